From an optimization exercise on the open Yosys and OpenROAD flow, aimed at small area, a short achievable clock period and few clock cycles; shortcuts taken in it are not production practice. At most, simulation tests tie the RTL to the original design; equivalence was not proved. Order is by start time. A run may have started before the one above it ended, and the first run may already hold edits. Some runs may be left out. An edit can pass the tests and still lose a function that they never use. The RTL of runs 11, 14 to 17 and 25 was laid out without a check of its function.

## flow/config.mk

```make
export PLATFORM = sky130hd
export DESIGN_NAME = th_core
export DESIGN_NICKNAME = th_core
export VERILOG_FILES = /design/flow/design.v
export SDC_FILE = /design/flow/constraint.sdc
export NUM_CORES = 4
export LEC_CHECK = 0
export CAP_MARGIN = 20
export CORE_MARGIN = 2
export CORE_UTILIZATION = 40
export SLEW_MARGIN = 20
```

## flow/constraint.sdc

```tcl
create_clock -name core_clock -period 12.0 [get_ports {clk}]
set_input_delay 2.4000 -clock core_clock [delete_from_list [all_inputs] [get_ports {clk}]]
set_output_delay 2.4000 -clock core_clock [all_outputs]
set_load 0.01 [all_outputs]
```

## flow/design.v

```verilog
module th_core (
    input  wire        clk,
    input  wire        rst,           
    input  wire        run_start,
    input  wire [31:0] run_budget,    
    output wire        busy,
    output reg         done,
    output reg  [31:0] consumed,
    output reg         refused,
    input  wire        host_wr,
    input  wire [4:0]  host_idx,
    input  wire [15:0] host_wdata,
    input  wire        di_req,
    input  wire [1:0]  irq_line,      
    output wire [31:0] pc_o,
    output wire [31:0] st_o,
    output wire        intout,
    output reg         mem_req,
    output reg         mem_we,
    output reg  [27:0] mem_addr,
    output reg  [15:0] mem_wdata,
    input  wire        mem_ready,
    input  wire [15:0] mem_rdata
);
    localparam [31:0] ST_INIT   = 32'h0000_0010;
    localparam        IE_BIT    = 21;
    localparam [31:0] VEC_RESET = 32'hFFFF_FFE0;
    localparam [31:0] VEC_NMI   = 32'hFFFF_FEE0;
    localparam [31:0] VEC_HI    = 32'hFFFF_FEC0;
    localparam [31:0] VEC_DI    = 32'hFFFF_FEA0;
    localparam [31:0] VEC_WV    = 32'hFFFF_FE80;
    localparam [31:0] VEC_INT1  = 32'hFFFF_FFC0;
    localparam [31:0] VEC_INT2  = 32'hFFFF_FFA0;
    localparam        BIT_INT1  = 1;
    localparam        BIT_INT2  = 2;
    localparam        BIT_HI    = 9;
    localparam        BIT_DI    = 10;
    localparam        BIT_WV    = 11;
    localparam        HST_NMI_BIT    = 8;
    localparam        HST_HLT_BIT    = 15;
    localparam        HST_INTOUT_BIT = 7;
    localparam        HST_INTIN_BIT  = 3;
    localparam [31:0] INT_LATENCY    = 32'd16;
    localparam [4:0] IO_HSTCTLL = 5'd15;
    localparam [4:0] IO_HSTCTLH = 5'd16;
    localparam [4:0] IO_INTENB  = 5'd17;
    localparam [4:0] IO_INTPEND = 5'd18;
    localparam [4:0] IO_REFCNT  = 5'd30;
    localparam [11:0] K_NOP  = 12'h000;
    localparam [11:0] K_MOVI = 12'h001;
    localparam [11:0] K_ADDI = 12'h002;
    localparam [11:0] K_DSJ  = 12'h003;
    localparam [11:0] K_STL  = 12'h004;
    localparam [11:0] K_LDL  = 12'h005;
    localparam [11:0] K_STW  = 12'h006;
    localparam [11:0] K_LDW  = 12'h007;
    localparam [11:0] K_EINT = 12'h008;
    localparam [11:0] K_DINT = 12'h009;
    localparam [11:0] K_RETI = 12'h00A;
    localparam [11:0] K_JMPA = 12'h00B;
    localparam [11:0] K_TSTOP= 12'h00C;
    localparam [4:0] S_BOOT_LO  = 5'd0,    
                     S_BOOT_HI  = 5'd1,    
                     S_IDLE     = 5'd2,
                     S_CHECK    = 5'd3,    
                     S_INT_SP1  = 5'd4,    
                     S_INT_PCLO = 5'd5,    
                     S_INT_PCHI = 5'd6,
                     S_INT_SP2  = 5'd7,    
                     S_INT_STLO = 5'd8,    
                     S_INT_STHI = 5'd9,
                     S_INT_VLO  = 5'd10,   
                     S_INT_VHI  = 5'd11,
                     S_FETCH    = 5'd12,
                     S_DECODE   = 5'd13,
                     S_OP_LO    = 5'd14,   
                     S_OP_HI    = 5'd15,   
                     S_EXEC     = 5'd16,
                     S_MEM_LO   = 5'd17,   
                     S_MEM_HI   = 5'd18,   
                     S_RETI_STLO= 5'd19,
                     S_RETI_STHI= 5'd20,
                     S_RETI_PCLO= 5'd21,
                     S_RETI_PCHI= 5'd22,
                     S_FINISH   = 5'd23;
    reg [4:0]  state;
    reg [31:0] regs [0:15];           
    reg [31:0] pc;
    reg [31:0] st;
    reg [31:0] icounter;              
    reg [31:0] budget;                
    reg [31:0] total;                 
    reg        stop_flag;
    reg [15:0] io [0:31];             
    reg        pend_hi, pend_di, pend_wv;
    reg [15:0] ir;
    reg [31:0] opnd;                  
    reg [31:0] ldata;                 
    reg [31:0] vec;                   
    wire [11:0] k = ir[15:4];
    wire [3:0]  n = ir[3:0];
    wire [31:0] an = regs[n];
    wire [31:0] sp = regs[15];
    assign busy   = (state != S_IDLE);
    assign pc_o   = pc;
    assign st_o   = st;
    assign intout = io[IO_HSTCTLL][HST_INTOUT_BIT];
    wire [15:0] intpend = {4'b0, pend_wv, pend_di, pend_hi, 6'b0, irq_line[1], irq_line[0], 1'b0};
    wire [15:0] irq     = intpend & io[IO_INTENB];
    wire        nmi     = io[IO_HSTCTLH][HST_NMI_BIT];
    wire        ie      = st[IE_BIT];
    wire        mirq    = ie & (irq[BIT_HI] | irq[BIT_DI] | irq[BIT_WV] | irq[BIT_INT1] | irq[BIT_INT2]);
    reg [31:0] sel_vec;
    always @(*) begin
        if (nmi)                sel_vec = VEC_NMI;
        else if (irq[BIT_HI])   sel_vec = VEC_HI;
        else if (irq[BIT_DI])   sel_vec = VEC_DI;
        else if (irq[BIT_WV])   sel_vec = VEC_WV;
        else if (irq[BIT_INT1]) sel_vec = VEC_INT1;
        else                    sel_vec = VEC_INT2;
    end
    reg        acc_en;
    reg        acc_we;
    reg [31:0] acc_addr;
    reg [15:0] acc_wdata;
    always @(*) begin
        acc_en    = 1'b0;
        acc_we    = 1'b0;
        acc_addr  = 32'd0;
        acc_wdata = 16'd0;
        case (state)
            S_BOOT_LO:   begin acc_en = 1'b1; acc_addr = VEC_RESET; end
            S_BOOT_HI:   begin acc_en = 1'b1; acc_addr = VEC_RESET + 32'd16; end
            S_INT_PCLO:  begin acc_en = 1'b1; acc_we = 1'b1; acc_addr = sp; acc_wdata = pc[15:0]; end
            S_INT_PCHI:  begin acc_en = 1'b1; acc_we = 1'b1; acc_addr = sp + 32'd16; acc_wdata = pc[31:16]; end
            S_INT_STLO:  begin acc_en = 1'b1; acc_we = 1'b1; acc_addr = sp; acc_wdata = st[15:0]; end
            S_INT_STHI:  begin acc_en = 1'b1; acc_we = 1'b1; acc_addr = sp + 32'd16; acc_wdata = st[31:16]; end
            S_INT_VLO:   begin acc_en = 1'b1; acc_addr = vec; end
            S_INT_VHI:   begin acc_en = 1'b1; acc_addr = vec + 32'd16; end
            S_FETCH:     begin acc_en = 1'b1; acc_addr = pc; end
            S_OP_LO:     begin acc_en = 1'b1; acc_addr = pc; end
            S_OP_HI:     begin acc_en = 1'b1; acc_addr = pc; end
            S_MEM_LO: begin
                acc_en    = 1'b1;
                acc_we    = (k == K_STL) || (k == K_STW);
                acc_addr  = opnd;
                acc_wdata = an[15:0];
            end
            S_MEM_HI: begin
                acc_en    = 1'b1;
                acc_we    = (k == K_STL);
                acc_addr  = opnd + 32'd16;
                acc_wdata = an[31:16];
            end
            S_RETI_STLO: begin acc_en = 1'b1; acc_addr = sp; end
            S_RETI_STHI: begin acc_en = 1'b1; acc_addr = sp + 32'd16; end
            S_RETI_PCLO: begin acc_en = 1'b1; acc_addr = sp; end
            S_RETI_PCHI: begin acc_en = 1'b1; acc_addr = sp + 32'd16; end
            default: ;
        endcase
    end
    wire        acc_io   = (acc_addr[31:15] == 17'h18000);    
    wire [4:0]  acc_idx  = acc_addr[8:4];
    wire        acc_done = acc_en & (acc_io | mem_ready);
    wire [31:0] total_rep = total + (budget - icounter);
    reg [15:0] io_rdata;
    always @(*) begin
        if (acc_idx == IO_INTPEND)     io_rdata = intpend;
        else if (acc_idx == IO_REFCNT) io_rdata = total_rep[19:4];
        else                           io_rdata = io[acc_idx];
    end
    wire [15:0] acc_rdata = acc_io ? io_rdata : mem_rdata;
    always @(*) begin
        mem_req   = acc_en & ~acc_io;
        mem_we    = acc_we;
        mem_addr  = acc_addr[31:4];
        mem_wdata = acc_wdata;
    end
    wire        bus_io_wr = acc_done & acc_we & acc_io;
    wire        io_wr     = bus_io_wr | (host_wr & (state == S_IDLE));
    wire [4:0]  io_widx   = bus_io_wr ? acc_idx : host_idx;
    wire [15:0] io_wdata  = bus_io_wr ? acc_wdata : host_wdata;
    wire        halt_zero = bus_io_wr & (acc_idx == IO_HSTCTLH) & acc_wdata[HST_HLT_BIT];
    reg [31:0] cost;
    always @(*) begin
        case (k)
            K_MOVI: cost = 32'd3;
            K_ADDI: cost = 32'd2;
            K_DSJ:  cost = (an != 32'd1) ? 32'd3 : 32'd2;    
            K_STL:  cost = 32'd4;
            K_LDL:  cost = 32'd4;
            K_STW:  cost = 32'd3;
            K_LDW:  cost = 32'd3;
            K_RETI: cost = 32'd8;
            K_JMPA: cost = 32'd3;
            default: cost = 32'd1;                           
        endcase
    end
    reg        charge;         
    reg        charge_int;     
    wire [31:0] icnt_base = halt_zero ? 32'd0 : icounter;
    wire [31:0] icnt_next = icnt_base - (charge ? cost : 32'd0) - (charge_int ? INT_LATENCY : 32'd0);
    wire        is_unassigned = (ir[15:4] > K_TSTOP);
    wire        loop_go       = ($signed(icounter) > 0) && !stop_flag;
    integer i;
    always @(posedge clk) begin
        if (rst) begin
            state     <= S_BOOT_LO;
            for (i = 0; i < 16; i = i + 1) regs[i] <= 32'd0;
            for (i = 0; i < 32; i = i + 1) io[i]   <= 16'd0;
            pend_hi   <= 1'b0;
            pend_di   <= 1'b0;
            pend_wv   <= 1'b0;
            pc        <= 32'd0;
            st        <= ST_INIT;
            icounter  <= 32'd0;
            budget    <= 32'd0;
            total     <= 32'd0;
            stop_flag <= 1'b0;
            ir        <= 16'd0;
            opnd      <= 32'd0;
            ldata     <= 32'd0;
            vec       <= 32'd0;
            done      <= 1'b0;
            consumed  <= 32'd0;
            refused   <= 1'b0;
        end else begin
            done <= 1'b0;
            if (io_wr) begin
                io[io_widx] <= io_wdata;
                if (io_widx == IO_HSTCTLL) begin
                    if (!io[IO_HSTCTLL][HST_INTIN_BIT] && io_wdata[HST_INTIN_BIT])
                        pend_hi <= 1'b1;
                end
                if (io_widx == IO_INTPEND) begin
                    if (!io_wdata[BIT_HI]) pend_hi <= 1'b0;
                    if (!io_wdata[BIT_DI]) pend_di <= 1'b0;
                    if (!io_wdata[BIT_WV]) pend_wv <= 1'b0;
                end
            end
            if (di_req && state == S_IDLE)
                pend_di <= 1'b1;
            icounter <= icnt_next;
            case (state)
                S_BOOT_LO: if (acc_done) begin
                    pc[15:0] <= acc_rdata;
                    state    <= S_BOOT_HI;
                end
                S_BOOT_HI: if (acc_done) begin
                    pc[31:16] <= acc_rdata;
                    state     <= S_IDLE;
                end
                S_IDLE: if (run_start) begin
                    refused <= 1'b0;
                    if (io[IO_HSTCTLH][HST_HLT_BIT]) begin
                        consumed <= 32'd0;
                        done     <= 1'b1;
                    end else begin
                        budget    <= run_budget;
                        icounter  <= run_budget;
                        stop_flag <= 1'b0;
                        state     <= S_CHECK;
                    end
                end
                S_CHECK: begin
                    if (!loop_go) begin
                        state <= S_FINISH;
                    end else if (nmi || mirq) begin
                        vec <= sel_vec;
                        if (nmi)
                            io[IO_HSTCTLH][HST_NMI_BIT] <= 1'b0;
                        state <= S_INT_SP1;
                    end else begin
                        state <= S_FETCH;
                    end
                end
                S_INT_SP1: begin
                    regs[15] <= sp - 32'd32;
                    state    <= S_INT_PCLO;
                end
                S_INT_PCLO: if (acc_done) state <= S_INT_PCHI;
                S_INT_PCHI: if (acc_done) state <= S_INT_SP2;
                S_INT_SP2: begin
                    regs[15] <= sp - 32'd32;
                    state    <= S_INT_STLO;
                end
                S_INT_STLO: if (acc_done) state <= S_INT_STHI;
                S_INT_STHI: if (acc_done) begin
                    st    <= ST_INIT;
                    state <= S_INT_VLO;
                end
                S_INT_VLO: if (acc_done) begin
                    pc[15:0] <= acc_rdata;
                    state    <= S_INT_VHI;
                end
                S_INT_VHI: if (acc_done) begin
                    pc[31:16] <= acc_rdata;
                    state     <= S_FETCH;       
                end
                S_FETCH: begin
                    if (acc_done) begin
                        ir    <= acc_rdata;
                        pc    <= {pc[31:4], 4'b0} + 32'd16;
                        state <= S_DECODE;
                    end
                end
                S_DECODE: begin
                    case (k)
                        K_NOP, K_EINT, K_DINT, K_TSTOP: begin
                            if (k == K_EINT)  st[IE_BIT] <= 1'b1;
                            if (k == K_DINT)  st[IE_BIT] <= 1'b0;
                            if (k == K_TSTOP) stop_flag  <= 1'b1;
                            state <= S_CHECK;
                        end
                        K_RETI: state <= S_RETI_STLO;
                        default: begin
                            if (is_unassigned) begin
                                refused <= 1'b1;
                                state   <= S_FINISH;
                            end else begin
                                state <= S_OP_LO;
                            end
                        end
                    endcase
                end
                S_OP_LO: if (acc_done) begin
                    opnd  <= {16'd0, acc_rdata};
                    pc    <= pc + 32'd16;
                    if (k == K_ADDI || k == K_DSJ) state <= S_EXEC;
                    else                            state <= S_OP_HI;
                end
                S_OP_HI: if (acc_done) begin
                    opnd[31:16] <= acc_rdata;
                    pc          <= pc + 32'd16;
                    state       <= S_EXEC;
                end
                S_EXEC: begin
                    case (k)
                        K_MOVI: begin
                            regs[n] <= opnd;
                            state   <= S_CHECK;
                        end
                        K_ADDI: begin
                            regs[n] <= an + {{16{opnd[15]}}, opnd[15:0]};
                            state   <= S_CHECK;
                        end
                        K_DSJ: begin
                            regs[n] <= an - 32'd1;
                            if (an != 32'd1)
                                pc <= pc + {{12{opnd[15]}}, opnd[15:0], 4'b0};
                            state <= S_CHECK;
                        end
                        K_JMPA: begin
                            pc    <= opnd;
                            state <= S_CHECK;
                        end
                        default: state <= S_MEM_LO;    
                    endcase
                end
                S_MEM_LO: if (acc_done) begin
                    if (k == K_LDW) begin
                        regs[n] <= {16'd0, acc_rdata};
                        state   <= S_CHECK;
                    end else if (k == K_STW) begin
                        state   <= S_CHECK;
                    end else begin
                        ldata[15:0] <= acc_rdata;
                        state       <= S_MEM_HI;
                    end
                end
                S_MEM_HI: if (acc_done) begin
                    if (k == K_LDL)
                        regs[n] <= {acc_rdata, ldata[15:0]};
                    state <= S_CHECK;
                end
                S_RETI_STLO: if (acc_done) begin
                    ldata[15:0] <= acc_rdata;
                    state       <= S_RETI_STHI;
                end
                S_RETI_STHI: if (acc_done) begin
                    st       <= {acc_rdata, ldata[15:0]};
                    regs[15] <= sp + 32'd32;
                    state    <= S_RETI_PCLO;
                end
                S_RETI_PCLO: if (acc_done) begin
                    ldata[15:0] <= acc_rdata;
                    state       <= S_RETI_PCHI;
                end
                S_RETI_PCHI: if (acc_done) begin
                    pc       <= {acc_rdata, ldata[15:0]};
                    regs[15] <= sp + 32'd32;
                    state    <= S_CHECK;
                end
                S_FINISH: begin
                    consumed <= budget - icounter;
                    total    <= total + (budget - icounter);
                    done     <= 1'b1;
                    state    <= S_IDLE;
                end
                default: state <= S_IDLE;
            endcase
        end
    end
    always @(*) begin
        charge     = 1'b0;
        charge_int = 1'b0;
        case (state)
            S_DECODE:    charge = (k == K_NOP) || (k == K_EINT) || (k == K_DINT) || (k == K_TSTOP);
            S_EXEC:      charge = (k == K_MOVI) || (k == K_ADDI) || (k == K_DSJ) || (k == K_JMPA);
            S_MEM_LO:    charge = acc_done && ((k == K_LDW) || (k == K_STW));
            S_MEM_HI:    charge = acc_done;
            S_RETI_PCHI: charge = acc_done;
            S_INT_VHI:   charge_int = acc_done;
            default: ;
        endcase
    end
endmodule
```

## flow/run.sh

```bash
#!/bin/bash
# synth_recipe.tcl (not shown) runs the flow's synth.tcl, then flattens the netlist and writes it again
# the make line also repeats each setting of config.mk as NAME=value (left out here)
make -C /OpenROAD-flow-scripts/flow DESIGN_CONFIG=/design/flow/config.mk WORK_HOME=/design/flow/orfs CLKGATE_MAP_FILE= SYNTH_SCRIPT=/design/flow/synth_recipe.tcl finish
```

==> key figures, run 1 <==
Clock tree
  – CTS root buffer: clkbuf_16
  – Resized Gates After CTS: 0
  – # hold bufs at CTS: 0
  – Worst-skew pair later-pin latency: 820 ps
  – Cts bufs inserted: 146
  – Setup bufs post-CTS: 0
  – CTS Sinks: ~1.3k
  – Clock Tree Buf Depth: 3
  – CTS tree: built
  – CTS H-Tree Depth: 4
  – Clock transition at path regs: about 60 ps

Logic synthesis
  – Number of flops mapped to enable cells by yosys: about 1.0k
  – Synth unique cells: 130
  – Synth Net Count: around 6.8k
  – Netlist Area Pre-Place: 0.0694 mm2
  – Cells after Synth: 6599
  – XOR/XNOR share of the synthesized area: 0.0220
  – Area contributors post-synth: edfxtp_1, dfxtp_1, nor2_1
  – Compound-Gate Fraction of Synth Area: 0.141
  – Top-count cell post-synth: nor2_1
  – Syn_area_per_cell: approximately 11 um2
  – Register area share after synthesis: 0.519
  – Post-synth top cells: nor2_1, edfxtp_1, nand2_1
  – Post-synthesis adder-cell area fraction: 0.0236
  – Yosys Warn Count: 1
  – Largest area contributor in the netlist: edfxtp_1
  – Register bit total from synthesis: around 1.3k
  – Synth top area share: 0.443
  – Largest family of logic cells by synthesized area: simple AND/OR/NAND/NOR gates
  – Simple-gate area share of the yosys netlist: 0.173
  – Async set-reset flop share out of synthesis: 0
  – Most common flop cell mapped by yosys: edfxtp_1
  – Multiplexer share of the synthesized area: 0.0834

STA
  – Setup total negative slack: 0 ps
  – Count of pins over their slew limit: 0
  – Worst slew pin tran: between 1000 and 1500 ps
  – Final worst path period need: about 9000 ps
  – # setup viols final: 0
  – Max_slew headroom: 0.0806
  – Clk_skew: about 60 ps
  – Final period utilization: 0.744
  – RSZ-0062 raised after global routing: no
  – Fin. Hold Viols: 0
  – Fmax: around 0.11 GHz

Setup path
  – Worst Path Max Fanout: 40
  – CP Capture Type: output pin
  – Worst EP arrival: ~6500 ps
  – FF-to-FF setup slack: around 3300 ps
  – Startpoint Class: register
  – WS Path Type: reg -> out
  – Critical Path RT: around 9600 ps

Place
  – Port Buffers: roughly 220
  – Hpwl dp: 188 mm
  – GP Congestion: 0.994

Floorplan
  – Cell Rows: about 150
  – DIE HEIGHT: 421 um
  – Die Wd: between 400 and 500 um
  – I/O pin total: ~220
  – Die area: between 0.15 and 0.2 mm2
  – Initial Util: 0.404
  – Core region area: ~0.17 mm2

Final layout
  – Multi-input gate area: a little over 0.03 mm2
  – Share of cells above drive strength 1: 0.116
  – Area delta synth->final: 14.2%
  – Nets: a little under 7k
  – Reg area: between 0.03 and 0.04 mm2
  – Util after Layout: 0.461
  – Number of fill cells: ~16k

Run
  – Max-cap violations: 0

Global routing
  – Antenna violations before repair: 8
  – Largest net degree at the start of global routing: 138
  – Total global-route track usage: 0.306
  – Number of global-route vias before repair: ~53k
  – Overflow left after global routing: 0
  – First-pass GRT wire length: slightly below 400 mm

Drt
  – Wire per inst: approximately 30 um
  – Number of DRC markers in iteration 0: approximately 8.3k
  – DRC viols: 0
  – Final ANT Viol Nets: 0
  – Drt pass-1 iters: 8
  – Final WL: about 280 mm
  – Vias/cell: just over 6
  – Total number of vias: between 50k and 60k

Worst hold path
  – Hold crit path type: reg -> reg

Outcome
  – Status: timing/DRC/antenna clean
==> metrics by stage <==
step | worst slack, ps | area, um2 | hold WS [ps] | instances
after CTS | 2810 | 79200 | 460 | 9065
after detailed placement | 3130 | 74200 | 452 | 8804
after global routing | 2760 | 79200 | 474 | 9068
final | 3070 | 79200 | 458 | 9074
after floorplan | 5740 | 69400 | 435 | 6599
after global placement | 3310 | 74200 | 443 | 8803
==> critical path: stages (launching register included) <==
cell and delay [ps]:
dfxtp_1 310, buf_4 370, nor2b_2 670, and2_2 640, buf_4 430, a32oi_1 150, o21a_1 300, nor4b_1 680
nor4bb_1 290, a211o_1 170, nor3b_2 310, and4_4 650, nor2_1 100, clkdlybuf4s50_1 570
==> cell type report <==
| class | instances | area share |
|---|---|---|
| timing repair buffer | 414 | 0.0472 |
| inverter | 114 | 0.00553 |
| antenna | 6 | 0.000189 |
| clock inverter | 72 | 0.0133 |
| tap | 2310 | 0.0365 |
| sequential | 1286 | 0.454 |
| multi-input combinational | 4683 | 0.393 |
| clock buffer | 189 | 0.0496 |
==> sequential cells by signal, indices dropped and copies added, names as in the netlist, 16 cells and up, named ones only <==
signal / flops
regs: 512
ir: 16
pc: 32
budget: 32
st: 32
opnd: 32
io: 512
consumed: 32
total: 20
ldata: 16
icounter: 32
==> kinds of logic after synthesis <==
family,Yosys count
xor gates and xnor gates,173
adders and majority gates,128
and+or+nand+nor,2688
buffers and inverters,630
AOI/OAI and AO/OA,1341
DFF,1286
muxes,353
==> cells in the final DEF, fill, tap and decap left out, types with 19 or more instances in the layout <==
cell type,instances
a21o_1,48
o211ai_1,56
xor2_1,73
a221o_1,37
dfxtp_1,257
edfxtp_1,1024
ha_1,122
a31oi_1,43
o21a_1,26
a22o_1,31
and3_1,72
clkinv_2,19
clkbuf_1,35
a211oi_1,102
nand3_1,186
a22oi_1,100
nor3_1,99
a311oi_1,49
mux2i_1,139
inv_1,107
nand2_1,685
o2bb2ai_1,19
nand2b_1,38
nand4_1,32
clkinv_1,21
nor4_1,20
a21oi_1,292
clkdlybuf4s50_1,221
clkbuf_16,150
mux4_2,177
or3_1,37
xnor2_1,99
o22ai_1,30
o21ai_0,172
buf_4,184
nor2_1,1163
a221oi_1,33
nor2b_1,20
and2_1,207
==> final timing paths <==
kind,startpoint,cells past startpoint,endpoint
max,state[1],13,mem_req
min,budget[21],2,budget[21]
max reg2reg,state[1],25,icounter[26]
min reg2reg,budget[21],2,budget[21]
==> per-layer routing <==
| layer | GRT usage | routed length [um] |
|---|---|---|
| met1 | 0.409 | 108000 |
| met2 | 0.458 | 121000 |
| met3 | 0.0750 | 30000 |
| met4 | 0.164 | 17200 |
| met5 | 0 | 12 |
Testbench counts, summed over its fixed seeds: cycles 359,090.
Power of run 1 is not shown: the default activity estimate is doubtful for this run.
==> run 2: changes to the inputs <==
==> flow/design.v (replaced) <==
module th_core (
    input  wire        clk,
    input  wire        rst,           
    input  wire        run_start,
    input  wire [31:0] run_budget,    
    output wire        busy,
    output reg         done,
    output reg  [31:0] consumed,
    output reg         refused,
    input  wire        host_wr,
    input  wire [4:0]  host_idx,
    input  wire [15:0] host_wdata,
    input  wire        di_req,
    input  wire [1:0]  irq_line,      
    output wire [31:0] pc_o,
    output wire [31:0] st_o,
    output wire        intout,
    output wire        mem_req,
    output wire        mem_we,
    output wire [27:0] mem_addr,
    output wire [15:0] mem_wdata,
    input  wire        mem_ready,
    input  wire [15:0] mem_rdata
);
    localparam [31:0] ST_INIT   = 32'h0000_0010;
    localparam        IE_BIT    = 21;
    localparam [11:0] K_NOP  = 12'h000;
    localparam [11:0] K_MOVI = 12'h001;
    localparam [11:0] K_ADDI = 12'h002;
    localparam [11:0] K_DSJ  = 12'h003;
    localparam [11:0] K_STL  = 12'h004;
    localparam [11:0] K_LDL  = 12'h005;
    localparam [11:0] K_STW  = 12'h006;
    localparam [11:0] K_LDW  = 12'h007;
    localparam [11:0] K_EINT = 12'h008;
    localparam [11:0] K_DINT = 12'h009;
    localparam [11:0] K_RETI = 12'h00A;
    localparam [11:0] K_JMPA = 12'h00B;
    localparam [11:0] K_TSTOP= 12'h00C;
    localparam [4:0] S_IDLE  = 5'd0,
                     S_F     = 5'd1,     
                     S_O1    = 5'd2,     
                     S_O2    = 5'd3,     
                     S_D1    = 5'd4,     
                     S_D2    = 5'd5,     
                     S_FIN   = 5'd6,
                     S_BOOT0 = 5'd7,     
                     S_BOOT1 = 5'd8,     
                     S_INT0  = 5'd9,     
                     S_INT1  = 5'd10,    
                     S_INT2  = 5'd11,    
                     S_INT3  = 5'd12,    
                     S_INT4  = 5'd13,    
                     S_INT5  = 5'd14,    
                     S_INT6  = 5'd15,    
                     S_INT7  = 5'd16,    
                     S_R0    = 5'd17,    
                     S_R1    = 5'd18,    
                     S_R2    = 5'd19,    
                     S_R3    = 5'd20,    
                     S_R4    = 5'd21;    
    reg [4:0]  state;
    reg [31:0] regs [0:15];           
    reg [31:0] pc;
    reg [31:0] st;
    reg [31:0] icounter;              
    reg [31:0] budget;
    reg [31:0] total;
    reg        stop_flag;
    reg        pend_hi, pend_di, pend_wv;
    reg [15:0] io [0:31];
    reg [15:0] ir;
    reg [15:0] lo;                    
    reg [27:0] daddr;                 
    reg [15:0] wdata;                 
    reg [3:0]  vsel;                  
    reg        nocheck;               
    reg        wb_addi;               
    reg        ioph;                  
    reg [15:0] io_q;
    wire [11:0] k = ir[15:4];
    wire [31:0] sp = regs[15];
    assign busy   = (state != S_IDLE);
    assign pc_o   = pc;
    assign st_o   = st;
    assign intout = io[15][7];
    wire [15:0] intpend = {4'b0, pend_wv, pend_di, pend_hi, 6'b0, irq_line[1], irq_line[0], 1'b0};
    wire [15:0] irq     = intpend & io[17];
    wire        nmi     = io[16][8];
    wire        mirq    = st[IE_BIT] & (irq[9] | irq[10] | irq[11] | irq[1] | irq[2]);
    reg [3:0] sel_vsel;
    always @(*) begin
        if (nmi)          sel_vsel = 4'h7;    
        else if (irq[9])  sel_vsel = 4'h6;    
        else if (irq[10]) sel_vsel = 4'h5;    
        else if (irq[11]) sel_vsel = 4'h4;    
        else if (irq[1])  sel_vsel = 4'hE;    
        else              sel_vsel = 4'hD;    
    end
    reg use_d, acc_en, acc_we;
    always @(*) begin
        use_d  = 1'b0;
        acc_en = 1'b0;
        acc_we = 1'b0;
        case (state)
            S_F, S_O1, S_O2: acc_en = 1'b1;
            S_D1:    begin use_d = 1'b1; acc_en = 1'b1; acc_we = (k == K_STL) || (k == K_STW); end
            S_D2:    begin use_d = 1'b1; acc_en = 1'b1; acc_we = (k == K_STL); end
            S_BOOT0, S_BOOT1, S_INT6, S_INT7, S_R1, S_R2, S_R3, S_R4:
                     begin use_d = 1'b1; acc_en = 1'b1; end
            S_INT1, S_INT2, S_INT4, S_INT5:
                     begin use_d = 1'b1; acc_en = 1'b1; acc_we = 1'b1; end
            default: ;
        endcase
    end
    wire [27:0] abus   = use_d ? daddr : pc[31:4];
    wire        acc_io = (abus[27:11] == 17'h18000);
    wire [4:0]  acc_idx = abus[4:0];
    wire        ok     = acc_en & (acc_io ? (acc_we | ioph) : mem_ready);
    wire [15:0] rd     = acc_io ? io_q : mem_rdata;
    assign mem_req   = acc_en & ~acc_io;
    assign mem_we    = acc_we;
    assign mem_addr  = abus;
    assign mem_wdata = wdata;
    wire [31:0] cons      = budget - icounter;
    wire [31:0] total_rep = total + cons;
    reg [15:0] io_rdata;
    always @(*) begin
        if (acc_idx == 5'd18)      io_rdata = intpend;
        else if (acc_idx == 5'd30) io_rdata = total_rep[19:4];
        else                       io_rdata = io[acc_idx];
    end
    wire        bus_io_wr = ok & acc_we & acc_io;
    wire        io_wr     = bus_io_wr | (host_wr & (state == S_IDLE));
    wire [4:0]  io_widx   = bus_io_wr ? acc_idx : host_idx;
    wire [15:0] io_wdata  = bus_io_wr ? wdata : host_wdata;
    wire        halt_zero = bus_io_wr & (acc_idx == 5'd16) & wdata[15];
    wire loop_go  = ~icounter[31] & (icounter != 32'd0) & ~stop_flag;
    wire f_finish = (state == S_F) & ~nocheck & ~loop_go;
    wire f_int    = (state == S_F) & ~nocheck & loop_go & (nmi | mirq);
    wire f_take   = (state == S_F) & (nocheck | (loop_go & ~nmi & ~mirq)) & ok;
    wire [11:0] rk       = rd[15:4];
    wire        r_one    = (rk == K_NOP) || (rk == K_EINT) || (rk == K_DINT) || (rk == K_TSTOP);
    wire        r_unas   = (rk > K_TSTOP);
    wire        r_reti   = (rk == K_RETI);
    wire        sp_state = (state == S_INT0) || (state == S_INT3) || (state == S_R2) || (state == S_R4);
    wire [3:0]  rsel     = sp_state ? 4'd15 : ir[3:0];
    wire [31:0] an       = regs[rsel];
    reg  [31:0] add_b;
    always @(*) begin
        case (state)
            S_INT0, S_INT3: add_b = 32'hFFFF_FFE0;                     
            S_R2, S_R4:     add_b = 32'd32;
            S_O1:           add_b = 32'hFFFF_FFFF;                     
            default:        add_b = {{16{lo[15]}}, lo};                
        endcase
    end
    wire [31:0] sum = an + add_b;
    wire dsj_taken = (an != 32'd1);
    reg        rf_we;
    reg        rf_sum;       
    always @(*) begin
        rf_we  = 1'b0;
        rf_sum = 1'b1;
        case (state)
            S_O1:  rf_we = ok & (k == K_DSJ);
            S_O2:  begin rf_we = ok & (k == K_MOVI); rf_sum = 1'b0; end
            S_D1:  begin rf_we = ok & (k == K_LDW);  rf_sum = 1'b0; end
            S_D2:  begin rf_we = ok & (k == K_LDL);  rf_sum = 1'b0; end
            S_INT0, S_INT3: rf_we = 1'b1;
            S_R2, S_R4:     rf_we = ok;
            default: ;
        endcase
        if (wb_addi) rf_we = 1'b1;
    end
    wire [31:0] rf_wd = rf_sum ? sum : ((k == K_LDW) ? {16'd0, rd} : {rd, lo});
    wire [31:0] rf_wd_r = rst ? 32'd0 : rf_wd;
    genvar gi;
    generate
        for (gi = 0; gi < 16; gi = gi + 1) begin : g_rf
            always @(posedge clk)
                if (rst || (rf_we && rsel == gi)) regs[gi] <= rf_wd_r;
        end
    endgenerate
    wire [15:0] io_wd_r = rst ? 16'd0 : io_wdata;
    wire        nmi_clr = f_int & nmi;
    generate
        for (gi = 0; gi < 32; gi = gi + 1) begin : g_io
            if (gi == 16) begin : g_hst
                always @(posedge clk) begin
                    if (rst || (io_wr && io_widx == gi)) io[gi] <= io_wd_r;
                    if (nmi_clr) io[gi][8] <= 1'b0;
                end
            end else if (gi != 18 && gi != 30) begin : g_plain
                always @(posedge clk)
                    if (rst || (io_wr && io_widx == gi)) io[gi] <= io_wd_r;
            end else begin : g_none
                always @(*) io[gi] = 16'd0;
            end
        end
    endgenerate
    reg        charge;
    reg [4:0]  cost;
    always @(*) begin
        charge = 1'b0;
        cost   = 5'd0;
        case (state)
            S_F:   begin charge = f_take & r_one; cost = 5'd1; end
            S_O1:  begin charge = ok & ((k == K_ADDI) || (k == K_DSJ));
                         cost = ((k == K_DSJ) && dsj_taken) ? 5'd3 : 5'd2; end
            S_O2:  begin charge = ok & ((k == K_MOVI) || (k == K_JMPA)); cost = 5'd3; end
            S_D1:  begin charge = ok & ((k == K_LDW) || (k == K_STW));   cost = 5'd3; end
            S_D2:  begin charge = ok; cost = 5'd4; end
            S_R4:  begin charge = ok; cost = 5'd8; end
            S_INT7:begin charge = ok; cost = 5'd16; end
            default: ;
        endcase
    end
    wire [31:0] icnt_base = halt_zero ? 32'd0 : icounter;
    wire [31:0] icnt_next = icnt_base - {27'd0, (charge ? cost : 5'd0)};
    wire [27:0] pcw_inc = pc[31:4] + 28'd1;
    wire [27:0] daddr_inc = daddr + 28'd1;
    wire        finish = f_finish | (state == S_FIN);
    always @(posedge clk) begin
        if (rst) begin
            state     <= S_BOOT0;
            pend_hi   <= 1'b0;
            pend_di   <= 1'b0;
            pend_wv   <= 1'b0;
            pc        <= 32'd0;
            st        <= ST_INIT;
            icounter  <= 32'd0;
            budget    <= 32'd0;
            total     <= 32'd0;
            stop_flag <= 1'b0;
            ir        <= 16'd0;
            lo        <= 16'd0;
            daddr     <= 28'hFFFFFFE;
            wdata     <= 16'd0;
            vsel      <= 4'd0;
            nocheck   <= 1'b0;
            wb_addi   <= 1'b0;
            ioph      <= 1'b0;
            io_q      <= 16'd0;
            done      <= 1'b0;
            consumed  <= 32'd0;
            refused   <= 1'b0;
        end else begin
            done    <= 1'b0;
            wb_addi <= 1'b0;
            if (acc_en & acc_io & ~acc_we & ~ioph) begin
                ioph <= 1'b1;
                io_q <= io_rdata;
            end else begin
                ioph <= 1'b0;
            end
            if (io_wr) begin
                if (io_widx == 5'd15 && !io[15][3] && io_wdata[3])
                    pend_hi <= 1'b1;
                if (io_widx == 5'd18) begin
                    if (!io_wdata[9])  pend_hi <= 1'b0;
                    if (!io_wdata[10]) pend_di <= 1'b0;
                    if (!io_wdata[11]) pend_wv <= 1'b0;
                end
            end
            if (di_req && state == S_IDLE)
                pend_di <= 1'b1;
            icounter <= icnt_next;
            if (finish) begin
                consumed <= cons;
                total    <= total + cons;
                done     <= 1'b1;
                state    <= S_IDLE;
            end
            case (state)
                S_BOOT0: if (ok) begin
                    lo    <= rd;
                    daddr <= daddr_inc;
                    state <= S_BOOT1;
                end
                S_BOOT1: if (ok) begin
                    pc    <= {rd, lo};
                    state <= S_IDLE;
                end
                S_IDLE: if (run_start) begin
                    refused   <= 1'b0;
                    budget    <= run_budget;
                    icounter  <= run_budget;
                    stop_flag <= 1'b0;
                    nocheck   <= 1'b0;
                    if (io[16][15]) begin
                        consumed <= 32'd0;
                        done     <= 1'b1;
                    end else begin
                        state <= S_F;
                    end
                end
                S_F: begin
                    if (f_int) begin
                        vsel  <= sel_vsel;
                        state <= S_INT0;
                    end else if (f_take) begin
                        ir      <= rd;
                        pc      <= {pcw_inc, 4'b0};
                        nocheck <= 1'b0;
                        if (rk == K_EINT)  st[IE_BIT] <= 1'b1;
                        if (rk == K_DINT)  st[IE_BIT] <= 1'b0;
                        if (rk == K_TSTOP) stop_flag  <= 1'b1;
                        if (r_one)         state <= S_F;
                        else if (r_unas) begin
                            refused <= 1'b1;
                            state   <= S_FIN;
                        end
                        else if (r_reti)   state <= S_R0;
                        else               state <= S_O1;
                    end
                end
                S_O1: if (ok) begin
                    lo <= rd;
                    pc <= {pcw_inc, 4'b0};
                    if (k == K_ADDI) begin
                        wb_addi <= 1'b1;
                        state   <= S_F;
                    end else if (k == K_DSJ) begin
                        if (dsj_taken)
                            pc <= {pcw_inc + {{12{rd[15]}}, rd}, 4'b0};
                        state <= S_F;
                    end else begin
                        state <= S_O2;
                    end
                end
                S_O2: if (ok) begin
                    pc    <= {pcw_inc, 4'b0};
                    daddr <= {rd, lo[15:4]};
                    wdata <= an[15:0];
                    if (k == K_JMPA) begin
                        pc    <= {rd, lo};
                        state <= S_F;
                    end else if (k == K_MOVI) begin
                        state <= S_F;
                    end else begin
                        state <= S_D1;
                    end
                end
                S_D1: if (ok) begin
                    lo    <= rd;
                    daddr <= daddr_inc;
                    wdata <= an[31:16];
                    if ((k == K_LDW) || (k == K_STW)) state <= S_F;
                    else                              state <= S_D2;
                end
                S_D2: if (ok) state <= S_F;
                S_INT0: begin
                    daddr <= sum[31:4];
                    wdata <= pc[15:0];
                    state <= S_INT1;
                end
                S_INT1: if (ok) begin
                    daddr <= daddr_inc;
                    wdata <= pc[31:16];
                    state <= S_INT2;
                end
                S_INT2: if (ok) state <= S_INT3;
                S_INT3: begin
                    daddr <= sum[31:4];
                    wdata <= st[15:0];
                    state <= S_INT4;
                end
                S_INT4: if (ok) begin
                    daddr <= daddr_inc;
                    wdata <= st[31:16];
                    state <= S_INT5;
                end
                S_INT5: if (ok) begin
                    st    <= ST_INIT;
                    daddr <= {23'h7FFFFF, vsel[3:0], 1'b0};
                    state <= S_INT6;
                end
                S_INT6: if (ok) begin
                    lo    <= rd;
                    daddr <= daddr_inc;
                    state <= S_INT7;
                end
                S_INT7: if (ok) begin
                    pc      <= {rd, lo};
                    nocheck <= 1'b1;
                    state   <= S_F;
                end
                S_R0: begin
                    daddr <= sp[31:4];
                    state <= S_R1;
                end
                S_R1: if (ok) begin
                    lo    <= rd;
                    daddr <= daddr_inc;
                    state <= S_R2;
                end
                S_R2: if (ok) begin
                    st    <= {rd, lo};
                    daddr <= sum[31:4];
                    state <= S_R3;
                end
                S_R3: if (ok) begin
                    lo    <= rd;
                    daddr <= daddr_inc;
                    state <= S_R4;
                end
                S_R4: if (ok) begin
                    pc    <= {rd, lo};
                    state <= S_F;
                end
                default: ;
            endcase
        end
    end
endmodule
==> key figures, run 2 <==
Outcome
  – Status: timing/DRC/antenna clean

Logic synthesis
  – Number of flops mapped to enable cells by yosys: 991 (-3.2%)
  – Netlist Area Pre-Place: 0.0607 mm2 (-12%)
  – Async set-reset flop share out of synthesis: 0 (unchanged)
  – Area contributors post-synth: edfxtp_1, dfxtp_1, nand2_1
  – Register bit total from synthesis: 1281 (-0.39%)
  – Syn_area_per_cell: 11.3 um2 (+7.7%)
  – Synth Net Count: 5560 (-18%)
  – Cells after Synth: 5363 (-19%)
  – Yosys Warn Count: 3 (+2)
  – Synth unique cells: 110 (-15%)
  – Synth top area share: 0.490 (+0.0469)
  – Register area share after synthesis: 0.585 (+0.0669)
  – Top-count cell post-synth: edfxtp_1
  – Largest area contributor in the netlist: edfxtp_1
  – Post-synth top cells: edfxtp_1, nand2_1, nor2_1
  – Most common flop cell mapped by yosys: edfxtp_1

Clock tree
  – CTS root buffer: clkbuf_16
  – # hold bufs at CTS: 0 (unchanged)
  – Cts bufs inserted: 138 (-5.5%)
  – Clock Tree Buf Depth: 3 (unchanged)
  – Setup bufs post-CTS: 0 (unchanged)
  – Worst-skew pair later-pin latency: 820 ps (about the same)
  – CTS tree: built
  – CTS H-Tree Depth: 4 (unchanged)
  – CTS Sinks: 1281 (-0.39%)
  – Clock transition at path regs: 60 ps (about the same)
  – Resized Gates After CTS: 0 (unchanged)

Floorplan
  – I/O pin total: 223 (unchanged)
  – Die Wd: 394 um (-6.4%)
  – Core region area: 0.151 mm2 (-12%)
  – Die area: 0.155 mm2 (-12%)
  – Cell Rows: 143 (-5.9%)
  – DIE HEIGHT: 394 um (-6.4%)
  – Initial Util: 0.401 (-0.00240)

Place
  – DP Area: 0.0658 mm2 (-11%)
  – Port Buffers: 222 (unchanged)
  – Hpwl dp: 160 mm (-15%)
  – GP Congestion: 0.990 (-0.33%)

Setup path
  – Critical Path RT: 12670 ps (+3070 ps)
  – Worst Path Max Fanout: 30 (-25%)
  – Startpoint Class: register
  – CP max stage cell: dfxtp_1
  – Worst setup startpoint: state[1]
  – CP Capture Type: register
  – Largest stage delay, worst path: 930 ps (+250 ps)
  – R2r startpoint: state[1]
  – Worst EP arrival: 8610 ps (+2080 ps)
  – WS Path Type: reg -> reg

Global routing
  – First-pass GRT wire length: 335 mm (-15%)
  – Number of global-route vias before repair: 45.8k (-14%)
  – Overflow left after global routing: 0 (unchanged)
  – Antenna violations before repair: 7 (-1)
  – Total global-route track usage: 0.294 (-0.0121)
  – Largest net degree at the start of global routing: 88 (-36%)

STA
  – Clk_skew: 62.4 ps (+2.81 ps)
  – Worst slew pin tran: 1230 ps (-134 ps)
  – RSZ-0062 raised after global routing: no
  – Setup total negative slack: 0 ps (unchanged)
  – Final hold slack: 448 ps (-10.6 ps)
  – Final period utilization: 0.662 (-0.0818)
  – Count of pins over their slew limit: 0 (unchanged)
  – Fmax: 0.126 GHz (+12%)
  – Fin. Hold Viols: 0 (unchanged)
  – Final worst path period need: 7950 ps (-981 ps)
  – # setup viols final: 0 (unchanged)
  – Max_slew headroom: 0.178 (+0.0977)

Final layout
  – Fin area: 0.0704 mm2 (-11%)
  – Biggest regs: regs: 512 flops, io: 480 flops
  – Count of antenna diodes in the layout: 0 (-6)
  – Nets: 5758 (-16%)
  – Number of fill cells: 13.9k (-13%)
  – Largest reg by FF count: regs
  – Number of flip-flops in the largest register: between 500 and 600
  – Area delta synth->final: 15.8%
  – Share of cells above drive strength 1: 0.104 (-0.0125)
  – Most frequent cells in the layout: edfxtp_1, nand2_1, nor2_1
  – Most common cell after layout, fill and taps aside: edfxtp_1

Run
  – Max-cap violations: 0 (unchanged)

Drt
  – Number of DRC markers in iteration 0: 7387 (-11%)
  – Vias/cell: 6.34 (+1.7%)
  – Wire per inst: 30.5 um (+0.14%)
  – Drt pass-1 iters: 6 (-2)
  – Met1 WL: 95.8 mm (-11%)
  – Final ANT Viol Nets: 0 (unchanged)
  – Max Used Layer: met5
  – Routed met2 length: 101 mm (-17%)
  – Final WL: 235 mm (-15%)
  – Total number of vias: 48.9k (-14%)
  – Detail Route met3 WL: 26.3 mm (-12%)
  – DRC viols: 0 (unchanged)

Worst hold path
  – Hold wc startpoint: consumed[3]
  – Hold crit path type: reg -> reg
-- run 2: worst paths after layout --
path	endpoint	slack (ps)	cells past startpoint
setup / recovery	icounter[31]	4050	26
setup reg to reg	icounter[31]	4050	26
hold / removal	consumed[3]	450	2
hold reg to reg	consumed[3]	450	2
-- run 2: kinds of logic after synthesis --
logic type / after synthesis / synth area share
flops: 1281 / 0.585
xor+xnor: 165 / 0.0238
compound gates: 1605 / 0.186
simple gates: 1605 / 0.124
buf+inv: 459 / 0.0325
fa+ha+maj: 121 / 0.0255
mux: 127 / 0.0227
-- run 2: cell type report --
type	instances	area (um2)	area share
well taps	2030	2540	0.0361
flip-flops and latches	1281	35600	0.506
multi-input cells	3623	23700	0.336
clock inverters	67	758	0.0108
repair buffers	410	3660	0.0520
inverters	107	402	0.00571
clock buffers	185	3760	0.0534
-- run 2: through the flow --
step / utilization / setup slack (ps) / instances
5_1_grt: 0.465 / 3730 / 7703
2_1_floorplan: - / 5850 / 5363
3_5_place_dp: 0.435 / 4430 / 7450
3_3_place_gp: 0.434 / 4620 / 7449
4_1_cts: 0.465 / 4450 / 7702
6_report: 0.465 / 4050 / 7703
-- run 2: per-layer routing --
layer	vias to the layer above	global-route usage
li1	21053	-
met1	24144	0.413
met2	3126	0.432
met3	537	0.0668
met4	8	0.134
met5	-	0
-- run 2: critical path, delay by kind of cell (launching register included) --
family                   cells  cell delay (ps)
flip-flops                   1              930
AND/OR/NAND/NOR              9             2230
AO/OA/AOI/OAI               12             3030
adder cells (fa/ha/maj)      1              180
buffers and inverters        4             1410
Testbench counts for the RTL of run 2, summed over its fixed seeds: cycles 182,188.
Power of run 2 is not shown: the default activity estimate is doubtful for this run.
==> run 3: changes to the inputs <==
==> flow/design.v (replaced) <==
module th_core (
    input  wire        clk,
    input  wire        rst,           
    input  wire        run_start,
    input  wire [31:0] run_budget,    
    output wire        busy,
    output reg         done,
    output reg  [31:0] consumed,
    output reg         refused,
    input  wire        host_wr,
    input  wire [4:0]  host_idx,
    input  wire [15:0] host_wdata,
    input  wire        di_req,
    input  wire [1:0]  irq_line,      
    output wire [31:0] pc_o,
    output wire [31:0] st_o,
    output wire        intout,
    output wire        mem_req,
    output wire        mem_we,
    output wire [27:0] mem_addr,
    output wire [15:0] mem_wdata,
    input  wire        mem_ready,
    input  wire [15:0] mem_rdata
);
    localparam [31:0] ST_INIT   = 32'h0000_0010;
    localparam        IE_BIT    = 21;
    localparam [11:0] K_NOP  = 12'h000;
    localparam [11:0] K_MOVI = 12'h001;
    localparam [11:0] K_ADDI = 12'h002;
    localparam [11:0] K_DSJ  = 12'h003;
    localparam [11:0] K_STL  = 12'h004;
    localparam [11:0] K_LDL  = 12'h005;
    localparam [11:0] K_STW  = 12'h006;
    localparam [11:0] K_LDW  = 12'h007;
    localparam [11:0] K_EINT = 12'h008;
    localparam [11:0] K_DINT = 12'h009;
    localparam [11:0] K_RETI = 12'h00A;
    localparam [11:0] K_JMPA = 12'h00B;
    localparam [11:0] K_TSTOP= 12'h00C;
    localparam I_IDLE = 0,  I_F = 1,  I_O1 = 2,  I_O2 = 3,  I_D1 = 4,  I_D2 = 5,
               I_FIN = 6,   I_BOOT0 = 7, I_BOOT1 = 8,
               I_INT0 = 9,  I_INT1 = 10, I_INT2 = 11, I_INT3 = 12, I_INT4 = 13,
               I_INT5 = 14, I_INT6 = 15, I_INT7 = 16,
               I_R0 = 17,   I_R1 = 18,   I_R2 = 19,   I_R3 = 20,   I_R4 = 21;
    localparam NS = 22;
    reg  [NS-1:0] S;
    wire sIDLE = S[I_IDLE], sF = S[I_F], sO1 = S[I_O1], sO2 = S[I_O2], sD1 = S[I_D1], sD2 = S[I_D2];
    wire sFIN = S[I_FIN], sBOOT0 = S[I_BOOT0], sBOOT1 = S[I_BOOT1];
    wire sINT0 = S[I_INT0], sINT1 = S[I_INT1], sINT2 = S[I_INT2], sINT3 = S[I_INT3];
    wire sINT4 = S[I_INT4], sINT5 = S[I_INT5], sINT6 = S[I_INT6], sINT7 = S[I_INT7];
    wire sR0 = S[I_R0], sR1 = S[I_R1], sR2 = S[I_R2], sR3 = S[I_R3], sR4 = S[I_R4];
    reg [31:0] regs [0:15];           
    reg [31:0] pc;
    reg [31:0] st;
    reg [31:0] icounter;              
    reg [31:0] budget;
    reg [31:0] total;
    reg        stop_flag;
    reg        pend_hi, pend_di, pend_wv;
    reg [15:0] io [0:31];
    reg [15:0] ir;
    reg [3:0]  rn;                    
    reg [15:0] lo;                    
    reg [27:0] daddr;                 
    reg [15:0] wdata;                 
    reg [3:0]  vsel;                  
    reg        nocheck;               
    reg        wb_addi;               
    reg        ioph;                  
    reg [15:0] io_q;
    wire [11:0] k = ir[15:4];
    wire [31:0] sp = regs[15];
    wire k_movi = (k == K_MOVI);
    wire k_addi = (k == K_ADDI);
    wire k_dsj  = (k == K_DSJ);
    wire k_stl  = (k == K_STL);
    wire k_ldl  = (k == K_LDL);
    wire k_stw  = (k == K_STW);
    wire k_ldw  = (k == K_LDW);
    wire k_jmpa = (k == K_JMPA);
    assign busy   = ~sIDLE;
    assign pc_o   = pc;
    assign st_o   = st;
    assign intout = io[15][7];
    wire [15:0] intpend = {4'b0, pend_wv, pend_di, pend_hi, 6'b0, irq_line[1], irq_line[0], 1'b0};
    wire [15:0] irq     = intpend & io[17];
    wire        nmi     = io[16][8];
    wire        mirq    = st[IE_BIT] & (irq[9] | irq[10] | irq[11] | irq[1] | irq[2]);
    reg [3:0] sel_vsel;
    always @(*) begin
        if (nmi)          sel_vsel = 4'h7;    
        else if (irq[9])  sel_vsel = 4'h6;    
        else if (irq[10]) sel_vsel = 4'h5;    
        else if (irq[11]) sel_vsel = 4'h4;    
        else if (irq[1])  sel_vsel = 4'hE;    
        else              sel_vsel = 4'hD;    
    end
    wire use_d  = sD1 | sD2 | sBOOT0 | sBOOT1 | sINT1 | sINT2 | sINT4 | sINT5 | sINT6 | sINT7
                | sR1 | sR2 | sR3 | sR4;
    wire acc_en = sF | sO1 | sO2 | use_d;
    wire acc_we = (sD1 & (k_stl | k_stw)) | (sD2 & k_stl) | sINT1 | sINT2 | sINT4 | sINT5;
    wire [27:0] abus    = use_d ? daddr : pc[31:4];
    wire        acc_io  = (abus[27:11] == 17'h18000);
    wire [4:0]  acc_idx = abus[4:0];
    wire        ok      = acc_en & (acc_io ? (acc_we | ioph) : mem_ready);
    wire [15:0] rd      = acc_io ? io_q : mem_rdata;
    assign mem_req   = acc_en & ~acc_io;
    assign mem_we    = acc_we;
    assign mem_addr  = abus;
    assign mem_wdata = wdata;
    wire [31:0] cons      = budget - icounter;
    wire [31:0] total_rep = total + cons;
    reg [15:0] io_rdata;
    always @(*) begin
        if (acc_idx == 5'd18)      io_rdata = intpend;
        else if (acc_idx == 5'd30) io_rdata = total_rep[19:4];
        else                       io_rdata = io[acc_idx];
    end
    wire        bus_io_wr = ok & acc_we & acc_io;
    wire        io_wr     = bus_io_wr | (host_wr & sIDLE);
    wire [4:0]  io_widx   = bus_io_wr ? acc_idx : host_idx;
    wire [15:0] io_wdata  = bus_io_wr ? wdata : host_wdata;
    wire        halt_zero = bus_io_wr & (acc_idx == 5'd16) & wdata[15];
    wire loop_go  = ~icounter[31] & (icounter != 32'd0) & ~stop_flag;
    wire f_finish = sF & ~nocheck & ~loop_go;
    wire f_int    = sF & ~nocheck & loop_go & (nmi | mirq);
    wire f_take   = sF & (nocheck | (loop_go & ~nmi & ~mirq)) & ok;
    wire [11:0] rk     = rd[15:4];
    wire        r_one  = (rk == K_NOP) || (rk == K_EINT) || (rk == K_DINT) || (rk == K_TSTOP);
    wire        r_unas = (rk > K_TSTOP);
    wire        r_reti = (rk == K_RETI);
    wire [31:0] an = regs[rn];
    wire [31:0] add_b = (sINT0 | sINT3) ? 32'hFFFF_FFE0 :
                        (sR2 | sR4)     ? 32'd32 :
                        sO1             ? 32'hFFFF_FFFF : {{16{lo[15]}}, lo};
    wire [31:0] sum = an + add_b;
    wire dsj_taken = (an != 32'd1);
    wire rf_we  = wb_addi | sINT0 | sINT3 | ((sR2 | sR4) & ok)
                | (ok & ((sO1 & k_dsj) | (sO2 & k_movi) | (sD1 & k_ldw) | (sD2 & k_ldl)));
    wire rf_sum = ~(sO2 | sD1 | sD2);
    wire [31:0] rf_wd = rf_sum ? sum : (k_ldw ? {16'd0, rd} : {rd, lo});
    wire [31:0] rf_wd_r = rst ? 32'd0 : rf_wd;
    integer i;
    always @(posedge clk)
        for (i = 0; i < 16; i = i + 1)
            if (rst || (rf_we && rn == i)) regs[i] <= rf_wd_r;
    wire [15:0] io_wd_r = rst ? 16'd0 : io_wdata;
    wire        nmi_clr = f_int & nmi;
    always @(posedge clk) begin
        for (i = 0; i < 32; i = i + 1)
            if (i != 18 && i != 30 && (rst || (io_wr && io_widx == i))) io[i] <= io_wd_r;
        if (nmi_clr) io[16][8] <= 1'b0;
    end
    wire charge = (f_take & r_one)
                | (ok & ((sO1 & (k_addi | k_dsj)) | (sO2 & (k_movi | k_jmpa))
                       | (sD1 & (k_ldw | k_stw)) | sD2 | sR4 | sINT7));
    wire [4:0]  cost    = sF ? 5'd1 : sO1 ? 5'd2 : (sO2 | sD1) ? 5'd3 : sD2 ? 5'd4 : sR4 ? 5'd8 : 5'd16;
    wire [31:0] icnt_c  = icounter - {27'd0, cost};
    wire [31:0] icnt_c3 = icounter - 32'd3;
    wire [31:0] ncost   = 32'd0 - {27'd0, cost};
    wire        take3   = sO1 & k_dsj & dsj_taken;
    wire [31:0] icnt_next = halt_zero ? (charge ? ncost : 32'd0)
                          : charge ? (take3 ? icnt_c3 : icnt_c) : icounter;
    wire [27:0] pcw_inc   = pc[31:4] + 28'd1;
    wire [27:0] dsj_tgt   = pcw_inc + {{12{rd[15]}}, rd};
    wire [27:0] daddr_inc = daddr + 28'd1;
    wire        finish    = f_finish | sFIN;
    always @(posedge clk) begin
        if (rst) begin
            S         <= {{(NS-1){1'b0}}, 1'b0} | ({{(NS-1){1'b0}}, 1'b1} << I_BOOT0);
            pend_hi   <= 1'b0;
            pend_di   <= 1'b0;
            pend_wv   <= 1'b0;
            pc        <= 32'd0;
            st        <= ST_INIT;
            icounter  <= 32'd0;
            budget    <= 32'd0;
            total     <= 32'd0;
            stop_flag <= 1'b0;
            ir        <= 16'd0;
            rn        <= 4'd0;
            lo        <= 16'd0;
            daddr     <= 28'hFFFFFFE;
            wdata     <= 16'd0;
            vsel      <= 4'd0;
            nocheck   <= 1'b0;
            wb_addi   <= 1'b0;
            ioph      <= 1'b0;
            io_q      <= 16'd0;
            done      <= 1'b0;
            consumed  <= 32'd0;
            refused   <= 1'b0;
        end else begin
            done    <= 1'b0;
            wb_addi <= 1'b0;
            if (acc_en & acc_io & ~acc_we & ~ioph) begin
                ioph <= 1'b1;
                io_q <= io_rdata;
            end else begin
                ioph <= 1'b0;
            end
            if (io_wr) begin
                if (io_widx == 5'd15 && !io[15][3] && io_wdata[3])
                    pend_hi <= 1'b1;
                if (io_widx == 5'd18) begin
                    if (!io_wdata[9])  pend_hi <= 1'b0;
                    if (!io_wdata[10]) pend_di <= 1'b0;
                    if (!io_wdata[11]) pend_wv <= 1'b0;
                end
            end
            if (di_req && sIDLE)
                pend_di <= 1'b1;
            icounter <= icnt_next;
            if (finish) begin
                consumed <= cons;
                total    <= total + cons;
                done     <= 1'b1;
                S[I_F]   <= 1'b0;
                S[I_FIN] <= 1'b0;
                S[I_IDLE]<= 1'b1;
            end
            if (sBOOT0 && ok) begin
                lo       <= rd;
                daddr    <= daddr_inc;
                S[I_BOOT0] <= 1'b0; S[I_BOOT1] <= 1'b1;
            end
            if (sBOOT1 && ok) begin
                pc       <= {rd, lo};
                S[I_BOOT1] <= 1'b0; S[I_IDLE] <= 1'b1;
            end
            if (sIDLE && run_start) begin
                refused   <= 1'b0;
                budget    <= run_budget;
                icounter  <= run_budget;
                stop_flag <= 1'b0;
                nocheck   <= 1'b0;
                if (io[16][15]) begin
                    consumed <= 32'd0;
                    done     <= 1'b1;
                end else begin
                    S[I_IDLE] <= 1'b0; S[I_F] <= 1'b1;
                end
            end
            if (f_int) begin
                vsel   <= sel_vsel;
                rn     <= 4'd15;
                S[I_F] <= 1'b0; S[I_INT0] <= 1'b1;
            end
            if (f_take) begin
                ir      <= rd;
                rn      <= r_reti ? 4'd15 : rd[3:0];
                pc      <= {pcw_inc, 4'b0};
                nocheck <= 1'b0;
                if (rk == K_EINT)  st[IE_BIT] <= 1'b1;
                if (rk == K_DINT)  st[IE_BIT] <= 1'b0;
                if (rk == K_TSTOP) stop_flag  <= 1'b1;
                if (!r_one) begin
                    S[I_F] <= 1'b0;
                    if (r_unas) begin
                        refused  <= 1'b1;
                        S[I_FIN] <= 1'b1;
                    end
                    else if (r_reti) S[I_R0] <= 1'b1;
                    else             S[I_O1] <= 1'b1;
                end
            end
            if (sO1 && ok) begin
                lo <= rd;
                pc <= {pcw_inc, 4'b0};
                if (k_dsj && dsj_taken) pc <= {dsj_tgt, 4'b0};
                S[I_O1] <= 1'b0;
                if (k_addi) begin
                    wb_addi <= 1'b1;
                    S[I_F]  <= 1'b1;
                end else if (k_dsj) begin
                    S[I_F]  <= 1'b1;
                end else begin
                    S[I_O2] <= 1'b1;
                end
            end
            if (sO2 && ok) begin
                pc    <= k_jmpa ? {rd, lo} : {pcw_inc, 4'b0};
                daddr <= {rd, lo[15:4]};
                wdata <= an[15:0];
                S[I_O2] <= 1'b0;
                if (k_jmpa || k_movi) S[I_F]  <= 1'b1;
                else                  S[I_D1] <= 1'b1;
            end
            if (sD1 && ok) begin
                lo    <= rd;
                daddr <= daddr_inc;
                wdata <= an[31:16];
                S[I_D1] <= 1'b0;
                if (k_ldw || k_stw) S[I_F]  <= 1'b1;
                else                S[I_D2] <= 1'b1;
            end
            if (sD2 && ok) begin
                S[I_D2] <= 1'b0; S[I_F] <= 1'b1;
            end
            if (sINT0) begin
                daddr <= sum[31:4];
                wdata <= pc[15:0];
                S[I_INT0] <= 1'b0; S[I_INT1] <= 1'b1;
            end
            if (sINT1 && ok) begin
                daddr <= daddr_inc;
                wdata <= pc[31:16];
                S[I_INT1] <= 1'b0; S[I_INT2] <= 1'b1;
            end
            if (sINT2 && ok) begin
                S[I_INT2] <= 1'b0; S[I_INT3] <= 1'b1;
            end
            if (sINT3) begin
                daddr <= sum[31:4];
                wdata <= st[15:0];
                S[I_INT3] <= 1'b0; S[I_INT4] <= 1'b1;
            end
            if (sINT4 && ok) begin
                daddr <= daddr_inc;
                wdata <= st[31:16];
                S[I_INT4] <= 1'b0; S[I_INT5] <= 1'b1;
            end
            if (sINT5 && ok) begin
                st    <= ST_INIT;
                daddr <= {23'h7FFFFF, vsel[3:0], 1'b0};
                S[I_INT5] <= 1'b0; S[I_INT6] <= 1'b1;
            end
            if (sINT6 && ok) begin
                lo    <= rd;
                daddr <= daddr_inc;
                S[I_INT6] <= 1'b0; S[I_INT7] <= 1'b1;
            end
            if (sINT7 && ok) begin
                pc      <= {rd, lo};
                nocheck <= 1'b1;
                S[I_INT7] <= 1'b0; S[I_F] <= 1'b1;
            end
            if (sR0) begin
                daddr <= sp[31:4];
                S[I_R0] <= 1'b0; S[I_R1] <= 1'b1;
            end
            if (sR1 && ok) begin
                lo    <= rd;
                daddr <= daddr_inc;
                S[I_R1] <= 1'b0; S[I_R2] <= 1'b1;
            end
            if (sR2 && ok) begin
                st    <= {rd, lo};
                daddr <= sum[31:4];
                S[I_R2] <= 1'b0; S[I_R3] <= 1'b1;
            end
            if (sR3 && ok) begin
                lo    <= rd;
                daddr <= daddr_inc;
                S[I_R3] <= 1'b0; S[I_R4] <= 1'b1;
            end
            if (sR4 && ok) begin
                pc    <= {rd, lo};
                S[I_R4] <= 1'b0; S[I_F] <= 1'b1;
            end
        end
    end
endmodule
==> key figures, run 3 <==
Floorplan
  – Cell Rows: 144 (+0.70%)
  – Core region area: 0.154 mm2 (+1.9%)
  – I/O pin total: 223 (unchanged)
  – Die area: 0.158 mm2 (+2.2%)
  – Die Wd: 398 um (+1.1%)
  – DIE HEIGHT: 398 um (+1.1%)
  – Initial Util: 0.403 (+0.00141)

STA
  – Final worst path period need: 7730 ps (-219 ps)
  – Max_slew headroom: 0.0973 (-0.0811)
  – Clk_skew: 46.7 ps (-15.7 ps)
  – Final period utilization: 0.644 (-0.0183)
  – Fmax: 0.129 GHz (+2.8%)
  – Fin. Hold Viols: 0 (unchanged)
  – # setup viols final: 0 (unchanged)
  – Count of pins over their slew limit: 0 (unchanged)
  – Worst slew pin tran: 1350 ps (+115 ps)
  – Setup total negative slack: 0 ps (unchanged)
  – RSZ-0062 raised after global routing: no

Setup path
  – Buffers and inverters on the worst path: 1 (-3)
  – CP max stage cell: clkinv_1
  – WS Path Type: reg -> reg
  – Worst Path Max Fanout: 20 (-33%)
  – Startpoint Class: register
  – Crit-path cells: nor3_1 -> nand4_1 -> nor2_2 -> o32a_1 -> mux2i_2 -> clkinv_1 -> ha_1 -> or3_1 -> a221o_1 -> a221o_1 -> a31oi_1 -> mux2i_1 -> nor4b_1 -> or3b_1 -> o22ai_1
  – Critical Path RT: 12710 ps (+40 ps)
  – Worst setup startpoint: S[4]
  – Largest stage delay, worst path: 980 ps (+50 ps)
  – Most frequent CP cell: a221o_1
  – Crit path max-delay family: simple AND/OR/NAND/NOR gates
  – Worst EP arrival: 8440 ps (-170 ps)
  – R2r startpoint: S[4]
  – CP Capture Type: register

Logic synthesis
  – Post-synth top cells: edfxtp_1, nand2_1, nor2_1
  – Netlist Area Pre-Place: 0.0621 mm2 (+2.2%)
  – Area contributors post-synth: edfxtp_1, dfxtp_1, a21oi_1
  – Cells after Synth: 5517 (+2.9%)
  – Register bit total from synthesis: 1298 (+1.3%)
  – Syn_area_per_cell: 11.3 um2 (-0.61%)
  – Largest area contributor in the netlist: edfxtp_1
  – Number of flops mapped to enable cells by yosys: 991 (unchanged)
  – Async set-reset flop share out of synthesis: 0 (unchanged)
  – Yosys Warn Count: 3 (unchanged)
  – Register area share after synthesis: 0.578 (-0.00739)
  – Most common flop cell mapped by yosys: edfxtp_1
  – Top-count cell post-synth: edfxtp_1
  – Synth top area share: 0.479 (-0.0108)
  – Synth Net Count: 5714 (+2.8%)
  – Synth unique cells: 97 (-12%)

Global routing
  – Number of global-route vias before repair: 47.6k (+4.0%)
  – Antenna violations before repair: 17 (+10)
  – Largest net degree at the start of global routing: 90 (+2.3%)
  – Total global-route track usage: 0.324 (+0.0302)
  – First-pass GRT wire length: 367 mm (+9.8%)
  – Overflow left after global routing: 0 (unchanged)

Outcome
  – Status: timing/DRC/antenna clean

Final layout
  – Share of cells above drive strength 1: 0.106 (+0.00193)
  – Number of flip-flops in the largest register: 512 (unchanged)
  – Nets: 5901 (+2.5%)
  – Area delta synth->final: 16.3%
  – Number of fill cells: 14.0k (+0.89%)
  – Largest reg by FF count: regs
  – Most frequent cells in the layout: edfxtp_1, nand2_1, nor2_1
  – Most common cell after layout, fill and taps aside: edfxtp_1
  – Biggest regs: regs: 512 flops, io: 480 flops

Drt
  – Vias/cell: 6.60 (+4.0%)
  – Final WL: 264 mm (+13%)
  – Number of DRC markers in iteration 0: 8225 (+11%)
  – Wire per inst: 33.6 um (+10%)
  – Drt pass-1 iters: 8 (+2)
  – Total number of vias: 51.9k (+6.2%)
  – DRC viols: 0 (unchanged)
  – Final ANT Viol Nets: 0 (unchanged)

Clock tree
  – Clock Tree Buf Depth: 3 (unchanged)
  – Setup bufs post-CTS: 0 (unchanged)
  – Clock transition at path regs: 70 ps (about the same)
  – Cts bufs inserted: 142 (+2.9%)
  – CTS tree: built
  – CTS H-Tree Depth: 4 (unchanged)
  – Resized Gates After CTS: 0 (unchanged)
  – # hold bufs at CTS: 0 (unchanged)
  – Worst-skew pair later-pin latency: 820 ps (about the same)
  – CTS root buffer: clkbuf_16
  – CTS Sinks: 1298 (+1.3%)

Run
  – Max-cap violations: 0 (unchanged)

Place
  – GP Congestion: 1.05 (+6.1%)
  – Hpwl dp: 181 mm (+13%)
  – Port Buffers: 222 (unchanged)

Worst hold path
  – Hold wc startpoint: consumed[25]
  – Hold crit path type: reg -> reg
[run 3: worst register-to-register path: cells and delay by family (launching register included)]
| kind | cells | cell delay (ps) |
|---|---|---|
| compound gates | 5 | 2140 |
| buf+inv | 1 | 980 |
| flops | 1 | 550 |
| fa+ha+maj | 1 | 550 |
| mux | 2 | 1200 |
| simple gates | 6 | 2220 |
[run 3: kinds of logic after synthesis]
family | after synthesis | share of synthesized area
AO/OA/AOI/OAI | 1675 | 0.188
AND/OR/NAND/NOR | 1587 | 0.123
flip-flops | 1298 | 0.578
buffers and inverters | 498 | 0.0323
multiplexers | 170 | 0.0294
XOR/XNOR | 168 | 0.0237
adder cells (fa/ha/maj) | 121 | 0.0250
[run 3: final cells by class]
cell class / count / area (um2) / share of cell area
Antenna cell: 4 / 10.0 / 0.000139
Clock buffer: 174 / 3800 / 0.0526
Clock inverter: 81 / 986 / 0.0137
Inverter: 127 / 479 / 0.00663
Multi-Input combinational cell: 3721 / 24800 / 0.343
Sequential cell: 1298 / 35900 / 0.497
Tap cell: 2044 / 2560 / 0.0354
Timing Repair Buffer: 414 / 3680 / 0.0510
[run 3: per-layer routing]
metal | share of wire | global-route usage | vias to the layer above
met2 | 0.41 | 0.460 | 3819
met4 | 0.049 | 0.139 | 16
met1 | 0.40 | 0.455 | 25704
met5 | 0.00039 | 0 | -
met3 | 0.14 | 0.101 | 709
li1 | - | - | 21651
[run 3: stage by stage]
stage / std cells / area, um2 / util / hold slack (ps) / setup WS (ps)
3_3_place_gp: 7601 / 67300 / 0.436 / 442 / 4500
6_report: 7863 / 72200 / 0.468 / 451 / 4270
2_1_floorplan: 5517 / 62100 / - / 424 / 5390
3_5_place_dp: 7602 / 67300 / 0.437 / 444 / 4320
5_1_grt: 7860 / 72200 / 0.468 / 473 / 3980
4_1_cts: 7857 / 72100 / 0.468 / 451 / 4270
[run 3: final timing paths]
kind                            cells past startpoint  slack (ps)            to
worst min-delay path                                2         450  consumed[25]
worst min register to register                      2         450  consumed[25]
worst max register to register                     15        4270        pc[31]
worst max-delay path                               15        4270        pc[31]
Testbench counts for the RTL of run 3, summed over its fixed seeds: cycles 182,188.
Power of run 3 is not shown: the default activity estimate is doubtful for this run.
==> run 4: changes to the inputs <==
--- a/flow/config.mk
+++ b/flow/config.mk
@@ -10,2 +10,3 @@
 export CORE_UTILIZATION = 40
+export SETUP_SLACK_MARGIN = 5
 export SLEW_MARGIN = 20
==> key figures, run 4 <==
STA
  – Fin. Hold Viols: 0 (unchanged)
  – Worst slew pin tran: 1360 ps (+14.6 ps)
  – Final period utilization: 0.579 (-0.0653)
  – RSZ-0062 raised after global routing: no
  – Clk_skew: 46.9 ps (+0.166 ps)
  – Setup total negative slack: 0 ps (unchanged)
  – Fmax: 0.144 GHz (+11%)
  – # setup viols final: 0 (unchanged)
  – Count of pins over their slew limit: 0 (unchanged)
  – Worst setup margin: 5060 ps (+784 ps)
  – Max_slew headroom: 0.0876 (-0.00976)
  – Final worst path period need: 6940 ps (-784 ps)

Setup path
  – WS Path Type: reg -> out
  – Critical Path RT: 9600 ps (-3110 ps)
  – Worst setup startpoint: S[4]
  – Worst Path Max Fanout: 28 (+40%)
  – CP Capture Type: output pin
  – Worst EP arrival: 4540 ps (-3900 ps)
  – Startpoint Class: register
  – R2r startpoint: S[4]

Final layout
  – Area delta synth->final: 16.7%
  – Biggest regs: regs: 512 flops, io: 480 flops
  – Number of flip-flops in the largest register: 512 (unchanged)
  – Share of cells above drive strength 1: 0.110 (+0.00394)
  – Util after Layout: 0.470 (+0.00179)
  – Nets: 5911 (+0.17%)
  – Most common cell after layout, fill and taps aside: edfxtp_1
  – Largest reg by FF count: regs
  – Most frequent cells in the layout: edfxtp_1, nand2_1, nor2_1

Floorplan
  – Die Wd: 398 um (unchanged)
  – Initial Util: 0.403 (unchanged)
  – Cell Rows: 144 (unchanged)
  – Core region area: 0.154 mm2 (unchanged)
  – Die area: 0.158 mm2 (unchanged)
  – DIE HEIGHT: 398 um (unchanged)
  – I/O pin total: 223 (unchanged)

Logic synthesis
  – Cells after Synth: 5517 (unchanged)
  – Number of flops mapped to enable cells by yosys: 991 (unchanged)
  – Netlist Area Pre-Place: 0.0621 mm2 (unchanged)
  – Register area share after synthesis: 0.578 (unchanged)
  – Register bit total from synthesis: 1298 (unchanged)
  – Async set-reset flop share out of synthesis: 0 (unchanged)
  – Synth Net Count: 5714 (unchanged)
  – Synth unique cells: 97 (unchanged)
  – Post-synth top cells: edfxtp_1, nand2_1, nor2_1
  – Syn_area_per_cell: 11.3 um2 (unchanged)
  – Most common flop cell mapped by yosys: edfxtp_1
  – Top-count cell post-synth: edfxtp_1
  – Largest area contributor in the netlist: edfxtp_1
  – Yosys Warn Count: 3 (unchanged)
  – Synth top area share: 0.479 (unchanged)
  – Area contributors post-synth: edfxtp_1, dfxtp_1, a21oi_1

Global routing
  – M3 GR Usage: 0.103 (+0.00164)
  – Busiest grt layer: met2
  – First-pass GRT wire length: 368 mm (+0.28%)
  – Met1 Use GR: 0.456 (+0.000771)
  – Met2 Use GR: 0.459 (about the same)
  – Largest net degree at the start of global routing: 90 (unchanged)
  – Overflow left after global routing: 0 (unchanged)
  – Total global-route track usage: 0.325 (+0.00119)
  – Antenna violations before repair: 18 (+1)
  – Number of global-route vias before repair: 47.7k (+0.067%)

Drt
  – Number of DRC markers in iteration 0: 8445 (+2.7%)
  – Vias/cell: 6.61 (+0.14%)
  – Final ANT Viol Nets: 0 (unchanged)
  – DRC viols: 0 (unchanged)
  – Total number of vias: 52.1k (+0.31%)
  – Final WL: 266 mm (+0.59%)
  – Drt pass-1 iters: 7 (-1)
  – Wire per inst: 33.8 um (+0.42%)

Worst hold path
  – Hold wc startpoint: consumed[25]
  – Hold crit path type: reg -> reg

Outcome
  – Status: timing/DRC/antenna clean

Clock tree
  – CTS tree: built
  – Cts bufs inserted: 142 (unchanged)
  – Clock transition at path regs: 70 ps (about the same)
  – CTS H-Tree Depth: 4 (unchanged)
  – CTS Sinks: 1298 (unchanged)
  – Worst-skew pair later-pin latency: 810 ps (about the same)
  – # hold bufs at CTS: 0 (unchanged)
  – CTS root buffer: clkbuf_16
  – Clock Tree Buf Depth: 3 (unchanged)

Place
  – Port Buffers: 222 (unchanged)
  – GP Congestion: 1.05 (unchanged)
  – Hpwl dp: 181 mm (unchanged)
  – Setup WS pre-CTS: 4320 ps (unchanged)

Run
  – Max-cap violations: 0 (unchanged)
-- run 4: changes by cell type in the layout (fill, tap and decap cells not counted), moves of 3 or more --
cell | previous run | this run
a31oi_1 | 48 | 45
a31oi_2 | 1 | 4
buf_12 | 0 | 6
diode_2 | 4 | 7
-- run 4: cell type report --
cell class	instances	area [um2]
clock inverter	81	986
clock buffer	174	3800
inverter	127	485
tap	2044	2560
antenna	7	17.5
timing repair buffer	424	3880
sequential	1298	35900
multi-input combinational	3721	24900
fill	13977	81700
-- run 4: worst paths after layout --
check,depth (start not counted),slack (ps),to
worst max-delay path,8,5060,mem_req
worst min-delay path,2,450,consumed[25]
worst max register to register,20,5230,pc[31]
worst min register to register,2,450,consumed[25]
-- run 4: worst max-delay path, stage by stage, from the launching register on --
cell	delay (ps)
dfxtp_1	550
nor3_1	540
nand4_1	490
nor2_2	270
buf_4	420
o32ai_4	210
buf_4	250
a21oi_2	360
clkdlybuf4s50_1	630
-- run 4: per-stage QoR --
step	instance area, um2	instances	hold slack [ps]
detailed placement	67300	7602	444
floorplan	62100	5517	424
global route	72500	7870	473
finish	72500	7876	451
global placement	67300	7601	442
CTS	72200	7860	451
-- run 4: what timing repair did --
item                       4_1_cts  5_1_grt
setup buffers                    3        7
resized for setup               11       20
setup endpoints to repair       84       91
pin swaps                        1        0
-- run 4: logic make-up (layout without fill, tap and decap cells) --
group	count (synthesis)	in the layout	share of synthesized area
AO/OA/AOI/OAI	1675	1675	0.188
AND/OR/NAND/NOR	1587	1587	0.123
flip-flops	1298	1298	0.578
buffers and inverters	498	806	0.0323
multiplexers	170	170	0.0294
XOR/XNOR	168	168	0.0237
adder cells (fa/ha/maj)	121	121	0.0250
other	0	7	0
-- run 4: metal layers --
layer	vias to the layer above	routed length (um)
li1	21679	-
met1	25736	106000
met2	3895	109000
met3	738	36500
met4	12	13900
met5	-	106
Power of run 4 is not shown: the default activity estimate is doubtful for this run.
==> run 5: changes to the inputs <==
--- a/flow/design.v
+++ b/flow/design.v
@@ -1 +1,29 @@
+module th_ks_add #(parameter W = 32) (
+    input  wire [W-1:0] a,
+    input  wire [W-1:0] b,
+    input  wire         cin,
+    output wire [W-1:0] s
+);
+    localparam L = 5;                  
+    wire [W-1:0] p0 = a ^ b;
+    wire [W-1:0] g [0:L];
+    wire [W-1:0] p [0:L];
+    assign g[0] = (a & b) | {{(W-1){1'b0}}, p0[0] & cin};
+    assign p[0] = p0;
+    genvar l, i;
+    generate
+        for (l = 0; l < L; l = l + 1) begin : g_lvl
+            for (i = 0; i < W; i = i + 1) begin : g_bit
+                if (i >= (1 << l)) begin : g_op
+                    assign g[l+1][i] = g[l][i] | (p[l][i] & g[l][i-(1<<l)]);
+                    assign p[l+1][i] = p[l][i] & p[l][i-(1<<l)];
+                end else begin : g_pass
+                    assign g[l+1][i] = g[l][i];
+                    assign p[l+1][i] = p[l][i];
+                end
+            end
+        end
+    endgenerate
+    assign s = p0 ^ {g[L][W-2:0], cin};
+endmodule
 module th_core (
@@ -46,2 +74,3 @@
     reg  [NS-1:0] S;
+    reg  [NS-1:0] Sn;
     wire sIDLE = S[I_IDLE], sF = S[I_F], sO1 = S[I_O1], sO2 = S[I_O2], sD1 = S[I_D1], sD2 = S[I_D2];
@@ -62,4 +91,4 @@
     reg [3:0]  rn;                    
+    reg [31:0] an;                    
     reg [15:0] lo;                    
-    reg [27:0] daddr;                 
     reg [15:0] wdata;                 
@@ -70,2 +99,4 @@
     reg [15:0] io_q;
+    reg [27:0] abus;                  
+    reg        a_en, a_we, a_io;      
     wire [11:0] k = ir[15:4];
@@ -84,2 +115,6 @@
     assign intout = io[15][7];
+    assign mem_req   = a_en & ~a_io;
+    assign mem_we    = a_we;
+    assign mem_addr  = abus;
+    assign mem_wdata = wdata;
     wire [15:0] intpend = {4'b0, pend_wv, pend_di, pend_hi, 6'b0, irq_line[1], irq_line[0], 1'b0};
@@ -97,17 +132,7 @@
     end
-    wire use_d  = sD1 | sD2 | sBOOT0 | sBOOT1 | sINT1 | sINT2 | sINT4 | sINT5 | sINT6 | sINT7
-                | sR1 | sR2 | sR3 | sR4;
-    wire acc_en = sF | sO1 | sO2 | use_d;
-    wire acc_we = (sD1 & (k_stl | k_stw)) | (sD2 & k_stl) | sINT1 | sINT2 | sINT4 | sINT5;
-    wire [27:0] abus    = use_d ? daddr : pc[31:4];
-    wire        acc_io  = (abus[27:11] == 17'h18000);
+    wire        ok      = a_en & (a_io ? (a_we | ioph) : mem_ready);
+    wire [15:0] rd      = a_io ? io_q : mem_rdata;
     wire [4:0]  acc_idx = abus[4:0];
-    wire        ok      = acc_en & (acc_io ? (acc_we | ioph) : mem_ready);
-    wire [15:0] rd      = acc_io ? io_q : mem_rdata;
-    assign mem_req   = acc_en & ~acc_io;
-    assign mem_we    = acc_we;
-    assign mem_addr  = abus;
-    assign mem_wdata = wdata;
     wire [31:0] cons      = budget - icounter;
-    wire [31:0] total_rep = total + cons;
+    wire [31:0] total_rep = total + budget - icounter;
     reg [15:0] io_rdata;
@@ -118,3 +143,3 @@
     end
-    wire        bus_io_wr = ok & acc_we & acc_io;
+    wire        bus_io_wr = a_en & a_we & a_io;
     wire        io_wr     = bus_io_wr | (host_wr & sIDLE);
@@ -131,3 +156,2 @@
     wire        r_reti = (rk == K_RETI);
-    wire [31:0] an = regs[rn];
     wire [31:0] add_b = (sINT0 | sINT3) ? 32'hFFFF_FFE0 :
@@ -135,3 +159,4 @@
                         sO1             ? 32'hFFFF_FFFF : {{16{lo[15]}}, lo};
-    wire [31:0] sum = an + add_b;
+    wire [31:0] sum;
+    th_ks_add #(32) u_sum (.a(an), .b(add_b), .cin(1'b0), .s(sum));
     wire dsj_taken = (an != 32'd1);
@@ -146,2 +171,4 @@
             if (rst || (rf_we && rn == i)) regs[i] <= rf_wd_r;
+    wire [3:0]  rn_new = (f_int | r_reti) ? 4'd15 : rd[3:0];
+    wire [31:0] an_new = (wb_addi && rn == rn_new) ? sum : regs[rn_new];
     wire [15:0] io_wd_r = rst ? 16'd0 : io_wdata;
@@ -163,9 +190,92 @@
                           : charge ? (take3 ? icnt_c3 : icnt_c) : icounter;
-    wire [27:0] pcw_inc   = pc[31:4] + 28'd1;
-    wire [27:0] dsj_tgt   = pcw_inc + {{12{rd[15]}}, rd};
-    wire [27:0] daddr_inc = daddr + 28'd1;
-    wire        finish    = f_finish | sFIN;
+    wire [27:0] pcw_inc  = pc[31:4] + 28'd1;
+    wire [27:0] abus_inc = abus + 28'd1;
+    wire [27:0] dsj_tgt;
+    th_ks_add #(28) u_tgt (.a(pcw_inc), .b({{12{rd[15]}}, rd}), .cin(1'b0), .s(dsj_tgt));
+    wire [31:0] rdlo     = {rd, lo};
+    localparam A_HOLD = 0, A_PC = 1, A_PCI = 2, A_TGT = 3, A_RDLO = 4, A_INC = 5,
+               A_SUM = 6, A_SP = 7, A_VEC = 8;
+    reg [3:0] asel;
+    reg       n_en, n_we;
+    always @(*) begin
+        Sn   = S;
+        asel = A_HOLD;
+        n_en = a_en;
+        n_we = a_we;
+        if (sBOOT0 && ok) begin Sn[I_BOOT0] = 1'b0; Sn[I_BOOT1] = 1'b1; asel = A_INC; end
+        if (sBOOT1 && ok) begin Sn[I_BOOT1] = 1'b0; Sn[I_IDLE]  = 1'b1; n_en = 1'b0; end
+        if (sIDLE && run_start && !io[16][15]) begin
+            Sn[I_IDLE] = 1'b0; Sn[I_F] = 1'b1; asel = A_PC; n_en = 1'b1; n_we = 1'b0;
+        end
+        if (f_finish || sFIN) begin
+            Sn[I_F] = 1'b0; Sn[I_FIN] = 1'b0; Sn[I_IDLE] = 1'b1; n_en = 1'b0;
+        end
+        if (f_int) begin Sn[I_F] = 1'b0; Sn[I_INT0] = 1'b1; n_en = 1'b0; end
+        if (f_take) begin
+            asel = A_PCI;
+            if (!r_one) begin
+                Sn[I_F] = 1'b0;
+                if (r_unas)      begin Sn[I_FIN] = 1'b1; n_en = 1'b0; end
+                else if (r_reti) begin Sn[I_R0]  = 1'b1; n_en = 1'b0; end
+                else                   Sn[I_O1]  = 1'b1;
+            end
+        end
+        if (sO1 && ok) begin
+            Sn[I_O1] = 1'b0;
+            asel = (k_dsj && dsj_taken) ? A_TGT : A_PCI;
+            if (k_addi || k_dsj) Sn[I_F]  = 1'b1;
+            else                 Sn[I_O2] = 1'b1;
+        end
+        if (sO2 && ok) begin
+            Sn[I_O2] = 1'b0;
+            if (k_movi)      begin Sn[I_F] = 1'b1; asel = A_PCI; end
+            else if (k_jmpa) begin Sn[I_F] = 1'b1; asel = A_RDLO; end
+            else begin
+                Sn[I_D1] = 1'b1; asel = A_RDLO;
+                n_we = k_stl | k_stw;
+            end
+        end
+        if (sD1 && ok) begin
+            Sn[I_D1] = 1'b0;
+            if (k_ldw || k_stw) begin Sn[I_F] = 1'b1; asel = A_PC; n_we = 1'b0; end
+            else                begin Sn[I_D2] = 1'b1; asel = A_INC; end
+        end
+        if (sD2 && ok) begin Sn[I_D2] = 1'b0; Sn[I_F] = 1'b1; asel = A_PC; n_we = 1'b0; end
+        if (sINT0) begin Sn[I_INT0] = 1'b0; Sn[I_INT1] = 1'b1; asel = A_SUM; n_en = 1'b1; n_we = 1'b1; end
+        if (sINT1 && ok) begin Sn[I_INT1] = 1'b0; Sn[I_INT2] = 1'b1; asel = A_INC; end
+        if (sINT2 && ok) begin Sn[I_INT2] = 1'b0; Sn[I_INT3] = 1'b1; n_en = 1'b0; end
+        if (sINT3) begin Sn[I_INT3] = 1'b0; Sn[I_INT4] = 1'b1; asel = A_SUM; n_en = 1'b1; n_we = 1'b1; end
+        if (sINT4 && ok) begin Sn[I_INT4] = 1'b0; Sn[I_INT5] = 1'b1; asel = A_INC; end
+        if (sINT5 && ok) begin Sn[I_INT5] = 1'b0; Sn[I_INT6] = 1'b1; asel = A_VEC; n_we = 1'b0; end
+        if (sINT6 && ok) begin Sn[I_INT6] = 1'b0; Sn[I_INT7] = 1'b1; asel = A_INC; end
+        if (sINT7 && ok) begin Sn[I_INT7] = 1'b0; Sn[I_F] = 1'b1; asel = A_RDLO; end
+        if (sR0) begin Sn[I_R0] = 1'b0; Sn[I_R1] = 1'b1; asel = A_SP; n_en = 1'b1; n_we = 1'b0; end
+        if (sR1 && ok) begin Sn[I_R1] = 1'b0; Sn[I_R2] = 1'b1; asel = A_INC; end
+        if (sR2 && ok) begin Sn[I_R2] = 1'b0; Sn[I_R3] = 1'b1; asel = A_SUM; end
+        if (sR3 && ok) begin Sn[I_R3] = 1'b0; Sn[I_R4] = 1'b1; asel = A_INC; end
+        if (sR4 && ok) begin Sn[I_R4] = 1'b0; Sn[I_F] = 1'b1; asel = A_RDLO; end
+    end
+    reg [27:0] na;
+    always @(*) begin
+        case (asel)
+            A_PC:    na = pc[31:4];
+            A_PCI:   na = pcw_inc;
+            A_TGT:   na = dsj_tgt;
+            A_RDLO:  na = rdlo[31:4];
+            A_INC:   na = abus_inc;
+            A_SUM:   na = sum[31:4];
+            A_SP:    na = sp[31:4];
+            A_VEC:   na = {23'h7FFFFF, vsel[3:0], 1'b0};
+            default: na = abus;
+        endcase
+    end
+    wire na_io = (na[27:11] == 17'h18000);
+    wire finish = f_finish | sFIN;
     always @(posedge clk) begin
         if (rst) begin
-            S         <= {{(NS-1){1'b0}}, 1'b0} | ({{(NS-1){1'b0}}, 1'b1} << I_BOOT0);
+            S         <= {{(NS-1){1'b0}}, 1'b1} << I_BOOT0;
+            abus      <= 28'hFFFFFFE;
+            a_en      <= 1'b1;
+            a_we      <= 1'b0;
+            a_io      <= 1'b0;
             pend_hi   <= 1'b0;
@@ -181,4 +291,4 @@
             rn        <= 4'd0;
+            an        <= 32'd0;
             lo        <= 16'd0;
-            daddr     <= 28'hFFFFFFE;
             wdata     <= 16'd0;
@@ -193,5 +303,10 @@
         end else begin
+            S       <= Sn;
+            abus    <= na;
+            a_io    <= na_io;
+            a_en    <= n_en;
+            a_we    <= n_we;
             done    <= 1'b0;
             wb_addi <= 1'b0;
-            if (acc_en & acc_io & ~acc_we & ~ioph) begin
+            if (a_en & a_io & ~a_we & ~ioph) begin
                 ioph <= 1'b1;
@@ -213,19 +328,15 @@
             icounter <= icnt_next;
+            if (f_take || f_int) begin
+                rn <= rn_new;
+                an <= an_new;
+            end else if (rf_we) begin
+                an <= rf_wd;
+            end
             if (finish) begin
                 consumed <= cons;
-                total    <= total + cons;
+                total    <= total_rep;
                 done     <= 1'b1;
-                S[I_F]   <= 1'b0;
-                S[I_FIN] <= 1'b0;
-                S[I_IDLE]<= 1'b1;
-            end
-            if (sBOOT0 && ok) begin
-                lo       <= rd;
-                daddr    <= daddr_inc;
-                S[I_BOOT0] <= 1'b0; S[I_BOOT1] <= 1'b1;
-            end
-            if (sBOOT1 && ok) begin
-                pc       <= {rd, lo};
-                S[I_BOOT1] <= 1'b0; S[I_IDLE] <= 1'b1;
             end
+            if (sBOOT0 && ok) lo <= rd;
+            if (sBOOT1 && ok) pc <= rdlo;
             if (sIDLE && run_start) begin
@@ -239,14 +350,7 @@
                     done     <= 1'b1;
-                end else begin
-                    S[I_IDLE] <= 1'b0; S[I_F] <= 1'b1;
                 end
             end
-            if (f_int) begin
-                vsel   <= sel_vsel;
-                rn     <= 4'd15;
-                S[I_F] <= 1'b0; S[I_INT0] <= 1'b1;
-            end
+            if (f_int) vsel <= sel_vsel;
             if (f_take) begin
                 ir      <= rd;
-                rn      <= r_reti ? 4'd15 : rd[3:0];
                 pc      <= {pcw_inc, 4'b0};
@@ -256,11 +360,3 @@
                 if (rk == K_TSTOP) stop_flag  <= 1'b1;
-                if (!r_one) begin
-                    S[I_F] <= 1'b0;
-                    if (r_unas) begin
-                        refused  <= 1'b1;
-                        S[I_FIN] <= 1'b1;
-                    end
-                    else if (r_reti) S[I_R0] <= 1'b1;
-                    else             S[I_O1] <= 1'b1;
-                end
+                if (r_unas)        refused    <= 1'b1;
             end
@@ -268,21 +364,8 @@
                 lo <= rd;
-                pc <= {pcw_inc, 4'b0};
-                if (k_dsj && dsj_taken) pc <= {dsj_tgt, 4'b0};
-                S[I_O1] <= 1'b0;
-                if (k_addi) begin
-                    wb_addi <= 1'b1;
-                    S[I_F]  <= 1'b1;
-                end else if (k_dsj) begin
-                    S[I_F]  <= 1'b1;
-                end else begin
-                    S[I_O2] <= 1'b1;
-                end
+                pc <= (k_dsj && dsj_taken) ? {dsj_tgt, 4'b0} : {pcw_inc, 4'b0};
+                if (k_addi) wb_addi <= 1'b1;
             end
             if (sO2 && ok) begin
-                pc    <= k_jmpa ? {rd, lo} : {pcw_inc, 4'b0};
-                daddr <= {rd, lo[15:4]};
+                pc    <= k_jmpa ? rdlo : {pcw_inc, 4'b0};
                 wdata <= an[15:0];
-                S[I_O2] <= 1'b0;
-                if (k_jmpa || k_movi) S[I_F]  <= 1'b1;
-                else                  S[I_D1] <= 1'b1;
             end
@@ -290,72 +373,18 @@
                 lo    <= rd;
-                daddr <= daddr_inc;
                 wdata <= an[31:16];
-                S[I_D1] <= 1'b0;
-                if (k_ldw || k_stw) S[I_F]  <= 1'b1;
-                else                S[I_D2] <= 1'b1;
-            end
-            if (sD2 && ok) begin
-                S[I_D2] <= 1'b0; S[I_F] <= 1'b1;
-            end
-            if (sINT0) begin
-                daddr <= sum[31:4];
-                wdata <= pc[15:0];
-                S[I_INT0] <= 1'b0; S[I_INT1] <= 1'b1;
-            end
-            if (sINT1 && ok) begin
-                daddr <= daddr_inc;
-                wdata <= pc[31:16];
-                S[I_INT1] <= 1'b0; S[I_INT2] <= 1'b1;
-            end
-            if (sINT2 && ok) begin
-                S[I_INT2] <= 1'b0; S[I_INT3] <= 1'b1;
-            end
-            if (sINT3) begin
-                daddr <= sum[31:4];
-                wdata <= st[15:0];
-                S[I_INT3] <= 1'b0; S[I_INT4] <= 1'b1;
-            end
-            if (sINT4 && ok) begin
-                daddr <= daddr_inc;
-                wdata <= st[31:16];
-                S[I_INT4] <= 1'b0; S[I_INT5] <= 1'b1;
-            end
-            if (sINT5 && ok) begin
-                st    <= ST_INIT;
-                daddr <= {23'h7FFFFF, vsel[3:0], 1'b0};
-                S[I_INT5] <= 1'b0; S[I_INT6] <= 1'b1;
-            end
-            if (sINT6 && ok) begin
-                lo    <= rd;
-                daddr <= daddr_inc;
-                S[I_INT6] <= 1'b0; S[I_INT7] <= 1'b1;
             end
+            if (sINT0)        wdata <= pc[15:0];
+            if (sINT1 && ok)  wdata <= pc[31:16];
+            if (sINT3)        wdata <= st[15:0];
+            if (sINT4 && ok)  wdata <= st[31:16];
+            if (sINT5 && ok)  st    <= ST_INIT;
+            if (sINT6 && ok)  lo    <= rd;
             if (sINT7 && ok) begin
-                pc      <= {rd, lo};
+                pc      <= rdlo;
                 nocheck <= 1'b1;
-                S[I_INT7] <= 1'b0; S[I_F] <= 1'b1;
-            end
-            if (sR0) begin
-                daddr <= sp[31:4];
-                S[I_R0] <= 1'b0; S[I_R1] <= 1'b1;
-            end
-            if (sR1 && ok) begin
-                lo    <= rd;
-                daddr <= daddr_inc;
-                S[I_R1] <= 1'b0; S[I_R2] <= 1'b1;
-            end
-            if (sR2 && ok) begin
-                st    <= {rd, lo};
-                daddr <= sum[31:4];
-                S[I_R2] <= 1'b0; S[I_R3] <= 1'b1;
-            end
-            if (sR3 && ok) begin
-                lo    <= rd;
-                daddr <= daddr_inc;
-                S[I_R3] <= 1'b0; S[I_R4] <= 1'b1;
-            end
-            if (sR4 && ok) begin
-                pc    <= {rd, lo};
-                S[I_R4] <= 1'b0; S[I_F] <= 1'b1;
             end
+            if (sR1 && ok) lo <= rd;
+            if (sR2 && ok) st <= rdlo;
+            if (sR3 && ok) lo <= rd;
+            if (sR4 && ok) pc <= rdlo;
         end
--- a/flow/config.mk
+++ b/flow/config.mk
@@ -10,3 +10,2 @@
 export CORE_UTILIZATION = 40
-export SETUP_SLACK_MARGIN = 5
 export SLEW_MARGIN = 20
==> key figures, run 5 <==
STA
  – # setup viols final: 0 (unchanged)
  – Fin. Hold Viols: 0 (unchanged)
  – Final worst path period need: 7660 ps (+720 ps)
  – Final hold slack: 451 ps (-0.555 ps)
  – Fmax: 0.131 GHz (-9.4%)
  – Final period utilization: 0.639 (+0.0600)
  – Setup total negative slack: 0 ps (unchanged)
  – RSZ-0062 raised after global routing: no
  – Worst slew pin tran: 1230 ps (-133 ps)
  – Count of pins over their slew limit: 0 (unchanged)
  – Max_slew headroom: 0.181 (+0.0939)
  – Clk_skew: 56.3 ps (+9.36 ps)

Clock tree
  – Setup bufs post-CTS: 0 (-3)
  – CTS root buffer: clkbuf_16
  – Clock Tree Buf Depth: 3 (unchanged)
  – # hold bufs at CTS: 0 (unchanged)
  – Worst-skew pair later-pin latency: 830 ps (+20 ps)
  – Clock transition at path regs: 70 ps (about the same)
  – CTS H-Tree Depth: 4 (unchanged)
  – CTS Sinks: 1333 (+2.7%)
  – CTS tree: built
  – Cts bufs inserted: 144 (+1.4%)
  – Resized Gates After CTS: 0 (-11)

Logic synthesis
  – Netlist Area Pre-Place: 0.0615 mm2 (-1.1%)
  – Synth unique cells: 98 (+1.0%)
  – Synth top area share: 0.484 (+0.00513)
  – Post-synth top cells: edfxtp_1, nor2_1, nand2_1
  – Top-count cell post-synth: edfxtp_1
  – Area contributors post-synth: edfxtp_1, dfxtp_1, a22oi_1
  – Most common flop cell mapped by yosys: edfxtp_1
  – Async set-reset flop share out of synthesis: 0 (unchanged)
  – Synth Net Count: 5793 (+1.4%)
  – Largest area contributor in the netlist: edfxtp_1
  – Number of flops mapped to enable cells by yosys: 991 (unchanged)
  – Register bit total from synthesis: 1333 (+2.7%)
  – Syn_area_per_cell: 11.0 um2 (-2.0%)
  – Register area share after synthesis: 0.596 (+0.0176)
  – Cells after Synth: 5572 (+1.0%)
  – Yosys Warn Count: 5 (+2)

Drt
  – DRC viols: 0 (unchanged)
  – Wire per inst: 31.4 um (-7.1%)
  – Final ANT Viol Nets: 0 (unchanged)
  – Vias/cell: 6.32 (-4.5%)
  – Total number of vias: 50.2k (-3.6%)
  – Final WL: 249 mm (-6.3%)
  – Drt pass-1 iters: 7 (unchanged)
  – Number of DRC markers in iteration 0: 6964 (-18%)

Final layout
  – Nets: 6016 (+1.8%)
  – Number of flip-flops in the largest register: 512 (unchanged)
  – Largest reg by FF count: regs
  – Number of fill cells: 13.9k (-0.62%)
  – Area delta synth->final: 17.0%
  – Most frequent cells in the layout: edfxtp_1, nor2_1, nand2_1
  – Biggest regs: regs: 512 flops, io: 480 flops
  – Share of cells above drive strength 1: 0.0927 (-0.0171)
  – Most common cell after layout, fill and taps aside: edfxtp_1

Place
  – GP Congestion: 0.983 (-6.5%)
  – Port Buffers: 222 (unchanged)
  – Hpwl dp: 169 mm (-6.7%)

Setup path
  – WS Path Type: in -> reg
  – Startpoint Class: input pin
  – Worst Path Max Fanout: 42 (+50%)
  – CP Capture Type: register
  – Critical Path RT: 12720 ps (+3120 ps)
  – Worst EP arrival: 8380 ps (+3840 ps)

Global routing
  – Number of global-route vias before repair: 46.6k (-2.2%)
  – Overflow left after global routing: 0 (unchanged)
  – First-pass GRT wire length: 350 mm (-5.0%)
  – Antenna violations before repair: 11 (-7)
  – Total global-route track usage: 0.310 (-0.0158)
  – Largest net degree at the start of global routing: 97 (+7.8%)

Floorplan
  – I/O pin total: 223 (unchanged)
  – Die Wd: 396 um (-0.53%)
  – Cell Rows: 143 (-0.69%)
  – Core region area: 0.152 mm2 (-1.3%)
  – Die area: 0.157 mm2 (-1.1%)
  – DIE HEIGHT: 396 um (-0.53%)
  – Initial Util: 0.404 (+0.000877)

Worst hold path
  – Hold crit path type: reg -> reg

Outcome
  – Status: timing/DRC/antenna clean

Run
  – Max-cap violations: 0 (unchanged)
[run 5: final cells by class]
class	instances	area, um2	area share
flip-flops and latches	1333	36600	0.509
multi-input cells	3737	23700	0.330
clock buffers	184	3840	0.0535
repair buffers	399	3570	0.0496
well taps	2030	2540	0.0353
clock inverters	76	948	0.0132
inverters	180	677	0.00941
diodes	6	15.0	0.000209
[run 5: worst max-delay path, stage by stage]
cell and delay, ps:
clkdlybuf4s50_1 540, mux2i_4 180, buf_4 520, inv_2 540, ha_1 520, o21a_1 200, o31a_1 130, o311a_1 380
o31a_1 380, or3_1 330, a31oi_1 200, xor2_1 350, o21ai_0 190, a22oi_1 220, a31oi_1 150, a2111o_1 370
or4_1 550, nor4_2 210
[run 5: routing by layer]
| metal | wire [um] | vias up | GRT usage |
|---|---|---|---|
| met5 | 87 | - | 0 |
| met4 | 11000 | 8 | 0.125 |
| met3 | 29200 | 533 | 0.0681 |
| met2 | 109000 | 3167 | 0.469 |
| met1 | 99700 | 24845 | 0.431 |
| li1 | - | 21623 | - |
[run 5: cells by family after synthesis]
family,count (synthesis),share of synthesized area
mux,67,0.0112
fa+ha+maj,144,0.0321
buf+inv,502,0.0310
compound gates,1702,0.185
flops,1333,0.596
xor+xnor,159,0.0227
simple gates,1665,0.123
[run 5: worst paths after layout]
kind | from | end | slack (ps) | depth (start not counted)
max reg2reg | a_io | a_io | 5400 | 18
min | consumed[17] | consumed[17] | 450 | 2
max | mem_rdata[3] | a_io | 4340 | 18
min reg2reg | consumed[17] | consumed[17] | 450 | 2
[run 5: stage by stage]
stage	cells	worst slack, ps	instance area, um2	util
finish	7945	4340	71900	0.472
global route	7941	4180	71900	0.472
CTS	7936	4440	71800	0.471
detailed placement	7676	3610	67000	0.440
global placement	7676	3580	67000	0.440
floorplan	5572	5200	61500	-
Testbench counts for the RTL of run 5, summed over its fixed seeds: cycles 182,188.
Power of run 5 is not shown: the default activity estimate is doubtful for this run.
==> run 6: changes to the inputs <==
--- a/flow/config.mk
+++ b/flow/config.mk
@@ -10,2 +10,3 @@
 export CORE_UTILIZATION = 40
+export SETUP_SLACK_MARGIN = 5
 export SLEW_MARGIN = 20
==> key figures, run 6 <==
Outcome
  – Status: timing/DRC/antenna clean

Logic synthesis
  – Number of flops mapped to enable cells by yosys: 991 (unchanged)
  – Async set-reset flop share out of synthesis: 0 (unchanged)
  – Register bit total from synthesis: 1333 (unchanged)
  – Syn_area_per_cell: 11.0 um2 (unchanged)
  – Post-synth top cells: edfxtp_1, nor2_1, nand2_1
  – Largest area contributor in the netlist: edfxtp_1
  – Most common flop cell mapped by yosys: edfxtp_1
  – Netlist Area Pre-Place: 0.0615 mm2 (unchanged)
  – Register area share after synthesis: 0.596 (unchanged)
  – Area contributors post-synth: edfxtp_1, dfxtp_1, a22oi_1
  – Synth top area share: 0.484 (unchanged)
  – Top-count cell post-synth: edfxtp_1
  – Yosys Warn Count: 5 (unchanged)
  – Synth Net Count: 5793 (unchanged)
  – Cells after Synth: 5572 (unchanged)
  – Synth unique cells: 98 (unchanged)

Run
  – Max-cap violations: 0 (unchanged)

Floorplan
  – Cell Rows: 143 (unchanged)
  – Core region area: 0.152 mm2 (unchanged)
  – I/O pin total: 223 (unchanged)
  – DIE HEIGHT: 396 um (unchanged)
  – Die area: 0.157 mm2 (unchanged)
  – Initial Util: 0.404 (unchanged)
  – Die Wd: 396 um (unchanged)

Setup path
  – R2r startpoint: S[21]
  – CP max stage cell: or4_1
  – WS Path Type: in -> reg
  – FF-to-FF path depth: 15 (-3)
  – Crit-path cells: clkdlybuf4s50_1 -> mux2i_2 -> buf_4 -> inv_2 -> buf_6 -> ha_1 -> nor2b_1 -> o31a_1 -> o311a_1 -> o31a_1 -> or3_1 -> a31oi_1 -> xor2_1 -> o21ai_0 -> a22oi_1 -> a31oi_1 -> a2111o_1 -> or4_1 -> nor4_2
  – Crit path max-delay family: compound AO/OA/AOI/OAI gates
  – Worst EP arrival: 7860 ps (-520 ps)
  – Critical Path RT: 12720 ps (about the same)
  – CP Capture Type: register
  – Startpoint Class: input pin
  – Largest stage delay, worst path: 550 ps (about the same)
  – Crit path depth: 19 (+1)
  – FF-to-FF setup slack: 5560 ps (+160 ps)
  – Buffers and inverters on the worst path: 4 (+1)
  – Worst Path Max Fanout: 39 (-7.1%)
  – Reg-to-Reg End: regs[4][26]

Final layout
  – Share of cells above drive strength 1: 0.0938 (+0.00102)
  – Biggest regs: regs: 512 flops, io: 480 flops
  – Most frequent cells in the layout: edfxtp_1, nor2_1, nand2_1
  – Number of fill cells: 13.9k (-0.036%)
  – Fin area: 0.0719 mm2 (about the same)
  – Multi-input gate area: 0.0237 mm2 (about the same)
  – Number of flip-flops in the largest register: 512 (unchanged)
  – Most common cell after layout, fill and taps aside: edfxtp_1
  – Final Non-Filler Cells: 7943 (-0.025%)
  – Largest reg by FF count: regs
  – Reg area: 0.0366 mm2 (unchanged)
  – Nets: 6016 (unchanged)
  – Area delta synth->final: 17.1% (about the same)

STA
  – Fmax: 0.140 GHz (+7.3%)
  – Final period utilization: 0.595 (-0.0433)
  – Max_slew headroom: 0.209 (+0.0278)
  – Setup total negative slack: 0 ps (unchanged)
  – Worst slew pin tran: 1180 ps (-46.2 ps)
  – # setup viols final: 0 (unchanged)
  – Clk_skew: 53.2 ps (-3.04 ps)
  – Final hold slack: 449 ps (-1.49 ps)
  – Final worst path period need: 7140 ps (-520 ps)
  – Count of pins over their slew limit: 0 (unchanged)
  – RSZ-0062 raised after global routing: yes
  – Fin. Hold Viols: 0 (unchanged)

Clock tree
  – Clock Tree Buf Depth: 3 (unchanged)
  – CTS Sinks: 1333 (unchanged)
  – Resized Gates After CTS: 8 (+8)
  – CTS H-Tree Depth: 4 (unchanged)
  – # hold bufs at CTS: 0 (unchanged)
  – Worst-skew pair later-pin latency: 830 ps (about the same)
  – CTS tree: built
  – Cts bufs inserted: 144 (unchanged)
  – CTS root buffer: clkbuf_16
  – Setup bufs post-CTS: 0 (unchanged)
  – Clock transition at path regs: 60 ps (about the same)

Worst hold path
  – Hold wc startpoint: consumed[17]
  – Number of cells on the worst hold path: 2 (unchanged)
  – Hold crit path type: reg -> reg
  – Hold endpoint: consumed[17]

Drt
  – Drt pass-1 iters: 9 (+2)
  – Final ANT Viol Nets: 0 (unchanged)
  – Number of DRC markers in iteration 0: 6741 (-3.2%)
  – Total number of vias: 50.1k (-0.20%)
  – DRC viols: 0 (unchanged)
  – Vias/cell: 6.30 (-0.18%)
  – Final WL: 249 mm (about the same)
  – Wire per inst: 31.3 um (about the same)

Place
  – Hpwl dp: 169 mm (unchanged)
  – Placed Cells incl. Taps: 7676 (unchanged)
  – GP Congestion: 0.983 (unchanged)
  – DP Area: 0.0670 mm2 (unchanged)
  – Port Buffers: 222 (unchanged)

Global routing
  – Total global-route track usage: 0.310 (about the same)
  – Antenna violations before repair: 11 (unchanged)
  – Number of global-route vias before repair: 46.6k (+0.021%)
  – Largest net degree at the start of global routing: 97 (unchanged)
  – First-pass GRT wire length: 350 mm (about the same)
  – Overflow left after global routing: 0 (unchanged)
run 6: stage by stage:
| step | util | setup slack (ps) |
|---|---|---|
| global placement | 0.440 | 3580 |
| finish | 0.473 | 4860 |
| detailed placement | 0.440 | 3610 |
| floorplan | - | 5200 |
| CTS | 0.471 | 5080 |
| global route | 0.472 | 4830 |
run 6: cells by family (layout without fill, tap and decap cells):
group	count (synthesis)	in the layout	share of synthesized area
fa+ha+maj	144	144	0.0321
buf+inv	502	839	0.0310
mux	67	67	0.0112
xor+xnor	159	159	0.0227
compound gates	1702	1702	0.185
other cells	0	4	0
flops	1333	1333	0.596
simple gates	1665	1665	0.123
run 6: per-layer routing:
metal  up-vias  GRT usage  wire [um]
met5         -          0        108
met4        10      0.124      10900
met3       540     0.0687      28200
met2      3064      0.470     109000
met1     24836      0.431     101000
li1      21625          -          -
run 6: area by class of cell:
type | instances | share of cell area
Inverter | 180 | 0.00951
Tap cell | 2030 | 0.0353
Clock buffer | 184 | 0.0534
Antenna cell | 4 | 0.000139
Sequential cell | 1333 | 0.509
Timing Repair Buffer | 399 | 0.0498
Clock inverter | 76 | 0.0132
Multi-Input combinational cell | 3737 | 0.330
run 6: worst max-delay path by stage:
stage / from / end / slack (ps)
after global routing: mem_rdata[0] / a_io / 4830
final: mem_rdata[2] / a_io / 4860
after global placement: mem_rdata[3] / a_io / 3580
after detailed placement: mem_rdata[3] / a_io / 3610
after CTS: mem_rdata[2] / a_io / 5080
after floorplan: mem_rdata[2] / a_io / 5200
run 6: worst min-delay path: cells and delay by family, from the launching register on:
kind / cells / cell delay, ps
AOI/OAI and AO/OA: 1 / 50
DFF: 1 / 310
and+or+nand+nor: 1 / 50
Power of run 6 is not shown: the default activity estimate is doubtful for this run.
==> run 7: changes to the inputs <==
==> flow/design.v: back to that of run 3 <==
==> flow/flow/run.sh (new file) <==
#!/bin/bash
set -euo pipefail
bash standard.sh SETUP_SLACK_MARGIN=8 finish > orfs_make.log 2>&1
==> flow/standard.sh (new file) <==
#!/bin/bash
# synth_recipe.tcl (not shown) runs the flow's synth.tcl, then flattens the netlist and writes it again
# the make line also repeats each setting of config.mk as NAME=value (left out here)
make -C /OpenROAD-flow-scripts/flow DESIGN_CONFIG=/design/flow/config.mk WORK_HOME=/design/flow/orfs CLKGATE_MAP_FILE= SYNTH_SCRIPT=/design/flow/synth_recipe.tcl "${@:-finish}"
--- a/flow/config.mk
+++ b/flow/config.mk
@@ -10,3 +10,2 @@
 export CORE_UTILIZATION = 40
-export SETUP_SLACK_MARGIN = 5
 export SLEW_MARGIN = 20
removed: flow/run.sh
==> key figures, run 7 <==
Outcome
  – Status: timing/DRC/antenna clean

Setup path
  – WS Path Type: reg -> reg
  – CP Capture Type: register
  – Critical Path RT: 12770 ps (+50 ps)
  – Worst EP arrival: 6170 ps (-1690 ps)
  – CP max stage cell: a222oi_1
  – Worst Path Max Fanout: 8 (-79%)
  – Largest stage delay, worst path: 720 ps (+170 ps)
  – Startpoint Class: register

Clock tree
  – CTS root buffer: clkbuf_16
  – Worst-skew pair later-pin latency: 850 ps (+20 ps)
  – CTS Sinks: 1298 (-2.6%)
  – # hold bufs at CTS: 0 (unchanged)
  – Clock Tree Buf Depth: 3 (unchanged)
  – Clock transition at path regs: 60 ps (about the same)
  – Cts bufs inserted: 142 (-1.4%)
  – CTS tree: built
  – CTS H-Tree Depth: 4 (unchanged)

Logic synthesis
  – Register area share after synthesis: 0.578 (-0.0176)
  – Largest area contributor in the netlist: edfxtp_1
  – Number of flops mapped to enable cells by yosys: 991 (unchanged)
  – Most common flop cell mapped by yosys: edfxtp_1
  – Cells after Synth: 5517 (-0.99%)
  – Top-count cell post-synth: edfxtp_1
  – Synth unique cells: 97 (-1.0%)
  – Yosys Warn Count: 3 (-2)
  – Register bit total from synthesis: 1298 (-2.6%)
  – Post-synth top cells: edfxtp_1, nand2_1, nor2_1
  – Synth Net Count: 5714 (-1.4%)
  – Synth top area share: 0.479 (-0.00513)
  – Async set-reset flop share out of synthesis: 0 (unchanged)
  – Area contributors post-synth: edfxtp_1, dfxtp_1, a21oi_1
  – Syn_area_per_cell: 11.3 um2 (+2.1%)
  – Netlist Area Pre-Place: 0.0621 mm2 (+1.1%)

Floorplan
  – Core region area: 0.154 mm2 (+1.3%)
  – I/O pin total: 223 (unchanged)
  – DIE HEIGHT: 398 um (+0.53%)
  – Initial Util: 0.403 (-0.000877)
  – Cell Rows: 144 (+0.70%)
  – Die area: 0.158 mm2 (+1.1%)
  – Die Wd: 398 um (+0.53%)

Drt
  – Final WL: 295 mm (+18%)
  – Drt pass-1 iters: 9 (unchanged)
  – Final ANT Viol Nets: 0 (unchanged)
  – Vias/cell: 6.66 (+5.7%)
  – DRC viols: 0 (unchanged)
  – Number of DRC markers in iteration 0: 8876 (+32%)
  – Total number of vias: 56.6k (+13%)
  – Wire per inst: 34.7 um (+11%)

STA
  – # setup viols final: 0 (unchanged)
  – Setup total negative slack: 0 ps (unchanged)
  – Final worst path period need: 5400 ps (-1740 ps)
  – Clk_skew: 86.8 ps (+33.6 ps)
  – Count of pins over their slew limit: 0 (unchanged)
  – Fmax: 0.185 GHz (+32%)
  – Max_slew headroom: 0.0724 (-0.137)
  – Final period utilization: 0.450 (-0.145)
  – Fin. Hold Viols: 0 (unchanged)
  – Worst slew pin tran: 1380 ps (+200 ps)
  – RSZ-0062 raised after global routing: yes

Final layout
  – Biggest regs: regs: 512 flops, io: 480 flops
  – Area delta synth->final: 37.9%
  – Share of cells above drive strength 1: 0.321 (+0.227)
  – Number of flip-flops in the largest register: 512 (unchanged)
  – Most frequent cells in the layout: edfxtp_1, buf_4, nand2_1
  – Most common cell after layout, fill and taps aside: edfxtp_1
  – Nets: 6521 (+8.4%)
  – Largest reg by FF count: regs

Global routing
  – Antenna violations before repair: 15 (+4)
  – First-pass GRT wire length: 399 mm (+14%)
  – Largest net degree at the start of global routing: 59 (-39%)
  – Number of global-route vias before repair: 51.9k (+11%)
  – Overflow left after global routing: 0 (unchanged)
  – Total global-route track usage: 0.354 (+0.0438)

Worst hold path
  – Hold crit path type: reg -> reg

Place
  – Hpwl dp: 178 mm (+5.5%)
  – Port Buffers: 222 (unchanged)
  – GP Congestion: 1.06 (+7.6%)

Run
  – Max-cap violations: 0 (unchanged)
## run 7: critical path, delay by kind of cell, from the launching register on
family,cells,cell delay (ps)
AOI/OAI and AO/OA,11,2640
and+or+nand+nor,8,1200
buffers and inverters,5,880
DFF,1,400
adders and majority gates,1,200
## run 7: final cells by class
type                    instances  area, um2
diodes                         10       25.0
clock buffers                 188       3790
repair inverters                1       5.00
flip-flops and latches       1298      36100
repair buffers               1025      11100
well taps                    2044       2560
multi-input cells            3729      30500
fillers                     12617      68500
clock inverters                71        948
inverters                     127        622
## run 7: cell families after synthesis
family          count (synthesis)  share of synthesized area
buf+inv                       498                     0.0323
xor+xnor                      168                     0.0237
mux                           170                     0.0294
fa+ha+maj                     121                     0.0250
simple gates                 1587                      0.123
flops                        1298                      0.578
compound gates               1675                      0.188
## run 7: layer usage
| metal | wire length [um] | GRT usage | part of all wire |
|---|---|---|---|
| met1 | 110000 | 0.475 | 0.37 |
| met2 | 121000 | 0.499 | 0.41 |
| met3 | 43200 | 0.123 | 0.15 |
| met4 | 20700 | 0.188 | 0.070 |
| met5 | 77 | 0 | 0.00026 |
## run 7: repair_timing
item / in CTS / in global routing
cloned: 39 / 10
setup buffers: 483 / 124
pin swaps: 407 / 254
resized for setup: 1449 / 360
setup endpoints to repair: 2228 / 1088
## run 7: stage by stage
stage                     hold WS (ps)  cell area, um2  worst slack [ps]  utilization  std cells
after floorplan                    425           64200              6810            -       5517
after global placement             412           68200              4860        0.442       7566
after detailed placement           413           68200              4910        0.442       7567
after CTS                          419           82800              6830        0.537       8348
after global routing               430           85700              6580        0.555       8486
final                              421           85700              6600        0.556       8493
## run 7: worst paths after layout
kind / from / endpoint / slack [ps] / depth (start not counted)
hold reg to reg: S[17] / S[17] / 420 / 1
setup reg to reg: rn[0] / icounter[29] / 6600 / 25
setup / recovery: rn[0] / icounter[29] / 6600 / 25
hold / removal: S[17] / S[17] / 420 / 1
Testbench counts for the RTL of run 7, summed over its fixed seeds: cycles 182,188.
Power of run 7 is not shown: the default activity estimate is doubtful for this run.
==> run 8: changes to the inputs <==
==> flow/design.v: back to that of run 5 <==
==> key figures, run 8 <==
Outcome
  – Status: timing/DRC/antenna clean

Final layout
  – Nets: 6417 (-1.6%)
  – Area delta synth->final: 32.5%
  – Number of flip-flops in the largest register: 512 (unchanged)
  – Number of fill cells: 12.9k (+2.1%)
  – Largest reg by FF count: regs
  – Biggest regs: regs: 512 flops, io: 480 flops
  – Most frequent cells in the layout: edfxtp_1, nand2_1, nor2_1
  – Most common cell after layout, fill and taps aside: edfxtp_1
  – Util after Layout: 0.535 (-0.0207)
  – Share of cells above drive strength 1: 0.267 (-0.0536)

STA
  – Max_slew headroom: 0.114 (+0.0419)
  – Worst slew pin tran: 1330 ps (-53.6 ps)
  – Fmax: 0.168 GHz (-9.4%)
  – Clk_skew: 63.3 ps (-23.5 ps)
  – Final period utilization: 0.497 (+0.0467)
  – Setup total negative slack: 0 ps (unchanged)
  – Count of pins over their slew limit: 0 (unchanged)
  – Fin. Hold Viols: 0 (unchanged)
  – Final worst path period need: 5960 ps (+560 ps)
  – # setup viols final: 0 (unchanged)
  – RSZ-0062 raised after global routing: yes

Floorplan
  – I/O pin total: 223 (unchanged)
  – Die Wd: 396 um (-0.53%)
  – Cell Rows: 143 (-0.69%)
  – Die area: 0.157 mm2 (-1.1%)
  – DIE HEIGHT: 396 um (-0.53%)
  – Core region area: 0.152 mm2 (-1.3%)
  – Initial Util: 0.404 (+0.000877)

Setup path
  – CP Capture Type: register
  – Buffers and inverters on the worst path: 6 (+1)
  – Critical Path RT: 12720 ps (-50 ps)
  – Crit path max-delay family: compound AO/OA/AOI/OAI gates
  – CP max stage cell: or4_1
  – WS Path Type: in -> reg
  – Startpoint Class: input pin
  – Crit-path cells: buf_8 -> mux2i_2 -> buf_6 -> inv_4 -> buf_12 -> ha_4 -> inv_2 -> fa_2 -> nor2b_4 -> o31a_1 -> o311a_4 -> buf_6 -> o221a_2 -> o21a_1 -> o31ai_4 -> mux2_4 -> o22ai_1 -> nor4_2 -> o221ai_1 -> a2111o_1 -> or4_1 -> nor4_2
  – Worst EP arrival: 6670 ps (+500 ps)
  – Largest stage delay, worst path: 430 ps (-290 ps)
  – Worst Path Max Fanout: 3 (-5)

Global routing
  – First-pass GRT wire length: 368 mm (-7.7%)
  – Total global-route track usage: 0.326 (-0.0281)
  – Number of global-route vias before repair: 49.1k (-5.4%)
  – Overflow left after global routing: 0 (unchanged)
  – Antenna violations before repair: 10 (-5)
  – Largest net degree at the start of global routing: 151 (+160%)

Logic synthesis
  – Most common flop cell mapped by yosys: edfxtp_1
  – Async set-reset flop share out of synthesis: 0 (unchanged)
  – Yosys Warn Count: 5 (+2)
  – Synth Net Count: 5793 (+1.4%)
  – Top-count cell post-synth: edfxtp_1
  – Number of flops mapped to enable cells by yosys: 991 (unchanged)
  – Synth top area share: 0.484 (+0.00513)
  – Syn_area_per_cell: 11.0 um2 (-2.0%)
  – Register bit total from synthesis: 1333 (+2.7%)
  – Post-synth top cells: edfxtp_1, nor2_1, nand2_1
  – Synth unique cells: 98 (+1.0%)
  – Netlist Area Pre-Place: 0.0615 mm2 (-1.1%)
  – Cells after Synth: 5572 (+1.0%)
  – Largest area contributor in the netlist: edfxtp_1
  – Area contributors post-synth: edfxtp_1, dfxtp_1, a22oi_1
  – Register area share after synthesis: 0.596 (+0.0176)

Drt
  – Final WL: 275 mm (-6.6%)
  – Vias/cell: 6.48 (-2.7%)
  – Routed met2 length: 118 mm (-2.3%)
  – Met1 WL: 106 mm (-3.7%)
  – Detail Route met3 WL: 34.9 mm (-19%)
  – Max Used Layer: met5
  – Total number of vias: 54.2k (-4.3%)
  – Number of DRC markers in iteration 0: 8160 (-8.1%)
  – Drt pass-1 iters: 6 (-3)
  – Wire per inst: 33.0 um (-5.1%)
  – DRC viols: 0 (unchanged)
  – Final ANT Viol Nets: 0 (unchanged)

Place
  – GP Congestion: 0.978 (-7.5%)
  – Port Buffers: 222 (unchanged)
  – Hpwl dp: 165 mm (-7.3%)

Clock tree
  – Clock transition at path regs: 60 ps (about the same)
  – CTS root buffer: clkbuf_16
  – # hold bufs at CTS: 0 (unchanged)
  – Clock Tree Buf Depth: 3 (unchanged)
  – CTS H-Tree Depth: 4 (unchanged)
  – Worst-skew pair later-pin latency: 820 ps (-30 ps)
  – Cts bufs inserted: 146 (+2.8%)
  – CTS tree: built
  – CTS Sinks: 1333 (+2.7%)

Run
  – Max-cap violations: 0 (unchanged)

Worst hold path
  – Hold crit path type: reg -> reg
==> run 8: cell count changes after synthesis, moves of 48 or more <==
| cell | before | now |
|---|---|---|
| nand4_1 | 60 | 110 |
| nand2_1 | 445 | 535 |
| a21oi_1 | 339 | 482 |
| a22oi_1 | 208 | 324 |
| inv_1 | 118 | 176 |
| buf_2 | 68 | 8 |
| a22o_1 | 94 | 46 |
| mux2_2 | 57 | 3 |
| nor2_1 | 439 | 570 |
==> run 8: worst paths after layout <==
path | start | to | slack [ps] | cells past startpoint
worst min-delay path | consumed[25] | consumed[25] | 450 | 2
worst min register to register | consumed[25] | consumed[25] | 450 | 2
worst max-delay path | mem_rdata[0] | a_io | 6040 | 22
worst max register to register | pc[13] | abus[26] | 6420 | 17
==> run 8: logic make-up (layout without fill, tap and decap cells) <==
| group | after synthesis | in the layout | share of synthesized area |
|---|---|---|---|
| AO/OA/AOI/OAI | 1702 | 1703 | 0.185 |
| AND/OR/NAND/NOR | 1665 | 1675 | 0.123 |
| flip-flops | 1333 | 1333 | 0.596 |
| buffers and inverters | 502 | 1235 | 0.0310 |
| XOR/XNOR | 159 | 159 | 0.0227 |
| adder cells (fa/ha/maj) | 144 | 144 | 0.0321 |
| multiplexers | 67 | 67 | 0.0112 |
| other | 0 | 9 | 0 |
==> run 8: per-layer routing <==
layer,vias to the layer above,track usage
met3,831,0.0913
met2,3908,0.486
li1,22537,-
met1,26888,0.438
met4,8,0.150
met5,-,0
==> run 8: final cells by class <==
class / count / area (um2) / area share
Sequential cell: 1333 / 36900 / 0.453
Multi-Input combinational cell: 3748 / 28100 / 0.345
Timing Repair Buffer: 787 / 8280 / 0.102
Clock buffer: 188 / 3910 / 0.0481
Tap cell: 2030 / 2540 / 0.0312
Clock inverter: 80 / 942 / 0.0116
Inverter: 180 / 778 / 0.00956
Antenna cell: 9 / 22.5 / 0.000277
==> run 8: tightest hold or removal path, stage by stage, from the launching register on <==
cell and delay, ps:
dfxtp_1 310, nand2_1 50, a21oi_1 50
==> run 8: stage by stage <==
| stage | instances | hold slack, ps | setup WS, ps | instance area, um2 |
|---|---|---|---|---|
| 2_1_floorplan | 5572 | 432 | 5790 | 62800 |
| 3_3_place_gp | 7645 | 439 | 4320 | 67400 |
| 3_5_place_dp | 7647 | 446 | 4270 | 67400 |
| 4_1_cts | 8187 | 450 | 6040 | 77400 |
| 5_1_grt | 8350 | 463 | 5910 | 81400 |
| 6_report | 8355 | 447 | 6040 | 81400 |
==> run 8: what timing repair did <==
item,in CTS,in global routing
cloned,16,26
setup buffers,256,133
pin swaps,166,284
gates resized for setup,959,579
endpoints found under the setup margin,1996,1062
Testbench counts for the RTL of run 8, summed over its fixed seeds: cycles 182,188.
Power of run 8 is not shown: the default activity estimate is doubtful for this run.
==> run 9: changes to the inputs <==
==> flow/design.v (replaced) <==
module th_core (
    input  wire        clk,
    input  wire        rst,           
    input  wire        run_start,
    input  wire [31:0] run_budget,    
    output wire        busy,
    output reg         done,
    output wire [31:0] consumed,
    output reg         refused,
    input  wire        host_wr,
    input  wire [4:0]  host_idx,
    input  wire [15:0] host_wdata,
    input  wire        di_req,
    input  wire [1:0]  irq_line,      
    output wire [31:0] pc_o,
    output wire [31:0] st_o,
    output wire        intout,
    output wire        mem_req,
    output wire        mem_we,
    output wire [27:0] mem_addr,
    output wire [15:0] mem_wdata,
    input  wire        mem_ready,
    input  wire [15:0] mem_rdata
);
    localparam [31:0] ST_INIT   = 32'h0000_0010;
    localparam        IE_BIT    = 21;
    localparam [11:0] K_NOP  = 12'h000;
    localparam [11:0] K_MOVI = 12'h001;
    localparam [11:0] K_ADDI = 12'h002;
    localparam [11:0] K_DSJ  = 12'h003;
    localparam [11:0] K_STL  = 12'h004;
    localparam [11:0] K_LDL  = 12'h005;
    localparam [11:0] K_STW  = 12'h006;
    localparam [11:0] K_LDW  = 12'h007;
    localparam [11:0] K_EINT = 12'h008;
    localparam [11:0] K_DINT = 12'h009;
    localparam [11:0] K_RETI = 12'h00A;
    localparam [11:0] K_JMPA = 12'h00B;
    localparam [11:0] K_TSTOP= 12'h00C;
    localparam I_IDLE = 0,  I_F = 1,  I_O1 = 2,  I_O2 = 3,  I_D1 = 4,  I_D2 = 5,
               I_FIN = 6,   I_BOOT0 = 7, I_BOOT1 = 8,
               I_INT0 = 9,  I_INT1 = 10, I_INT2 = 11, I_INT3 = 12, I_INT4 = 13,
               I_INT5 = 14, I_INT6 = 15, I_INT7 = 16,
               I_R0 = 17,   I_R1 = 18,   I_R2 = 19,   I_R3 = 20,   I_R4 = 21;
    localparam NS = 22;
    reg  [NS-1:0] S;
    wire sIDLE = S[I_IDLE], sF = S[I_F], sO1 = S[I_O1], sO2 = S[I_O2], sD1 = S[I_D1], sD2 = S[I_D2];
    wire sFIN = S[I_FIN], sBOOT0 = S[I_BOOT0], sBOOT1 = S[I_BOOT1];
    wire sINT0 = S[I_INT0], sINT1 = S[I_INT1], sINT2 = S[I_INT2], sINT3 = S[I_INT3];
    wire sINT4 = S[I_INT4], sINT5 = S[I_INT5], sINT6 = S[I_INT6], sINT7 = S[I_INT7];
    wire sR0 = S[I_R0], sR1 = S[I_R1], sR2 = S[I_R2], sR3 = S[I_R3], sR4 = S[I_R4];
    reg [31:0] regs [0:15];           
    reg [31:0] pc;
    reg [31:0] st;
    reg [31:0] icounter;              
    reg [31:0] budget;
    reg [31:0] total;
    reg        stop_flag;
    reg        pend_hi, pend_di, pend_wv;
    reg [15:0] io [0:31];
    reg        k_movi, k_addi, k_dsj, k_stl, k_ldl, k_stw, k_ldw, k_jmpa;    
    reg [3:0]  rn;                    
    reg [15:0] lo;                    
    reg [27:0] daddr;                 
    reg [15:0] wdata;                 
    reg [3:0]  vsel;                  
    reg        nocheck;               
    reg        wb_addi;               
    reg        ioph;                  
    reg [15:0] io_q;
    wire [31:0] sp = regs[15];
    assign busy   = ~sIDLE;
    assign consumed = budget;         
    assign pc_o   = pc;
    assign st_o   = st;
    assign intout = io[15][7];
    wire [15:0] intpend = {4'b0, pend_wv, pend_di, pend_hi, 6'b0, irq_line[1], irq_line[0], 1'b0};
    wire [15:0] irq     = intpend & io[17];
    wire        nmi     = io[16][8];
    wire        mirq    = st[IE_BIT] & (irq[9] | irq[10] | irq[11] | irq[1] | irq[2]);
    reg [3:0] sel_vsel;
    always @(*) begin
        if (nmi)          sel_vsel = 4'h7;    
        else if (irq[9])  sel_vsel = 4'h6;    
        else if (irq[10]) sel_vsel = 4'h5;    
        else if (irq[11]) sel_vsel = 4'h4;    
        else if (irq[1])  sel_vsel = 4'hE;    
        else              sel_vsel = 4'hD;    
    end
    wire use_d  = sD1 | sD2 | sBOOT0 | sBOOT1 | sINT1 | sINT2 | sINT4 | sINT5 | sINT6 | sINT7
                | sR1 | sR2 | sR3 | sR4;
    wire acc_en = sF | sO1 | sO2 | use_d;
    wire acc_we = (sD1 & (k_stl | k_stw)) | (sD2 & k_stl) | sINT1 | sINT2 | sINT4 | sINT5;
    wire [27:0] abus    = use_d ? daddr : pc[31:4];
    wire        acc_io  = (abus[27:11] == 17'h18000);
    wire [4:0]  acc_idx = abus[4:0];
    wire        ok      = acc_en & (acc_io ? (acc_we | ioph) : mem_ready);
    wire [15:0] rd      = acc_io ? io_q : mem_rdata;
    assign mem_req   = acc_en & ~acc_io;
    assign mem_we    = acc_we;
    assign mem_addr  = abus;
    assign mem_wdata = wdata;
    wire [31:0] cons      = budget - icounter;
    wire [31:0] total_rep = total + cons;
    reg [15:0] io_rdata;
    always @(*) begin
        if (acc_idx == 5'd18)      io_rdata = intpend;
        else if (acc_idx == 5'd30) io_rdata = total_rep[19:4];
        else                       io_rdata = io[acc_idx];
    end
    wire        bus_io_wr = ok & acc_we & acc_io;
    wire        io_wr     = bus_io_wr | (host_wr & sIDLE);
    wire [4:0]  io_widx   = bus_io_wr ? acc_idx : host_idx;
    wire [15:0] io_wdata  = bus_io_wr ? wdata : host_wdata;
    wire        halt_zero = bus_io_wr & (acc_idx == 5'd16) & wdata[15];
    wire loop_go  = ~icounter[31] & (icounter != 32'd0) & ~stop_flag;
    wire f_finish = sF & ~nocheck & ~loop_go;
    wire f_int    = sF & ~nocheck & loop_go & (nmi | mirq);
    wire f_take   = sF & (nocheck | (loop_go & ~nmi & ~mirq)) & ok;
    wire [11:0] rk     = rd[15:4];
    wire        r_one  = (rk == K_NOP) || (rk == K_EINT) || (rk == K_DINT) || (rk == K_TSTOP);
    wire        r_unas = (rk > K_TSTOP);
    wire        r_reti = (rk == K_RETI);
    wire [31:0] an = regs[rn];
    wire [31:0] add_b = (sINT0 | sINT3) ? 32'hFFFF_FFE0 :
                        (sR2 | sR4)     ? 32'd32 :
                        sO1             ? 32'hFFFF_FFFF : {{16{lo[15]}}, lo};
    wire [31:0] sum = an + add_b;
    wire dsj_taken = (an != 32'd1);
    wire rf_we  = wb_addi | sINT0 | sINT3 | ((sR2 | sR4) & ok)
                | (ok & ((sO1 & k_dsj) | (sO2 & k_movi) | (sD1 & k_ldw) | (sD2 & k_ldl)));
    wire rf_sum = ~(sO2 | sD1 | sD2);
    wire [31:0] rf_wd = rf_sum ? sum : (k_ldw ? {16'd0, rd} : {rd, lo});
    wire [31:0] rf_wd_r = rst ? 32'd0 : rf_wd;
    integer i;
    always @(posedge clk)
        for (i = 0; i < 16; i = i + 1)
            if (rst || (rf_we && rn == i)) regs[i] <= rf_wd_r;
    wire [15:0] io_wd_r = rst ? 16'd0 : io_wdata;
    wire        nmi_clr = f_int & nmi;
    always @(posedge clk) begin
        for (i = 0; i < 32; i = i + 1)
            if (i != 18 && i != 30 && (rst || (io_wr && io_widx == i))) io[i] <= io_wd_r;
        if (nmi_clr) io[16][8] <= 1'b0;
    end
    wire charge = (f_take & r_one)
                | (ok & ((sO1 & (k_addi | k_dsj)) | (sO2 & (k_movi | k_jmpa))
                       | (sD1 & (k_ldw | k_stw)) | sD2 | sR4 | sINT7));
    wire [4:0]  cost    = sF ? 5'd1 : sO1 ? 5'd2 : (sO2 | sD1) ? 5'd3 : sD2 ? 5'd4 : sR4 ? 5'd8 : 5'd16;
    wire [31:0] icnt_c  = icounter - {27'd0, cost};
    wire [31:0] icnt_c3 = icounter - 32'd3;
    wire [31:0] ncost   = 32'd0 - {27'd0, cost};
    wire        take3   = sO1 & k_dsj & dsj_taken;
    wire [31:0] icnt_next = halt_zero ? (charge ? ncost : 32'd0)
                          : charge ? (take3 ? icnt_c3 : icnt_c) : icounter;
    wire [27:0] pcw_inc   = pc[31:4] + 28'd1;
    wire [27:0] dsj_tgt   = pcw_inc + {{12{rd[15]}}, rd};
    wire [27:0] daddr_inc = daddr + 28'd1;
    wire        finish    = f_finish | sFIN;
    always @(posedge clk) begin
        if (rst) begin
            S         <= {{(NS-1){1'b0}}, 1'b0} | ({{(NS-1){1'b0}}, 1'b1} << I_BOOT0);
            pend_hi   <= 1'b0;
            pend_di   <= 1'b0;
            pend_wv   <= 1'b0;
            pc        <= 32'd0;
            st        <= ST_INIT;
            icounter  <= 32'd0;
            budget    <= 32'd0;
            total     <= 32'd0;
            stop_flag <= 1'b0;
            k_movi    <= 1'b0;
            k_addi    <= 1'b0;
            k_dsj     <= 1'b0;
            k_stl     <= 1'b0;
            k_ldl     <= 1'b0;
            k_stw     <= 1'b0;
            k_ldw     <= 1'b0;
            k_jmpa    <= 1'b0;
            rn        <= 4'd0;
            lo        <= 16'd0;
            daddr     <= 28'hFFFFFFE;
            wdata     <= 16'd0;
            vsel      <= 4'd0;
            nocheck   <= 1'b0;
            wb_addi   <= 1'b0;
            ioph      <= 1'b0;
            io_q      <= 16'd0;
            done      <= 1'b0;
            refused   <= 1'b0;
        end else begin
            done    <= 1'b0;
            wb_addi <= 1'b0;
            if (acc_en & acc_io & ~acc_we & ~ioph) begin
                ioph <= 1'b1;
                io_q <= io_rdata;
            end else begin
                ioph <= 1'b0;
            end
            if (io_wr) begin
                if (io_widx == 5'd15 && !io[15][3] && io_wdata[3])
                    pend_hi <= 1'b1;
                if (io_widx == 5'd18) begin
                    if (!io_wdata[9])  pend_hi <= 1'b0;
                    if (!io_wdata[10]) pend_di <= 1'b0;
                    if (!io_wdata[11]) pend_wv <= 1'b0;
                end
            end
            if (di_req && sIDLE)
                pend_di <= 1'b1;
            icounter <= icnt_next;
            if (finish) begin
                budget   <= cons;
                total    <= total + cons;
                done     <= 1'b1;
                S[I_F]   <= 1'b0;
                S[I_FIN] <= 1'b0;
                S[I_IDLE]<= 1'b1;
            end
            if (sBOOT0 && ok) begin
                lo       <= rd;
                daddr    <= daddr_inc;
                S[I_BOOT0] <= 1'b0; S[I_BOOT1] <= 1'b1;
            end
            if (sBOOT1 && ok) begin
                pc       <= {rd, lo};
                S[I_BOOT1] <= 1'b0; S[I_IDLE] <= 1'b1;
            end
            if (sIDLE && run_start) begin
                refused   <= 1'b0;
                budget    <= run_budget;
                icounter  <= run_budget;
                stop_flag <= 1'b0;
                nocheck   <= 1'b0;
                if (io[16][15]) begin
                    budget   <= 32'd0;
                    done     <= 1'b1;
                end else begin
                    S[I_IDLE] <= 1'b0; S[I_F] <= 1'b1;
                end
            end
            if (f_int) begin
                vsel   <= sel_vsel;
                rn     <= 4'd15;
                S[I_F] <= 1'b0; S[I_INT0] <= 1'b1;
            end
            if (f_take) begin
                k_movi  <= (rk == K_MOVI);
                k_addi  <= (rk == K_ADDI);
                k_dsj   <= (rk == K_DSJ);
                k_stl   <= (rk == K_STL);
                k_ldl   <= (rk == K_LDL);
                k_stw   <= (rk == K_STW);
                k_ldw   <= (rk == K_LDW);
                k_jmpa  <= (rk == K_JMPA);
                rn      <= r_reti ? 4'd15 : rd[3:0];
                pc      <= {pcw_inc, 4'b0};
                nocheck <= 1'b0;
                if (rk == K_EINT)  st[IE_BIT] <= 1'b1;
                if (rk == K_DINT)  st[IE_BIT] <= 1'b0;
                if (rk == K_TSTOP) stop_flag  <= 1'b1;
                if (!r_one) begin
                    S[I_F] <= 1'b0;
                    if (r_unas) begin
                        refused  <= 1'b1;
                        S[I_FIN] <= 1'b1;
                    end
                    else if (r_reti) S[I_R0] <= 1'b1;
                    else             S[I_O1] <= 1'b1;
                end
            end
            if (sO1 && ok) begin
                lo <= rd;
                pc <= {pcw_inc, 4'b0};
                if (k_dsj && dsj_taken) pc <= {dsj_tgt, 4'b0};
                S[I_O1] <= 1'b0;
                if (k_addi) begin
                    wb_addi <= 1'b1;
                    S[I_F]  <= 1'b1;
                end else if (k_dsj) begin
                    S[I_F]  <= 1'b1;
                end else begin
                    S[I_O2] <= 1'b1;
                end
            end
            if (sO2 && ok) begin
                pc    <= k_jmpa ? {rd, lo} : {pcw_inc, 4'b0};
                daddr <= {rd, lo[15:4]};
                wdata <= an[15:0];
                S[I_O2] <= 1'b0;
                if (k_jmpa || k_movi) S[I_F]  <= 1'b1;
                else                  S[I_D1] <= 1'b1;
            end
            if (sD1 && ok) begin
                lo    <= rd;
                daddr <= daddr_inc;
                wdata <= an[31:16];
                S[I_D1] <= 1'b0;
                if (k_ldw || k_stw) S[I_F]  <= 1'b1;
                else                S[I_D2] <= 1'b1;
            end
            if (sD2 && ok) begin
                S[I_D2] <= 1'b0; S[I_F] <= 1'b1;
            end
            if (sINT0) begin
                daddr <= sum[31:4];
                wdata <= pc[15:0];
                S[I_INT0] <= 1'b0; S[I_INT1] <= 1'b1;
            end
            if (sINT1 && ok) begin
                daddr <= daddr_inc;
                wdata <= pc[31:16];
                S[I_INT1] <= 1'b0; S[I_INT2] <= 1'b1;
            end
            if (sINT2 && ok) begin
                S[I_INT2] <= 1'b0; S[I_INT3] <= 1'b1;
            end
            if (sINT3) begin
                daddr <= sum[31:4];
                wdata <= st[15:0];
                S[I_INT3] <= 1'b0; S[I_INT4] <= 1'b1;
            end
            if (sINT4 && ok) begin
                daddr <= daddr_inc;
                wdata <= st[31:16];
                S[I_INT4] <= 1'b0; S[I_INT5] <= 1'b1;
            end
            if (sINT5 && ok) begin
                st    <= ST_INIT;
                daddr <= {23'h7FFFFF, vsel[3:0], 1'b0};
                S[I_INT5] <= 1'b0; S[I_INT6] <= 1'b1;
            end
            if (sINT6 && ok) begin
                lo    <= rd;
                daddr <= daddr_inc;
                S[I_INT6] <= 1'b0; S[I_INT7] <= 1'b1;
            end
            if (sINT7 && ok) begin
                pc      <= {rd, lo};
                nocheck <= 1'b1;
                S[I_INT7] <= 1'b0; S[I_F] <= 1'b1;
            end
            if (sR0) begin
                daddr <= sp[31:4];
                S[I_R0] <= 1'b0; S[I_R1] <= 1'b1;
            end
            if (sR1 && ok) begin
                lo    <= rd;
                daddr <= daddr_inc;
                S[I_R1] <= 1'b0; S[I_R2] <= 1'b1;
            end
            if (sR2 && ok) begin
                st    <= {rd, lo};
                daddr <= sum[31:4];
                S[I_R2] <= 1'b0; S[I_R3] <= 1'b1;
            end
            if (sR3 && ok) begin
                lo    <= rd;
                daddr <= daddr_inc;
                S[I_R3] <= 1'b0; S[I_R4] <= 1'b1;
            end
            if (sR4 && ok) begin
                pc    <= {rd, lo};
                S[I_R4] <= 1'b0; S[I_F] <= 1'b1;
            end
        end
    end
endmodule
==> flow/flow/run.sh (replaced) <==
#!/bin/bash
set -euo pipefail
bash standard.sh SETUP_SLACK_MARGIN=7 finish > orfs_make.log 2>&1
--- a/flow/config.mk
+++ b/flow/config.mk
@@ -11 +11,2 @@
 export SLEW_MARGIN = 20
+export TNS_END_PERCENT = 5
==> key figures, run 9 <==
Setup path
  – Crit path max-delay family: buffers and inverters
  – Most frequent CP cell: buf_4
  – Buffers and inverters on the worst path: 3 (-3)
  – Crit-path cells: clkdlybuf4s50_1 -> a211o_2 -> and2_2 -> a2111o_1 -> buf_4 -> nand2_1 -> a2111oi_2 -> buf_4 -> o21ai_0
  – Critical Path RT: 12660 ps (-60 ps)
  – Worst EP arrival: 6090 ps (-580 ps)
  – Startpoint Class: input pin
  – CP Capture Type: register
  – WS Path Type: in -> reg
  – Largest stage delay, worst path: 910 ps (+480 ps)
  – CP max stage cell: clkdlybuf4s50_1
  – Worst Path Max Fanout: 17 (+14)

Drt
  – Drt pass-1 iters: 8 (+2)
  – Wire per inst: 34.3 um (+3.9%)
  – Final WL: 277 mm (+0.71%)
  – Number of DRC markers in iteration 0: 8517 (+4.4%)
  – Total number of vias: 54.0k (-0.27%)
  – Final ANT Viol Nets: 0 (unchanged)
  – Vias/cell: 6.67 (+2.9%)
  – DRC viols: 0 (unchanged)

Logic synthesis
  – Syn_area_per_cell: 11.3 um2 (+2.1%)
  – Netlist Area Pre-Place: 0.0617 mm2 (+0.44%)
  – Simple-gate area share of the yosys netlist: 0.129 (+0.00619)
  – Async set-reset flop share out of synthesis: 0 (unchanged)
  – Multiplexer share of the synthesized area: 0.0267 (+0.0155)
  – Cells after Synth: 5483 (-1.6%)
  – Synth top area share: 0.482 (-0.00211)
  – Compound-Gate Fraction of Synth Area: 0.192 (+0.00759)
  – Most common flop cell mapped by yosys: edfxtp_1
  – Register area share after synthesis: 0.570 (-0.0256)
  – Synth Net Count: 5680 (-2.0%)
  – Post-synthesis adder-cell area fraction: 0.0251 (-0.00701)
  – XOR/XNOR share of the synthesized area: 0.0234 (+0.000753)
  – Largest area contributor in the netlist: edfxtp_1
  – Register bit total from synthesis: 1262 (-5.3%)
  – Area contributors post-synth: edfxtp_1, dfxtp_1, a22oi_1
  – Largest family of logic cells by synthesized area: compound AO/OA/AOI/OAI gates
  – Yosys Warn Count: 3 (-2)
  – Synth unique cells: 114 (+16%)
  – Post-synth top cells: edfxtp_1, nand2_1, nor2_1
  – Number of flops mapped to enable cells by yosys: 991 (unchanged)
  – Top-count cell post-synth: edfxtp_1

Final layout
  – Largest reg by FF count: regs
  – Number of flip-flops in the largest register: 512 (unchanged)
  – Biggest regs: regs: 512 flops, io: 480 flops
  – Most frequent cells in the layout: edfxtp_1, nand2_1, buf_4
  – Fin area: 0.0762 mm2 (-6.4%)
  – Nets: 6141 (-4.3%)
  – Area delta synth->final: 23.4%
  – Most common cell after layout, fill and taps aside: edfxtp_1
  – Share of cells above drive strength 1: 0.198 (-0.0694)

Floorplan
  – DIE HEIGHT: 397 um (+0.22%)
  – Cell Rows: 144 (+0.70%)
  – Core region area: 0.154 mm2 (+0.94%)
  – I/O pin total: 223 (unchanged)
  – Initial Util: 0.402 (-0.00199)
  – Die area: 0.157 mm2 (+0.43%)
  – Die Wd: 397 um (+0.22%)

Place
  – GP Congestion: 1.03 (+5.5%)
  – Port Buffers: 222 (unchanged)
  – Hpwl dp: 178 mm (+7.9%)
  – Setup WS pre-CTS: 4650 ps (+377 ps)
  – DP Area: 0.0670 mm2 (-0.61%)

STA
  – # setup viols final: 0 (unchanged)
  – Worst slew pin tran: 1180 ps (-150 ps)
  – Clk_skew: 33.8 ps (-29.5 ps)
  – Worst setup margin: 6560 ps (+520 ps)
  – RSZ-0062 raised after global routing: yes
  – Setup total negative slack: 0 ps (unchanged)
  – Fmax: 0.184 GHz (+9.6%)
  – Count of pins over their slew limit: 0 (unchanged)
  – Max_slew headroom: 0.208 (+0.0941)
  – Fin. Hold Viols: 0 (unchanged)
  – Final period utilization: 0.453 (-0.0433)
  – Final hold slack: 457 ps (+9.63 ps)
  – Final worst path period need: 5440 ps (-520 ps)

Clock tree
  – CTS Sinks: 1262 (-5.3%)
  – Worst-skew pair later-pin latency: 830 ps (about the same)
  – Clock transition at path regs: 60 ps (about the same)
  – CTS root buffer: clkbuf_16
  – Cts bufs inserted: 139 (-4.8%)
  – CTS H-Tree Depth: 4 (unchanged)
  – Clock Tree Buf Depth: 3 (unchanged)
  – CTS tree: built

Global routing
  – Number of global-route vias before repair: 49.4k (+0.51%)
  – Total global-route track usage: 0.338 (+0.0128)
  – First-pass GRT wire length: 381 mm (+3.4%)
  – Largest net degree at the start of global routing: 97 (-36%)
  – Overflow left after global routing: 0 (unchanged)
  – Antenna violations before repair: 13 (+3)

Run
  – Max-cap violations: 0 (unchanged)

Worst hold path
  – Hold crit path type: reg -> reg

Outcome
  – Status: timing/DRC/antenna clean
[run 9: changes by cell type in the layout (fill, tap and decap cells not counted), moves of 47 or more]
cell / change
nand3_1: +50
buf_12: -50
mux2_2: +50
dlygate4sd2_1: -110
clkdlybuf4s50_1: +129
o22ai_1: +47
dfxtp_2: -56
nor2_1: -119
nand2_1: -58
mux2i_1: +54
a21oi_1: -64
buf_6: -67
inv_1: -67
[run 9: worst reg2reg max path, delay by kind of cell, from the launching register on]
| family | cells | cell delay [ps] |
|---|---|---|
| AND/OR/NAND/NOR | 6 | 2030 |
| multiplexers | 1 | 440 |
| flip-flops | 1 | 460 |
| adder cells (fa/ha/maj) | 1 | 370 |
| buffers and inverters | 3 | 500 |
| AO/OA/AOI/OAI | 3 | 600 |
| XOR/XNOR | 1 | 530 |
[run 9: through the flow]
stage	cells	utilization
after floorplan	5483	-
after CTS	7983	0.484
after detailed placement	7584	0.436
final	8096	0.496
after global placement	7584	0.436
after global routing	8094	0.496
[run 9: per-layer routing]
metal / global-route usage / wire length (um) / up-vias
li1: - / - / 22227
met1: 0.448 / 104000 / 26645
met2: 0.503 / 119000 / 4262
met3: 0.101 / 38000 / 879
met4: 0.168 / 17200 / 12
met5: 0 / 71 / -
[run 9: repair_timing]
item / CTS / global route
resized for setup: 342 / 221
hold endpoints to repair: 0 / 0
pin swaps: 66 / 89
setup buffers: 136 / 106
hold buffers: 0 / 0
endpoints found under the setup margin: 1127 / 629
gates cloned: 18 / 3
[run 9: area by class of cell]
cell class | instances | area (um2)
flip-flops and latches | 1262 | 35200
repair buffers | 682 | 6670
clock buffers | 176 | 3680
diodes | 4 | 10.0
well taps | 2044 | 2560
fillers | 13539 | 77500
multi-input cells | 3739 | 26800
clock inverters | 69 | 711
inverters | 120 | 538
[run 9: logic make-up (layout without fill, tap and decap cells)]
family                     Yosys count  after routing
and+or+nand+nor                   1610           1614
adders and majority gates          121            121
muxes                              151            151
xor gates and xnor gates           165            165
AOI/OAI and AO/OA                 1687           1688
DFF                               1262           1262
other                                0              4
buffers and inverters              487           1047
[run 9: final timing paths]
kind                            startpoint  slack (ps)  depth (start not counted)           end
worst max-delay path             mem_ready        6560                          9     daddr[13]
worst min-delay path             total[10]         460                          2     total[10]
worst max register to register       rn[2]        6670                         15  regs[15][14]
worst min register to register   total[10]         460                          2     total[10]
Testbench counts for the RTL of run 9, summed over its fixed seeds: cycles 182,188.
Power of run 9 is not shown: the default activity estimate is doubtful for this run.
==> run 10: changes to the inputs <==
==> flow/flow/run.sh (replaced) <==
#!/bin/bash
set -euo pipefail
bash standard.sh SETUP_SLACK_MARGIN=8 finish > orfs_make.log 2>&1
==> key figures, run 10 <==
Clock tree
  – Worst-skew pair later-pin latency: 820 ps (about the same)
  – CTS H-Tree Depth: 4 (unchanged)
  – Clock Tree Buf Depth: 3 (unchanged)
  – CTS Sinks: 1262 (unchanged)
  – # hold bufs at CTS: 0 (unchanged)
  – CTS tree: built
  – Cts bufs inserted: 136 (-2.2%)
  – CTS root buffer: clkbuf_16
  – Clock transition at path regs: 60 ps (about the same)

Setup path
  – Buffers and inverters on the worst path: 9 (+6)
  – Critical Path RT: 12630 ps (-30 ps)
  – CP max stage cell: a222oi_1
  – CP Capture Type: register
  – Startpoint Class: register
  – Worst EP arrival: 5940 ps (-150 ps)
  – Most frequent CP cell: buf_4
  – WS Path Type: reg -> reg
  – Worst Path Max Fanout: 10 (-7)
  – FF-to-FF setup slack: 6690 ps (+20 ps)
  – Crit-path cells: buf_6 -> buf_12 -> buf_4 -> and2_4 -> buf_4 -> a22o_1 -> a222oi_1 -> a21oi_4 -> buf_4 -> ha_1 -> a21o_1 -> a221oi_4 -> a21oi_2 -> o211ai_1 -> buf_4 -> buf_4 -> buf_4 -> nand2_1 -> a21o_1 -> a21oi_2 -> xnor2_2 -> a22oi_2 -> nor2_4 -> buf_6
  – Crit path max-delay family: compound AO/OA/AOI/OAI gates
  – Largest stage delay, worst path: 560 ps (-350 ps)

Floorplan
  – Die Wd: 397 um (unchanged)
  – Initial Util: 0.402 (unchanged)
  – Core region area: 0.154 mm2 (unchanged)
  – I/O pin total: 223 (unchanged)
  – Cell Rows: 144 (unchanged)
  – DIE HEIGHT: 397 um (unchanged)
  – Die area: 0.157 mm2 (unchanged)

STA
  – Worst slew pin tran: 1220 ps (+45.3 ps)
  – Count of pins over their slew limit: 0 (unchanged)
  – Clk_skew: 39.1 ps (+5.32 ps)
  – Final hold slack: 456 ps (-0.543 ps)
  – RSZ-0062 raised after global routing: yes
  – Fmax: 0.188 GHz (+2.4%)
  – # setup viols final: 0 (unchanged)
  – Final period utilization: 0.442 (-0.0108)
  – Setup total negative slack: 0 ps (unchanged)
  – Fin. Hold Viols: 0 (unchanged)
  – Final worst path period need: 5310 ps (-130 ps)
  – Max_slew headroom: 0.183 (-0.0251)

Global routing
  – First-pass GRT wire length: 389 mm (+2.2%)
  – Overflow left after global routing: 0 (unchanged)
  – Antenna violations before repair: 13 (unchanged)
  – Total global-route track usage: 0.346 (+0.00804)
  – Largest net degree at the start of global routing: 89 (-8.2%)
  – Number of global-route vias before repair: 50.4k (+2.1%)

Place
  – GP Congestion: 1.00 (-2.9%)
  – Hpwl dp: 177 mm (-0.41%)
  – DP Area: 0.0673 mm2 (+0.38%)
  – Port Buffers: 222 (unchanged)

Logic synthesis
  – Synth unique cells: 114 (unchanged)
  – XOR/XNOR share of the synthesized area: 0.0234 (unchanged)
  – Post-synthesis adder-cell area fraction: 0.0251 (unchanged)
  – Cells after Synth: 5483 (unchanged)
  – Synth Net Count: 5680 (unchanged)
  – Syn_area_per_cell: 11.3 um2 (unchanged)
  – Top-count cell post-synth: edfxtp_1
  – Compound-Gate Fraction of Synth Area: 0.192 (unchanged)
  – Simple-gate area share of the yosys netlist: 0.129 (unchanged)
  – Most common flop cell mapped by yosys: edfxtp_1
  – Largest family of logic cells by synthesized area: compound AO/OA/AOI/OAI gates
  – Async set-reset flop share out of synthesis: 0 (unchanged)
  – Register bit total from synthesis: 1262 (unchanged)
  – Synth top area share: 0.482 (unchanged)
  – Largest area contributor in the netlist: edfxtp_1
  – Number of flops mapped to enable cells by yosys: 991 (unchanged)
  – Multiplexer share of the synthesized area: 0.0267 (unchanged)
  – Post-synth top cells: edfxtp_1, nand2_1, nor2_1
  – Register area share after synthesis: 0.570 (unchanged)
  – Yosys Warn Count: 3 (unchanged)
  – Netlist Area Pre-Place: 0.0617 mm2 (unchanged)
  – Area contributors post-synth: edfxtp_1, dfxtp_1, a22oi_1

Final layout
  – Largest reg by FF count: regs
  – Share of cells above drive strength 1: 0.220 (+0.0229)
  – Number of flip-flops in the largest register: 512 (unchanged)
  – Nets: 6204 (+1.0%)
  – Most frequent cells in the layout: edfxtp_1, nand2_1, buf_4
  – Fin area: 0.0777 mm2 (+2.0%)
  – Most common cell after layout, fill and taps aside: edfxtp_1
  – Area delta synth->final: 25.9%
  – Biggest regs: regs: 512 flops, io: 480 flops

Drt
  – Drt pass-1 iters: 7 (-1)
  – Final WL: 282 mm (+1.7%)
  – Number of DRC markers in iteration 0: 8660 (+1.7%)
  – DRC viols: 0 (unchanged)
  – Final ANT Viol Nets: 0 (unchanged)
  – Vias/cell: 6.65 (-0.30%)
  – Total number of vias: 54.3k (+0.54%)
  – Wire per inst: 34.6 um (+0.86%)

Outcome
  – Status: timing/DRC/antenna clean

Worst hold path
  – Hold crit path type: reg -> reg

Run
  – Max-cap violations: 0 (unchanged)
[run 10: cell counts after synthesis]
No cell type changed its count.
[run 10: repair_timing]
action	CTS	global route
setup buffers	231	78
gates cloned	19	4
resized for setup	516	230
pin swaps	116	71
endpoints found under the setup margin	2150	2018
[run 10: cell type report]
type / instances / area, um2
Clock inverter: 71 / 890
Timing Repair Buffer: 748 / 7360
Sequential cell: 1262 / 35200
Clock buffer: 175 / 3650
Tap cell: 2044 / 2560
Multi-Input combinational cell: 3739 / 27400
Inverter: 120 / 573
Fill cell: 13320 / 76000
Antenna cell: 5 / 12.5
[run 10: worst paths after layout]
check                end  startpoint  depth (start not counted)
max          regs[2][19]       rn[0]                         24
min            total[14]   total[14]                          2
max reg2reg  regs[2][19]       rn[0]                         24
min reg2reg    total[14]   total[14]                          2
[run 10: cells by family (layout without fill, tap and decap cells)]
logic type      count (synthesis)  count (layout)
compound gates               1687            1688
xor+xnor                      165             165
fa+ha+maj                     121             121
buf+inv                       487            1114
flops                        1262            1262
mux                           151             151
other cells                     0               5
simple gates                 1610            1614
[run 10: worst reg2reg max path: stages, from the launching register on]
cell and delay [ps]:
dfxtp_4 400, buf_6 140, buf_12 140, buf_4 150, and2_4 170, buf_4 150
a22o_1 180, a222oi_1 560, a21oi_4 180, buf_4 190, ha_1 270, a21o_1 210
a221oi_4 310, a21oi_2 130, o211ai_1 340, buf_4 180, buf_4 90, buf_4 90
nand2_1 90, a21o_1 230, a21oi_2 170, xnor2_2 180, a22oi_2 110, nor2_4 260
buf_6 230
[run 10: metal layers]
layer  GRT usage  up-vias  wire length, um
met5     0.00154        -               51
met4       0.181        6            17700
met3       0.118      972            40100
met2       0.515     4397           121000
met1       0.445    26558           103000
li1            -    22384                -
[run 10: through the flow]
stage          utilization  setup slack [ps]  std cells
4_1_cts              0.496              6780       8076
2_1_floorplan            -              7060       5483
3_3_place_gp         0.438              4670       7578
6_report             0.506              6690       8164
3_5_place_dp         0.438              4450       7580
5_1_grt              0.506              6630       8161
Power of run 10 is not shown: the default activity estimate is doubtful for this run.
==> run 11: changes to the inputs <==
--- a/flow/design.v
+++ b/flow/design.v
@@ -1 +1,46 @@
+module th_ks_add #(parameter W = 32, parameter L = 5) (    
+    input  wire [W-1:0] a,
+    input  wire [W-1:0] b,
+    input  wire         cin,
+    output wire [W-1:0] s,
+    output wire         cout
+);
+    wire [W-1:0] p0 = a ^ b;
+    wire [W-1:0] g [0:L];
+    wire [W-1:0] p [0:L];
+    assign g[0] = (a & b) | {{(W-1){1'b0}}, p0[0] & cin};
+    assign p[0] = p0;
+    genvar l, i;
+    generate
+        for (l = 0; l < L; l = l + 1) begin : g_lvl
+            for (i = 0; i < W; i = i + 1) begin : g_bit
+                if (i >= (1 << l)) begin : g_op
+                    assign g[l+1][i] = g[l][i] | (p[l][i] & g[l][i-(1<<l)]);
+                    assign p[l+1][i] = p[l][i] & p[l][i-(1<<l)];
+                end else begin : g_pass
+                    assign g[l+1][i] = g[l][i];
+                    assign p[l+1][i] = p[l][i];
+                end
+            end
+        end
+    endgenerate
+    assign s    = p0 ^ {g[L][W-2:0], cin};
+    assign cout = g[L][W-1];
+endmodule
+module th_br_tgt (
+    input  wire [27:0] base,
+    input  wire [15:0] d,
+    output wire [27:0] t
+);
+    wire [15:0] s;
+    wire        c;
+    th_ks_add #(16, 4) u_lo (.a(base[15:0]), .b(d), .cin(1'b0), .s(s), .cout(c));
+    wire [11:0] hi   = base[27:16];
+    wire [11:0] hi_p = hi + 12'd1;
+    wire [11:0] hi_m = ~(~hi + 12'd1);       
+    wire        up   = c & ~d[15];
+    wire        dn   = ~c & d[15];
+    assign t[15:0]  = s;
+    assign t[27:16] = (hi & {12{~up & ~dn}}) | (hi_p & {12{up}}) | (hi_m & {12{dn}});
+endmodule
 module th_core (
@@ -46,2 +91,3 @@
     reg  [NS-1:0] S;
+    reg  [NS-1:0] Sn;
     wire sIDLE = S[I_IDLE], sF = S[I_F], sO1 = S[I_O1], sO2 = S[I_O2], sD1 = S[I_D1], sD2 = S[I_D2];
@@ -62,4 +108,4 @@
     reg [3:0]  rn;                    
+    reg [31:0] an;                    
     reg [15:0] lo;                    
-    reg [27:0] daddr;                 
     reg [15:0] wdata;                 
@@ -70,5 +116,7 @@
     reg [15:0] io_q;
+    reg [27:0] abus;                  
+    reg        a_en, a_we;            
+    wire       a_io = (abus[27:11] == 17'h18000);    
     wire [31:0] sp = regs[15];
     assign busy   = ~sIDLE;
-    assign consumed = budget;         
     assign pc_o   = pc;
@@ -76,2 +124,7 @@
     assign intout = io[15][7];
+    assign consumed  = budget;         
+    assign mem_req   = a_en & ~a_io;
+    assign mem_we    = a_we;
+    assign mem_addr  = abus;
+    assign mem_wdata = wdata;
     wire [15:0] intpend = {4'b0, pend_wv, pend_di, pend_hi, 6'b0, irq_line[1], irq_line[0], 1'b0};
@@ -89,17 +142,7 @@
     end
-    wire use_d  = sD1 | sD2 | sBOOT0 | sBOOT1 | sINT1 | sINT2 | sINT4 | sINT5 | sINT6 | sINT7
-                | sR1 | sR2 | sR3 | sR4;
-    wire acc_en = sF | sO1 | sO2 | use_d;
-    wire acc_we = (sD1 & (k_stl | k_stw)) | (sD2 & k_stl) | sINT1 | sINT2 | sINT4 | sINT5;
-    wire [27:0] abus    = use_d ? daddr : pc[31:4];
-    wire        acc_io  = (abus[27:11] == 17'h18000);
+    wire        ok      = a_en & (a_io ? (a_we | ioph) : mem_ready);
+    wire [15:0] rd      = a_io ? io_q : mem_rdata;
     wire [4:0]  acc_idx = abus[4:0];
-    wire        ok      = acc_en & (acc_io ? (acc_we | ioph) : mem_ready);
-    wire [15:0] rd      = acc_io ? io_q : mem_rdata;
-    assign mem_req   = acc_en & ~acc_io;
-    assign mem_we    = acc_we;
-    assign mem_addr  = abus;
-    assign mem_wdata = wdata;
     wire [31:0] cons      = budget - icounter;
-    wire [31:0] total_rep = total + cons;
+    wire [31:0] total_rep = total + budget - icounter;
     reg [15:0] io_rdata;
@@ -110,3 +153,3 @@
     end
-    wire        bus_io_wr = ok & acc_we & acc_io;
+    wire        bus_io_wr = a_en & a_we & a_io;
     wire        io_wr     = bus_io_wr | (host_wr & sIDLE);
@@ -123,3 +166,2 @@
     wire        r_reti = (rk == K_RETI);
-    wire [31:0] an = regs[rn];
     wire [31:0] add_b = (sINT0 | sINT3) ? 32'hFFFF_FFE0 :
@@ -127,3 +169,4 @@
                         sO1             ? 32'hFFFF_FFFF : {{16{lo[15]}}, lo};
-    wire [31:0] sum = an + add_b;
+    wire [31:0] sum;
+    th_ks_add #(32, 5) u_sum (.a(an), .b(add_b), .cin(1'b0), .s(sum), .cout());
     wire dsj_taken = (an != 32'd1);
@@ -138,2 +181,4 @@
             if (rst || (rf_we && rn == i)) regs[i] <= rf_wd_r;
+    wire [3:0]  rn_new = (f_int | r_reti) ? 4'd15 : rd[3:0];
+    wire [31:0] an_new = (wb_addi && rn == rn_new) ? sum : regs[rn_new];
     wire [15:0] io_wd_r = rst ? 16'd0 : io_wdata;
@@ -155,9 +200,90 @@
                           : charge ? (take3 ? icnt_c3 : icnt_c) : icounter;
-    wire [27:0] pcw_inc   = pc[31:4] + 28'd1;
-    wire [27:0] dsj_tgt   = pcw_inc + {{12{rd[15]}}, rd};
-    wire [27:0] daddr_inc = daddr + 28'd1;
-    wire        finish    = f_finish | sFIN;
+    wire [27:0] pcw_inc  = pc[31:4] + 28'd1;
+    wire [27:0] abus_inc = abus + 28'd1;
+    wire [27:0] dsj_tgt;
+    th_br_tgt u_tgt (.base(pcw_inc), .d(rd), .t(dsj_tgt));
+    wire [31:0] rdlo     = {rd, lo};
+    localparam A_HOLD = 0, A_PC = 1, A_PCI = 2, A_TGT = 3, A_RDLO = 4, A_INC = 5,
+               A_SUM = 6, A_SP = 7, A_VEC = 8;
+    reg [3:0] asel;
+    reg       n_en, n_we;
+    always @(*) begin
+        Sn   = S;
+        asel = A_HOLD;
+        n_en = a_en;
+        n_we = a_we;
+        if (sBOOT0 && ok) begin Sn[I_BOOT0] = 1'b0; Sn[I_BOOT1] = 1'b1; asel = A_INC; end
+        if (sBOOT1 && ok) begin Sn[I_BOOT1] = 1'b0; Sn[I_IDLE]  = 1'b1; n_en = 1'b0; end
+        if (sIDLE && run_start && !io[16][15]) begin
+            Sn[I_IDLE] = 1'b0; Sn[I_F] = 1'b1; asel = A_PC; n_en = 1'b1; n_we = 1'b0;
+        end
+        if (f_finish || sFIN) begin
+            Sn[I_F] = 1'b0; Sn[I_FIN] = 1'b0; Sn[I_IDLE] = 1'b1; n_en = 1'b0;
+        end
+        if (f_int) begin Sn[I_F] = 1'b0; Sn[I_INT0] = 1'b1; n_en = 1'b0; end
+        if (f_take) begin
+            asel = A_PCI;
+            if (!r_one) begin
+                Sn[I_F] = 1'b0;
+                if (r_unas)      begin Sn[I_FIN] = 1'b1; n_en = 1'b0; end
+                else if (r_reti) begin Sn[I_R0]  = 1'b1; n_en = 1'b0; end
+                else                   Sn[I_O1]  = 1'b1;
+            end
+        end
+        if (sO1 && ok) begin
+            Sn[I_O1] = 1'b0;
+            asel = (k_dsj && dsj_taken) ? A_TGT : A_PCI;
+            if (k_addi || k_dsj) Sn[I_F]  = 1'b1;
+            else                 Sn[I_O2] = 1'b1;
+        end
+        if (sO2 && ok) begin
+            Sn[I_O2] = 1'b0;
+            if (k_movi)      begin Sn[I_F] = 1'b1; asel = A_PCI; end
+            else if (k_jmpa) begin Sn[I_F] = 1'b1; asel = A_RDLO; end
+            else begin
+                Sn[I_D1] = 1'b1; asel = A_RDLO;
+                n_we = k_stl | k_stw;
+            end
+        end
+        if (sD1 && ok) begin
+            Sn[I_D1] = 1'b0;
+            if (k_ldw || k_stw) begin Sn[I_F] = 1'b1; asel = A_PC; n_we = 1'b0; end
+            else                begin Sn[I_D2] = 1'b1; asel = A_INC; end
+        end
+        if (sD2 && ok) begin Sn[I_D2] = 1'b0; Sn[I_F] = 1'b1; asel = A_PC; n_we = 1'b0; end
+        if (sINT0) begin Sn[I_INT0] = 1'b0; Sn[I_INT1] = 1'b1; asel = A_SUM; n_en = 1'b1; n_we = 1'b1; end
+        if (sINT1 && ok) begin Sn[I_INT1] = 1'b0; Sn[I_INT2] = 1'b1; asel = A_INC; end
+        if (sINT2 && ok) begin Sn[I_INT2] = 1'b0; Sn[I_INT3] = 1'b1; n_en = 1'b0; end
+        if (sINT3) begin Sn[I_INT3] = 1'b0; Sn[I_INT4] = 1'b1; asel = A_SUM; n_en = 1'b1; n_we = 1'b1; end
+        if (sINT4 && ok) begin Sn[I_INT4] = 1'b0; Sn[I_INT5] = 1'b1; asel = A_INC; end
+        if (sINT5 && ok) begin Sn[I_INT5] = 1'b0; Sn[I_INT6] = 1'b1; asel = A_VEC; n_we = 1'b0; end
+        if (sINT6 && ok) begin Sn[I_INT6] = 1'b0; Sn[I_INT7] = 1'b1; asel = A_INC; end
+        if (sINT7 && ok) begin Sn[I_INT7] = 1'b0; Sn[I_F] = 1'b1; asel = A_RDLO; end
+        if (sR0) begin Sn[I_R0] = 1'b0; Sn[I_R1] = 1'b1; asel = A_SP; n_en = 1'b1; n_we = 1'b0; end
+        if (sR1 && ok) begin Sn[I_R1] = 1'b0; Sn[I_R2] = 1'b1; asel = A_INC; end
+        if (sR2 && ok) begin Sn[I_R2] = 1'b0; Sn[I_R3] = 1'b1; asel = A_SUM; end
+        if (sR3 && ok) begin Sn[I_R3] = 1'b0; Sn[I_R4] = 1'b1; asel = A_INC; end
+        if (sR4 && ok) begin Sn[I_R4] = 1'b0; Sn[I_F] = 1'b1; asel = A_RDLO; end
+    end
+    reg [27:0] na;
+    always @(*) begin
+        case (asel)
+            A_PC:    na = pc[31:4];
+            A_PCI:   na = pcw_inc;
+            A_TGT:   na = dsj_tgt;
+            A_RDLO:  na = rdlo[31:4];
+            A_INC:   na = abus_inc;
+            A_SUM:   na = sum[31:4];
+            A_SP:    na = sp[31:4];
+            A_VEC:   na = {23'h7FFFFF, vsel[3:0], 1'b0};
+            default: na = abus;
+        endcase
+    end
+    wire finish = f_finish | sFIN;
     always @(posedge clk) begin
         if (rst) begin
-            S         <= {{(NS-1){1'b0}}, 1'b0} | ({{(NS-1){1'b0}}, 1'b1} << I_BOOT0);
+            S         <= {{(NS-1){1'b0}}, 1'b1} << I_BOOT0;
+            abus      <= 28'hFFFFFFE;
+            a_en      <= 1'b1;
+            a_we      <= 1'b0;
             pend_hi   <= 1'b0;
@@ -180,4 +306,4 @@
             rn        <= 4'd0;
+            an        <= 32'd0;
             lo        <= 16'd0;
-            daddr     <= 28'hFFFFFFE;
             wdata     <= 16'd0;
@@ -191,5 +317,9 @@
         end else begin
+            S       <= Sn;
+            abus    <= na;
+            a_en    <= n_en;
+            a_we    <= n_we;
             done    <= 1'b0;
             wb_addi <= 1'b0;
-            if (acc_en & acc_io & ~acc_we & ~ioph) begin
+            if (a_en & a_io & ~a_we & ~ioph) begin
                 ioph <= 1'b1;
@@ -211,19 +341,15 @@
             icounter <= icnt_next;
+            if (f_take || f_int) begin
+                rn <= rn_new;
+                an <= an_new;
+            end else if (rf_we) begin
+                an <= rf_wd;
+            end
             if (finish) begin
                 budget   <= cons;
-                total    <= total + cons;
+                total    <= total_rep;
                 done     <= 1'b1;
-                S[I_F]   <= 1'b0;
-                S[I_FIN] <= 1'b0;
-                S[I_IDLE]<= 1'b1;
-            end
-            if (sBOOT0 && ok) begin
-                lo       <= rd;
-                daddr    <= daddr_inc;
-                S[I_BOOT0] <= 1'b0; S[I_BOOT1] <= 1'b1;
-            end
-            if (sBOOT1 && ok) begin
-                pc       <= {rd, lo};
-                S[I_BOOT1] <= 1'b0; S[I_IDLE] <= 1'b1;
             end
+            if (sBOOT0 && ok) lo <= rd;
+            if (sBOOT1 && ok) pc <= rdlo;
             if (sIDLE && run_start) begin
@@ -237,11 +363,5 @@
                     done     <= 1'b1;
-                end else begin
-                    S[I_IDLE] <= 1'b0; S[I_F] <= 1'b1;
                 end
             end
-            if (f_int) begin
-                vsel   <= sel_vsel;
-                rn     <= 4'd15;
-                S[I_F] <= 1'b0; S[I_INT0] <= 1'b1;
-            end
+            if (f_int) vsel <= sel_vsel;
             if (f_take) begin
@@ -255,3 +375,2 @@
                 k_jmpa  <= (rk == K_JMPA);
-                rn      <= r_reti ? 4'd15 : rd[3:0];
                 pc      <= {pcw_inc, 4'b0};
@@ -261,11 +380,3 @@
                 if (rk == K_TSTOP) stop_flag  <= 1'b1;
-                if (!r_one) begin
-                    S[I_F] <= 1'b0;
-                    if (r_unas) begin
-                        refused  <= 1'b1;
-                        S[I_FIN] <= 1'b1;
-                    end
-                    else if (r_reti) S[I_R0] <= 1'b1;
-                    else             S[I_O1] <= 1'b1;
-                end
+                if (r_unas)        refused    <= 1'b1;
             end
@@ -273,21 +384,8 @@
                 lo <= rd;
-                pc <= {pcw_inc, 4'b0};
-                if (k_dsj && dsj_taken) pc <= {dsj_tgt, 4'b0};
-                S[I_O1] <= 1'b0;
-                if (k_addi) begin
-                    wb_addi <= 1'b1;
-                    S[I_F]  <= 1'b1;
-                end else if (k_dsj) begin
-                    S[I_F]  <= 1'b1;
-                end else begin
-                    S[I_O2] <= 1'b1;
-                end
+                pc <= (k_dsj && dsj_taken) ? {dsj_tgt, 4'b0} : {pcw_inc, 4'b0};
+                if (k_addi) wb_addi <= 1'b1;
             end
             if (sO2 && ok) begin
-                pc    <= k_jmpa ? {rd, lo} : {pcw_inc, 4'b0};
-                daddr <= {rd, lo[15:4]};
+                pc    <= k_jmpa ? rdlo : {pcw_inc, 4'b0};
                 wdata <= an[15:0];
-                S[I_O2] <= 1'b0;
-                if (k_jmpa || k_movi) S[I_F]  <= 1'b1;
-                else                  S[I_D1] <= 1'b1;
             end
@@ -295,72 +393,18 @@
                 lo    <= rd;
-                daddr <= daddr_inc;
                 wdata <= an[31:16];
-                S[I_D1] <= 1'b0;
-                if (k_ldw || k_stw) S[I_F]  <= 1'b1;
-                else                S[I_D2] <= 1'b1;
-            end
-            if (sD2 && ok) begin
-                S[I_D2] <= 1'b0; S[I_F] <= 1'b1;
-            end
-            if (sINT0) begin
-                daddr <= sum[31:4];
-                wdata <= pc[15:0];
-                S[I_INT0] <= 1'b0; S[I_INT1] <= 1'b1;
-            end
-            if (sINT1 && ok) begin
-                daddr <= daddr_inc;
-                wdata <= pc[31:16];
-                S[I_INT1] <= 1'b0; S[I_INT2] <= 1'b1;
-            end
-            if (sINT2 && ok) begin
-                S[I_INT2] <= 1'b0; S[I_INT3] <= 1'b1;
-            end
-            if (sINT3) begin
-                daddr <= sum[31:4];
-                wdata <= st[15:0];
-                S[I_INT3] <= 1'b0; S[I_INT4] <= 1'b1;
-            end
-            if (sINT4 && ok) begin
-                daddr <= daddr_inc;
-                wdata <= st[31:16];
-                S[I_INT4] <= 1'b0; S[I_INT5] <= 1'b1;
-            end
-            if (sINT5 && ok) begin
-                st    <= ST_INIT;
-                daddr <= {23'h7FFFFF, vsel[3:0], 1'b0};
-                S[I_INT5] <= 1'b0; S[I_INT6] <= 1'b1;
-            end
-            if (sINT6 && ok) begin
-                lo    <= rd;
-                daddr <= daddr_inc;
-                S[I_INT6] <= 1'b0; S[I_INT7] <= 1'b1;
             end
+            if (sINT0)        wdata <= pc[15:0];
+            if (sINT1 && ok)  wdata <= pc[31:16];
+            if (sINT3)        wdata <= st[15:0];
+            if (sINT4 && ok)  wdata <= st[31:16];
+            if (sINT5 && ok)  st    <= ST_INIT;
+            if (sINT6 && ok)  lo    <= rd;
             if (sINT7 && ok) begin
-                pc      <= {rd, lo};
+                pc      <= rdlo;
                 nocheck <= 1'b1;
-                S[I_INT7] <= 1'b0; S[I_F] <= 1'b1;
-            end
-            if (sR0) begin
-                daddr <= sp[31:4];
-                S[I_R0] <= 1'b0; S[I_R1] <= 1'b1;
-            end
-            if (sR1 && ok) begin
-                lo    <= rd;
-                daddr <= daddr_inc;
-                S[I_R1] <= 1'b0; S[I_R2] <= 1'b1;
-            end
-            if (sR2 && ok) begin
-                st    <= {rd, lo};
-                daddr <= sum[31:4];
-                S[I_R2] <= 1'b0; S[I_R3] <= 1'b1;
-            end
-            if (sR3 && ok) begin
-                lo    <= rd;
-                daddr <= daddr_inc;
-                S[I_R3] <= 1'b0; S[I_R4] <= 1'b1;
-            end
-            if (sR4 && ok) begin
-                pc    <= {rd, lo};
-                S[I_R4] <= 1'b0; S[I_F] <= 1'b1;
             end
+            if (sR1 && ok) lo <= rd;
+            if (sR2 && ok) st <= rdlo;
+            if (sR3 && ok) lo <= rd;
+            if (sR4 && ok) pc <= rdlo;
         end
==> key figures, run 11 <==
Final layout
  – Final Non-Filler Cells: 8119 (-0.55%)
  – Largest reg by FF count: regs
  – Most frequent cells in the layout: edfxtp_1, nand2_1, nor2_1
  – Nets: 6183 (-0.34%)
  – Area delta synth->final: 23.6%
  – Share of cells above drive strength 1: 0.183 (-0.0378)
  – Number of flip-flops in the largest register: 512 (unchanged)
  – Most common cell after layout, fill and taps aside: edfxtp_1
  – Biggest regs: regs: 512 flops, io: 480 flops

Logic synthesis
  – Register area share after synthesis: 0.579 (+0.00874)
  – Most common flop cell mapped by yosys: edfxtp_1
  – Synth unique cells: 102 (-11%)
  – Synth top area share: 0.480 (-0.00190)
  – Cells after Synth: 5546 (+1.1%)
  – Syn_area_per_cell: 11.2 um2 (-0.75%)
  – Area contributors post-synth: edfxtp_1, dfxtp_1, a22oi_1
  – Largest area contributor in the netlist: edfxtp_1
  – Yosys Warn Count: 5 (+2)
  – Number of flops mapped to enable cells by yosys: 991 (unchanged)
  – Register bit total from synthesis: 1296 (+2.7%)
  – Async set-reset flop share out of synthesis: 0 (unchanged)
  – Top-count cell post-synth: edfxtp_1
  – Netlist Area Pre-Place: 0.0620 mm2 (+0.40%)
  – Synth Net Count: 5760 (+1.4%)
  – Post-synth top cells: edfxtp_1, nand2_1, nor2_1

STA
  – Fin. Hold Viols: 0 (unchanged)
  – Max_slew headroom: 0.179 (-0.00434)
  – Setup total negative slack: 0 ps (unchanged)
  – Clk_skew: 27.6 ps (-11.5 ps)
  – Worst setup margin: 6520 ps (-167 ps)
  – Fmax: 0.183 GHz (-3.1%)
  – Worst slew pin tran: 1220 ps (+0.444 ps)
  – Final period utilization: 0.456 (+0.0139)
  – # setup viols final: 0 (unchanged)
  – RSZ-0062 raised after global routing: yes
  – Count of pins over their slew limit: 0 (unchanged)
  – Final worst path period need: 5480 ps (+167 ps)

Place
  – Port Buffers: 222 (unchanged)
  – Setup WS pre-CTS: 4370 ps (-83.2 ps)
  – Placed Cells incl. Taps: 7638 (+0.77%)
  – GP Congestion: 1.02 (+1.7%)
  – Hpwl dp: 165 mm (-6.8%)

Clock tree
  – # hold bufs at CTS: 0 (unchanged)
  – CTS Sinks: 1296 (+2.7%)
  – Cts bufs inserted: 138 (+1.5%)
  – CTS tree: built
  – Clock Tree Buf Depth: 3 (unchanged)
  – Clock transition at path regs: 60 ps (about the same)
  – Worst-skew pair later-pin latency: 800 ps (-20 ps)
  – CTS H-Tree Depth: 4 (unchanged)
  – CTS root buffer: clkbuf_16

Floorplan
  – Core region area: 0.154 mm2 (+0.23%)
  – Die area: 0.158 mm2 (+0.39%)
  – Die Wd: 398 um (+0.20%)
  – Cell Rows: 144 (unchanged)
  – Initial Util: 0.402 (+0.000644)
  – DIE HEIGHT: 398 um (+0.20%)
  – I/O pin total: 223 (unchanged)

Drt
  – DRC viols: 0 (unchanged)
  – Drt pass-1 iters: 8 (+1)
  – Final ANT Viol Nets: 0 (unchanged)
  – Total number of vias: 53.2k (-2.1%)
  – Final WL: 265 mm (-6.1%)
  – Vias/cell: 6.55 (-1.5%)
  – Number of DRC markers in iteration 0: 8008 (-7.5%)
  – Wire per inst: 32.6 um (-5.6%)

Global routing
  – Antenna violations before repair: 6 (-7)
  – Largest net degree at the start of global routing: 129 (+45%)
  – Number of global-route vias before repair: 47.8k (-5.2%)
  – First-pass GRT wire length: 358 mm (-8.2%)
  – Overflow left after global routing: 0 (unchanged)
  – Total global-route track usage: 0.313 (-0.0338)

Setup path
  – Startpoint Class: input pin
  – Worst Path Max Fanout: 4 (-6)
  – Worst EP arrival: 6120 ps (+180 ps)
  – WS Path Type: in -> reg
  – Critical Path RT: 12650 ps (+20 ps)
  – CP Capture Type: register

Worst hold path
  – Hold crit path type: reg -> reg

Run
  – Max-cap violations: 0 (unchanged)

Outcome
  – Status: timing/DRC/antenna clean
-- run 11: cell count changes after synthesis, sizes merged, moves of 35 or more --
cell and delta:
a221oi +92, a22oi +45, buf -56, clkbuf +46, inv +64, mux2 -54, nor2 +54, o21ai +71
o22ai -35
-- run 11: kinds of logic (layout without fill, tap and decap cells) --
kind of cell | Yosys count | after routing | synth area share
adder cells (fa/ha/maj) | 137 | 137 | 0.0304
AND/OR/NAND/NOR | 1548 | 1551 | 0.118
multiplexers | 93 | 93 | 0.0154
AO/OA/AOI/OAI | 1776 | 1777 | 0.201
other | 0 | 2 | 0
buffers and inverters | 543 | 1066 | 0.0354
XOR/XNOR | 153 | 153 | 0.0216
flip-flops | 1296 | 1296 | 0.579
-- run 11: per-stage QoR --
| step | hold slack, ps | util | cell area, um2 |
|---|---|---|---|
| after floorplan | 432 | - | 62200 |
| after global placement | 438 | 0.437 | 67300 |
| after detailed placement | 445 | 0.437 | 67300 |
| after CTS | 452 | 0.477 | 73400 |
| after global routing | 472 | 0.497 | 76600 |
| final | 450 | 0.497 | 76600 |
-- run 11: layout make-up --
cell class,instances,area (um2)
Fill cell,13562,77400
Clock inverter,58,488
Sequential cell,1296,36000
Clock buffer,186,3800
Multi-Input combinational cell,3711,26600
Timing Repair Buffer,636,6410
Antenna cell,2,5.00
Inverter,186,762
Tap cell,2044,2560
-- run 11: worst paths after layout --
kind                 from   endpoint  slack [ps]  cells after the start
max          mem_rdata[0]     pc[21]        6520                     25
min             total[11]  total[11]         450                      2
max reg2reg      abus[18]     pc[21]        6600                     27
min reg2reg     total[11]  total[11]         450                      2
-- run 11: metal layers --
metal,part of all wire,GRT usage
met1,0.40,0.445
met2,0.43,0.467
met4,0.047,0.107
met5,0.00023,0
met3,0.13,0.0726
-- run 11: critical path, cell delays in order --
cell	delay [ps]
buf_12	80
mux2i_4	80
inv_4	120
ha_4	130
inv_2	30
fa_2	360
nor2b_4	150
o21ai_4	80
a21boi_4	140
o211ai_1	130
a21oi_2	250
nor3_4	70
o41ai_4	260
nand2_1	80
nand2_1	70
a21o_1	180
inv_2	60
ha_4	180
nor2b_4	120
a221o_1	320
a221oi_2	290
o21ai_1	80
a21boi_2	180
o221ai_2	190
a21oi_1	90
-- run 11: timing repair --
action,in CTS,in global routing
hold endpoints to repair,0,0
pin swaps,80,233
setup buffers,93,114
setup endpoints to repair,2019,1899
gates resized for setup,257,456
gates cloned,5,20
Power of run 11 is not shown: the default activity estimate is doubtful for this run.
==> run 12: changes to the inputs <==
--- a/flow/design.v
+++ b/flow/design.v
@@ -29,18 +29,2 @@
 endmodule
-module th_br_tgt (
-    input  wire [27:0] base,
-    input  wire [15:0] d,
-    output wire [27:0] t
-);
-    wire [15:0] s;
-    wire        c;
-    th_ks_add #(16, 4) u_lo (.a(base[15:0]), .b(d), .cin(1'b0), .s(s), .cout(c));
-    wire [11:0] hi   = base[27:16];
-    wire [11:0] hi_p = hi + 12'd1;
-    wire [11:0] hi_m = ~(~hi + 12'd1);       
-    wire        up   = c & ~d[15];
-    wire        dn   = ~c & d[15];
-    assign t[15:0]  = s;
-    assign t[27:16] = (hi & {12{~up & ~dn}}) | (hi_p & {12{up}}) | (hi_m & {12{dn}});
-endmodule
 module th_core (
@@ -202,4 +186,4 @@
     wire [27:0] abus_inc = abus + 28'd1;
-    wire [27:0] dsj_tgt;
-    th_br_tgt u_tgt (.base(pcw_inc), .d(rd), .t(dsj_tgt));
+    wire [27:0] dsj_tgt  = pcw_inc + {{12{rd[15]}}, rd};
+    wire        br_take  = sO1 & k_dsj & dsj_taken;    
     wire [31:0] rdlo     = {rd, lo};
@@ -234,3 +218,3 @@
             Sn[I_O1] = 1'b0;
-            asel = (k_dsj && dsj_taken) ? A_TGT : A_PCI;
+            asel = A_PCI;                     
             if (k_addi || k_dsj) Sn[I_F]  = 1'b1;
@@ -272,3 +256,2 @@
             A_PCI:   na = pcw_inc;
-            A_TGT:   na = dsj_tgt;
             A_RDLO:  na = rdlo[31:4];
@@ -384,3 +367,3 @@
                 lo <= rd;
-                pc <= (k_dsj && dsj_taken) ? {dsj_tgt, 4'b0} : {pcw_inc, 4'b0};
+                pc <= {pcw_inc, 4'b0};
                 if (k_addi) wb_addi <= 1'b1;
@@ -409,2 +392,6 @@
             if (sR4 && ok) pc <= rdlo;
+            if (br_take && ok) begin
+                pc   <= {dsj_tgt, 4'b0};
+                abus <= dsj_tgt;
+            end
         end
==> key figures, run 12 <==
STA
  – Worst slew pin tran: 1220 ps (-3.11 ps)
  – Fmax: 0.198 GHz (+8.5%)
  – Fin. Hold Viols: 0 (unchanged)
  – Setup total negative slack: 0 ps (unchanged)
  – # setup viols final: 0 (unchanged)
  – Count of pins over their slew limit: 0 (unchanged)
  – Clk_skew: 50.2 ps (+22.6 ps)
  – Final period utilization: 0.421 (-0.0356)
  – Final worst path period need: 5050 ps (-427 ps)
  – RSZ-0062 raised after global routing: yes
  – Max_slew headroom: 0.181 (+0.00209)
  – Worst setup margin: 6950 ps (+427 ps)

Logic synthesis
  – Register bit total from synthesis: 1296 (unchanged)
  – Yosys Warn Count: 4 (-1)
  – Netlist Area Pre-Place: 0.0601 mm2 (-3.0%)
  – Area contributors post-synth: edfxtp_1, dfxtp_1, a22oi_1
  – Top-count cell post-synth: edfxtp_1
  – Register area share after synthesis: 0.597 (+0.0179)
  – Number of flops mapped to enable cells by yosys: 991 (unchanged)
  – Cells after Synth: 5249 (-5.4%)
  – Synth top area share: 0.495 (+0.0148)
  – Most common flop cell mapped by yosys: edfxtp_1
  – Post-synth top cells: edfxtp_1, nor2_1, nand2_1
  – Largest area contributor in the netlist: edfxtp_1
  – Async set-reset flop share out of synthesis: 0 (unchanged)
  – Syn_area_per_cell: 11.5 um2 (+2.5%)
  – Synth unique cells: 94 (-7.8%)
  – Synth Net Count: 5470 (-5.0%)

Setup path
  – Critical Path RT: 9600 ps (-3050 ps)
  – WS Path Type: reg -> out
  – Reg-to-Reg End: abus[24]
  – Buffers and inverters on the worst path: 1 (-3)
  – Worst setup startpoint: abus[2]
  – R2r startpoint: abus[17]
  – CP max stage cell: clkdlybuf4s50_1
  – CP Capture Type: output pin
  – FF-to-FF path depth: 21 (-22%)
  – Crit path depth: 1 (-96%)
  – Crit path max-delay family: buffers and inverters
  – Largest stage delay, worst path: 1020 ps (+660 ps)
  – FF-to-FF setup slack: 7200 ps (+600 ps)
  – CP endpoint: mem_addr[2]
  – Crit-path cells: clkdlybuf4s50_1
  – Worst EP arrival: 2650 ps (-3470 ps)
  – Startpoint Class: register
  – Worst Path Max Fanout: 14 (+10)

Drt
  – Wire per inst: 32.7 um (+0.38%)
  – Number of DRC markers in iteration 0: 7737 (-3.4%)
  – Final ANT Viol Nets: 0 (unchanged)
  – Vias/cell: 6.48 (-1.1%)
  – Total number of vias: 50.6k (-4.9%)
  – DRC viols: 0 (unchanged)
  – Final WL: 256 mm (-3.4%)
  – Drt pass-1 iters: 6 (-2)

Clock tree
  – CTS H-Tree Depth: 4 (unchanged)
  – Cts bufs inserted: 137 (-0.72%)
  – CTS root buffer: clkbuf_16
  – CTS tree: built
  – Worst-skew pair later-pin latency: 830 ps (+30 ps)
  – CTS Sinks: 1296 (unchanged)
  – Clock transition at path regs: 60 ps (about the same)
  – Clock Tree Buf Depth: 3 (unchanged)

Place
  – Setup WS pre-CTS: 5280 ps (+912 ps)
  – Hpwl dp: 160 mm (-3.1%)
  – GP Congestion: 1.02 (-0.32%)
  – Port Buffers: 222 (unchanged)

Floorplan
  – Cell Rows: 142 (-1.4%)
  – Die Wd: 392 um (-1.5%)
  – Core region area: 0.150 mm2 (-2.9%)
  – Die area: 0.153 mm2 (-3.0%)
  – Initial Util: 0.402 (-0.000448)
  – I/O pin total: 223 (unchanged)
  – DIE HEIGHT: 392 um (-1.5%)

Final layout
  – Area delta synth->final: 23.2%
  – Largest reg by FF count: regs
  – Most frequent cells in the layout: edfxtp_1, nor2_1, nand2_1
  – Number of fill cells: 13.3k (-2.1%)
  – Nets: 5898 (-4.6%)
  – Number of flip-flops in the largest register: 512 (unchanged)
  – Most common cell after layout, fill and taps aside: edfxtp_1
  – Biggest regs: regs: 512 flops, io: 480 flops
  – Share of cells above drive strength 1: 0.171 (-0.0115)

Worst hold path
  – Hold crit path type: reg -> reg

Global routing
  – First-pass GRT wire length: 355 mm (-0.72%)
  – Antenna violations before repair: 18 (+12)
  – Largest net degree at the start of global routing: 147 (+14%)
  – Number of global-route vias before repair: 46.1k (-3.5%)
  – Total global-route track usage: 0.324 (+0.0112)
  – Overflow left after global routing: 0 (unchanged)

Outcome
  – Status: timing/DRC/antenna clean

Run
  – Max-cap violations: 0 (unchanged)
[run 12: changes by cell type in the layout (fill, tap and decap cells not counted), moves of 27 or more]
cell / before / now
nand2_1: 428 / 375
a21oi_1: 359 / 312
o21ai_0: 213 / 173
a221oi_2: 36 / 3
nor2_1: 414 / 447
a221oi_1: 107 / 134
[run 12: layout make-up]
| type | count | area, um2 | area share |
|---|---|---|---|
| clock buffers | 181 | 3670 | 0.0496 |
| well taps | 2016 | 2520 | 0.0341 |
| inverters | 162 | 668 | 0.00902 |
| clock inverters | 72 | 908 | 0.0123 |
| diodes | 6 | 15.0 | 0.000203 |
| repair buffers | 596 | 5830 | 0.0787 |
| flip-flops and latches | 1296 | 36000 | 0.486 |
| multi-input cells | 3484 | 24500 | 0.330 |
[run 12: cell families after synthesis]
kind of cell	after synthesis	synth area share
adder cells (fa/ha/maj)	144	0.0328
buffers and inverters	475	0.0310
XOR/XNOR	148	0.0216
AND/OR/NAND/NOR	1502	0.117
AO/OA/AOI/OAI	1609	0.188
flip-flops	1296	0.597
multiplexers	75	0.0127
[run 12: worst min-delay path by stage]
stage | cells after the start | endpoint | startpoint | slack, ps
4_1_cts | 2 | total[9] | total[9] | 450
3_5_place_dp | 2 | total[9] | total[9] | 450
5_1_grt | 2 | total[15] | total[15] | 470
3_3_place_gp | 2 | k_stl | k_stl | 440
2_1_floorplan | 2 | k_ldl | k_ldl | 430
6_report | 2 | total[0] | total[0] | 450
[run 12: metal layers]
metal	share of wire	routed length (um)	global-route usage	up-vias
li1	-	-	-	21234
met3	0.13	33300	0.0867	629
met5	0.00064	163	0	-
met4	0.052	13300	0.143	20
met1	0.40	101000	0.451	25140
met2	0.42	108000	0.473	3574
[run 12: stage by stage]
stage                     area, um2   util  std cells  hold slack (ps)
after global placement        65500  0.438       7324              439
final                         74100  0.495       7813              454
after floorplan               60600      -       5249              432
after CTS                     73000  0.488       7746              453
after global routing          74100  0.495       7809              472
after detailed placement      65500  0.438       7325              446
[run 12: repair_timing]
action,4_1_cts,5_1_grt
pin swaps,116,54
endpoints found under the setup margin,1945,2125
endpoints found under the hold margin,0,0
gates cloned,16,2
setup buffers,152,59
hold buffers,0,0
resized for setup,372,157
Testbench counts for the RTL of run 12, summed over its fixed seeds: cycles 182,188.
Power of run 12 is not shown: the default activity estimate is doubtful for this run.
==> run 13: changes to the inputs <==
==> flow/flow/run.sh (replaced) <==
#!/bin/bash
set -euo pipefail
bash standard.sh SETUP_SLACK_MARGIN=8 "BUFFER_PORTS_ARGS=-buffer_cell sky130_fd_sc_hd__buf_4" finish > orfs_make.log 2>&1
==> key figures, run 13 <==
Setup path
  – CP max stage cell: fa_2
  – Most frequent CP cell: a41o_1
  – Buffers and inverters on the worst path: 2 (+1)
  – Worst Path Max Fanout: 3 (-11)
  – FF-to-FF setup slack: 7240 ps (+40 ps)
  – Reg-to-Reg End: abus[25]
  – FF-to-FF path depth: 19 (-9.5%)
  – Startpoint Class: input pin
  – Crit path max-delay family: compound AO/OA/AOI/OAI gates
  – WS Path Type: in -> reg
  – R2r startpoint: abus[22]
  – Critical Path RT: 12720 ps (+3120 ps)
  – CP Capture Type: register
  – Largest stage delay, worst path: 370 ps (-650 ps)
  – Worst EP arrival: 5680 ps (+3030 ps)
  – Crit-path cells: buf_12 -> a21boi_4 -> nor2_4 -> clkinv_4 -> ha_4 -> fa_2 -> a211oi_2 -> o21ai_1 -> nand4_1 -> a32oi_2 -> a41o_1 -> a41o_1 -> o41ai_4 -> o21bai_1 -> a21oi_2 -> xor2_2 -> a221oi_1

Clock tree
  – Clock Tree Buf Depth: 3 (unchanged)
  – CTS root buffer: clkbuf_16
  – CTS Sinks: 1296 (unchanged)
  – CTS tree: built
  – Clock transition at path regs: 70 ps (about the same)
  – Worst-skew pair later-pin latency: 810 ps (-20 ps)
  – CTS H-Tree Depth: 4 (unchanged)
  – # hold bufs at CTS: 0 (unchanged)
  – Cts bufs inserted: 135 (-1.5%)

Drt
  – Vias/cell: 6.49 (+0.24%)
  – Final ANT Viol Nets: 0 (unchanged)
  – Wire per inst: 33.2 um (+1.3%)
  – Drt pass-1 iters: 9 (+3)
  – Number of DRC markers in iteration 0: 8243 (+6.5%)
  – Final WL: 260 mm (+1.5%)
  – DRC viols: 0 (unchanged)
  – Total number of vias: 50.8k (+0.49%)

Logic synthesis
  – Async set-reset flop share out of synthesis: 0 (unchanged)
  – Register area share after synthesis: 0.597 (unchanged)
  – Netlist Area Pre-Place: 0.0601 mm2 (unchanged)
  – Yosys Warn Count: 4 (unchanged)
  – Most common flop cell mapped by yosys: edfxtp_1
  – Post-synth top cells: edfxtp_1, nor2_1, nand2_1
  – Synth Net Count: 5470 (unchanged)
  – Synth top area share: 0.495 (unchanged)
  – Cells after Synth: 5249 (unchanged)
  – Synth unique cells: 94 (unchanged)
  – Largest area contributor in the netlist: edfxtp_1
  – Register bit total from synthesis: 1296 (unchanged)
  – Number of flops mapped to enable cells by yosys: 991 (unchanged)
  – Top-count cell post-synth: edfxtp_1
  – Area contributors post-synth: edfxtp_1, dfxtp_1, a22oi_1
  – Syn_area_per_cell: 11.5 um2 (unchanged)

Final layout
  – Most common cell after layout, fill and taps aside: edfxtp_1
  – Largest reg by FF count: regs
  – Share of cells above drive strength 1: 0.221 (+0.0498)
  – Biggest regs: regs: 512 flops, io: 480 flops
  – Final Non-Filler Cells: 7832 (+0.24%)
  – Number of fill cells: 13.2k (-0.56%)
  – Nets: 5924 (+0.44%)
  – Util after Layout: 0.497 (+0.00172)
  – Most frequent cells in the layout: edfxtp_1, buf_4, nor2_1
  – Area delta synth->final: 23.6%
  – Number of flip-flops in the largest register: 512 (unchanged)

STA
  – Clk_skew: 47.9 ps (-2.29 ps)
  – Worst slew pin tran: 1130 ps (-92.3 ps)
  – Max_slew headroom: 0.245 (+0.0638)
  – Setup total negative slack: 0 ps (unchanged)
  – # setup viols final: 0 (unchanged)
  – RSZ-0062 raised after global routing: yes
  – Fin. Hold Viols: 0 (unchanged)
  – Final worst path period need: 4960 ps (-88.2 ps)
  – Count of pins over their slew limit: 0 (unchanged)
  – Worst setup margin: 7040 ps (+88.2 ps)
  – Final period utilization: 0.413 (-0.00735)
  – Fmax: 0.202 GHz (+1.8%)

Worst hold path
  – Number of cells on the worst hold path: 2 (unchanged)
  – Hold endpoint: total[18]
  – Hold crit path type: reg -> reg
  – Hold wc startpoint: total[18]

Floorplan
  – DIE HEIGHT: 392 um (unchanged)
  – Initial Util: 0.402 (unchanged)
  – Die Wd: 392 um (unchanged)
  – Core region area: 0.150 mm2 (unchanged)
  – Cell Rows: 142 (unchanged)
  – Die area: 0.153 mm2 (unchanged)
  – I/O pin total: 223 (unchanged)

Global routing
  – Largest net degree at the start of global routing: 90 (-39%)
  – Total global-route track usage: 0.318 (-0.00598)
  – First-pass GRT wire length: 348 mm (-1.9%)
  – Antenna violations before repair: 15 (-3)
  – Overflow left after global routing: 0 (unchanged)
  – Number of global-route vias before repair: 45.7k (-0.89%)

Place
  – Setup WS pre-CTS: 5580 ps (+303 ps)
  – Port Buffers: 222 (unchanged)
  – GP Congestion: 1.01 (-0.47%)
  – Hpwl dp: 161 mm (+0.40%)
  – Placed Cells incl. Taps: 7330 (+0.068%)

Outcome
  – Status: timing/DRC/antenna clean

Run
  – Max-cap violations: 0 (unchanged)
run 13: cell types whose count changed in the layout (fill, tap and decap cells not counted), moves of 11 or more:
cell	change
buf_4	+223
a221oi_2	+22
a21oi_2	+11
a221oi_1	-25
clkbuf_16	+15
clkdlybuf4s50_1	-200
run 13: cells by family (layout without fill, tap and decap cells):
| group | count (synthesis) | after routing | share of synthesized area |
|---|---|---|---|
| compound gates | 1609 | 1609 | 0.188 |
| simple gates | 1502 | 1505 | 0.117 |
| xor+xnor | 148 | 148 | 0.0216 |
| other cells | 0 | 9 | 0 |
| flops | 1296 | 1296 | 0.597 |
| fa+ha+maj | 144 | 144 | 0.0328 |
| buf+inv | 475 | 1030 | 0.0310 |
| mux | 75 | 75 | 0.0127 |
run 13: cell type report:
class,instances,area (um2),share of cell area
Multi-Input combinational cell,3481,25000,0.336
Sequential cell,1296,36000,0.484
Inverter,162,667,0.00897
Tap cell,2016,2520,0.0339
Clock inverter,64,644,0.00867
Clock buffer,177,3690,0.0497
Antenna cell,9,22.5,0.000303
Timing Repair Buffer,627,5820,0.0784
run 13: timing repair:
action                                   CTS  global route
endpoints found under the setup margin  1701          1588
resized for setup                        199           393
pin swaps                                 63           172
hold endpoints to repair                   0             0
setup buffers                             94           128
cloned                                     8            22
run 13: worst max-delay path by stage:
stage / start / end / slack, ps / depth (start not counted)
after floorplan: mem_rdata[0] / pc[30] / 6460 / 16
after global placement: mem_ready / abus[24] / 5590 / 12
after detailed placement: mem_ready / abus[24] / 5580 / 12
after CTS: mem_rdata[0] / pc[28] / 7130 / 17
after global routing: mem_rdata[0] / abus[26] / 6970 / 18
final: mem_rdata[0] / pc[28] / 7040 / 17
run 13: per-layer routing:
layer  part of all wire  global-route usage  wire, um  vias to the layer above
met2               0.42               0.463    110000                     3778
met4              0.055               0.145     14300                       14
met5            0.00037                   0        96                        -
met1               0.38               0.441     99800                    25100
met3               0.14              0.0860     35200                      652
li1                   -                   -         -                    21299
run 13: worst reg2reg max path, cell delays in order (launching register included):
cell	delay, ps
dfxtp_1	400
nor3_4	300
nand3_2	410
nor2_1	220
buf_4	250
nand2_1	160
nand2_1	110
buf_4	290
ha_4	220
o21ai_1	100
or3b_4	380
or4_4	460
a31oi_4	210
o21ai_4	100
o21ai_4	190
o21ai_2	100
buf_4	140
xnor2_1	120
and2_4	180
o32a_1	280
run 13: per-stage QoR:
stage | area (um2) | hold WS [ps]
5_1_grt | 74300 | 476
2_1_floorplan | 60600 | 432
4_1_cts | 71200 | 451
3_5_place_dp | 65000 | 445
6_report | 74300 | 451
3_3_place_gp | 65000 | 439
Power of run 13 is not shown: the default activity estimate is doubtful for this run.
==> run 14: changes to the inputs <==
--- a/flow/design.v
+++ b/flow/design.v
@@ -94,3 +94,2 @@
     reg [15:0] lo;                    
-    reg [15:0] wdata;                 
     reg [3:0]  vsel;                  
@@ -112,2 +111,5 @@
     assign mem_addr  = abus;
+    wire [15:0] wdata = sD1   ? an[15:0]  : sD2   ? an[31:16] :
+                        sINT1 ? pc[15:0]  : sINT2 ? pc[31:16] :
+                        sINT4 ? st[15:0]  : st[31:16];
     assign mem_wdata = wdata;
@@ -130,3 +132,3 @@
     wire [31:0] cons      = budget - icounter;
-    wire [31:0] total_rep = total + budget - icounter;
+    wire [31:0] total_rep = total + cons;
     reg [15:0] io_rdata;
@@ -177,9 +179,8 @@
                        | (sD1 & (k_ldw | k_stw)) | sD2 | sR4 | sINT7));
-    wire [4:0]  cost    = sF ? 5'd1 : sO1 ? 5'd2 : (sO2 | sD1) ? 5'd3 : sD2 ? 5'd4 : sR4 ? 5'd8 : 5'd16;
+    wire [4:0]  cost    = sF ? 5'd1 : sO1 ? ((k_dsj & dsj_taken) ? 5'd3 : 5'd2) :
+                          (sO2 | sD1) ? 5'd3 : sD2 ? 5'd4 : sR4 ? 5'd8 : 5'd16;
     wire [31:0] icnt_c  = icounter - {27'd0, cost};
-    wire [31:0] icnt_c3 = icounter - 32'd3;
     wire [31:0] ncost   = 32'd0 - {27'd0, cost};
-    wire        take3   = sO1 & k_dsj & dsj_taken;
     wire [31:0] icnt_next = halt_zero ? (charge ? ncost : 32'd0)
-                          : charge ? (take3 ? icnt_c3 : icnt_c) : icounter;
+                          : charge ? icnt_c : icounter;
     wire [27:0] pcw_inc  = pc[31:4] + 28'd1;
@@ -291,3 +292,2 @@
             lo        <= 16'd0;
-            wdata     <= 16'd0;
             vsel      <= 4'd0;
@@ -372,3 +372,2 @@
                 pc    <= k_jmpa ? rdlo : {pcw_inc, 4'b0};
-                wdata <= an[15:0];
             end
@@ -376,8 +375,3 @@
                 lo    <= rd;
-                wdata <= an[31:16];
             end
-            if (sINT0)        wdata <= pc[15:0];
-            if (sINT1 && ok)  wdata <= pc[31:16];
-            if (sINT3)        wdata <= st[15:0];
-            if (sINT4 && ok)  wdata <= st[31:16];
             if (sINT5 && ok)  st    <= ST_INIT;
--- a/flow/config.mk
+++ b/flow/config.mk
@@ -10,2 +10,3 @@
 export CORE_UTILIZATION = 40
+export CTS_BUF_LIST = sky130_fd_sc_hd__clkbuf_8
 export SLEW_MARGIN = 20
==> key figures, run 14 <==
STA
  – Fin. Hold Viols: 0 (unchanged)
  – Final hold slack: 449 ps (-1.63 ps)
  – Worst slew pin tran: 1240 ps (+108 ps)
  – Setup total negative slack: 0 ps (unchanged)
  – Fmax: 0.186 GHz (-7.7%)
  – Max_slew headroom: 0.172 (-0.0724)
  – RSZ-0062 raised after global routing: yes
  – Clk_skew: 97.1 ps (+49.3 ps)
  – Final worst path period need: 5380 ps (+415 ps)
  – Count of pins over their slew limit: 0 (unchanged)
  – # setup viols final: 0 (unchanged)
  – Final period utilization: 0.448 (+0.0346)

Drt
  – Drt pass-1 iters: 9 (unchanged)
  – Wire per inst: 33.4 um (+0.57%)
  – DRC viols: 0 (unchanged)
  – Final WL: 258 mm (-0.60%)
  – Total number of vias: 50.7k (-0.27%)
  – Vias/cell: 6.55 (+0.91%)
  – Number of DRC markers in iteration 0: 7160 (-13%)
  – Final ANT Viol Nets: 0 (unchanged)

Clock tree
  – # hold bufs at CTS: 0 (unchanged)
  – CTS root buffer: clkbuf_8
  – Worst-skew pair later-pin latency: 1030 ps (+220 ps)
  – Cts bufs inserted: 210 (+56%)
  – CTS Sinks: 1280 (-1.2%)
  – Clock transition at path regs: 60 ps (about the same)
  – Clock Tree Buf Depth: 3 (unchanged)
  – CTS H-Tree Depth: 4 (unchanged)
  – CTS tree: built

Final layout
  – Final Non-Filler Cells: 7741 (-1.2%)
  – Multi-input gate area: 0.0245 mm2 (-2.2%)
  – Number of flip-flops in the largest register: 512 (unchanged)
  – Most common cell after layout, fill and taps aside: edfxtp_1
  – Share of cells above drive strength 1: 0.227 (+0.00576)
  – Reg area: 0.0356 mm2 (-0.94%)
  – Most frequent cells in the layout: edfxtp_1, buf_4, nor2_1
  – Nets: 5828 (-1.6%)
  – Number of fill cells: 13.1k (-0.98%)
  – Area delta synth->final: 22.1%
  – Biggest regs: regs: 512 flops, io: 480 flops
  – Largest reg by FF count: regs

Logic synthesis
  – Register area share after synthesis: 0.602 (+0.00499)
  – Most common flop cell mapped by yosys: edfxtp_1
  – Syn_area_per_cell: 11.4 um2 (-0.23%)
  – Cells after Synth: 5171 (-1.5%)
  – Top-count cell post-synth: edfxtp_1
  – Register bit total from synthesis: 1280 (-1.2%)
  – Yosys Warn Count: 4 (unchanged)
  – Post-synth top cells: edfxtp_1, nor2_1, nand2_1
  – Number of flops mapped to enable cells by yosys: 991 (unchanged)
  – Synth Net Count: 5374 (-1.8%)
  – Largest area contributor in the netlist: edfxtp_1
  – Netlist Area Pre-Place: 0.0591 mm2 (-1.7%)
  – Async set-reset flop share out of synthesis: 0 (unchanged)
  – Synth top area share: 0.504 (+0.00864)
  – Area contributors post-synth: edfxtp_1, dfxtp_1, a22oi_1
  – Synth unique cells: 89 (-5.3%)

Setup path
  – CP Capture Type: output pin
  – WS Path Type: reg -> out
  – Startpoint Class: register
  – Worst EP arrival: 2980 ps (-2700 ps)
  – FF-to-FF path depth: 21 (+2)
  – Critical Path RT: 9600 ps (-3120 ps)
  – Worst Path Max Fanout: 25 (+22)

Place
  – Port Buffers: 222 (unchanged)
  – Placed Cells incl. Taps: 7164 (-2.3%)
  – Hpwl dp: 166 mm (+3.3%)
  – GP Congestion: 1.02 (+1.2%)

Global routing
  – First-pass GRT wire length: 355 mm (+1.9%)
  – Total global-route track usage: 0.328 (+0.0100)
  – Largest net degree at the start of global routing: 129 (+43%)
  – Overflow left after global routing: 0 (unchanged)
  – Number of global-route vias before repair: 46.6k (+2.1%)
  – Antenna violations before repair: 12 (-3)

Floorplan
  – Die Wd: 388 um (-0.85%)
  – DIE HEIGHT: 388 um (-0.85%)
  – Initial Util: 0.402 (about the same)
  – Die area: 0.151 mm2 (-1.7%)
  – Core region area: 0.147 mm2 (-1.6%)
  – I/O pin total: 223 (unchanged)
  – Cell Rows: 141 (-0.70%)

Outcome
  – Status: timing/DRC/antenna clean

Run
  – Max-cap violations: 0 (unchanged)

Worst hold path
  – Hold crit path type: reg -> reg
  – Number of cells on the worst hold path: 1 (-1)
## run 14: cell count changes in the layout (fill, tap and decap cells not counted), moves of 23 or more
| cell | before | now |
|---|---|---|
| o22ai_1 | 11 | 34 |
| a21oi_1 | 302 | 269 |
| clkbuf_16 | 153 | 3 |
| buf_4 | 514 | 480 |
| nand2_1 | 380 | 431 |
| a22oi_1 | 265 | 293 |
| clkinv_1 | 14 | 43 |
| a221oi_1 | 109 | 147 |
| clkbuf_1 | 31 | 0 |
| clkbuf_8 | 7 | 229 |
## run 14: what timing repair did
item,CTS,global route
setup buffers,102,63
cloned,7,6
gates resized for setup,297,272
hold endpoints to repair,0,0
pin swaps,79,94
endpoints found under the setup margin,1964,1592
## run 14: worst paths after layout
path                  from           end  slack, ps
setup reg to reg  abus[17]        pc[24]       7240
hold reg to reg       S[9]          S[9]        450
hold / removal        S[9]          S[9]        450
setup / recovery      S[5]  mem_wdata[4]       6620
## run 14: kinds of logic (layout without fill, tap and decap cells)
family                     after synthesis  count (layout)  synth area share
and+or+nand+nor                       1521            1528             0.119
DFF                                   1280            1280             0.602
adders and majority gates              127             127            0.0275
buffers and inverters                  429            1056            0.0282
AOI/OAI and AO/OA                     1597            1597             0.190
muxes                                   56              56           0.00964
other                                    0               6                 0
xor gates and xnor gates               161             161            0.0239
## run 14: routing by layer
layer  global-route usage  vias up  share of wire
met4                0.149       10          0.052
met3                0.105      735           0.13
met5                    0        -        0.00021
li1                     -    21071              -
met1                0.436    25228           0.38
met2                0.487     3664           0.43
## run 14: stage by stage
stage	utilization	setup WS (ps)	area (um2)
after floorplan	-	6590	59400
after global placement	0.434	5520	63800
after detailed placement	0.434	5470	63800
after CTS	0.477	6600	70200
after global routing	0.490	6540	72100
final	0.490	6620	72100
## run 14: cell type report
type,count,share of cell area
Sequential cell,1280,0.494
Clock buffer,228,0.0435
Timing Repair Buffer,569,0.0683
Tap cell,1930,0.0335
Multi-Input combinational cell,3469,0.339
Inverter,95,0.00598
Clock inverter,164,0.0158
Antenna cell,6,0.000208
## run 14: critical path, stage by stage (launching register included)
cell and delay (ps):
dfxtp_2 680, buf_4 450, a21oi_1 170, o21ai_2 470, buf_4 220
Power of run 14 is not shown: the default activity estimate is doubtful for this run.
==> run 15: changes to the inputs <==
--- a/flow/config.mk
+++ b/flow/config.mk
@@ -9,4 +9,5 @@
 export CORE_MARGIN = 2
-export CORE_UTILIZATION = 40
+export CORE_UTILIZATION = 50
 export CTS_BUF_LIST = sky130_fd_sc_hd__clkbuf_8
+export PLACE_DENSITY = 0.65
 export SLEW_MARGIN = 20
==> key figures, run 15 <==
Logic synthesis
  – Area contributors post-synth: edfxtp_1, dfxtp_1, a22oi_1
  – Most common flop cell mapped by yosys: edfxtp_1
  – Synth Net Count: 5374 (unchanged)
  – Largest area contributor in the netlist: edfxtp_1
  – Synth unique cells: 89 (unchanged)
  – Register area share after synthesis: 0.602 (unchanged)
  – Synth top area share: 0.504 (unchanged)
  – Netlist Area Pre-Place: 0.0591 mm2 (unchanged)
  – Number of flops mapped to enable cells by yosys: 991 (unchanged)
  – Post-synth top cells: edfxtp_1, nor2_1, nand2_1
  – Top-count cell post-synth: edfxtp_1
  – Syn_area_per_cell: 11.4 um2 (unchanged)
  – Async set-reset flop share out of synthesis: 0 (unchanged)
  – Cells after Synth: 5171 (unchanged)
  – Yosys Warn Count: 4 (unchanged)
  – Register bit total from synthesis: 1280 (unchanged)

Final layout
  – Nets: 5919 (+1.6%)
  – Area delta synth->final: 23.6%
  – Share of cells above drive strength 1: 0.246 (+0.0193)
  – Largest reg by FF count: regs
  – Most common cell after layout, fill and taps aside: edfxtp_1
  – Most frequent cells in the layout: edfxtp_1, buf_4, nor2_1
  – Biggest regs: regs: 512 flops, io: 480 flops
  – Number of flip-flops in the largest register: 512 (unchanged)

STA
  – Fmax: 0.181 GHz (-2.6%)
  – RSZ-0062 raised after global routing: yes
  – Final hold slack: 460 ps (+10.6 ps)
  – Final worst path period need: 5520 ps (+145 ps)
  – # setup viols final: 0 (unchanged)
  – Max_slew headroom: 0.220 (+0.0479)
  – Worst setup margin: 6480 ps (-145 ps)
  – Fin. Hold Viols: 0 (unchanged)
  – Setup total negative slack: 0 ps (unchanged)
  – Count of pins over their slew limit: 0 (unchanged)
  – Clk_skew: 63.0 ps (-34.1 ps)
  – Final period utilization: 0.460 (+0.0121)
  – Worst slew pin tran: 1160 ps (-75.1 ps)

Place
  – Hpwl dp: 153 mm (-7.5%)
  – Port Buffers: 222 (unchanged)
  – GP Congestion: 1.04 (+2.0%)
  – Setup WS pre-CTS: 5390 ps (-75.7 ps)

Outcome
  – Status: timing/DRC/antenna clean

Floorplan
  – I/O pin total: 223 (unchanged)
  – DIE HEIGHT: 348 um (-10%)
  – Die Wd: 348 um (-10%)
  – Cell Rows: 126 (-11%)
  – Core region area: 0.118 mm2 (-20%)
  – Initial Util: 0.502 (+0.101)
  – Die area: 0.121 mm2 (-20%)

Drt
  – Number of DRC markers in iteration 0: 7970 (+11%)
  – DRC viols: 0 (unchanged)
  – Final ANT Viol Nets: 0 (unchanged)
  – Drt pass-1 iters: 11 (+2)
  – Final WL: 255 mm (-1.1%)
  – Total number of vias: 51.3k (+1.1%)
  – Vias/cell: 6.90 (+5.3%)
  – Wire per inst: 34.3 um (+2.9%)

Clock tree
  – CTS root buffer: clkbuf_8
  – Clock transition at path regs: 70 ps (about the same)
  – CTS Sinks: 1280 (unchanged)
  – Clock Tree Buf Depth: 3 (unchanged)
  – Cts bufs inserted: 204 (-2.9%)
  – CTS tree: built
  – CTS H-Tree Depth: 4 (unchanged)
  – Worst-skew pair later-pin latency: 1000 ps (-30 ps)

Setup path
  – Worst Path Max Fanout: 6 (-76%)
  – CP Capture Type: output pin
  – Worst EP arrival: 3120 ps (+140 ps)
  – Startpoint Class: register
  – Critical Path RT: 9600 ps (about the same)
  – WS Path Type: reg -> out

Run
  – Max-cap violations: 0 (unchanged)

Worst hold path
  – Hold crit path type: reg -> reg

Global routing
  – Total global-route track usage: 0.409 (+0.0813)
  – Met2 Use GR: 0.603 (+0.116)
  – Overflow left after global routing: 0 (unchanged)
  – M3 GR Usage: 0.130 (+0.0256)
  – Met1 Use GR: 0.529 (+0.0930)
  – Largest net degree at the start of global routing: 95 (-26%)
  – First-pass GRT wire length: 352 mm (-0.84%)
  – Number of global-route vias before repair: 47.2k (+1.3%)
  – Antenna violations before repair: 13 (+1)
  – Busiest grt layer: met2
-- run 15: path summary, 6_finish.rpt --
path	start	endpoint	slack, ps	depth (start not counted)
hold / removal	total[18]	total[18]	460	2
hold reg to reg	total[18]	total[18]	460	2
setup / recovery	S[13]	mem_wdata[5]	6480	11
setup reg to reg	abus[23]	pc[22]	7050	20
-- run 15: critical path, cell delays in order (launching register included) --
cell and delay, ps:
dfxtp_4 430, buf_12 160, mux2i_1 210, nor2_1 80
a21oi_2 300, nor2_1 110, a21oi_2 160, nor2_1 80
a21oi_2 230, o21ai_4 100, buf_6 160, buf_6 120
-- run 15: routing by layer --
layer / part of all wire / up-vias
met1: 0.37 / 25164
met3: 0.13 / 919
li1: - / 21285
met2: 0.43 / 3899
met5: 0.00022 / -
met4: 0.072 / 8
-- run 15: logic make-up after synthesis --
family,count (synthesis),synth area share
fa+ha+maj,127,0.0275
buf+inv,429,0.0282
mux,56,0.00964
xor+xnor,161,0.0239
simple gates,1521,0.119
compound gates,1597,0.190
flops,1280,0.602
-- run 15: metrics by stage --
stage / area [um2] / utilization / cells
global placement: 63300 / 0.538 / 6768
global route: 73000 / 0.621 / 7426
finish: 73000 / 0.621 / 7433
floorplan: 59400 / - / 5171
detailed placement: 63300 / 0.538 / 6768
CTS: 71600 / 0.609 / 7364
-- run 15: repair_timing --
action / in CTS / in global routing
hold buffers: 0 / 0
resized for setup: 482 / 219
gates cloned: 33 / 1
pin swaps: 160 / 82
endpoints found under the setup margin: 1716 / 1432
setup buffers: 186 / 58
-- run 15: final cells by class --
| cell class | count | area, um2 |
|---|---|---|
| Inverter | 95 | 414 |
| Fill cell | 9405 | 44600 |
| Multi-Input combinational cell | 3475 | 24800 |
| Tap cell | 1536 | 1920 |
| Antenna cell | 10 | 25.0 |
| Timing Repair Buffer | 660 | 6300 |
| Clock buffer | 216 | 2970 |
| Sequential cell | 1280 | 35600 |
| Clock inverter | 161 | 935 |
Power of run 15 is not shown: the default activity estimate is doubtful for this run.
==> run 16: changes to the inputs <==
--- a/flow/design.v
+++ b/flow/design.v
@@ -94,2 +94,3 @@
     reg [15:0] lo;                    
+    reg [15:0] wdata;                 
     reg [3:0]  vsel;                  
@@ -111,5 +112,2 @@
     assign mem_addr  = abus;
-    wire [15:0] wdata = sD1   ? an[15:0]  : sD2   ? an[31:16] :
-                        sINT1 ? pc[15:0]  : sINT2 ? pc[31:16] :
-                        sINT4 ? st[15:0]  : st[31:16];
     assign mem_wdata = wdata;
@@ -292,2 +290,3 @@
             lo        <= 16'd0;
+            wdata     <= 16'd0;
             vsel      <= 4'd0;
@@ -372,2 +371,3 @@
                 pc    <= k_jmpa ? rdlo : {pcw_inc, 4'b0};
+                wdata <= an[15:0];
             end
@@ -375,3 +375,8 @@
                 lo    <= rd;
+                wdata <= an[31:16];
             end
+            if (sINT0)        wdata <= pc[15:0];
+            if (sINT1 && ok)  wdata <= pc[31:16];
+            if (sINT3)        wdata <= st[15:0];
+            if (sINT4 && ok)  wdata <= st[31:16];
             if (sINT5 && ok)  st    <= ST_INIT;
--- a/flow/config.mk
+++ b/flow/config.mk
@@ -9,5 +9,4 @@
 export CORE_MARGIN = 2
-export CORE_UTILIZATION = 50
+export CORE_UTILIZATION = 40
 export CTS_BUF_LIST = sky130_fd_sc_hd__clkbuf_8
-export PLACE_DENSITY = 0.65
 export SLEW_MARGIN = 20
==> key figures, run 16 <==
Logic synthesis
  – Synth top area share: 0.500 (-0.00381)
  – Compound-Gate Fraction of Synth Area: 0.187 (-0.00312)
  – Synth Net Count: 5392 (+0.33%)
  – Multiplexer share of the synthesized area: 0.0159 (+0.00625)
  – Area contributors post-synth: edfxtp_1, dfxtp_1, a22oi_1
  – Netlist Area Pre-Place: 0.0595 mm2 (+0.76%)
  – Largest area contributor in the netlist: edfxtp_1
  – Top-count cell post-synth: edfxtp_1
  – Number of flops mapped to enable cells by yosys: 991 (unchanged)
  – Most common flop cell mapped by yosys: edfxtp_1
  – Async set-reset flop share out of synthesis: 0 (unchanged)
  – Post-synth top cells: edfxtp_1, nor2_1, nand2_1
  – Simple-gate area share of the yosys netlist: 0.117 (-0.00233)
  – XOR/XNOR share of the synthesized area: 0.0221 (-0.00180)
  – Syn_area_per_cell: 11.5 um2 (+0.41%)
  – Yosys Warn Count: 4 (unchanged)
  – Largest family of logic cells by synthesized area: compound AO/OA/AOI/OAI gates
  – Post-synthesis adder-cell area fraction: 0.0273 (-0.000208)
  – Synth unique cells: 93 (+4.5%)
  – Register bit total from synthesis: 1296 (+1.3%)
  – Register area share after synthesis: 0.602 (+0.000828)
  – Cells after Synth: 5189 (+0.35%)

STA
  – Final worst path period need: 4980 ps (-538 ps)
  – RSZ-0062 raised after global routing: yes
  – Fmax: 0.201 GHz (+11%)
  – Setup total negative slack: 0 ps (unchanged)
  – Worst slew pin tran: 1190 ps (+24.4 ps)
  – Clk_skew: 121 ps (+58.4 ps)
  – Final period utilization: 0.415 (-0.0448)
  – Fin. Hold Viols: 0 (unchanged)
  – # setup viols final: 0 (unchanged)
  – Count of pins over their slew limit: 0 (unchanged)
  – Max_slew headroom: 0.207 (-0.0130)

Final layout
  – Area delta synth->final: 24.6%
  – Number of fill cells: 13.1k (+39%)
  – Largest reg by FF count: regs
  – Most common cell after layout, fill and taps aside: edfxtp_1
  – Nets: 5928 (+0.15%)
  – Share of cells above drive strength 1: 0.234 (-0.0116)
  – Most frequent cells in the layout: edfxtp_1, buf_4, nand2_1
  – Number of flip-flops in the largest register: 512 (unchanged)
  – Biggest regs: regs: 512 flops, io: 480 flops

Clock tree
  – Clock transition at path regs: 90 ps (+20 ps)
  – Cts bufs inserted: 215 (+5.4%)
  – CTS root buffer: clkbuf_8
  – Worst-skew pair later-pin latency: 1030 ps (+30 ps)
  – CTS tree: built
  – Clock Tree Buf Depth: 3 (unchanged)
  – CTS H-Tree Depth: 4 (unchanged)
  – # hold bufs at CTS: 0 (unchanged)
  – CTS Sinks: 1296 (+1.3%)

Global routing
  – Total global-route track usage: 0.356 (-0.0535)
  – Overflow left after global routing: 0 (unchanged)
  – Antenna violations before repair: 17 (+4)
  – Largest net degree at the start of global routing: 81 (-15%)
  – Number of global-route vias before repair: 48.2k (+2.0%)
  – First-pass GRT wire length: 381 mm (+8.3%)

Floorplan
  – Die area: 0.152 mm2 (+26%)
  – I/O pin total: 223 (unchanged)
  – Initial Util: 0.403 (-0.0997)
  – Cell Rows: 141 (+12%)
  – DIE HEIGHT: 390 um (+12%)
  – Core region area: 0.148 mm2 (+26%)
  – Die Wd: 390 um (+12%)

Setup path
  – Worst Path Max Fanout: 2 (-4)
  – Startpoint Class: register
  – Critical Path RT: 9600 ps (about the same)
  – CP Capture Type: output pin
  – Worst EP arrival: 2580 ps (-540 ps)
  – WS Path Type: reg -> out

Drt
  – Vias/cell: 6.65 (-3.7%)
  – Drt pass-1 iters: 9 (-2)
  – Total number of vias: 52.1k (+1.6%)
  – DRC viols: 0 (unchanged)
  – Wire per inst: 35.5 um (+3.3%)
  – Number of DRC markers in iteration 0: 8106 (+1.7%)
  – Final WL: 278 mm (+9.0%)
  – Final ANT Viol Nets: 0 (unchanged)

Run
  – Max-cap violations: 0 (unchanged)

Outcome
  – Status: timing/DRC/antenna clean

Place
  – Hpwl dp: 172 mm (+12%)
  – GP Congestion: 0.967 (-7.3%)
  – Port Buffers: 222 (unchanged)

Worst hold path
  – Hold crit path type: reg -> reg
-- run 16: cell types whose count changed in the layout (fill, tap and decap cells not counted), moves of 23 or more --
cell / change
o21ai_0: +37
mux2i_1: +38
a21oi_2: -29
a21oi_1: +35
a221oi_1: -32
dfxtp_1: +34
a222oi_1: +33
buf_4: -23
-- run 16: layout make-up --
class                      instances  area [um2]  share of cell area
clock buffer                     234        3220              0.0434
antenna                           12        30.0            0.000405
sequential                      1296       35900               0.484
multi-input combinational       3465       24800               0.334
timing repair buffer             638        6120              0.0825
tap                             1930        2410              0.0326
inverter                         109         472             0.00636
clock inverter                   156        1200              0.0162
-- run 16: logic make-up after synthesis --
group / count (synthesis)
compound gates: 1588
xor+xnor: 150
fa+ha+maj: 127
buf+inv: 436
flops: 1296
mux: 93
simple gates: 1499
-- run 16: worst max-delay path, stage by stage, from the launching register on --
cell     delay [ps]
dfxtp_4         380
nor4_4          250
buf_4           190
nand3_4          80
nor4b_4         230
buf_6           150
buf_12          130
nor2b_4          60
buf_6           120
-- run 16: metrics by stage --
stage	setup slack (ps)	utilization	hold WS (ps)	area, um2	instances
2_1_floorplan	6490	-	428	59800	5189
3_3_place_gp	5350	0.435	442	64400	7202
3_5_place_dp	5180	0.435	453	64400	7202
4_1_cts	7010	0.494	460	73000	7787
5_1_grt	7000	0.502	481	74100	7830
6_report	7020	0.502	458	74200	7840
-- run 16: metal layers --
layer / track usage / vias to the layer above / share of wire
met5: 0 / - / 0.00058
met4: 0.194 / 16 / 0.063
met3: 0.110 / 846 / 0.13
met2: 0.522 / 4045 / 0.43
met1: 0.469 / 25861 / 0.38
li1: - / 21329 / -
-- run 16: final timing paths --
kind,from,endpoint,slack (ps),cells past startpoint
setup / recovery,abus[23],mem_req,7020,8
hold / removal,k_stl,k_stl,460,2
setup reg to reg,pc[5],pc[27],7050,17
hold reg to reg,k_stl,k_stl,460,2
-- run 16: timing repair --
action | 4_1_cts | 5_1_grt
setup buffers | 162 | 40
gates resized for setup | 475 | 138
pin swaps | 218 | 66
cloned | 33 | 0
endpoints found under the setup margin | 1982 | 1652
Power of run 16 is not shown: the default activity estimate is doubtful for this run.
==> run 17: changes to the inputs <==
==> flow/flow/run.sh (replaced) <==
#!/bin/bash
set -euo pipefail
bash standard.sh SETUP_SLACK_MARGIN=8 finish > orfs_make.log 2>&1
==> key figures, run 17 <==
Outcome
  – Status: timing/DRC/antenna clean

Clock tree
  – CTS tree: built
  – Clock transition at path regs: 70 ps (-20 ps)
  – CTS Sinks: 1296 (unchanged)
  – CTS root buffer: clkbuf_8
  – # hold bufs at CTS: 0 (unchanged)
  – CTS H-Tree Depth: 4 (unchanged)
  – Cts bufs inserted: 215 (unchanged)
  – Clock Tree Buf Depth: 3 (unchanged)
  – Worst-skew pair later-pin latency: 1000 ps (-30 ps)

Logic synthesis
  – Most common flop cell mapped by yosys: edfxtp_1
  – Number of flops mapped to enable cells by yosys: 991 (unchanged)
  – Async set-reset flop share out of synthesis: 0 (unchanged)
  – Largest area contributor in the netlist: edfxtp_1
  – Yosys Warn Count: 4 (unchanged)
  – Top-count cell post-synth: edfxtp_1
  – Register bit total from synthesis: 1296 (unchanged)
  – Synth unique cells: 93 (unchanged)
  – Cells after Synth: 5189 (unchanged)
  – Area contributors post-synth: edfxtp_1, dfxtp_1, a22oi_1
  – Syn_area_per_cell: 11.5 um2 (unchanged)
  – Synth Net Count: 5392 (unchanged)
  – Synth top area share: 0.500 (unchanged)
  – Netlist Area Pre-Place: 0.0595 mm2 (unchanged)
  – Post-synth top cells: edfxtp_1, nor2_1, nand2_1
  – Register area share after synthesis: 0.602 (unchanged)

Drt
  – Final WL: 270 mm (-2.8%)
  – Total number of vias: 51.5k (-1.2%)
  – Drt pass-1 iters: 6 (-3)
  – Wire per inst: 34.7 um (-2.3%)
  – Number of DRC markers in iteration 0: 8259 (+1.9%)
  – DRC viols: 0 (unchanged)
  – Final ANT Viol Nets: 0 (unchanged)
  – Vias/cell: 6.60 (-0.67%)

Worst hold path
  – Hold crit path type: reg -> reg
  – Hold endpoint: k_ldl
  – Hold wc startpoint: k_ldl
  – Number of cells on the worst hold path: 2 (unchanged)

Place
  – Port Buffers: 222 (unchanged)
  – Hpwl dp: 168 mm (-2.5%)
  – DP Area: 0.0649 mm2 (+0.81%)
  – GP Congestion: 0.987 (+2.1%)
  – Placed Cells incl. Taps: 7197 (-0.069%)

Global routing
  – Antenna violations before repair: 16 (-1)
  – First-pass GRT wire length: 369 mm (-3.2%)
  – Number of global-route vias before repair: 47.6k (-1.2%)
  – Largest net degree at the start of global routing: 179 (+120%)
  – Total global-route track usage: 0.343 (-0.0129)
  – Overflow left after global routing: 0 (unchanged)

Setup path
  – FF-to-FF path depth: 23 (+6)
  – Largest stage delay, worst path: 400 ps (+20 ps)
  – Crit path max-delay family: compound AO/OA/AOI/OAI gates
  – CP max stage cell: a2111oi_2
  – R2r startpoint: abus[19]
  – Worst EP arrival: 6030 ps (+3450 ps)
  – Startpoint Class: input pin
  – Crit-path cells: dlygate4sd2_1 -> mux2i_4 -> buf_8 -> clkinv_4 -> ha_4 -> o21ai_1 -> o21a_1 -> o31a_1 -> o211ai_1 -> a2111oi_2 -> o21ba_2 -> o31ai_4 -> buf_4 -> buf_12 -> a221oi_4 -> xnor2_2 -> o32ai_1 -> a21oi_1
  – Buffers and inverters on the worst path: 5 (+1)
  – Worst Path Max Fanout: 8 (+6)
  – Critical Path RT: 12840 ps (+3240 ps)
  – CP Capture Type: register
  – FF-to-FF setup slack: 6890 ps (-160 ps)
  – Reg-to-Reg End: abus[27]
  – WS Path Type: in -> reg

Floorplan
  – Initial Util: 0.403 (unchanged)
  – Cell Rows: 141 (unchanged)
  – Die Wd: 390 um (unchanged)
  – Die area: 0.152 mm2 (unchanged)
  – I/O pin total: 223 (unchanged)
  – DIE HEIGHT: 390 um (unchanged)
  – Core region area: 0.148 mm2 (unchanged)

STA
  – Final period utilization: 0.433 (+0.0175)
  – Fin. Hold Viols: 0 (unchanged)
  – Count of pins over their slew limit: 0 (unchanged)
  – Clk_skew: 79.9 ps (-41.6 ps)
  – Fmax: 0.193 GHz (-4.0%)
  – Final worst path period need: 5190 ps (+210 ps)
  – RSZ-0062 raised after global routing: yes
  – Max_slew headroom: 0.204 (-0.00317)
  – Worst slew pin tran: 1190 ps (+3.23 ps)
  – # setup viols final: 0 (unchanged)
  – Setup total negative slack: 0 ps (unchanged)

Final layout
  – Fin area: 0.0734 mm2 (-0.97%)
  – Biggest regs: regs: 512 flops, io: 480 flops
  – Final Non-Filler Cells: 7801 (-0.50%)
  – Area delta synth->final: 23.4%
  – Most frequent cells in the layout: edfxtp_1, nand2_1, nor2_1
  – Number of flip-flops in the largest register: 512 (unchanged)
  – Largest reg by FF count: regs
  – Nets: 5881 (-0.79%)
  – Most common cell after layout, fill and taps aside: edfxtp_1
  – Share of cells above drive strength 1: 0.180 (-0.0540)
  – Util after Layout: 0.497 (-0.00488)

Run
  – Max-cap violations: 0 (unchanged)
## run 17: cell families after synthesis
| group | after synthesis | share of synthesized area |
|---|---|---|
| adders and majority gates | 127 | 0.0273 |
| buffers and inverters | 436 | 0.0286 |
| DFF | 1296 | 0.602 |
| AOI/OAI and AO/OA | 1588 | 0.187 |
| and+or+nand+nor | 1499 | 0.117 |
| xor gates and xnor gates | 150 | 0.0221 |
| muxes | 93 | 0.0159 |
## run 17: final cells by class
class                           instances  area [um2]
Clock buffer                          235        3230
Antenna cell                           10        25.0
Multi-Input combinational cell       3462       24300
Fill cell                           13181       74400
Timing Repair Buffer                  594        6080
Tap cell                             1930        2410
Clock inverter                        165        1010
Sequential cell                      1296       35900
Inverter                              109         467
## run 17: metal layers
| metal | track usage | routed length, um |
|---|---|---|
| met5 | 0 | 42 |
| met3 | 0.101 | 35900 |
| met2 | 0.516 | 117000 |
| met1 | 0.442 | 100000 |
| met4 | 0.192 | 17100 |
## run 17: worst register-to-register path: cells and delay by family, from the launching register on
kind,cells,cell delay (ps)
AO/OA/AOI/OAI,10,2140
XOR/XNOR,1,120
adder cells (fa/ha/maj),1,280
buffers and inverters,7,1080
flip-flops,1,370
multiplexers,1,290
AND/OR/NAND/NOR,3,710
## run 17: how the worst max path moves through the flow
stage,start,slack [ps],end,depth (start not counted)
floorplan,mem_rdata[0],6490,pc[30],16
global placement,mem_rdata[0],4910,pc[30],16
detailed placement,mem_rdata[0],4830,pc[30],16
CTS,abus[19],6960,mem_req,7
global route,abus[19],6760,abus[27],23
finish,mem_rdata[2],6810,abus[27],18
## run 17: timing repair
action                     4_1_cts  5_1_grt
pin swaps                      141       65
setup buffers                  129       37
setup endpoints to repair     2072     1724
cloned                          21        6
resized for setup              428      125
## run 17: through the flow
stage | setup WS, ps | hold WS [ps]
global placement | 4910 | 443
floorplan | 6490 | 428
detailed placement | 4830 | 443
finish | 6810 | 455
global route | 6760 | 472
CTS | 6960 | 452
Power of run 17 is not shown: the default activity estimate is doubtful for this run.
==> run 18: changes to the inputs <==
--- a/flow/design.v
+++ b/flow/design.v
@@ -130,3 +130,3 @@
     wire [31:0] cons      = budget - icounter;
-    wire [31:0] total_rep = total + cons;
+    wire [31:0] total_rep = total + budget - icounter;
     reg [15:0] io_rdata;
@@ -177,8 +177,9 @@
                        | (sD1 & (k_ldw | k_stw)) | sD2 | sR4 | sINT7));
-    wire [4:0]  cost    = sF ? 5'd1 : sO1 ? ((k_dsj & dsj_taken) ? 5'd3 : 5'd2) :
-                          (sO2 | sD1) ? 5'd3 : sD2 ? 5'd4 : sR4 ? 5'd8 : 5'd16;
+    wire [4:0]  cost    = sF ? 5'd1 : sO1 ? 5'd2 : (sO2 | sD1) ? 5'd3 : sD2 ? 5'd4 : sR4 ? 5'd8 : 5'd16;
     wire [31:0] icnt_c  = icounter - {27'd0, cost};
+    wire [31:0] icnt_c3 = icounter - 32'd3;
     wire [31:0] ncost   = 32'd0 - {27'd0, cost};
+    wire        take3   = sO1 & k_dsj & dsj_taken;
     wire [31:0] icnt_next = halt_zero ? (charge ? ncost : 32'd0)
-                          : charge ? icnt_c : icounter;
+                          : charge ? (take3 ? icnt_c3 : icnt_c) : icounter;
     wire [27:0] pcw_inc  = pc[31:4] + 28'd1;
==> key figures, run 18 <==
Outcome
  – Status: timing/DRC/antenna clean

Place
  – Hpwl dp: 160 mm (-4.6%)
  – Port Buffers: 222 (unchanged)
  – GP Congestion: 1.02 (+2.8%)

Logic synthesis
  – Synth top area share: 0.495 (-0.00483)
  – Most common flop cell mapped by yosys: edfxtp_1
  – Async set-reset flop share out of synthesis: 0 (unchanged)
  – Syn_area_per_cell: 11.5 um2 (-0.18%)
  – Register area share after synthesis: 0.597 (-0.00582)
  – Synth Net Count: 5470 (+1.4%)
  – Largest area contributor in the netlist: edfxtp_1
  – Top-count cell post-synth: edfxtp_1
  – Number of flops mapped to enable cells by yosys: 991 (unchanged)
  – Area contributors post-synth: edfxtp_1, dfxtp_1, a22oi_1
  – Register bit total from synthesis: 1296 (unchanged)
  – Yosys Warn Count: 4 (unchanged)
  – Netlist Area Pre-Place: 0.0601 mm2 (+0.98%)
  – Cells after Synth: 5249 (+1.2%)
  – Synth unique cells: 94 (+1.1%)
  – Post-synth top cells: edfxtp_1, nor2_1, nand2_1

STA
  – Clk_skew: 52.7 ps (-27.2 ps)
  – RSZ-0062 raised after global routing: yes
  – Worst slew pin tran: 1230 ps (+45.6 ps)
  – Count of pins over their slew limit: 0 (unchanged)
  – Fmax: 0.203 GHz (+5.7%)
  – Setup total negative slack: 0 ps (unchanged)
  – Max_slew headroom: 0.174 (-0.0305)
  – Final period utilization: 0.410 (-0.0232)
  – Fin. Hold Viols: 0 (unchanged)
  – # setup viols final: 0 (unchanged)
  – Final worst path period need: 4910 ps (-278 ps)

Clock tree
  – CTS tree: built
  – CTS Sinks: 1296 (unchanged)
  – Clock transition at path regs: 60 ps (about the same)
  – CTS H-Tree Depth: 4 (unchanged)
  – Clock Tree Buf Depth: 3 (unchanged)
  – Worst-skew pair later-pin latency: 1000 ps (about the same)
  – CTS root buffer: clkbuf_8
  – Cts bufs inserted: 205 (-4.7%)

Floorplan
  – Core region area: 0.150 mm2 (+1.2%)
  – I/O pin total: 223 (unchanged)
  – Initial Util: 0.402 (-0.000854)
  – DIE HEIGHT: 392 um (+0.48%)
  – Die area: 0.153 mm2 (+0.96%)
  – Cell Rows: 142 (+0.71%)
  – Die Wd: 392 um (+0.48%)

Setup path
  – Largest stage delay, worst path: 850 ps (+450 ps)
  – Worst Path Max Fanout: 4 (-4)
  – CP max stage cell: dfxtp_1
  – FF-to-FF path depth: 19 (-17%)
  – Reg-to-Reg End: pc[30]
  – Startpoint Class: register
  – R2r startpoint: abus[11]
  – Crit path depth: 1 (-17)
  – Buffers and inverters on the worst path: 1 (-4)
  – FF-to-FF setup slack: 7290 ps (+400 ps)
  – CP Capture Type: output pin
  – Crit path max-delay family: flip-flops
  – Crit-path cells: clkdlybuf4s50_1
  – Worst EP arrival: 2510 ps (-3520 ps)
  – Critical Path RT: 9600 ps (-3240 ps)
  – Worst setup startpoint: wdata[13]
  – WS Path Type: reg -> out

Global routing
  – First-pass GRT wire length: 351 mm (-4.8%)
  – Number of global-route vias before repair: 46.3k (-2.8%)
  – Antenna violations before repair: 25 (+9)
  – Overflow left after global routing: 0 (unchanged)
  – Total global-route track usage: 0.320 (-0.0230)
  – Largest net degree at the start of global routing: 147 (-18%)

Final layout
  – Most common cell after layout, fill and taps aside: edfxtp_1
  – Largest reg by FF count: regs
  – Most frequent cells in the layout: edfxtp_1, nor2_1, nand2_1
  – Number of flip-flops in the largest register: 512 (unchanged)
  – Share of cells above drive strength 1: 0.184 (+0.00385)
  – Biggest regs: regs: 512 flops, io: 480 flops
  – Nets: 5973 (+1.6%)
  – Area delta synth->final: 22.5%

Drt
  – Final WL: 255 mm (-5.7%)
  – Final ANT Viol Nets: 0 (unchanged)
  – Total number of vias: 51.1k (-0.81%)
  – DRC viols: 0 (unchanged)
  – Vias/cell: 6.42 (-2.7%)
  – Number of DRC markers in iteration 0: 7347 (-11%)
  – Drt pass-1 iters: 7 (+1)
  – Wire per inst: 32.1 um (-7.4%)

Worst hold path
  – Hold crit path type: reg -> reg
  – Hold endpoint: total[0]
  – Number of cells on the worst hold path: 2 (unchanged)
  – Hold wc startpoint: total[0]

Run
  – Max-cap violations: 0 (unchanged)
==> run 18: changes by cell type in the layout (fill, tap and decap cells not counted), sizes merged, moves of 16 or more <==
| cell | change |
|---|---|
| a22o | +24 |
| a221oi | +20 |
| fa | +18 |
| o21ai | -25 |
| buf | +17 |
| mux2i | -17 |
| nor2 | +25 |
| a211oi | +16 |
| nand2 | -37 |
| a222oi | -17 |
| inv | +59 |
| a22oi | -16 |
==> run 18: worst reg2reg max path, cell delays in order (launching register included) <==
cell and delay [ps]:
dfxtp_2 430, nor2_1 90, and4_1 230, buf_12 170, nand2_4 100, buf_12 120
buf_8 220, mux2i_1 330, buf_4 340, inv_1 150, ha_1 440, a21o_1 200
a21o_1 170, a41o_1 230, a41o_1 230, o41ai_4 430, o21ai_2 90, xor2_1 230
nor2_1 90, a2111oi_2 330
==> run 18: worst max-delay path by stage <==
stage	to
final	mem_wdata[13]
after global routing	pc[30]
after CTS	mem_req
after detailed placement	abus[18]
after global placement	pc[30]
after floorplan	pc[30]
==> run 18: cell families (layout without fill, tap and decap cells) <==
family,count (synthesis),in the layout,share of synthesized area
AOI/OAI and AO/OA,1609,1611,0.188
and+or+nand+nor,1502,1508,0.117
buffers and inverters,475,1141,0.0310
muxes,75,75,0.0127
adders and majority gates,144,144,0.0328
other,0,12,0
xor gates and xnor gates,148,148,0.0216
DFF,1296,1296,0.597
==> run 18: layout make-up <==
| class | count | area (um2) |
|---|---|---|
| clock buffer | 219 | 3010 |
| clock inverter | 159 | 973 |
| tap | 2016 | 2520 |
| fill | 13464 | 76000 |
| inverter | 162 | 668 |
| timing repair buffer | 601 | 5700 |
| multi-input combinational | 3486 | 24800 |
| antenna | 12 | 30.0 |
| sequential | 1296 | 36000 |
==> run 18: stage by stage <==
stage	instance area, um2	worst slack [ps]	cells	hold WS (ps)	util
finish	73600	7090	7951	454	0.492
global placement	65500	5320	7324	439	0.438
floorplan	60600	6460	5249	432	-
detailed placement	65500	5280	7325	446	0.438
global route	73600	7000	7946	472	0.492
CTS	71200	7050	7792	454	0.476
==> run 18: routing by layer <==
layer	vias up	GRT usage	wire [um]
li1	21450	-	-
met1	25397	0.444	99700
met5	-	0	176
met3	612	0.0917	34600
met4	16	0.131	12100
met2	3599	0.468	109000
==> run 18: what timing repair did <==
item | 4_1_cts | 5_1_grt
setup endpoints to repair | 1838 | 1894
setup buffers | 79 | 139
resized for setup | 245 | 316
pin swaps | 62 | 90
hold buffers | 0 | 0
hold endpoints to repair | 0 | 0
cloned | 10 | 8
Testbench counts for the RTL of run 18, summed over its fixed seeds: cycles 182,188.
Power of run 18 is not shown: the default activity estimate is doubtful for this run.
==> run 19: changes to the inputs <==
==> flow/flow/run.sh (replaced) <==
#!/bin/bash
set -euo pipefail
bash standard.sh SETUP_SLACK_MARGIN=10 finish > orfs_make.log 2>&1
==> key figures, run 19 <==
Outcome
  – Status: timing/DRC/antenna clean

Place
  – Placed Cells incl. Taps: 7330 (+0.068%)
  – GP Congestion: 0.994 (-2.1%)
  – Port Buffers: 222 (unchanged)
  – Hpwl dp: 161 mm (+0.55%)

Drt
  – Drt pass-1 iters: 8 (+1)
  – Final ANT Viol Nets: 0 (unchanged)
  – Vias/cell: 6.37 (-0.80%)
  – Final WL: 258 mm (+1.3%)
  – Total number of vias: 51.1k (+0.045%)
  – Number of DRC markers in iteration 0: 7822 (+6.5%)
  – DRC viols: 0 (unchanged)
  – Wire per inst: 32.2 um (+0.42%)

Logic synthesis
  – Register area share after synthesis: 0.597 (unchanged)
  – Post-synthesis adder-cell area fraction: 0.0328 (unchanged)
  – Synth top area share: 0.495 (unchanged)
  – Register bit total from synthesis: 1296 (unchanged)
  – Async set-reset flop share out of synthesis: 0 (unchanged)
  – Netlist Area Pre-Place: 0.0601 mm2 (unchanged)
  – Synth unique cells: 94 (unchanged)
  – Top-count cell post-synth: edfxtp_1
  – Syn_area_per_cell: 11.5 um2 (unchanged)
  – Yosys Warn Count: 4 (unchanged)
  – Largest area contributor in the netlist: edfxtp_1
  – Post-synth top cells: edfxtp_1, nor2_1, nand2_1
  – Cells after Synth: 5249 (unchanged)
  – Compound-Gate Fraction of Synth Area: 0.188 (unchanged)
  – Largest family of logic cells by synthesized area: compound AO/OA/AOI/OAI gates
  – Synth Net Count: 5470 (unchanged)
  – Multiplexer share of the synthesized area: 0.0127 (unchanged)
  – Number of flops mapped to enable cells by yosys: 991 (unchanged)
  – Simple-gate area share of the yosys netlist: 0.117 (unchanged)
  – XOR/XNOR share of the synthesized area: 0.0216 (unchanged)
  – Area contributors post-synth: edfxtp_1, dfxtp_1, a22oi_1
  – Most common flop cell mapped by yosys: edfxtp_1

Floorplan
  – Initial Util: 0.402 (unchanged)
  – Die Wd: 392 um (unchanged)
  – I/O pin total: 223 (unchanged)
  – Core region area: 0.150 mm2 (unchanged)
  – Die area: 0.153 mm2 (unchanged)
  – Cell Rows: 142 (unchanged)
  – DIE HEIGHT: 392 um (unchanged)

Run
  – Max-cap violations: 0 (unchanged)

Final layout
  – Util after Layout: 0.501 (+0.00871)
  – Most frequent cells in the layout: edfxtp_1, nor2_1, nand2_1
  – Nets: 6052 (+1.3%)
  – Number of fill cells: 13.3k (-1.5%)
  – Number of flip-flops in the largest register: 512 (unchanged)
  – Share of cells above drive strength 1: 0.206 (+0.0220)
  – Final Non-Filler Cells: 8019 (+0.86%)
  – Area delta synth->final: 24.7%
  – Biggest regs: regs: 512 flops, io: 480 flops
  – Largest reg by FF count: regs
  – Most common cell after layout, fill and taps aside: edfxtp_1

Clock tree
  – CTS tree: built
  – Clock Tree Buf Depth: 3 (unchanged)
  – CTS H-Tree Depth: 4 (unchanged)
  – Cts bufs inserted: 207 (+0.98%)
  – CTS Sinks: 1296 (unchanged)
  – CTS root buffer: clkbuf_8
  – Clock transition at path regs: 70 ps (about the same)
  – Worst-skew pair later-pin latency: 990 ps (about the same)

STA
  – Fmax: 0.205 GHz (+0.61%)
  – Max_slew headroom: 0.208 (+0.0347)
  – Final period utilization: 0.407 (-0.00249)
  – # setup viols final: 0 (unchanged)
  – Final hold slack: 438 ps (-15.7 ps)
  – Clk_skew: 52.9 ps (+0.253 ps)
  – RSZ-0062 raised after global routing: yes
  – Final worst path period need: 4880 ps (-29.8 ps)
  – Count of pins over their slew limit: 0 (unchanged)
  – Setup total negative slack: 0 ps (unchanged)
  – Fin. Hold Viols: 0 (unchanged)
  – Worst slew pin tran: 1180 ps (-54.6 ps)

Global routing
  – Antenna violations before repair: 21 (-16%)
  – Overflow left after global routing: 0 (unchanged)
  – Total global-route track usage: 0.326 (+0.00636)
  – Largest net degree at the start of global routing: 68 (-54%)
  – Number of global-route vias before repair: 46.7k (+0.99%)
  – First-pass GRT wire length: 357 mm (+1.6%)

Setup path
  – Startpoint Class: register
  – Crit path depth: 1 (unchanged)
  – Crit path max-delay family: flip-flops
  – Critical Path RT: 9600 ps (about the same)
  – Buffers and inverters on the worst path: 1 (unchanged)
  – Worst EP arrival: 2480 ps (-30 ps)
  – FF-to-FF path depth: 17 (-2)
  – CP max stage cell: dfxtp_1
  – Largest stage delay, worst path: 820 ps (-30 ps)
  – Crit-path cells: clkdlybuf4s50_1
  – Worst Path Max Fanout: 9 (+5)
  – CP Capture Type: output pin
  – WS Path Type: reg -> out

Worst hold path
  – Number of cells on the worst hold path: 2 (unchanged)
  – Hold crit path type: reg -> reg
==> run 19: cell count changes in the layout (fill, tap and decap cells not counted), moves of 8 or more <==
cell      delta
buf_4       +45
inv_1       -22
buf_6       +18
a211oi_1    +12
a211oi_2    -12
a21oi_2     +12
nor2_1      -12
a21oi_1     -10
dfxtp_1      -9
dfxtp_4      +9
clkbuf_2     -8
nor2_4       +8
==> run 19: kinds of logic (layout without fill, tap and decap cells) <==
kind of cell,Yosys count,in the layout
simple gates,1502,1511
fa+ha+maj,144,144
mux,75,76
xor+xnor,148,148
flops,1296,1296
buf+inv,475,1200
other cells,0,19
compound gates,1609,1609
==> run 19: worst min-delay path: stages (launching register included) <==
cell,delay (ps)
dfxtp_1,330
nand2_1,60
nor3_1,40
==> run 19: worst paths after layout <==
path,from,endpoint,slack [ps]
setup reg to reg,pc[6],abus[26],7300
hold reg to reg,k_addi,wb_addi,440
setup / recovery,abus[1],mem_addr[1],7120
hold / removal,k_addi,wb_addi,440
==> run 19: area by class of cell <==
class                   count  area, um2  area share
flip-flops and latches   1296      36000       0.480
repair buffers            676       6660      0.0888
diodes                     19       47.5    0.000634
multi-input cells        3488      25200       0.336
clock buffers             224       3080      0.0411
clock inverters           138        759      0.0101
well taps                2016       2520      0.0337
inverters                 162        662     0.00883
==> run 19: routing by layer <==
metal | global-route usage | wire length, um | vias to the layer above
met5 | 0 | 49 | -
met4 | 0.138 | 12500 | 8
met3 | 0.0946 | 34500 | 603
met2 | 0.473 | 110000 | 3632
met1 | 0.454 | 102000 | 25267
li1 | - | - | 21587
==> run 19: what timing repair did <==
item                                   4_1_cts  5_1_grt
setup endpoints to repair                 2433     2433
gates resized for setup                    447      269
endpoints found under the hold margin        0        0
setup buffers                              190       90
pin swaps                                  141       83
hold buffers                                 0        0
gates cloned                                19        9
==> run 19: metrics by stage <==
| stage | instance area, um2 | setup WS (ps) |
|---|---|---|
| after floorplan | 60600 | 6460 |
| after global placement | 65500 | 5320 |
| after detailed placement | 65500 | 5250 |
| after CTS | 72900 | 7170 |
| after global routing | 74900 | 7070 |
| final | 74900 | 7120 |
Power of run 19 is not shown: the default activity estimate is doubtful for this run.
==> run 20: changes to the inputs <==
==> flow/flow/run.sh (replaced) <==
#!/bin/bash
set -euo pipefail
bash standard.sh SETUP_SLACK_MARGIN=8 finish > orfs_make.log 2>&1
--- a/flow/config.mk
+++ b/flow/config.mk
@@ -12,2 +12,2 @@
 export SLEW_MARGIN = 20
-export TNS_END_PERCENT = 5
+export TNS_END_PERCENT = 0
==> key figures, run 20 <==
Logic synthesis
  – Register area share after synthesis: 0.597 (unchanged)
  – Synth unique cells: 94 (unchanged)
  – Syn_area_per_cell: 11.5 um2 (unchanged)
  – Top-count cell post-synth: edfxtp_1
  – Most common flop cell mapped by yosys: edfxtp_1
  – Cells after Synth: 5249 (unchanged)
  – Yosys Warn Count: 4 (unchanged)
  – Register bit total from synthesis: 1296 (unchanged)
  – Post-synthesis adder-cell area fraction: 0.0328 (unchanged)
  – Synth Net Count: 5470 (unchanged)
  – Simple-gate area share of the yosys netlist: 0.117 (unchanged)
  – Post-synth top cells: edfxtp_1, nor2_1, nand2_1
  – Largest area contributor in the netlist: edfxtp_1
  – Multiplexer share of the synthesized area: 0.0127 (unchanged)
  – Async set-reset flop share out of synthesis: 0 (unchanged)
  – XOR/XNOR share of the synthesized area: 0.0216 (unchanged)
  – Netlist Area Pre-Place: 0.0601 mm2 (unchanged)
  – Largest family of logic cells by synthesized area: compound AO/OA/AOI/OAI gates
  – Compound-Gate Fraction of Synth Area: 0.188 (unchanged)
  – Area contributors post-synth: edfxtp_1, dfxtp_1, a22oi_1
  – Number of flops mapped to enable cells by yosys: 991 (unchanged)
  – Synth top area share: 0.495 (unchanged)

Final layout
  – Number of fill cells: 13.6k (+2.8%)
  – Multi-input gate area: 0.0236 mm2 (-6.4%)
  – Most frequent cells in the layout: edfxtp_1, nor2_1, nand2_1
  – Largest reg by FF count: regs
  – Most common cell after layout, fill and taps aside: edfxtp_1
  – Number of flip-flops in the largest register: 512 (unchanged)
  – Area delta synth->final: 17.9%
  – Reg area: 0.0359 mm2 (-0.31%)
  – Biggest regs: regs: 512 flops, io: 480 flops
  – Nets: 5830 (-3.7%)
  – Share of cells above drive strength 1: 0.134 (-0.0726)

Drt
  – Final WL: 249 mm (-3.5%)
  – Final ANT Viol Nets: 0 (unchanged)
  – DRC viols: 0 (unchanged)
  – Routed met2 length: 108 mm (-1.8%)
  – Wire per inst: 31.9 um (-0.85%)
  – Vias/cell: 6.36 (-0.25%)
  – Detail Route met3 WL: 31.0 mm (-10%)
  – Max Used Layer: met5
  – Total number of vias: 49.6k (-2.9%)
  – Met1 WL: 101 mm (-1.0%)
  – Drt pass-1 iters: 6 (-2)
  – Number of DRC markers in iteration 0: 7203 (-7.9%)

Place
  – Hpwl dp: 160 mm (-0.47%)
  – Port Buffers: 222 (unchanged)
  – GP Congestion: 0.994 (unchanged)

Setup path
  – Crit path max-delay family: compound AO/OA/AOI/OAI gates
  – Startpoint Class: input pin
  – Worst EP arrival: 5830 ps (+3350 ps)
  – CP max stage cell: clkdlybuf4s50_1
  – Worst Path Max Fanout: 32 (+23)
  – Most frequent CP cell: buf_4
  – Crit path depth: 15 (+14)
  – FF-to-FF path depth: 15 (-2)
  – Critical Path RT: 12790 ps (+3190 ps)
  – Buffers and inverters on the worst path: 4 (+3)
  – Crit-path cells: clkdlybuf4s50_1 -> nor4_2 -> nand2_2 -> a211o_1 -> a22oi_2 -> buf_4 -> clkbuf_16 -> nor4_4 -> buf_4 -> a22o_1 -> a221o_1 -> a211oi_1 -> nand4_1 -> o211ai_1 -> a221oi_1
  – WS Path Type: in -> reg
  – CP Capture Type: register
  – Largest stage delay, worst path: 520 ps (-300 ps)

Global routing
  – Overflow left after global routing: 0 (unchanged)
  – First-pass GRT wire length: 346 mm (-3.1%)
  – Total global-route track usage: 0.315 (-0.0107)
  – Antenna violations before repair: 17 (-19%)
  – Largest net degree at the start of global routing: 144 (+110%)
  – Number of global-route vias before repair: 45.8k (-1.9%)

Floorplan
  – Initial Util: 0.402 (unchanged)
  – Cell Rows: 142 (unchanged)
  – Die area: 0.153 mm2 (unchanged)
  – Core region area: 0.150 mm2 (unchanged)
  – DIE HEIGHT: 392 um (unchanged)
  – I/O pin total: 223 (unchanged)
  – Die Wd: 392 um (unchanged)

STA
  – Final period utilization: 0.421 (+0.0136)
  – Count of pins over their slew limit: 0 (unchanged)
  – RSZ-0062 raised after global routing: yes
  – # setup viols final: 0 (unchanged)
  – Clk_skew: 68.4 ps (+15.5 ps)
  – Max_slew headroom: 0.230 (+0.0212)
  – Setup total negative slack: 0 ps (unchanged)
  – Final worst path period need: 5050 ps (+163 ps)
  – Worst slew pin tran: 1150 ps (-27.4 ps)
  – Fin. Hold Viols: 0 (unchanged)
  – Fmax: 0.198 GHz (-3.2%)

Clock tree
  – # hold bufs at CTS: 0 (unchanged)
  – Worst-skew pair later-pin latency: 1010 ps (+20 ps)
  – CTS tree: built
  – CTS Sinks: 1296 (unchanged)
  – Clock transition at path regs: 60 ps (about the same)
  – CTS H-Tree Depth: 4 (unchanged)
  – Cts bufs inserted: 206 (-0.48%)
  – Clock Tree Buf Depth: 3 (unchanged)
  – CTS root buffer: clkbuf_8

Outcome
  – Status: timing/DRC/antenna clean

Worst hold path
  – Number of cells on the worst hold path: 2 (unchanged)
  – Hold crit path type: reg -> reg

Run
  – Max-cap violations: 0 (unchanged)
## run 20: final timing paths
kind                                     to  slack [ps]           from
worst max register to register  regs[4][20]        7100           S[9]
worst min-delay path               total[6]         450       total[6]
worst max-delay path                  an[3]        6950  mem_rdata[15]
worst min register to register     total[6]         450       total[6]
## run 20: routing by layer
layer,global-route usage,vias up
met5,0,-
met4,0.118,20
met3,0.0827,498
met2,0.467,3299
met1,0.443,24659
li1,-,21119
## run 20: final cells by class
type	instances	share of cell area
flip-flops and latches	1296	0.506
diodes	9	0.000318
multi-input cells	3482	0.333
clock inverters	154	0.0130
clock buffers	223	0.0433
well taps	2016	0.0356
repair buffers	461	0.0594
inverters	162	0.00915
## run 20: logic make-up after synthesis
group                    Yosys count
adder cells (fa/ha/maj)          144
AO/OA/AOI/OAI                   1609
AND/OR/NAND/NOR                 1502
multiplexers                      75
XOR/XNOR                         148
flip-flops                      1296
buffers and inverters            475
## run 20: stage by stage
step	utilization	hold WS, ps	worst slack [ps]	cells	area [um2]
finish	0.474	451	6950	7803	70900
detailed placement	0.437	443	4880	7343	65300
floorplan	-	432	6460	5249	60200
global route	0.474	471	6900	7798	70800
global placement	0.437	438	4950	7343	65300
CTS	0.470	452	7060	7770	70300
## run 20: what timing repair did
action / in CTS / in global routing
pin swaps: 27 / 29
gates cloned: 2 / 3
setup buffers: 48 / 19
setup endpoints to repair: 1905 / 1749
gates resized for setup: 171 / 74
## run 20: tightest hold or removal path: stages (launching register included)
cell and delay [ps]:
dfxtp_1 310, nand2_1 50, a21oi_1 50
Power of run 20 is not shown: the default activity estimate is doubtful for this run.
==> run 21: changes to the inputs <==
==> flow/flow/run.sh (replaced) <==
#!/bin/bash
set -euo pipefail
bash standard.sh SETUP_SLACK_MARGIN=7 finish > orfs_make.log 2>&1
--- a/flow/config.mk
+++ b/flow/config.mk
@@ -12,2 +12,2 @@
 export SLEW_MARGIN = 20
-export TNS_END_PERCENT = 0
+export TNS_END_PERCENT = 2
==> key figures, run 21 <==
Outcome
  – Status: timing/DRC/antenna clean

Final layout
  – Nets: 5792 (-0.65%)
  – Biggest regs: regs: 512 flops, io: 480 flops
  – Number of flip-flops in the largest register: 512 (unchanged)
  – Largest reg by FF count: regs
  – Most common cell after layout, fill and taps aside: edfxtp_1
  – Area delta synth->final: 16.9%
  – Share of cells above drive strength 1: 0.121 (-0.0124)
  – Most frequent cells in the layout: edfxtp_1, nor2_1, nand2_1
  – Final Non-Filler Cells: 7767 (-0.46%)

Setup path
  – WS Path Type: in -> reg
  – Worst EP arrival: 6200 ps (+370 ps)
  – Crit path max-delay family: simple AND/OR/NAND/NOR gates
  – Worst Path Max Fanout: 15 (-53%)
  – Startpoint Class: input pin
  – FF-to-FF setup slack: 6950 ps (-150 ps)
  – CP Capture Type: register
  – CP max stage cell: nor2_1
  – Critical Path RT: 12930 ps (+140 ps)
  – Buffers and inverters on the worst path: 2 (-2)
  – Largest stage delay, worst path: 950 ps (+430 ps)
  – FF-to-FF path depth: 15 (unchanged)
  – Crit-path cells: clkdlybuf4s50_1 -> o211ai_1 -> nand2_4 -> buf_4 -> nand2_1 -> a221oi_4 -> nand2_2 -> nor2_1 -> a221oi_1 -> a22o_1 -> o21ai_1
  – Crit path depth: 11 (-4)

Logic synthesis
  – Synth Net Count: 5470 (unchanged)
  – Most common flop cell mapped by yosys: edfxtp_1
  – Register area share after synthesis: 0.597 (unchanged)
  – Async set-reset flop share out of synthesis: 0 (unchanged)
  – Post-synth top cells: edfxtp_1, nor2_1, nand2_1
  – Register bit total from synthesis: 1296 (unchanged)
  – Yosys Warn Count: 4 (unchanged)
  – Top-count cell post-synth: edfxtp_1
  – Syn_area_per_cell: 11.5 um2 (unchanged)
  – Netlist Area Pre-Place: 0.0601 mm2 (unchanged)
  – Cells after Synth: 5249 (unchanged)
  – Number of flops mapped to enable cells by yosys: 991 (unchanged)
  – Area contributors post-synth: edfxtp_1, dfxtp_1, a22oi_1
  – Largest area contributor in the netlist: edfxtp_1
  – Synth top area share: 0.495 (unchanged)
  – Synth unique cells: 94 (unchanged)

Floorplan
  – I/O pin total: 223 (unchanged)
  – Initial Util: 0.402 (unchanged)
  – Die area: 0.153 mm2 (unchanged)
  – Die Wd: 392 um (unchanged)
  – Core region area: 0.150 mm2 (unchanged)
  – Cell Rows: 142 (unchanged)
  – DIE HEIGHT: 392 um (unchanged)

STA
  – Fmax: 0.190 GHz (-4.1%)
  – Fin. Hold Viols: 0 (unchanged)
  – Final period utilization: 0.439 (+0.0182)
  – Worst slew pin tran: 1170 ps (+14.8 ps)
  – Count of pins over their slew limit: 0 (unchanged)
  – Final worst path period need: 5270 ps (+218 ps)
  – Setup total negative slack: 0 ps (unchanged)
  – # setup viols final: 0 (unchanged)
  – Clk_skew: 66.7 ps (-1.67 ps)
  – Worst setup margin: 6730 ps (-218 ps)
  – RSZ-0062 raised after global routing: yes
  – Max_slew headroom: 0.219 (-0.0109)

Global routing
  – Overflow left after global routing: 0 (unchanged)
  – Antenna violations before repair: 14 (-3)
  – Total global-route track usage: 0.313 (-0.00191)
  – Largest net degree at the start of global routing: 144 (unchanged)
  – First-pass GRT wire length: 344 mm (-0.54%)
  – Number of global-route vias before repair: 45.6k (-0.40%)

Run
  – Max-cap violations: 0 (unchanged)

Clock tree
  – Worst-skew pair later-pin latency: 1000 ps (about the same)
  – # hold bufs at CTS: 0 (unchanged)
  – Clock transition at path regs: 60 ps (about the same)
  – CTS Sinks: 1296 (unchanged)
  – CTS tree: built
  – CTS root buffer: clkbuf_8
  – Cts bufs inserted: 206 (unchanged)
  – Clock Tree Buf Depth: 3 (unchanged)
  – CTS H-Tree Depth: 4 (unchanged)

Drt
  – Wire per inst: 31.8 um (-0.47%)
  – Drt pass-1 iters: 6 (unchanged)
  – Vias/cell: 6.37 (+0.29%)
  – Final ANT Viol Nets: 0 (unchanged)
  – DRC viols: 0 (unchanged)
  – Total number of vias: 49.5k (-0.18%)
  – Number of DRC markers in iteration 0: 7337 (+1.9%)
  – Final WL: 247 mm (-0.93%)

Place
  – Port Buffers: 222 (unchanged)
  – Hpwl dp: 160 mm (unchanged)
  – GP Congestion: 0.994 (unchanged)
  – Setup WS pre-CTS: 4880 ps (unchanged)
  – Placed Cells incl. Taps: 7343 (unchanged)

Worst hold path
  – Number of cells on the worst hold path: 2 (unchanged)
  – Hold crit path type: reg -> reg
-- run 21: area by class of cell --
type	instances	area (um2)
clock buffer	223	3070
multi-input combinational	3479	23300
sequential	1296	35900
clock inverter	154	921
tap	2016	2520
inverter	162	644
timing repair buffer	426	3840
antenna	11	27.5
fill	13681	79300
-- run 21: worst paths after layout --
check           endpoint      start
max             abus[10]  mem_ready
min             total[6]   total[6]
max reg2reg  regs[8][21]       S[9]
min reg2reg     total[6]   total[6]
-- run 21: cells by family after synthesis --
kind of cell	after synthesis	share of synthesized area
xor gates and xnor gates	148	0.0216
adders and majority gates	144	0.0328
and+or+nand+nor	1502	0.117
AOI/OAI and AO/OA	1609	0.188
muxes	75	0.0127
DFF	1296	0.597
buffers and inverters	475	0.0310
-- run 21: what timing repair did --
item	in CTS	in global routing
setup buffers	24	9
setup endpoints to repair	532	510
cloned	1	0
pin swaps	16	7
gates resized for setup	92	56
-- run 21: routing by layer --
metal	global-route usage	vias up	wire length, um
met1	0.442	24612	100000
met3	0.0819	494	30700
li1	-	21055	-
met4	0.120	18	9910
met2	0.461	3328	106000
met5	0	-	113
-- run 21: metrics by stage --
stage	utilization	instance area (um2)	hold slack, ps
6_report	0.470	70200	448
5_1_grt	0.469	70200	471
4_1_cts	0.467	69800	452
3_5_place_dp	0.437	65300	443
3_3_place_gp	0.437	65300	438
2_1_floorplan	-	60200	432
-- run 21: worst min-delay path: cells and delay by family, from the launching register on --
kind            cells  cell delay (ps)
flops               1              310
compound gates      1               50
simple gates        1               50
Power of run 21 is not shown: the default activity estimate is doubtful for this run.
==> run 22: changes to the inputs <==
==> flow/flow/run.sh (replaced) <==
#!/bin/bash
set -euo pipefail
bash standard.sh SETUP_SLACK_MARGIN=8 finish > orfs_make.log 2>&1
--- a/flow/config.mk
+++ b/flow/config.mk
@@ -10,3 +10,3 @@
 export CORE_UTILIZATION = 40
-export CTS_BUF_LIST = sky130_fd_sc_hd__clkbuf_8
+export CTS_CLUSTER_SIZE = 30
 export SLEW_MARGIN = 20
==> key figures, run 22 <==
STA
  – RSZ-0062 raised after global routing: yes
  – Fmax: 0.201 GHz (+5.7%)
  – Final worst path period need: 4980 ps (-284 ps)
  – Setup total negative slack: 0 ps (unchanged)
  – # setup viols final: 0 (unchanged)
  – Clk_skew: 30.3 ps (-36.5 ps)
  – Final period utilization: 0.415 (-0.0237)
  – Worst slew pin tran: 1230 ps (+64.3 ps)
  – Count of pins over their slew limit: 0 (unchanged)
  – Max_slew headroom: 0.171 (-0.0476)
  – Fin. Hold Viols: 0 (unchanged)

Place
  – GP Congestion: 0.996 (+0.17%)
  – Port Buffers: 222 (unchanged)
  – Hpwl dp: 159 mm (-0.39%)

Logic synthesis
  – Top-count cell post-synth: edfxtp_1
  – Synth top area share: 0.495 (unchanged)
  – Register bit total from synthesis: 1296 (unchanged)
  – Syn_area_per_cell: 11.5 um2 (unchanged)
  – Register area share after synthesis: 0.597 (unchanged)
  – Most common flop cell mapped by yosys: edfxtp_1
  – Yosys Warn Count: 4 (unchanged)
  – Netlist Area Pre-Place: 0.0601 mm2 (unchanged)
  – Number of flops mapped to enable cells by yosys: 991 (unchanged)
  – Async set-reset flop share out of synthesis: 0 (unchanged)
  – Cells after Synth: 5249 (unchanged)
  – Post-synth top cells: edfxtp_1, nor2_1, nand2_1
  – Synth unique cells: 94 (unchanged)
  – Synth Net Count: 5470 (unchanged)
  – Largest area contributor in the netlist: edfxtp_1
  – Area contributors post-synth: edfxtp_1, dfxtp_1, a22oi_1

Worst hold path
  – Hold crit path type: reg -> reg

Final layout
  – Multi-input gate area: 0.0246 mm2 (+5.4%)
  – Number of flip-flops in the largest register: 512 (unchanged)
  – Most common cell after layout, fill and taps aside: edfxtp_1
  – Largest reg by FF count: regs
  – Most frequent cells in the layout: edfxtp_1, nor2_1, nand2_1
  – Biggest regs: regs: 512 flops, io: 480 flops
  – Nets: 5908 (+2.0%)
  – Number of fill cells: 13.2k (-3.2%)
  – Reg area: 0.0360 mm2 (+0.24%)
  – Share of cells above drive strength 1: 0.171 (+0.0495)
  – Area delta synth->final: 23.3%

Clock tree
  – CTS Sinks: 1296 (unchanged)
  – CTS tree: built
  – Cts bufs inserted: 136 (-34%)
  – Worst-skew pair later-pin latency: 800 ps (-200 ps)
  – CTS H-Tree Depth: 4 (unchanged)
  – CTS root buffer: clkbuf_16
  – Clock Tree Buf Depth: 3 (unchanged)
  – Clock transition at path regs: 60 ps (about the same)

Run
  – Max-cap violations: 0 (unchanged)

Setup path
  – Crit-path cells: buf_6 -> a21boi_4 -> nor2_4 -> clkinv_4 -> ha_4 -> fa_2 -> a211oi_4 -> o21ai_2 -> nand4_1 -> a32oi_2 -> a41o_1 -> a41o_1 -> o41ai_4 -> buf_4 -> xnor2_2 -> nor2_2 -> a31oi_1 -> o21a_1
  – Worst EP arrival: 5670 ps (-530 ps)
  – Largest stage delay, worst path: 390 ps (-560 ps)
  – Startpoint Class: input pin
  – Critical Path RT: 12690 ps (-240 ps)
  – Worst Path Max Fanout: 3 (-12)
  – WS Path Type: in -> reg
  – Most frequent CP cell: a41o_1
  – CP Capture Type: register
  – CP max stage cell: fa_2

Drt
  – Total number of vias: 50.8k (+2.6%)
  – Drt pass-1 iters: 9 (+3)
  – Vias/cell: 6.50 (+2.0%)
  – Final WL: 255 mm (+3.1%)
  – Wire per inst: 32.6 um (+2.4%)
  – Number of DRC markers in iteration 0: 7673 (+4.6%)
  – DRC viols: 0 (unchanged)
  – Final ANT Viol Nets: 0 (unchanged)

Global routing
  – Largest net degree at the start of global routing: 77 (-47%)
  – First-pass GRT wire length: 349 mm (+1.6%)
  – Total global-route track usage: 0.318 (+0.00500)
  – Overflow left after global routing: 0 (unchanged)
  – Number of global-route vias before repair: 45.9k (+0.73%)
  – Antenna violations before repair: 19 (+5)

Floorplan
  – DIE HEIGHT: 392 um (unchanged)
  – Core region area: 0.150 mm2 (unchanged)
  – Die Wd: 392 um (unchanged)
  – Initial Util: 0.402 (unchanged)
  – Cell Rows: 142 (unchanged)
  – I/O pin total: 223 (unchanged)
  – Die area: 0.153 mm2 (unchanged)

Outcome
  – Status: timing/DRC/antenna clean
## run 22: cell families after synthesis
family	after synthesis	share of synthesized area
AO/OA/AOI/OAI	1609	0.188
AND/OR/NAND/NOR	1502	0.117
flip-flops	1296	0.597
buffers and inverters	475	0.0310
XOR/XNOR	148	0.0216
adder cells (fa/ha/maj)	144	0.0328
multiplexers	75	0.0127
## run 22: cell type report
class / count / area share
Clock inverter: 60 / 0.00773
Tap cell: 2016 / 0.0340
Sequential cell: 1296 / 0.485
Antenna cell: 7 / 0.000236
Multi-Input combinational cell: 3482 / 0.332
Clock buffer: 183 / 0.0501
Timing Repair Buffer: 609 / 0.0816
Inverter: 162 / 0.00900
## run 22: per-layer routing
metal  global-route usage  part of all wire  up-vias
li1                     -                 -    21295
met1                0.445              0.39    25301
met2                0.468              0.43     3519
met3               0.0769              0.13      651
met4                0.145             0.054       22
met5                    0           0.00059        -
## run 22: stage by stage
stage          utilization  worst slack, ps  area (um2)  std cells  hold slack [ps]
3_3_place_gp         0.437             5200       65400       7332              438
5_1_grt              0.495             6870       74100       7810              480
4_1_cts              0.480             7040       71700       7675              452
3_5_place_dp         0.438             5140       65500       7333              445
6_report             0.495             7020       74100       7815              451
2_1_floorplan            -             6460       60400       5249              432
## run 22: worst max-delay path: cells and delay by family
family / cells / cell delay, ps
compound gates: 9 / 1740
xor+xnor: 1 / 60
fa+ha+maj: 2 / 580
buf+inv: 3 / 390
simple gates: 3 / 500
## run 22: repair_timing
item / CTS / global route
setup buffers: 90 / 121
endpoints found under the setup margin: 2310 / 1752
pin swaps: 74 / 106
gates resized for setup: 290 / 298
cloned: 9 / 11
hold buffers: 0 / 0
## run 22: worst paths after layout
kind,cells after the start,slack (ps),startpoint,endpoint
max,18,7020,mem_rdata[0],abus[22]
min,2,450,total[10],total[10]
max reg2reg,9,7110,abus[15],io[0][11]
min reg2reg,2,450,total[10],total[10]
Power of run 22 is not shown: the default activity estimate is doubtful for this run.
==> run 23: changes to the inputs <==
==> flow/flow/run.sh (replaced) <==
#!/bin/bash
set -euo pipefail
bash standard.sh SETUP_SLACK_MARGIN=9 finish > orfs_make.log 2>&1
--- a/flow/config.mk
+++ b/flow/config.mk
@@ -10,3 +10,3 @@
 export CORE_UTILIZATION = 40
-export CTS_CLUSTER_SIZE = 30
+export CTS_BUF_LIST = sky130_fd_sc_hd__clkbuf_8
 export SLEW_MARGIN = 20
==> key figures, run 23 <==
Outcome
  – Status: timing/DRC/antenna clean

Logic synthesis
  – Netlist Area Pre-Place: 0.0601 mm2 (unchanged)
  – Post-synth top cells: edfxtp_1, nor2_1, nand2_1
  – Area contributors post-synth: edfxtp_1, dfxtp_1, a22oi_1
  – Yosys Warn Count: 4 (unchanged)
  – Top-count cell post-synth: edfxtp_1
  – Most common flop cell mapped by yosys: edfxtp_1
  – Number of flops mapped to enable cells by yosys: 991 (unchanged)
  – Synth unique cells: 94 (unchanged)
  – Cells after Synth: 5249 (unchanged)
  – Syn_area_per_cell: 11.5 um2 (unchanged)
  – Largest area contributor in the netlist: edfxtp_1
  – Synth Net Count: 5470 (unchanged)
  – Synth top area share: 0.495 (unchanged)
  – Async set-reset flop share out of synthesis: 0 (unchanged)
  – Register bit total from synthesis: 1296 (unchanged)
  – Register area share after synthesis: 0.597 (unchanged)

STA
  – Setup total negative slack: 0 ps (unchanged)
  – Count of pins over their slew limit: 0 (unchanged)
  – Clk_skew: 56.2 ps (+25.9 ps)
  – Fmax: 0.203 GHz (+0.93%)
  – Final worst path period need: 4940 ps (-46.1 ps)
  – Fin. Hold Viols: 0 (unchanged)
  – RSZ-0062 raised after global routing: yes
  – # setup viols final: 0 (unchanged)
  – Final period utilization: 0.411 (-0.00384)
  – Max_slew headroom: 0.221 (+0.0500)
  – Worst slew pin tran: 1170 ps (-66.5 ps)

Place
  – Hpwl dp: 159 mm (-0.33%)
  – GP Congestion: 1.02 (+2.4%)
  – Port Buffers: 222 (unchanged)

Clock tree
  – CTS H-Tree Depth: 4 (unchanged)
  – CTS root buffer: clkbuf_8
  – Cts bufs inserted: 203 (+49%)
  – Clock transition at path regs: 60 ps (about the same)
  – CTS tree: built
  – Worst-skew pair later-pin latency: 990 ps (+190 ps)
  – CTS Sinks: 1296 (unchanged)
  – Clock Tree Buf Depth: 3 (unchanged)

Floorplan
  – Die Wd: 392 um (unchanged)
  – Die area: 0.153 mm2 (unchanged)
  – I/O pin total: 223 (unchanged)
  – DIE HEIGHT: 392 um (unchanged)
  – Initial Util: 0.402 (unchanged)
  – Cell Rows: 142 (unchanged)
  – Core region area: 0.150 mm2 (unchanged)

Worst hold path
  – Hold crit path type: reg -> reg
  – Number of cells on the worst hold path: 2 (unchanged)

Global routing
  – Number of global-route vias before repair: 46.6k (+1.5%)
  – Antenna violations before repair: 14 (-5)
  – Overflow left after global routing: 0 (unchanged)
  – Total global-route track usage: 0.319 (about the same)
  – First-pass GRT wire length: 350 mm (+0.11%)
  – Largest net degree at the start of global routing: 85 (+10%)

Setup path
  – CP Capture Type: output pin
  – Crit path depth: 1 (-17)
  – CP max stage cell: dfxtp_1
  – Worst EP arrival: 2540 ps (-3130 ps)
  – Crit-path cells: clkdlybuf4s50_1
  – Worst Path Max Fanout: 3 (unchanged)
  – Startpoint Class: register
  – FF-to-FF path depth: 20 (+11)
  – WS Path Type: reg -> out
  – Critical Path RT: 9600 ps (-3090 ps)
  – Largest stage delay, worst path: 860 ps (+470 ps)
  – Crit path max-delay family: flip-flops
  – Buffers and inverters on the worst path: 1 (-2)

Drt
  – Number of DRC markers in iteration 0: 8555 (+11%)
  – DRC viols: 0 (unchanged)
  – Vias/cell: 6.49 (-0.18%)
  – Drt pass-1 iters: 7 (-2)
  – Final ANT Viol Nets: 0 (unchanged)
  – Wire per inst: 33.2 um (+1.9%)
  – Total number of vias: 52.0k (+2.3%)
  – Final WL: 266 mm (+4.5%)

Final layout
  – Biggest regs: regs: 512 flops, io: 480 flops
  – Area delta synth->final: 24.7%
  – Share of cells above drive strength 1: 0.199 (+0.0286)
  – Number of fill cells: 13.2k (-0.32%)
  – Most common cell after layout, fill and taps aside: edfxtp_1
  – Largest reg by FF count: regs
  – Most frequent cells in the layout: edfxtp_1, nor2_1, nand2_1
  – Nets: 6041 (+2.3%)
  – Number of flip-flops in the largest register: 512 (unchanged)
  – Multi-input gate area: 0.0249 mm2 (+1.0%)
  – Reg area: 0.0360 mm2 (about the same)

Run
  – Max-cap violations: 0 (unchanged)
-- run 23: through the flow --
| step | instances | util | instance area [um2] | worst slack, ps | hold slack (ps) |
|---|---|---|---|---|---|
| 4_1_cts | 7828 | 0.478 | 71500 | 7100 | 451 |
| 6_report | 8010 | 0.501 | 74900 | 7060 | 448 |
| 5_1_grt | 8004 | 0.501 | 74900 | 7050 | 469 |
| 3_3_place_gp | 7331 | 0.438 | 65500 | 5110 | 439 |
| 3_5_place_dp | 7332 | 0.438 | 65500 | 5140 | 442 |
| 2_1_floorplan | 5249 | - | 60500 | 6460 | 432 |
-- run 23: tightest hold or removal path: stages (launching register included) --
cell and delay, ps:
dfxtp_1 310, nand2_1 50, a21oi_1 50
-- run 23: layout make-up --
type	count	share of cell area
Inverter	162	0.00882
Clock buffer	216	0.0397
Timing Repair Buffer	668	0.0916
Antenna cell	10	0.000334
Tap cell	2016	0.0337
Sequential cell	1296	0.480
Clock inverter	153	0.0141
Multi-Input combinational cell	3489	0.332
-- run 23: routing by layer --
metal / GRT usage / routed length, um / share of wire
met1: 0.435 / 100000 / 0.38
met2: 0.465 / 112000 / 0.42
met3: 0.0941 / 38900 / 0.15
met4: 0.146 / 14800 / 0.055
met5: 0 / 95 / 0.00036
-- run 23: worst paths after layout --
kind / start / endpoint / slack (ps)
max reg2reg: abus[24] / abus[24] / 7330
min: stop_flag / stop_flag / 450
min reg2reg: stop_flag / stop_flag / 450
max: wdata[12] / mem_wdata[12] / 7060
-- run 23: cell families after synthesis --
group,after synthesis,share of synthesized area
flip-flops,1296,0.597
AND/OR/NAND/NOR,1502,0.117
XOR/XNOR,148,0.0216
adder cells (fa/ha/maj),144,0.0328
multiplexers,75,0.0127
buffers and inverters,475,0.0310
AO/OA/AOI/OAI,1609,0.188
-- run 23: timing repair --
| item | CTS | global route |
|---|---|---|
| setup buffers | 117 | 137 |
| cloned | 10 | 33 |
| endpoints found under the setup margin | 2433 | 2432 |
| gates resized for setup | 242 | 446 |
| hold buffers | 0 | 0 |
| pin swaps | 66 | 186 |
Power of run 23 is not shown: the default activity estimate is doubtful for this run.
==> run 24: changes to the inputs <==
==> flow/flow/run.sh (replaced) <==
#!/bin/bash
set -euo pipefail
bash standard.sh SETUP_SLACK_MARGIN=8 finish > orfs_make.log 2>&1
==> key figures, run 24 <==
Outcome
  – Status: timing/DRC/antenna clean

STA
  – # setup viols final: 0 (unchanged)
  – Setup total negative slack: 0 ps (unchanged)
  – Worst slew pin tran: 1140 ps (-23.8 ps)
  – Final period utilization: 0.412 (about the same)
  – Fmax: 0.202 GHz (about the same)
  – Fin. Hold Viols: 0 (unchanged)
  – RSZ-0062 raised after global routing: yes
  – Clk_skew: 38.6 ps (-17.6 ps)
  – Max_slew headroom: 0.237 (+0.0159)
  – Final worst path period need: 4940 ps (+2.95 ps)
  – Final hold slack: 450 ps (+1.47 ps)
  – Count of pins over their slew limit: 0 (unchanged)

Setup path
  – Crit path depth: 1 (unchanged)
  – Crit path max-delay family: flip-flops
  – Worst EP arrival: 2540 ps (about the same)
  – FF-to-FF setup slack: 7160 ps (-170 ps)
  – R2r startpoint: abus[11]
  – Startpoint Class: register
  – Reg-to-Reg End: pc[27]
  – Largest stage delay, worst path: 910 ps (+50 ps)
  – Crit-path cells: clkdlybuf4s50_1
  – Critical Path RT: 9600 ps (about the same)
  – Worst Path Max Fanout: 14 (+11)
  – Buffers and inverters on the worst path: 1 (unchanged)
  – WS Path Type: reg -> out
  – CP max stage cell: dfxtp_1
  – FF-to-FF path depth: 20 (unchanged)
  – CP Capture Type: output pin

Drt
  – Wire per inst: 32.2 um (-3.2%)
  – Final WL: 254 mm (-4.4%)
  – Drt pass-1 iters: 6 (-1)
  – DRC viols: 0 (unchanged)
  – Number of DRC markers in iteration 0: 7652 (-11%)
  – Final ANT Viol Nets: 0 (unchanged)
  – Vias/cell: 6.45 (-0.56%)
  – Total number of vias: 51.0k (-1.9%)

Final layout
  – Most common cell after layout, fill and taps aside: edfxtp_1
  – Number of flip-flops in the largest register: 512 (unchanged)
  – Util after Layout: 0.486 (-0.0151)
  – Largest reg by FF count: regs
  – Most frequent cells in the layout: edfxtp_1, nor2_1, nand2_1
  – Nets: 5925 (-1.9%)
  – Area delta synth->final: 20.9%
  – Share of cells above drive strength 1: 0.169 (-0.0304)
  – Biggest regs: regs: 512 flops, io: 480 flops

Floorplan
  – Core region area: 0.150 mm2 (unchanged)
  – Initial Util: 0.402 (unchanged)
  – Die Wd: 392 um (unchanged)
  – Cell Rows: 142 (unchanged)
  – DIE HEIGHT: 392 um (unchanged)
  – I/O pin total: 223 (unchanged)
  – Die area: 0.153 mm2 (unchanged)

Logic synthesis
  – Async set-reset flop share out of synthesis: 0 (unchanged)
  – Top-count cell post-synth: edfxtp_1
  – Yosys Warn Count: 4 (unchanged)
  – Area contributors post-synth: edfxtp_1, dfxtp_1, a22oi_1
  – Number of flops mapped to enable cells by yosys: 991 (unchanged)
  – Post-synth top cells: edfxtp_1, nor2_1, nand2_1
  – Cells after Synth: 5249 (unchanged)
  – Register area share after synthesis: 0.597 (unchanged)
  – Most common flop cell mapped by yosys: edfxtp_1
  – Synth top area share: 0.495 (unchanged)
  – Synth Net Count: 5470 (unchanged)
  – Register bit total from synthesis: 1296 (unchanged)
  – Netlist Area Pre-Place: 0.0601 mm2 (unchanged)
  – Largest area contributor in the netlist: edfxtp_1
  – Synth unique cells: 94 (unchanged)
  – Syn_area_per_cell: 11.5 um2 (unchanged)

Clock tree
  – CTS tree: built
  – CTS Sinks: 1296 (unchanged)
  – Clock transition at path regs: 70 ps (about the same)
  – Cts bufs inserted: 204 (+0.49%)
  – Clock Tree Buf Depth: 3 (unchanged)
  – CTS root buffer: clkbuf_8
  – Worst-skew pair later-pin latency: 960 ps (-30 ps)
  – CTS H-Tree Depth: 4 (unchanged)

Place
  – GP Congestion: 0.996 (-2.3%)
  – Port Buffers: 222 (unchanged)
  – Hpwl dp: 159 mm (+0.33%)

Global routing
  – Antenna violations before repair: 21 (+7)
  – Total global-route track usage: 0.321 (+0.00216)
  – Largest net degree at the start of global routing: 77 (-9.4%)
  – Overflow left after global routing: 0 (unchanged)
  – Number of global-route vias before repair: 46.4k (-0.59%)
  – First-pass GRT wire length: 351 mm (+0.39%)

Run
  – Max-cap violations: 0 (unchanged)

Worst hold path
  – Number of cells on the worst hold path: 2 (unchanged)
  – Hold wc startpoint: total[10]
  – Hold crit path type: reg -> reg
  – Hold endpoint: total[10]
-- run 24: cell counts after synthesis --
No cell type changed its count.
-- run 24: worst max path at each step --
stage                       end  slack (ps)    startpoint
finish              mem_addr[3]        7060       abus[3]
detailed placement       pc[31]        5140  mem_rdata[9]
floorplan                pc[30]        6460  mem_rdata[0]
global route            mem_req        7020      abus[12]
global placement         pc[30]        5200  mem_rdata[9]
CTS                     mem_req        7050      abus[19]
-- run 24: layer usage --
metal  wire, um  GRT usage  vias up
li1           -          -    21359
met1     100000      0.444    25275
met2     108000      0.472     3630
met3      32000     0.0796      707
met4      14000      0.149       18
met5        122          0        -
-- run 24: cells by family (layout without fill, tap and decap cells) --
group                      count (synthesis)  count (layout)  synth area share
AOI/OAI and AO/OA                       1609            1609             0.188
other                                      0              12                 0
xor gates and xnor gates                 148             148            0.0216
DFF                                     1296            1296             0.597
buffers and inverters                    475            1100            0.0310
adders and majority gates                144             144            0.0328
and+or+nand+nor                         1502            1504             0.117
muxes                                     75              75            0.0127
-- run 24: timing repair --
action | CTS | global route
pin swaps | 64 | 70
setup endpoints to repair | 2269 | 1763
hold buffers | 0 | 0
gates resized for setup | 268 | 215
setup buffers | 91 | 78
gates cloned | 8 | 3
-- run 24: metrics by stage --
stage / worst slack (ps) / area, um2 / instances
after detailed placement: 5140 / 65500 / 7333
after CTS: 7050 / 71200 / 7810
after global placement: 5200 / 65400 / 7332
after global routing: 7020 / 72700 / 7897
final: 7060 / 72700 / 7904
after floorplan: 6460 / 60400 / 5249
-- run 24: layout make-up --
class                   instances  area [um2]
repair buffers                560        5340
fillers                     13553       76900
well taps                    2016        2520
clock inverters               166         983
inverters                     162         656
flip-flops and latches       1296       36000
clock buffers                 212        2920
multi-input cells            3480       24200
diodes                         12        30.0
Power of run 24 is not shown: the default activity estimate is doubtful for this run.
==> run 25: changes to the inputs <==
--- a/flow/design.v
+++ b/flow/design.v
@@ -97,3 +97,2 @@
     reg        nocheck;               
-    reg        wb_addi;               
     reg        ioph;                  
@@ -152,3 +151,3 @@
                         (sR2 | sR4)     ? 32'd32 :
-                        sO1             ? 32'hFFFF_FFFF : {{16{lo[15]}}, lo};
+                        k_dsj           ? 32'hFFFF_FFFF : {{16{rd[15]}}, rd};    
     wire [31:0] sum;
@@ -156,4 +155,4 @@
     wire dsj_taken = (an != 32'd1);
-    wire rf_we  = wb_addi | sINT0 | sINT3 | ((sR2 | sR4) & ok)
-                | (ok & ((sO1 & k_dsj) | (sO2 & k_movi) | (sD1 & k_ldw) | (sD2 & k_ldl)));
+    wire rf_we  = sINT0 | sINT3 | ((sR2 | sR4) & ok)
+                | (ok & ((sO1 & (k_dsj | k_addi)) | (sO2 & k_movi) | (sD1 & k_ldw) | (sD2 & k_ldl)));
     wire rf_sum = ~(sO2 | sD1 | sD2);
@@ -166,3 +165,3 @@
     wire [3:0]  rn_new = (f_int | r_reti) ? 4'd15 : rd[3:0];
-    wire [31:0] an_new = (wb_addi && rn == rn_new) ? sum : regs[rn_new];
+    wire [31:0] an_new = regs[rn_new];
     wire [15:0] io_wd_r = rst ? 16'd0 : io_wdata;
@@ -294,3 +293,2 @@
             nocheck   <= 1'b0;
-            wb_addi   <= 1'b0;
             ioph      <= 1'b0;
@@ -305,3 +303,2 @@
             done    <= 1'b0;
-            wb_addi <= 1'b0;
             if (a_en & a_io & ~a_we & ~ioph) begin
@@ -368,3 +365,2 @@
                 pc <= {pcw_inc, 4'b0};
-                if (k_addi) wb_addi <= 1'b1;
             end
==> key figures, run 25 <==
Clock tree
  – Clock Tree Buf Depth: 3 (unchanged)
  – CTS tree: built
  – CTS H-Tree Depth: 4 (unchanged)
  – CTS Sinks: 1295 (-0.077%)
  – # hold bufs at CTS: 0 (unchanged)
  – Clock transition at path regs: 60 ps (about the same)
  – Worst-skew pair later-pin latency: 1020 ps (+60 ps)
  – Cts bufs inserted: 213 (+4.4%)
  – CTS root buffer: clkbuf_8

Logic synthesis
  – Area contributors post-synth: edfxtp_1, dfxtp_1, nand2_1
  – Yosys Warn Count: 4 (unchanged)
  – Synth Net Count: 5538 (+1.2%)
  – Register area share after synthesis: 0.597 (+0.000774)
  – Number of flops mapped to enable cells by yosys: 991 (unchanged)
  – Register bit total from synthesis: 1295 (-0.077%)
  – Post-synth top cells: edfxtp_1, nand2_1, nor2_1
  – Synth unique cells: 92 (-2.1%)
  – Syn_area_per_cell: 11.3 um2 (-1.5%)
  – Most common flop cell mapped by yosys: edfxtp_1
  – Top-count cell post-synth: edfxtp_1
  – Netlist Area Pre-Place: 0.0600 mm2 (-0.19%)
  – Cells after Synth: 5317 (+1.3%)
  – Largest area contributor in the netlist: edfxtp_1
  – Async set-reset flop share out of synthesis: 0 (unchanged)
  – Synth top area share: 0.496 (+0.000919)

Setup path
  – Startpoint Class: input pin
  – WS Path Type: in -> reg
  – CP Capture Type: register
  – CP max stage cell: o32a_1
  – Critical Path RT: 12810 ps (+3210 ps)
  – Crit-path cells: dlygate4sd2_1 -> nand2_8 -> a21o_1 -> nand2_8 -> and3_4 -> o32a_1 -> buf_8 -> or2_1 -> buf_8 -> and2_4 -> buf_4 -> a221oi_1 -> a311oi_1 -> or3_1
  – Worst Path Max Fanout: 29 (+15)
  – Largest stage delay, worst path: 390 ps (-520 ps)
  – Worst EP arrival: 5880 ps (+3340 ps)

Global routing
  – First-pass GRT wire length: 357 mm (+1.7%)
  – Antenna violations before repair: 11 (-48%)
  – Total global-route track usage: 0.326 (+0.00558)
  – Overflow left after global routing: 0 (unchanged)
  – Largest net degree at the start of global routing: 72 (-6.5%)
  – Number of global-route vias before repair: 47.2k (+1.7%)

Final layout
  – Area delta synth->final: 20.5%
  – Biggest regs: regs: 512 flops, io: 480 flops
  – Fin area: 0.0723 mm2 (-0.51%)
  – Most common cell after layout, fill and taps aside: edfxtp_1
  – Largest reg by FF count: regs
  – Most frequent cells in the layout: edfxtp_1, nand2_1, nor2_1
  – Nets: 5968 (+0.73%)
  – Share of cells above drive strength 1: 0.156 (-0.0131)
  – Number of flip-flops in the largest register: 512 (unchanged)

Place
  – DP Area: 0.0655 mm2 (+0.11%)
  – Hpwl dp: 167 mm (+4.8%)
  – GP Congestion: 0.989 (-0.65%)
  – Port Buffers: 222 (unchanged)

Drt
  – Final WL: 256 mm (+0.85%)
  – Drt pass-1 iters: 9 (+3)
  – Number of DRC markers in iteration 0: 7516 (-1.8%)
  – Total number of vias: 50.5k (-1.0%)
  – Wire per inst: 32.3 um (+0.34%)
  – Vias/cell: 6.35 (-1.5%)
  – Final ANT Viol Nets: 0 (unchanged)
  – DRC viols: 0 (unchanged)

STA
  – RSZ-0062 raised after global routing: yes
  – Count of pins over their slew limit: 0 (unchanged)
  – Final period utilization: 0.423 (+0.0110)
  – Clk_skew: 91.9 ps (+53.3 ps)
  – Final worst path period need: 5070 ps (+132 ps)
  – Setup total negative slack: 0 ps (unchanged)
  – Fmax: 0.197 GHz (-2.6%)
  – # setup viols final: 0 (unchanged)
  – Worst slew pin tran: 1220 ps (+77.0 ps)
  – Max_slew headroom: 0.187 (-0.0495)
  – Fin. Hold Viols: 0 (unchanged)

Run
  – Max-cap violations: 0 (unchanged)

Floorplan
  – Core region area: 0.149 mm2 (-0.12%)
  – DIE HEIGHT: 391 um (about the same)
  – I/O pin total: 223 (unchanged)
  – Die area: 0.153 mm2 (-0.18%)
  – Die Wd: 391 um (about the same)
  – Cell Rows: 142 (unchanged)
  – Initial Util: 0.402 (about the same)

Worst hold path
  – Hold crit path type: reg -> reg

Outcome
  – Status: timing/DRC/antenna clean
## run 25: changes by cell type after synthesis, moves of 18 or more
cell,delta
a22oi_1,-36
o21ai_0,+28
inv_1,+32
nand2_1,+91
o211ai_1,+20
buf_2,-18
a22o_1,-26
a211oi_1,-26
nand4_1,-27
## run 25: final cells by class
class	count	area, um2
fill	13410	77100
sequential	1295	35900
multi-input combinational	3521	23900
timing repair buffer	526	4900
clock buffer	227	3120
tap	2016	2520
clock inverter	162	1150
inverter	190	777
antenna	7	17.5
## run 25: layer usage
metal  part of all wire  up-vias  track usage
li1                   -    21318            -
met1               0.39    24891        0.435
met2               0.43     3580        0.484
met4              0.054        0        0.156
met3               0.13      669       0.0989
met5                  0        -            0
## run 25: final timing paths
| check | start | to | slack [ps] | cells after the start |
|---|---|---|---|---|
| min reg2reg | total[10] | total[10] | 450 | 2 |
| max | mem_ready | abus[14] | 6930 | 14 |
| min | total[10] | total[10] | 450 | 2 |
| max reg2reg | abus[0] | io_q[3] | 6930 | 11 |
## run 25: timing repair
item,in CTS,in global routing
hold endpoints to repair,0,0
endpoints found under the setup margin,1710,1645
setup buffers,107,11
resized for setup,315,47
cloned,6,1
pin swaps,81,33
## run 25: through the flow
stage                util  hold slack [ps]  setup WS (ps)  std cells
finish              0.484              454           6930       7944
global route        0.484              472           6880       7941
CTS                 0.482              452           7050       7923
detailed placement  0.439              444           4450       7421
global placement    0.438              439           4540       7420
floorplan               -              424           6370       5317
## run 25: kinds of logic after synthesis
kind of cell / share of synthesized area
compound gates: 0.185
xor+xnor: 0.0223
simple gates: 0.117
buf+inv: 0.0327
fa+ha+maj: 0.0329
flops: 0.597
mux: 0.0131
## run 25: worst max-delay path: cells and delay by family
kind / cells / cell delay, ps
compound gates: 4 / 1040
buf+inv: 4 / 960
simple gates: 6 / 1450
Power of run 25 is not shown: the default activity estimate is doubtful for this run.

-- static timing again, ports no longer ideal --
No port has a modelled driver above. Below, the same layouts with a new extraction and two added sets of constraints.
Step 1, drivers: a clkbuf_16 drives clk and a buf_2 each remaining input, both assumed.
Step 2, shift: input delay + t, output delay - t, t = (earliest + latest rising clock arrival at the registers) / 2. This alone moves slack from input paths to output paths.
Three values: ideal ports, drivers, drivers and shift; two values: the first two.
run | t, ns | slack for setup (ns) | pins driven straight from the clock port
run 1 | 0.875 | 3.073 / 2.989 / 3.268 | 1
run 2 | 0.861 | 4.054 / 4.054 / 4.054 | 1
run 3 | 0.875 | 4.273 / 4.273 / 4.175 | 1
run 4 | 0.872 | 5.058 / 4.979 / 4.837 | 1
run 5 | 0.881 | 4.338 / 4.398 / 3.517 | 1
run 6 | 0.877 | 4.858 / 4.866 / 3.988 | 1
run 7 | 0.886 | 6.602 / 6.602 / 6.051 | 1
run 8 | 0.871 | 6.042 / 6.083 / 5.212 | 1
run 9 | 0.886 | 6.562 / 6.614 / 5.728 | 1
run 10 | 0.884 | 6.691 / 6.649 / 6.056 | 1
run 11 | 0.865 | 6.524 / 6.407 / 5.542 | 1
run 12 | 0.893 | 6.951 / 6.863 / 6.043 | 1
run 13 | 0.863 | 7.039 / 7.064 / 6.201 | 1
run 14 | 1.062 | 6.624 / 6.542 / 6.046 | 1
run 15 | 1.056 | 6.479 / 6.395 / 6.097 | 1
run 16 | 1.056 | 7.017 / 6.925 / 6.063 | 1
run 17 | 1.042 | 6.807 / 6.800 / 5.815 | 1
run 18 | 1.056 | 7.085 / 6.998 / 6.032 | 1
run 19 | 1.039 | 7.115 / 7.039 / 6.047 | 1
run 20 | 1.054 | 6.952 / 6.904 / 5.850 | 1
run 21 | 1.046 | 6.733 / 6.741 / 5.695 | 1
run 22 | 0.863 | 7.018 / 6.961 / 6.098 | 1
run 23 | 1.050 | 7.064 / 6.981 / 6.091 | 1
run 24 | 1.023 | 7.061 / 6.984 / 6.104 | 1
run 25 | 1.046 | 6.929 / 6.926 / 5.880 | 1
After both steps every run listed still meets setup and hold. For run 20, which loses most, drivers alone change the setup slack by -0.048 ns; drivers and shift together by -1.102 ns.
